Background: an optimization exercise with open tools, aiming at small area and a short achievable clock period. Do not read the settings as production practice. RTL that was checked went through simulation tests only; none was proved equivalent to the original. Runs are listed by start time; runs that overlapped did not see each other's results, and the first one shown may already differ from the original design. The series may have gaps, and a smaller design here may also do less where the tests do not look. Only the layout flow was run in runs 2 to 10, 13, 22, 23, 26 and 27; the RTL was not checked for function there. Power figures rest on the tool's default switching activity, not on a simulated workload.

[flow/design.v]
module r10k_sched (
    input  logic        clk,
    input  logic        rst,           
    input  logic [7:0]  n_insts,       
    output logic [7:0]  prog_addr,     
    input  logic [31:0] prog_data0,    
    input  logic [31:0] prog_data1,    
    output logic [1:0]  status,        
    output logic [15:0] cycle,
    output logic [1:0]  fetch_v,
    output logic [15:0] fetch_idx,
    output logic [1:0]  decode_v,
    output logic [15:0] decode_idx,
    output logic [1:0]  dispatch_v,
    output logic [15:0] dispatch_idx,
    output logic [1:0]  issue_v,
    output logic [15:0] issue_idx,
    output logic [1:0]  execute_v,
    output logic [15:0] execute_idx,
    output logic [1:0]  complete_v,
    output logic [15:0] complete_idx,
    output logic [1:0]  retire_v,
    output logic [15:0] retire_idx
);
  localparam int A    = 16;
  localparam int P    = 32;
  localparam int ROB  = 16;
  localparam int W    = 2;
  localparam int K    = 4;      
  localparam int CAPQ = 2;      
  localparam logic [1:0] KIND_ALU = 2'd0, KIND_LOAD = 2'd1, KIND_STORE = 2'd2;
  localparam logic [1:0] ST_RUN = 2'd0, ST_DONE = 2'd1, ST_ABORT = 2'd2;
  localparam int DECW = 17;
  localparam logic [2*K-1:0] RS_TYPE = {KIND_STORE, KIND_LOAD, KIND_ALU, KIND_ALU};
  logic [7:0]                 fetch_ptr;
  logic [1:0]                 fq_len, dq_len, xq_len, cq_len;
  logic [CAPQ-1:0][7:0]       fq_idx, dq_idx, xq_idx, cq_idx;
  logic [CAPQ-1:0][DECW-1:0]  fq_dec, dq_dec;
  logic [CAPQ-1:0][1:0]       xq_k;
  logic [CAPQ-1:0]            cq_wait;    
  logic [CAPQ-1:0]            cq_pdv;
  logic [CAPQ-1:0][4:0]       cq_pd;
  logic [CAPQ-1:0][3:0]       cq_rob;
  logic [K-1:0]               rs_busy, rs_issued;
  logic [K-1:0][7:0]          rs_idx;
  logic [K-1:0]               rs_s1v, rs_s2v, rs_rdy1, rs_rdy2, rs_pdv;
  logic [K-1:0][4:0]          rs_ps1, rs_ps2, rs_pd;
  logic [K-1:0][3:0]          rs_rob;
  logic [ROB-1:0][7:0]        rob_idx;
  logic [ROB-1:0]             rob_dv, rob_done;
  logic [ROB-1:0][4:0]        rob_t, rob_told;
  logic [3:0]                 rob_head;
  logic [4:0]                 rob_count;
  logic [A-1:0][4:0]          spec_map;
  logic [P-1:0]               spec_ready;
  logic [P-A-1:0][4:0]        fl;         
  logic [3:0]                 fl_head;
  logic [4:0]                 fl_count;
  logic [7:0]                 n_retired;
  logic [15:0]                cycle_r;
  logic [1:0]                 status_r;
  logic [6:0][1:0]            ev_v;       
  logic [6:0][1:0][7:0]       ev_idx;
  logic [7:0]                 fetch_ptr_n;
  logic [1:0]                 fq_len_n, dq_len_n, xq_len_n, cq_len_n;
  logic [CAPQ-1:0][7:0]       fq_idx_n, dq_idx_n, xq_idx_n, cq_idx_n;
  logic [CAPQ-1:0][DECW-1:0]  fq_dec_n, dq_dec_n;
  logic [CAPQ-1:0][1:0]       xq_k_n;
  logic [CAPQ-1:0]            cq_wait_n, cq_pdv_n;
  logic [CAPQ-1:0][4:0]       cq_pd_n;
  logic [CAPQ-1:0][3:0]       cq_rob_n;
  logic [K-1:0]               rs_busy_n, rs_issued_n;
  logic [K-1:0][7:0]          rs_idx_n;
  logic [K-1:0]               rs_s1v_n, rs_s2v_n, rs_rdy1_n, rs_rdy2_n, rs_pdv_n;
  logic [K-1:0][4:0]          rs_ps1_n, rs_ps2_n, rs_pd_n;
  logic [K-1:0][3:0]          rs_rob_n;
  logic [ROB-1:0][7:0]        rob_idx_n;
  logic [ROB-1:0]             rob_dv_n, rob_done_n;
  logic [ROB-1:0][4:0]        rob_t_n, rob_told_n;
  logic [3:0]                 rob_head_n;
  logic [4:0]                 rob_count_n;
  logic [A-1:0][4:0]          spec_map_n;
  logic [P-1:0]               spec_ready_n;
  logic [P-A-1:0][4:0]        fl_n;
  logic [3:0]                 fl_head_n;
  logic [4:0]                 fl_count_n;
  logic [7:0]                 n_retired_n;
  logic [15:0]                cycle_n;
  logic [1:0]                 status_n;
  logic [6:0][1:0]            ev_v_n;
  logic [6:0][1:0][7:0]       ev_idx_n;
  logic                       stop;
  logic                       progress;
  logic [1:0]                 n;
  logic [3:0]                 e;
  logic [3:0]                 fl_tail;
  logic [1:0]                 pend_n;
  logic [W-1:0][4:0]          pend;
  logic [1:0]                 keep_n;
  logic [1:0]                 pop_n;
  logic [1:0]                 move_n;
  logic [DECW-1:0]            dec;
  logic [1:0]                 kind;
  logic                       s1v, s2v, dv;
  logic [3:0]                 s1, s2, d;
  logic                       found;
  logic [1:0]                 k_sel;
  logic [4:0]                 ps1, ps2, t, told;
  logic [7:0]                 remaining;
  logic [1:0]                 ex_k;
  logic [CAPQ-1:0][31:0]      word;
  always_comb begin
    fetch_ptr_n  = fetch_ptr;
    fq_len_n = fq_len;  fq_idx_n = fq_idx;  fq_dec_n = fq_dec;
    dq_len_n = dq_len;  dq_idx_n = dq_idx;  dq_dec_n = dq_dec;
    xq_len_n = xq_len;  xq_idx_n = xq_idx;  xq_k_n   = xq_k;
    cq_len_n = cq_len;  cq_idx_n = cq_idx;  cq_wait_n = cq_wait;
    cq_pdv_n = cq_pdv;  cq_pd_n  = cq_pd;   cq_rob_n  = cq_rob;
    rs_busy_n = rs_busy;  rs_issued_n = rs_issued;  rs_idx_n = rs_idx;
    rs_s1v_n = rs_s1v;  rs_s2v_n = rs_s2v;  rs_rdy1_n = rs_rdy1;  rs_rdy2_n = rs_rdy2;
    rs_pdv_n = rs_pdv;  rs_ps1_n = rs_ps1;  rs_ps2_n = rs_ps2;  rs_pd_n = rs_pd;
    rs_rob_n = rs_rob;
    rob_idx_n = rob_idx;  rob_dv_n = rob_dv;  rob_done_n = rob_done;
    rob_t_n = rob_t;  rob_told_n = rob_told;
    rob_head_n = rob_head;  rob_count_n = rob_count;
    spec_map_n = spec_map;  spec_ready_n = spec_ready;
    fl_n = fl;  fl_head_n = fl_head;  fl_count_n = fl_count;
    n_retired_n = n_retired;
    cycle_n  = cycle_r;
    status_n = status_r;
    ev_v_n   = '0;
    ev_idx_n = '0;
    progress = 1'b0;
    stop = 1'b0;
    n = '0;  e = '0;  fl_tail = '0;  pend_n = '0;  pend = '0;  keep_n = '0;  pop_n = '0;  move_n = '0;
    dec = '0;  kind = '0;  s1v = 1'b0;  s2v = 1'b0;  dv = 1'b0;  s1 = '0;  s2 = '0;  d = '0;
    found = 1'b0;  k_sel = '0;  ps1 = '0;  ps2 = '0;  t = '0;  told = '0;
    remaining = '0;  ex_k = '0;
    word[0] = prog_data0;
    word[1] = prog_data1;
    if (status_r == ST_RUN) begin
      stop = 1'b0;
      for (int j = 0; j < W; j++) begin
        e = rob_head + 4'(j);
        if (!stop && rob_count > 5'(j) && rob_done[e]) begin
          if (rob_dv[e]) begin
            pend[pend_n] = rob_told[e];
            pend_n = pend_n + 2'd1;
          end
          ev_v_n[6][j]   = 1'b1;
          ev_idx_n[6][j] = rob_idx[e];
          n_retired_n = n_retired_n + 8'd1;
          rob_head_n  = rob_head_n + 4'd1;
          rob_count_n = rob_count_n - 5'd1;
          progress = 1'b1;
        end else begin
          stop = 1'b1;
        end
      end
      n = '0;
      keep_n = '0;
      for (int j = 0; j < CAPQ; j++) begin
        if (2'(j) < cq_len) begin
          if (!cq_wait[j]) begin
            if (cq_pdv[j]) begin
              spec_ready_n[cq_pd[j]] = 1'b1;
              for (int q = 0; q < K; q++) begin
                if (rs_busy[q] && rs_s1v[q] && rs_ps1[q] == cq_pd[j]) rs_rdy1_n[q] = 1'b1;
                if (rs_busy[q] && rs_s2v[q] && rs_ps2[q] == cq_pd[j]) rs_rdy2_n[q] = 1'b1;
              end
            end
            rob_done_n[cq_rob[j]] = 1'b1;
            ev_v_n[5][n[0]]   = 1'b1;
            ev_idx_n[5][n[0]] = cq_idx[j];
            n = n + 2'd1;
            progress = 1'b1;
          end else begin
            cq_idx_n[keep_n[0]]  = cq_idx[j];
            cq_wait_n[keep_n[0]] = 1'b0;
            cq_pdv_n[keep_n[0]]  = cq_pdv[j];
            cq_pd_n[keep_n[0]]   = cq_pd[j];
            cq_rob_n[keep_n[0]]  = cq_rob[j];
            keep_n = keep_n + 2'd1;
          end
        end
      end
      cq_len_n = keep_n;
      n = '0;
      stop = 1'b0;
      for (int j = 0; j < W; j++) begin
        if (!stop && 2'(j) < xq_len) begin
          if (cq_len_n >= 2'(CAPQ)) begin
            stop = 1'b1;
          end else begin
            ex_k = xq_k[j];
            cq_idx_n[cq_len_n[0]]  = xq_idx[j];
            cq_wait_n[cq_len_n[0]] = (RS_TYPE[2*ex_k +: 2] != KIND_ALU);
            cq_pdv_n[cq_len_n[0]]  = rs_pdv[ex_k];
            cq_pd_n[cq_len_n[0]]   = rs_pd[ex_k];
            cq_rob_n[cq_len_n[0]]  = rs_rob[ex_k];
            cq_len_n = cq_len_n + 2'd1;
            rs_busy_n[ex_k] = 1'b0;
            ev_v_n[4][j]   = 1'b1;
            ev_idx_n[4][j] = xq_idx[j];
            n = n + 2'd1;
            progress = 1'b1;
          end
        end
      end
      if (n == 2'd1) begin
        xq_idx_n[0] = xq_idx[1];
        xq_k_n[0]   = xq_k[1];
      end
      xq_len_n = xq_len - n;
      n = '0;
      stop = 1'b0;
      for (int q = 0; q < K; q++) begin
        if (!stop) begin
          if (n >= 2'(W) || xq_len_n >= 2'(CAPQ)) begin
            stop = 1'b1;
          end else if (rs_busy_n[q] && !rs_issued[q] &&
                       (!rs_s1v[q] || rs_rdy1_n[q]) && (!rs_s2v[q] || rs_rdy2_n[q])) begin
            xq_idx_n[xq_len_n[0]] = rs_idx[q];
            xq_k_n[xq_len_n[0]]   = 2'(q);
            xq_len_n = xq_len_n + 2'd1;
            rs_issued_n[q] = 1'b1;
            ev_v_n[3][n[0]]   = 1'b1;
            ev_idx_n[3][n[0]] = rs_idx[q];
            n = n + 2'd1;
            progress = 1'b1;
          end
        end
      end
      pop_n = '0;
      stop = 1'b0;
      for (int j = 0; j < W; j++) begin
        if (!stop && 2'(j) < dq_len) begin
          dec  = dq_dec[j];
          kind = dec[16:15];
          s1v  = dec[14];  s1 = dec[13:10];
          s2v  = dec[9];   s2 = dec[8:5];
          dv   = dec[4];   d  = dec[3:0];
          found = 1'b0;
          k_sel = '0;
          for (int q = K - 1; q >= 0; q--) begin
            if (RS_TYPE[2*q +: 2] == kind && !rs_busy_n[q]) begin
              found = 1'b1;
              k_sel = 2'(q);
            end
          end
          if (rob_count_n == 5'(ROB)) begin
            stop = 1'b1;
          end else if (!found) begin
            stop = 1'b1;
          end else if (dv && fl_count_n == 5'd0) begin
            stop = 1'b1;
          end else begin
            ps1 = spec_map_n[s1];
            ps2 = spec_map_n[s2];
            rs_rdy1_n[k_sel] = s1v ? spec_ready_n[ps1] : 1'b0;
            rs_rdy2_n[k_sel] = s2v ? spec_ready_n[ps2] : 1'b0;
            rs_ps1_n[k_sel]  = ps1;
            rs_ps2_n[k_sel]  = ps2;
            rs_s1v_n[k_sel]  = s1v;
            rs_s2v_n[k_sel]  = s2v;
            t    = '0;
            told = '0;
            if (dv) begin
              t    = fl[fl_head_n];
              told = spec_map_n[d];
              fl_head_n  = fl_head_n + 4'd1;
              fl_count_n = fl_count_n - 5'd1;
              spec_ready_n[t] = 1'b0;
              spec_map_n[d]   = t;
            end
            e = rob_head_n + rob_count_n[3:0];
            rob_idx_n[e]  = dq_idx[j];
            rob_dv_n[e]   = dv;
            rob_t_n[e]    = t;
            rob_told_n[e] = told;
            rob_done_n[e] = 1'b0;
            rob_count_n   = rob_count_n + 5'd1;
            rs_busy_n[k_sel]   = 1'b1;
            rs_issued_n[k_sel] = 1'b0;
            rs_idx_n[k_sel]    = dq_idx[j];
            rs_pdv_n[k_sel]    = dv;
            rs_pd_n[k_sel]     = t;
            rs_rob_n[k_sel]    = e;
            ev_v_n[2][j]   = 1'b1;
            ev_idx_n[2][j] = dq_idx[j];
            pop_n = pop_n + 2'd1;
            progress = 1'b1;
          end
        end
      end
      if (pop_n == 2'd1) begin
        dq_idx_n[0] = dq_idx[1];
        dq_dec_n[0] = dq_dec[1];
      end
      dq_len_n = dq_len - pop_n;
      for (int j = 0; j < W; j++) begin
        if (2'(j) < pend_n) begin
          fl_tail = fl_head_n + fl_count_n[3:0];
          fl_n[fl_tail] = pend[j];
          fl_count_n = fl_count_n + 5'd1;
        end
      end
      move_n = '0;
      for (int j = 0; j < W; j++) begin
        if (2'(j) < fq_len && dq_len_n < 2'(CAPQ)) begin
          dq_idx_n[dq_len_n[0]] = fq_idx[j];
          dq_dec_n[dq_len_n[0]] = fq_dec[j];
          dq_len_n = dq_len_n + 2'd1;
          ev_v_n[1][j]   = 1'b1;
          ev_idx_n[1][j] = fq_idx[j];
          move_n = move_n + 2'd1;
          progress = 1'b1;
        end
      end
      if (move_n == 2'd1) begin
        fq_idx_n[0] = fq_idx[1];
        fq_dec_n[0] = fq_dec[1];
      end
      fq_len_n = fq_len - move_n;
      remaining = n_insts - fetch_ptr;
      for (int j = 0; j < W; j++) begin
        if (8'(j) < remaining && fq_len_n < 2'(CAPQ)) begin
          fq_idx_n[fq_len_n[0]] = fetch_ptr + 8'(j);
          fq_dec_n[fq_len_n[0]] = {word[j][1:0],
                                word[j][2], word[j][11:8],
                                word[j][3], word[j][19:16],
                                word[j][4], word[j][27:24]};
          fq_len_n = fq_len_n + 2'd1;
          fetch_ptr_n = fetch_ptr_n + 8'd1;
          ev_v_n[0][j]   = 1'b1;
          ev_idx_n[0][j] = fetch_ptr + 8'(j);
          progress = 1'b1;
        end
      end
      if (n_retired_n == n_insts) begin
        status_n = ST_DONE;
      end else if (!progress && cq_len_n == 2'd0) begin
        status_n = ST_ABORT;
      end else begin
        cycle_n = cycle_r + 16'd1;
      end
    end
  end
  always_ff @(posedge clk) begin
    if (rst) begin
      fetch_ptr <= '0;
      fq_len <= '0;  dq_len <= '0;  xq_len <= '0;  cq_len <= '0;
      rs_busy <= '0;  rs_issued <= '0;
      rob_head <= '0;  rob_count <= '0;
      for (int a = 0; a < A; a++) spec_map[a] <= 5'(a);
      for (int p = 0; p < P; p++) spec_ready[p] <= (p < A);
      for (int f = 0; f < P - A; f++) fl[f] <= 5'(A + f);
      fl_head <= '0;
      fl_count <= 5'(P - A);
      n_retired <= '0;
      cycle_r <= 16'd1;
      status_r <= ST_RUN;
      ev_v <= '0;
      ev_idx <= '0;
    end else begin
      fetch_ptr <= fetch_ptr_n;
      fq_len <= fq_len_n;  dq_len <= dq_len_n;  xq_len <= xq_len_n;  cq_len <= cq_len_n;
      rs_busy <= rs_busy_n;  rs_issued <= rs_issued_n;
      rob_head <= rob_head_n;  rob_count <= rob_count_n;
      spec_map <= spec_map_n;
      spec_ready <= spec_ready_n;
      fl <= fl_n;
      fl_head <= fl_head_n;
      fl_count <= fl_count_n;
      n_retired <= n_retired_n;
      cycle_r <= cycle_n;
      status_r <= status_n;
      ev_v <= ev_v_n;
      ev_idx <= ev_idx_n;
    end
  end
  always_ff @(posedge clk) begin
    fq_idx <= fq_idx_n;  fq_dec <= fq_dec_n;
    dq_idx <= dq_idx_n;  dq_dec <= dq_dec_n;
    xq_idx <= xq_idx_n;  xq_k <= xq_k_n;
    cq_idx <= cq_idx_n;  cq_wait <= cq_wait_n;  cq_pdv <= cq_pdv_n;
    cq_pd <= cq_pd_n;  cq_rob <= cq_rob_n;
    rs_idx <= rs_idx_n;  rs_s1v <= rs_s1v_n;  rs_s2v <= rs_s2v_n;
    rs_rdy1 <= rs_rdy1_n;  rs_rdy2 <= rs_rdy2_n;  rs_pdv <= rs_pdv_n;
    rs_ps1 <= rs_ps1_n;  rs_ps2 <= rs_ps2_n;  rs_pd <= rs_pd_n;  rs_rob <= rs_rob_n;
    rob_idx <= rob_idx_n;  rob_dv <= rob_dv_n;  rob_done <= rob_done_n;
    rob_t <= rob_t_n;  rob_told <= rob_told_n;
  end
  assign prog_addr = fetch_ptr;
  assign status    = status_r;
  assign cycle     = cycle_r;
  assign fetch_v    = ev_v[0];  assign fetch_idx    = ev_idx[0];
  assign decode_v   = ev_v[1];  assign decode_idx   = ev_idx[1];
  assign dispatch_v = ev_v[2];  assign dispatch_idx = ev_idx[2];
  assign issue_v    = ev_v[3];  assign issue_idx    = ev_idx[3];
  assign execute_v  = ev_v[4];  assign execute_idx  = ev_idx[4];
  assign complete_v = ev_v[5];  assign complete_idx = ev_idx[5];
  assign retire_v   = ev_v[6];  assign retire_idx   = ev_idx[6];
endmodule
[flow/run.sh]
#!/bin/bash
# synth_recipe.tcl (not shown) runs the flow's synth.tcl, then flattens the netlist and writes it again
# the make line also repeats each setting of config.mk as NAME=value (left out here)
make -C /OpenROAD-flow-scripts/flow DESIGN_CONFIG=/design/flow/config.mk WORK_HOME=/design/flow/orfs CLKGATE_MAP_FILE= SYNTH_SCRIPT=/design/flow/synth_recipe.tcl finish
[flow/config.mk]
export PLATFORM = sky130hd
export DESIGN_NAME = r10k_sched
export DESIGN_NICKNAME = r10k_sched
export VERILOG_FILES = /design/flow/design.v
export SDC_FILE = /design/flow/constraint.sdc
export NUM_CORES = 4
export LEC_CHECK = 0
export CAP_MARGIN = 20
export CORE_MARGIN = 2
export CORE_UTILIZATION = 40
export SLEW_MARGIN = 20
[flow/constraint.sdc]
create_clock -name core_clock -period 11.0 [get_ports {clk}]
set_input_delay 2.2000 -clock core_clock [delete_from_list [all_inputs] [get_ports {clk}]]
set_output_delay 2.2000 -clock core_clock [all_outputs]
set_load 0.01 [all_outputs]
==> results of run 1 <==
-- critical path, delay by kind of cell (launching register included) --
kind	cells	cell delay, ns
XOR/XNOR	3	0.59
multiplexers	2	1.15
flip-flops	1	0.39
AO/OA/AOI/OAI	9	1.67
buffers and inverters	5	1.20
AND/OR/NAND/NOR	13	3.05
adder cells (fa/ha/maj)	7	2.20
-- logic make-up after synthesis --
group | Yosys count | share of synthesized area
AOI/OAI and AO/OA | 1803 | 0.190
xor gates and xnor gates | 218 | 0.0318
adders and majority gates | 108 | 0.0220
buffers and inverters | 652 | 0.0400
DFF | 912 | 0.373
muxes | 838 | 0.192
and+or+nand+nor | 2079 | 0.151
-- registers in the layout, indices dropped and copies added (netlist names), 32 cells and up --
register	flops
rob_idx	128
ev_idx	112
fl	80
rob_told	80
spec_map	80
dq_dec	34
fq_dec	34
rs_idx	32
spec_ready	32
-- stage by stage --
stage,setup TNS [ns],setup slack [ns],hold slack (ns)
global route,-0.00227,-0.00227,0.474
global placement,0,0.497,0.444
CTS,0,0.172,0.455
finish,0,0.607,0.457
detailed placement,0,0.225,0.446
floorplan,0,1.66,0.436
-- final cells by class --
cell class              count  area, sq um  share of cell area
multi-input cells        5046        37200               0.523
flip-flops and latches    912        23500               0.330
repair buffers            384         3570              0.0502
clock buffers             169         3320              0.0466
well taps                2058         2570              0.0362
inverters                 130          495             0.00696
clock inverters            39          489             0.00687
diodes                      6         15.0            0.000211
-- cell usage in the layout (no fill, tap or decap), types with 45 or more instances in the layout --
master             n
a211oi_1          95
a21oi_1          465
a221oi_1          53
a22o_1            53
a22oi_1          223
and2_1            79
and3_1           111
buf_4            172
clkbuf_16        121
clkdlybuf4s50_1  194
dfxtp_1          383
edfxtp_1         526
ha_1             102
inv_1            119
mux2_2            80
mux2i_1          468
mux4_2           286
nand2_1          649
nand2b_1          45
nand3_1          134
nor2_1           651
nor2b_1           47
nor3_1           161
o211ai_1          85
o21ai_0          316
o22ai_1          132
xnor2_1          133
xor2_1            76
-- repair_timing --
action                                  in CTS  in global routing
endpoints found under the setup margin       0                 74
setup buffers                                0                  0
hold buffers                                 0                  0
resized for setup                            0                  8
-- metal layers --
layer	vias up	global-route usage	part of all wire
li1	25100	-	-
met1	28100	0.417	0.41
met2	3773	0.449	0.43
met3	625	0.0797	0.12
met4	8	0.121	0.045
met5	-	0.00446	0.00068
-- final timing paths --
path | endpoint | slack [ns] | depth (start not counted) | from
worst max-delay path | cycle_r[12] | 0.61 | 39 | rob_head[0]
worst min-delay path | spec_ready[21] | 0.46 | 2 | spec_ready[21]
worst max register to register | cycle_r[12] | 0.61 | 39 | rob_head[0]
worst min register to register | spec_ready[21] | 0.46 | 2 | spec_ready[21]
-- synthesized netlist by cell type (164+ instances only) --
master	number	area share
edfxtp_1	526	0.25
mux4_2	286	0.10
mux2i_1	469	0.074
a21oi_1	469	0.037
clkbuf_1	416	0.025
a22oi_1	223	0.027
nor3_1	164	0.013
nand2_1	651	0.039
nor2_1	661	0.039
o21ai_0	317	0.025
dfxtp_1	386	0.12
==> summary.md, run 1 <==
| Metric | Value |
|---|---|
| Outcome | `complete, no violations` |
| Initial antenna violation count | `5` |
| Max_cap viols | `0` |
| Sequential share of the synthesized area | `0.373` |
| Max Fclk | `96.2 MHz` |
| Proportion of layout cells with a drive suffix above 1 | `0.126` |
| Fin. max-slew vios | `0` |
| Max clock buf depth | `3` |
| # rows | `145` |
| Die Wd | `401 microns` |
| CP Class | `register to register` |
| Post-Layout Cell Count | `8744` |
| I/O pins | `226` |
| Routed WL per cell | `29.0 microns` |
| DP HPWL | `178000 microns` |
| Vias in the first global route | `53600` |
| First DRT Iteration DRCs | `8524` |
| CP max stage delay | `0.65 ns` |
| Final setup viols | `0` |
| Final Wtd Congestion | `0.983` |
| YS warnings | `1` |
| CP dominant cell by count | `ha_1` |
| DRT Wirelength | `254000 microns` |
| Post-DR vias/cell | `6.59` |
| CTS tree | `built` |
| CTS clk-pin slew, worst paths | `0.06 ns` |
| Total iterations of the first detailed-routing run | `8` |
| Worst min-delay path class | `register to register` |
| Finished Core Util | `0.455` |
| CTS Buf Count | `109` |
| Most used DFF post-synth | `edfxtp_1` |
| Syn-to-layout area delta | `13.0%` |
| Clock sink count | `912` |
| Synth Register Bits | `912` |
| Clock Skews | `0.0432 ns` |
| Final Hold Fails | `0` |
| Syn Nets | `6792` |
| CP Capture Type | `register` |
| Via count | `57600` |
| Nets | `6765` |
| H-tree levels | `3` |
| Min cycle time layout | `10.39 ns` |
| Die ar. | `161000 sq um` |
| Drc violations | `0` |
| CTS Root Buffer Type | `clkbuf_16` |
| Worst-Skew Late Latency | `0.76 ns` |
| Crit-path max FO | `61` |
| Post-route clock period utilization | `0.945` |
| Yosys cell types | `110` |
| Mapped Area | `63100 sq um` |
| Largest net degree at the start of global routing | `137` |
| Worst path required time | `11.64 ns` |
| Initial core utilization | `0.403` |
| WP data arrival | `11.03 ns` |
| Final-layout fill cell count | `14900` |
| Core box area | `156000 sq um` |
| Avg Cell Area, Syn | `9.54 sq um` |
| First-pass GRT wire length | `369000 microns` |
| EDFF count, synth | `526` |
| Slowest-stage cell, CP | `mux4_1` |
| Post-Place Cell Area | `67100 sq um` |
| Actual slew at the worst max-slew pin | `1.20 ns` |
| Post-route cell area | `71200 sq um` |
| Placed insts | `8517` |
| Asr flop ratio synth | `0` |
| Buffers added on ports | `195` |
| Congestion Overflow GR | `0` |
| DIE HEIGHT | `401 microns` |
| Crit path launch type | `register` |
| Post-route ant nets | `0` |
| GRT Overall Usage | `0.302` |
| Worst slew margin | `0.195` |
| Cells after Synth | `6610` |
Power of run 1 is not shown: the default activity estimate is doubtful for this run.
==> run 2: changes to the inputs <==
==> flow/design.v (replaced) <==
module r10k_sched (
    input  logic        clk,
    input  logic        rst,           
    input  logic [7:0]  n_insts,       
    output logic [7:0]  prog_addr,     
    input  logic [31:0] prog_data0,    
    input  logic [31:0] prog_data1,    
    output logic [1:0]  status,        
    output logic [15:0] cycle,
    output logic [1:0]  fetch_v,
    output logic [15:0] fetch_idx,
    output logic [1:0]  decode_v,
    output logic [15:0] decode_idx,
    output logic [1:0]  dispatch_v,
    output logic [15:0] dispatch_idx,
    output logic [1:0]  issue_v,
    output logic [15:0] issue_idx,
    output logic [1:0]  execute_v,
    output logic [15:0] execute_idx,
    output logic [1:0]  complete_v,
    output logic [15:0] complete_idx,
    output logic [1:0]  retire_v,
    output logic [15:0] retire_idx
);
  localparam logic [1:0] ST_RUN = 2'd0, ST_DONE = 2'd1, ST_ABORT = 2'd2;
  localparam int DECW = 17;
  logic [7:0]             fp, ndec, nd, nr;
  logic [1:0][DECW-1:0]   fq, dq;
  logic [15:0]            rob_done, rob_dv;
  logic [4:0]             flc;                  
  logic [15:0][3:0]       map_tag;              
  logic [15:0]            map_rdy;
  logic [3:0]             rs_busy, rs_iss, rs_w1, rs_w2;
  logic [3:0][3:0]        rs_t1, rs_t2, rs_slot;
  logic [1:0]             xq_len;
  logic [1:0][1:0]        xq_k;                 
  logic [1:0]             cq_len;
  logic [1:0][3:0]        cq_slot;
  logic [1:0]             cq_wait;
  logic [15:0]            cycle_r;
  logic [1:0]             status_r;
  logic [6:0][1:0]        ev_v;                 
  logic [1:0][1:0]        ev_iss_k;
  logic [1:0][3:0]        ev_cmp_slot;
  wire run = (status_r == ST_RUN);
  wire [1:0] fq_len  = fp[1:0] - ndec[1:0];
  wire [1:0] dq_len  = ndec[1:0] - nd[1:0];
  wire [4:0] rob_cnt = nd[4:0] - nr[4:0];
  wire [3:0] h0 = nr[3:0];
  wire [3:0] h1 = nr[3:0] + 4'd1;
  wire       ret0 = rob_done[h0];
  wire       ret1 = ret0 & rob_done[h1];
  wire [1:0] nret = {ret0 & ret1, ret0 & ~ret1};
  wire [1:0] rel  = 2'(ret0 & rob_dv[h0]) + 2'(ret1 & rob_dv[h1]);
  wire c0 = (cq_len != 2'd0) & ~cq_wait[0];
  wire c1 = cq_len[1] & ~cq_wait[1];
  wire k0 = (cq_len != 2'd0) & cq_wait[0];
  wire k1 = cq_len[1] & cq_wait[1];
  wire [1:0] klen = {k0 & k1, k0 ^ k1};
  function automatic logic woken(input logic [3:0] tag);
    woken = (c0 && tag == cq_slot[0]) || (c1 && tag == cq_slot[1]);
  endfunction
  wire ex0 = (xq_len != 2'd0) & ~klen[1];
  wire ex1 = xq_len[1] & (klen == 2'd0);
  wire [1:0] nex = {ex1, ex0 & ~ex1};
  wire [3:0] ex_slot0 = rs_slot[xq_k[0]];
  wire [3:0] ex_slot1 = rs_slot[xq_k[1]];
  logic [3:0] freed;
  always_comb begin
    for (int q = 0; q < 4; q++)
      freed[q] = (ex0 && xq_k[0] == 2'(q)) || (ex1 && xq_k[1] == 2'(q));
  end
  wire [1:0] xq_rem = xq_len - nex;
  logic [3:0] w1_n, w2_n, rdy;
  always_comb begin
    for (int q = 0; q < 4; q++) begin
      w1_n[q] = rs_w1[q] & ~woken(rs_t1[q]);
      w2_n[q] = rs_w2[q] & ~woken(rs_t2[q]);
      rdy[q]  = rs_busy[q] & ~rs_iss[q] & ~w1_n[q] & ~w2_n[q];
    end
  end
  logic [1:0] sel0, sel1;
  logic       any0, any1;
  always_comb begin
    any0 = 1'b0; any1 = 1'b0; sel0 = '0; sel1 = '0;
    for (int q = 0; q < 4; q++) begin
      if (rdy[q]) begin
        if (!any0) begin
          any0 = 1'b1; sel0 = 2'(q);
        end else if (!any1) begin
          any1 = 1'b1; sel1 = 2'(q);
        end
      end
    end
  end
  wire iss0 = any0 & ~xq_rem[1];
  wire iss1 = any1 & (xq_rem == 2'd0);
  logic [3:0] issued;
  always_comb begin
    for (int q = 0; q < 4; q++)
      issued[q] = (iss0 && sel0 == 2'(q)) || (iss1 && sel1 == 2'(q));
  end
  wire [3:0] free_pre = ~rs_busy;
  wire [3:0] free     = ~rs_busy | freed;
  wire [1:0] kA = dq[0][16:15];
  wire       s1vA = dq[0][14], s2vA = dq[0][9], dvA = dq[0][4];
  wire [3:0] s1A = dq[0][13:10], s2A = dq[0][8:5], dA = dq[0][3:0];
  wire [1:0] kB = dq[1][16:15];
  wire       s1vB = dq[1][14], s2vB = dq[1][9], dvB = dq[1][4];
  wire [3:0] s1B = dq[1][13:10], s2B = dq[1][8:5], dB = dq[1][3:0];
  function automatic logic [4:0] pick(input logic [1:0] kind, input logic [3:0] fr);
    logic [3:0] oh;
    case (kind)
      2'd0:    oh = fr[0] ? 4'b0001 : {2'b00, fr[1], 1'b0};
      2'd1:    oh = {1'b0, fr[2], 2'b00};
      default: oh = {fr[3], 3'b000};
    endcase
    pick = {|oh, oh};
  endfunction
  wire [4:0] pA     = pick(kA, free);
  wire [4:0] pA_pre = pick(kA, free_pre);
  wire [4:0] pB     = pick(kB, free & ~pA[3:0]);
  wire rob_full_r = (rob_cnt == 5'd16) & ~ret0;
  wire rob_room2  = (rob_cnt <= 5'd14) | ret0;           
  wire flA_ok = ~dvA | (flc != 5'd0);
  wire flB_ok = ~dvB | ((flc != 5'd0) & ~(dvA & flc == 5'd1));
  wire dispA = (dq_len != 2'd0) & ~rob_full_r & pA[4] & flA_ok;
  wire dispB = dispA & dq_len[1] & rob_room2 & pB[4] & flB_ok;
  wire [1:0] ndisp = {dispB, dispA & ~dispB};
  wire [3:0] slotA = nd[3:0];
  wire [3:0] slotB = nd[3:0] + 4'd1;
  logic [15:0] mrdy;
  always_comb begin
    for (int r = 0; r < 16; r++) mrdy[r] = map_rdy[r] | woken(map_tag[r]);
  end
  wire       wA1 = s1vA & ~mrdy[s1A];
  wire       wA2 = s2vA & ~mrdy[s2A];
  wire       byB1 = dvA & (dA == s1B);
  wire       byB2 = dvA & (dA == s2B);
  wire       wB1 = s1vB & (byB1 | ~mrdy[s1B]);
  wire       wB2 = s2vB & (byB2 | ~mrdy[s2B]);
  wire [3:0] tA1 = map_tag[s1A];
  wire [3:0] tA2 = map_tag[s2A];
  wire [3:0] tB1 = byB1 ? slotA : map_tag[s1B];
  wire [3:0] tB2 = byB2 ? slotA : map_tag[s2B];
  wire [1:0] dq_after = dq_len - ndisp;
  wire [1:0] dq_room  = 2'd2 - dq_after;
  wire [1:0] m = (fq_len < dq_room) ? fq_len : dq_room;
  wire [1:0] fq_after = fq_len - m;
  wire [7:0] fp1 = fp + 8'd1;
  wire       more0 = (fp != n_insts);
  wire       more1 = more0 & (fp1 != n_insts);
  wire f0 = more0 & ~fq_after[1];
  wire f1 = more1 & (fq_after == 2'd0);
  wire [1:0] nf = {f1, f0 & ~f1};
  wire [7:0] nr1 = nr + 8'd1;
  wire [7:0] nr2 = nr + 8'd2;
  wire done_n = ret1 ? (nr2 == n_insts) : ret0 ? (nr1 == n_insts) : (nr == n_insts);
  wire progress = ret0 | c0 | c1 | ex0 | (any0 & ~xq_len[1]) |
                  ((dq_len != 2'd0) & ~rob_full_r & pA_pre[4] & flA_ok) |
                  ((fq_len != 2'd0) & ~dq_len[1]) | (more0 & ~fq_len[1]);
  wire abort_n = ~progress & (cq_len == 2'd0);
  always_ff @(posedge clk) begin
    if (rst) begin
      fp <= '0;  ndec <= '0;  nd <= '0;  nr <= '0;
      rob_done <= '0;
      flc <= 5'd16;
      map_rdy <= '1;
      rs_busy <= '0;
      xq_len <= '0;
      cq_len <= '0;
      cycle_r <= 16'd1;
      status_r <= ST_RUN;
      ev_v <= '0;
    end else if (run) begin
      fp   <= f1 ? fp + 8'd2 : f0 ? fp1 : fp;
      ndec <= ndec + 8'(m);
      nd   <= nd + 8'(ndisp);
      nr   <= ret1 ? nr2 : ret0 ? nr1 : nr;
      flc  <= flc - 5'(dispA & dvA) - 5'(dispB & dvB) + 5'(rel);
      for (int s = 0; s < 16; s++) begin
        rob_done[s] <= (rob_done[s] & ~(ret0 && h0 == 4'(s)) & ~(ret1 && h1 == 4'(s))) |
                       (c0 && cq_slot[0] == 4'(s)) | (c1 && cq_slot[1] == 4'(s));
      end
      for (int r = 0; r < 16; r++) begin
        map_rdy[r] <= mrdy[r];
        if (dispA && dvA && dA == 4'(r)) map_rdy[r] <= 1'b0;
        if (dispB && dvB && dB == 4'(r)) map_rdy[r] <= 1'b0;
      end
      for (int q = 0; q < 4; q++)
        rs_busy[q] <= (rs_busy[q] & ~freed[q]) | (dispA & pA[q]) | (dispB & pB[q]);
      xq_len <= xq_rem + {iss1, iss0 & ~iss1};
      cq_len <= klen + nex;
      cycle_r <= (done_n | abort_n) ? cycle_r : cycle_r + 16'd1;
      status_r <= done_n ? ST_DONE : abort_n ? ST_ABORT : ST_RUN;
      ev_v[0] <= {f1, f0};
      ev_v[1] <= {m[1], m != 2'd0};
      ev_v[2] <= {dispB, dispA};
      ev_v[3] <= {iss1, iss0};
      ev_v[4] <= {ex1, ex0};
      ev_v[5] <= {c0 & c1, c0 | c1};
      ev_v[6] <= {ret1, ret0};
    end else begin
      ev_v <= '0;
    end
  end
  always_ff @(posedge clk) begin
    if (run) begin
      fq[0] <= (fq_after != 2'd0) ? (m == 2'd0 ? fq[0] : fq[1]) : dec_word(prog_data0);
      fq[1] <= fq_after[1] ? fq[1] : (fq_after[0] ? dec_word(prog_data0) : dec_word(prog_data1));
      dq[0] <= (dq_after != 2'd0) ? (ndisp == 2'd0 ? dq[0] : dq[1]) : fq[0];
      dq[1] <= dq_after[1] ? dq[1] : (dq_after[0] ? fq[0] : fq[1]);
      for (int s = 0; s < 16; s++) begin
        if (dispA && slotA == 4'(s)) rob_dv[s] <= dvA;
        if (dispB && slotB == 4'(s)) rob_dv[s] <= dvB;
      end
      for (int r = 0; r < 16; r++) begin
        if (dispA && dvA && dA == 4'(r)) map_tag[r] <= slotA;
        if (dispB && dvB && dB == 4'(r)) map_tag[r] <= slotB;
      end
      for (int q = 0; q < 4; q++) begin
        rs_iss[q] <= rs_iss[q] | issued[q];
        rs_w1[q]  <= w1_n[q];
        rs_w2[q]  <= w2_n[q];
        if (dispA && pA[q]) begin
          rs_iss[q] <= 1'b0;
          rs_w1[q] <= wA1;  rs_t1[q] <= tA1;
          rs_w2[q] <= wA2;  rs_t2[q] <= tA2;
          rs_slot[q] <= slotA;
        end
        if (dispB && pB[q]) begin
          rs_iss[q] <= 1'b0;
          rs_w1[q] <= wB1;  rs_t1[q] <= tB1;
          rs_w2[q] <= wB2;  rs_t2[q] <= tB2;
          rs_slot[q] <= slotB;
        end
      end
      xq_k[0] <= (xq_rem != 2'd0) ? (nex == 2'd0 ? xq_k[0] : xq_k[1]) : sel0;
      xq_k[1] <= xq_rem[1] ? xq_k[1] : (xq_rem[0] ? sel0 : sel1);
      if (k0) begin
        cq_slot[0] <= cq_slot[0];  cq_wait[0] <= 1'b0;
      end else if (k1) begin
        cq_slot[0] <= cq_slot[1];  cq_wait[0] <= 1'b0;
      end else begin
        cq_slot[0] <= ex_slot0;    cq_wait[0] <= xq_k[0][1];
      end
      if (k0 & k1) begin
        cq_slot[1] <= cq_slot[1];  cq_wait[1] <= 1'b0;
      end else if (k0 | k1) begin
        cq_slot[1] <= ex_slot0;    cq_wait[1] <= xq_k[0][1];
      end else begin
        cq_slot[1] <= ex_slot1;    cq_wait[1] <= xq_k[1][1];
      end
      ev_iss_k[0] <= sel0;
      ev_iss_k[1] <= sel1;
      ev_cmp_slot[0] <= c0 ? cq_slot[0] : cq_slot[1];
      ev_cmp_slot[1] <= cq_slot[1];
    end
  end
  function automatic logic [DECW-1:0] dec_word(input logic [31:0] w);
    dec_word = {w[1:0], w[2], w[11:8], w[3], w[19:16], w[4], w[27:24]};
  endfunction
  wire [3:0] nr_hi1 = nr[7:4] + 4'd1;
  function automatic logic [7:0] idx_of(input logic [3:0] slot);
    idx_of = {(slot < nr[3:0]) ? nr_hi1 : nr[7:4], slot};
  endfunction
  function automatic logic [15:0] last_two(input logic [7:0] ptr, input logic two);
    logic [7:0] p1;
    p1 = ptr - 8'd1;
    last_two = {p1, two ? p1 - 8'd1 : p1};
  endfunction
  wire [3:0] exe_slot0 = (cq_len[1] && ev_v[4] == 2'b01) ? cq_slot[1] : cq_slot[0];
  assign prog_addr = fp;
  assign status    = status_r;
  assign cycle     = cycle_r;
  assign fetch_v    = ev_v[0];  assign fetch_idx    = last_two(fp, ev_v[0][1]);
  assign decode_v   = ev_v[1];  assign decode_idx   = last_two(ndec, ev_v[1][1]);
  assign dispatch_v = ev_v[2];  assign dispatch_idx = last_two(nd, ev_v[2][1]);
  assign issue_v    = ev_v[3];
  assign issue_idx  = {idx_of(rs_slot[ev_iss_k[1]]), idx_of(rs_slot[ev_iss_k[0]])};
  assign execute_v  = ev_v[4];
  assign execute_idx  = {idx_of(cq_slot[1]), idx_of(exe_slot0)};
  assign complete_v = ev_v[5];
  assign complete_idx = {idx_of(ev_cmp_slot[1]), idx_of(ev_cmp_slot[0])};
  assign retire_v   = ev_v[6];  assign retire_idx   = last_two(nr, ev_v[6][1]);
endmodule
==> summary.md, run 2 <==
| Metric | Value |
|---|---|
| Post-route ant nets | `0 (unchanged)` |
| Syn Nets | `2589 (-62%)` |
| RSZ-0062 raised after global routing | `no` |
| Post-DR vias/cell | `5.91 (-10%)` |
| Fin. max-slew vios | `0 (unchanged)` |
| Mux contribution to synthesized area | `0.184 (-0.00782)` |
| Final Wtd Congestion | `0.981 (-0.28%)` |
| EDFF count, synth | `234 (-56%)` |
| Asr flop ratio synth | `0 (unchanged)` |
| DRT Wirelength | `83300 microns (-67%)` |
| Initial core utilization | `0.404 (+0.000655)` |
| Regs by FF count | `map_tag (64), dq (34), fq (34)` |
| Synth top area share | `0.276 (+0.0258)` |
| Post-synthesis adder-cell area fraction | `0.0446 (+0.0226)` |
| Main area contributors after synthesis | `edfxtp_1, mux4_2, xnor2_1, dfxtp_1, mux2_2` |
| Routed WL per cell | `24.4 microns (-16%)` |
| CP Capture Type | `register` |
| Clock sink count | `343 (-62%)` |
| Core box area | `63000 sq um (-60%)` |
| Die ar. | `65600 sq um (-59%)` |
| Max_cap viols | `0 (unchanged)` |
| Max clock buf depth | `3 (unchanged)` |
| Crit-path max FO | `27 (-56%)` |
| Setup Buffers After CTS | `0 (unchanged)` |
| CTS tree | `built` |
| Synth area leader | `edfxtp_1` |
| Cells after Synth | `2428 (-63%)` |
| Congestion Overflow GR | `0 (unchanged)` |
| Synth Register Bits | `343 (-62%)` |
| Final setup viols | `0 (unchanged)` |
| Inserted Diodes | `0 (-6)` |
| Largest register by flop count | `map_tag` |
| CP Class | `register to register` |
| Drc violations | `0 (unchanged)` |
| Post-route cell area | `29500 sq um (-59%)` |
| Most used DFF post-synth | `edfxtp_1` |
| Post-synthesis xor/xnor area fraction | `0.135 (+0.103)` |
| Post-Place Cell Area | `28000 sq um (-58%)` |
| CTS Buf Count | `42 (-61%)` |
| Worst slew margin | `0.220 (+0.0251)` |
| Clock Skews | `0.0340 ns (-0.00917 ns)` |
| CTS Root Buffer Type | `clkbuf_16` |
| First-pass GRT wire length | `126000 microns (-66%)` |
| Simple-gate portion of the synthesized area | `0.138 (-0.0138)` |
| Proportion of layout cells with a drive suffix above 1 | `0.163 (+0.0374)` |
| Worst min-delay path class | `register to register` |
| Initial antenna violation count | `0 (-5)` |
| Outcome | `complete, no violations` |
| Min cycle time layout | `8.35 ns (-2.04 ns)` |
| WP data arrival | `8.81 ns (-2.22 ns)` |
| DR top layer | `met4` |
| First DRT Iteration DRCs | `1511 (-82%)` |
| Routed length on met1 | `34200 microns (-67%)` |
| Final-layout fill cell count | `5825 (-61%)` |
| Post-CTS sizing | `0 (unchanged)` |
| Via count | `20200 (-65%)` |
| I/O pins | `226 (unchanged)` |
| CTS clk-pin slew, worst paths | `0.06 ns (about the same)` |
| Met3 WL post-DR | `5550 microns (-82%)` |
| H-tree levels | `2 (-1)` |
| Die Wd | `256 microns (-36%)` |
| Yosys cell types | `89 (-19%)` |
| Commonest non-fill, non-tap cell in the layout | `xnor2_1` |
| Crit path launch type | `register` |
| Number of buffers inserted by hold repair at cts | `0 (unchanged)` |
| Mapped Area | `25400 sq um (-60%)` |
| # rows | `92 (-37%)` |
| Max reg flops | `64 (-50%)` |
| Sequential share of the synthesized area | `0.362 (-0.0109)` |
| Setup TNS | `0 ns (unchanged)` |
| Worst-Skew Late Latency | `0.59 ns (-0.17 ns)` |
| Most numerous cell in the Yosys netlist | `xnor2_1` |
| Total iterations of the first detailed-routing run | `5 (-3)` |
| Actual slew at the worst max-slew pin | `1.16 ns (-0.0345 ns)` |
| Syn-to-layout area delta | `16.1%` |
| Main combinational cell family by area after synthesis | `multiplexers` |
| Avg Cell Area, Syn | `10.5 sq um (+9.8%)` |
| Worst path required time | `11.46 ns (-0.18 ns)` |
| Met2 WL post-DR | `40500 microns (-63%)` |
| GRT Overall Usage | `0.249 (-0.0528)` |
| DIE HEIGHT | `256 microns (-36%)` |
| Max Fclk | `120 MHz (+24%)` |
| Post-synthesis compound-gate area fraction | `0.0956 (-0.0940)` |
| Vias in the first global route | `20000 (-63%)` |
| Commonest cells in the netlist | `xnor2_1, edfxtp_1, nand2_1` |
| Post-route clock period utilization | `0.759 (-0.185)` |
| Nets | `2691 (-60%)` |
| Largest net degree at the start of global routing | `77 (-44%)` |
| Buffers added on ports | `195 (unchanged)` |
| DP HPWL | `59000 microns (-67%)` |
| YS warnings | `1 (unchanged)` |
| Final Hold Fails | `0 (unchanged)` |
| Most frequent cells in the layout | `xnor2_1, edfxtp_1, nand2_1, clkdlybuf4s50_1, nor2_1` |
| Finished Core Util | `0.469 (+0.0133)` |
==> run 2: cell count changes after synthesis, sizes merged, moves of 86 or more <==
| cell | delta |
|---|---|
| o22ai | -122 |
| nand2 | -436 |
| o21ai | -244 |
| nor3 | -120 |
| clkbuf | -299 |
| a22oi | -220 |
| mux2i | -453 |
| edfxtp | -292 |
| nor2 | -504 |
| mux4 | -156 |
| xnor2 | +132 |
| a21oi | -363 |
| dfxtp | -277 |
| a211oi | -86 |
==> run 2: cells by family (layout without fill, tap and decap cells) <==
group,after synthesis,in the layout
and+or+nand+nor,698,698
DFF,343,343
buffers and inverters,251,387
muxes,285,285
adders and majority gates,87,87
AOI/OAI and AO/OA,372,372
xor gates and xnor gates,392,392
==> run 2: cell type report <==
cell class	count	area, sq um	area share
inverters	69	259	0.00878
multi-input cells	1834	15200	0.516
flip-flops and latches	343	9210	0.312
repair buffers	240	2280	0.0774
clock inverters	21	229	0.00776
well taps	846	1060	0.0359
clock buffers	57	1250	0.0425
==> run 2: worst paths after layout <==
path / startpoint / to / slack (ns) / cells after the start
max: nr[3] / fp[5] / 2.65 / 25
min: flc[1] / flc[1] / 0.48 / 2
max reg2reg: nr[3] / fp[5] / 2.65 / 25
min reg2reg: flc[1] / flc[1] / 0.48 / 2
==> run 2: layer usage <==
metal | track usage | vias up
met4 | 0.0919 | 0
met5 | 0 | -
met2 | 0.427 | 857
met1 | 0.324 | 10000
li1 | - | 9096
met3 | 0.0307 | 154
==> run 2: critical path, cell delays in order, from the launching register on <==
cell and delay, ns:
dfxtp_1 0.65, clkinv_1 0.75, ha_1 0.58, a21oi_1 0.24, xor2_1 0.18, a211oi_1 0.12, a221oi_2 0.30, buf_4 0.29
nand3_4 0.35, inv_2 0.59, nor2_1 0.11, xnor2_1 0.30, ha_1 0.33, inv_1 0.07, ha_1 0.21, a21boi_0 0.15
a21oi_1 0.06, buf_4 0.17, ha_1 0.76, nor2b_4 0.72, o311ai_1 0.42, nor2_1 0.27, o21ai_0 0.22, nor2_1 0.16
xnor2_1 0.13, nor2_1 0.05
==> run 2: through the flow <==
| step | instances | worst slack [ns] | hold WS, ns |
|---|---|---|---|
| detailed placement | 3332 | 2.04 | 0.473 |
| finish | 3410 | 2.65 | 0.478 |
| global placement | 3332 | 2.23 | 0.448 |
| floorplan | 2428 | 3.66 | 0.437 |
| CTS | 3410 | 2.01 | 0.481 |
| global route | 3410 | 1.92 | 0.499 |
Power of run 2 is not shown: the default activity estimate is doubtful for this run.
==> run 3: changes to the inputs <==
==> flow/design.v (replaced) <==
module r10k_sched (
    input  logic        clk,
    input  logic        rst,           
    input  logic [7:0]  n_insts,       
    output logic [7:0]  prog_addr,     
    input  logic [31:0] prog_data0,    
    input  logic [31:0] prog_data1,    
    output logic [1:0]  status,        
    output logic [15:0] cycle,
    output logic [1:0]  fetch_v,
    output logic [15:0] fetch_idx,
    output logic [1:0]  decode_v,
    output logic [15:0] decode_idx,
    output logic [1:0]  dispatch_v,
    output logic [15:0] dispatch_idx,
    output logic [1:0]  issue_v,
    output logic [15:0] issue_idx,
    output logic [1:0]  execute_v,
    output logic [15:0] execute_idx,
    output logic [1:0]  complete_v,
    output logic [15:0] complete_idx,
    output logic [1:0]  retire_v,
    output logic [15:0] retire_idx
);
  localparam logic [1:0] ST_RUN = 2'd0, ST_DONE = 2'd1, ST_ABORT = 2'd2;
  localparam int DECW = 17;
  logic [7:0]             fp, nd, nr;
  logic [1:0]             fq_len, dq_len;
  logic [4:0]             rob_cnt;
  logic [4:0]             flc;                  
  logic [1:0][DECW-1:0]   fq, dq;
  logic [15:0]            rob_done, rob_dv;
  logic [15:0][3:0]       map_tag;              
  logic [15:0]            map_rdy;
  logic [3:0]             rs_busy, rs_iss, rs_w1, rs_w2;
  logic [3:0][3:0]        rs_t1, rs_t2, rs_slot;
  logic [1:0]             xq_len;
  logic [1:0][1:0]        xq_k;                 
  logic [1:0]             cq_len;
  logic [1:0][3:0]        cq_slot;
  logic [1:0]             cq_wait;
  logic [15:0]            cycle_r;
  logic [1:0]             status_r;
  logic [6:0][1:0]        ev_v;                 
  logic [1:0][1:0]        ev_iss_k;
  logic [1:0][3:0]        ev_cmp_slot;
  wire run = (status_r == ST_RUN);
  wire [3:0] h0 = nr[3:0];
  wire [3:0] h1 = nr[3:0] + 4'd1;
  wire       ret0 = (rob_cnt != 5'd0) & rob_done[h0];
  wire       ret1 = ret0 & (rob_cnt[4:1] != 4'd0) & rob_done[h1];
  wire [1:0] nret = {ret1, ret0 & ~ret1};
  wire [1:0] rel  = 2'(ret0 & rob_dv[h0]) + 2'(ret1 & rob_dv[h1]);
  wire c0 = (cq_len != 2'd0) & ~cq_wait[0];
  wire c1 = cq_len[1] & ~cq_wait[1];
  wire k0 = (cq_len != 2'd0) & cq_wait[0];
  wire k1 = cq_len[1] & cq_wait[1];
  wire [1:0] klen = {k0 & k1, k0 ^ k1};
  function automatic logic woken(input logic [3:0] tag);
    woken = (c0 && tag == cq_slot[0]) || (c1 && tag == cq_slot[1]);
  endfunction
  wire ex0 = (xq_len != 2'd0) & ~klen[1];
  wire ex1 = xq_len[1] & (klen == 2'd0);
  wire [1:0] nex = {ex1, ex0 & ~ex1};
  wire [3:0] ex_slot0 = rs_slot[xq_k[0]];
  wire [3:0] ex_slot1 = rs_slot[xq_k[1]];
  logic [3:0] freed;
  always_comb begin
    for (int q = 0; q < 4; q++)
      freed[q] = (ex0 && xq_k[0] == 2'(q)) || (ex1 && xq_k[1] == 2'(q));
  end
  wire [1:0] xq_rem = xq_len - nex;
  logic [3:0] w1_n, w2_n, rdy;
  always_comb begin
    for (int q = 0; q < 4; q++) begin
      w1_n[q] = rs_w1[q] & ~woken(rs_t1[q]);
      w2_n[q] = rs_w2[q] & ~woken(rs_t2[q]);
      rdy[q]  = rs_busy[q] & ~rs_iss[q] & ~w1_n[q] & ~w2_n[q];
    end
  end
  logic [1:0] sel0, sel1;
  logic       any0, any1;
  always_comb begin
    any0 = 1'b0; any1 = 1'b0; sel0 = '0; sel1 = '0;
    for (int q = 0; q < 4; q++) begin
      if (rdy[q]) begin
        if (!any0) begin
          any0 = 1'b1; sel0 = 2'(q);
        end else if (!any1) begin
          any1 = 1'b1; sel1 = 2'(q);
        end
      end
    end
  end
  wire iss0 = any0 & ~xq_rem[1];
  wire iss1 = any1 & (xq_rem == 2'd0);
  logic [3:0] issued;
  always_comb begin
    for (int q = 0; q < 4; q++)
      issued[q] = (iss0 && sel0 == 2'(q)) || (iss1 && sel1 == 2'(q));
  end
  wire [3:0] free = ~rs_busy | freed;
  wire [1:0] kA = dq[0][16:15];
  wire       s1vA = dq[0][14], s2vA = dq[0][9], dvA = dq[0][4];
  wire [3:0] s1A = dq[0][13:10], s2A = dq[0][8:5], dA = dq[0][3:0];
  wire [1:0] kB = dq[1][16:15];
  wire       s1vB = dq[1][14], s2vB = dq[1][9], dvB = dq[1][4];
  wire [3:0] s1B = dq[1][13:10], s2B = dq[1][8:5], dB = dq[1][3:0];
  wire aluA = (kA == 2'd0), ldA = (kA == 2'd1), stA = kA[1];
  wire aluB = (kB == 2'd0), ldB = (kB == 2'd1), stB = kB[1];
  function automatic logic found(input logic [1:0] kind, input logic [3:0] fr);
    case (kind)
      2'd0:    found = fr[0] | fr[1];
      2'd1:    found = fr[2];
      default: found = fr[3];
    endcase
  endfunction
  wire [3:0] selA = {stA, ldA, aluA & ~free[0], aluA & free[0]};
  wire [3:0] selB = {stB, ldB, aluB & (aluA | ~free[0]), aluB & ~aluA & free[0]};
  wire foundA = found(kA, free);
  wire foundA_pre = found(kA, ~rs_busy);
  wire foundB = aluB ? (aluA ? (free[0] & free[1]) : (free[0] | free[1])) :
                ldB  ? (free[2] & ~ldA) : (free[3] & ~stA);
  wire rob_full_r = (rob_cnt == 5'd16) & ~ret0;
  wire rob_room2  = (rob_cnt <= 5'd14) | ret0;           
  wire flA_ok = ~dvA | (flc != 5'd0);
  wire flB_ok = ~dvB | ((flc != 5'd0) & ~(dvA & flc == 5'd1));
  wire canA  = (dq_len != 2'd0) & ~rob_full_r & flA_ok;
  wire dispA = canA & foundA;
  wire dispB = canA & foundA & dq_len[1] & rob_room2 & foundB & flB_ok;
  wire [3:0] slotA = nd[3:0];
  wire [3:0] slotB = nd[3:0] + 4'd1;
  logic [15:0] mrdy;
  always_comb begin
    for (int r = 0; r < 16; r++) mrdy[r] = map_rdy[r] | woken(map_tag[r]);
  end
  wire       wA1 = s1vA & ~mrdy[s1A];
  wire       wA2 = s2vA & ~mrdy[s2A];
  wire       byB1 = dvA & (dA == s1B);
  wire       byB2 = dvA & (dA == s2B);
  wire       wB1 = s1vB & (byB1 | ~mrdy[s1B]);
  wire       wB2 = s2vB & (byB2 | ~mrdy[s2B]);
  wire [3:0] tA1 = map_tag[s1A];
  wire [3:0] tA2 = map_tag[s2A];
  wire [3:0] tB1 = byB1 ? slotA : map_tag[s1B];
  wire [3:0] tB2 = byB2 ? slotA : map_tag[s2B];
  wire       more0 = (fp != n_insts);
  wire       more1 = more0 & ((fp + 8'd1) != n_insts);
  typedef struct packed {
    logic [1:0] m;         
    logic [1:0] nf;        
    logic [1:0] dq_n, fq_n;
  } fe_t;
  function automatic fe_t front(input logic [1:0] dq_after);
    fe_t r;
    logic [1:0] room, fq_after;
    room = 2'd2 - dq_after;
    r.m = (fq_len < room) ? fq_len : room;
    fq_after = fq_len - r.m;
    r.nf = (fq_after == 2'd0) ? (more1 ? 2'd2 : {1'b0, more0}) :
           (fq_after == 2'd1) ? {1'b0, more0} : 2'd0;
    r.dq_n = dq_after + r.m;
    r.fq_n = fq_after + r.nf;
    front = r;
  endfunction
  fe_t fe_0, fe_1, fe_2, fe;
  assign fe_0 = front(dq_len);
  assign fe_1 = front(dq_len - 2'd1);
  assign fe_2 = front(dq_len - 2'd2);
  assign fe   = dispB ? fe_2 : dispA ? fe_1 : fe_0;
  wire [7:0] nr1 = nr + 8'd1;
  wire [7:0] nr2 = nr + 8'd2;
  wire done_n = ret1 ? (nr2 == n_insts) : ret0 ? (nr1 == n_insts) : (nr == n_insts);
  wire progress = ret0 | c0 | c1 | ex0 | (any0 & ~xq_len[1]) | (canA & foundA_pre) |
                  ((fq_len != 2'd0) & ~dq_len[1]) | (more0 & ~fq_len[1]);
  wire abort_n = ~progress & (cq_len == 2'd0);
  always_ff @(posedge clk) begin
    if (rst) begin
      fp <= '0;
      cycle_r <= 16'd1;
      status_r <= ST_RUN;
      ev_v <= '0;
    end else if (run) begin
      fp <= fp + 8'(fe.nf);
      cycle_r <= (done_n | abort_n) ? cycle_r : cycle_r + 16'd1;
      status_r <= done_n ? ST_DONE : abort_n ? ST_ABORT : ST_RUN;
      ev_v[0] <= fe.nf == 2'd2 ? 2'b11 : {1'b0, fe.nf[0]};
      ev_v[1] <= fe.m  == 2'd2 ? 2'b11 : {1'b0, fe.m[0]};
      ev_v[2] <= {dispB, dispA};
      ev_v[3] <= {iss1, iss0};
      ev_v[4] <= {ex1, ex0};
      ev_v[5] <= {c0 & c1, c0 | c1};
      ev_v[6] <= {ret1, ret0};
    end else begin
      ev_v <= '0;
    end
  end
  always_ff @(posedge clk) begin
    if (rst) begin
      nd <= '0;  nr <= '0;
      fq_len <= '0;  dq_len <= '0;
      rob_cnt <= '0;
      flc <= 5'd16;
      rob_done <= '0;
      map_rdy <= '1;
      rs_busy <= '0;
      xq_len <= '0;
      cq_len <= '0;
    end else begin
      nd   <= nd + 8'({dispB, dispA & ~dispB});
      nr   <= ret1 ? nr2 : ret0 ? nr1 : nr;
      fq_len <= fe.fq_n;
      dq_len <= fe.dq_n;
      rob_cnt <= rob_cnt - 5'(nret) + 5'(dispA) + 5'(dispB);
      flc  <= flc + 5'(rel) - 5'(dispA & dvA) - 5'(dispB & dvB);
      for (int s = 0; s < 16; s++) begin
        if ((dispA && slotA == 4'(s)) || (dispB && slotB == 4'(s)))
          rob_done[s] <= 1'b0;
        else
          rob_done[s] <= rob_done[s] | (c0 && cq_slot[0] == 4'(s)) | (c1 && cq_slot[1] == 4'(s));
      end
      for (int r = 0; r < 16; r++) begin
        if ((dispA && dvA && dA == 4'(r)) || (dispB && dvB && dB == 4'(r)))
          map_rdy[r] <= 1'b0;
        else
          map_rdy[r] <= mrdy[r];
      end
      for (int q = 0; q < 4; q++)
        rs_busy[q] <= (rs_busy[q] & ~freed[q]) | (dispA & selA[q]) | (dispB & selB[q]);
      xq_len <= xq_rem + {iss1, iss0 & ~iss1};
      cq_len <= klen + nex;
    end
  end
  function automatic logic [DECW-1:0] dec_word(input logic [31:0] w);
    dec_word = {w[1:0], w[2], w[11:8], w[3], w[19:16], w[4], w[27:24]};
  endfunction
  wire [1:0] dq_after = dq_len - {dispB, dispA & ~dispB};
  wire [1:0] fq_after = fq_len - fe.m;
  always_ff @(posedge clk) begin
    dq[0] <= (dq_after != 2'd0) ? (dispA ? dq[1] : dq[0]) : fq[0];
    dq[1] <= dq_after[1] ? dq[1] : (dq_after[0] ? fq[0] : fq[1]);
    fq[0] <= (fq_after != 2'd0) ? (fe.m == 2'd0 ? fq[0] : fq[1]) : dec_word(prog_data0);
    fq[1] <= fq_after[1] ? fq[1] : (fq_after[0] ? dec_word(prog_data0) : dec_word(prog_data1));
    for (int s = 0; s < 16; s++) begin
      if (dispA && slotA == 4'(s)) rob_dv[s] <= dvA;
      if (dispB && slotB == 4'(s)) rob_dv[s] <= dvB;
    end
    for (int r = 0; r < 16; r++) begin
      if (dispA && dvA && dA == 4'(r)) map_tag[r] <= slotA;
      if (dispB && dvB && dB == 4'(r)) map_tag[r] <= slotB;
    end
    for (int q = 0; q < 4; q++) begin
      rs_iss[q] <= rs_iss[q] | issued[q];
      rs_w1[q]  <= w1_n[q];
      rs_w2[q]  <= w2_n[q];
      if (dispA && selA[q]) begin
        rs_iss[q] <= 1'b0;
        rs_w1[q] <= wA1;  rs_t1[q] <= tA1;
        rs_w2[q] <= wA2;  rs_t2[q] <= tA2;
        rs_slot[q] <= slotA;
      end
      if (dispB && selB[q]) begin
        rs_iss[q] <= 1'b0;
        rs_w1[q] <= wB1;  rs_t1[q] <= tB1;
        rs_w2[q] <= wB2;  rs_t2[q] <= tB2;
        rs_slot[q] <= slotB;
      end
    end
    xq_k[0] <= (xq_rem != 2'd0) ? (nex == 2'd0 ? xq_k[0] : xq_k[1]) : sel0;
    xq_k[1] <= xq_rem[1] ? xq_k[1] : (xq_rem[0] ? sel0 : sel1);
    if (k0) begin
      cq_slot[0] <= cq_slot[0];  cq_wait[0] <= 1'b0;
    end else if (k1) begin
      cq_slot[0] <= cq_slot[1];  cq_wait[0] <= 1'b0;
    end else begin
      cq_slot[0] <= ex_slot0;    cq_wait[0] <= xq_k[0][1];
    end
    if (k0 & k1) begin
      cq_slot[1] <= cq_slot[1];  cq_wait[1] <= 1'b0;
    end else if (k0 | k1) begin
      cq_slot[1] <= ex_slot0;    cq_wait[1] <= xq_k[0][1];
    end else begin
      cq_slot[1] <= ex_slot1;    cq_wait[1] <= xq_k[1][1];
    end
    ev_iss_k[0] <= sel0;
    ev_iss_k[1] <= sel1;
    ev_cmp_slot[0] <= c0 ? cq_slot[0] : cq_slot[1];
    ev_cmp_slot[1] <= cq_slot[1];
  end
  wire [3:0] nr_hi1 = nr[7:4] + 4'd1;
  function automatic logic [7:0] idx_of(input logic [3:0] slot);
    idx_of = {(slot < nr[3:0]) ? nr_hi1 : nr[7:4], slot};
  endfunction
  function automatic logic [15:0] last_two(input logic [7:0] ptr, input logic two);
    logic [7:0] p1;
    p1 = ptr - 8'd1;
    last_two = {p1, two ? p1 - 8'd1 : p1};
  endfunction
  wire [7:0] nd1 = nd + 8'd1;
  wire [7:0] dec0 = (dq_len[1] & ~ev_v[1][1]) ? nd1 : nd;
  wire [3:0] exe_slot0 = (cq_len[1] && ev_v[4] == 2'b01) ? cq_slot[1] : cq_slot[0];
  assign prog_addr = fp;
  assign status    = status_r;
  assign cycle     = cycle_r;
  assign fetch_v    = ev_v[0];  assign fetch_idx    = last_two(fp, ev_v[0][1]);
  assign decode_v   = ev_v[1];  assign decode_idx   = {nd1, dec0};
  assign dispatch_v = ev_v[2];  assign dispatch_idx = last_two(nd, ev_v[2][1]);
  assign issue_v    = ev_v[3];
  assign issue_idx  = {idx_of(rs_slot[ev_iss_k[1]]), idx_of(rs_slot[ev_iss_k[0]])};
  assign execute_v  = ev_v[4];
  assign execute_idx  = {idx_of(cq_slot[1]), idx_of(exe_slot0)};
  assign complete_v = ev_v[5];
  assign complete_idx = {idx_of(ev_cmp_slot[1]), idx_of(ev_cmp_slot[0])};
  assign retire_v   = ev_v[6];  assign retire_idx   = last_two(nr, ev_v[6][1]);
endmodule
==> summary.md, run 3 <==
| Metric | Value |
|---|---|
| CP Class | `register to primary output` |
| Syn Nets | `2504 (-3.3%)` |
| RSZ-0062 raised after global routing | `no` |
| Simple-gate portion of the synthesized area | `0.133 (-0.00432)` |
| Sequential share of the synthesized area | `0.365 (+0.00314)` |
| YS warnings | `1 (unchanged)` |
| Max clock buf depth | `3 (unchanged)` |
| Routed WL per cell | `23.7 microns (-3.1%)` |
| Final Hold Fails | `0 (unchanged)` |
| Commonest cells in the netlist | `xnor2_1, nand2_1, edfxtp_1` |
| Final setup viols | `0 (unchanged)` |
| Synth area leader | `edfxtp_1` |
| Commonest non-fill, non-tap cell in the layout | `xnor2_1` |
| Main area contributors after synthesis | `edfxtp_1, mux4_2, dfxtp_1, xnor2_1, mux2_2` |
| # rows | `90 (-2.2%)` |
| Nets | `2624 (-2.5%)` |
| Avg Cell Area, Syn | `10.5 sq um (+0.14%)` |
| Main combinational cell family by area after synthesis | `multiplexers` |
| Post-DR vias/cell | `5.86 (-0.81%)` |
| Largest net degree at the start of global routing | `70 (-9.1%)` |
| Die Wd | `252 microns (-1.7%)` |
| Clock sink count | `344 (+0.29%)` |
| First DRT Iteration DRCs | `1793 (+19%)` |
| EDFF count, synth | `208 (-11%)` |
| Slowest-stage cell, CP | `ha_1` |
| CP max stage delay | `0.91 ns (+0.15 ns)` |
| DIE HEIGHT | `252 microns (-1.7%)` |
| Drc violations | `0 (unchanged)` |
| Synth top area share | `0.254 (-0.0219)` |
| FF-to-FF path depth | `16 (-36%)` |
| CP Capture Type | `primary output` |
| Post-synthesis xor/xnor area fraction | `0.143 (+0.00838)` |
| Fin. max-slew vios | `0 (unchanged)` |
| Min-Delay Path Depth | `2 (unchanged)` |
| GRT Overall Usage | `0.242 (-0.00770)` |
| I/O pins | `226 (unchanged)` |
| Most used DFF post-synth | `edfxtp_1` |
| Proportion of layout cells with a drive suffix above 1 | `0.161 (-0.00263)` |
| Post-route ant nets | `0 (unchanged)` |
| Largest register by flop count | `map_tag` |
| Post-CTS sizing | `0 (unchanged)` |
| Pwr/cell area | `311 nW/um^2` |
| DP HPWL | `55700 microns (-5.5%)` |
| Max Fclk | `145 MHz (+21%)` |
| CP cell instances | `buf_4, inv_1, ha_1, clkinv_1, nor3_1, nand3_1, nor3_1, xor2_1, clkdlybuf4s50_1` |
| Congestion Overflow GR | `0 (unchanged)` |
| CP dominant cell by count | `nor3_1` |
| Post-route cell area | `28600 sq um (-3.1%)` |
| Asr flop ratio synth | `0 (unchanged)` |
| Buffers added on ports | `195 (unchanged)` |
| Inserted Diodes | `0 (unchanged)` |
| Number of buffers inserted by hold repair at cts | `0 (unchanged)` |
| Max reg flops | `64 (unchanged)` |
| Power consumption | `8.90 mW` |
| Most frequent cells in the layout | `xnor2_1, nand2_1, edfxtp_1, clkdlybuf4s50_1, xor2_1` |
| Post-Place Cell Area | `27100 sq um (-3.2%)` |
| Worst-Skew Late Latency | `0.59 ns (about the same)` |
| Initial core utilization | `0.406 (+0.00218)` |
| CTS tree | `built` |
| Actual slew at the worst max-slew pin | `1.07 ns (-0.0958 ns)` |
| Mapped Area | `24600 sq um (-3.4%)` |
| Cells after Synth | `2341 (-3.6%)` |
| Syn-to-layout area delta | `16.5%` |
| Final Wtd Congestion | `0.934 (-4.7%)` |
| Post-route clock period utilization | `0.626 (-0.133)` |
| Finished Core Util | `0.473 (+0.00417)` |
| Leak | `10.1 nW` |
| Worst min-delay path class | `register to register` |
| Crit-path max FO | `18 (-33%)` |
| Post-synthesis adder-cell area fraction | `0.0475 (+0.00292)` |
| Via count | `19200 (-4.7%)` |
| CTS clk-pin slew, worst paths | `0.06 ns (about the same)` |
| Worst reg2reg setup slack | `4.44 ns (+1.79 ns)` |
| Min cycle time layout | `6.89 ns (-1.47 ns)` |
| Most numerous cell in the Yosys netlist | `xnor2_1` |
| H-tree levels | `2 (unchanged)` |
| DRT Wirelength | `77500 microns (-6.9%)` |
| Regs by FF count | `map_tag (64), dq (34), fq (34)` |
| Initial antenna violation count | `0 (unchanged)` |
| Setup Buffers After CTS | `0 (unchanged)` |
| Mux contribution to synthesized area | `0.191 (+0.00658)` |
| Core box area | `60500 sq um (-4.0%)` |
| Post-synthesis compound-gate area fraction | `0.0800 (-0.0155)` |
| Crit path launch type | `register` |
| Total iterations of the first detailed-routing run | `6 (+1)` |
| Peak VDD IR | `0.221 mV` |
| Outcome | `complete, no violations` |
| WP data arrival | `4.69 ns (-4.12 ns)` |
| Die ar. | `63400 sq um (-3.4%)` |
| Max_cap viols | `0 (unchanged)` |
| Clock Skews | `0.0266 ns (-0.00748 ns)` |
| Yosys cell types | `81 (-9.0%)` |
| Synth Register Bits | `344 (+0.29%)` |
| CTS Buf Count | `41 (-2.4%)` |
| Vias in the first global route | `19000 (-5.0%)` |
| Worst slew margin | `0.283 (+0.0625)` |
| CTS Root Buffer Type | `clkbuf_16` |
| Setup TNS | `0 ns (unchanged)` |
| First-pass GRT wire length | `117000 microns (-7.3%)` |
| Worst path required time | `8.80 ns (-2.66 ns)` |
==> run 3: metrics by stage <==
stage,std cells,hold slack [ns],setup slack [ns]
final,3276,0.487,4.11
after global routing,3276,0.544,3.90
after CTS,3276,0.493,4.22
after detailed placement,3200,0.495,4.34
after global placement,3200,0.468,4.37
after floorplan,2341,0.369,5.16
==> run 3: critical path: cells and delay by family (launching register included) <==
family        cells  cell delay (ns)
buf+inv           4             1.83
fa+ha+maj         1             0.91
xor+xnor          1             0.17
simple gates      3             0.89
flops             1             0.31
==> run 3: final cells by class <==
class | instances | area (sq um)
timing repair buffer | 232 | 2230
clock buffer | 47 | 1090
clock inverter | 29 | 383
multi-input combinational | 1760 | 14600
fill | 5418 | 31900
inverter | 82 | 308
tap | 782 | 978
sequential | 344 | 8970
==> run 3: logic make-up after synthesis <==
logic type	after synthesis
buf+inv	237
mux	290
flops	344
fa+ha+maj	89
compound gates	308
simple gates	675
xor+xnor	398
==> run 3: final timing paths <==
path | start | to
max | nd[1] | dispatch_idx[7]
min | cycle_r[15] | cycle_r[15]
max reg2reg | cq_len[1] | dq[16]
min reg2reg | cycle_r[15] | cycle_r[15]
==> run 3: layer usage <==
| metal | part of all wire | track usage | up-vias |
|---|---|---|---|
| met3 | 0.083 | 0.0401 | 144 |
| li1 | - | - | 8723 |
| met2 | 0.46 | 0.387 | 851 |
| met5 | 0 | 0 | - |
| met1 | 0.43 | 0.335 | 9485 |
| met4 | 0.030 | 0.0741 | 0 |
==> run 3: report_power, final <==
group | switching, mW | leakage (nW) | internal [mW] | total, mW
sequential | 0.492 | 3.09 | 2.06 | 2.55
combinational | 2.63 | 6.34 | 2.23 | 4.85
clock | 0.588 | 0.713 | 0.905 | 1.49
==> run 4: changes to the inputs <==
--- a/flow/config.mk
+++ b/flow/config.mk
@@ -9,3 +9,4 @@
 export CORE_MARGIN = 2
 export CORE_UTILIZATION = 40
+export SETUP_SLACK_MARGIN = 5
 export SLEW_MARGIN = 20
==> summary.md, run 4 <==
| Metric | Value |
|---|---|
| Post-DR vias/cell | `5.86 (-0.11%)` |
| DP HPWL | `55700 microns (unchanged)` |
| WP data arrival | `6.35 ns (+1.66 ns)` |
| Syn-to-layout area delta | `16.9%` |
| Initial antenna violation count | `0 (unchanged)` |
| Worst reg2reg endpoint | `fq[15]` |
| CTS Buf Count | `41 (unchanged)` |
| I/O pins | `226 (unchanged)` |
| Pwr/cell area | `312 nW/um^2 (about the same)` |
| FF-to-FF path depth | `19 (+3)` |
| Drc violations | `0 (unchanged)` |
| Max Fclk | `171 MHz (+18%)` |
| First DRT Iteration DRCs | `1695 (-5.5%)` |
| Die ar. | `63400 sq um (unchanged)` |
| Fin. max-slew vios | `0 (unchanged)` |
| Synth area leader | `edfxtp_1` |
| Max reg flops | `64 (unchanged)` |
| Congestion Overflow GR | `0 (unchanged)` |
| Worst reg2reg path startpoint | `cq_len[1]` |
| Most used DFF post-synth | `edfxtp_1` |
| Total iterations of the first detailed-routing run | `5 (-1)` |
| CTS clk-pin slew, worst paths | `0.06 ns (about the same)` |
| Outcome | `complete, no violations` |
| Routed WL per cell | `23.7 microns (about the same)` |
| Sequential share of the synthesized area | `0.365 (unchanged)` |
| Cells after Synth | `2341 (unchanged)` |
| Inserted Diodes | `0 (unchanged)` |
| Met2 Resource Use GR | `0.388 (about the same)` |
| Final Hold Fails | `0 (unchanged)` |
| Peak VDD IR | `0.222 mV (+0.69%)` |
| Largest net degree at the start of global routing | `70 (unchanged)` |
| Syn Nets | `2504 (unchanged)` |
| Most numerous cell in the Yosys netlist | `xnor2_1` |
| Final setup viols | `0 (unchanged)` |
| Critical path depth | `10 (+1)` |
| DP Worst Slack | `4.34 ns (unchanged)` |
| Commonest non-fill, non-tap cell in the layout | `xnor2_1` |
| Worst reg2reg setup slack | `5.44 ns (+1.00 ns)` |
| Post-route ant nets | `0 (unchanged)` |
| Worst-Skew Late Latency | `0.59 ns (about the same)` |
| Clock share of power | `0.167 (about the same)` |
| H-tree levels | `2 (unchanged)` |
| Via count | `19200 (+0.042%)` |
| Proportion of layout cells with a drive suffix above 1 | `0.167 (+0.00608)` |
| Synth Register Bits | `344 (unchanged)` |
| CP max stage delay | `0.80 ns (-0.11 ns)` |
| Slowest-stage cell, CP | `nor4_2` |
| Worst slew margin | `0.271 (-0.0116)` |
| Synth top area share | `0.254 (unchanged)` |
| Yosys cell types | `81 (unchanged)` |
| DIE HEIGHT | `252 microns (unchanged)` |
| GRT Overall Usage | `0.242 (about the same)` |
| CP cell instances | `clkdlybuf4s50_1, xor2_1, or4_1, nor4_2, o2111ai_1, a211o_1, o21ai_1, a21oi_1, a31o_2, a21oi_1` |
| P_int | `5.21 mW (+0.34%)` |
| Switch Pwr | `3.73 mW (+0.62%)` |
| Largest register by flop count | `map_tag` |
| Clock Skews | `0.0265 ns (-0.0000206 ns)` |
| Asr flop ratio synth | `0 (unchanged)` |
| Seq pwr share | `0.285 (-0.002)` |
| Leak | `10.2 nW (+0.29%)` |
| Buffers added on ports | `195 (unchanged)` |
| Avg Cell Area, Syn | `10.5 sq um (unchanged)` |
| Worst Path Buf+Inv | `1 (-3)` |
| Combinational share of power | `0.547 (+0.002)` |
| CP dominant cell by count | `a21oi_1` |
| Crit-path max FO | `12 (-6)` |
| Max_cap viols | `0 (unchanged)` |
| CTS tree | `built` |
| Clock sink count | `344 (unchanged)` |
| Worst path required time | `11.50 ns (+2.70 ns)` |
| Crit path from | `n_insts[2]` |
| DRT Wirelength | `77600 microns (+0.13%)` |
| EDFF count, synth | `208 (unchanged)` |
| Max clock buf depth | `3 (unchanged)` |
| Switching Fraction | `0.417 (+0.000670)` |
| Critical path's top delay family | `compound AO/OA/AOI/OAI gates` |
| Final Wtd Congestion | `0.934 (unchanged)` |
| RSZ-0062 raised after global routing | `no` |
| Setup ws final | `5.15 ns (+1.04 ns)` |
| Busiest grt layer | `met2` |
| CP Class | `primary input to register` |
| Mapped Area | `24600 sq um (unchanged)` |
| Met1 Track Usage GR | `0.334 (-0.00106)` |
| YS warnings | `1 (unchanged)` |
| Most frequent cells in the layout | `xnor2_1, nand2_1, edfxtp_1, clkdlybuf4s50_1, xor2_1` |
| Actual slew at the worst max-slew pin | `1.08 ns (+0.0158 ns)` |
| Setup TNS | `0 ns (unchanged)` |
| Die Wd | `252 microns (unchanged)` |
| # rows | `90 (unchanged)` |
| GRT met3 Usage | `0.0419 (+0.00175)` |
| First-pass GRT wire length | `117000 microns (about the same)` |
| Core box area | `60500 sq um (unchanged)` |
| Crit path launch type | `primary input` |
| Vias in the first global route | `19000 (+0.084%)` |
| CTS Root Buffer Type | `clkbuf_16` |
| Min cycle time layout | `5.85 ns (-1.04 ns)` |
| Worst min-delay path class | `register to register` |
| Initial core utilization | `0.406 (unchanged)` |
| Commonest cells in the netlist | `xnor2_1, nand2_1, edfxtp_1` |
| Post-route clock period utilization | `0.532 (-0.0942)` |
| Critical Path End | `cycle_r[14]` |
| CP Capture Type | `register` |
| Main area contributors after synthesis | `edfxtp_1, mux4_2, dfxtp_1, xnor2_1, mux2_2` |
| Nets | `2629 (+0.19%)` |
| Regs by FF count | `map_tag (64), dq (34), fq (34)` |
-- run 4: power by group through the flow --
stage | combinational, mW | sequential, mW | clock, mW
CTS | 4.88 | 2.54 | 1.52
detailed placement | 4.83 | 2.57 | 0
global placement | 4.73 | 2.55 | 0
global route | 5.30 | 2.60 | 1.56
finish | 4.89 | 2.55 | 1.50
floorplan | 3.52 | 2.29 | 0
-- run 4: per-stage QoR --
step / util / cell area, sq um / instances / hold slack [ns] / power, mW
4_1_cts: 0.474 / 28700 / 3281 / 0.493 / 8.94
2_1_floorplan: - / 24600 / 2341 / 0.369 / 5.81
3_5_place_dp: 0.449 / 27100 / 3200 / 0.495 / 7.40
6_report: 0.475 / 28700 / 3281 / 0.487 / 8.94
3_3_place_gp: 0.449 / 27100 / 3200 / 0.468 / 7.28
5_1_grt: 0.475 / 28700 / 3281 / 0.545 / 9.46
-- run 4: layout make-up --
cell class,count,area [sq um]
multi-input cells,1760,14700
clock buffers,47,1090
well taps,782,978
clock inverters,29,383
flip-flops and latches,344,8970
inverters,82,318
repair buffers,237,2270
fillers,5411,31800
-- run 4: worst reg2reg max path: stages, from the launching register on --
cell      delay (ns)
dfxtp_1         0.35
o21ai_1         0.52
inv_1           0.10
ha_1            0.29
o21bai_1        0.24
buf_4           0.22
o311ai_1        0.51
a21boi_0        0.17
o21ai_0         0.24
o2111a_1        0.21
buf_4           0.27
mux2i_1         0.14
o21ai_0         0.33
ha_1            0.24
xor2_1          0.25
xnor2_2         0.14
buf_4           0.28
and2_1          0.18
buf_4           0.25
mux2_2          0.38
-- run 4: logic make-up after synthesis --
group / synth area share
AOI/OAI and AO/OA: 0.0800
xor gates and xnor gates: 0.143
adders and majority gates: 0.0475
buffers and inverters: 0.0396
DFF: 0.365
muxes: 0.191
and+or+nand+nor: 0.133
-- run 4: how the worst min path moves through the flow --
stage | start | depth (start not counted) | slack (ns) | to
3_5_place_dp | cq_wait[0] | 1 | 0.50 | ev_v[11]
2_1_floorplan | cq_slot[4] | 0 | 0.37 | ev_cmp_slot[4]
3_3_place_gp | cycle_r[15] | 2 | 0.47 | cycle_r[15]
4_1_cts | cycle_r[15] | 2 | 0.49 | cycle_r[15]
6_report | cycle_r[15] | 2 | 0.49 | cycle_r[15]
5_1_grt | cycle_r[11] | 2 | 0.55 | cycle_r[11]
-- run 4: routing by layer --
| metal | part of all wire | vias up |
|---|---|---|
| met5 | 0 | - |
| met4 | 0.029 | 0 |
| met3 | 0.079 | 149 |
| met2 | 0.46 | 826 |
| met1 | 0.44 | 9504 |
| li1 | - | 8732 |
-- run 4: timing repair --
| item | in CTS | in global routing |
|---|---|---|
| setup buffers | 5 | 0 |
| gates resized for setup | 10 | 9 |
| pin swaps | 1 | 0 |
| hold buffers | 0 | 0 |
| setup endpoints to repair | 81 | 58 |
==> run 5: changes to the inputs <==
--- a/flow/design.v
+++ b/flow/design.v
@@ -50,17 +50,15 @@
   wire       ret0 = (rob_cnt != 5'd0) & rob_done[h0];
   wire       ret1 = ret0 & (rob_cnt[4:1] != 4'd0) & rob_done[h1];
-  wire [1:0] nret = {ret1, ret0 & ~ret1};
   wire [1:0] rel  = 2'(ret0 & rob_dv[h0]) + 2'(ret1 & rob_dv[h1]);
-  wire c0 = (cq_len != 2'd0) & ~cq_wait[0];
+  wire c0 = cq_len[0] & ~cq_wait[0];
   wire c1 = cq_len[1] & ~cq_wait[1];
-  wire k0 = (cq_len != 2'd0) & cq_wait[0];
+  wire k0 = cq_len[0] & cq_wait[0];
   wire k1 = cq_len[1] & cq_wait[1];
-  wire [1:0] klen = {k0 & k1, k0 ^ k1};
+  wire [1:0] klen = {k0 & k1, k0 | k1};
   function automatic logic woken(input logic [3:0] tag);
     woken = (c0 && tag == cq_slot[0]) || (c1 && tag == cq_slot[1]);
   endfunction
-  wire ex0 = (xq_len != 2'd0) & ~klen[1];
-  wire ex1 = xq_len[1] & (klen == 2'd0);
-  wire [1:0] nex = {ex1, ex0 & ~ex1};
+  wire ex0 = xq_len[0] & ~klen[1];
+  wire ex1 = xq_len[1] & ~klen[0];
   wire [3:0] ex_slot0 = rs_slot[xq_k[0]];
   wire [3:0] ex_slot1 = rs_slot[xq_k[1]];
@@ -70,5 +68,5 @@
       freed[q] = (ex0 && xq_k[0] == 2'(q)) || (ex1 && xq_k[1] == 2'(q));
   end
-  wire [1:0] xq_rem = xq_len - nex;
+  wire [1:0] xq_rem = ex1 ? 2'b00 : ex0 ? {1'b0, xq_len[1]} : xq_len;
   logic [3:0] w1_n, w2_n, rdy;
   always_comb begin
@@ -94,5 +92,5 @@
   end
   wire iss0 = any0 & ~xq_rem[1];
-  wire iss1 = any1 & (xq_rem == 2'd0);
+  wire iss1 = any1 & ~xq_rem[0];
   logic [3:0] issued;
   always_comb begin
@@ -126,7 +124,8 @@
   wire flA_ok = ~dvA | (flc != 5'd0);
   wire flB_ok = ~dvB | ((flc != 5'd0) & ~(dvA & flc == 5'd1));
-  wire canA  = (dq_len != 2'd0) & ~rob_full_r & flA_ok;
+  wire canA  = dq_len[0] & ~rob_full_r & flA_ok;
   wire dispA = canA & foundA;
   wire dispB = canA & foundA & dq_len[1] & rob_room2 & foundB & flB_ok;
+  wire [7:0] nd1 = nd + 8'd1;
   wire [3:0] slotA = nd[3:0];
   wire [3:0] slotB = nd[3:0] + 4'd1;
@@ -146,5 +145,6 @@
   wire [3:0] tB2 = byB2 ? slotA : map_tag[s2B];
   wire       more0 = (fp != n_insts);
-  wire       more1 = more0 & ((fp + 8'd1) != n_insts);
+  wire [7:0] fp1 = fp + 8'd1;
+  wire       more1 = more0 & (fp1 != n_insts);
   typedef struct packed {
     logic [1:0] m;         
@@ -155,17 +155,16 @@
     fe_t r;
     logic [1:0] room, fq_after;
-    room = 2'd2 - dq_after;
-    r.m = (fq_len < room) ? fq_len : room;
-    fq_after = fq_len - r.m;
-    r.nf = (fq_after == 2'd0) ? (more1 ? 2'd2 : {1'b0, more0}) :
-           (fq_after == 2'd1) ? {1'b0, more0} : 2'd0;
-    r.dq_n = dq_after + r.m;
-    r.fq_n = fq_after + r.nf;
+    room = {~dq_after[0], ~dq_after[1]};
+    r.m = fq_len & room;
+    fq_after = {fq_len[1] & ~r.m[0], fq_len[1] ? ~r.m[1] : fq_len[0] & ~r.m[0]};
+    r.nf = {~fq_after[0], ~fq_after[1]} & {more1, more0};
+    r.dq_n = {dq_after[1] | (dq_after[0] & r.m[0]) | r.m[1], dq_after[0] | r.m[0]};
+    r.fq_n = {fq_after[1] | (fq_after[0] & r.nf[0]) | r.nf[1], fq_after[0] | r.nf[0]};
     front = r;
   endfunction
   fe_t fe_0, fe_1, fe_2, fe;
   assign fe_0 = front(dq_len);
-  assign fe_1 = front(dq_len - 2'd1);
-  assign fe_2 = front(dq_len - 2'd2);
+  assign fe_1 = front({1'b0, dq_len[1]});
+  assign fe_2 = front(2'b00);
   assign fe   = dispB ? fe_2 : dispA ? fe_1 : fe_0;
   wire [7:0] nr1 = nr + 8'd1;
@@ -173,6 +172,6 @@
   wire done_n = ret1 ? (nr2 == n_insts) : ret0 ? (nr1 == n_insts) : (nr == n_insts);
   wire progress = ret0 | c0 | c1 | ex0 | (any0 & ~xq_len[1]) | (canA & foundA_pre) |
-                  ((fq_len != 2'd0) & ~dq_len[1]) | (more0 & ~fq_len[1]);
-  wire abort_n = ~progress & (cq_len == 2'd0);
+                  (fq_len[0] & ~dq_len[1]) | (more0 & ~fq_len[1]);
+  wire abort_n = ~progress & ~cq_len[0];
   always_ff @(posedge clk) begin
     if (rst) begin
@@ -182,9 +181,9 @@
       ev_v <= '0;
     end else if (run) begin
-      fp <= fp + 8'(fe.nf);
+      fp <= fe.nf[1] ? fp + 8'd2 : fe.nf[0] ? fp1 : fp;
       cycle_r <= (done_n | abort_n) ? cycle_r : cycle_r + 16'd1;
       status_r <= done_n ? ST_DONE : abort_n ? ST_ABORT : ST_RUN;
-      ev_v[0] <= fe.nf == 2'd2 ? 2'b11 : {1'b0, fe.nf[0]};
-      ev_v[1] <= fe.m  == 2'd2 ? 2'b11 : {1'b0, fe.m[0]};
+      ev_v[0] <= fe.nf;
+      ev_v[1] <= fe.m;
       ev_v[2] <= {dispB, dispA};
       ev_v[3] <= {iss1, iss0};
@@ -208,9 +207,9 @@
       cq_len <= '0;
     end else begin
-      nd   <= nd + 8'({dispB, dispA & ~dispB});
+      nd   <= dispB ? nd + 8'd2 : dispA ? nd1 : nd;
       nr   <= ret1 ? nr2 : ret0 ? nr1 : nr;
       fq_len <= fe.fq_n;
       dq_len <= fe.dq_n;
-      rob_cnt <= rob_cnt - 5'(nret) + 5'(dispA) + 5'(dispB);
+      rob_cnt <= rob_cnt - 5'({ret1, ret0 & ~ret1}) + 5'(dispA) + 5'(dispB);
       flc  <= flc + 5'(rel) - 5'(dispA & dvA) - 5'(dispB & dvB);
       for (int s = 0; s < 16; s++) begin
@@ -228,6 +227,6 @@
       for (int q = 0; q < 4; q++)
         rs_busy[q] <= (rs_busy[q] & ~freed[q]) | (dispA & selA[q]) | (dispB & selB[q]);
-      xq_len <= xq_rem + {iss1, iss0 & ~iss1};
-      cq_len <= klen + nex;
+      xq_len <= {xq_rem[1] | (xq_rem[0] & iss0) | iss1, xq_rem[0] | iss0};
+      cq_len <= {klen[1] | (klen[0] & ex0) | ex1, klen[0] | ex0};
     end
   end
@@ -235,10 +234,10 @@
     dec_word = {w[1:0], w[2], w[11:8], w[3], w[19:16], w[4], w[27:24]};
   endfunction
-  wire [1:0] dq_after = dq_len - {dispB, dispA & ~dispB};
-  wire [1:0] fq_after = fq_len - fe.m;
+  wire [1:0] dq_after = dispB ? 2'b00 : dispA ? {1'b0, dq_len[1]} : dq_len;
+  wire [1:0] fq_after = {fq_len[1] & ~fe.m[0], fq_len[1] ? ~fe.m[1] : fq_len[0] & ~fe.m[0]};
   always_ff @(posedge clk) begin
-    dq[0] <= (dq_after != 2'd0) ? (dispA ? dq[1] : dq[0]) : fq[0];
+    dq[0] <= dq_after[0] ? (dispA ? dq[1] : dq[0]) : fq[0];
     dq[1] <= dq_after[1] ? dq[1] : (dq_after[0] ? fq[0] : fq[1]);
-    fq[0] <= (fq_after != 2'd0) ? (fe.m == 2'd0 ? fq[0] : fq[1]) : dec_word(prog_data0);
+    fq[0] <= fq_after[0] ? (fe.m[0] ? fq[1] : fq[0]) : dec_word(prog_data0);
     fq[1] <= fq_after[1] ? fq[1] : (fq_after[0] ? dec_word(prog_data0) : dec_word(prog_data1));
     for (int s = 0; s < 16; s++) begin
@@ -267,5 +266,5 @@
       end
     end
-    xq_k[0] <= (xq_rem != 2'd0) ? (nex == 2'd0 ? xq_k[0] : xq_k[1]) : sel0;
+    xq_k[0] <= xq_rem[0] ? (ex0 ? xq_k[1] : xq_k[0]) : sel0;
     xq_k[1] <= xq_rem[1] ? xq_k[1] : (xq_rem[0] ? sel0 : sel1);
     if (k0) begin
@@ -297,5 +296,4 @@
     last_two = {p1, two ? p1 - 8'd1 : p1};
   endfunction
-  wire [7:0] nd1 = nd + 8'd1;
   wire [7:0] dec0 = (dq_len[1] & ~ev_v[1][1]) ? nd1 : nd;
   wire [3:0] exe_slot0 = (cq_len[1] && ev_v[4] == 2'b01) ? cq_slot[1] : cq_slot[0];
==> flow/flow/run.sh (new file) <==
#!/bin/bash
# The standard layout (standard.sh, standard synthesis unchanged), with two changes to
# how the layout is optimised, not to what it is measured against:
#  - the port buffers are plain buffers (buf_4) instead of the default delay-style cell;
#  - the setup repair aims for more slack than the standard margin, and may change a cell's
#    footprint when it resizes.
# make's full output goes to flow.log here; ORFS's per-step logs stay under orfs/logs.
set -euo pipefail
bash standard.sh "BUFFER_PORTS_ARGS=-buffer_cell sky130_fd_sc_hd__buf_4" \
  SETUP_SLACK_MARGIN=7.5 MATCH_CELL_FOOTPRINT=0 finish > flow.log 2>&1
==> flow/standard.sh (new file) <==
#!/bin/bash
# synth_recipe.tcl (not shown) runs the flow's synth.tcl, then flattens the netlist and writes it again
# the make line also repeats each setting of config.mk as NAME=value (left out here)
make -C /OpenROAD-flow-scripts/flow DESIGN_CONFIG=/design/flow/config.mk WORK_HOME=/design/flow/orfs CLKGATE_MAP_FILE= SYNTH_SCRIPT=/design/flow/synth_recipe.tcl "${@:-finish}"
--- a/flow/config.mk
+++ b/flow/config.mk
@@ -9,4 +9,3 @@
 export CORE_MARGIN = 2
 export CORE_UTILIZATION = 40
-export SETUP_SLACK_MARGIN = 5
 export SLEW_MARGIN = 20
removed: flow/run.sh
==> summary.md, run 5 <==
| Metric | Value |
|---|---|
| CTS clk-pin slew, worst paths | `0.06 ns (about the same)` |
| CTS Root Buffer Type | `clkbuf_16` |
| Synth area leader | `edfxtp_1` |
| Routed length on met1 | `37100 microns (+9.6%)` |
| Met2 WL post-DR | `45200 microns (+28%)` |
| Via count | `22100 (+15%)` |
| Leak | `13.9 nW (+37%)` |
| Avg Cell Area, Syn | `10.5 sq um (+0.14%)` |
| # rows | `90 (unchanged)` |
| Syn-to-layout area delta | `47.4%` |
| Crit path launch type | `register` |
| Regs by FF count | `map_tag (64), dq (34), fq (34)` |
| Post-Layout Cell Count | `3606 (+9.9%)` |
| EDFF count, synth | `208 (unchanged)` |
| Mapped Area | `24500 sq um (-0.20%)` |
| Worst path required time | `8.80 ns (-2.70 ns)` |
| Post-route clock period utilization | `0.459 (-0.0727)` |
| Initial antenna violation count | `1 (+1)` |
| Buffers added on ports | `195 (unchanged)` |
| Post-DR vias/cell | `6.13 (+4.6%)` |
| Worst reg2reg setup slack | `6.43 ns (+0.99 ns)` |
| WP data arrival | `2.85 ns (-3.50 ns)` |
| I/O pins | `226 (unchanged)` |
| GRT Overall Usage | `0.282 (+0.0398)` |
| Max_cap viols | `0 (unchanged)` |
| YS warnings | `1 (unchanged)` |
| DRT Wirelength | `96200 microns (+24%)` |
| Post-route ant nets | `0 (unchanged)` |
| Clock sink count | `344 (unchanged)` |
| Most frequent cells in the layout | `buf_4, edfxtp_1, xnor2_1, buf_6, mux4_2` |
| Peak VDD IR | `0.174 mV (-22%)` |
| Worst-Skew Late Latency | `0.60 ns (about the same)` |
| DIE HEIGHT | `252 microns (about the same)` |
| Max reg flops | `64 (unchanged)` |
| Vias in the first global route | `21600 (+14%)` |
| Crit-path max FO | `4 (-8)` |
| Nets | `2931 (+11%)` |
| Drc violations | `0 (unchanged)` |
| Final setup viols | `0 (unchanged)` |
| Congestion Overflow GR | `0 (unchanged)` |
| Die ar. | `63300 sq um (-0.19%)` |
| Syn Nets | `2473 (-1.2%)` |
| First-pass GRT wire length | `135000 microns (+15%)` |
| Cells after Synth | `2333 (-0.34%)` |
| Yosys cell types | `90 (+11%)` |
| Main area contributors after synthesis | `edfxtp_1, mux4_2, dfxtp_1, xnor2_1, mux2_2` |
| Proportion of layout cells with a drive suffix above 1 | `0.505 (+0.338)` |
| Commonest non-fill, non-tap cell in the layout | `buf_4` |
| CTS tree | `built` |
| Fin. max-slew vios | `0 (unchanged)` |
| CTS Buf Count | `41 (unchanged)` |
| Clock Skews | `0.0411 ns (+0.0145 ns)` |
| Final Wtd Congestion | `0.912 (-2.3%)` |
| First DRT Iteration DRCs | `2284 (+35%)` |
| Largest net degree at the start of global routing | `58 (-17%)` |
| Max clock buf depth | `3 (unchanged)` |
| Placed insts | `3173 (-0.84%)` |
| Asr flop ratio synth | `0 (unchanged)` |
| Core box area | `60500 sq um (unchanged)` |
| CP Class | `register to primary output` |
| Most numerous cell in the Yosys netlist | `xnor2_1` |
| Met3 WL post-DR | `8910 microns (+46%)` |
| Inserted Diodes | `0 (unchanged)` |
| Setup TNS | `0 ns (unchanged)` |
| Initial core utilization | `0.405 (-0.000807)` |
| Actual slew at the worst max-slew pin | `1.20 ns (+0.117 ns)` |
| Most used DFF post-synth | `edfxtp_1` |
| H-tree levels | `2 (unchanged)` |
| Total iterations of the first detailed-routing run | `5 (unchanged)` |
| Sequential share of the synthesized area | `0.366 (+0.000728)` |
| Min cycle time layout | `5.05 ns (-0.800 ns)` |
| DR top layer | `met5` |
| Synth Register Bits | `344 (unchanged)` |
| Outcome | `complete, no violations` |
| Largest register by flop count | `map_tag` |
| RSZ-0062 raised after global routing | `yes` |
| Worst slew margin | `0.200 (-0.0717)` |
| DP HPWL | `57900 microns (+3.8%)` |
| Synth top area share | `0.255 (+0.000507)` |
| Max Fclk | `198 MHz (+16%)` |
| Worst min-delay path class | `register to register` |
| Commonest cells in the netlist | `xnor2_1, edfxtp_1, nand2_1` |
| CP Capture Type | `primary output` |
| Pwr/cell area | `202 nW/um^2 (-35%)` |
| Routed WL per cell | `26.7 microns (+13%)` |
| Die Wd | `252 microns (about the same)` |
| Final Hold Fails | `0 (unchanged)` |
run 5: timing repair:
action | 4_1_cts | 5_1_grt
setup buffers | 208 | 114
gates cloned | 22 | 13
hold buffers | 0 | 0
endpoints found under the setup margin | 610 | 567
gates resized for setup | 530 | 374
pin swaps | 132 | 128
run 5: metal layers:
metal | GRT usage | vias to the layer above
li1 | - | 9463
met1 | 0.365 | 11000
met2 | 0.454 | 1331
met3 | 0.0585 | 346
met4 | 0.128 | 2
met5 | 0 | -
run 5: path summary, 6_finish.rpt:
path	startpoint	endpoint	depth (start not counted)
worst max-delay path	nd[1]	dispatch_idx[7]	9
worst min-delay path	rs_iss[1]	rs_iss[1]	2
worst max register to register	nr[1]	map_rdy[8]	30
worst min register to register	rs_iss[1]	rs_iss[1]	2
run 5: cell families after synthesis:
kind of cell | after synthesis | synth area share
mux | 296 | 0.192
xor+xnor | 370 | 0.133
compound gates | 320 | 0.0885
flops | 344 | 0.366
fa+ha+maj | 67 | 0.0356
simple gates | 680 | 0.141
buf+inv | 256 | 0.0439
run 5: through the flow:
step | setup WS, ns | util | power [mW] | area, sq um | hold WS, ns
floorplan | 6.53 | - | 3.88 | 25800 | 0.369
global placement | 5.06 | 0.455 | 4.68 | 27500 | 0.456
detailed placement | 5.00 | 0.455 | 4.74 | 27500 | 0.472
CTS | 5.93 | 0.551 | 6.72 | 33300 | 0.485
global route | 5.90 | 0.597 | 7.54 | 36100 | 0.540
finish | 5.95 | 0.597 | 7.29 | 36100 | 0.503
run 5: cell type report:
type | count | area, sq um
fillers | 4524 | 24300
multi-input cells | 1744 | 18300
flip-flops and latches | 344 | 9050
repair buffers | 574 | 5960
clock buffers | 52 | 1110
well taps | 782 | 978
inverters | 82 | 447
clock inverters | 24 | 275
repair inverters | 4 | 40.0
run 5: worst max-delay path, cell delays in order (launching register included):
cell and delay [ns]:
dfxtp_4 0.37, clkinvlp_4 0.11, buf_12 0.16, ha_4 0.33, clkinv_8 0.05, or3_4 0.40, or3_4 0.38, nor3_4 0.13
xor2_1 0.16, buf_4 0.14
run 5: power by group:
part	internal, mW	leakage [nW]	switching, mW
registers	1.68	3.13	0.392
clock network	0.835	0.676	0.603
logic	1.91	10.1	1.87
total	4.42	13.9	2.86
==> run 6: changes to the inputs <==
==> flow/run.sh (new file) <==
#!/bin/bash
# synth_recipe.tcl (not shown) runs the flow's synth.tcl, then flattens the netlist and writes it again
# the make line also repeats each setting of config.mk as NAME=value (left out here)
make -C /OpenROAD-flow-scripts/flow DESIGN_CONFIG=/design/flow/config.mk WORK_HOME=/design/flow/orfs CLKGATE_MAP_FILE= SYNTH_SCRIPT=/design/flow/synth_recipe.tcl finish
--- a/flow/config.mk
+++ b/flow/config.mk
@@ -9,3 +9,4 @@
 export CORE_MARGIN = 2
 export CORE_UTILIZATION = 40
+export SETUP_SLACK_MARGIN = 5
 export SLEW_MARGIN = 20
removed: flow/flow/run.sh
removed: flow/standard.sh
==> summary.md, run 6 <==
| Metric | Value |
|---|---|
| Max reg flops | `64 (unchanged)` |
| Clock sink count | `344 (unchanged)` |
| Largest net degree at the start of global routing | `71 (+22%)` |
| Core box area | `60500 sq um (unchanged)` |
| Sequential share of the synthesized area | `0.366 (unchanged)` |
| Outcome | `complete, no violations` |
| Vias in the first global route | `19600 (-9.5%)` |
| Worst reg2reg endpoint | `flc[4]` |
| Worst path required time | `8.80 ns (about the same)` |
| Actual slew at the worst max-slew pin | `1.11 ns (-0.0838 ns)` |
| Reg area | `8970 sq um (-0.80%)` |
| Proportion of layout cells with a drive suffix above 1 | `0.176 (-0.328)` |
| I/O pins | `226 (unchanged)` |
| Mapped Area | `24500 sq um (unchanged)` |
| Via count | `19700 (-11%)` |
| Buffers added on ports | `195 (unchanged)` |
| Largest register by flop count | `map_tag` |
| Worst reg2reg path startpoint | `nr[3]` |
| Initial antenna violation count | `0 (-1)` |
| CP Capture Type | `primary output` |
| Main area contributors after synthesis | `edfxtp_1, mux4_2, dfxtp_1, xnor2_1, mux2_2` |
| Fin. max-slew vios | `0 (unchanged)` |
| DP HPWL | `57900 microns (about the same)` |
| Drc violations | `0 (unchanged)` |
| Placed insts | `3174 (+0.032%)` |
| CTS Buf Count | `43 (+4.9%)` |
| Total iterations of the first detailed-routing run | `5 (unchanged)` |
| Regs by FF count | `map_tag (64), dq (34), fq (34)` |
| Avg Cell Area, Syn | `10.5 sq um (unchanged)` |
| GRT Overall Usage | `0.254 (-0.0275)` |
| First-pass GRT wire length | `123000 microns (-9.2%)` |
| DRT Wirelength | `81300 microns (-15%)` |
| Post-Layout Cell Count | `3258 (-9.7%)` |
| Initial core utilization | `0.405 (unchanged)` |
| Nets | `2585 (-12%)` |
| FF-to-FF path depth | `17 (-43%)` |
| Syn-to-layout area delta | `16.5%` |
| Pwr/cell area | `214 nW/um^2 (+5.9%)` |
| CTS Root Buffer Type | `clkbuf_16` |
| # rows | `90 (unchanged)` |
| Crit-path max FO | `23 (+19)` |
| Max Fclk | `173 MHz (-13%)` |
| Worst-Skew Late Latency | `0.58 ns (-0.02 ns)` |
| Final Hold Fails | `0 (unchanged)` |
| Synth Register Bits | `344 (unchanged)` |
| WP data arrival | `3.59 ns (+0.74 ns)` |
| Final setup viols | `0 (unchanged)` |
| Worst min-delay path class | `register to register` |
| H-tree levels | `2 (unchanged)` |
| Synth area leader | `edfxtp_1` |
| First DRT Iteration DRCs | `1813 (-21%)` |
| Inserted Diodes | `0 (unchanged)` |
| EDFF count, synth | `208 (unchanged)` |
| Asr flop ratio synth | `0 (unchanged)` |
| Die ar. | `63300 sq um (unchanged)` |
| DIE HEIGHT | `252 microns (unchanged)` |
| CTS tree | `built` |
| Most numerous cell in the Yosys netlist | `xnor2_1` |
| Final Wtd Congestion | `0.924 (+1.3%)` |
| Most frequent cells in the layout | `xnor2_1, edfxtp_1, clkdlybuf4s50_1, nand2_1, mux2_2` |
| Critical Path End | `retire_idx[7]` |
| YS warnings | `1 (unchanged)` |
| Max_cap viols | `0 (unchanged)` |
| Peak VDD IR | `0.146 mV (-16%)` |
| Synth top area share | `0.255 (unchanged)` |
| RSZ-0062 raised after global routing | `no` |
| Worst Hold Launch | `rs_iss[0]` |
| Leak | `9.85 nW (-29%)` |
| Final-layout fill cell count | `5443 (+20%)` |
| CTS clk-pin slew, worst paths | `0.06 ns (about the same)` |
| Clock Skews | `0.0182 ns (-0.0229 ns)` |
| Yosys cell types | `90 (unchanged)` |
| Syn Nets | `2473 (unchanged)` |
| Worst reg2reg setup slack | `5.27 ns (-1.16 ns)` |
| Footprint of the multi-input gates | `14500 sq um (-21%)` |
| Congestion Overflow GR | `0 (unchanged)` |
| Post-route clock period utilization | `0.526 (+0.0669)` |
| Crit path launch type | `register` |
| Post-DR vias/cell | `6.05 (-1.2%)` |
| Most used DFF post-synth | `edfxtp_1` |
| Worst slew margin | `0.251 (+0.0512)` |
| Min cycle time layout | `5.79 ns (+0.736 ns)` |
| CP Class | `register to primary output` |
| Post-route ant nets | `0 (unchanged)` |
| Crit path from | `nr[1]` |
| Commonest non-fill, non-tap cell in the layout | `xnor2_1` |
| Setup TNS | `0 ns (unchanged)` |
| Routed WL per cell | `25.0 microns (-6.4%)` |
| Die Wd | `252 microns (unchanged)` |
| Cells after Synth | `2333 (unchanged)` |
| Commonest cells in the netlist | `xnor2_1, edfxtp_1, nand2_1` |
| Max clock buf depth | `3 (unchanged)` |
run 6: power by group:
group          switching, mW  internal (mW)  leakage, nW
clock network          0.578          0.869        0.690
registers              0.332           1.68         3.11
logic                   1.39           1.25         6.04
run 6: metal layers:
| metal | GRT usage | part of all wire |
|---|---|---|
| met5 | 0 | 0 |
| met4 | 0.0804 | 0.027 |
| met3 | 0.0382 | 0.082 |
| met2 | 0.417 | 0.47 |
| met1 | 0.346 | 0.42 |
run 6: timing repair:
action	4_1_cts	5_1_grt
setup endpoints to repair	11	16
gates resized for setup	10	14
pin swaps	0	0
hold buffers	0	0
setup buffers	8	0
run 6: logic make-up (layout without fill, tap and decap cells):
kind of cell	Yosys count	after routing	share of synthesized area
xor gates and xnor gates	370	370	0.133
adders and majority gates	67	67	0.0356
AOI/OAI and AO/OA	320	320	0.0885
DFF	344	344	0.366
buffers and inverters	256	399	0.0439
muxes	296	296	0.192
and+or+nand+nor	680	680	0.141
run 6: worst max-delay path, cell delays in order (launching register included):
cell and delay [ns]:
dfxtp_1 0.32, buf_6 0.26, clkinvlp_4 0.12, buf_4 0.21, ha_4 0.46, inv_1 0.16
nor3_1 0.38, nand3_1 0.18, nor3_1 0.21, xor2_1 0.16, clkdlybuf4s50_1 0.55
run 6: worst min path at each step:
stage / end / slack (ns) / depth (start not counted)
5_1_grt: rs_iss[0] / 0.50 / 1
2_1_floorplan: ev_cmp_slot[4] / 0.37 / 0
3_3_place_gp: rs_iss[0] / 0.45 / 1
4_1_cts: rs_iss[0] / 0.48 / 1
3_5_place_dp: rs_iss[0] / 0.46 / 1
6_report: rs_iss[0] / 0.48 / 1
run 6: layout make-up:
| type | instances | area share |
|---|---|---|
| clock buffer | 56 | 0.0412 |
| clock inverter | 20 | 0.00829 |
| inverter | 82 | 0.0116 |
| multi-input combinational | 1733 | 0.509 |
| sequential | 344 | 0.315 |
| tap | 782 | 0.0343 |
| timing repair buffer | 241 | 0.0812 |
run 6: metrics by stage:
| step | power [mW] | worst slack (ns) | cell area, sq um | hold slack [ns] | utilization |
|---|---|---|---|---|---|
| 2_1_floorplan | 3.68 | 5.65 | 24500 | 0.369 | - |
| 3_3_place_gp | 4.58 | 5.07 | 27000 | 0.455 | 0.446 |
| 3_5_place_dp | 4.62 | 5.02 | 27000 | 0.462 | 0.446 |
| 4_1_cts | 6.09 | 5.02 | 28500 | 0.479 | 0.471 |
| 5_1_grt | 6.37 | 5.01 | 28500 | 0.502 | 0.472 |
| 6_report | 6.10 | 5.21 | 28500 | 0.480 | 0.472 |
==> run 7: changes to the inputs <==
--- a/flow/design.v
+++ b/flow/design.v
@@ -31,18 +31,19 @@
   logic [1:0][DECW-1:0]   fq, dq;
   logic [15:0]            rob_done, rob_dv;
-  logic [15:0][3:0]       map_tag;              
   logic [15:0]            map_rdy;
   logic [3:0]             rs_busy, rs_iss, rs_w1, rs_w2;
-  logic [3:0][3:0]        rs_t1, rs_t2, rs_slot;
+  logic [3:0][3:0]        rs_t1, rs_t2, rs_slot, rs_d;
+  logic [3:0]             rs_lat;               
   logic [1:0]             xq_len;
   logic [1:0][1:0]        xq_k;                 
   logic [1:0]             cq_len;
-  logic [1:0][3:0]        cq_slot;
+  logic [1:0][3:0]        cq_slot, cq_d;
+  logic [1:0]             cq_lat;               
   logic [1:0]             cq_wait;
   logic [15:0]            cycle_r;
   logic [1:0]             status_r;
   logic [6:0][1:0]        ev_v;                 
-  logic [1:0][1:0]        ev_iss_k;
-  logic [1:0][3:0]        ev_cmp_slot;
+  logic [1:0][3:0]        ev_iss_slot, ev_exe_slot, ev_cmp_slot;
+  logic [3:0][1:0][7:0]   ev_io_idx;            
   wire run = (status_r == ST_RUN);
   wire [3:0] h0 = nr[3:0];
@@ -128,10 +129,22 @@
   wire dispB = canA & foundA & dq_len[1] & rob_room2 & foundB & flB_ok;
   wire [7:0] nd1 = nd + 8'd1;
+  wire [7:0] nd2 = nd + 8'd2;
   wire [3:0] slotA = nd[3:0];
   wire [3:0] slotB = nd[3:0] + 4'd1;
   logic [15:0] mrdy;
   always_comb begin
-    for (int r = 0; r < 16; r++) mrdy[r] = map_rdy[r] | woken(map_tag[r]);
+    for (int r = 0; r < 16; r++)
+      mrdy[r] = map_rdy[r] | (c0 && cq_lat[0] && cq_d[0] == 4'(r)) |
+                             (c1 && cq_lat[1] && cq_d[1] == 4'(r));
   end
+  function automatic logic [3:0] producer(input logic [3:0] r);
+    logic [3:0] t;
+    t = '0;
+    for (int q = 0; q < 4; q++)
+      if (rs_busy[q] && rs_lat[q] && rs_d[q] == r) t = t | rs_slot[q];
+    if (cq_len[0] && cq_lat[0] && cq_d[0] == r) t = t | cq_slot[0];
+    if (cq_len[1] && cq_lat[1] && cq_d[1] == r) t = t | cq_slot[1];
+    producer = t;
+  endfunction
   wire       wA1 = s1vA & ~mrdy[s1A];
   wire       wA2 = s2vA & ~mrdy[s2A];
@@ -140,10 +153,21 @@
   wire       wB1 = s1vB & (byB1 | ~mrdy[s1B]);
   wire       wB2 = s2vB & (byB2 | ~mrdy[s2B]);
-  wire [3:0] tA1 = map_tag[s1A];
-  wire [3:0] tA2 = map_tag[s2A];
-  wire [3:0] tB1 = byB1 ? slotA : map_tag[s1B];
-  wire [3:0] tB2 = byB2 ? slotA : map_tag[s2B];
+  wire [3:0] tA1 = producer(s1A);
+  wire [3:0] tA2 = producer(s2A);
+  wire [3:0] tB1 = byB1 ? slotA : producer(s1B);
+  wire [3:0] tB2 = byB2 ? slotA : producer(s2B);
+  function automatic logic overwritten(input logic [3:0] r);
+    overwritten = (dispA && dvA && dA == r) || (dispB && dvB && dB == r);
+  endfunction
+  logic [3:0] rs_lat_k;
+  logic [1:0] cq_lat_k;
+  always_comb begin
+    for (int q = 0; q < 4; q++) rs_lat_k[q] = rs_lat[q] & ~overwritten(rs_d[q]);
+    for (int j = 0; j < 2; j++) cq_lat_k[j] = cq_lat[j] & ~overwritten(cq_d[j]);
+  end
+  wire latA = dvA & ~(dispB & dvB & (dB == dA));
   wire       more0 = (fp != n_insts);
   wire [7:0] fp1 = fp + 8'd1;
+  wire [7:0] fp2 = fp + 8'd2;
   wire       more1 = more0 & (fp1 != n_insts);
   typedef struct packed {
@@ -174,4 +198,7 @@
                   (fq_len[0] & ~dq_len[1]) | (more0 & ~fq_len[1]);
   wire abort_n = ~progress & ~cq_len[0];
+  wire [4:0] rc_r = rob_cnt - 5'({ret1, ret0 & ~ret1});
+  wire [4:0] fl_r = flc + 5'(rel);
+  wire [1:0] fl_take = {dispB & dvA & dvB, (dispA & dvA) ^ (dispB & dvB)};
   always_ff @(posedge clk) begin
     if (rst) begin
@@ -181,5 +208,5 @@
       ev_v <= '0;
     end else if (run) begin
-      fp <= fe.nf[1] ? fp + 8'd2 : fe.nf[0] ? fp1 : fp;
+      fp <= fe.nf[1] ? fp2 : fe.nf[0] ? fp1 : fp;
       cycle_r <= (done_n | abort_n) ? cycle_r : cycle_r + 16'd1;
       status_r <= done_n ? ST_DONE : abort_n ? ST_ABORT : ST_RUN;
@@ -207,10 +234,10 @@
       cq_len <= '0;
     end else begin
-      nd   <= dispB ? nd + 8'd2 : dispA ? nd1 : nd;
+      nd   <= dispB ? nd2 : dispA ? nd1 : nd;
       nr   <= ret1 ? nr2 : ret0 ? nr1 : nr;
       fq_len <= fe.fq_n;
       dq_len <= fe.dq_n;
-      rob_cnt <= rob_cnt - 5'({ret1, ret0 & ~ret1}) + 5'(dispA) + 5'(dispB);
-      flc  <= flc + 5'(rel) - 5'(dispA & dvA) - 5'(dispB & dvB);
+      rob_cnt <= dispB ? rc_r + 5'd2 : dispA ? rc_r + 5'd1 : rc_r;
+      flc  <= fl_take[1] ? fl_r - 5'd2 : fl_take[0] ? fl_r - 5'd1 : fl_r;
       for (int s = 0; s < 16; s++) begin
         if ((dispA && slotA == 4'(s)) || (dispB && slotB == 4'(s)))
@@ -245,23 +272,22 @@
       if (dispB && slotB == 4'(s)) rob_dv[s] <= dvB;
     end
-    for (int r = 0; r < 16; r++) begin
-      if (dispA && dvA && dA == 4'(r)) map_tag[r] <= slotA;
-      if (dispB && dvB && dB == 4'(r)) map_tag[r] <= slotB;
-    end
     for (int q = 0; q < 4; q++) begin
-      rs_iss[q] <= rs_iss[q] | issued[q];
-      rs_w1[q]  <= w1_n[q];
-      rs_w2[q]  <= w2_n[q];
-      if (dispA && selA[q]) begin
+      if (!free[q]) begin
+        rs_iss[q] <= rs_iss[q] | issued[q];
+        rs_w1[q]  <= w1_n[q];
+        rs_w2[q]  <= w2_n[q];
+        rs_lat[q] <= rs_lat_k[q];
+      end else if (selA[q]) begin
         rs_iss[q] <= 1'b0;
         rs_w1[q] <= wA1;  rs_t1[q] <= tA1;
         rs_w2[q] <= wA2;  rs_t2[q] <= tA2;
         rs_slot[q] <= slotA;
-      end
-      if (dispB && selB[q]) begin
+        rs_d[q] <= dA;  rs_lat[q] <= latA;
+      end else begin
         rs_iss[q] <= 1'b0;
         rs_w1[q] <= wB1;  rs_t1[q] <= tB1;
         rs_w2[q] <= wB2;  rs_t2[q] <= tB2;
         rs_slot[q] <= slotB;
+        rs_d[q] <= dB;  rs_lat[q] <= dvB;
       end
     end
@@ -270,20 +296,32 @@
     if (k0) begin
       cq_slot[0] <= cq_slot[0];  cq_wait[0] <= 1'b0;
+      cq_d[0] <= cq_d[0];        cq_lat[0] <= cq_lat_k[0];
     end else if (k1) begin
       cq_slot[0] <= cq_slot[1];  cq_wait[0] <= 1'b0;
+      cq_d[0] <= cq_d[1];        cq_lat[0] <= cq_lat_k[1];
     end else begin
       cq_slot[0] <= ex_slot0;    cq_wait[0] <= xq_k[0][1];
+      cq_d[0] <= rs_d[xq_k[0]];  cq_lat[0] <= rs_lat_k[xq_k[0]];
     end
     if (k0 & k1) begin
       cq_slot[1] <= cq_slot[1];  cq_wait[1] <= 1'b0;
+      cq_d[1] <= cq_d[1];        cq_lat[1] <= cq_lat_k[1];
     end else if (k0 | k1) begin
       cq_slot[1] <= ex_slot0;    cq_wait[1] <= xq_k[0][1];
+      cq_d[1] <= rs_d[xq_k[0]];  cq_lat[1] <= rs_lat_k[xq_k[0]];
     end else begin
       cq_slot[1] <= ex_slot1;    cq_wait[1] <= xq_k[1][1];
+      cq_d[1] <= rs_d[xq_k[1]];  cq_lat[1] <= rs_lat_k[xq_k[1]];
     end
-    ev_iss_k[0] <= sel0;
-    ev_iss_k[1] <= sel1;
+    ev_iss_slot[0] <= rs_slot[sel0];
+    ev_iss_slot[1] <= rs_slot[sel1];
+    ev_exe_slot[0] <= ex_slot0;
+    ev_exe_slot[1] <= ex_slot1;
     ev_cmp_slot[0] <= c0 ? cq_slot[0] : cq_slot[1];
     ev_cmp_slot[1] <= cq_slot[1];
+    ev_io_idx[0] <= {fp1, fp};
+    ev_io_idx[1] <= dq_len[1] ? {nd + 8'd3, nd2} : dq_len[0] ? {nd2, nd1} : {nd1, nd};
+    ev_io_idx[2] <= {nd1, nd};
+    ev_io_idx[3] <= {nr1, nr};
   end
   wire [3:0] nr_hi1 = nr[7:4] + 4'd1;
@@ -291,23 +329,16 @@
     idx_of = {(slot < nr[3:0]) ? nr_hi1 : nr[7:4], slot};
   endfunction
-  function automatic logic [15:0] last_two(input logic [7:0] ptr, input logic two);
-    logic [7:0] p1;
-    p1 = ptr - 8'd1;
-    last_two = {p1, two ? p1 - 8'd1 : p1};
-  endfunction
-  wire [7:0] dec0 = (dq_len[1] & ~ev_v[1][1]) ? nd1 : nd;
-  wire [3:0] exe_slot0 = (cq_len[1] && ev_v[4] == 2'b01) ? cq_slot[1] : cq_slot[0];
   assign prog_addr = fp;
   assign status    = status_r;
   assign cycle     = cycle_r;
-  assign fetch_v    = ev_v[0];  assign fetch_idx    = last_two(fp, ev_v[0][1]);
-  assign decode_v   = ev_v[1];  assign decode_idx   = {nd1, dec0};
-  assign dispatch_v = ev_v[2];  assign dispatch_idx = last_two(nd, ev_v[2][1]);
+  assign fetch_v    = ev_v[0];  assign fetch_idx    = ev_io_idx[0];
+  assign decode_v   = ev_v[1];  assign decode_idx   = ev_io_idx[1];
+  assign dispatch_v = ev_v[2];  assign dispatch_idx = ev_io_idx[2];
   assign issue_v    = ev_v[3];
-  assign issue_idx  = {idx_of(rs_slot[ev_iss_k[1]]), idx_of(rs_slot[ev_iss_k[0]])};
+  assign issue_idx  = {idx_of(ev_iss_slot[1]), idx_of(ev_iss_slot[0])};
   assign execute_v  = ev_v[4];
-  assign execute_idx  = {idx_of(cq_slot[1]), idx_of(exe_slot0)};
+  assign execute_idx  = {idx_of(ev_exe_slot[1]), idx_of(ev_exe_slot[0])};
   assign complete_v = ev_v[5];
   assign complete_idx = {idx_of(ev_cmp_slot[1]), idx_of(ev_cmp_slot[0])};
-  assign retire_v   = ev_v[6];  assign retire_idx   = last_two(nr, ev_v[6][1]);
+  assign retire_v   = ev_v[6];  assign retire_idx   = ev_io_idx[3];
 endmodule
==> flow/flow/run.sh (new file) <==
#!/bin/bash
# The standard layout (standard.sh, standard synthesis unchanged), with two changes to
# how the layout is optimised, not to what it is measured against:
#  - the port buffers are plain buffers (buf_2) instead of the default delay-style cell;
#  - the setup repair aims for more slack than the standard margin, and may change a cell's
#    footprint when it resizes.
# make's full output goes to flow.log here; ORFS's per-step logs stay under orfs/logs.
set -euo pipefail
bash standard.sh "BUFFER_PORTS_ARGS=-buffer_cell sky130_fd_sc_hd__buf_2" \
  SETUP_SLACK_MARGIN=6 MATCH_CELL_FOOTPRINT=0 finish > flow.log 2>&1
==> flow/standard.sh (new file) <==
#!/bin/bash
# synth_recipe.tcl (not shown) runs the flow's synth.tcl, then flattens the netlist and writes it again
# the make line also repeats each setting of config.mk as NAME=value (left out here)
make -C /OpenROAD-flow-scripts/flow DESIGN_CONFIG=/design/flow/config.mk WORK_HOME=/design/flow/orfs CLKGATE_MAP_FILE= SYNTH_SCRIPT=/design/flow/synth_recipe.tcl "${@:-finish}"
--- a/flow/config.mk
+++ b/flow/config.mk
@@ -9,4 +9,3 @@
 export CORE_MARGIN = 2
 export CORE_UTILIZATION = 40
-export SETUP_SLACK_MARGIN = 5
 export SLEW_MARGIN = 20
removed: flow/run.sh
==> summary.md, run 7 <==
| Metric | Value |
|---|---|
| CP cell instances | `buf_4, buf_4, ha_1, nand2_1, xnor2_2, mux4_2, and2_4, nand2_2, a211oi_1, fa_1, ha_1, inv_1, ha_1, nand2_1, mux2_2, a21oi_1, mux2i_1, mux2i_1` |
| Post-synthesis compound-gate area fraction | `0.116 (+0.0277)` |
| Finished Core Util | `0.460 (-0.0122)` |
| DRT Wirelength | `75100 microns (-7.7%)` |
| Cells after Synth | `2340 (+0.30%)` |
| Worst min-delay path class | `register to register` |
| Inserted Diodes | `0 (unchanged)` |
| Via count | `19300 (-2.3%)` |
| Buffers added on ports | `195 (unchanged)` |
| Worst slew margin | `0.158 (-0.0925)` |
| Worst Hold Launch | `cq_slot[6]` |
| Die ar. | `60800 sq um (-3.9%)` |
| WP data arrival | `5.49 ns (+1.90 ns)` |
| Final-layout fill cell count | `5436 (-0.13%)` |
| DIE HEIGHT | `247 microns (-2.0%)` |
| Max Fclk | `201 MHz (+16%)` |
| Post-route ant nets | `0 (unchanged)` |
| Final Hold Fails | `0 (unchanged)` |
| Die Wd | `247 microns (-2.0%)` |
| Worst-Skew Late Latency | `0.59 ns (about the same)` |
| Core box area | `57900 sq um (-4.2%)` |
| Peak VDD IR | `0.147 mV (+0.87%)` |
| CTS Root Buffer Type | `clkbuf_16` |
| CP dominant cell by count | `ha_1` |
| Post-Layout Cell Count | `3248 (-0.31%)` |
| GRT Overall Usage | `0.242 (-0.0122)` |
| Mux contribution to synthesized area | `0.147 (-0.0447)` |
| Congestion Overflow GR | `0 (unchanged)` |
| Nets | `2568 (-0.66%)` |
| Vias in the first global route | `18400 (-5.8%)` |
| Most used DFF post-synth | `dfxtp_1` |
| Most frequent cells in the layout | `nand2_1, dfxtp_1, xnor2_1, buf_2, edfxtp_1` |
| Max_cap viols | `0 (unchanged)` |
| Synth top area share | `0.214 (-0.0405)` |
| Max clock buf depth | `3 (unchanged)` |
| Power consumption | `6.61 mW (+8.4%)` |
| Post-DR vias/cell | `5.93 (-2.0%)` |
| CP Capture Type | `register` |
| Post-synthesis adder-cell area fraction | `0.0246 (-0.0111)` |
| # rows | `88 (-2.2%)` |
| Main area contributors after synthesis | `edfxtp_1, dfxtp_1, xnor2_1, mux4_2, xor2_1` |
| Asr flop ratio synth | `0 (unchanged)` |
| Worst path required time | `11.51 ns (+2.71 ns)` |
| Largest register by flop count | `ev_io_idx` |
| Routed WL per cell | `23.1 microns (-7.4%)` |
| Syn-to-layout area delta | `13.2%` |
| Commonest cells in the netlist | `nand2_1, dfxtp_1, xnor2_1` |
| Total iterations of the first detailed-routing run | `7 (+2)` |
| CP max stage delay | `0.52 ns (-0.03 ns)` |
| Reg area | `9420 sq um (+4.9%)` |
| EDFF count, synth | `168 (-19%)` |
| Post-synthesis xor/xnor area fraction | `0.122 (-0.0105)` |
| Main combinational cell family by area after synthesis | `simple AND/OR/NAND/NOR gates` |
| Leak | `10.3 nW (+4.4%)` |
| H-tree levels | `2 (unchanged)` |
| FF-to-FF path depth | `18 (+1)` |
| Final Wtd Congestion | `0.934 (+1.0%)` |
| Clock sink count | `386 (+12%)` |
| Regs by FF count | `ev_io_idx (64), dq (34), fq (34)` |
| Actual slew at the worst max-slew pin | `1.25 ns (+0.139 ns)` |
| Final setup viols | `0 (unchanged)` |
| CP Class | `register to register` |
| Critical path's top delay family | `adder cells` |
| Most numerous cell in the Yosys netlist | `nand2_1` |
| Fin. max-slew vios | `0 (unchanged)` |
| Post-Place Cell Area | `24900 sq um (-7.5%)` |
| First-pass GRT wire length | `113000 microns (-7.8%)` |
| Synth area leader | `edfxtp_1` |
| Initial core utilization | `0.406 (+0.00105)` |
| Worst Path Buf+Inv | `3 (-2)` |
| RSZ-0062 raised after global routing | `yes` |
| Setup TNS | `0 ns (unchanged)` |
| Simple-gate portion of the synthesized area | `0.150 (+0.00888)` |
| Largest net degree at the start of global routing | `65 (-8.5%)` |
| Footprint of the multi-input gates | `13300 sq um (-8.4%)` |
| Slowest-stage cell, CP | `a211oi_1` |
| I/O pins | `226 (unchanged)` |
| Proportion of layout cells with a drive suffix above 1 | `0.208 (+0.0313)` |
| Min cycle time layout | `4.98 ns (-0.802 ns)` |
| Post-route cell area | `26600 sq um (-6.7%)` |
| Outcome | `complete, no violations` |
| Worst reg2reg path startpoint | `nr[1]` |
| Min-Delay Path Depth | `0 (-1)` |
| Crit-path max FO | `12 (-48%)` |
| Post-route clock period utilization | `0.453 (-0.0729)` |
| Hold path endpoint | `ev_cmp_slot[6]` |
| Syn Nets | `2459 (-0.57%)` |
| Initial antenna violation count | `1 (+1)` |
| Placed insts | `3153 (-0.66%)` |
| Synth Register Bits | `386 (+12%)` |
| Crit path launch type | `register` |
| CTS clk-pin slew, worst paths | `0.06 ns (about the same)` |
| CTS Buf Count | `44 (+2.3%)` |
| Yosys cell types | `97 (+7.8%)` |
| CTS tree | `built` |
| Pwr/cell area | `248 nW/um^2 (+16%)` |
| Commonest non-fill, non-tap cell in the layout | `nand2_1` |
| DP HPWL | `53700 microns (-7.2%)` |
| Mapped Area | `23500 sq um (-4.0%)` |
| Sequential share of the synthesized area | `0.400 (+0.0339)` |
| First DRT Iteration DRCs | `2309 (+27%)` |
| Max reg flops | `64 (unchanged)` |
| YS warnings | `1 (unchanged)` |
| Worst reg2reg endpoint | `flc[4]` |
| Clock Skews | `0.0200 ns (+0.00180 ns)` |
| Avg Cell Area, Syn | `10.1 sq um (-4.3%)` |
| Worst reg2reg setup slack | `6.02 ns (+0.75 ns)` |
| Drc violations | `0 (unchanged)` |
-- run 7: cell count changes in the layout (fill, tap and decap cells not counted), moves of 53 or more --
cell and delta:
buf_2 +195, clkdlybuf4s50_1 -194, dfxtp_1 +81, mux2_2 -74, mux4_2 -73, nand2_1 +53
-- run 7: metrics by stage --
| stage | hold WS [ns] | worst slack (ns) |
|---|---|---|
| floorplan | 0.329 | 6.46 |
| global placement | 0.364 | 4.27 |
| detailed placement | 0.385 | 4.21 |
| CTS | 0.401 | 6.01 |
| global route | 0.437 | 5.79 |
| finish | 0.394 | 6.02 |
-- run 7: cell families after synthesis --
family | after synthesis
AO/OA/AOI/OAI | 378
XOR/XNOR | 328
adder cells (fa/ha/maj) | 45
buffers and inverters | 224
flip-flops | 386
multiplexers | 250
AND/OR/NAND/NOR | 729
-- run 7: worst max-delay path by stage --
stage / from / endpoint / slack (ns) / cells after the start
after floorplan: n_insts[1] / cycle_r[13] / 6.46 / 11
after global placement: dq[16] / fq[10] / 4.27 / 9
after detailed placement: dq[16] / fq[9] / 4.21 / 9
after CTS: nr[1] / flc[4] / 6.01 / 17
after global routing: nr[1] / flc[4] / 5.79 / 18
final: nr[1] / flc[4] / 6.02 / 18
-- run 7: final cells by class --
| type | instances | share of cell area |
|---|---|---|
| Multi-Input combinational cell | 1731 | 0.500 |
| Sequential cell | 386 | 0.354 |
| Timing Repair Buffer | 238 | 0.0499 |
| Clock buffer | 62 | 0.0470 |
| Tap cell | 765 | 0.0359 |
| Inverter | 48 | 0.00705 |
| Clock inverter | 18 | 0.00677 |
-- run 7: layer usage --
| metal | vias to the layer above | GRT usage | part of all wire |
|---|---|---|---|
| met2 | 921 | 0.381 | 0.45 |
| met1 | 9486 | 0.338 | 0.43 |
| met3 | 136 | 0.0487 | 0.093 |
| met5 | - | 0 | 0 |
| met4 | 0 | 0.0641 | 0.024 |
| li1 | 8730 | - | - |
-- run 7: what timing repair did --
action,4_1_cts,5_1_grt
gates resized for setup,22,8
pin swaps,2,1
endpoints found under the setup margin,181,51
hold buffers,0,0
hold endpoints to repair,0,0
setup buffers,8,3
cloned,1,1
-- run 7: where the power goes --
part	internal (mW)	switching [mW]	total, mW
clock network	0.865	0.609	1.47
registers	1.93	0.721	2.65
logic	1.13	1.35	2.48
==> run 8: changes to the inputs <==
--- a/flow/flow/run.sh
+++ b/flow/flow/run.sh
@@ -8,3 +8,3 @@
 set -euo pipefail
 bash standard.sh "BUFFER_PORTS_ARGS=-buffer_cell sky130_fd_sc_hd__buf_2" \
-  SETUP_SLACK_MARGIN=6 MATCH_CELL_FOOTPRINT=0 finish > flow.log 2>&1
+  SETUP_SLACK_MARGIN=7 MATCH_CELL_FOOTPRINT=0 finish > flow.log 2>&1
==> summary.md, run 8 <==
| Metric | Value |
|---|---|
| Peak VDD IR | `0.180 mV (+22%)` |
| Clock sink count | `386 (unchanged)` |
| Power consumption | `6.96 mW (+5.4%)` |
| Via count | `19700 (+2.2%)` |
| Most numerous cell in the Yosys netlist | `nand2_1` |
| Regs by FF count | `ev_io_idx (64), dq (34), fq (34)` |
| Sequential share of the synthesized area | `0.400 (unchanged)` |
| GRT Overall Usage | `0.249 (+0.00684)` |
| Die Wd | `247 microns (unchanged)` |
| CTS tree | `built` |
| Cells after Synth | `2340 (unchanged)` |
| Post-Place Cell Area | `25100 sq um (+0.49%)` |
| Synth Register Bits | `386 (unchanged)` |
| WP data arrival | `2.39 ns (-3.10 ns)` |
| Worst min-delay path class | `register to register` |
| H-tree levels | `2 (unchanged)` |
| CTS Root Buffer Type | `clkbuf_16` |
| # rows | `88 (unchanged)` |
| Worst-Skew Late Latency | `0.59 ns (about the same)` |
| Max_cap viols | `0 (unchanged)` |
| Syn Nets | `2459 (unchanged)` |
| Worst reg2reg endpoint | `flc[4]` |
| DP HPWL | `53000 microns (-1.3%)` |
| Largest net degree at the start of global routing | `57 (-12%)` |
| Main area contributors after synthesis | `edfxtp_1, dfxtp_1, xnor2_1, mux4_2, xor2_1` |
| Max Fclk | `218 MHz (+8.5%)` |
| DRT Wirelength | `77700 microns (+3.5%)` |
| Post-Layout Cell Count | `3314 (+2.0%)` |
| Post-DR vias/cell | `5.95 (+0.20%)` |
| Post-route clock period utilization | `0.418 (-0.0357)` |
| CTS clk-pin slew, worst paths | `0.06 ns (about the same)` |
| Worst slew margin | `0.252 (+0.0938)` |
| Final Hold Fails | `0 (unchanged)` |
| Leak | `10.8 nW (+5.1%)` |
| Setup TNS | `0 ns (unchanged)` |
| RSZ-0062 raised after global routing | `yes` |
| Commonest cells in the netlist | `nand2_1, dfxtp_1, xnor2_1` |
| Synth area leader | `edfxtp_1` |
| Proportion of layout cells with a drive suffix above 1 | `0.260 (+0.0527)` |
| Most used DFF post-synth | `dfxtp_1` |
| Routed WL per cell | `23.5 microns (+1.4%)` |
| DIE HEIGHT | `247 microns (unchanged)` |
| Hold path endpoint | `ev_cmp_slot[5]` |
| Max reg flops | `64 (unchanged)` |
| Vias in the first global route | `19100 (+3.5%)` |
| I/O pins | `226 (unchanged)` |
| Inserted Diodes | `0 (unchanged)` |
| Final setup viols | `0 (unchanged)` |
| Number of buffers inserted by hold repair at cts | `0 (unchanged)` |
| Min-Delay Path Depth | `0 (unchanged)` |
| Avg Cell Area, Syn | `10.1 sq um (unchanged)` |
| Post-route cell area | `28000 sq um (+5.3%)` |
| Fin. max-slew vios | `0 (unchanged)` |
| CTS Buf Count | `46 (+4.5%)` |
| CP Capture Type | `primary output` |
| DP Worst Slack | `4.62 ns (+0.407 ns)` |
| Crit-path max FO | `7 (-5)` |
| Mapped Area | `23500 sq um (unchanged)` |
| Worst reg2reg setup slack | `6.81 ns (+0.79 ns)` |
| CP Class | `register to primary output` |
| Worst reg2reg path startpoint | `nr[1]` |
| Initial core utilization | `0.406 (unchanged)` |
| Most frequent cells in the layout | `nand2_1, dfxtp_1, xnor2_1, buf_2, edfxtp_1` |
| Placed insts | `3152 (-0.032%)` |
| Worst Hold Launch | `cq_slot[5]` |
| Syn-to-layout area delta | `19.2%` |
| Core box area | `57900 sq um (unchanged)` |
| Worst path required time | `8.80 ns (-2.71 ns)` |
| Nets | `2632 (+2.5%)` |
| Synth top area share | `0.214 (unchanged)` |
| First-pass GRT wire length | `116000 microns (+2.9%)` |
| Largest register by flop count | `ev_io_idx` |
| Yosys cell types | `97 (unchanged)` |
| Initial antenna violation count | `1 (unchanged)` |
| Post-route ant nets | `0 (unchanged)` |
| Final Wtd Congestion | `0.948 (+1.5%)` |
| Outcome | `complete, no violations` |
| YS warnings | `1 (unchanged)` |
| Crit path launch type | `register` |
| Buffers added on ports | `195 (unchanged)` |
| EDFF count, synth | `168 (unchanged)` |
| Setup ws final | `6.41 ns (+0.392 ns)` |
| Asr flop ratio synth | `0 (unchanged)` |
| Min cycle time layout | `4.59 ns (-0.392 ns)` |
| Clock Skews | `0.0273 ns (+0.00732 ns)` |
| Total iterations of the first detailed-routing run | `6 (-1)` |
| Pwr/cell area | `248 nW/um^2 (about the same)` |
| First DRT Iteration DRCs | `2243 (-2.9%)` |
| Actual slew at the worst max-slew pin | `1.12 ns (-0.133 ns)` |
| Die ar. | `60800 sq um (unchanged)` |
| FF-to-FF path depth | `17 (-1)` |
| Congestion Overflow GR | `0 (unchanged)` |
| Max clock buf depth | `3 (unchanged)` |
| Drc violations | `0 (unchanged)` |
run 8: layout make-up:
| cell class | instances | area, sq um |
|---|---|---|
| Timing Repair Buffer | 295 | 1930 |
| Clock buffer | 59 | 1340 |
| Inverter | 48 | 194 |
| Clock inverter | 25 | 229 |
| Sequential cell | 386 | 9430 |
| Tap cell | 765 | 957 |
| Multi-Input combinational cell | 1736 | 14000 |
| Fill cell | 5352 | 29900 |
run 8: metrics by stage:
| step | hold WS, ns | util |
|---|---|---|
| 5_1_grt | 0.402 | 0.484 |
| 3_5_place_dp | 0.366 | 0.433 |
| 3_3_place_gp | 0.363 | 0.433 |
| 6_report | 0.380 | 0.484 |
| 4_1_cts | 0.382 | 0.477 |
| 2_1_floorplan | 0.329 | - |
run 8: cell families (layout without fill, tap and decap cells):
| kind of cell | Yosys count | in the layout | share of synthesized area |
|---|---|---|---|
| and+or+nand+nor | 729 | 730 | 0.150 |
| buffers and inverters | 224 | 427 | 0.0396 |
| xor gates and xnor gates | 328 | 328 | 0.122 |
| adders and majority gates | 45 | 45 | 0.0246 |
| DFF | 386 | 386 | 0.400 |
| AOI/OAI and AO/OA | 378 | 379 | 0.116 |
| muxes | 250 | 254 | 0.147 |
run 8: worst max path at each step:
stage                    start                to  slack [ns]
CTS                      nr[1]  complete_idx[13]        6.38
global placement        dq[16]            fq[10]        4.79
detailed placement      dq[16]            fq[10]        4.62
finish                   nr[1]   execute_idx[13]        6.41
floorplan           n_insts[1]       cycle_r[13]        6.77
global route             nr[1]   complete_idx[6]        6.30
run 8: critical path, stage by stage, from the launching register on:
cell	delay [ns]
dfxtp_4	0.36
clkinvlp_4	0.08
buf_12	0.15
ha_4	0.20
o21ai_1	0.07
nand2b_1	0.07
a21o_1	0.19
a21oi_4	0.22
mux2_4	0.33
buf_6	0.12
run 8: timing repair:
item                       CTS  global route
setup endpoints to repair  254           197
cloned                       6             1
pin swaps                   33            36
setup buffers               55            15
gates resized for setup     91            58
run 8: where the power goes:
group / internal [mW] / switching [mW] / leakage, nW
clock network: 0.932 / 0.636 / 0.759
logic: 1.29 / 1.46 / 6.47
registers: 1.93 / 0.710 / 3.58
run 8: layer usage:
| layer | track usage | up-vias | part of all wire |
|---|---|---|---|
| li1 | - | 8875 | - |
| met5 | 0 | - | 0 |
| met2 | 0.395 | 1028 | 0.46 |
| met4 | 0.0679 | 0 | 0.025 |
| met3 | 0.0532 | 150 | 0.096 |
| met1 | 0.342 | 9650 | 0.42 |
==> run 9: changes to the inputs <==
--- a/flow/design.v
+++ b/flow/design.v
@@ -44,12 +44,18 @@
   logic [1:0]             status_r;
   logic [6:0][1:0]        ev_v;                 
-  logic [1:0][3:0]        ev_iss_slot, ev_exe_slot, ev_cmp_slot;
+  logic [1:0][7:0]        ev_iss_idx, ev_exe_idx, ev_cmp_idx;
   logic [3:0][1:0][7:0]   ev_io_idx;            
   wire run = (status_r == ST_RUN);
   wire [3:0] h0 = nr[3:0];
-  wire [3:0] h1 = nr[3:0] + 4'd1;
+  wire [15:0] done_nx = {rob_done[0], rob_done[15:1]};
+  wire [15:0] dv_nx   = {rob_dv[0], rob_dv[15:1]};
   wire       ret0 = (rob_cnt != 5'd0) & rob_done[h0];
-  wire       ret1 = ret0 & (rob_cnt[4:1] != 4'd0) & rob_done[h1];
-  wire [1:0] rel  = 2'(ret0 & rob_dv[h0]) + 2'(ret1 & rob_dv[h1]);
+  wire       ret1 = ret0 & (rob_cnt[4:1] != 4'd0) & done_nx[h0];
+  wire       rel0 = ret0 & rob_dv[h0];
+  wire       rel1 = ret1 & dv_nx[h0];
+  wire [3:0] nr_hi1 = nr[7:4] + 4'd1;
+  function automatic logic [7:0] idx_of(input logic [3:0] slot);
+    idx_of = {(slot < nr[3:0]) ? nr_hi1 : nr[7:4], slot};
+  endfunction
   wire c0 = cq_len[0] & ~cq_wait[0];
   wire c1 = cq_len[1] & ~cq_wait[1];
@@ -199,6 +205,16 @@
   wire abort_n = ~progress & ~cq_len[0];
   wire [4:0] rc_r = rob_cnt - 5'({ret1, ret0 & ~ret1});
-  wire [4:0] fl_r = flc + 5'(rel);
   wire [1:0] fl_take = {dispB & dvA & dvB, (dispA & dvA) ^ (dispB & dvB)};
+  wire [1:0] fl_rel  = {rel0 & rel1, rel0 ^ rel1};
+  logic [4:0] fl_next;
+  always_comb begin
+    case ({fl_rel, fl_take})
+      4'b0000, 4'b0101, 4'b1010: fl_next = flc;
+      4'b0100, 4'b1001:          fl_next = flc + 5'd1;
+      4'b1000:                   fl_next = flc + 5'd2;
+      4'b0001, 4'b0110:          fl_next = flc - 5'd1;
+      default:                   fl_next = flc - 5'd2;
+    endcase
+  end
   always_ff @(posedge clk) begin
     if (rst) begin
@@ -239,5 +255,5 @@
       dq_len <= fe.dq_n;
       rob_cnt <= dispB ? rc_r + 5'd2 : dispA ? rc_r + 5'd1 : rc_r;
-      flc  <= fl_take[1] ? fl_r - 5'd2 : fl_take[0] ? fl_r - 5'd1 : fl_r;
+      flc  <= fl_next;
       for (int s = 0; s < 16; s++) begin
         if ((dispA && slotA == 4'(s)) || (dispB && slotB == 4'(s)))
@@ -314,10 +330,10 @@
       cq_d[1] <= rs_d[xq_k[1]];  cq_lat[1] <= rs_lat_k[xq_k[1]];
     end
-    ev_iss_slot[0] <= rs_slot[sel0];
-    ev_iss_slot[1] <= rs_slot[sel1];
-    ev_exe_slot[0] <= ex_slot0;
-    ev_exe_slot[1] <= ex_slot1;
-    ev_cmp_slot[0] <= c0 ? cq_slot[0] : cq_slot[1];
-    ev_cmp_slot[1] <= cq_slot[1];
+    ev_iss_idx[0] <= idx_of(rs_slot[sel0]);
+    ev_iss_idx[1] <= idx_of(rs_slot[sel1]);
+    ev_exe_idx[0] <= idx_of(ex_slot0);
+    ev_exe_idx[1] <= idx_of(ex_slot1);
+    ev_cmp_idx[0] <= idx_of(c0 ? cq_slot[0] : cq_slot[1]);
+    ev_cmp_idx[1] <= idx_of(cq_slot[1]);
     ev_io_idx[0] <= {fp1, fp};
     ev_io_idx[1] <= dq_len[1] ? {nd + 8'd3, nd2} : dq_len[0] ? {nd2, nd1} : {nd1, nd};
@@ -325,8 +341,4 @@
     ev_io_idx[3] <= {nr1, nr};
   end
-  wire [3:0] nr_hi1 = nr[7:4] + 4'd1;
-  function automatic logic [7:0] idx_of(input logic [3:0] slot);
-    idx_of = {(slot < nr[3:0]) ? nr_hi1 : nr[7:4], slot};
-  endfunction
   assign prog_addr = fp;
   assign status    = status_r;
@@ -336,9 +348,9 @@
   assign dispatch_v = ev_v[2];  assign dispatch_idx = ev_io_idx[2];
   assign issue_v    = ev_v[3];
-  assign issue_idx  = {idx_of(ev_iss_slot[1]), idx_of(ev_iss_slot[0])};
+  assign issue_idx  = ev_iss_idx;
   assign execute_v  = ev_v[4];
-  assign execute_idx  = {idx_of(ev_exe_slot[1]), idx_of(ev_exe_slot[0])};
+  assign execute_idx  = ev_exe_idx;
   assign complete_v = ev_v[5];
-  assign complete_idx = {idx_of(ev_cmp_slot[1]), idx_of(ev_cmp_slot[0])};
+  assign complete_idx = ev_cmp_idx;
   assign retire_v   = ev_v[6];  assign retire_idx   = ev_io_idx[3];
 endmodule
==> summary.md, run 9 <==
| Metric | Value |
|---|---|
| Outcome | `complete, no violations` |
| Die ar. | `62200 sq um (+2.4%)` |
| Post-synthesis adder-cell area fraction | `0.0265 (+0.00195)` |
| Pwr/cell area | `226 nW/um^2 (-8.9%)` |
| Drc violations | `0 (unchanged)` |
| Final Wtd Congestion | `0.931 (-1.8%)` |
| Hold WS | `0.433 ns (+0.0538 ns)` |
| Max clock buf depth | `3 (unchanged)` |
| Syn-to-layout area delta | `19.1% (about the same)` |
| # rows | `89 (+1.1%)` |
| Worst slew margin | `0.214 (-0.0386)` |
| GRT Overall Usage | `0.250 (+0.00164)` |
| I/O pins | `226 (unchanged)` |
| DIE HEIGHT | `249 microns (+1.2%)` |
| YS warnings | `1 (unchanged)` |
| Largest register by flop count | `ev_io_idx` |
| Post-synthesis xor/xnor area fraction | `0.115 (-0.00692)` |
| Mapped Area | `24100 sq um (+2.5%)` |
| DP HPWL | `55600 microns (+4.9%)` |
| Cells after Synth | `2543 (+8.7%)` |
| Routed WL per cell | `22.8 microns (-3.0%)` |
| Actual slew at the worst max-slew pin | `1.18 ns (+0.0588 ns)` |
| CP max stage delay | `0.42 ns (+0.06 ns)` |
| Avg Cell Area, Syn | `9.48 sq um (-5.7%)` |
| Simple-gate portion of the synthesized area | `0.168 (+0.0180)` |
| Main combinational cell family by area after synthesis | `simple AND/OR/NAND/NOR gates` |
| First-pass GRT wire length | `122000 microns (+5.1%)` |
| Synth Register Bits | `410 (+6.2%)` |
| DRT Wirelength | `80700 microns (+3.8%)` |
| CP cell instances | `buf_8, xnor2_1, nand3_1, o31ai_2, a31oi_1, or3_4, ha_4, inv_4, a21oi_4, o32ai_4, buf_12, buf_6, buf_12, mux2i_2, mux2i_2, ha_1, a21oi_2, inv_2, nor3_2, a22o_1, nor2_2, mux2_4` |
| CTS Root Buffer Type | `clkbuf_16` |
| Initial antenna violation count | `1 (unchanged)` |
| Commonest non-fill, non-tap cell in the layout | `nand2_1` |
| Setup TNS | `0 ns (unchanged)` |
| Met3 WL post-DR | `7330 microns (-1.4%)` |
| Worst-Skew Late Latency | `0.60 ns (about the same)` |
| CTS tree | `built` |
| Leak | `11.5 nW (+6.1%)` |
| Most used DFF post-synth | `dfxtp_1` |
| Most frequent cells in the layout | `nand2_1, dfxtp_1, buf_2, xnor2_1, edfxtp_1` |
| Max Fclk | `226 MHz (+3.8%)` |
| Nets | `2856 (+8.5%)` |
| First DRT Iteration DRCs | `2226 (-0.76%)` |
| Synth area leader | `edfxtp_1` |
| Total iterations of the first detailed-routing run | `9 (+3)` |
| Final setup viols | `0 (unchanged)` |
| Post-synthesis compound-gate area fraction | `0.141 (+0.0248)` |
| Synth top area share | `0.209 (-0.00514)` |
| Max_cap viols | `0 (unchanged)` |
| Regs by FF count | `ev_io_idx (64), dq (34), fq (34)` |
| Worst min-delay path class | `register to register` |
| Critical path's top delay family | `compound AO/OA/AOI/OAI gates` |
| DR top layer | `met4` |
| RSZ-0062 raised after global routing | `yes` |
| Main area contributors after synthesis | `edfxtp_1, dfxtp_1, xnor2_1, nand2_1, xor2_1` |
| Commonest cells in the netlist | `nand2_1, dfxtp_1, xnor2_1` |
| CP Capture Type | `register` |
| Slowest-stage cell, CP | `edfxtp_1` |
| Post-route clock period utilization | `0.402 (-0.0152)` |
| Fin. max-slew vios | `0 (unchanged)` |
| Buffers added on ports | `195 (unchanged)` |
| Worst path required time | `11.49 ns (+2.69 ns)` |
| Yosys cell types | `103 (+6.2%)` |
| Power consumption | `6.49 mW (-6.7%)` |
| Sequential share of the synthesized area | `0.410 (+0.0103)` |
| Proportion of layout cells with a drive suffix above 1 | `0.231 (-0.0300)` |
| WP data arrival | `4.92 ns (+2.53 ns)` |
| Largest net degree at the start of global routing | `74 (+30%)` |
| CTS Buf Count | `47 (+2.2%)` |
| Min cycle time layout | `4.42 ns (-0.168 ns)` |
| Clock sink count | `410 (+6.2%)` |
| Finished Core Util | `0.484 (about the same)` |
| Inserted Diodes | `0 (unchanged)` |
| Worst Path Buf+Inv | `6 (+3)` |
| Congestion Overflow GR | `0 (unchanged)` |
| Asr flop ratio synth | `0 (unchanged)` |
| Crit-path max FO | `22 (+15)` |
| Via count | `21200 (+7.5%)` |
| Final Hold Fails | `0 (unchanged)` |
| Mux contribution to synthesized area | `0.0973 (-0.0500)` |
| Most numerous cell in the Yosys netlist | `nand2_1` |
| CP Class | `register to register` |
| Vias in the first global route | `20400 (+6.9%)` |
| Die Wd | `249 microns (+1.2%)` |
| Crit path launch type | `register` |
| Peak VDD IR | `0.150 mV (-16%)` |
| H-tree levels | `2 (unchanged)` |
| Post-route ant nets | `0 (unchanged)` |
| EDFF count, synth | `168 (unchanged)` |
| Routed length on met1 | `33800 microns (+2.9%)` |
| Syn Nets | `2666 (+8.4%)` |
| Met2 WL post-DR | `36100 microns (+1.8%)` |
| Core box area | `59400 sq um (+2.5%)` |
| Clock Skews | `0.0456 ns (+0.0184 ns)` |
| Post-DR vias/cell | `5.98 (+0.50%)` |
| Initial core utilization | `0.406 (about the same)` |
| CTS clk-pin slew, worst paths | `0.06 ns (about the same)` |
| Max reg flops | `64 (unchanged)` |
==> run 9: metrics by stage <==
| step | setup WS [ns] | instance area [sq um] | instances |
|---|---|---|---|
| 2_1_floorplan | 6.77 | 24300 | 2543 |
| 3_3_place_gp | 5.68 | 25600 | 3352 |
| 3_5_place_dp | 5.59 | 25600 | 3352 |
| 4_1_cts | 6.50 | 28100 | 3518 |
| 5_1_grt | 6.39 | 28700 | 3545 |
| 6_report | 6.58 | 28700 | 3545 |
==> run 9: metal layers <==
layer	vias to the layer above	global-route usage
met5	-	0
met4	0	0.0966
met3	220	0.0429
met2	1136	0.391
met1	10300	0.346
li1	9528	-
==> run 9: what timing repair did <==
action                                  4_1_cts  5_1_grt
pin swaps                                    23       23
hold buffers                                  0        0
resized for setup                            67       73
endpoints found under the setup margin      237       86
gates cloned                                  1        2
setup buffers                                77       25
==> run 9: cell families after synthesis <==
family                     after synthesis
muxes                                  176
xor gates and xnor gates               317
and+or+nand+nor                        861
AOI/OAI and AO/OA                      483
DFF                                    410
buffers and inverters                  246
adders and majority gates               50
==> run 9: final timing paths <==
path | from | endpoint | slack, ns | cells past startpoint
worst min-delay path | cq_slot[7] | ev_cmp_idx[11] | 0.43 | 0
worst min register to register | cq_slot[7] | ev_cmp_idx[11] | 0.43 | 0
worst max register to register | cq_slot[7] | ev_iss_idx[13] | 6.58 | 22
worst max-delay path | cq_slot[7] | ev_iss_idx[13] | 6.58 | 22
==> run 9: final cells by class <==
| type | count | area [sq um] |
|---|---|---|
| Timing Repair Buffer | 324 | 2160 |
| Multi-Input combinational cell | 1888 | 13800 |
| Inverter | 62 | 254 |
| Fill cell | 5431 | 30600 |
| Clock buffer | 58 | 1310 |
| Clock inverter | 30 | 335 |
| Sequential cell | 410 | 9910 |
| Tap cell | 773 | 967 |
==> run 9: power by group <==
part,total [mW],switching (mW),internal [mW]
clock network,1.66,0.686,0.974
logic,2.31,1.28,1.03
registers,2.52,0.570,1.95
==> run 10: changes to the inputs <==
--- a/flow/flow/run.sh
+++ b/flow/flow/run.sh
@@ -8,3 +8,3 @@
 set -euo pipefail
 bash standard.sh "BUFFER_PORTS_ARGS=-buffer_cell sky130_fd_sc_hd__buf_2" \
-  SETUP_SLACK_MARGIN=7 MATCH_CELL_FOOTPRINT=0 finish > flow.log 2>&1
+  SETUP_SLACK_MARGIN=7.5 MATCH_CELL_FOOTPRINT=0 finish > flow.log 2>&1
==> summary.md, run 10 <==
| Metric | Value |
|---|---|
| Outcome | `complete, no violations` |
| Critical path's top delay family | `compound AO/OA/AOI/OAI gates` |
| Worst-Skew Late Latency | `0.61 ns (about the same)` |
| Commonest non-fill, non-tap cell in the layout | `nand2_1` |
| Post-route clock period utilization | `0.410 (+0.00785)` |
| Most frequent cells in the layout | `nand2_1, dfxtp_1, buf_2, xnor2_1, edfxtp_1` |
| Commonest cells in the netlist | `nand2_1, dfxtp_1, xnor2_1` |
| Peak VDD IR | `0.123 mV (-18%)` |
| Worst min-delay path class | `register to register` |
| Routed WL per cell | `23.2 microns (+2.1%)` |
| Syn Nets | `2666 (unchanged)` |
| Crit path launch type | `register` |
| Worst slew margin | `0.269 (+0.0555)` |
| Final setup viols | `0 (unchanged)` |
| DRT Wirelength | `83400 microns (+3.3%)` |
| Fin. max-slew vios | `0 (unchanged)` |
| H-tree levels | `2 (unchanged)` |
| Post-DR vias/cell | `5.92 (-0.87%)` |
| Most used DFF post-synth | `dfxtp_1` |
| Max reg flops | `64 (unchanged)` |
| Max_cap viols | `0 (unchanged)` |
| Congestion Overflow GR | `0 (unchanged)` |
| CP max stage delay | `0.60 ns (+0.18 ns)` |
| Most numerous cell in the Yosys netlist | `nand2_1` |
| Main area contributors after synthesis | `edfxtp_1, dfxtp_1, xnor2_1, nand2_1, xor2_1` |
| Pwr/cell area | `222 nW/um^2 (-1.7%)` |
| # rows | `89 (unchanged)` |
| Die Wd | `249 microns (unchanged)` |
| CTS Root Buffer Type | `clkbuf_16` |
| CTS Buf Count | `46 (-2.1%)` |
| Setup TNS | `0 ns (unchanged)` |
| Synth top area share | `0.209 (unchanged)` |
| Avg Cell Area, Syn | `9.48 sq um (unchanged)` |
| CTS tree | `built` |
| Asr flop ratio synth | `0 (unchanged)` |
| Yosys cell types | `103 (unchanged)` |
| Clock sink count | `410 (unchanged)` |
| EDFF count, synth | `168 (unchanged)` |
| Vias in the first global route | `20800 (+1.9%)` |
| Nets | `2902 (+1.6%)` |
| Max clock buf depth | `3 (unchanged)` |
| Sequential share of the synthesized area | `0.410 (unchanged)` |
| Post-route ant nets | `0 (unchanged)` |
| Largest net degree at the start of global routing | `74 (unchanged)` |
| Leak | `11.9 nW (+3.5%)` |
| First-pass GRT wire length | `126000 microns (+2.7%)` |
| First DRT Iteration DRCs | `2237 (+0.49%)` |
| GRT Overall Usage | `0.259 (+0.00812)` |
| Buffers added on ports | `195 (unchanged)` |
| I/O pins | `226 (unchanged)` |
| Min cycle time layout | `4.51 ns (+0.0864 ns)` |
| Core box area | `59400 sq um (unchanged)` |
| Worst Path Buf+Inv | `3 (-3)` |
| Mapped Area | `24100 sq um (unchanged)` |
| Initial antenna violation count | `2 (+1)` |
| Die ar. | `62200 sq um (unchanged)` |
| Proportion of layout cells with a drive suffix above 1 | `0.270 (+0.0395)` |
| Total iterations of the first detailed-routing run | `6 (-3)` |
| CP cell instances | `buf_4, buf_12, xor2_2, nor3_2, a31oi_2, or3_4, ha_4, inv_4, a21oi_4, a21oi_4, mux4_2, ha_4, a21o_1, a21o_1, or2_4, a211oi_2, a22o_1, nor2_2, mux2_2` |
| Via count | `21300 (+0.33%)` |
| Synth area leader | `edfxtp_1` |
| Clock Skews | `0.0333 ns (-0.0123 ns)` |
| DIE HEIGHT | `249 microns (unchanged)` |
| Synth Register Bits | `410 (unchanged)` |
| YS warnings | `1 (unchanged)` |
| RSZ-0062 raised after global routing | `yes` |
| Actual slew at the worst max-slew pin | `1.10 ns (-0.0832 ns)` |
| Worst path required time | `11.47 ns (-0.02 ns)` |
| Initial core utilization | `0.406 (unchanged)` |
| Syn-to-layout area delta | `23.3%` |
| WP data arrival | `4.98 ns (+0.06 ns)` |
| Max Fclk | `222 MHz (-1.9%)` |
| DP HPWL | `56300 microns (+1.2%)` |
| Inserted Diodes | `0 (unchanged)` |
| Regs by FF count | `ev_io_idx (64), dq (34), fq (34)` |
| CP Capture Type | `register` |
| Cells after Synth | `2543 (unchanged)` |
| Final Wtd Congestion | `0.917 (-1.5%)` |
| CTS clk-pin slew, worst paths | `0.06 ns (about the same)` |
| Slowest-stage cell, CP | `mux4_2` |
| Final Hold Fails | `0 (unchanged)` |
| Largest register by flop count | `ev_io_idx` |
| CP Class | `register to register` |
| Power consumption | `6.61 mW (+1.8%)` |
| Drc violations | `0 (unchanged)` |
| Crit-path max FO | `5 (-77%)` |
==> run 10: power breakdown <==
part	switching (mW)	internal [mW]	total [mW]
clock	0.656	0.998	1.65
sequential	0.557	1.95	2.51
combinational	1.34	1.10	2.45
total	2.56	4.05	6.61
==> run 10: worst register-to-register path, delay by kind of cell (launching register included) <==
| family | cells | cell delay [ns] |
|---|---|---|
| flops | 1 | 0.50 |
| xor+xnor | 1 | 0.17 |
| fa+ha+maj | 2 | 0.43 |
| mux | 2 | 0.89 |
| buf+inv | 3 | 0.39 |
| simple gates | 4 | 0.87 |
| compound gates | 7 | 1.16 |
==> run 10: metal layers <==
layer,GRT usage,wire length [microns],up-vias
met5,0,9,-
met4,0.0967,3100,2
met3,0.0510,7200,223
met1,0.352,35500,10300
li1,-,-,9627
met2,0.407,37600,1065
==> run 10: worst paths after layout <==
path / slack (ns) / endpoint / start / depth (start not counted)
worst max register to register: 6.49 / ev_iss_idx[5] / cq_slot[3] / 19
worst min register to register: 0.44 / ev_io_idx[6] / fp[6] / 0
worst max-delay path: 6.49 / ev_iss_idx[5] / cq_slot[3] / 19
worst min-delay path: 0.44 / ev_io_idx[6] / fp[6] / 0
==> run 10: area by class of cell <==
cell class	count	area, sq um
clock inverters	18	274
multi-input cells	1889	14300
inverters	62	279
flip-flops and latches	410	9930
fillers	5362	29600
clock buffers	66	1350
repair buffers	369	2630
well taps	773	967
repair inverters	1	8.76
==> run 10: logic make-up after synthesis <==
kind of cell,Yosys count,share of synthesized area
adders and majority gates,50,0.0265
xor gates and xnor gates,317,0.115
buffers and inverters,246,0.0415
muxes,176,0.0973
DFF,410,0.410
and+or+nand+nor,861,0.168
AOI/OAI and AO/OA,483,0.141
==> run 10: metrics by stage <==
| step | utilization | std cells | hold WS (ns) | cell area, sq um | setup slack [ns] |
|---|---|---|---|---|---|
| finish | 0.501 | 3588 | 0.435 | 29700 | 6.49 |
| global route | 0.501 | 3588 | 0.446 | 29700 | 6.39 |
| CTS | 0.488 | 3548 | 0.452 | 28900 | 6.55 |
| detailed placement | 0.433 | 3356 | 0.363 | 25700 | 5.54 |
| global placement | 0.433 | 3356 | 0.361 | 25700 | 5.60 |
| floorplan | - | 2543 | 0.329 | 24400 | 6.77 |
==> run 10: repair_timing <==
action | in CTS | in global routing
pin swaps | 95 | 41
gates resized for setup | 183 | 107
gates cloned | 5 | 1
hold buffers | 0 | 0
setup endpoints to repair | 312 | 159
setup buffers | 103 | 39
==> run 11: changes to the inputs <==
--- a/flow/design.v
+++ b/flow/design.v
@@ -33,10 +33,12 @@
   logic [15:0]            map_rdy;
   logic [3:0]             rs_busy, rs_iss, rs_w1, rs_w2;
-  logic [3:0][3:0]        rs_t1, rs_t2, rs_slot, rs_d;
+  logic [3:0][3:0]        rs_t1, rs_t2, rs_d;
+  logic [3:0][7:0]        rs_idx;
   logic [3:0]             rs_lat;               
   logic [1:0]             xq_len;
   logic [1:0][1:0]        xq_k;                 
   logic [1:0]             cq_len;
-  logic [1:0][3:0]        cq_slot, cq_d;
+  logic [1:0][3:0]        cq_d;
+  logic [1:0][7:0]        cq_idx;
   logic [1:0]             cq_lat;               
   logic [1:0]             cq_wait;
@@ -44,5 +46,11 @@
   logic [1:0]             status_r;
   logic [6:0][1:0]        ev_v;                 
-  logic [1:0][7:0]        ev_iss_idx, ev_exe_idx, ev_cmp_idx;
+  logic [1:0][7:0]        ev_cmp_idx;
+  logic [3:0][3:0]        rs_slot;
+  logic [1:0][3:0]        cq_slot;
+  always_comb begin
+    for (int q = 0; q < 4; q++) rs_slot[q] = rs_idx[q][3:0];
+    for (int j = 0; j < 2; j++) cq_slot[j] = cq_idx[j][3:0];
+  end
   logic [3:0][1:0][7:0]   ev_io_idx;            
   wire run = (status_r == ST_RUN);
@@ -54,8 +62,4 @@
   wire       rel0 = ret0 & rob_dv[h0];
   wire       rel1 = ret1 & dv_nx[h0];
-  wire [3:0] nr_hi1 = nr[7:4] + 4'd1;
-  function automatic logic [7:0] idx_of(input logic [3:0] slot);
-    idx_of = {(slot < nr[3:0]) ? nr_hi1 : nr[7:4], slot};
-  endfunction
   wire c0 = cq_len[0] & ~cq_wait[0];
   wire c1 = cq_len[1] & ~cq_wait[1];
@@ -68,6 +72,6 @@
   wire ex0 = xq_len[0] & ~klen[1];
   wire ex1 = xq_len[1] & ~klen[0];
-  wire [3:0] ex_slot0 = rs_slot[xq_k[0]];
-  wire [3:0] ex_slot1 = rs_slot[xq_k[1]];
+  wire [7:0] ex_idx0 = rs_idx[xq_k[0]];
+  wire [7:0] ex_idx1 = rs_idx[xq_k[1]];
   logic [3:0] freed;
   always_comb begin
@@ -298,5 +302,5 @@
         rs_w1[q] <= wA1;  rs_t1[q] <= tA1;
         rs_w2[q] <= wA2;  rs_t2[q] <= tA2;
-        rs_slot[q] <= slotA;
+        rs_idx[q] <= nd;
         rs_d[q] <= dA;  rs_lat[q] <= latA;
       end else begin
@@ -304,5 +308,5 @@
         rs_w1[q] <= wB1;  rs_t1[q] <= tB1;
         rs_w2[q] <= wB2;  rs_t2[q] <= tB2;
-        rs_slot[q] <= slotB;
+        rs_idx[q] <= nd1;
         rs_d[q] <= dB;  rs_lat[q] <= dvB;
       end
@@ -311,29 +315,25 @@
     xq_k[1] <= xq_rem[1] ? xq_k[1] : (xq_rem[0] ? sel0 : sel1);
     if (k0) begin
-      cq_slot[0] <= cq_slot[0];  cq_wait[0] <= 1'b0;
+      cq_idx[0] <= cq_idx[0];    cq_wait[0] <= 1'b0;
       cq_d[0] <= cq_d[0];        cq_lat[0] <= cq_lat_k[0];
     end else if (k1) begin
-      cq_slot[0] <= cq_slot[1];  cq_wait[0] <= 1'b0;
+      cq_idx[0] <= cq_idx[1];    cq_wait[0] <= 1'b0;
       cq_d[0] <= cq_d[1];        cq_lat[0] <= cq_lat_k[1];
     end else begin
-      cq_slot[0] <= ex_slot0;    cq_wait[0] <= xq_k[0][1];
+      cq_idx[0] <= ex_idx0;      cq_wait[0] <= xq_k[0][1];
       cq_d[0] <= rs_d[xq_k[0]];  cq_lat[0] <= rs_lat_k[xq_k[0]];
     end
     if (k0 & k1) begin
-      cq_slot[1] <= cq_slot[1];  cq_wait[1] <= 1'b0;
+      cq_idx[1] <= cq_idx[1];    cq_wait[1] <= 1'b0;
       cq_d[1] <= cq_d[1];        cq_lat[1] <= cq_lat_k[1];
     end else if (k0 | k1) begin
-      cq_slot[1] <= ex_slot0;    cq_wait[1] <= xq_k[0][1];
+      cq_idx[1] <= ex_idx0;      cq_wait[1] <= xq_k[0][1];
       cq_d[1] <= rs_d[xq_k[0]];  cq_lat[1] <= rs_lat_k[xq_k[0]];
     end else begin
-      cq_slot[1] <= ex_slot1;    cq_wait[1] <= xq_k[1][1];
+      cq_idx[1] <= ex_idx1;      cq_wait[1] <= xq_k[1][1];
       cq_d[1] <= rs_d[xq_k[1]];  cq_lat[1] <= rs_lat_k[xq_k[1]];
     end
-    ev_iss_idx[0] <= idx_of(rs_slot[sel0]);
-    ev_iss_idx[1] <= idx_of(rs_slot[sel1]);
-    ev_exe_idx[0] <= idx_of(ex_slot0);
-    ev_exe_idx[1] <= idx_of(ex_slot1);
-    ev_cmp_idx[0] <= idx_of(c0 ? cq_slot[0] : cq_slot[1]);
-    ev_cmp_idx[1] <= idx_of(cq_slot[1]);
+    ev_cmp_idx[0] <= c0 ? cq_idx[0] : cq_idx[1];
+    ev_cmp_idx[1] <= cq_idx[1];
     ev_io_idx[0] <= {fp1, fp};
     ev_io_idx[1] <= dq_len[1] ? {nd + 8'd3, nd2} : dq_len[0] ? {nd2, nd1} : {nd1, nd};
@@ -341,4 +341,6 @@
     ev_io_idx[3] <= {nr1, nr};
   end
+  wire [1:0] iss_k0   = (xq_len[1] && ev_v[3] == 2'b01) ? xq_k[1] : xq_k[0];
+  wire [7:0] exe_idx0 = (cq_len[1] && ev_v[4] == 2'b01) ? cq_idx[1] : cq_idx[0];
   assign prog_addr = fp;
   assign status    = status_r;
@@ -348,7 +350,7 @@
   assign dispatch_v = ev_v[2];  assign dispatch_idx = ev_io_idx[2];
   assign issue_v    = ev_v[3];
-  assign issue_idx  = ev_iss_idx;
+  assign issue_idx  = {rs_idx[xq_k[1]], rs_idx[iss_k0]};
   assign execute_v  = ev_v[4];
-  assign execute_idx  = ev_exe_idx;
+  assign execute_idx  = {cq_idx[1], exe_idx0};
   assign complete_v = ev_v[5];
   assign complete_idx = ev_cmp_idx;
--- a/flow/flow/run.sh
+++ b/flow/flow/run.sh
@@ -8,3 +8,3 @@
 set -euo pipefail
 bash standard.sh "BUFFER_PORTS_ARGS=-buffer_cell sky130_fd_sc_hd__buf_2" \
-  SETUP_SLACK_MARGIN=7.5 MATCH_CELL_FOOTPRINT=0 finish > flow.log 2>&1
+  SETUP_SLACK_MARGIN=7 MATCH_CELL_FOOTPRINT=0 finish > flow.log 2>&1
==> summary.md, run 11 <==
| Metric | Value |
|---|---|
| Outcome | `complete, no violations` |
| Switch Pwr | `2.50 mW (-2.4%)` |
| Crit path launch type | `register` |
| Post-route ant nets | `0 (unchanged)` |
| GRT Overall Usage | `0.253 (-0.00517)` |
| Worst reg2reg path startpoint | `cq_len[1]` |
| Worst min-delay path class | `register to register` |
| Sequential share of the synthesized area | `0.405 (-0.00548)` |
| Most numerous cell in the Yosys netlist | `nand2_1` |
| Max Fclk | `225 MHz (+1.5%)` |
| Post-route clock period utilization | `0.404 (-0.00588)` |
| H-tree levels | `2 (unchanged)` |
| Core box area | `60600 sq um (+2.1%)` |
| Clock sink count | `402 (-2.0%)` |
| CP max stage delay | `0.41 ns (-0.19 ns)` |
| Min-Delay Path Depth | `0 (unchanged)` |
| Synth top area share | `0.234 (+0.0248)` |
| Buffers added on ports | `195 (unchanged)` |
| RSZ-0062 raised after global routing | `yes` |
| Fin. max-slew vios | `0 (unchanged)` |
| Final Hold Fails | `0 (unchanged)` |
| Worst-Skew Late Latency | `0.62 ns (about the same)` |
| CP Class | `register to primary output` |
| Cells after Synth | `2493 (-2.0%)` |
| Leak | `11.4 nW (-4.3%)` |
| Proportion of layout cells with a drive suffix above 1 | `0.269 (-0.000981)` |
| Syn Nets | `2596 (-2.6%)` |
| Final Wtd Congestion | `0.894 (-2.5%)` |
| I/O pins | `226 (unchanged)` |
| Number of buffers inserted by hold repair at cts | `0 (unchanged)` |
| Commonest non-fill, non-tap cell in the layout | `nand2_1` |
| Max reg flops | `64 (unchanged)` |
| Critical path's top delay family | `multiplexers` |
| Worst Hold Launch | `nr[7]` |
| Combinational share of power | `0.355 (-0.015)` |
| Worst Path Buf+Inv | `2 (-1)` |
| CTS Buf Count | `48 (+4.3%)` |
| Pwr/cell area | `221 nW/um^2 (-0.41%)` |
| Vias in the first global route | `20200 (-2.9%)` |
| Switching Fraction | `0.384 (-0.00328)` |
| DP HPWL | `57400 microns (+2.1%)` |
| Footprint of the multi-input gates | `14300 sq um (-0.12%)` |
| Die Wd | `252 microns (+1.1%)` |
| Worst reg2reg setup slack | `6.94 ns (+0.45 ns)` |
| Commonest cells in the netlist | `nand2_1, dfxtp_1, edfxtp_1` |
| Hold path endpoint | `ev_io_idx[55]` |
| Hold WS | `0.435 ns (-0.000445 ns)` |
| Asr flop ratio synth | `0 (unchanged)` |
| P_int | `4.01 mW (-1.0%)` |
| Most used DFF post-synth | `dfxtp_1` |
| Crit-path max FO | `6 (+1)` |
| YS warnings | `1 (unchanged)` |
| Final setup viols | `0 (unchanged)` |
| DIE HEIGHT | `252 microns (+1.1%)` |
| Drc violations | `0 (unchanged)` |
| Inserted Diodes | `0 (unchanged)` |
| Max_cap viols | `0 (unchanged)` |
| Die ar. | `63600 sq um (+2.1%)` |
| Synth area leader | `edfxtp_1` |
| Initial antenna violation count | `1 (-1)` |
| Final-layout fill cell count | `5590 (+4.3%)` |
| CP cell instances | `nand3b_1, mux2i_4, buf_6, mux2i_1, a21oi_2, buf_2` |
| Max clock buf depth | `3 (unchanged)` |
| Largest register by flop count | `ev_io_idx` |
| WP data arrival | `2.25 ns (-2.73 ns)` |
| Post-DR vias/cell | `6.04 (+1.9%)` |
| Mapped Area | `24600 sq um (+2.2%)` |
| Nets | `2747 (-5.3%)` |
| DRT Wirelength | `83700 microns (+0.41%)` |
| Avg Cell Area, Syn | `9.88 sq um (+4.2%)` |
| Yosys cell types | `90 (-13%)` |
| Min cycle time layout | `4.45 ns (-0.0647 ns)` |
| Via count | `20900 (-1.5%)` |
| CTS tree | `built` |
| CTS clk-pin slew, worst paths | `0.07 ns (about the same)` |
| Worst slew margin | `0.242 (-0.0270)` |
| FF-to-FF path depth | `9 (-10)` |
| Main area contributors after synthesis | `edfxtp_1, dfxtp_1, xnor2_1, mux2_2, mux4_2` |
| First DRT Iteration DRCs | `2147 (-4.0%)` |
| Syn-to-layout area delta | `19.3%` |
| Routed WL per cell | `24.2 microns (+3.9%)` |
| EDFF count, synth | `192 (+14%)` |
| Total iterations of the first detailed-routing run | `6 (unchanged)` |
| Regs by FF count | `ev_io_idx (64), dq (34), fq (34)` |
| Clock Skews | `0.0322 ns (-0.00111 ns)` |
| Peak VDD IR | `0.108 mV (-12%)` |
| Worst path required time | `8.80 ns (-2.67 ns)` |
| Seq pwr share | `0.374 (-0.005)` |
| Congestion Overflow GR | `0 (unchanged)` |
| Clock share of power | `0.271 (+0.021)` |
| CP Capture Type | `primary output` |
| First-pass GRT wire length | `124000 microns (-1.3%)` |
| Initial core utilization | `0.407 (+0.000408)` |
| Setup TNS | `0 ns (unchanged)` |
| Worst reg2reg endpoint | `rs_w1[0]` |
| # rows | `90 (+1.1%)` |
| Synth Register Bits | `402 (-2.0%)` |
| Reg area | `9990 sq um (+0.59%)` |
| Most frequent cells in the layout | `nand2_1, dfxtp_1, edfxtp_1, buf_2, xnor2_1` |
| Slowest-stage cell, CP | `mux2i_4` |
| Largest net degree at the start of global routing | `64 (-14%)` |
| CTS Root Buffer Type | `clkbuf_16` |
| Actual slew at the worst max-slew pin | `1.13 ns (+0.0307 ns)` |
run 11: cell count changes in the layout (fill, tap and decap cells not counted), moves of 17 or more:
cell	change
a21o_1	-21
buf_4	-45
dfxtp_1	-23
edfxtp_1	+24
mux2_2	+70
nand2_1	-119
nor2b_1	+28
nor3_1	+23
o21ai_0	-17
run 11: power groups by stage:
stage                     Sequential [mW]  Combinational [mW]  Clock (mW)
after detailed placement             2.50                2.06           0
after CTS                            2.42                2.24        1.78
after global routing                 2.47                2.47        1.84
final                                2.44                2.31        1.76
after floorplan                      2.10                1.75           0
after global placement               2.49                2.02           0
run 11: how the worst max path moves through the flow:
stage / cells after the start / start / end
detailed placement: 18 / nr[1] / flc[4]
CTS: 6 / xq_len[1] / issue_idx[0]
finish: 6 / xq_len[1] / issue_idx[0]
global route: 6 / xq_len[1] / issue_idx[3]
global placement: 18 / nr[1] / flc[4]
floorplan: 11 / n_insts[2] / fp[4]
run 11: cells by family (layout without fill, tap and decap cells):
logic type	after synthesis	after routing	synth area share
AOI/OAI and AO/OA	445	446	0.131
xor gates and xnor gates	300	300	0.107
adders and majority gates	30	30	0.0157
buffers and inverters	273	463	0.0445
DFF	402	402	0.405
muxes	276	276	0.147
and+or+nand+nor	767	767	0.150
run 11: timing repair:
action,in CTS,in global routing
cloned,6,1
setup buffers,42,15
pin swaps,24,20
setup endpoints to repair,267,133
gates resized for setup,89,60
hold endpoints to repair,0,0
run 11: area by class of cell:
type                    count  area share
well taps                 782      0.0333
inverters                  61     0.00817
flip-flops and latches    402       0.340
clock buffers              63      0.0489
repair buffers            312      0.0729
multi-input cells        1819       0.486
clock inverters            27      0.0112
run 11: routing by layer:
layer	routed length, microns	global-route usage	vias to the layer above	part of all wire
met4	2240	0.0752	0	0.027
li1	-	-	9440	-
met1	36500	0.350	10400	0.44
met2	38300	0.402	971	0.46
met5	0	0	-	0
met3	6630	0.0501	149	0.079
run 11: through the flow:
step	cells	total power, mW	setup WS, ns	util	instance area, sq um
global placement	3309	4.51	6.08	0.436	26400
detailed placement	3311	4.56	6.01	0.436	26400
floorplan	2493	3.86	6.74	-	24900
finish	3466	6.51	6.55	0.485	29400
CTS	3449	6.45	6.59	0.478	29000
global route	3466	6.79	6.49	0.485	29400
==> run 12: changes to the inputs <==
--- a/flow/flow/run.sh
+++ b/flow/flow/run.sh
@@ -8,3 +8,3 @@
 set -euo pipefail
 bash standard.sh "BUFFER_PORTS_ARGS=-buffer_cell sky130_fd_sc_hd__buf_2" \
-  SETUP_SLACK_MARGIN=7 MATCH_CELL_FOOTPRINT=0 finish > flow.log 2>&1
+  SETUP_SLACK_MARGIN=6.5 MATCH_CELL_FOOTPRINT=0 finish > flow.log 2>&1
==> summary.md, run 12 <==
| Metric | Value |
|---|---|
| Main area contributors after synthesis | `edfxtp_1, dfxtp_1, xnor2_1, mux2_2, mux4_2` |
| Post-route ant nets | `0 (unchanged)` |
| CTS clk-pin slew, worst paths | `0.06 ns (about the same)` |
| Met1 Track Usage GR | `0.346 (-0.00388)` |
| Max clock buf depth | `3 (unchanged)` |
| Core box area | `60600 sq um (unchanged)` |
| Initial core utilization | `0.407 (unchanged)` |
| CTS Root Buffer Type | `clkbuf_16` |
| Max Fclk | `220 MHz (-2.0%)` |
| First-pass GRT wire length | `123000 microns (-1.3%)` |
| Worst reg2reg endpoint | `flc[4]` |
| Min cycle time layout | `4.54 ns (+0.0905 ns)` |
| FF-to-FF path depth | `18 (+9)` |
| Worst reg2reg path startpoint | `nr[1]` |
| Met2 Resource Use GR | `0.398 (-0.00346)` |
| Hold path endpoint | `ev_io_idx[55]` |
| Worst Hold Launch | `nr[7]` |
| Commonest cells in the netlist | `nand2_1, dfxtp_1, edfxtp_1` |
| DIE HEIGHT | `252 microns (unchanged)` |
| Total iterations of the first detailed-routing run | `6 (unchanged)` |
| RSZ-0062 raised after global routing | `yes` |
| Final setup viols | `0 (unchanged)` |
| Asr flop ratio synth | `0 (unchanged)` |
| Most used DFF post-synth | `dfxtp_1` |
| Routed WL per cell | `23.7 microns (-1.9%)` |
| Worst-Skew Late Latency | `0.59 ns (-0.03 ns)` |
| Fin. max-slew vios | `0 (unchanged)` |
| DP HPWL | `57100 microns (-0.54%)` |
| Commonest non-fill, non-tap cell in the layout | `nand2_1` |
| Most frequent cells in the layout | `nand2_1, dfxtp_1, buf_2, edfxtp_1, xnor2_1` |
| Final-layout fill cell count | `5637 (+0.84%)` |
| Largest register by flop count | `ev_io_idx` |
| Final Wtd Congestion | `0.916 (+2.4%)` |
| Clock sink count | `402 (unchanged)` |
| CTS Buf Count | `46 (-4.2%)` |
| Outcome | `complete, no violations` |
| Pwr/cell area | `221 nW/um^2 (-0.36%)` |
| Final Hold Fails | `0 (unchanged)` |
| I/O pins | `226 (unchanged)` |
| EDFF count, synth | `192 (unchanged)` |
| H-tree levels | `2 (unchanged)` |
| Yosys cell types | `90 (unchanged)` |
| Crit path launch type | `register` |
| Drc violations | `0 (unchanged)` |
| YS warnings | `1 (unchanged)` |
| Leak | `10.9 nW (-3.7%)` |
| Max_cap viols | `0 (unchanged)` |
| Clock Skews | `0.0256 ns (-0.00659 ns)` |
| Min-Delay Path Depth | `0 (unchanged)` |
| Finished Core Util | `0.465 (-0.0201)` |
| Congestion Overflow GR | `0 (unchanged)` |
| Max reg flops | `64 (unchanged)` |
| Setup TNS | `0 ns (unchanged)` |
| Worst reg2reg setup slack | `6.75 ns (-0.19 ns)` |
| CP Class | `register to primary output` |
| Initial antenna violation count | `1 (unchanged)` |
| Inserted Diodes | `0 (unchanged)` |
| Via count | `20600 (-1.4%)` |
| Post-route clock period utilization | `0.412 (+0.00823)` |
| First DRT Iteration DRCs | `2073 (-3.4%)` |
| Worst path required time | `8.80 ns (about the same)` |
| Die ar. | `63600 sq um (unchanged)` |
| Proportion of layout cells with a drive suffix above 1 | `0.234 (-0.0347)` |
| Synth Register Bits | `402 (unchanged)` |
| Vias in the first global route | `20000 (-0.83%)` |
| # rows | `90 (unchanged)` |
| Crit-path max FO | `8 (+2)` |
| Most numerous cell in the Yosys netlist | `nand2_1` |
| Actual slew at the worst max-slew pin | `1.21 ns (+0.0870 ns)` |
| Sequential share of the synthesized area | `0.405 (unchanged)` |
| CTS tree | `built` |
| Avg Cell Area, Syn | `9.88 sq um (unchanged)` |
| Busiest grt layer | `met2` |
| Syn Nets | `2596 (unchanged)` |
| Nets | `2707 (-1.5%)` |
| GRT Overall Usage | `0.250 (-0.00377)` |
| Post-DR vias/cell | `6.03 (-0.19%)` |
| Largest net degree at the start of global routing | `65 (+1.6%)` |
| CP Capture Type | `primary output` |
| Worst min-delay path class | `register to register` |
| WP data arrival | `2.34 ns (+0.09 ns)` |
| GRT met3 Usage | `0.0427 (-0.00731)` |
| Syn-to-layout area delta | `14.4%` |
| DRT Wirelength | `81200 microns (-3.0%)` |
| Regs by FF count | `ev_io_idx (64), dq (34), fq (34)` |
| Peak VDD IR | `0.146 mV (+35%)` |
| Buffers added on ports | `195 (unchanged)` |
| Mapped Area | `24600 sq um (unchanged)` |
| Number of buffers inserted by hold repair at cts | `0 (unchanged)` |
| Synth area leader | `edfxtp_1` |
| Synth top area share | `0.234 (unchanged)` |
| Cells after Synth | `2493 (unchanged)` |
| Die Wd | `252 microns (unchanged)` |
| Worst slew margin | `0.185 (-0.0573)` |
run 12: cell counts after synthesis:
No cell type changed its count.
run 12: final cells by class:
type                            count  area (sq um)  share of cell area
Multi-Input combinational cell   1818         13700               0.487
Sequential cell                   402          9990               0.354
Timing Repair Buffer              275          1640              0.0582
Clock buffer                       64          1390              0.0493
Tap cell                          782           978              0.0347
Inverter                           61           244             0.00866
Clock inverter                     22           201             0.00715
run 12: cells by family (layout without fill, tap and decap cells):
logic type | Yosys count | after routing | share of synthesized area
buffers and inverters | 273 | 422 | 0.0445
DFF | 402 | 402 | 0.405
and+or+nand+nor | 767 | 767 | 0.150
xor gates and xnor gates | 300 | 300 | 0.107
AOI/OAI and AO/OA | 445 | 445 | 0.131
adders and majority gates | 30 | 30 | 0.0157
muxes | 276 | 276 | 0.147
run 12: worst max-delay path by stage:
stage	from	end	slack, ns	cells after the start
floorplan	n_insts[2]	fp[4]	6.57	11
global placement	nr[3]	flc[4]	5.81	17
global route	ev_v[7]	issue_idx[7]	6.43	7
CTS	ev_v[7]	issue_idx[4]	6.50	7
detailed placement	nr[3]	flc[4]	5.71	17
finish	ev_v[7]	issue_idx[2]	6.46	7
run 12: worst max-delay path, cell delays in order, from the launching register on:
cell	delay (ns)
dfxtp_4	0.34
nand3b_1	0.29
buf_6	0.21
mux2i_4	0.29
buf_6	0.20
a211oi_1	0.06
a21oi_2	0.19
buf_2	0.17
run 12: where the power goes:
| group | switching [mW] | internal, mW |
|---|---|---|
| Sequential | 0.522 | 1.92 |
| Combinational | 1.22 | 0.951 |
| Clock | 0.651 | 0.956 |
run 12: stage by stage:
step / setup slack [ns] / instance area [sq um] / power (mW) / std cells / hold WS [ns]
global placement: 5.81 / 26200 / 4.48 / 3312 / 0.417
finish: 6.46 / 28200 / 6.22 / 3424 / 0.428
global route: 6.43 / 28200 / 6.52 / 3424 / 0.438
CTS: 6.50 / 27900 / 6.18 / 3410 / 0.427
floorplan: 6.57 / 24600 / 3.83 / 2493 / 0.329
detailed placement: 5.71 / 26200 / 4.54 / 3314 / 0.415
run 12: repair_timing:
action	in CTS	in global routing
setup buffers	10	12
pin swaps	3	5
resized for setup	23	37
cloned	0	2
setup endpoints to repair	149	86
run 12: metal layers:
layer,up-vias,part of all wire
met3,140,0.084
li1,9343,-
met5,-,0.00016
met4,2,0.027
met1,10100,0.43
met2,1016,0.46
==> run 13: changes to the inputs <==
--- a/flow/design.v
+++ b/flow/design.v
@@ -47,4 +47,5 @@
   logic [6:0][1:0]        ev_v;                 
   logic [1:0][7:0]        ev_cmp_idx;
+  logic [1:0][1:0]        ev_iss_k;
   logic [3:0][3:0]        rs_slot;
   logic [1:0][3:0]        cq_slot;
@@ -336,4 +337,6 @@
     ev_cmp_idx[0] <= c0 ? cq_idx[0] : cq_idx[1];
     ev_cmp_idx[1] <= cq_idx[1];
+    ev_iss_k[0] <= sel0;
+    ev_iss_k[1] <= sel1;
     ev_io_idx[0] <= {fp1, fp};
     ev_io_idx[1] <= dq_len[1] ? {nd + 8'd3, nd2} : dq_len[0] ? {nd2, nd1} : {nd1, nd};
@@ -341,5 +344,4 @@
     ev_io_idx[3] <= {nr1, nr};
   end
-  wire [1:0] iss_k0   = (xq_len[1] && ev_v[3] == 2'b01) ? xq_k[1] : xq_k[0];
   wire [7:0] exe_idx0 = (cq_len[1] && ev_v[4] == 2'b01) ? cq_idx[1] : cq_idx[0];
   assign prog_addr = fp;
@@ -350,5 +352,5 @@
   assign dispatch_v = ev_v[2];  assign dispatch_idx = ev_io_idx[2];
   assign issue_v    = ev_v[3];
-  assign issue_idx  = {rs_idx[xq_k[1]], rs_idx[iss_k0]};
+  assign issue_idx  = {rs_idx[ev_iss_k[1]], rs_idx[ev_iss_k[0]]};
   assign execute_v  = ev_v[4];
   assign execute_idx  = {cq_idx[1], exe_idx0};
==> summary.md, run 13 <==
| Metric | Value |
|---|---|
| DP Worst Slack | `5.85 ns (+0.140 ns)` |
| Final setup viols | `0 (unchanged)` |
| Worst reg2reg path startpoint | `xq_k[1]` |
| Worst-Skew Late Latency | `0.60 ns (about the same)` |
| FF-to-FF path depth | `13 (-5)` |
| Min cycle time layout | `4.48 ns (-0.0617 ns)` |
| GRT Overall Usage | `0.242 (-0.00725)` |
| Drc violations | `0 (unchanged)` |
| Post-Layout Cell Count | `3347 (-2.2%)` |
| Main combinational cell family by area after synthesis | `multiplexers` |
| Clock sink count | `406 (+1.0%)` |
| Avg Cell Area, Syn | `10.2 sq um (+2.9%)` |
| CTS Root Buffer Type | `clkbuf_16` |
| Core box area | `61400 sq um (+1.3%)` |
| Post-route clock period utilization | `0.407 (-0.00561)` |
| CP Capture Type | `register` |
| Post-route ant nets | `0 (unchanged)` |
| DP HPWL | `55100 microns (-3.6%)` |
| Actual slew at the worst max-slew pin | `1.17 ns (-0.0479 ns)` |
| Fin. max-slew vios | `0 (unchanged)` |
| YS warnings | `1 (unchanged)` |
| Proportion of layout cells with a drive suffix above 1 | `0.227 (-0.00707)` |
| Post-synthesis compound-gate area fraction | `0.124 (-0.00739)` |
| RSZ-0062 raised after global routing | `yes` |
| Largest net degree at the start of global routing | `84 (+29%)` |
| First DRT Iteration DRCs | `1910 (-7.9%)` |
| CTS clk-pin slew, worst paths | `0.06 ns (about the same)` |
| CTS Buf Count | `46 (unchanged)` |
| H-tree levels | `2 (unchanged)` |
| Synth area leader | `edfxtp_1` |
| Most numerous cell in the Yosys netlist | `nand2_1` |
| Inserted Diodes | `0 (unchanged)` |
| Max clock buf depth | `3 (unchanged)` |
| Initial core utilization | `0.403 (-0.00399)` |
| Max_cap viols | `0 (unchanged)` |
| Post-DR vias/cell | `5.97 (-0.95%)` |
| Worst slew margin | `0.217 (+0.0322)` |
| DRT Wirelength | `78700 microns (-3.1%)` |
| Die Wd | `253 microns (+0.15%)` |
| Commonest cells in the netlist | `nand2_1, dfxtp_1, edfxtp_1` |
| Worst path required time | `11.50 ns (+2.70 ns)` |
| Die ar. | `63800 sq um (+0.30%)` |
| Most frequent cells in the layout | `nand2_1, dfxtp_1, buf_2, edfxtp_1, xnor2_1` |
| CP dominant cell by count | `nand3_1` |
| Final Hold Fails | `0 (unchanged)` |
| Max Fclk | `223 MHz (+1.4%)` |
| Min-Delay Path Depth | `0 (unchanged)` |
| Peak VDD IR | `0.115 mV (-21%)` |
| Slowest-stage cell, CP | `edfxtp_1` |
| Cells after Synth | `2429 (-2.6%)` |
| Setup TNS | `0 ns (unchanged)` |
| CTS tree | `built` |
| CP Class | `register to register` |
| Setup ws final | `6.52 ns (+0.0617 ns)` |
| Worst Hold Launch | `nr[7]` |
| Power consumption | `5.60 mW (-9.9%)` |
| Syn-to-layout area delta | `13.0%` |
| I/O pins | `226 (unchanged)` |
| Mux contribution to synthesized area | `0.155 (+0.00771)` |
| Buffers added on ports | `195 (unchanged)` |
| Outcome | `complete, no violations` |
| CP max stage delay | `0.73 ns (+0.39 ns)` |
| Nets | `2625 (-3.0%)` |
| Crit path from | `xq_k[1]` |
| Regs by FF count | `ev_io_idx (64), dq (34), fq (34)` |
| CP cell instances | `or4_1, nand3_1, buf_4, o22a_1, nand3_1, nand3_1, ha_1, a21o_1, a21o_1, a211o_1, a221oi_1, o21ai_0, a22oi_1` |
| EDFF count, synth | `192 (unchanged)` |
| Finished Core Util | `0.455 (-0.00996)` |
| Placed insts | `3248 (-2.0%)` |
| Routed WL per cell | `23.5 microns (-0.84%)` |
| Post-synthesis adder-cell area fraction | `0.0166 (+0.000864)` |
| Synth Register Bits | `406 (+1.0%)` |
| Synth top area share | `0.233 (-0.000711)` |
| Worst reg2reg setup slack | `6.52 ns (-0.23 ns)` |
| Pwr/cell area | `201 nW/um^2 (-9.1%)` |
| Mapped Area | `24700 sq um (+0.30%)` |
| Simple-gate portion of the synthesized area | `0.143 (-0.00689)` |
| Commonest non-fill, non-tap cell in the layout | `nand2_1` |
| Largest register by flop count | `ev_io_idx` |
| Crit-path max FO | `22 (+14)` |
| Leak | `10.8 nW (-1.5%)` |
| Max reg flops | `64 (unchanged)` |
| Sequential share of the synthesized area | `0.407 (+0.00201)` |
| Total iterations of the first detailed-routing run | `6 (unchanged)` |
| Syn Nets | `2533 (-2.4%)` |
| Clock Skews | `0.0289 ns (+0.00328 ns)` |
| Post-synthesis xor/xnor area fraction | `0.112 (+0.00535)` |
| Yosys cell types | `92 (+2.2%)` |
| Main area contributors after synthesis | `edfxtp_1, dfxtp_1, mux4_2, xnor2_1, mux2_2` |
| Most used DFF post-synth | `dfxtp_1` |
| First-pass GRT wire length | `119000 microns (-2.6%)` |
| Final Wtd Congestion | `0.918 (+0.24%)` |
| Asr flop ratio synth | `0 (unchanged)` |
| Worst min-delay path class | `register to register` |
| Initial antenna violation count | `0 (-1)` |
| Via count | `20000 (-3.2%)` |
| WP data arrival | `4.97 ns (+2.63 ns)` |
| DIE HEIGHT | `253 microns (+0.15%)` |
| Crit path launch type | `register` |
| Vias in the first global route | `19400 (-3.3%)` |
| # rows | `91 (+1.1%)` |
| Congestion Overflow GR | `0 (unchanged)` |
==> run 13: routing by layer <==
metal / track usage / wire [microns] / up-vias
li1: - / - / 9046
met3: 0.0377 / 5630 / 150
met2: 0.391 / 36900 / 889
met5: 0 / 0 / -
met4: 0.0778 / 2210 / 0
met1: 0.333 / 33900 / 9893
==> run 13: critical path: cells and delay by family (launching register included) <==
family	cells	cell delay (ns)
flops	1	0.73
simple gates	4	1.46
buf+inv	1	0.34
fa+ha+maj	1	0.26
compound gates	7	1.57
==> run 13: final cells by class <==
type / count / area, sq um
Inverter: 47 / 184
Fill cell: 5697 / 33400
Sequential cell: 406 / 10100
Clock buffer: 70 / 1460
Multi-Input combinational cell: 1772 / 13700
Tap cell: 790 / 988
Clock inverter: 14 / 143
Timing Repair Buffer: 248 / 1420
==> run 13: power breakdown <==
group          switching, mW  leakage (nW)  internal [mW]
registers              0.482          3.84           1.86
clock network          0.653         0.775          0.961
logic                  0.898          6.15          0.749
total                   2.03          10.8           3.57
==> run 13: cells by family after synthesis <==
| group | Yosys count |
|---|---|
| muxes | 269 |
| buffers and inverters | 251 |
| adders and majority gates | 32 |
| DFF | 406 |
| xor gates and xnor gates | 316 |
| and+or+nand+nor | 742 |
| AOI/OAI and AO/OA | 413 |
==> run 13: repair_timing <==
action,4_1_cts,5_1_grt
hold endpoints to repair,0,0
pin swaps,2,1
setup buffers,2,11
hold buffers,0,0
gates cloned,0,0
endpoints found under the setup margin,128,122
resized for setup,6,13
==> run 13: final timing paths <==
check	to
max reg2reg	flc[4]
max	flc[4]
min	ev_io_idx[55]
min reg2reg	ev_io_idx[55]
==> run 13: through the flow <==
step                      area (sq um)  hold slack [ns]
final                            27900            0.422
after global routing             27900            0.434
after CTS                        27700            0.423
after detailed placement         26100            0.416
after global placement           26100            0.415
after floorplan                  24700            0.329
==> run 14: changes to the inputs <==
--- a/flow/design.v
+++ b/flow/design.v
@@ -47,5 +47,4 @@
   logic [6:0][1:0]        ev_v;                 
   logic [1:0][7:0]        ev_cmp_idx;
-  logic [1:0][1:0]        ev_iss_k;
   logic [3:0][3:0]        rs_slot;
   logic [1:0][3:0]        cq_slot;
@@ -337,6 +336,4 @@
     ev_cmp_idx[0] <= c0 ? cq_idx[0] : cq_idx[1];
     ev_cmp_idx[1] <= cq_idx[1];
-    ev_iss_k[0] <= sel0;
-    ev_iss_k[1] <= sel1;
     ev_io_idx[0] <= {fp1, fp};
     ev_io_idx[1] <= dq_len[1] ? {nd + 8'd3, nd2} : dq_len[0] ? {nd2, nd1} : {nd1, nd};
@@ -344,4 +341,5 @@
     ev_io_idx[3] <= {nr1, nr};
   end
+  wire [1:0] iss_k0   = (xq_len[1] && ev_v[3] == 2'b01) ? xq_k[1] : xq_k[0];
   wire [7:0] exe_idx0 = (cq_len[1] && ev_v[4] == 2'b01) ? cq_idx[1] : cq_idx[0];
   assign prog_addr = fp;
@@ -352,5 +350,5 @@
   assign dispatch_v = ev_v[2];  assign dispatch_idx = ev_io_idx[2];
   assign issue_v    = ev_v[3];
-  assign issue_idx  = {rs_idx[ev_iss_k[1]], rs_idx[ev_iss_k[0]]};
+  assign issue_idx  = {rs_idx[xq_k[1]], rs_idx[iss_k0]};
   assign execute_v  = ev_v[4];
   assign execute_idx  = {cq_idx[1], exe_idx0};
--- a/flow/config.mk
+++ b/flow/config.mk
@@ -9,3 +9,5 @@
 export CORE_MARGIN = 2
 export CORE_UTILIZATION = 40
+export CTS_CLUSTER_DIAMETER = 100
+export CTS_CLUSTER_SIZE = 30
 export SLEW_MARGIN = 20
==> summary.md, run 14 <==
| Metric | Value |
|---|---|
| Outcome | `complete, no violations` |
| Initial core utilization | `0.407 (+0.00399)` |
| Slowest-stage cell, CP | `dfxtp_4` |
| Actual slew at the worst max-slew pin | `1.16 ns (-0.00432 ns)` |
| Post-route clock period utilization | `0.408 (+0.000909)` |
| Post-synthesis compound-gate area fraction | `0.131 (+0.00739)` |
| Post-synthesis xor/xnor area fraction | `0.107 (-0.00535)` |
| Clock Skews | `0.0504 ns (+0.0215 ns)` |
| Clock sink count | `402 (-0.99%)` |
| Final Wtd Congestion | `0.916 (-0.24%)` |
| Largest net degree at the start of global routing | `65 (-23%)` |
| Critical path's top delay family | `multiplexers` |
| Via count | `20500 (+2.8%)` |
| Finished Core Util | `0.454 (-0.00117)` |
| Worst-Skew Late Latency | `0.61 ns (about the same)` |
| Post-route ant nets | `0 (unchanged)` |
| Most frequent cells in the layout | `nand2_1, dfxtp_1, buf_2, edfxtp_1, xnor2_1` |
| Mux contribution to synthesized area | `0.147 (-0.00771)` |
| Syn Nets | `2596 (+2.5%)` |
| Buffers added on ports | `195 (unchanged)` |
| CP Class | `register to primary output` |
| Simple-gate portion of the synthesized area | `0.150 (+0.00689)` |
| Die ar. | `63600 sq um (-0.30%)` |
| DIE HEIGHT | `252 microns (-0.15%)` |
| Drc violations | `0 (unchanged)` |
| Peak VDD IR | `0.156 mV (+36%)` |
| YS warnings | `1 (unchanged)` |
| I/O pins | `226 (unchanged)` |
| Pwr/cell area | `207 nW/um^2 (+3.1%)` |
| CP Capture Type | `primary output` |
| Syn-to-layout area delta | `11.6%` |
| Die Wd | `252 microns (-0.15%)` |
| Most numerous cell in the Yosys netlist | `nand2_1` |
| Synth Register Bits | `402 (-0.99%)` |
| Regs by FF count | `ev_io_idx (64), dq (34), fq (34)` |
| CP cell instances | `nand3b_1, buf_6, mux2i_4, buf_6, mux2i_2, a21oi_2, buf_2` |
| Worst Path Buf+Inv | `3 (+2)` |
| Inserted Diodes | `0 (unchanged)` |
| Main combinational cell family by area after synthesis | `simple AND/OR/NAND/NOR gates` |
| CP max stage delay | `0.36 ns (-0.37 ns)` |
| Fin. max-slew vios | `0 (unchanged)` |
| Min cycle time layout | `4.49 ns (+0.0100 ns)` |
| First DRT Iteration DRCs | `2016 (+5.5%)` |
| Max Fclk | `223 MHz (-0.22%)` |
| Commonest non-fill, non-tap cell in the layout | `nand2_1` |
| Cells after Synth | `2493 (+2.6%)` |
| Synth area leader | `edfxtp_1` |
| RSZ-0062 raised after global routing | `yes` |
| CP dominant cell by count | `buf_6` |
| Most used DFF post-synth | `dfxtp_1` |
| Proportion of layout cells with a drive suffix above 1 | `0.226 (-0.00154)` |
| Crit path launch type | `register` |
| Worst path required time | `8.80 ns (-2.70 ns)` |
| Yosys cell types | `90 (-2.2%)` |
| Max clock buf depth | `3 (unchanged)` |
| Initial antenna violation count | `2 (+2)` |
| DP HPWL | `57100 microns (+3.7%)` |
| Worst min-delay path class | `register to register` |
| WP data arrival | `2.29 ns (-2.68 ns)` |
| DRT Wirelength | `80300 microns (+2.1%)` |
| Main area contributors after synthesis | `edfxtp_1, dfxtp_1, xnor2_1, mux2_2, mux4_2` |
| CTS clk-pin slew, worst paths | `0.11 ns (+0.05 ns)` |
| Leak | `10.5 nW (-2.0%)` |
| # rows | `90 (-1.1%)` |
| Vias in the first global route | `19800 (+2.2%)` |
| Mapped Area | `24600 sq um (-0.30%)` |
| Crit-path max FO | `6 (-73%)` |
| Final Hold Fails | `0 (unchanged)` |
| Setup TNS | `0 ns (unchanged)` |
| Congestion Overflow GR | `0 (unchanged)` |
| CTS Buf Count | `24 (-48%)` |
| Avg Cell Area, Syn | `9.88 sq um (-2.9%)` |
| Asr flop ratio synth | `0 (unchanged)` |
| H-tree levels | `1 (-1)` |
| Total iterations of the first detailed-routing run | `5 (-1)` |
| Placed insts | `3314 (+2.0%)` |
| Core box area | `60600 sq um (-1.3%)` |
| First-pass GRT wire length | `121000 microns (+1.8%)` |
| Sequential share of the synthesized area | `0.405 (-0.00201)` |
| Max reg flops | `64 (unchanged)` |
| Max_cap viols | `0 (unchanged)` |
| Nets | `2686 (+2.3%)` |
| GRT Overall Usage | `0.246 (+0.00327)` |
| Commonest cells in the netlist | `nand2_1, dfxtp_1, edfxtp_1` |
| Post-synthesis adder-cell area fraction | `0.0157 (-0.000864)` |
| CTS tree | `built` |
| Largest register by flop count | `ev_io_idx` |
| Post-DR vias/cell | `6.07 (+1.7%)` |
| Post-Layout Cell Count | `3383 (+1.1%)` |
| EDFF count, synth | `192 (unchanged)` |
| Final setup viols | `0 (unchanged)` |
| Worst slew margin | `0.220 (+0.00290)` |
| Synth top area share | `0.234 (+0.000711)` |
| Routed WL per cell | `23.7 microns (+1.0%)` |
| CTS Root Buffer Type | `clkbuf_16` |
## run 14: path summary, 6_finish.rpt
check	from	endpoint	slack, ns	cells after the start
setup / recovery	ev_v[7]	issue_idx[2]	6.51	7
hold / removal	nr[7]	ev_io_idx[55]	0.43	0
setup reg to reg	nr[0]	flc[4]	6.75	18
hold reg to reg	nr[7]	ev_io_idx[55]	0.43	0
## run 14: where the power goes
| group | switching [mW] | leakage, nW | internal [mW] | total [mW] |
|---|---|---|---|---|
| clock network | 0.632 | 0.428 | 0.458 | 1.09 |
| registers | 0.530 | 3.81 | 1.92 | 2.45 |
| logic | 1.20 | 6.31 | 0.946 | 2.15 |
## run 14: repair_timing
action                                  4_1_cts  5_1_grt
gates resized for setup                      34       27
gates cloned                                  2        0
endpoints found under the setup margin      152       95
setup buffers                                10       13
pin swaps                                    13        4
hold buffers                                  0        0
hold endpoints to repair                      0        0
## run 14: stage by stage
step	total power, mW	hold WS [ns]	instance area [sq um]	setup WS (ns)
floorplan	3.83	0.329	24600	6.57
global placement	4.48	0.417	26200	5.81
detailed placement	4.54	0.415	26200	5.71
CTS	5.66	0.433	27300	6.45
global route	5.97	0.445	27500	6.47
finish	5.69	0.434	27500	6.51
## run 14: kinds of logic (layout without fill, tap and decap cells)
logic type                 Yosys count  after routing
AOI/OAI and AO/OA                  445            445
xor gates and xnor gates           300            300
adders and majority gates           30             30
buffers and inverters              273            381
DFF                                402            402
muxes                              276            276
and+or+nand+nor                    767            767
## run 14: final cells by class
cell class	instances	area, sq um
clock buffer	27	612
timing repair buffer	276	1640
multi-input combinational	1818	13800
tap	782	978
clock inverter	17	289
inverter	61	244
sequential	402	9990
fill	5679	33100
## run 14: per-layer routing
layer | wire length [microns] | global-route usage
met2 | 36800 | 0.394
met3 | 6270 | 0.0349
met5 | 27 | 0
met1 | 35300 | 0.348
met4 | 1890 | 0.0626
==> run 15: changes to the inputs <==
--- a/flow/config.mk
+++ b/flow/config.mk
@@ -8,6 +8,6 @@
 export CAP_MARGIN = 20
 export CORE_MARGIN = 2
-export CORE_UTILIZATION = 40
+export CORE_UTILIZATION = 55
 export CTS_CLUSTER_DIAMETER = 100
-export CTS_CLUSTER_SIZE = 30
+export CTS_CLUSTER_SIZE = 20
 export SLEW_MARGIN = 20
==> summary.md, run 15 <==
| Metric | Value |
|---|---|
| Outcome | `complete, no violations` |
| Drc violations | `0 (unchanged)` |
| Inserted Diodes | `0 (unchanged)` |
| Leak | `10.4 nW (-1.2%)` |
| CTS Root Buffer Type | `clkbuf_16` |
| Initial antenna violation count | `1 (-1)` |
| # rows | `77 (-14%)` |
| WP data arrival | `2.38 ns (+0.09 ns)` |
| First DRT Iteration DRCs | `2421 (+20%)` |
| First-pass GRT wire length | `119000 microns (-1.8%)` |
| Synth area leader | `edfxtp_1` |
| Final Wtd Congestion | `0.952 (+4.0%)` |
| CTS clk-pin slew, worst paths | `0.09 ns (-0.02 ns)` |
| Die ar. | `46500 sq um (-27%)` |
| Pwr/cell area | `206 nW/um^2 (-0.61%)` |
| Largest net degree at the start of global routing | `79 (+22%)` |
| Regs by FF count | `ev_io_idx (64), dq (34), fq (34)` |
| H-tree levels | `1 (unchanged)` |
| Post-DR vias/cell | `6.40 (+5.5%)` |
| Syn-to-layout area delta | `9.40%` |
| CTS tree | `built` |
| Buffers added on ports | `195 (unchanged)` |
| Congestion Overflow GR | `0 (unchanged)` |
| Vias in the first global route | `19600 (-1.1%)` |
| Peak VDD IR | `0.171 mV (+9.6%)` |
| Worst path required time | `8.80 ns (about the same)` |
| Min-Delay Path Depth | `0 (unchanged)` |
| Max Fclk | `218 MHz (-2.1%)` |
| Synth top area share | `0.234 (unchanged)` |
| Routed WL per cell | `24.7 microns (+4.1%)` |
| Worst-Skew Late Latency | `0.59 ns (-0.02 ns)` |
| Syn Nets | `2596 (unchanged)` |
| GRT Overall Usage | `0.331 (+0.0852)` |
| Clock sink count | `402 (unchanged)` |
| Main area contributors after synthesis | `edfxtp_1, dfxtp_1, xnor2_1, mux2_2, mux4_2` |
| Commonest non-fill, non-tap cell in the layout | `nand2_1` |
| Total iterations of the first detailed-routing run | `6 (+1)` |
| CP cell instances | `nand3b_1, mux2i_4, clkbuf_16, nor2b_1, a211oi_1, a21oi_1, buf_2` |
| Fin. max-slew vios | `0 (unchanged)` |
| Clock Skews | `0.0250 ns (-0.0253 ns)` |
| Max reg flops | `64 (unchanged)` |
| Slowest-stage cell, CP | `mux2i_4` |
| Final setup viols | `0 (unchanged)` |
| Hold WS | `0.403 ns (-0.0312 ns)` |
| Largest register by flop count | `ev_io_idx` |
| CP Capture Type | `primary output` |
| Most numerous cell in the Yosys netlist | `nand2_1` |
| Crit-path max FO | `6 (unchanged)` |
| Crit path launch type | `register` |
| Worst min-delay path class | `register to register` |
| Via count | `20400 (-0.93%)` |
| Sequential share of the synthesized area | `0.405 (unchanged)` |
| Yosys cell types | `90 (unchanged)` |
| Nets | `2673 (-0.48%)` |
| Cells after Synth | `2493 (unchanged)` |
| Final-layout fill cell count | `3763 (-34%)` |
| Worst slew margin | `0.211 (-0.00902)` |
| Final Hold Fails | `0 (unchanged)` |
| Setup TNS | `0 ns (unchanged)` |
| YS warnings | `1 (unchanged)` |
| Commonest cells in the netlist | `nand2_1, dfxtp_1, edfxtp_1` |
| Initial core utilization | `0.557 (+0.150)` |
| Die Wd | `216 microns (-14%)` |
| FF-to-FF path depth | `18 (unchanged)` |
| Post-route clock period utilization | `0.416 (+0.00859)` |
| Synth Register Bits | `402 (unchanged)` |
| Max clock buf depth | `3 (unchanged)` |
| Post-Layout Cell Count | `3178 (-6.1%)` |
| Placed insts | `3113 (-6.1%)` |
| Min cycle time layout | `4.58 ns (+0.0945 ns)` |
| CP max stage delay | `0.45 ns (+0.09 ns)` |
| CTS Buf Count | `24 (unchanged)` |
| I/O pins | `226 (unchanged)` |
| Actual slew at the worst max-slew pin | `1.17 ns (+0.0116 ns)` |
| Most frequent cells in the layout | `nand2_1, dfxtp_1, buf_2, edfxtp_1, xnor2_1` |
| Asr flop ratio synth | `0 (unchanged)` |
| Finished Core Util | `0.609 (+0.155)` |
| DP HPWL | `54500 microns (-4.6%)` |
| DIE HEIGHT | `216 microns (-14%)` |
| RSZ-0062 raised after global routing | `yes` |
| CP Class | `register to primary output` |
| EDFF count, synth | `192 (unchanged)` |
| Power consumption | `5.54 mW (-2.6%)` |
| DRT Wirelength | `78500 microns (-2.2%)` |
| Avg Cell Area, Syn | `9.88 sq um (unchanged)` |
| Post-route ant nets | `0 (unchanged)` |
| Core box area | `44200 sq um (-27%)` |
| Mapped Area | `24600 sq um (unchanged)` |
| Proportion of layout cells with a drive suffix above 1 | `0.212 (-0.0138)` |
| Max_cap viols | `0 (unchanged)` |
| Most used DFF post-synth | `dfxtp_1` |
==> run 15: through the flow <==
stage	worst slack, ns	cell area (sq um)
2_1_floorplan	6.57	24600
3_3_place_gp	5.64	25900
3_5_place_dp	5.62	25900
4_1_cts	6.46	26800
5_1_grt	6.30	26900
6_report	6.42	26900
==> run 15: report_power, final <==
group	internal, mW	switching, mW
Sequential	1.92	0.553
Clock	0.428	0.519
Combinational	0.940	1.18
Total	3.28	2.25
==> run 15: cell type report <==
type                       count  area [sq um]  share of cell area
timing repair buffer         262          1560              0.0578
clock buffer                  40           682              0.0253
multi-input combinational   1819         13700               0.509
clock inverter                 2          20.0            0.000743
sequential                   402          9990               0.371
tap                          592           741              0.0275
inverter                      61           240             0.00892
==> run 15: logic make-up (layout without fill, tap and decap cells) <==
family          count (synthesis)  after routing  synth area share
compound gates                445            446             0.131
fa+ha+maj                      30             30            0.0157
mux                           276            276             0.147
flops                         402            402             0.405
buf+inv                       273            365            0.0445
xor+xnor                      300            300             0.107
simple gates                  767            767             0.150
==> run 15: metal layers <==
layer | GRT usage | up-vias | share of wire
met5 | 0 | - | 0
met4 | 0.114 | 0 | 0.034
met3 | 0.0481 | 158 | 0.086
met2 | 0.528 | 1019 | 0.46
met1 | 0.462 | 9927 | 0.42
li1 | - | 9248 | -
==> run 15: path summary, 6_finish.rpt <==
path,startpoint,end,slack [ns]
max,ev_v[7],issue_idx[3],6.42
min,cq_idx[9],ev_cmp_idx[9],0.40
max reg2reg,nr[1],flc[4],6.67
min reg2reg,cq_idx[9],ev_cmp_idx[9],0.40
==> run 15: repair_timing <==
item,in CTS,in global routing
setup endpoints to repair,131,27
gates cloned,3,0
pin swaps,4,7
gates resized for setup,25,23
hold buffers,0,0
setup buffers,6,12
==> run 15: worst max-delay path: cells and delay by family, from the launching register on <==
family,cells,cell delay (ns)
muxes,1,0.45
DFF,1,0.33
buffers and inverters,2,0.40
and+or+nand+nor,2,0.31
AOI/OAI and AO/OA,2,0.31
==> run 16: changes to the inputs <==
--- a/flow/config.mk
+++ b/flow/config.mk
@@ -8,5 +8,5 @@
 export CAP_MARGIN = 20
 export CORE_MARGIN = 2
-export CORE_UTILIZATION = 55
+export CORE_UTILIZATION = 40
 export CTS_CLUSTER_DIAMETER = 100
 export CTS_CLUSTER_SIZE = 20
==> summary.md, run 16 <==
| Metric | Value |
|---|---|
| Outcome | `complete, no violations` |
| Synth top area share | `0.234 (unchanged)` |
| CP max stage delay | `0.43 ns (-0.02 ns)` |
| Most frequent cells in the layout | `nand2_1, dfxtp_1, buf_2, edfxtp_1, xnor2_1` |
| Final setup viols | `0 (unchanged)` |
| CP cell instances | `nand3b_1, mux2i_4, buf_6, mux2i_2, a21oi_2, buf_2` |
| Max Fclk | `222 MHz (+1.5%)` |
| Clock Skews | `0.0159 ns (-0.00911 ns)` |
| Crit-path max FO | `6 (unchanged)` |
| Worst-Skew Late Latency | `0.60 ns (about the same)` |
| Clock sink count | `402 (unchanged)` |
| Core box area | `60600 sq um (+37%)` |
| Min-Delay Path Depth | `0 (unchanged)` |
| Final-layout fill cell count | `5664 (+51%)` |
| Critical path's top delay family | `multiplexers` |
| Worst Hold Launch | `nr[7]` |
| Buffers added on ports | `195 (unchanged)` |
| Post-Place Cell Area | `26200 sq um (+1.3%)` |
| Total iterations of the first detailed-routing run | `6 (unchanged)` |
| Fin. max-slew vios | `0 (unchanged)` |
| P_int | `3.35 mW (+1.9%)` |
| Drc violations | `0 (unchanged)` |
| Seq pwr share | `0.434 (-0.012)` |
| Worst path required time | `8.80 ns (about the same)` |
| Peak VDD IR | `0.142 mV (-17%)` |
| Min cycle time layout | `4.51 ns (-0.0694 ns)` |
| Switching Fraction | `0.406 (-0.000715)` |
| Initial antenna violation count | `1 (unchanged)` |
| Initial core utilization | `0.407 (-0.150)` |
| Regs by FF count | `ev_io_idx (64), dq (34), fq (34)` |
| Synth area leader | `edfxtp_1` |
| Reg area | `9990 sq um (about the same)` |
| DRT Wirelength | `80500 microns (+2.4%)` |
| Finished Core Util | `0.452 (-0.157)` |
| H-tree levels | `1 (unchanged)` |
| Cells after Synth | `2493 (unchanged)` |
| Clock share of power | `0.184 (+0.013)` |
| Avg Cell Area, Syn | `9.88 sq um (unchanged)` |
| CP Capture Type | `primary output` |
| Largest net degree at the start of global routing | `65 (-18%)` |
| Routed WL per cell | `23.8 microns (-3.7%)` |
| Commonest non-fill, non-tap cell in the layout | `nand2_1` |
| Worst min-delay path class | `register to register` |
| Post-route clock period utilization | `0.410 (-0.00631)` |
| Post-route ant nets | `0 (unchanged)` |
| Max reg flops | `64 (unchanged)` |
| Most numerous cell in the Yosys netlist | `nand2_1` |
| Worst reg2reg path startpoint | `nr[0]` |
| Proportion of layout cells with a drive suffix above 1 | `0.223 (+0.0110)` |
| Die ar. | `63600 sq um (+37%)` |
| First-pass GRT wire length | `122000 microns (+2.0%)` |
| CTS tree | `built` |
| FF-to-FF path depth | `18 (unchanged)` |
| CTS clk-pin slew, worst paths | `0.09 ns (about the same)` |
| Largest register by flop count | `ev_io_idx` |
| Final Wtd Congestion | `0.916 (-3.8%)` |
| Footprint of the multi-input gates | `13800 sq um (+0.39%)` |
| Syn Nets | `2596 (unchanged)` |
| Slowest-stage cell, CP | `mux2i_4` |
| Switch Pwr | `2.29 mW (+1.6%)` |
| Post-DR vias/cell | `6.05 (-5.6%)` |
| Nets | `2681 (+0.30%)` |
| Die Wd | `252 microns (+17%)` |
| GRT Overall Usage | `0.247 (-0.0842)` |
| Crit path launch type | `register` |
| First DRT Iteration DRCs | `1946 (-20%)` |
| Actual slew at the worst max-slew pin | `1.24 ns (+0.0666 ns)` |
| Final Hold Fails | `0 (unchanged)` |
| CTS Root Buffer Type | `clkbuf_16` |
| DP Worst Slack | `5.71 ns (+0.0966 ns)` |
| Yosys cell types | `90 (unchanged)` |
| I/O pins | `226 (unchanged)` |
| Worst reg2reg setup slack | `6.75 ns (+0.08 ns)` |
| # rows | `90 (+17%)` |
| WP data arrival | `2.31 ns (-0.07 ns)` |
| Post-route cell area | `27400 sq um (+1.7%)` |
| Leak | `10.5 nW (+0.73%)` |
| Worst Path Buf+Inv | `2 (unchanged)` |
| Setup ws final | `6.49 ns (+0.0694 ns)` |
| Commonest cells in the netlist | `nand2_1, dfxtp_1, edfxtp_1` |
| Sequential share of the synthesized area | `0.405 (unchanged)` |
| Syn-to-layout area delta | `11.2%` |
| Pwr/cell area | `206 nW/um^2 (+0.12%)` |
| Most used DFF post-synth | `dfxtp_1` |
| Combinational share of power | `0.382 (about the same)` |
| Asr flop ratio synth | `0 (unchanged)` |
| Setup TNS | `0 ns (unchanged)` |
| Worst reg2reg endpoint | `flc[4]` |
| Congestion Overflow GR | `0 (unchanged)` |
| Hold WS | `0.427 ns (+0.0241 ns)` |
| Vias in the first global route | `19700 (+0.75%)` |
| CTS Buf Count | `26 (+8.3%)` |
| Main area contributors after synthesis | `edfxtp_1, dfxtp_1, xnor2_1, mux2_2, mux4_2` |
| Worst slew margin | `0.166 (-0.0448)` |
| CP Class | `register to primary output` |
| Via count | `20400 (+0.39%)` |
| DIE HEIGHT | `252 microns (+17%)` |
| Inserted Diodes | `0 (unchanged)` |
| DP HPWL | `57100 microns (+4.8%)` |
| Max clock buf depth | `3 (unchanged)` |
| Mapped Area | `24600 sq um (unchanged)` |
| Synth Register Bits | `402 (unchanged)` |
| RSZ-0062 raised after global routing | `yes` |
| EDFF count, synth | `192 (unchanged)` |
| Hold path endpoint | `ev_io_idx[55]` |
| YS warnings | `1 (unchanged)` |
| Max_cap viols | `0 (unchanged)` |
==> run 16: stage by stage <==
| stage | total power [mW] | instances |
|---|---|---|
| 2_1_floorplan | 3.83 | 2493 |
| 3_3_place_gp | 4.48 | 3312 |
| 3_5_place_dp | 4.54 | 3314 |
| 4_1_cts | 5.61 | 3374 |
| 5_1_grt | 5.92 | 3379 |
| 6_report | 5.64 | 3379 |
==> run 16: power by group through the flow <==
stage / Combinational (mW) / Clock (mW) / Sequential, mW
floorplan: 1.72 / 0 / 2.10
detailed placement: 2.07 / 0 / 2.47
global placement: 2.02 / 0 / 2.45
global route: 2.34 / 1.10 / 2.48
finish: 2.15 / 1.04 / 2.45
CTS: 2.11 / 1.06 / 2.43
==> run 16: worst max-delay path by stage <==
stage | startpoint | endpoint | slack (ns) | cells past startpoint
after floorplan | n_insts[2] | fp[4] | 6.57 | 11
after detailed placement | nr[3] | flc[4] | 5.71 | 17
after global routing | ev_v[7] | issue_idx[2] | 6.41 | 7
final | ev_v[7] | issue_idx[2] | 6.49 | 6
after global placement | nr[3] | flc[4] | 5.81 | 17
after CTS | ev_v[7] | issue_idx[3] | 6.46 | 6
==> run 16: kinds of logic after synthesis <==
kind of cell | Yosys count | synth area share
and+or+nand+nor | 767 | 0.150
xor gates and xnor gates | 300 | 0.107
muxes | 276 | 0.147
buffers and inverters | 273 | 0.0445
DFF | 402 | 0.405
AOI/OAI and AO/OA | 445 | 0.131
adders and majority gates | 30 | 0.0157
==> run 16: layer usage <==
layer / track usage / routed length (microns) / share of wire
met5: 0 / 13 / 0.00016
met4: 0.0681 / 2280 / 0.028
met3: 0.0367 / 6510 / 0.081
met2: 0.396 / 36900 / 0.46
met1: 0.347 / 34800 / 0.43
==> run 16: worst reg2reg max path, delay by kind of cell, from the launching register on <==
kind | cells | cell delay, ns
and+or+nand+nor | 4 | 0.49
xor gates and xnor gates | 2 | 0.35
buffers and inverters | 2 | 0.29
muxes | 1 | 0.14
AOI/OAI and AO/OA | 7 | 1.96
DFF | 1 | 0.34
adders and majority gates | 2 | 0.57
==> run 16: area by class of cell <==
type | count | area share
inverters | 61 | 0.00891
clock inverters | 8 | 0.00324
well taps | 782 | 0.0357
multi-input cells | 1818 | 0.503
clock buffers | 39 | 0.0267
flip-flops and latches | 402 | 0.365
repair buffers | 269 | 0.0581
==> run 16: what timing repair did <==
action	4_1_cts	5_1_grt
setup endpoints to repair	148	85
setup buffers	11	5
pin swaps	13	7
hold endpoints to repair	0	0
resized for setup	35	33
hold buffers	0	0
gates cloned	2	0
==> run 17: changes to the inputs <==
--- a/flow/design.v
+++ b/flow/design.v
@@ -46,5 +46,5 @@
   logic [1:0]             status_r;
   logic [6:0][1:0]        ev_v;                 
-  logic [1:0][7:0]        ev_cmp_idx;
+  logic [1:0][7:0]        ev_iss_idx, ev_cmp_idx;
   logic [3:0][3:0]        rs_slot;
   logic [1:0][3:0]        cq_slot;
@@ -336,4 +336,6 @@
     ev_cmp_idx[0] <= c0 ? cq_idx[0] : cq_idx[1];
     ev_cmp_idx[1] <= cq_idx[1];
+    ev_iss_idx[0] <= rs_idx[sel0];
+    ev_iss_idx[1] <= rs_idx[sel1];
     ev_io_idx[0] <= {fp1, fp};
     ev_io_idx[1] <= dq_len[1] ? {nd + 8'd3, nd2} : dq_len[0] ? {nd2, nd1} : {nd1, nd};
@@ -341,5 +343,4 @@
     ev_io_idx[3] <= {nr1, nr};
   end
-  wire [1:0] iss_k0   = (xq_len[1] && ev_v[3] == 2'b01) ? xq_k[1] : xq_k[0];
   wire [7:0] exe_idx0 = (cq_len[1] && ev_v[4] == 2'b01) ? cq_idx[1] : cq_idx[0];
   assign prog_addr = fp;
@@ -350,5 +351,5 @@
   assign dispatch_v = ev_v[2];  assign dispatch_idx = ev_io_idx[2];
   assign issue_v    = ev_v[3];
-  assign issue_idx  = {rs_idx[xq_k[1]], rs_idx[iss_k0]};
+  assign issue_idx  = ev_iss_idx;
   assign execute_v  = ev_v[4];
   assign execute_idx  = {cq_idx[1], exe_idx0};
==> summary.md, run 17 <==
| Metric | Value |
|---|---|
| Outcome | `complete, no violations` |
| DP HPWL | `55400 microns (-3.0%)` |
| Die Wd | `254 microns (+0.70%)` |
| Final Hold Fails | `0 (unchanged)` |
| Main area contributors after synthesis | `edfxtp_1, dfxtp_1, xnor2_1, mux2_2, mux2i_1` |
| Regs by FF count | `ev_io_idx (64), dq (34), fq (34)` |
| Max clock buf depth | `3 (unchanged)` |
| Footprint of the multi-input gates | `13700 sq um (-0.78%)` |
| Largest net degree at the start of global routing | `46 (-29%)` |
| Setup TNS | `0 ns (unchanged)` |
| Worst-Skew Late Latency | `0.59 ns (about the same)` |
| Final Wtd Congestion | `0.912 (-0.39%)` |
| Congestion Overflow GR | `0 (unchanged)` |
| Core box area | `61700 sq um (+1.9%)` |
| Final-layout fill cell count | `5991 (+5.8%)` |
| Critical path's top delay family | `compound AO/OA/AOI/OAI gates` |
| Clock sink count | `418 (+4.0%)` |
| DIE HEIGHT | `254 microns (+0.70%)` |
| Die ar. | `64500 sq um (+1.4%)` |
| CTS clk-pin slew, worst paths | `0.09 ns (about the same)` |
| Pwr/cell area | `216 nW/um^2 (+5.2%)` |
| Nets | `2704 (+0.86%)` |
| Buffers added on ports | `195 (unchanged)` |
| Commonest non-fill, non-tap cell in the layout | `nand2_1` |
| Synth top area share | `0.231 (-0.00327)` |
| I/O pins | `226 (unchanged)` |
| Actual slew at the worst max-slew pin | `1.07 ns (-0.167 ns)` |
| Yosys cell types | `106 (+18%)` |
| Worst reg2reg path startpoint | `nr[2]` |
| CTS Root Buffer Type | `clkbuf_16` |
| FF-to-FF path depth | `17 (-1)` |
| Worst Path Buf+Inv | `1 (-1)` |
| Most used DFF post-synth | `dfxtp_1` |
| Routed WL per cell | `23.1 microns (-3.1%)` |
| Vias in the first global route | `19600 (-0.33%)` |
| First DRT Iteration DRCs | `2312 (+19%)` |
| Post-route ant nets | `0 (unchanged)` |
| Finished Core Util | `0.445 (-0.00734)` |
| Critical Path End | `flc[4]` |
| Drc violations | `0 (unchanged)` |
| Number of buffers inserted by hold repair at cts | `0 (unchanged)` |
| Post-DR vias/cell | `5.94 (-1.8%)` |
| EDFF count, synth | `192 (unchanged)` |
| Initial antenna violation count | `3 (+2)` |
| WP data arrival | `4.88 ns (+2.57 ns)` |
| CTS tree | `built` |
| RSZ-0062 raised after global routing | `yes` |
| Synth Register Bits | `418 (+4.0%)` |
| Min cycle time layout | `4.42 ns (-0.0943 ns)` |
| CP Class | `register to register` |
| Commonest cells in the netlist | `nand2_1, dfxtp_1, xnor2_1` |
| Proportion of layout cells with a drive suffix above 1 | `0.193 (-0.0301)` |
| Post-route clock period utilization | `0.401 (-0.00858)` |
| Synth area leader | `edfxtp_1` |
| Final setup viols | `0 (unchanged)` |
| Mapped Area | `25000 sq um (+1.4%)` |
| Crit path from | `nr[2]` |
| CP cell instances | `nor2b_1, a22oi_2, o211ai_4, o22ai_2, nand2_1, a211o_1, inv_1, ha_1, nand2_1, ha_1, a21o_1, a21oi_1, xor2_1, nor3_1, o21ai_0, o2111ai_1, a2bb2oi_1` |
| # rows | `91 (+1.1%)` |
| Worst slew margin | `0.280 (+0.114)` |
| Worst path required time | `11.46 ns (+2.66 ns)` |
| Max_cap viols | `0 (unchanged)` |
| Initial core utilization | `0.405 (-0.00178)` |
| Post-Place Cell Area | `26500 sq um (+1.0%)` |
| Inserted Diodes | `0 (unchanged)` |
| GRT Overall Usage | `0.240 (-0.00670)` |
| Avg Cell Area, Syn | `9.87 sq um (-0.14%)` |
| YS warnings | `1 (unchanged)` |
| Syn Nets | `2636 (+1.5%)` |
| Clock Skews | `0.0159 ns (-0.0000389 ns)` |
| Via count | `20500 (+0.39%)` |
| Most numerous cell in the Yosys netlist | `nand2_1` |
| Max Fclk | `226 MHz (+2.1%)` |
| Reg area | `10300 sq um (+3.1%)` |
| CP Capture Type | `register` |
| Most frequent cells in the layout | `nand2_1, dfxtp_1, xnor2_1, buf_2, edfxtp_1` |
| Total iterations of the first detailed-routing run | `6 (unchanged)` |
| Post-route cell area | `27500 sq um (+0.21%)` |
| Syn-to-layout area delta | `9.90%` |
| Crit path launch type | `register` |
| Critical path depth | `17 (+11)` |
| Sequential share of the synthesized area | `0.412 (+0.00717)` |
| Leak | `10.4 nW (-0.72%)` |
| Worst reg2reg endpoint | `flc[4]` |
| Max reg flops | `64 (unchanged)` |
| Slowest-stage cell, CP | `dfxtp_2` |
| Crit-path max FO | `18 (+12)` |
| First-pass GRT wire length | `120000 microns (-1.5%)` |
| Cells after Synth | `2532 (+1.6%)` |
| H-tree levels | `1 (unchanged)` |
| Fin. max-slew vios | `0 (unchanged)` |
| CP max stage delay | `0.62 ns (+0.19 ns)` |
| Worst min-delay path class | `register to register` |
| Peak VDD IR | `0.138 mV (-3.1%)` |
| Asr flop ratio synth | `0 (unchanged)` |
| CTS Buf Count | `27 (+3.8%)` |
| Worst reg2reg setup slack | `6.58 ns (-0.17 ns)` |
| DRT Wirelength | `79700 microns (-0.93%)` |
| Largest register by flop count | `ev_io_idx` |
run 17: routing by layer:
metal	vias up	wire length, microns	GRT usage
met2	1017	36300	0.389
met3	168	6660	0.0390
met4	0	2820	0.0782
met5	-	0	0
met1	10000	34000	0.326
li1	9301	-	-
run 17: kinds of logic (layout without fill, tap and decap cells):
group                    Yosys count  after routing  share of synthesized area
flip-flops                       418            418                      0.412
adder cells (fa/ha/maj)           31             31                     0.0160
AO/OA/AOI/OAI                    466            466                      0.133
XOR/XNOR                         321            321                      0.113
buffers and inverters            263            349                     0.0443
AND/OR/NAND/NOR                  765            765                      0.146
multiplexers                     268            268                      0.136
run 17: cell type report:
| class | instances | area share |
|---|---|---|
| Clock buffer | 40 | 0.0279 |
| Clock inverter | 7 | 0.00260 |
| Inverter | 59 | 0.00825 |
| Multi-Input combinational cell | 1851 | 0.498 |
| Sequential cell | 418 | 0.375 |
| Tap cell | 837 | 0.0381 |
| Timing Repair Buffer | 243 | 0.0503 |
run 17: timing repair:
item | in CTS | in global routing
resized for setup | 6 | 12
gates cloned | 0 | 0
endpoints found under the setup margin | 24 | 79
setup buffers | 0 | 5
pin swaps | 0 | 2
run 17: stage by stage:
| stage | power [mW] | setup WS, ns | std cells | hold WS, ns |
|---|---|---|---|---|
| floorplan | 4.09 | 6.75 | 2532 | 0.329 |
| global placement | 4.79 | 5.91 | 3402 | 0.413 |
| detailed placement | 4.84 | 5.84 | 3402 | 0.413 |
| CTS | 5.91 | 6.37 | 3449 | 0.427 |
| global route | 6.25 | 6.25 | 3455 | 0.434 |
| finish | 5.94 | 6.58 | 3455 | 0.425 |
run 17: how the worst min path moves through the flow:
stage | cells after the start | slack [ns] | startpoint | to
6_report | 0 | 0.43 | nr[7] | ev_io_idx[55]
4_1_cts | 0 | 0.43 | nr[7] | ev_io_idx[55]
3_5_place_dp | 0 | 0.41 | nr[7] | ev_io_idx[55]
3_3_place_gp | 0 | 0.41 | cq_idx[9] | ev_cmp_idx[9]
2_1_floorplan | 0 | 0.33 | nd[3] | ev_io_idx[35]
5_1_grt | 0 | 0.43 | nr[7] | ev_io_idx[55]
run 17: where the power goes:
part	switching [mW]	internal (mW)
clock network	0.572	0.493
registers	0.585	2.03
logic	1.28	0.982
run 17: worst register-to-register path, stage by stage (launching register included):
cell       delay, ns
dfxtp_2         0.62
nor2b_1         0.20
a22oi_2         0.27
o211ai_4        0.17
o22ai_2         0.38
nand2_1         0.24
a211o_1         0.35
inv_1           0.08
ha_1            0.35
nand2_1         0.19
ha_1            0.31
a21o_1          0.18
a21oi_1         0.21
xor2_1          0.20
nor3_1          0.06
o21ai_0         0.17
o2111ai_1       0.14
a2bb2oi_1       0.17
==> run 18: changes to the inputs <==
--- a/flow/flow/run.sh
+++ b/flow/flow/run.sh
@@ -8,3 +8,3 @@
 set -euo pipefail
 bash standard.sh "BUFFER_PORTS_ARGS=-buffer_cell sky130_fd_sc_hd__buf_2" \
-  SETUP_SLACK_MARGIN=6.5 MATCH_CELL_FOOTPRINT=0 finish > flow.log 2>&1
+  SETUP_SLACK_MARGIN=7.5 MATCH_CELL_FOOTPRINT=0 finish > flow.log 2>&1
==> summary.md, run 18 <==
| Metric | Value |
|---|---|
| Proportion of layout cells with a drive suffix above 1 | `0.253 (+0.0599)` |
| CP dominant cell by count | `buf_6` |
| Post-Place Cell Area | `26600 sq um (+0.58%)` |
| H-tree levels | `1 (unchanged)` |
| Crit path from | `cq_len[1]` |
| Min cycle time layout | `3.96 ns (-0.453 ns)` |
| DP HPWL | `56100 microns (+1.2%)` |
| DIE HEIGHT | `254 microns (unchanged)` |
| Initial antenna violation count | `0 (-3)` |
| Nets | `2797 (+3.4%)` |
| Worst slew margin | `0.306 (+0.0257)` |
| WP data arrival | `1.76 ns (-3.12 ns)` |
| Worst reg2reg endpoint | `status_r[1]` |
| Most numerous cell in the Yosys netlist | `nand2_1` |
| Crit path launch type | `register` |
| Asr flop ratio synth | `0 (unchanged)` |
| Peak VDD IR | `0.134 mV (-2.7%)` |
| Synth area leader | `edfxtp_1` |
| Initial core utilization | `0.405 (unchanged)` |
| Worst min-delay path class | `register to register` |
| RSZ-0062 raised after global routing | `yes` |
| Fin. max-slew vios | `0 (unchanged)` |
| CP Capture Type | `primary output` |
| Critical path's top delay family | `flip-flops` |
| CTS clk-pin slew, worst paths | `0.08 ns (about the same)` |
| Avg Cell Area, Syn | `9.87 sq um (unchanged)` |
| Worst reg2reg path startpoint | `cq_wait[1]` |
| Slowest-stage cell, CP | `dfxtp_4` |
| Clock Skews | `0.0380 ns (+0.0221 ns)` |
| Buffers added on ports | `195 (unchanged)` |
| # rows | `91 (unchanged)` |
| Setup TNS | `0 ns (unchanged)` |
| First-pass GRT wire length | `126000 microns (+5.0%)` |
| Switching Fraction | `0.417 (+0.00570)` |
| Vias in the first global route | `20200 (+2.7%)` |
| CTS Root Buffer Type | `clkbuf_16` |
| Commonest non-fill, non-tap cell in the layout | `nand2_1` |
| Critical Path End | `execute_idx[2]` |
| CP cell instances | `nand3b_1, buf_6, mux2_4, buf_6` |
| Worst-Skew Late Latency | `0.65 ns (+0.06 ns)` |
| Worst Path Buf+Inv | `2 (+1)` |
| P_int | `3.67 mW (+4.7%)` |
| Post-route cell area | `29300 sq um (+6.6%)` |
| Syn Nets | `2636 (unchanged)` |
| Drc violations | `0 (unchanged)` |
| Worst reg2reg setup slack | `7.38 ns (+0.80 ns)` |
| Worst path required time | `8.80 ns (-2.66 ns)` |
| YS warnings | `1 (unchanged)` |
| Yosys cell types | `106 (unchanged)` |
| Clock share of power | `0.177 (-0.002)` |
| CP max stage delay | `0.38 ns (-0.24 ns)` |
| Max clock buf depth | `3 (unchanged)` |
| Seq pwr share | `0.415 (-0.024)` |
| DRT Wirelength | `85300 microns (+7.1%)` |
| Regs by FF count | `ev_io_idx (64), dq (34), fq (34)` |
| Outcome | `complete, no violations` |
| Cells after Synth | `2532 (unchanged)` |
| Routed WL per cell | `24.0 microns (+4.2%)` |
| Commonest cells in the netlist | `nand2_1, dfxtp_1, xnor2_1` |
| Die Wd | `254 microns (unchanged)` |
| Max Fclk | `252 MHz (+11%)` |
| CTS Buf Count | `28 (+3.7%)` |
| Via count | `21100 (+3.1%)` |
| Synth top area share | `0.231 (unchanged)` |
| Synth Register Bits | `418 (unchanged)` |
| Combinational share of power | `0.408 (+0.027)` |
| Largest net degree at the start of global routing | `78 (+70%)` |
| Crit-path max FO | `8 (-10)` |
| Post-route clock period utilization | `0.360 (-0.0412)` |
| FF-to-FF path depth | `11 (-6)` |
| Leak | `11.2 nW (+7.0%)` |
| Final-layout fill cell count | `5794 (-3.3%)` |
| Final Wtd Congestion | `0.922 (+1.1%)` |
| GRT Overall Usage | `0.256 (+0.0156)` |
| Largest register by flop count | `ev_io_idx` |
| I/O pins | `226 (unchanged)` |
| Final Hold Fails | `0 (unchanged)` |
| Mapped Area | `25000 sq um (unchanged)` |
| EDFF count, synth | `192 (unchanged)` |
| Inserted Diodes | `0 (unchanged)` |
| First DRT Iteration DRCs | `2481 (+7.3%)` |
| Sequential share of the synthesized area | `0.412 (unchanged)` |
| Most used DFF post-synth | `dfxtp_1` |
| Max reg flops | `64 (unchanged)` |
| Total iterations of the first detailed-routing run | `7 (+1)` |
| Core box area | `61700 sq um (unchanged)` |
| Switch Pwr | `2.62 mW (+7.2%)` |
| Pwr/cell area | `215 nW/um^2 (-0.80%)` |
| Actual slew at the worst max-slew pin | `1.04 ns (-0.0319 ns)` |
| Congestion Overflow GR | `0 (unchanged)` |
| Post-route ant nets | `0 (unchanged)` |
| Die ar. | `64500 sq um (unchanged)` |
| Post-DR vias/cell | `5.95 (+0.31%)` |
| Most frequent cells in the layout | `nand2_1, dfxtp_1, xnor2_1, edfxtp_1, buf_2` |
| Max_cap viols | `0 (unchanged)` |
| Clock sink count | `418 (unchanged)` |
| CTS tree | `built` |
| Critical path depth | `4 (-13)` |
| CP Class | `register to primary output` |
| Syn-to-layout area delta | `17.2%` |
| Final setup viols | `0 (unchanged)` |
| Main area contributors after synthesis | `edfxtp_1, dfxtp_1, xnor2_1, mux2_2, mux2i_1` |
run 18: timing repair:
action                     in CTS  in global routing
pin swaps                      23                 40
hold buffers                    0                  0
gates cloned                   10                  1
setup buffers                  49                 34
resized for setup             142                 87
setup endpoints to repair     314                186
run 18: power by group through the flow:
stage / clock network, mW / logic [mW] / registers [mW]
finish: 1.11 / 2.56 / 2.61
global placement: 0 / 2.21 / 2.60
floorplan: 0 / 1.84 / 2.26
global route: 1.17 / 2.74 / 2.64
CTS: 1.13 / 2.44 / 2.58
detailed placement: 0 / 2.25 / 2.61
run 18: area by class of cell:
cell class	count	area, sq um	share of cell area
Timing Repair Buffer	328	2380	0.0813
Timing Repair inverter	1	7.51	0.000257
Tap cell	837	1050	0.0358
Sequential cell	418	10400	0.354
Clock buffer	40	748	0.0256
Inverter	59	253	0.00864
Clock inverter	11	130	0.00445
Multi-Input combinational cell	1857	14300	0.490
run 18: stage by stage:
stage	hold WS (ns)	total power [mW]	cells	setup slack [ns]	utilization
6_report	0.414	6.28	3551	7.04	0.474
5_1_grt	0.418	6.56	3551	7.00	0.474
4_1_cts	0.446	6.15	3516	6.97	0.464
3_5_place_dp	0.431	4.87	3406	5.35	0.431
3_3_place_gp	0.419	4.81	3405	5.43	0.431
2_1_floorplan	0.329	4.10	2532	6.96	-
run 18: how the worst min path moves through the flow:
stage               slack, ns  depth (start not counted)  startpoint             end
floorplan                0.33                          0       nd[3]   ev_io_idx[35]
global placement         0.42                          0  cq_idx[13]  ev_cmp_idx[13]
detailed placement       0.43                          0  cq_idx[15]  ev_cmp_idx[15]
CTS                      0.45                          0       fp[7]    ev_io_idx[7]
global route             0.42                          0       fp[7]    ev_io_idx[7]
finish                   0.41                          0       fp[7]    ev_io_idx[7]
run 18: cell families after synthesis:
| logic type | synth area share |
|---|---|
| AND/OR/NAND/NOR | 0.146 |
| AO/OA/AOI/OAI | 0.133 |
| flip-flops | 0.412 |
| XOR/XNOR | 0.113 |
| multiplexers | 0.136 |
| buffers and inverters | 0.0443 |
| adder cells (fa/ha/maj) | 0.0160 |
run 18: per-layer routing:
| layer | vias to the layer above | GRT usage | share of wire | routed length (microns) |
|---|---|---|---|---|
| li1 | 9533 | - | - | - |
| met1 | 10300 | 0.360 | 0.43 | 36500 |
| met2 | 1130 | 0.405 | 0.45 | 38400 |
| met3 | 209 | 0.0339 | 0.088 | 7490 |
| met4 | 0 | 0.0847 | 0.035 | 2980 |
| met5 | - | 0 | 0 | 0 |
==> run 19: changes to the inputs <==
--- a/flow/flow/run.sh
+++ b/flow/flow/run.sh
@@ -8,3 +8,3 @@
 set -euo pipefail
 bash standard.sh "BUFFER_PORTS_ARGS=-buffer_cell sky130_fd_sc_hd__buf_2" \
-  SETUP_SLACK_MARGIN=7.5 MATCH_CELL_FOOTPRINT=0 finish > flow.log 2>&1
+  SETUP_SLACK_MARGIN=8 MATCH_CELL_FOOTPRINT=0 finish > flow.log 2>&1
==> summary.md, run 19 <==
| Metric | Value |
|---|---|
| Outcome | `complete, no violations` |
| Initial antenna violation count | `0 (unchanged)` |
| Leak | `12.9 nW (+16%)` |
| Post-Place Cell Area | `26700 sq um (+0.35%)` |
| Fin. max-slew vios | `0 (unchanged)` |
| Reg area | `10500 sq um (+0.98%)` |
| Post-DR vias/cell | `6.00 (+0.84%)` |
| Min cycle time layout | `3.93 ns (-0.0357 ns)` |
| CP Capture Type | `primary output` |
| Post-route ant nets | `0 (unchanged)` |
| Via count | `22700 (+7.2%)` |
| Max Fclk | `255 MHz (+0.91%)` |
| Synth Register Bits | `418 (unchanged)` |
| Setup TNS | `0 ns (unchanged)` |
| Worst reg2reg setup slack | `7.35 ns (-0.03 ns)` |
| Power consumption | `6.93 mW (+10%)` |
| Seq pwr share | `0.378 (-0.037)` |
| WP data arrival | `1.73 ns (-0.03 ns)` |
| Final-layout fill cell count | `5250 (-9.4%)` |
| Die ar. | `64500 sq um (unchanged)` |
| Worst Hold Launch | `cq_idx[8]` |
| Max reg flops | `64 (unchanged)` |
| Most numerous cell in the Yosys netlist | `nand2_1` |
| Final setup viols | `0 (unchanged)` |
| Pwr/cell area | `206 nW/um^2 (-4.3%)` |
| Avg Cell Area, Syn | `9.87 sq um (unchanged)` |
| Buffers added on ports | `195 (unchanged)` |
| H-tree levels | `1 (unchanged)` |
| Asr flop ratio synth | `0 (unchanged)` |
| Worst slew margin | `0.197 (-0.109)` |
| Met3 WL post-DR | `7360 microns (-1.7%)` |
| Clock Skews | `0.0213 ns (-0.0167 ns)` |
| Nets | `3022 (+8.0%)` |
| Largest net degree at the start of global routing | `77 (-1.3%)` |
| First DRT Iteration DRCs | `2575 (+3.8%)` |
| CTS tree | `built` |
| Combinational share of power | `0.466 (+0.058)` |
| Routed WL per cell | `24.8 microns (+3.2%)` |
| Met2 WL post-DR | `44100 microns (+15%)` |
| CTS Root Buffer Type | `clkbuf_16` |
| Footprint of the multi-input gates | `16000 sq um (+11%)` |
| Die Wd | `254 microns (unchanged)` |
| Core box area | `61700 sq um (unchanged)` |
| FF-to-FF path depth | `19 (+8)` |
| Actual slew at the worst max-slew pin | `1.20 ns (+0.164 ns)` |
| Crit path from | `cq_len[1]` |
| Crit path launch type | `register` |
| Yosys cell types | `106 (unchanged)` |
| Switch Pwr | `2.88 mW (+9.9%)` |
| Post-route clock period utilization | `0.357 (-0.00324)` |
| Clock sink count | `418 (unchanged)` |
| Final Hold Fails | `0 (unchanged)` |
| Commonest cells in the netlist | `nand2_1, dfxtp_1, xnor2_1` |
| Most frequent cells in the layout | `buf_4, nand2_1, edfxtp_1, xnor2_1, buf_6` |
| CTS clk-pin slew, worst paths | `0.09 ns (about the same)` |
| Crit-path max FO | `8 (unchanged)` |
| Routed length on met1 | `37600 microns (+3.2%)` |
| Syn Nets | `2636 (unchanged)` |
| Max clock buf depth | `3 (unchanged)` |
| Min-Delay Path Depth | `0 (unchanged)` |
| DR top layer | `met4` |
| Largest register by flop count | `ev_io_idx` |
| Synth area leader | `edfxtp_1` |
| CTS Buf Count | `27 (-3.6%)` |
| Syn-to-layout area delta | `35.0%` |
| DRT Wirelength | `93700 microns (+9.7%)` |
| Congestion Overflow GR | `0 (unchanged)` |
| Regs by FF count | `ev_io_idx (64), dq (34), fq (34)` |
| GRT Overall Usage | `0.275 (+0.0191)` |
| Worst reg2reg path startpoint | `cq_len[1]` |
| Most used DFF post-synth | `dfxtp_1` |
| Final Wtd Congestion | `0.925 (+0.38%)` |
| Commonest non-fill, non-tap cell in the layout | `buf_4` |
| Vias in the first global route | `21800 (+7.9%)` |
| DIE HEIGHT | `254 microns (unchanged)` |
| I/O pins | `226 (unchanged)` |
| DP HPWL | `56900 microns (+1.5%)` |
| # rows | `91 (unchanged)` |
| Synth top area share | `0.231 (unchanged)` |
| Clock share of power | `0.156 (-0.021)` |
| Peak VDD IR | `0.137 mV (+2.3%)` |
| Total iterations of the first detailed-routing run | `6 (-1)` |
| Mapped Area | `25000 sq um (unchanged)` |
| CP Class | `register to primary output` |
| Worst path required time | `8.80 ns (about the same)` |
| Cells after Synth | `2532 (unchanged)` |
| YS warnings | `1 (unchanged)` |
| First-pass GRT wire length | `135000 microns (+7.3%)` |
| Worst min-delay path class | `register to register` |
| Switching Fraction | `0.415 (-0.00172)` |
| Max_cap viols | `0 (unchanged)` |
| Drc violations | `0 (unchanged)` |
| P_int | `4.06 mW (+11%)` |
| RSZ-0062 raised after global routing | `yes` |
| Post-route cell area | `33700 sq um (+15%)` |
| EDFF count, synth | `192 (unchanged)` |
| Sequential share of the synthesized area | `0.412 (unchanged)` |
| Initial core utilization | `0.405 (unchanged)` |
| Worst-Skew Late Latency | `0.61 ns (-0.04 ns)` |
| Main area contributors after synthesis | `edfxtp_1, dfxtp_1, xnor2_1, mux2_2, mux2i_1` |
| Proportion of layout cells with a drive suffix above 1 | `0.410 (+0.157)` |
[run 19: layer usage]
metal,GRT usage,up-vias
met5,0,-
li1,-,10000
met1,0.358,11200
met2,0.453,1223
met4,0.116,0
met3,0.0419,270
[run 19: worst paths after layout]
path	endpoint
worst min register to register	ev_cmp_idx[8]
worst max register to register	flc[4]
worst min-delay path	ev_cmp_idx[8]
worst max-delay path	execute_idx[2]
[run 19: final cells by class]
type | count | area share
clock buffer | 43 | 0.0225
inverter | 59 | 0.00801
multi-input combinational | 1863 | 0.473
clock inverter | 6 | 0.00234
timing repair buffer | 549 | 0.153
tap | 837 | 0.0310
antenna | 1 | 0.0000742
sequential | 418 | 0.310
[run 19: power groups by stage]
stage	Combinational, mW	Sequential (mW)	Clock [mW]
global route	3.42	2.65	1.15
floorplan	1.88	2.26	0
finish	3.23	2.62	1.08
detailed placement	2.22	2.68	0
CTS	2.85	2.61	1.10
global placement	2.17	2.66	0
[run 19: cell families after synthesis]
group | Yosys count | share of synthesized area
simple gates | 765 | 0.146
buf+inv | 263 | 0.0443
fa+ha+maj | 31 | 0.0160
compound gates | 466 | 0.133
xor+xnor | 321 | 0.113
mux | 268 | 0.136
flops | 418 | 0.412
[run 19: critical path: stages (launching register included)]
cell      delay, ns
dfxtp_4        0.38
nand3b_1       0.10
buf_6          0.18
mux2_4         0.32
buf_6          0.13
[run 19: per-stage QoR]
step	hold slack [ns]	cells	util	setup slack [ns]
floorplan	0.329	2532	-	6.96
global placement	0.377	3401	0.433	6.42
detailed placement	0.379	3401	0.433	6.37
CTS	0.421	3672	0.514	7.07
global route	0.442	3775	0.547	7.04
finish	0.416	3776	0.547	7.07
[run 19: what timing repair did]
action                     CTS  global route
hold buffers                 0             0
gates cloned                28             4
setup buffers              194            99
setup endpoints to repair  489           441
gates resized for setup    559           258
pin swaps                  128           137
==> run 20: changes to the inputs <==
--- a/flow/flow/run.sh
+++ b/flow/flow/run.sh
@@ -8,3 +8,3 @@
 set -euo pipefail
 bash standard.sh "BUFFER_PORTS_ARGS=-buffer_cell sky130_fd_sc_hd__buf_2" \
-  SETUP_SLACK_MARGIN=8 MATCH_CELL_FOOTPRINT=0 finish > flow.log 2>&1
+  SETUP_SLACK_MARGIN=7 MATCH_CELL_FOOTPRINT=0 finish > flow.log 2>&1
==> summary.md, run 20 <==
| Metric | Value |
|---|---|
| Regs by FF count | `ev_io_idx (64), dq (34), fq (34)` |
| Final Wtd Congestion | `0.912 (-1.4%)` |
| Worst reg2reg path startpoint | `nr[0]` |
| Synth top area share | `0.231 (unchanged)` |
| Final Hold Fails | `0 (unchanged)` |
| Pwr/cell area | `217 nW/um^2 (+5.6%)` |
| CP Capture Type | `primary output` |
| Post-route clock period utilization | `0.360 (+0.00257)` |
| Worst slew margin | `0.239 (+0.0419)` |
| DIE HEIGHT | `254 microns (unchanged)` |
| P_int | `3.56 mW (-12%)` |
| DRT Wirelength | `80600 microns (-14%)` |
| Inserted Diodes | `0 (-1)` |
| Congestion Overflow GR | `0 (unchanged)` |
| Main combinational cell family by area after synthesis | `simple AND/OR/NAND/NOR gates` |
| Clock sink count | `418 (unchanged)` |
| Mux contribution to synthesized area | `0.136 (unchanged)` |
| Actual slew at the worst max-slew pin | `1.14 ns (-0.0628 ns)` |
| EDFF count, synth | `192 (unchanged)` |
| Asr flop ratio synth | `0 (unchanged)` |
| Final setup viols | `0 (unchanged)` |
| Crit path from | `cq_len[1]` |
| H-tree levels | `1 (unchanged)` |
| DP Worst Slack | `6.01 ns (-0.361 ns)` |
| Nets | `2725 (-9.8%)` |
| Worst path required time | `8.80 ns (about the same)` |
| RSZ-0062 raised after global routing | `yes` |
| WP data arrival | `1.76 ns (+0.03 ns)` |
| Routed WL per cell | `23.2 microns (-6.5%)` |
| Initial core utilization | `0.405 (unchanged)` |
| Max Fclk | `253 MHz (-0.72%)` |
| CTS tree | `built` |
| Critical path's top delay family | `flip-flops` |
| Simple-gate portion of the synthesized area | `0.146 (unchanged)` |
| Mapped Area | `25000 sq um (unchanged)` |
| Min cycle time layout | `3.96 ns (+0.0283 ns)` |
| Drc violations | `0 (unchanged)` |
| CP max stage delay | `0.39 ns (about the same)` |
| Die ar. | `64500 sq um (unchanged)` |
| Most used DFF post-synth | `dfxtp_1` |
| Largest register by flop count | `ev_io_idx` |
| First DRT Iteration DRCs | `2196 (-15%)` |
| Synth area leader | `edfxtp_1` |
| Via count | `20600 (-9.0%)` |
| Footprint of the multi-input gates | `13800 sq um (-13%)` |
| Total iterations of the first detailed-routing run | `6 (unchanged)` |
| Proportion of layout cells with a drive suffix above 1 | `0.209 (-0.202)` |
| Synth Register Bits | `418 (unchanged)` |
| Post-DR vias/cell | `5.93 (-1.2%)` |
| Max clock buf depth | `3 (unchanged)` |
| Post-synthesis compound-gate area fraction | `0.133 (unchanged)` |
| CTS Root Buffer Type | `clkbuf_16` |
| Syn-to-layout area delta | `11.6%` |
| Seq pwr share | `0.429 (+0.051)` |
| CP cell instances | `nand3b_1, buf_6, mux2_2, buf_2` |
| DP HPWL | `55700 microns (-2.1%)` |
| Clock share of power | `0.188 (+0.032)` |
| Core box area | `61700 sq um (unchanged)` |
| Main area contributors after synthesis | `edfxtp_1, dfxtp_1, xnor2_1, mux2_2, mux2i_1` |
| Hold WS | `0.440 ns (+0.0235 ns)` |
| Commonest non-fill, non-tap cell in the layout | `nand2_1` |
| CP Class | `register to primary output` |
| Commonest cells in the netlist | `nand2_1, dfxtp_1, xnor2_1` |
| Sequential share of the synthesized area | `0.412 (unchanged)` |
| Fin. max-slew vios | `0 (unchanged)` |
| Largest net degree at the start of global routing | `76 (-1.3%)` |
| Post-route ant nets | `0 (unchanged)` |
| Setup TNS | `0 ns (unchanged)` |
| Max_cap viols | `0 (unchanged)` |
| Combinational share of power | `0.383 (-0.083)` |
| Most numerous cell in the Yosys netlist | `nand2_1` |
| Initial antenna violation count | `0 (unchanged)` |
| Worst-Skew Late Latency | `0.62 ns (about the same)` |
| GRT Overall Usage | `0.243 (-0.0316)` |
| YS warnings | `1 (unchanged)` |
| Worst Path Buf+Inv | `2 (unchanged)` |
| Setup ws final | `7.04 ns (-0.0283 ns)` |
| Crit-path max FO | `8 (unchanged)` |
| Final-layout fill cell count | `5889 (+12%)` |
| Yosys cell types | `106 (unchanged)` |
| Switching Fraction | `0.412 (-0.00314)` |
| Slowest-stage cell, CP | `dfxtp_4` |
| Worst min-delay path class | `register to register` |
| First-pass GRT wire length | `121000 microns (-10%)` |
| CTS clk-pin slew, worst paths | `0.09 ns (about the same)` |
| Finished Core Util | `0.452 (-0.0947)` |
| CTS Buf Count | `28 (+3.7%)` |
| Die Wd | `254 microns (unchanged)` |
| Cells after Synth | `2532 (unchanged)` |
| Leak | `10.6 nW (-18%)` |
| Post-synthesis adder-cell area fraction | `0.0160 (unchanged)` |
| Max reg flops | `64 (unchanged)` |
| I/O pins | `226 (unchanged)` |
| Most frequent cells in the layout | `nand2_1, dfxtp_1, xnor2_1, buf_2, edfxtp_1` |
| Buffers added on ports | `195 (unchanged)` |
| Reg area | `10300 sq um (-1.3%)` |
| Post-synthesis xor/xnor area fraction | `0.113 (unchanged)` |
| # rows | `91 (unchanged)` |
| Syn Nets | `2636 (unchanged)` |
| Vias in the first global route | `19800 (-9.2%)` |
| Worst Hold Launch | `cq_idx[13]` |
| Switch Pwr | `2.49 mW (-13%)` |
| Outcome | `complete, no violations` |
| Peak VDD IR | `0.149 mV (+9.0%)` |
| Avg Cell Area, Syn | `9.87 sq um (unchanged)` |
| Clock Skews | `0.0323 ns (+0.0110 ns)` |
| Crit path launch type | `register` |
## run 20: routing by layer
| layer | vias to the layer above | share of wire | global-route usage |
|---|---|---|---|
| li1 | 9360 | - | - |
| met1 | 10100 | 0.43 | 0.333 |
| met2 | 1022 | 0.45 | 0.385 |
| met3 | 185 | 0.083 | 0.0424 |
| met4 | 0 | 0.038 | 0.0871 |
| met5 | - | 0 | 0 |
## run 20: repair_timing
item,in CTS,in global routing
gates resized for setup,37,30
endpoints found under the setup margin,182,112
pin swaps,4,4
setup buffers,12,13
hold buffers,0,0
gates cloned,0,2
## run 20: layout make-up
class                           instances  area share
Sequential cell                       418       0.370
Timing Repair inverter                  1    0.000314
Timing Repair Buffer                  261      0.0549
Clock buffer                           42      0.0281
Clock inverter                          9     0.00444
Tap cell                              837      0.0376
Multi-Input combinational cell       1852       0.496
Inverter                               59     0.00906
## run 20: power by group through the flow
stage	Clock, mW	Combinational (mW)	Sequential (mW)
5_1_grt	1.21	2.51	2.64
6_report	1.14	2.32	2.60
4_1_cts	1.16	2.27	2.58
3_5_place_dp	0	2.24	2.61
3_3_place_gp	0	2.19	2.59
2_1_floorplan	0	1.83	2.26
## run 20: path summary, 6_finish.rpt
kind              slack (ns)  depth (start not counted)        endpoint
setup / recovery        7.04                          4  execute_idx[1]
hold reg to reg         0.44                          0  ev_cmp_idx[13]
hold / removal          0.44                          0  ev_cmp_idx[13]
setup reg to reg        7.09                         16          flc[4]
## run 20: stage by stage
stage                     power [mW]  cells  cell area [sq um]
after detailed placement        4.85   3401              26500
after CTS                       6.01   3464              27600
after floorplan                 4.09   2532              25000
after global routing            6.36   3479              27900
final                           6.05   3479              27900
after global placement          4.79   3401              26500
## run 20: cell families (layout without fill, tap and decap cells)
logic type,count (synthesis),count (layout)
and+or+nand+nor,765,765
AOI/OAI and AO/OA,466,467
DFF,418,418
xor gates and xnor gates,321,321
muxes,268,268
buffers and inverters,263,372
adders and majority gates,31,31
==> run 21: changes to the inputs <==
--- a/flow/design.v
+++ b/flow/design.v
@@ -46,5 +46,5 @@
   logic [1:0]             status_r;
   logic [6:0][1:0]        ev_v;                 
-  logic [1:0][7:0]        ev_iss_idx, ev_cmp_idx;
+  logic [1:0][7:0]        ev_cmp_idx;
   logic [3:0][3:0]        rs_slot;
   logic [1:0][3:0]        cq_slot;
@@ -336,6 +336,4 @@
     ev_cmp_idx[0] <= c0 ? cq_idx[0] : cq_idx[1];
     ev_cmp_idx[1] <= cq_idx[1];
-    ev_iss_idx[0] <= rs_idx[sel0];
-    ev_iss_idx[1] <= rs_idx[sel1];
     ev_io_idx[0] <= {fp1, fp};
     ev_io_idx[1] <= dq_len[1] ? {nd + 8'd3, nd2} : dq_len[0] ? {nd2, nd1} : {nd1, nd};
@@ -343,4 +341,5 @@
     ev_io_idx[3] <= {nr1, nr};
   end
+  wire [1:0] iss_k0   = (xq_len[1] && ev_v[3] == 2'b01) ? xq_k[1] : xq_k[0];
   wire [7:0] exe_idx0 = (cq_len[1] && ev_v[4] == 2'b01) ? cq_idx[1] : cq_idx[0];
   assign prog_addr = fp;
@@ -351,5 +350,5 @@
   assign dispatch_v = ev_v[2];  assign dispatch_idx = ev_io_idx[2];
   assign issue_v    = ev_v[3];
-  assign issue_idx  = ev_iss_idx;
+  assign issue_idx  = {rs_idx[xq_k[1]], rs_idx[iss_k0]};
   assign execute_v  = ev_v[4];
   assign execute_idx  = {cq_idx[1], exe_idx0};
==> summary.md, run 21 <==
| Metric | Value |
|---|---|
| Asr flop ratio synth | `0 (unchanged)` |
| GRT Overall Usage | `0.250 (+0.00673)` |
| Max_cap viols | `0 (unchanged)` |
| Max clock buf depth | `3 (unchanged)` |
| YS warnings | `1 (unchanged)` |
| Drc violations | `0 (unchanged)` |
| Proportion of layout cells with a drive suffix above 1 | `0.256 (+0.0477)` |
| Critical Path End | `issue_idx[0]` |
| Post-DR vias/cell | `6.06 (+2.2%)` |
| Final-layout fill cell count | `5701 (-3.2%)` |
| Yosys cell types | `90 (-15%)` |
| FF-to-FF path depth | `17 (+1)` |
| Number of buffers inserted by hold repair at cts | `0 (unchanged)` |
| Worst slew margin | `0.224 (-0.0147)` |
| CTS clk-pin slew, worst paths | `0.09 ns (about the same)` |
| DP HPWL | `57400 microns (+3.1%)` |
| Finished Core Util | `0.470 (+0.0179)` |
| CP Class | `register to primary output` |
| Max reg flops | `64 (unchanged)` |
| Regs by FF count | `ev_io_idx (64), dq (34), fq (34)` |
| Worst reg2reg setup slack | `7.05 ns (-0.04 ns)` |
| Most numerous cell in the Yosys netlist | `nand2_1` |
| Most frequent cells in the layout | `nand2_1, dfxtp_1, edfxtp_1, buf_2, xnor2_1` |
| Clock sink count | `402 (-3.8%)` |
| CP Capture Type | `primary output` |
| I/O pins | `226 (unchanged)` |
| Buffers added on ports | `195 (unchanged)` |
| Nets | `2731 (+0.22%)` |
| Most used DFF post-synth | `dfxtp_1` |
| DRT Wirelength | `82900 microns (+2.8%)` |
| Final Hold Fails | `0 (unchanged)` |
| Post-route ant nets | `0 (unchanged)` |
| Footprint of the multi-input gates | `14300 sq um (+3.4%)` |
| Fin. max-slew vios | `0 (unchanged)` |
| Largest net degree at the start of global routing | `64 (-16%)` |
| Worst min-delay path class | `register to register` |
| Final Wtd Congestion | `0.894 (-1.9%)` |
| Power consumption | `5.77 mW (-4.6%)` |
| CTS Buf Count | `26 (-7.1%)` |
| DIE HEIGHT | `252 microns (-0.69%)` |
| Post-route clock period utilization | `0.403 (+0.0434)` |
| Sequential share of the synthesized area | `0.405 (-0.00717)` |
| Reg area | `9990 sq um (-3.1%)` |
| Die Wd | `252 microns (-0.69%)` |
| Actual slew at the worst max-slew pin | `1.16 ns (+0.0132 ns)` |
| Routed WL per cell | `24.2 microns (+4.4%)` |
| Initial antenna violation count | `1 (+1)` |
| Main area contributors after synthesis | `edfxtp_1, dfxtp_1, xnor2_1, mux2_2, mux4_2` |
| First-pass GRT wire length | `123000 microns (+1.5%)` |
| # rows | `90 (-1.1%)` |
| Initial core utilization | `0.407 (+0.00178)` |
| Commonest cells in the netlist | `nand2_1, dfxtp_1, edfxtp_1` |
| Core box area | `60600 sq um (-1.8%)` |
| Min cycle time layout | `4.43 ns (+0.477 ns)` |
| Via count | `20800 (+0.65%)` |
| Synth area leader | `edfxtp_1` |
| Setup TNS | `0 ns (unchanged)` |
| Worst reg2reg path startpoint | `nr[0]` |
| Max Fclk | `226 MHz (-11%)` |
| Clock Skews | `0.0231 ns (-0.00912 ns)` |
| Pwr/cell area | `203 nW/um^2 (-6.5%)` |
| Syn Nets | `2596 (-1.5%)` |
| Synth Register Bits | `402 (-3.8%)` |
| EDFF count, synth | `192 (unchanged)` |
| Congestion Overflow GR | `0 (unchanged)` |
| Hold WS | `0.434 ns (-0.00568 ns)` |
| RSZ-0062 raised after global routing | `yes` |
| Commonest non-fill, non-tap cell in the layout | `nand2_1` |
| Die ar. | `63600 sq um (-1.4%)` |
| Synth top area share | `0.234 (+0.00327)` |
| Mapped Area | `24600 sq um (-1.4%)` |
| Crit-path max FO | `6 (-2)` |
| Final setup viols | `0 (unchanged)` |
| Cells after Synth | `2493 (-1.5%)` |
| Vias in the first global route | `19900 (+0.39%)` |
| Placed insts | `3311 (-2.6%)` |
| Peak VDD IR | `0.122 mV (-18%)` |
| Inserted Diodes | `0 (unchanged)` |
| CTS Root Buffer Type | `clkbuf_16` |
| Post-Layout Cell Count | `3428 (-1.5%)` |
| Crit path launch type | `register` |
| Post-route cell area | `28500 sq um (+2.1%)` |
| Setup ws final | `6.57 ns (-0.477 ns)` |
| Crit path from | `ev_v[6]` |
| Worst-Skew Late Latency | `0.60 ns (-0.02 ns)` |
| Avg Cell Area, Syn | `9.88 sq um (+0.15%)` |
| Post-Place Cell Area | `26400 sq um (-0.31%)` |
| CTS tree | `built` |
| First DRT Iteration DRCs | `2172 (-1.1%)` |
| Worst path required time | `8.80 ns (about the same)` |
| DP Worst Slack | `6.01 ns (-0.00141 ns)` |
| Worst reg2reg endpoint | `flc[3]` |
| Syn-to-layout area delta | `15.6%` |
| Leak | `10.9 nW (+2.7%)` |
| Total iterations of the first detailed-routing run | `9 (+3)` |
| Largest register by flop count | `ev_io_idx` |
| H-tree levels | `1 (unchanged)` |
| Outcome | `complete, no violations` |
| WP data arrival | `2.23 ns (+0.47 ns)` |
[run 21: kinds of logic after synthesis]
group | after synthesis | share of synthesized area
simple gates | 767 | 0.150
compound gates | 445 | 0.131
flops | 402 | 0.405
xor+xnor | 300 | 0.107
mux | 276 | 0.147
buf+inv | 273 | 0.0445
fa+ha+maj | 30 | 0.0157
[run 21: worst min path at each step]
stage           from       endpoint  slack (ns)  depth (start not counted)
2_1_floorplan  nd[4]  ev_io_idx[36]        0.33                          0
3_5_place_dp   nr[7]  ev_io_idx[55]        0.42                          0
6_report       nr[7]  ev_io_idx[55]        0.43                          0
5_1_grt        nr[7]  ev_io_idx[55]        0.45                          0
4_1_cts        nr[7]  ev_io_idx[55]        0.44                          0
3_3_place_gp   nr[7]  ev_io_idx[55]        0.42                          0
[run 21: metal layers]
metal | global-route usage | wire length [microns] | up-vias
met1 | 0.352 | 36300 | 10400
li1 | - | - | 9363
met3 | 0.0355 | 6060 | 136
met5 | 0 | 0 | -
met2 | 0.401 | 38200 | 890
met4 | 0.0675 | 2390 | 0
[run 21: area by class of cell]
type                       count  area share
timing repair buffer         318      0.0759
clock inverter                 7     0.00255
tap                          782      0.0344
sequential                   402       0.351
multi-input combinational   1819       0.502
inverter                      61     0.00844
clock buffer                  39      0.0253
[run 21: power by group]
| part | total, mW | switching (mW) | internal [mW] |
|---|---|---|---|
| registers | 2.43 | 0.518 | 1.92 |
| clock network | 1.03 | 0.564 | 0.467 |
| logic | 2.31 | 1.28 | 1.03 |
| total | 5.77 | 2.36 | 3.41 |
[run 21: worst max-delay path, stage by stage, from the launching register on]
cell and delay [ns]:
dfxtp_2 0.35, nand3b_1 0.19, mux2i_4 0.41, buf_6 0.20, mux2i_1 0.23, a21oi_2 0.10, buf_2 0.15
[run 21: timing repair]
item	4_1_cts	5_1_grt
resized for setup	84	65
pin swaps	21	24
endpoints found under the setup margin	264	176
setup buffers	48	16
gates cloned	5	1
endpoints found under the hold margin	0	0
==> run 22: changes to the inputs <==
--- a/flow/design.v
+++ b/flow/design.v
@@ -46,5 +46,5 @@
   logic [1:0]             status_r;
   logic [6:0][1:0]        ev_v;                 
-  logic [1:0][7:0]        ev_cmp_idx;
+  logic [1:0][7:0]        ev_iss_idx, ev_exe_idx, ev_cmp_idx;
   logic [3:0][3:0]        rs_slot;
   logic [1:0][3:0]        cq_slot;
@@ -336,4 +336,8 @@
     ev_cmp_idx[0] <= c0 ? cq_idx[0] : cq_idx[1];
     ev_cmp_idx[1] <= cq_idx[1];
+    ev_iss_idx[0] <= rs_idx[sel0];
+    ev_iss_idx[1] <= rs_idx[sel1];
+    ev_exe_idx[0] <= ex_idx0;
+    ev_exe_idx[1] <= ex_idx1;
     ev_io_idx[0] <= {fp1, fp};
     ev_io_idx[1] <= dq_len[1] ? {nd + 8'd3, nd2} : dq_len[0] ? {nd2, nd1} : {nd1, nd};
@@ -341,6 +345,4 @@
     ev_io_idx[3] <= {nr1, nr};
   end
-  wire [1:0] iss_k0   = (xq_len[1] && ev_v[3] == 2'b01) ? xq_k[1] : xq_k[0];
-  wire [7:0] exe_idx0 = (cq_len[1] && ev_v[4] == 2'b01) ? cq_idx[1] : cq_idx[0];
   assign prog_addr = fp;
   assign status    = status_r;
@@ -350,7 +352,7 @@
   assign dispatch_v = ev_v[2];  assign dispatch_idx = ev_io_idx[2];
   assign issue_v    = ev_v[3];
-  assign issue_idx  = {rs_idx[xq_k[1]], rs_idx[iss_k0]};
+  assign issue_idx  = ev_iss_idx;
   assign execute_v  = ev_v[4];
-  assign execute_idx  = {cq_idx[1], exe_idx0};
+  assign execute_idx  = ev_exe_idx;
   assign complete_v = ev_v[5];
   assign complete_idx = ev_cmp_idx;
==> summary.md, run 22 <==
| Metric | Value |
|---|---|
| Clock share of power | `0.171 (-0.008)` |
| Fin. max-slew vios | `0 (unchanged)` |
| Final setup viols | `0 (unchanged)` |
| Max Fclk | `253 MHz (+12%)` |
| H-tree levels | `1 (unchanged)` |
| WP data arrival | `4.44 ns (+2.21 ns)` |
| Mapped Area | `25200 sq um (+2.5%)` |
| Post-DR vias/cell | `5.95 (-1.9%)` |
| Syn Nets | `2636 (+1.5%)` |
| Finished Core Util | `0.449 (-0.0212)` |
| Congestion Overflow GR | `0 (unchanged)` |
| Buffers added on ports | `195 (unchanged)` |
| Post-Place Cell Area | `26800 sq um (+1.3%)` |
| Worst min-delay path class | `register to register` |
| Main area contributors after synthesis | `edfxtp_1, dfxtp_1, xnor2_1, mux2_2, mux4_2` |
| Pwr/cell area | `217 nW/um^2 (+7.2%)` |
| Initial antenna violation count | `0 (-1)` |
| Peak VDD IR | `0.124 mV (+1.5%)` |
| # rows | `92 (+2.2%)` |
| Cells after Synth | `2532 (+1.6%)` |
| Syn-to-layout area delta | `11.5%` |
| CP Class | `primary input to register` |
| Regs by FF count | `ev_io_idx (64), dq (34), fq (34)` |
| Synth area leader | `edfxtp_1` |
| Nets | `2728 (-0.11%)` |
| DIE HEIGHT | `255 microns (+1.2%)` |
| Post-route ant nets | `0 (unchanged)` |
| Inserted Diodes | `0 (unchanged)` |
| Met3 WL post-DR | `6690 microns (+10%)` |
| RSZ-0062 raised after global routing | `yes` |
| Met2 WL post-DR | `38100 microns (-0.37%)` |
| Most frequent cells in the layout | `nand2_1, dfxtp_1, buf_2, edfxtp_1, xnor2_1` |
| Worst slew margin | `0.240 (+0.0157)` |
| Leak | `10.9 nW (+0.50%)` |
| CTS Buf Count | `26 (unchanged)` |
| CP cell instances | `buf_2, xor2_1, nor4_2, nand4_1, a221o_1, a211oi_2, o211a_4, nand2b_4, nor4_1, mux2_2` |
| Actual slew at the worst max-slew pin | `1.13 ns (-0.0209 ns)` |
| Commonest non-fill, non-tap cell in the layout | `nand2_1` |
| Yosys cell types | `90 (unchanged)` |
| Initial core utilization | `0.402 (-0.00427)` |
| CTS Root Buffer Type | `clkbuf_16` |
| Clock Skews | `0.0235 ns (+0.000394 ns)` |
| DP HPWL | `55600 microns (-3.2%)` |
| Sequential share of the synthesized area | `0.420 (+0.0157)` |
| Largest net degree at the start of global routing | `60 (-6.3%)` |
| Worst-Skew Late Latency | `0.60 ns (about the same)` |
| Number of buffers inserted by hold repair at cts | `0 (unchanged)` |
| Routed WL per cell | `23.1 microns (-4.5%)` |
| Die Wd | `255 microns (+1.2%)` |
| Crit-path max FO | `6 (unchanged)` |
| DRT Wirelength | `80600 microns (-2.8%)` |
| Largest register by flop count | `ev_io_idx` |
| Combinational share of power | `0.388 (-0.012)` |
| CTS tree | `built` |
| EDFF count, synth | `192 (unchanged)` |
| First-pass GRT wire length | `119000 microns (-3.3%)` |
| Switching Fraction | `0.405 (-0.00468)` |
| Clock sink count | `434 (+8.0%)` |
| Avg Cell Area, Syn | `9.97 sq um (+0.89%)` |
| Most numerous cell in the Yosys netlist | `nand2_1` |
| Max clock buf depth | `3 (unchanged)` |
| Final Hold Fails | `0 (unchanged)` |
| CTS clk-pin slew, worst paths | `0.08 ns (about the same)` |
| Worst path required time | `11.48 ns (+2.68 ns)` |
| Final-layout fill cell count | `5904 (+3.6%)` |
| Worst Path Buf+Inv | `1 (-1)` |
| Via count | `20700 (-0.11%)` |
| Routed length on met1 | `33200 microns (-8.3%)` |
| Seq pwr share | `0.442 (+0.020)` |
| Critical path's top delay family | `compound AO/OA/AOI/OAI gates` |
| Core box area | `62700 sq um (+3.6%)` |
| Switch Pwr | `2.48 mW (+4.8%)` |
| Vias in the first global route | `19800 (-0.48%)` |
| Crit path launch type | `primary input` |
| P_int | `3.64 mW (+6.9%)` |
| Synth top area share | `0.228 (-0.00563)` |
| CP Capture Type | `register` |
| Proportion of layout cells with a drive suffix above 1 | `0.206 (-0.0500)` |
| GRT Overall Usage | `0.238 (-0.0117)` |
| CP max stage delay | `0.39 ns (-0.02 ns)` |
| Drc violations | `0 (unchanged)` |
| Setup ws final | `7.05 ns (+0.479 ns)` |
| Die ar. | `65100 sq um (+2.4%)` |
| Asr flop ratio synth | `0 (unchanged)` |
| Outcome | `complete, no violations` |
| Final Wtd Congestion | `0.944 (+5.5%)` |
| Post-route clock period utilization | `0.359 (-0.0435)` |
| Commonest cells in the netlist | `nand2_1, dfxtp_1, edfxtp_1` |
| Min cycle time layout | `3.95 ns (-0.479 ns)` |
| YS warnings | `1 (unchanged)` |
| Max_cap viols | `0 (unchanged)` |
| Post-route cell area | `28100 sq um (-1.1%)` |
| Setup TNS | `0 ns (unchanged)` |
| Max reg flops | `64 (unchanged)` |
| Slowest-stage cell, CP | `a221o_1` |
| Total iterations of the first detailed-routing run | `8 (-1)` |
| DR top layer | `met4` |
| Synth Register Bits | `434 (+8.0%)` |
| Most used DFF post-synth | `dfxtp_1` |
| DP Worst Slack | `5.68 ns (-0.328 ns)` |
| First DRT Iteration DRCs | `1745 (-20%)` |
| I/O pins | `226 (unchanged)` |
[run 22: what timing repair did]
action / CTS / global route
pin swaps: 7 / 10
resized for setup: 34 / 27
hold endpoints to repair: 0 / 0
setup endpoints to repair: 244 / 100
setup buffers: 17 / 12
cloned: 4 / 1
[run 22: metrics by stage]
stage | std cells | hold slack [ns] | total power [mW]
2_1_floorplan | 2532 | 0.329 | 4.19
3_3_place_gp | 3407 | 0.382 | 4.89
3_5_place_dp | 3407 | 0.393 | 4.97
4_1_cts | 3475 | 0.405 | 6.07
5_1_grt | 3489 | 0.422 | 6.43
6_report | 3489 | 0.405 | 6.12
[run 22: layout make-up]
cell class              instances  area (sq um)  area share
clock inverters                 3          26.3    0.000934
multi-input cells            1842         13900       0.492
clock buffers                  44           761      0.0270
repair buffers                264          1590      0.0564
flip-flops and latches        434         10600       0.377
well taps                     846          1060      0.0376
inverters                      56           236     0.00840
[run 22: kinds of logic after synthesis]
family                     after synthesis  share of synthesized area
adders and majority gates               30                     0.0155
xor gates and xnor gates               321                      0.111
buffers and inverters                  261                     0.0414
DFF                                    434                      0.420
AOI/OAI and AO/OA                      396                      0.112
and+or+nand+nor                        813                      0.157
muxes                                  277                      0.143
[run 22: worst register-to-register path: stages, from the launching register on]
cell,delay [ns]
edfxtp_1,0.36
buf_4,0.27
nand2b_1,0.21
or3_1,0.34
and4b_1,0.28
buf_4,0.26
a221o_1,0.46
nor3_1,0.41
nand2_1,0.53
a211oi_1,0.44
xnor2_1,0.16
nor2_1,0.05
[run 22: power by group through the flow]
stage | clock, mW | combinational [mW] | sequential, mW
after floorplan | 0 | 1.82 | 2.37
after global placement | 0 | 2.18 | 2.71
after detailed placement | 0 | 2.23 | 2.73
after CTS | 1.06 | 2.32 | 2.68
after global routing | 1.12 | 2.57 | 2.75
final | 1.04 | 2.37 | 2.70
[run 22: per-layer routing]
metal	vias up	GRT usage
li1	9366	-
met1	10200	0.320
met2	1031	0.396
met3	170	0.0304
met4	0	0.0805
met5	-	0
[run 22: worst paths after layout]
| path | endpoint | startpoint | slack (ns) | cells after the start |
|---|---|---|---|---|
| max reg2reg | nd[7] | xq_k[1] | 7.09 | 11 |
| max | cycle_r[12] | n_insts[4] | 7.05 | 10 |
| min | ev_cmp_idx[14] | cq_idx[14] | 0.41 | 0 |
| min reg2reg | ev_cmp_idx[14] | cq_idx[14] | 0.41 | 0 |
==> run 23: changes to the inputs <==
--- a/flow/flow/run.sh
+++ b/flow/flow/run.sh
@@ -8,3 +8,3 @@
 set -euo pipefail
 bash standard.sh "BUFFER_PORTS_ARGS=-buffer_cell sky130_fd_sc_hd__buf_2" \
-  SETUP_SLACK_MARGIN=7 MATCH_CELL_FOOTPRINT=0 finish > flow.log 2>&1
+  SETUP_SLACK_MARGIN=7.3 MATCH_CELL_FOOTPRINT=0 finish > flow.log 2>&1
==> summary.md, run 23 <==
| Metric | Value |
|---|---|
| CTS clk-pin slew, worst paths | `0.09 ns (about the same)` |
| Final Wtd Congestion | `0.899 (-4.7%)` |
| Total iterations of the first detailed-routing run | `6 (-2)` |
| Critical path depth | `11 (+1)` |
| Cells after Synth | `2532 (unchanged)` |
| Fin. max-slew vios | `0 (unchanged)` |
| CTS Buf Count | `26 (unchanged)` |
| Crit-path max FO | `4 (-2)` |
| Post-synthesis compound-gate area fraction | `0.112 (unchanged)` |
| DRT Wirelength | `82100 microns (+1.9%)` |
| Commonest non-fill, non-tap cell in the layout | `nand2_1` |
| Synth Register Bits | `434 (unchanged)` |
| Most frequent cells in the layout | `nand2_1, dfxtp_1, edfxtp_1, buf_2, xnor2_1` |
| Critical path's top delay family | `compound AO/OA/AOI/OAI gates` |
| Routed WL per cell | `23.4 microns (+1.1%)` |
| Crit path from | `n_insts[6]` |
| Max reg flops | `64 (unchanged)` |
| First-pass GRT wire length | `121000 microns (+2.0%)` |
| Hold WS | `0.396 ns (-0.00945 ns)` |
| Mux contribution to synthesized area | `0.143 (unchanged)` |
| Post-DR vias/cell | `5.89 (-0.98%)` |
| Initial antenna violation count | `0 (unchanged)` |
| Footprint of the multi-input gates | `14100 sq um (+2.0%)` |
| CP cell instances | `buf_8, xor2_1, nor4_1, nand4_1, a221o_1, a211oi_2, o211a_4, buf_6, nor2_4, nand4_1, mux2_4` |
| Buffers added on ports | `195 (unchanged)` |
| Min cycle time layout | `4.06 ns (+0.107 ns)` |
| Slowest-stage cell, CP | `a221o_1` |
| Clock sink count | `434 (unchanged)` |
| Worst path required time | `11.49 ns (about the same)` |
| CP Class | `primary input to register` |
| Sequential share of the synthesized area | `0.420 (unchanged)` |
| Finished Core Util | `0.460 (+0.0114)` |
| CP Capture Type | `register` |
| Core box area | `62700 sq um (unchanged)` |
| Commonest cells in the netlist | `nand2_1, dfxtp_1, edfxtp_1` |
| EDFF count, synth | `192 (unchanged)` |
| Actual slew at the worst max-slew pin | `1.17 ns (+0.0368 ns)` |
| Post-synthesis xor/xnor area fraction | `0.111 (unchanged)` |
| Reg area | `10600 sq um (+0.14%)` |
| Post-synthesis adder-cell area fraction | `0.0155 (unchanged)` |
| H-tree levels | `1 (unchanged)` |
| Post-route ant nets | `0 (unchanged)` |
| Max Fclk | `246 MHz (-2.6%)` |
| Worst min-delay path class | `register to register` |
| Congestion Overflow GR | `0 (unchanged)` |
| Clock Skews | `0.0326 ns (+0.00907 ns)` |
| Syn-to-layout area delta | `14.4%` |
| Peak VDD IR | `0.136 mV (+9.2%)` |
| Mapped Area | `25200 sq um (unchanged)` |
| CP dominant cell by count | `nand4_1` |
| Simple-gate portion of the synthesized area | `0.157 (unchanged)` |
| Yosys cell types | `90 (unchanged)` |
| Worst Path Buf+Inv | `2 (+1)` |
| Leak | `11.2 nW (+2.5%)` |
| Min-Delay Path Depth | `0 (unchanged)` |
| Power consumption | `6.22 mW (+1.5%)` |
| Final Hold Fails | `0 (unchanged)` |
| Avg Cell Area, Syn | `9.97 sq um (unchanged)` |
| Nets | `2755 (+0.99%)` |
| FF-to-FF path depth | `12 (+1)` |
| DIE HEIGHT | `255 microns (unchanged)` |
| Crit path launch type | `primary input` |
| GRT Overall Usage | `0.243 (+0.00487)` |
| CP max stage delay | `0.43 ns (+0.04 ns)` |
| RSZ-0062 raised after global routing | `yes` |
| Drc violations | `0 (unchanged)` |
| Synth area leader | `edfxtp_1` |
| Synth top area share | `0.228 (unchanged)` |
| Largest net degree at the start of global routing | `68 (+13%)` |
| Setup TNS | `0 ns (unchanged)` |
| Final-layout fill cell count | `5895 (-0.15%)` |
| Most used DFF post-synth | `dfxtp_1` |
| Main area contributors after synthesis | `edfxtp_1, dfxtp_1, xnor2_1, mux2_2, mux4_2` |
| WP data arrival | `4.55 ns (+0.11 ns)` |
| Final setup viols | `0 (unchanged)` |
| Pwr/cell area | `215 nW/um^2 (-0.98%)` |
| # rows | `92 (unchanged)` |
| Regs by FF count | `ev_io_idx (64), dq (34), fq (34)` |
| Main combinational cell family by area after synthesis | `simple AND/OR/NAND/NOR gates` |
| Die Wd | `255 microns (unchanged)` |
| Asr flop ratio synth | `0 (unchanged)` |
| DP HPWL | `55800 microns (+0.23%)` |
| Via count | `20700 (-0.22%)` |
| Worst slew margin | `0.215 (-0.0247)` |
| Max clock buf depth | `3 (unchanged)` |
| Worst Hold Launch | `cq_idx[12]` |
| Largest register by flop count | `ev_io_idx` |
| Most numerous cell in the Yosys netlist | `nand2_1` |
| Placed insts | `3407 (unchanged)` |
| Post-Layout Cell Count | `3516 (+0.77%)` |
| Outcome | `complete, no violations` |
| Vias in the first global route | `19700 (-0.12%)` |
| Initial core utilization | `0.402 (unchanged)` |
| CTS tree | `built` |
| First DRT Iteration DRCs | `1812 (+3.8%)` |
| I/O pins | `226 (unchanged)` |
| Worst reg2reg path startpoint | `cq_idx[3]` |
| Syn Nets | `2636 (unchanged)` |
| Inserted Diodes | `0 (unchanged)` |
| YS warnings | `1 (unchanged)` |
| Die ar. | `65100 sq um (unchanged)` |
| Max_cap viols | `0 (unchanged)` |
| Proportion of layout cells with a drive suffix above 1 | `0.233 (+0.0264)` |
| Worst-Skew Late Latency | `0.62 ns (+0.02 ns)` |
| Post-route clock period utilization | `0.369 (+0.00969)` |
| CTS Root Buffer Type | `clkbuf_16` |
## run 23: changes by cell type in the layout (fill, tap and decap cells not counted), sizes merged
cell	before	now
bufinv	1	2
nand2b	35	33
buf	264	292
inv	53	52
clkbuf	44	43
clkinvlp	2	3
clkinv	3	4
## run 23: area by class of cell
type,instances,area share
clock inverter,5,0.00204
tap,846,0.0367
multi-input combinational,1840,0.490
timing repair buffer,293,0.0684
sequential,434,0.368
inverter,56,0.00893
clock buffer,42,0.0257
## run 23: path summary, 6_finish.rpt
check	endpoint	slack [ns]
hold / removal	ev_cmp_idx[12]	0.40
setup / recovery	cycle_r[13]	6.94
setup reg to reg	cycle_r[3]	7.24
hold reg to reg	ev_cmp_idx[12]	0.40
## run 23: power breakdown
part	switching (mW)	internal (mW)	leakage [nW]
clock network	0.577	0.482	0.391
registers	0.604	2.12	4.06
logic	1.35	1.09	6.77
total	2.53	3.69	11.2
## run 23: worst register-to-register path, delay by kind of cell, from the launching register on
family / cells / cell delay [ns]
and+or+nand+nor: 4 / 1.46
DFF: 1 / 0.36
adders and majority gates: 1 / 0.24
buffers and inverters: 2 / 0.44
AOI/OAI and AO/OA: 4 / 0.95
xor gates and xnor gates: 1 / 0.22
## run 23: routing by layer
layer / vias to the layer above / track usage / part of all wire
met1: 10200 / 0.330 / 0.42
met5: - / 0 / 0
met3: 154 / 0.0321 / 0.079
li1: 9415 / - / -
met2: 935 / 0.403 / 0.47
met4: 0 / 0.0749 / 0.031
## run 23: through the flow
step           area [sq um]  setup WS (ns)
2_1_floorplan         25300           6.78
3_3_place_gp          26800           5.75
3_5_place_dp          26800           5.70
4_1_cts               28400           7.04
5_1_grt               28900           6.90
6_report              28900           6.94
## run 23: cell families after synthesis
family | count (synthesis)
buffers and inverters | 261
xor gates and xnor gates | 321
adders and majority gates | 30
AOI/OAI and AO/OA | 396
muxes | 277
DFF | 434
and+or+nand+nor | 813
## run 23: timing repair
item	4_1_cts	5_1_grt
setup endpoints to repair	275	161
cloned	3	2
hold buffers	0	0
setup buffers	35	22
hold endpoints to repair	0	0
resized for setup	93	70
pin swaps	22	22
==> run 24: changes to the inputs <==
--- a/flow/design.v
+++ b/flow/design.v
@@ -46,5 +46,5 @@
   logic [1:0]             status_r;
   logic [6:0][1:0]        ev_v;                 
-  logic [1:0][7:0]        ev_iss_idx, ev_exe_idx, ev_cmp_idx;
+  logic [1:0][7:0]        ev_iss_idx, ev_cmp_idx;
   logic [3:0][3:0]        rs_slot;
   logic [1:0][3:0]        cq_slot;
@@ -338,6 +338,4 @@
     ev_iss_idx[0] <= rs_idx[sel0];
     ev_iss_idx[1] <= rs_idx[sel1];
-    ev_exe_idx[0] <= ex_idx0;
-    ev_exe_idx[1] <= ex_idx1;
     ev_io_idx[0] <= {fp1, fp};
     ev_io_idx[1] <= dq_len[1] ? {nd + 8'd3, nd2} : dq_len[0] ? {nd2, nd1} : {nd1, nd};
@@ -345,4 +343,5 @@
     ev_io_idx[3] <= {nr1, nr};
   end
+  wire [7:0] exe_idx0 = (cq_len[1] && ev_v[4] == 2'b01) ? cq_idx[1] : cq_idx[0];
   assign prog_addr = fp;
   assign status    = status_r;
@@ -354,5 +353,5 @@
   assign issue_idx  = ev_iss_idx;
   assign execute_v  = ev_v[4];
-  assign execute_idx  = ev_exe_idx;
+  assign execute_idx  = {cq_idx[1], exe_idx0};
   assign complete_v = ev_v[5];
   assign complete_idx = ev_cmp_idx;
--- a/flow/flow/run.sh
+++ b/flow/flow/run.sh
@@ -8,3 +8,3 @@
 set -euo pipefail
 bash standard.sh "BUFFER_PORTS_ARGS=-buffer_cell sky130_fd_sc_hd__buf_2" \
-  SETUP_SLACK_MARGIN=7.3 MATCH_CELL_FOOTPRINT=0 finish > flow.log 2>&1
+  SETUP_SLACK_MARGIN=7 MATCH_CELL_FOOTPRINT=0 finish > flow.log 2>&1
--- a/flow/config.mk
+++ b/flow/config.mk
@@ -8,5 +8,5 @@
 export CAP_MARGIN = 20
 export CORE_MARGIN = 2
-export CORE_UTILIZATION = 40
+export CORE_UTILIZATION = 50
 export CTS_CLUSTER_DIAMETER = 100
 export CTS_CLUSTER_SIZE = 20
==> summary.md, run 24 <==
| Metric | Value |
|---|---|
| Critical path's top delay family | `flip-flops` |
| Largest register by flop count | `ev_io_idx` |
| Post-Layout Cell Count | `3308 (-5.9%)` |
| Clock share of power | `0.167 (-0.003)` |
| Asr flop ratio synth | `0 (unchanged)` |
| Regs by FF count | `ev_io_idx (64), dq (34), fq (34)` |
| Avg Cell Area, Syn | `9.87 sq um (-1.0%)` |
| Initial core utilization | `0.508 (+0.106)` |
| Actual slew at the worst max-slew pin | `1.14 ns (-0.0269 ns)` |
| Synth Register Bits | `418 (-3.7%)` |
| First-pass GRT wire length | `119000 microns (-2.2%)` |
| Power consumption | `5.91 mW (-4.9%)` |
| First DRT Iteration DRCs | `1958 (+8.1%)` |
| Worst reg2reg path startpoint | `nr[1]` |
| Drc violations | `0 (unchanged)` |
| Via count | `20600 (-0.47%)` |
| Post-route cell area | `27600 sq um (-4.5%)` |
| Hold WS | `0.453 ns (+0.0574 ns)` |
| CP cell instances | `buf_6, mux2_4, buf_2` |
| Main area contributors after synthesis | `edfxtp_1, dfxtp_1, xnor2_1, mux2_2, mux2i_1` |
| CTS clk-pin slew, worst paths | `0.09 ns (about the same)` |
| Inserted Diodes | `0 (unchanged)` |
| CP Class | `register to primary output` |
| Switching Fraction | `0.413 (+0.00662)` |
| Largest net degree at the start of global routing | `76 (+12%)` |
| RSZ-0062 raised after global routing | `yes` |
| Crit-path max FO | `22 (+18)` |
| Initial antenna violation count | `0 (unchanged)` |
| Switch Pwr | `2.44 mW (-3.4%)` |
| Congestion Overflow GR | `0 (unchanged)` |
| DIE HEIGHT | `228 microns (-11%)` |
| Max reg flops | `64 (unchanged)` |
| Worst min-delay path class | `register to register` |
| Post-DR vias/cell | `6.23 (+5.8%)` |
| Post-route ant nets | `0 (unchanged)` |
| CTS Root Buffer Type | `clkbuf_16` |
| Crit path from | `cq_idx[10]` |
| Sequential share of the synthesized area | `0.412 (-0.00848)` |
| DRT Wirelength | `79500 microns (-3.1%)` |
| Post-route clock period utilization | `0.359 (-0.00990)` |
| Crit path launch type | `register` |
| Commonest cells in the netlist | `nand2_1, dfxtp_1, xnor2_1` |
| Final-layout fill cell count | `4373 (-26%)` |
| Worst reg2reg setup slack | `7.07 ns (-0.17 ns)` |
| Max Fclk | `253 MHz (+2.8%)` |
| CTS tree | `built` |
| Setup TNS | `0 ns (unchanged)` |
| Final Wtd Congestion | `0.975 (+8.4%)` |
| Peak VDD IR | `0.134 mV (-1.2%)` |
| Clock Skews | `0.0252 ns (-0.00741 ns)` |
| Post-Place Cell Area | `26300 sq um (-1.8%)` |
| Min cycle time layout | `3.95 ns (-0.109 ns)` |
| Footprint of the multi-input gates | `13900 sq um (-1.5%)` |
| FF-to-FF path depth | `16 (+4)` |
| Critical path depth | `3 (-8)` |
| Most used DFF post-synth | `dfxtp_1` |
| Worst-Skew Late Latency | `0.60 ns (-0.02 ns)` |
| Yosys cell types | `106 (+18%)` |
| CP max stage delay | `0.45 ns (+0.02 ns)` |
| Max clock buf depth | `3 (unchanged)` |
| Core box area | `49200 sq um (-22%)` |
| Max_cap viols | `0 (unchanged)` |
| Die ar. | `51800 sq um (-21%)` |
| CP Capture Type | `primary output` |
| Synth area leader | `edfxtp_1` |
| Final setup viols | `0 (unchanged)` |
| Combinational share of power | `0.398 (+0.006)` |
| Die Wd | `228 microns (-11%)` |
| DP HPWL | `54600 microns (-2.0%)` |
| WP data arrival | `1.75 ns (-2.80 ns)` |
| Syn Nets | `2636 (unchanged)` |
| Worst reg2reg endpoint | `flc[4]` |
| Most numerous cell in the Yosys netlist | `nand2_1` |
| Outcome | `complete, no violations` |
| # rows | `81 (-12%)` |
| Total iterations of the first detailed-routing run | `6 (unchanged)` |
| YS warnings | `1 (unchanged)` |
| Pwr/cell area | `214 nW/um^2 (-0.49%)` |
| Synth top area share | `0.231 (+0.00236)` |
| Number of buffers inserted by hold repair at cts | `0 (unchanged)` |
| Critical Path End | `execute_idx[2]` |
| H-tree levels | `1 (unchanged)` |
| Worst slew margin | `0.230 (+0.0151)` |
| Commonest non-fill, non-tap cell in the layout | `nand2_1` |
| GRT Overall Usage | `0.301 (+0.0578)` |
| P_int | `3.47 mW (-6.0%)` |
| Nets | `2731 (-0.87%)` |
| Most frequent cells in the layout | `nand2_1, dfxtp_1, xnor2_1, buf_2, edfxtp_1` |
| Final Hold Fails | `0 (unchanged)` |
| Buffers added on ports | `195 (unchanged)` |
| Leak | `10.5 nW (-6.2%)` |
| Reg area | `10300 sq um (-3.1%)` |
| Vias in the first global route | `19500 (-1.3%)` |
| Placed insts | `3236 (-5.0%)` |
| Seq pwr share | `0.435 (-0.003)` |
| Syn-to-layout area delta | `10.4%` |
| Cells after Synth | `2532 (unchanged)` |
| Worst path required time | `8.80 ns (-2.69 ns)` |
| I/O pins | `226 (unchanged)` |
| Mapped Area | `25000 sq um (-1.0%)` |
| EDFF count, synth | `192 (unchanged)` |
| Routed WL per cell | `24.0 microns (+3.0%)` |
| Worst Path Buf+Inv | `2 (unchanged)` |
| Slowest-stage cell, CP | `edfxtp_1` |
| Proportion of layout cells with a drive suffix above 1 | `0.208 (-0.0242)` |
| CTS Buf Count | `25 (-3.8%)` |
| Clock sink count | `418 (-3.7%)` |
| Fin. max-slew vios | `0 (unchanged)` |
[run 24: logic make-up after synthesis]
| kind of cell | Yosys count | synth area share |
|---|---|---|
| compound gates | 466 | 0.133 |
| xor+xnor | 321 | 0.113 |
| flops | 418 | 0.412 |
| buf+inv | 263 | 0.0443 |
| fa+ha+maj | 31 | 0.0160 |
| simple gates | 765 | 0.146 |
| mux | 268 | 0.136 |
[run 24: worst min path at each step]
stage / start / end / slack [ns] / depth (start not counted)
floorplan: nd[3] / ev_io_idx[35] / 0.33 / 0
global placement: cq_idx[12] / ev_cmp_idx[12] / 0.44 / 0
detailed placement: cq_idx[10] / ev_cmp_idx[10] / 0.44 / 0
CTS: cq_idx[12] / ev_cmp_idx[12] / 0.46 / 0
global route: cq_idx[12] / ev_cmp_idx[12] / 0.48 / 0
finish: cq_idx[12] / ev_cmp_idx[12] / 0.45 / 0
[run 24: what timing repair did]
action	CTS	global route
setup buffers	8	13
pin swaps	5	11
gates resized for setup	37	35
setup endpoints to repair	242	151
cloned	1	5
[run 24: worst reg2reg max path: cells and delay by family, from the launching register on]
family	cells	cell delay, ns
and+or+nand+nor	3	0.43
muxes	2	0.82
AOI/OAI and AO/OA	6	1.26
adders and majority gates	2	0.49
xor gates and xnor gates	1	0.20
DFF	1	0.34
buffers and inverters	2	0.27
[run 24: cell type report]
cell class,instances,area share
clock buffers,41,0.0252
repair buffers,266,0.0559
multi-input cells,1856,0.505
inverters,59,0.00858
clock inverters,3,0.00123
well taps,664,0.0301
repair inverters,1,0.000318
flip-flops and latches,418,0.374
[run 24: metrics by stage]
step	utilization	worst slack (ns)
global placement	0.536	6.02
detailed placement	0.536	5.92
floorplan	-	6.96
global route	0.561	6.86
CTS	0.555	6.86
finish	0.561	7.05
[run 24: power groups by stage]
stage / Clock, mW / Sequential, mW / Combinational, mW
final: 0.986 / 2.57 / 2.35
after detailed placement: 0 / 2.59 / 2.26
after global routing: 1.05 / 2.60 / 2.54
after floorplan: 0 / 2.26 / 1.83
after CTS: 1.00 / 2.55 / 2.30
after global placement: 0 / 2.58 / 2.22
[run 24: metal layers]
layer  routed length [microns]  up-vias  GRT usage  part of all wire
met1                     33800    10000      0.419              0.43
li1                          -     9377          -                 -
met4                      3340        0      0.120             0.042
met2                     35900     1046      0.478              0.45
met3                      6470      166     0.0361             0.081
met5                         0        -          0                 0
==> run 25: changes to the inputs <==
--- a/flow/config.mk
+++ b/flow/config.mk
@@ -8,6 +8,7 @@
 export CAP_MARGIN = 20
 export CORE_MARGIN = 2
-export CORE_UTILIZATION = 50
+export CORE_UTILIZATION = 40
 export CTS_CLUSTER_DIAMETER = 100
 export CTS_CLUSTER_SIZE = 20
+export GPL_TIMING_DRIVEN = 1
 export SLEW_MARGIN = 20
==> summary.md, run 25 <==
| Metric | Value |
|---|---|
| Cells after Synth | `2532 (unchanged)` |
| DIE HEIGHT | `254 microns (+12%)` |
| Worst Hold Launch | `cq_idx[13]` |
| Inserted Diodes | `0 (unchanged)` |
| Avg Cell Area, Syn | `9.87 sq um (unchanged)` |
| Commonest non-fill, non-tap cell in the layout | `nand2_1` |
| Setup TNS | `0 ns (unchanged)` |
| Congestion Overflow GR | `0 (unchanged)` |
| Asr flop ratio synth | `0 (unchanged)` |
| Final-layout fill cell count | `5889 (+35%)` |
| Most used DFF post-synth | `dfxtp_1` |
| Nets | `2725 (-0.22%)` |
| Synth top area share | `0.231 (unchanged)` |
| Crit path launch type | `register` |
| Post-Place Cell Area | `26500 sq um (+0.62%)` |
| Post-route cell area | `27900 sq um (+1.1%)` |
| Max Fclk | `253 MHz (about the same)` |
| Syn-to-layout area delta | `11.6%` |
| Worst min-delay path class | `register to register` |
| CP Capture Type | `primary output` |
| Pwr/cell area | `217 nW/um^2 (+1.3%)` |
| Outcome | `complete, no violations` |
| First DRT Iteration DRCs | `2196 (+12%)` |
| Crit-path max FO | `8 (-64%)` |
| Regs by FF count | `ev_io_idx (64), dq (34), fq (34)` |
| Vias in the first global route | `19800 (+1.5%)` |
| Hold path endpoint | `ev_cmp_idx[13]` |
| Setup ws final | `7.04 ns (-0.00379 ns)` |
| CP max stage delay | `0.39 ns (-0.06 ns)` |
| Final Wtd Congestion | `0.912 (-6.4%)` |
| Post-DR vias/cell | `5.93 (-4.8%)` |
| CTS tree | `built` |
| Main area contributors after synthesis | `edfxtp_1, dfxtp_1, xnor2_1, mux2_2, mux2i_1` |
| Die Wd | `254 microns (+12%)` |
| First-pass GRT wire length | `121000 microns (+2.1%)` |
| CP Class | `register to primary output` |
| Fin. max-slew vios | `0 (unchanged)` |
| Yosys cell types | `106 (unchanged)` |
| Syn Nets | `2636 (unchanged)` |
| H-tree levels | `1 (unchanged)` |
| Sequential share of the synthesized area | `0.412 (unchanged)` |
| YS warnings | `1 (unchanged)` |
| Commonest cells in the netlist | `nand2_1, dfxtp_1, xnor2_1` |
| Initial core utilization | `0.405 (-0.103)` |
| Most frequent cells in the layout | `nand2_1, dfxtp_1, xnor2_1, buf_2, edfxtp_1` |
| GRT Overall Usage | `0.243 (-0.0577)` |
| DRT Wirelength | `80600 microns (+1.4%)` |
| Max_cap viols | `0 (unchanged)` |
| WP data arrival | `1.76 ns (about the same)` |
| Mapped Area | `25000 sq um (unchanged)` |
| Clock Skews | `0.0323 ns (+0.00707 ns)` |
| Die ar. | `64500 sq um (+25%)` |
| Reg area | `10300 sq um (about the same)` |
| Post-route clock period utilization | `0.360 (about the same)` |
| CTS Root Buffer Type | `clkbuf_16` |
| Finished Core Util | `0.452 (-0.109)` |
| FF-to-FF path depth | `16 (unchanged)` |
| Min-Delay Path Depth | `0 (unchanged)` |
| CTS Buf Count | `28 (+12%)` |
| DP HPWL | `55700 microns (+2.0%)` |
| Most numerous cell in the Yosys netlist | `nand2_1` |
| Final setup viols | `0 (unchanged)` |
| CP cell instances | `nand3b_1, buf_6, mux2_2, buf_2` |
| Buffers added on ports | `195 (unchanged)` |
| Synth area leader | `edfxtp_1` |
| Max clock buf depth | `3 (unchanged)` |
| Worst reg2reg setup slack | `7.09 ns (+0.02 ns)` |
| Via count | `20600 (+0.14%)` |
| Final Hold Fails | `0 (unchanged)` |
| Number of buffers inserted by hold repair at cts | `0 (unchanged)` |
| Largest register by flop count | `ev_io_idx` |
| Post-route ant nets | `0 (unchanged)` |
| DP Worst Slack | `6.01 ns (+0.0888 ns)` |
| Max reg flops | `64 (unchanged)` |
| Min cycle time layout | `3.96 ns (+0.00379 ns)` |
| CTS clk-pin slew, worst paths | `0.09 ns (about the same)` |
| I/O pins | `226 (unchanged)` |
| Routed WL per cell | `23.2 microns (-3.6%)` |
| Clock sink count | `418 (unchanged)` |
| Largest net degree at the start of global routing | `76 (unchanged)` |
| Core box area | `61700 sq um (+26%)` |
| Initial antenna violation count | `0 (unchanged)` |
| Leak | `10.6 nW (+0.74%)` |
| RSZ-0062 raised after global routing | `yes` |
| Worst-Skew Late Latency | `0.62 ns (+0.02 ns)` |
| # rows | `91 (+12%)` |
| Total iterations of the first detailed-routing run | `6 (unchanged)` |
| Actual slew at the worst max-slew pin | `1.14 ns (-0.00226 ns)` |
| Drc violations | `0 (unchanged)` |
| Worst reg2reg path startpoint | `nr[0]` |
| Peak VDD IR | `0.149 mV (+12%)` |
| Hold WS | `0.440 ns (-0.0131 ns)` |
| Footprint of the multi-input gates | `13800 sq um (-0.67%)` |
| Worst reg2reg endpoint | `flc[4]` |
| Synth Register Bits | `418 (unchanged)` |
| Worst slew margin | `0.239 (+0.00854)` |
| EDFF count, synth | `192 (unchanged)` |
| Slowest-stage cell, CP | `dfxtp_4` |
| Worst path required time | `8.80 ns (about the same)` |
| Proportion of layout cells with a drive suffix above 1 | `0.209 (about the same)` |
run 25: cell counts after synthesis:
Identical to the previous run, type by type.
run 25: cells by family (layout without fill, tap and decap cells):
kind of cell / count (synthesis) / count (layout) / share of synthesized area
AO/OA/AOI/OAI: 466 / 467 / 0.133
AND/OR/NAND/NOR: 765 / 765 / 0.146
buffers and inverters: 263 / 372 / 0.0443
multiplexers: 268 / 268 / 0.136
XOR/XNOR: 321 / 321 / 0.113
adder cells (fa/ha/maj): 31 / 31 / 0.0160
flip-flops: 418 / 418 / 0.412
run 25: power breakdown:
| group | switching (mW) | leakage (nW) | total, mW | internal, mW |
|---|---|---|---|---|
| logic | 1.32 | 6.24 | 2.32 | 1.00 |
| clock network | 0.606 | 0.439 | 1.14 | 0.534 |
| registers | 0.569 | 3.93 | 2.60 | 2.03 |
| total | 2.49 | 10.6 | 6.05 | 3.56 |
run 25: critical path: cells and delay by family, from the launching register on:
| kind | cells | cell delay, ns |
|---|---|---|
| AND/OR/NAND/NOR | 1 | 0.10 |
| flip-flops | 1 | 0.39 |
| multiplexers | 1 | 0.35 |
| buffers and inverters | 2 | 0.29 |
run 25: worst max path at each step:
stage | startpoint | to | slack (ns) | cells past startpoint
after floorplan | n_insts[7] | cycle_r[2] | 6.96 | 11
after global placement | nr[0] | flc[4] | 6.07 | 17
after detailed placement | nr[0] | flc[4] | 6.01 | 17
after CTS | nr[1] | flc[4] | 6.93 | 17
after global routing | xq_k[1] | flc[4] | 6.90 | 18
final | cq_len[1] | execute_idx[1] | 7.04 | 4
run 25: repair_timing:
item	in CTS	in global routing
resized for setup	37	30
endpoints found under the setup margin	182	112
pin swaps	4	4
gates cloned	0	2
setup buffers	12	13
hold endpoints to repair	0	0
run 25: metal layers:
metal / global-route usage / wire length, microns / up-vias
met1: 0.333 / 34300 / 10100
met3: 0.0424 / 6710 / 185
met5: 0 / 0 / -
met2: 0.385 / 36600 / 1022
met4: 0.0871 / 3070 / 0
li1: - / - / 9360
run 25: layout make-up:
class / count / area share
flip-flops and latches: 418 / 0.370
well taps: 837 / 0.0376
inverters: 59 / 0.00906
repair inverters: 1 / 0.000314
clock buffers: 42 / 0.0281
repair buffers: 261 / 0.0549
clock inverters: 9 / 0.00444
multi-input cells: 1852 / 0.496
run 25: through the flow:
stage                     cells  power, mW
after floorplan            2532       4.09
after global placement     3401       4.79
after detailed placement   3401       4.85
after CTS                  3464       6.01
after global routing       3479       6.36
final                      3479       6.05
==> run 26: changes to the inputs <==
--- a/flow/design.v
+++ b/flow/design.v
@@ -55,4 +55,13 @@
   logic [3:0][1:0][7:0]   ev_io_idx;            
   wire run = (status_r == ST_RUN);
+  function automatic logic [7:0] inc8(input logic [7:0] x);
+    for (int i = 0; i < 8; i++) inc8[i] = x[i] ^ (&(x | ~((8'd1 << i) - 8'd1)));
+  endfunction
+  function automatic logic [4:0] inc5(input logic [4:0] x);
+    for (int i = 0; i < 5; i++) inc5[i] = x[i] ^ (&(x | ~((5'd1 << i) - 5'd1)));
+  endfunction
+  function automatic logic [4:0] dec5(input logic [4:0] x);
+    for (int i = 0; i < 5; i++) dec5[i] = x[i] ^ ~(|(x & ((5'd1 << i) - 5'd1)));
+  endfunction
   wire [3:0] h0 = nr[3:0];
   wire [15:0] done_nx = {rob_done[0], rob_done[15:1]};
@@ -138,6 +147,6 @@
   wire dispA = canA & foundA;
   wire dispB = canA & foundA & dq_len[1] & rob_room2 & foundB & flB_ok;
-  wire [7:0] nd1 = nd + 8'd1;
-  wire [7:0] nd2 = nd + 8'd2;
+  wire [7:0] nd1 = inc8(nd);
+  wire [7:0] nd2 = {inc8({1'b0, nd[7:1]}) , nd[0]} ;
   wire [3:0] slotA = nd[3:0];
   wire [3:0] slotB = nd[3:0] + 4'd1;
@@ -178,6 +187,6 @@
   wire latA = dvA & ~(dispB & dvB & (dB == dA));
   wire       more0 = (fp != n_insts);
-  wire [7:0] fp1 = fp + 8'd1;
-  wire [7:0] fp2 = fp + 8'd2;
+  wire [7:0] fp1 = inc8(fp);
+  wire [7:0] fp2 = {inc8({1'b0, fp[7:1]}) , fp[0]} ;
   wire       more1 = more0 & (fp1 != n_insts);
   typedef struct packed {
@@ -202,11 +211,26 @@
   assign fe_2 = front(2'b00);
   assign fe   = dispB ? fe_2 : dispA ? fe_1 : fe_0;
-  wire [7:0] nr1 = nr + 8'd1;
-  wire [7:0] nr2 = nr + 8'd2;
+  wire [7:0] nr1 = inc8(nr);
+  wire [7:0] nr2 = {inc8({1'b0, nr[7:1]}) , nr[0]} ;
   wire done_n = ret1 ? (nr2 == n_insts) : ret0 ? (nr1 == n_insts) : (nr == n_insts);
   wire progress = ret0 | c0 | c1 | ex0 | (any0 & ~xq_len[1]) | (canA & foundA_pre) |
                   (fq_len[0] & ~dq_len[1]) | (more0 & ~fq_len[1]);
   wire abort_n = ~progress & ~cq_len[0];
-  wire [4:0] rc_r = rob_cnt - 5'({ret1, ret0 & ~ret1});
+  wire [4:0] rc_p1 = inc5(rob_cnt), rc_p2 = inc5(rc_p1);
+  wire [4:0] rc_m1 = dec5(rob_cnt), rc_m2 = dec5(rc_m1);
+  wire [4:0] fl_p1 = inc5(flc), fl_p2 = inc5(fl_p1);
+  wire [4:0] fl_m1 = dec5(flc), fl_m2 = dec5(fl_m1);
+  wire [1:0] rc_ret = {ret1, ret0 & ~ret1};
+  wire [1:0] rc_dis = {dispB, dispA & ~dispB};
+  logic [4:0] rc_next;
+  always_comb begin
+    case ({rc_dis, rc_ret})
+      4'b0000, 4'b0101, 4'b1010: rc_next = rob_cnt;
+      4'b0100, 4'b1001:          rc_next = rc_p1;
+      4'b1000:                   rc_next = rc_p2;
+      4'b0001, 4'b0110:          rc_next = rc_m1;
+      default:                   rc_next = rc_m2;
+    endcase
+  end
   wire [1:0] fl_take = {dispB & dvA & dvB, (dispA & dvA) ^ (dispB & dvB)};
   wire [1:0] fl_rel  = {rel0 & rel1, rel0 ^ rel1};
@@ -215,8 +239,8 @@
     case ({fl_rel, fl_take})
       4'b0000, 4'b0101, 4'b1010: fl_next = flc;
-      4'b0100, 4'b1001:          fl_next = flc + 5'd1;
-      4'b1000:                   fl_next = flc + 5'd2;
-      4'b0001, 4'b0110:          fl_next = flc - 5'd1;
-      default:                   fl_next = flc - 5'd2;
+      4'b0100, 4'b1001:          fl_next = fl_p1;
+      4'b1000:                   fl_next = fl_p2;
+      4'b0001, 4'b0110:          fl_next = fl_m1;
+      default:                   fl_next = fl_m2;
     endcase
   end
@@ -258,5 +282,5 @@
       fq_len <= fe.fq_n;
       dq_len <= fe.dq_n;
-      rob_cnt <= dispB ? rc_r + 5'd2 : dispA ? rc_r + 5'd1 : rc_r;
+      rob_cnt <= rc_next;
       flc  <= fl_next;
       for (int s = 0; s < 16; s++) begin
--- a/flow/config.mk
+++ b/flow/config.mk
@@ -11,4 +11,3 @@
 export CTS_CLUSTER_DIAMETER = 100
 export CTS_CLUSTER_SIZE = 20
-export GPL_TIMING_DRIVEN = 1
 export SLEW_MARGIN = 20
==> summary.md, run 26 <==
| Metric | Value |
|---|---|
| DP Worst Slack | `5.63 ns (-0.383 ns)` |
| Core box area | `64000 sq um (+3.7%)` |
| Post-DR vias/cell | `5.96 (+0.49%)` |
| Proportion of layout cells with a drive suffix above 1 | `0.227 (+0.0180)` |
| Largest net degree at the start of global routing | `85 (+12%)` |
| # rows | `93 (+2.2%)` |
| EDFF count, synth | `192 (unchanged)` |
| Crit path launch type | `register` |
| Reg area | `10300 sq um (about the same)` |
| CTS tree | `built` |
| Clock sink count | `418 (unchanged)` |
| Fin. max-slew vios | `0 (unchanged)` |
| Regs by FF count | `ev_io_idx (64), dq (34), fq (34)` |
| Final Wtd Congestion | `0.951 (+4.3%)` |
| Min cycle time layout | `3.98 ns (+0.0200 ns)` |
| First DRT Iteration DRCs | `2080 (-5.3%)` |
| I/O pins | `226 (unchanged)` |
| Mapped Area | `25700 sq um (+3.1%)` |
| Peak VDD IR | `0.144 mV (-3.5%)` |
| Commonest cells in the netlist | `nand2_1, dfxtp_1, edfxtp_1` |
| GRT Overall Usage | `0.249 (+0.00634)` |
| Switching Fraction | `0.429 (+0.0176)` |
| Crit-path max FO | `6 (-2)` |
| Initial antenna violation count | `2 (+2)` |
| Most frequent cells in the layout | `nand2_1, dfxtp_1, buf_2, edfxtp_1, xnor2_1` |
| Commonest non-fill, non-tap cell in the layout | `nand2_1` |
| Switch Pwr | `2.86 mW (+15%)` |
| Buffers added on ports | `195 (unchanged)` |
| Post-synthesis xor/xnor area fraction | `0.101 (-0.0117)` |
| Final setup viols | `0 (unchanged)` |
| Combinational share of power | `0.434 (+0.051)` |
| Post-route cell area | `28900 sq um (+3.8%)` |
| Synth area leader | `edfxtp_1` |
| Vias in the first global route | `20500 (+3.7%)` |
| Clock share of power | `0.162 (-0.026)` |
| Power consumption | `6.65 mW (+9.9%)` |
| Yosys cell types | `102 (-3.8%)` |
| Most used DFF post-synth | `dfxtp_1` |
| Max_cap viols | `0 (unchanged)` |
| Number of buffers inserted by hold repair at cts | `0 (unchanged)` |
| DP HPWL | `59600 microns (+6.9%)` |
| Worst min-delay path class | `register to register` |
| Congestion Overflow GR | `0 (unchanged)` |
| CP Capture Type | `primary output` |
| Total iterations of the first detailed-routing run | `6 (unchanged)` |
| RSZ-0062 raised after global routing | `yes` |
| Worst path required time | `8.80 ns (about the same)` |
| Asr flop ratio synth | `0 (unchanged)` |
| Post-synthesis compound-gate area fraction | `0.134 (+0.000848)` |
| Largest register by flop count | `ev_io_idx` |
| Die ar. | `66400 sq um (+3.0%)` |
| Final Hold Fails | `0 (unchanged)` |
| Initial core utilization | `0.402 (-0.00252)` |
| CP Class | `register to primary output` |
| Avg Cell Area, Syn | `9.89 sq um (+0.29%)` |
| Syn Nets | `2725 (+3.4%)` |
| CTS Root Buffer Type | `clkbuf_16` |
| CTS Buf Count | `27 (-3.6%)` |
| Mux contribution to synthesized area | `0.149 (+0.0136)` |
| Post-synthesis adder-cell area fraction | `0.0243 (+0.00822)` |
| DIE HEIGHT | `258 microns (+1.5%)` |
| Setup TNS | `0 ns (unchanged)` |
| Max clock buf depth | `3 (unchanged)` |
| Footprint of the multi-input gates | `14700 sq um (+6.3%)` |
| Simple-gate portion of the synthesized area | `0.145 (-0.000641)` |
| Syn-to-layout area delta | `12.4%` |
| Nets | `2823 (+3.6%)` |
| Post-route clock period utilization | `0.361 (+0.00182)` |
| Pwr/cell area | `230 nW/um^2 (+5.9%)` |
| Max Fclk | `252 MHz (-0.50%)` |
| Synth top area share | `0.224 (-0.00685)` |
| Sequential share of the synthesized area | `0.400 (-0.0122)` |
| Clock Skews | `0.0259 ns (-0.00638 ns)` |
| Die Wd | `258 microns (+1.5%)` |
| P_int | `3.80 mW (+6.6%)` |
| Outcome | `complete, no violations` |
| Routed WL per cell | `24.0 microns (+3.7%)` |
| Cells after Synth | `2602 (+2.8%)` |
| WP data arrival | `1.78 ns (+0.02 ns)` |
| Setup ws final | `7.02 ns (-0.0200 ns)` |
| Post-Place Cell Area | `27400 sq um (+3.3%)` |
| CTS clk-pin slew, worst paths | `0.09 ns (about the same)` |
| Seq pwr share | `0.404 (-0.025)` |
| Worst-Skew Late Latency | `0.62 ns (about the same)` |
| Post-route ant nets | `0 (unchanged)` |
| Max reg flops | `64 (unchanged)` |
| Final-layout fill cell count | `6121 (+3.9%)` |
| DRT Wirelength | `85900 microns (+6.6%)` |
| Main area contributors after synthesis | `edfxtp_1, dfxtp_1, xnor2_1, mux2_2, mux2i_1` |
| Via count | `21300 (+3.3%)` |
| First-pass GRT wire length | `129000 microns (+6.5%)` |
| H-tree levels | `1 (unchanged)` |
| Most numerous cell in the Yosys netlist | `nand2_1` |
| Synth Register Bits | `418 (unchanged)` |
| Actual slew at the worst max-slew pin | `1.14 ns (+0.000287 ns)` |
| Leak | `11.2 nW (+5.7%)` |
| Worst slew margin | `0.231 (-0.00721)` |
| YS warnings | `1 (unchanged)` |
| Drc violations | `0 (unchanged)` |
| Main combinational cell family by area after synthesis | `multiplexers` |
[run 26: cell types whose count changed in the layout (fill, tap and decap cells not counted), moves of 12 or more]
| cell | previous run | this run |
|---|---|---|
| o21ai_0 | 67 | 93 |
| ha_1 | 26 | 47 |
| mux2_2 | 114 | 128 |
| nor2_1 | 167 | 139 |
| buf_4 | 55 | 77 |
| nor2b_1 | 25 | 39 |
| nand2_1 | 249 | 230 |
| xnor2_1 | 201 | 170 |
| a21oi_1 | 99 | 80 |
| nand3_1 | 78 | 90 |
[run 26: power groups by stage]
stage          Clock [mW]  Combinational [mW]  Sequential, mW
3_5_place_dp            0                2.71            2.70
6_report             1.08                2.88            2.69
5_1_grt              1.15                3.11            2.74
3_3_place_gp            0                2.65            2.69
4_1_cts              1.10                2.78            2.67
2_1_floorplan           0                2.20            2.31
[run 26: path summary, 6_finish.rpt]
check,start,endpoint,slack [ns],cells past startpoint
max,cq_idx[0],execute_idx[0],7.02,3
min reg2reg,nr[1],ev_io_idx[49],0.45,0
max reg2reg,cq_wait[0],dq[11],7.13,13
min,nr[1],ev_io_idx[49],0.45,0
[run 26: routing by layer]
| metal | wire (microns) | vias up | track usage |
|---|---|---|---|
| met5 | 14 | - | 0 |
| met4 | 3010 | 2 | 0.0851 |
| met3 | 6850 | 168 | 0.0423 |
| met2 | 39800 | 934 | 0.404 |
| met1 | 36300 | 10500 | 0.338 |
| li1 | - | 9704 | - |
[run 26: logic make-up after synthesis]
family                     after synthesis
xor gates and xnor gates               294
DFF                                    418
buffers and inverters                  289
AOI/OAI and AO/OA                      489
adders and majority gates               50
muxes                                  303
and+or+nand+nor                        759
[run 26: what timing repair did]
action	CTS	global route
endpoints found under the setup margin	326	137
gates resized for setup	51	44
setup buffers	11	24
hold endpoints to repair	0	0
cloned	2	1
pin swaps	7	12
[run 26: per-stage QoR]
stage | hold WS [ns] | utilization | std cells
4_1_cts | 0.435 | 0.445 | 3547
5_1_grt | 0.462 | 0.452 | 3574
3_3_place_gp | 0.404 | 0.428 | 3486
6_report | 0.448 | 0.452 | 3575
2_1_floorplan | 0.329 | - | 2602
3_5_place_dp | 0.412 | 0.428 | 3486
[run 26: cell type report]
class,count,area share
Antenna cell,1,0.0000865
Clock buffer,40,0.0261
Clock inverter,8,0.00285
Inverter,71,0.00994
Multi-Input combinational cell,1898,0.508
Sequential cell,418,0.356
Tap cell,855,0.0370
Timing Repair Buffer,284,0.0600
[run 26: worst max-delay path: stages (launching register included)]
cell	delay (ns)
edfxtp_1	0.54
buf_4	0.21
mux2_2	0.26
buf_2	0.14
==> run 27: changes to the inputs <==
--- a/flow/flow/run.sh
+++ b/flow/flow/run.sh
@@ -8,3 +8,3 @@
 set -euo pipefail
 bash standard.sh "BUFFER_PORTS_ARGS=-buffer_cell sky130_fd_sc_hd__buf_2" \
-  SETUP_SLACK_MARGIN=7 MATCH_CELL_FOOTPRINT=0 finish > flow.log 2>&1
+  SETUP_SLACK_MARGIN=7.3 MATCH_CELL_FOOTPRINT=0 finish > flow.log 2>&1
==> summary.md, run 27 <==
| Metric | Value |
|---|---|
| Clock share of power | `0.156 (-0.006)` |
| Worst min-delay path class | `register to register` |
| Cells after Synth | `2602 (unchanged)` |
| Final Hold Fails | `0 (unchanged)` |
| First DRT Iteration DRCs | `2243 (+7.8%)` |
| Congestion Overflow GR | `0 (unchanged)` |
| Post-DR vias/cell | `6.02 (+1.1%)` |
| Actual slew at the worst max-slew pin | `1.26 ns (+0.117 ns)` |
| Core box area | `64000 sq um (unchanged)` |
| RSZ-0062 raised after global routing | `yes` |
| Synth area leader | `edfxtp_1` |
| Yosys cell types | `102 (unchanged)` |
| Final Wtd Congestion | `0.948 (-0.32%)` |
| Crit-path max FO | `4 (-2)` |
| Crit path launch type | `register` |
| Syn Nets | `2725 (unchanged)` |
| Via count | `21700 (+2.0%)` |
| Pwr/cell area | `229 nW/um^2 (-0.15%)` |
| Power consumption | `6.83 mW (+2.7%)` |
| DP HPWL | `59900 microns (+0.51%)` |
| Avg Cell Area, Syn | `9.89 sq um (unchanged)` |
| I/O pins | `226 (unchanged)` |
| Initial core utilization | `0.402 (unchanged)` |
| Regs by FF count | `ev_io_idx (64), dq (34), fq (34)` |
| Proportion of layout cells with a drive suffix above 1 | `0.251 (+0.0240)` |
| Leak | `11.5 nW (+2.7%)` |
| Seq pwr share | `0.402 (-0.002)` |
| Worst Hold Launch | `nr[1]` |
| Switching Fraction | `0.431 (+0.00215)` |
| Switch Pwr | `2.95 mW (+3.2%)` |
| Sequential share of the synthesized area | `0.400 (unchanged)` |
| Setup TNS | `0 ns (unchanged)` |
| Peak VDD IR | `0.126 mV (-13%)` |
| Most frequent cells in the layout | `nand2_1, dfxtp_1, edfxtp_1, buf_2, xnor2_1` |
| Max Fclk | `252 MHz (about the same)` |
| Drc violations | `0 (unchanged)` |
| Combinational share of power | `0.443 (+0.009)` |
| Clock Skews | `0.0271 ns (+0.00121 ns)` |
| Commonest non-fill, non-tap cell in the layout | `nand2_1` |
| Max reg flops | `64 (unchanged)` |
| GRT Overall Usage | `0.255 (+0.00507)` |
| Nets | `2858 (+1.2%)` |
| YS warnings | `1 (unchanged)` |
| Commonest cells in the netlist | `nand2_1, dfxtp_1, edfxtp_1` |
| Most used DFF post-synth | `dfxtp_1` |
| Buffers added on ports | `195 (unchanged)` |
| Post-route clock period utilization | `0.361 (about the same)` |
| Hold path endpoint | `ev_io_idx[49]` |
| CP Capture Type | `primary output` |
| Total iterations of the first detailed-routing run | `5 (-1)` |
| Vias in the first global route | `21000 (+2.2%)` |
| Max_cap viols | `0 (unchanged)` |
| Worst reg2reg setup slack | `7.34 ns (+0.21 ns)` |
| EDFF count, synth | `192 (unchanged)` |
| Largest register by flop count | `ev_io_idx` |
| Die Wd | `258 microns (unchanged)` |
| DRT Wirelength | `88100 microns (+2.6%)` |
| Mapped Area | `25700 sq um (unchanged)` |
| Worst slew margin | `0.154 (-0.0775)` |
| Final setup viols | `0 (unchanged)` |
| Largest net degree at the start of global routing | `89 (+4.7%)` |
| DIE HEIGHT | `258 microns (unchanged)` |
| Synth top area share | `0.224 (unchanged)` |
| Fin. max-slew vios | `0 (unchanged)` |
| Min-Delay Path Depth | `0 (unchanged)` |
| Routed WL per cell | `24.4 microns (+1.6%)` |
| Max clock buf depth | `3 (unchanged)` |
| Most numerous cell in the Yosys netlist | `nand2_1` |
| Worst path required time | `8.80 ns (about the same)` |
| Post-route ant nets | `0 (unchanged)` |
| Number of buffers inserted by hold repair at cts | `0 (unchanged)` |
| Main area contributors after synthesis | `edfxtp_1, dfxtp_1, xnor2_1, mux2_2, mux2i_1` |
| Worst reg2reg endpoint | `flc[0]` |
| CTS tree | `built` |
| FF-to-FF path depth | `12 (-1)` |
| CTS Buf Count | `27 (unchanged)` |
| Initial antenna violation count | `0 (-2)` |
| Inserted Diodes | `0 (-1)` |
| Asr flop ratio synth | `0 (unchanged)` |
| Outcome | `complete, no violations` |
| H-tree levels | `1 (unchanged)` |
| CTS clk-pin slew, worst paths | `0.09 ns (about the same)` |
| # rows | `93 (unchanged)` |
| First-pass GRT wire length | `132000 microns (+2.0%)` |
| Worst-Skew Late Latency | `0.61 ns (about the same)` |
| P_int | `3.88 mW (+2.3%)` |
| CP Class | `register to primary output` |
| CTS Root Buffer Type | `clkbuf_16` |
| WP data arrival | `1.77 ns (about the same)` |
| Die ar. | `66400 sq um (unchanged)` |
| Clock sink count | `418 (unchanged)` |
| Syn-to-layout area delta | `15.6%` |
| Min cycle time layout | `3.97 ns (-0.00121 ns)` |
| Worst reg2reg path startpoint | `cq_len[1]` |
| Final-layout fill cell count | `5962 (-2.6%)` |
| Synth Register Bits | `418 (unchanged)` |
[run 27: critical path, cell delays in order (launching register included)]
cell,delay [ns]
dfxtp_4,0.38
nand3b_1,0.14
buf_4,0.18
mux2_2,0.33
buf_2,0.14
[run 27: worst max-delay path by stage]
| stage | from | to | slack [ns] |
|---|---|---|---|
| finish | cq_len[1] | execute_idx[4] | 7.03 |
| global route | cq_len[1] | execute_idx[2] | 6.96 |
| CTS | cq_len[1] | execute_idx[4] | 7.00 |
| detailed placement | cq_len[1] | fp[6] | 5.75 |
| global placement | cq_len[1] | rob_dv[5] | 5.99 |
| floorplan | n_insts[7] | status_r[1] | 6.77 |
[run 27: layout make-up]
| type | count | area [sq um] | area share |
|---|---|---|---|
| clock buffer | 41 | 739 | 0.0248 |
| tap | 855 | 1070 | 0.0359 |
| multi-input combinational | 1898 | 15100 | 0.506 |
| timing repair buffer | 319 | 2230 | 0.0748 |
| clock inverter | 7 | 80.1 | 0.00269 |
| sequential | 418 | 10300 | 0.347 |
| inverter | 71 | 275 | 0.00925 |
[run 27: kinds of logic (layout without fill, tap and decap cells)]
group / count (synthesis) / in the layout / synth area share
fa+ha+maj: 50 / 50 / 0.0243
simple gates: 759 / 762 / 0.145
flops: 418 / 418 / 0.400
buf+inv: 289 / 438 / 0.0463
mux: 303 / 303 / 0.149
compound gates: 489 / 489 / 0.134
xor+xnor: 294 / 294 / 0.101
[run 27: timing repair]
action,CTS,global route
endpoints found under the setup margin,327,188
resized for setup,132,70
pin swaps,22,27
cloned,5,0
setup buffers,43,28
[run 27: metal layers]
| layer | GRT usage | routed length (microns) |
|---|---|---|
| met5 | 0 | 0 |
| met4 | 0.0841 | 3120 |
| met3 | 0.0364 | 6970 |
| met2 | 0.414 | 40700 |
| met1 | 0.348 | 37300 |
[run 27: metrics by stage]
| stage | instance area, sq um | utilization | hold slack [ns] | std cells | setup slack, ns |
|---|---|---|---|---|---|
| floorplan | 25900 | - | 0.329 | 2602 | 6.77 |
| global placement | 27400 | 0.428 | 0.421 | 3483 | 5.99 |
| detailed placement | 27400 | 0.428 | 0.426 | 3485 | 5.75 |
| CTS | 29200 | 0.456 | 0.434 | 3581 | 7.00 |
| global route | 29800 | 0.465 | 0.443 | 3609 | 6.96 |
| finish | 29800 | 0.465 | 0.434 | 3609 | 7.03 |
[run 27: power groups by stage]
stage | logic, mW | registers [mW] | clock network [mW]
floorplan | 2.21 | 2.31 | 0
global placement | 2.61 | 2.74 | 0
detailed placement | 2.67 | 2.76 | 0
CTS | 2.87 | 2.72 | 1.09
global route | 3.24 | 2.79 | 1.14
finish | 3.03 | 2.74 | 1.06
==> run 28: changes to the inputs <==
==> flow/design.v: back to that of run 17 <==
--- a/flow/flow/run.sh
+++ b/flow/flow/run.sh
@@ -8,3 +8,3 @@
 set -euo pipefail
 bash standard.sh "BUFFER_PORTS_ARGS=-buffer_cell sky130_fd_sc_hd__buf_2" \
-  SETUP_SLACK_MARGIN=7.3 MATCH_CELL_FOOTPRINT=0 finish > flow.log 2>&1
+  SETUP_SLACK_MARGIN=7 MATCH_CELL_FOOTPRINT=0 finish > flow.log 2>&1
--- a/flow/config.mk
+++ b/flow/config.mk
@@ -9,4 +9,5 @@
 export CORE_MARGIN = 2
 export CORE_UTILIZATION = 40
+export CTS_BUF_LIST = sky130_fd_sc_hd__clkbuf_8 sky130_fd_sc_hd__clkbuf_16
 export CTS_CLUSTER_DIAMETER = 100
 export CTS_CLUSTER_SIZE = 20
==> summary.md, run 28 <==
| Metric | Value |
|---|---|
| Worst path required time | `8.80 ns (about the same)` |
| Routed WL per cell | `23.2 microns (-5.0%)` |
| Combinational share of power | `0.383 (-0.060)` |
| Most used DFF post-synth | `dfxtp_1` |
| EDFF count, synth | `192 (unchanged)` |
| Hold WS | `0.441 ns (+0.00752 ns)` |
| CP Class | `register to primary output` |
| YS warnings | `1 (unchanged)` |
| First DRT Iteration DRCs | `2122 (-5.4%)` |
| Synth area leader | `edfxtp_1` |
| Number of buffers inserted by hold repair at cts | `0 (unchanged)` |
| Commonest cells in the netlist | `nand2_1, dfxtp_1, xnor2_1` |
| Asr flop ratio synth | `0 (unchanged)` |
| First-pass GRT wire length | `121000 microns (-7.9%)` |
| Pwr/cell area | `217 nW/um^2 (-5.5%)` |
| GRT Overall Usage | `0.243 (-0.0114)` |
| CP Capture Type | `primary output` |
| Seq pwr share | `0.430 (+0.028)` |
| # rows | `91 (-2.2%)` |
| Yosys cell types | `106 (+3.9%)` |
| Buffers added on ports | `195 (unchanged)` |
| DP HPWL | `55700 microns (-6.9%)` |
| Actual slew at the worst max-slew pin | `1.15 ns (-0.111 ns)` |
| Switching Fraction | `0.413 (-0.0183)` |
| Max reg flops | `64 (unchanged)` |
| Initial antenna violation count | `0 (unchanged)` |
| I/O pins | `226 (unchanged)` |
| Total iterations of the first detailed-routing run | `8 (+3)` |
| Most frequent cells in the layout | `nand2_1, dfxtp_1, xnor2_1, buf_2, edfxtp_1` |
| Drc violations | `0 (unchanged)` |
| CTS Buf Count | `28 (+3.7%)` |
| Outcome | `complete, no violations` |
| Nets | `2725 (-4.7%)` |
| Vias in the first global route | `19800 (-5.7%)` |
| Fin. max-slew vios | `0 (unchanged)` |
| Post-synthesis compound-gate area fraction | `0.133 (-0.000848)` |
| CTS tree | `built` |
| Mapped Area | `25000 sq um (-3.0%)` |
| Simple-gate portion of the synthesized area | `0.146 (+0.000641)` |
| Congestion Overflow GR | `0 (unchanged)` |
| Final Wtd Congestion | `0.912 (-3.8%)` |
| DIE HEIGHT | `254 microns (-1.5%)` |
| Syn-to-layout area delta | `11.6%` |
| Final Hold Fails | `0 (unchanged)` |
| Max Fclk | `253 MHz (+0.41%)` |
| Leak | `10.7 nW (-7.5%)` |
| CTS Root Buffer Type | `clkbuf_16` |
| Max_cap viols | `0 (unchanged)` |
| CTS clk-pin slew, worst paths | `0.09 ns (about the same)` |
| Worst min-delay path class | `register to register` |
| Main combinational cell family by area after synthesis | `simple AND/OR/NAND/NOR gates` |
| Clock Skews | `0.0330 ns (+0.00589 ns)` |
| Post-synthesis adder-cell area fraction | `0.0160 (-0.00822)` |
| WP data arrival | `1.76 ns (about the same)` |
| Min cycle time layout | `3.96 ns (-0.0164 ns)` |
| Post-DR vias/cell | `5.93 (-1.5%)` |
| Crit-path max FO | `8 (+4)` |
| Avg Cell Area, Syn | `9.87 sq um (-0.29%)` |
| Crit path launch type | `register` |
| Regs by FF count | `ev_io_idx (64), dq (34), fq (34)` |
| Worst-Skew Late Latency | `0.62 ns (about the same)` |
| RSZ-0062 raised after global routing | `yes` |
| P_int | `3.55 mW (-8.6%)` |
| Sequential share of the synthesized area | `0.412 (+0.0122)` |
| Largest register by flop count | `ev_io_idx` |
| Switch Pwr | `2.50 mW (-15%)` |
| Initial core utilization | `0.405 (+0.00252)` |
| Die Wd | `254 microns (-1.5%)` |
| Final setup viols | `0 (unchanged)` |
| Inserted Diodes | `0 (unchanged)` |
| Most numerous cell in the Yosys netlist | `nand2_1` |
| Post-synthesis xor/xnor area fraction | `0.113 (+0.0117)` |
| Setup TNS | `0 ns (unchanged)` |
| Commonest non-fill, non-tap cell in the layout | `nand2_1` |
| Die ar. | `64500 sq um (-2.9%)` |
| Post-route clock period utilization | `0.360 (-0.00149)` |
| Cells after Synth | `2532 (-2.7%)` |
| Main area contributors after synthesis | `edfxtp_1, dfxtp_1, xnor2_1, mux2_2, mux2i_1` |
| DRT Wirelength | `80700 microns (-8.4%)` |
| Largest net degree at the start of global routing | `76 (-15%)` |
| Synth Register Bits | `418 (unchanged)` |
| Peak VDD IR | `0.150 mV (+19%)` |
| Clock share of power | `0.188 (+0.032)` |
| Syn Nets | `2636 (-3.3%)` |
| Via count | `20600 (-5.1%)` |
| Max clock buf depth | `3 (unchanged)` |
| H-tree levels | `1 (unchanged)` |
| Worst slew margin | `0.234 (+0.0804)` |
| Proportion of layout cells with a drive suffix above 1 | `0.209 (-0.0420)` |
| Mux contribution to synthesized area | `0.136 (-0.0136)` |
| Core box area | `61700 sq um (-3.6%)` |
| Post-route ant nets | `0 (unchanged)` |
| Clock sink count | `418 (unchanged)` |
| Synth top area share | `0.231 (+0.00685)` |
==> run 28: cell types whose count changed in the layout (fill, tap and decap cells not counted), sizes merged, moves of 22 or more <==
cell / before / now
buf: 319 / 260
xnor2: 173 / 202
o21ai: 106 / 84
nor2: 147 / 172
mux2: 137 / 115
nand2: 234 / 256
==> run 28: per-stage QoR <==
step | utilization | area (sq um) | power (mW) | setup slack (ns) | std cells
4_1_cts | 0.448 | 27600 | 6.00 | 6.93 | 3464
3_5_place_dp | 0.430 | 26500 | 4.85 | 6.01 | 3401
6_report | 0.452 | 27900 | 6.05 | 7.04 | 3479
3_3_place_gp | 0.430 | 26500 | 4.79 | 6.07 | 3401
5_1_grt | 0.452 | 27900 | 6.35 | 6.90 | 3479
2_1_floorplan | - | 25000 | 4.09 | 6.96 | 2532
==> run 28: metal layers <==
| layer | vias to the layer above | track usage | wire length (microns) |
|---|---|---|---|
| li1 | 9374 | - | - |
| met1 | 10100 | 0.333 | 34500 |
| met2 | 1012 | 0.385 | 36600 |
| met3 | 178 | 0.0424 | 6650 |
| met4 | 0 | 0.0871 | 2970 |
| met5 | - | 0 | 0 |
==> run 28: power by group through the flow <==
stage | Clock [mW] | Sequential [mW] | Combinational, mW
after floorplan | 0 | 2.26 | 1.83
after global placement | 0 | 2.59 | 2.19
after detailed placement | 0 | 2.61 | 2.24
after CTS | 1.15 | 2.58 | 2.27
after global routing | 1.20 | 2.64 | 2.51
final | 1.14 | 2.60 | 2.31
==> run 28: area by class of cell <==
type | count | area, sq um
multi-input combinational | 1852 | 13800
sequential | 418 | 10300
tap | 837 | 1050
timing repair inverter | 1 | 8.76
clock inverter | 21 | 169
inverter | 59 | 253
clock buffer | 30 | 739
timing repair buffer | 261 | 1530
fill | 5890 | 33800
==> run 28: final timing paths <==
kind                                        to  slack [ns]       start  cells past startpoint
worst max-delay path            execute_idx[1]        7.04   cq_len[1]                      4
worst min-delay path            ev_cmp_idx[13]        0.44  cq_idx[13]                      0
worst max register to register          flc[4]        7.10       nr[0]                     16
worst min register to register  ev_cmp_idx[13]        0.44  cq_idx[13]                      0
==> run 28: cell families after synthesis <==
logic type | after synthesis
adders and majority gates | 31
and+or+nand+nor | 765
muxes | 268
AOI/OAI and AO/OA | 466
xor gates and xnor gates | 321
DFF | 418
buffers and inverters | 263
==> run 28: repair_timing <==
action,CTS,global route
endpoints found under the setup margin,182,112
resized for setup,37,30
setup buffers,12,13
gates cloned,0,2
pin swaps,4,4
==> run 28: worst max-delay path, cell delays in order (launching register included) <==
cell and delay [ns]:
dfxtp_4 0.39, nand3b_1 0.10, buf_6 0.16, mux2_2 0.36
buf_2 0.14
==> run 29: changes to the inputs <==
==> flow/flow/run.sh (replaced) <==
#!/bin/bash
# The standard layout (standard.sh, standard synthesis unchanged), with two changes to
# how the layout is optimised, not to what it is measured against:
#  - the port buffers are plain buffers (buf_1) instead of the default delay-style cell;
#  - the setup repair aims for more slack than the standard margin, and may change a cell's
#    footprint when it resizes.
# make's full output goes to flow.log here; ORFS's per-step logs stay under orfs/logs.
set -euo pipefail
bash standard.sh "BUFFER_PORTS_ARGS=-buffer_cell sky130_fd_sc_hd__buf_1" \
  SETUP_SLACK_MARGIN=7 MATCH_CELL_FOOTPRINT=0 finish > flow.log 2>&1
--- a/flow/config.mk
+++ b/flow/config.mk
@@ -9,5 +9,4 @@
 export CORE_MARGIN = 2
 export CORE_UTILIZATION = 40
-export CTS_BUF_LIST = sky130_fd_sc_hd__clkbuf_8 sky130_fd_sc_hd__clkbuf_16
 export CTS_CLUSTER_DIAMETER = 100
 export CTS_CLUSTER_SIZE = 20
==> summary.md, run 29 <==
| Metric | Value |
|---|---|
| Nets | `2724 (-0.037%)` |
| CTS clk-pin slew, worst paths | `0.09 ns (about the same)` |
| Routed WL per cell | `23.4 microns (+0.95%)` |
| Max reg flops | `64 (unchanged)` |
| Worst reg2reg setup slack | `7.06 ns (-0.04 ns)` |
| Leak | `9.92 nW (-6.9%)` |
| Max_cap viols | `0 (unchanged)` |
| Fin. max-slew vios | `0 (unchanged)` |
| Proportion of layout cells with a drive suffix above 1 | `0.136 (-0.0722)` |
| Commonest non-fill, non-tap cell in the layout | `nand2_1` |
| Worst Path Buf+Inv | `2 (unchanged)` |
| Critical Path End | `execute_idx[2]` |
| CP cell instances | `nand3b_1, buf_6, mux2_4, buf_6` |
| Inserted Diodes | `0 (unchanged)` |
| Synth top area share | `0.231 (unchanged)` |
| Crit path launch type | `register` |
| Slowest-stage cell, CP | `dfxtp_1` |
| Final Hold Fails | `0 (unchanged)` |
| I/O pins | `226 (unchanged)` |
| Die ar. | `64500 sq um (unchanged)` |
| Asr flop ratio synth | `0 (unchanged)` |
| Clock Skews | `0.0324 ns (-0.000581 ns)` |
| Setup TNS | `0 ns (unchanged)` |
| Core box area | `61700 sq um (unchanged)` |
| Regs by FF count | `ev_io_idx (64), dq (34), fq (34)` |
| Most used DFF post-synth | `dfxtp_1` |
| YS warnings | `1 (unchanged)` |
| Max clock buf depth | `3 (unchanged)` |
| Worst path required time | `8.80 ns (about the same)` |
| Sequential share of the synthesized area | `0.412 (unchanged)` |
| Critical path depth | `4 (unchanged)` |
| Syn-to-layout area delta | `10.7%` |
| GRT Overall Usage | `0.244 (+0.00133)` |
| Worst Hold Launch | `cq_idx[8]` |
| Initial core utilization | `0.405 (unchanged)` |
| Final setup viols | `0 (unchanged)` |
| CP Capture Type | `primary output` |
| Final-layout fill cell count | `5968 (+1.3%)` |
| Most frequent cells in the layout | `nand2_1, dfxtp_1, xnor2_1, edfxtp_1, buf_1` |
| Worst slew margin | `0.211 (-0.0234)` |
| CP dominant cell by count | `buf_6` |
| Worst-Skew Late Latency | `0.62 ns (about the same)` |
| Synth area leader | `edfxtp_1` |
| Number of buffers inserted by hold repair at cts | `0 (unchanged)` |
| Min cycle time layout | `4.01 ns (+0.0519 ns)` |
| Worst min-delay path class | `register to register` |
| Buffers added on ports | `195 (unchanged)` |
| Crit-path max FO | `8 (unchanged)` |
| Mapped Area | `25000 sq um (unchanged)` |
| Power consumption | `6.03 mW (-0.30%)` |
| First-pass GRT wire length | `121000 microns (-0.18%)` |
| Vias in the first global route | `19600 (-0.70%)` |
| Reg area | `10300 sq um (about the same)` |
| Post-DR vias/cell | `5.90 (-0.48%)` |
| Main area contributors after synthesis | `edfxtp_1, dfxtp_1, xnor2_1, mux2_2, mux2i_1` |
| WP data arrival | `1.81 ns (+0.05 ns)` |
| Die Wd | `254 microns (unchanged)` |
| Largest net degree at the start of global routing | `77 (+1.3%)` |
| EDFF count, synth | `192 (unchanged)` |
| CTS tree | `built` |
| Outcome | `complete, no violations` |
| CP Class | `register to primary output` |
| Most numerous cell in the Yosys netlist | `nand2_1` |
| # rows | `91 (unchanged)` |
| Actual slew at the worst max-slew pin | `1.17 ns (+0.0242 ns)` |
| Synth Register Bits | `418 (unchanged)` |
| CP max stage delay | `0.42 ns (+0.03 ns)` |
| Drc violations | `0 (unchanged)` |
| Avg Cell Area, Syn | `9.87 sq um (unchanged)` |
| CTS Buf Count | `28 (unchanged)` |
| Syn Nets | `2636 (unchanged)` |
| Pwr/cell area | `218 nW/um^2 (+0.53%)` |
| Via count | `20500 (-0.50%)` |
| Worst reg2reg path startpoint | `xq_k[1]` |
| Congestion Overflow GR | `0 (unchanged)` |
| CTS Root Buffer Type | `clkbuf_16` |
| Post-route clock period utilization | `0.365 (+0.00472)` |
| Max Fclk | `249 MHz (-1.3%)` |
| Crit path from | `ev_v[9]` |
| Yosys cell types | `106 (unchanged)` |
| Footprint of the multi-input gates | `13800 sq um (+0.15%)` |
| Total iterations of the first detailed-routing run | `6 (-2)` |
| Clock sink count | `418 (unchanged)` |
| Post-route ant nets | `0 (unchanged)` |
| Largest register by flop count | `ev_io_idx` |
| Commonest cells in the netlist | `nand2_1, dfxtp_1, xnor2_1` |
| Critical path's top delay family | `flip-flops` |
| Worst reg2reg endpoint | `flc[4]` |
| First DRT Iteration DRCs | `2240 (+5.6%)` |
| H-tree levels | `1 (unchanged)` |
| DP HPWL | `56500 microns (+1.3%)` |
| Final Wtd Congestion | `0.934 (+2.4%)` |
| DIE HEIGHT | `254 microns (unchanged)` |
| Initial antenna violation count | `0 (unchanged)` |
| RSZ-0062 raised after global routing | `yes` |
| DRT Wirelength | `81500 microns (+0.93%)` |
| Cells after Synth | `2532 (unchanged)` |
| FF-to-FF path depth | `18 (+2)` |
| Peak VDD IR | `0.121 mV (-19%)` |
run 29: cell counts after synthesis:
No cell type changed its count.
run 29: cell type report:
type / instances / area share
Timing Repair Buffer: 259 / 0.0478
Sequential cell: 418 / 0.373
Tap cell: 837 / 0.0379
Multi-Input combinational cell: 1854 / 0.501
Clock buffer: 41 / 0.0290
Clock inverter: 10 / 0.00353
Inverter: 59 / 0.00841
run 29: worst min-delay path by stage:
stage | endpoint | cells past startpoint
4_1_cts | ev_cmp_idx[8] | 0
3_3_place_gp | ev_cmp_idx[8] | 0
6_report | ev_cmp_idx[8] | 0
2_1_floorplan | ev_io_idx[35] | 0
5_1_grt | ev_cmp_idx[8] | 0
3_5_place_dp | ev_cmp_idx[8] | 0
run 29: per-stage QoR:
stage	cells	setup slack, ns	util	instance area (sq um)	hold WS, ns
floorplan	2532	6.96	-	25000	0.329
global placement	3405	6.13	0.426	26300	0.417
detailed placement	3405	6.06	0.426	26300	0.414
CTS	3464	6.84	0.444	27400	0.441
global route	3478	6.87	0.448	27700	0.473
finish	3478	6.99	0.448	27700	0.435
run 29: routing by layer:
metal / share of wire / global-route usage / routed length, microns
met2: 0.45 / 0.387 / 36800
met3: 0.083 / 0.0458 / 6770
met4: 0.034 / 0.0790 / 2750
met5: 0 / 0 / 0
met1: 0.43 / 0.336 / 35200
run 29: what timing repair did:
action,CTS,global route
gates cloned,2,1
pin swaps,5,5
hold endpoints to repair,0,0
setup buffers,6,12
gates resized for setup,42,46
setup endpoints to repair,204,191
run 29: worst register-to-register path, stage by stage, from the launching register on:
cell,delay [ns]
edfxtp_1,0.37
buf_4,0.26
nand3b_1,0.24
o21a_1,0.21
and2_2,0.27
inv_6,0.26
o221a_2,0.39
nand3_4,0.15
nor2_4,0.16
nor2_1,0.08
nand2_1,0.14
ha_1,0.24
a21o_1,0.18
a21oi_1,0.19
xor2_1,0.21
nor3_1,0.06
o21ai_0,0.16
o2111ai_1,0.13
a2bb2oi_1,0.16
run 29: logic make-up after synthesis:
logic type / synth area share
and+or+nand+nor: 0.146
AOI/OAI and AO/OA: 0.133
DFF: 0.412
buffers and inverters: 0.0443
muxes: 0.136
adders and majority gates: 0.0160
xor gates and xnor gates: 0.113
run 29: where the power goes:
group          switching [mW]  internal, mW
registers               0.565          2.03
clock network           0.599         0.522
logic                    1.33         0.991
total                    2.49          3.54

==> port drivers added, routing unchanged <==
How much do the figures lean on ideal ports? The routed layouts below were timed once more, with nothing changed but the port constraints. Step 1 assumes that a clkbuf_16 drives the clock port and a buf_2 every other input. Step 2 adds t to the input delays and takes it off the output delays; t is the mean of the earliest and latest rising clock arrival at the registers after step 1. Input paths then give back, and output paths get back, about the clock's delay inside the block. Slacks: no drivers / after step 1 / after step 2; pairs: no drivers / after step 1.
| run | t (ns) | setup slack, ns | worst hold slack (ns) |
|---|---|---|---|
| run 1 | 0.824 | 0.607 / 0.607 / 0.607 | 0.457 / 0.457 / 0.457 |
| run 2 | 0.632 | 2.647 / 2.647 / 2.647 | 0.478 / 0.478 / 0.478 |
| run 3 | 0.643 | 4.113 / 4.047 / 4.436 | 0.487 / 0.487 / 0.487 |
| run 4 | 0.643 | 5.148 / 5.161 / 4.548 | 0.487 / 0.487 / 0.487 |
| run 5 | 0.645 | 5.948 / 5.888 / 6.315 | 0.503 / 0.503 / 0.503 |
| run 6 | 0.632 | 5.213 / 5.155 / 5.266 | 0.480 / 0.480 / 0.480 |
| run 7 | 0.641 | 6.015 / 6.015 / 5.933 | 0.394 / 0.394 / 0.394 |
| run 8 | 0.637 | 6.407 / 6.347 / 6.357 | 0.380 / 0.380 / 0.380 |
| run 9 | 0.635 | 6.575 / 6.575 / 6.490 | 0.433 / 0.433 / 0.433 |
| run 10 | 0.646 | 6.489 / 6.489 / 6.489 | 0.435 / 0.435 / 0.435 |
| run 11 | 0.663 | 6.553 / 6.492 / 6.397 | 0.435 / 0.435 / 0.435 |
| run 12 | 0.639 | 6.463 / 6.406 / 6.135 | 0.428 / 0.428 / 0.428 |
| run 13 | 0.643 | 6.525 / 6.525 / 5.992 | 0.422 / 0.422 / 0.422 |
| run 14 | 0.651 | 6.515 / 6.454 / 6.185 | 0.434 / 0.434 / 0.434 |
| run 15 | 0.641 | 6.420 / 6.357 / 6.117 | 0.403 / 0.403 / 0.403 |
| run 16 | 0.655 | 6.490 / 6.427 / 6.162 | 0.427 / 0.427 / 0.427 |
| run 17 | 0.643 | 6.584 / 6.584 / 6.121 | 0.425 / 0.425 / 0.425 |
| run 18 | 0.686 | 7.037 / 6.976 / 6.635 | 0.414 / 0.414 / 0.414 |
| run 19 | 0.660 | 7.073 / 7.012 / 6.570 | 0.416 / 0.416 / 0.416 |
| run 20 | 0.669 | 7.044 / 6.980 / 6.511 | 0.440 / 0.440 / 0.440 |
| run 21 | 0.653 | 6.567 / 6.503 / 6.413 | 0.434 / 0.434 / 0.434 |
| run 22 | 0.651 | 7.046 / 7.081 / 6.430 | 0.405 / 0.405 / 0.405 |
| run 23 | 0.667 | 6.939 / 6.947 / 6.280 | 0.396 / 0.396 / 0.396 |
| run 24 | 0.651 | 7.048 / 6.987 / 6.466 | 0.453 / 0.453 / 0.453 |
| run 25 | 0.669 | 7.044 / 6.980 / 6.511 | 0.440 / 0.440 / 0.440 |
| run 26 | 0.675 | 7.024 / 6.957 / 6.510 | 0.448 / 0.448 / 0.448 |
| run 27 | 0.661 | 7.025 / 6.963 / 6.644 | 0.434 / 0.434 / 0.434 |
| run 28 | 0.669 | 7.042 / 6.978 / 6.498 | 0.441 / 0.441 / 0.441 |
| run 29 | 0.663 | 6.990 / 6.926 / 6.500 | 0.435 / 0.435 / 0.435 |
After both steps setup and hold are still met in every run listed. For run 23, which loses most, drivers alone change the setup slack by +0.008 ns; drivers and shift together by -0.659 ns.
